This design comes from an exercise in tuning for a short achievable clock period and few clock cycles on the open sky130 flow, not from production work. RTL that was checked went through simulation tests only; none was proved equivalent to the original. The runs stand in the order in which they began. Some may have run side by side, so a run need not build on the results above it, and the first need not be the original design. Some runs may be left out. An edit can pass the tests and still lose a function that they never use. For runs 1 to 12, 17 to 19, 21, 22, 25, 26, 28, 32, 34, 35, 38 to 41 and 46 to 49, only the layout was checked, not whether the RTL still works. The clock cells of runs 12 and 16 to 49 come from the design's own scripts or RTL, not from TritonCTS. No driver is modelled on the clock port, so clock power and skew are understated where the tree is cut down; a real chip needs a root buffer or a tree. Power figures rest on the tool's default switching activity, not on a simulated workload.

==> flow/design.v <==
module cm0_dbgctl #(
    parameter integer P_POLL_LIMIT = 100
) (
    input  wire        clk,
    input  wire        rst,            
    input  wire        cmd_valid,
    output wire        cmd_ready,
    input  wire [31:0] cmd_word,
    input  wire [31:0] cmd_arg,
    output reg         resp_valid,
    output reg  [2:0]  resp_status,
    output reg  [31:0] resp_data,
    output reg  [7:0]  resp_err,
    output wire        bus_req,
    output wire        bus_we,
    output wire [31:0] bus_addr,
    output wire [31:0] bus_wdata,
    input  wire        bus_ack,
    input  wire [31:0] bus_rdata,
    input  wire        bus_err,
    input  wire [7:0]  bus_err_code
);
    localparam [31:0] A_DHCSR   = 32'hE000_EDF0;
    localparam [31:0] A_DCRSR   = 32'hE000_EDF4;
    localparam [31:0] A_DCRDR   = 32'hE000_EDF8;
    localparam [31:0] A_BPCTRL  = 32'hE000_2000;
    localparam [31:0] A_BPCOMP  = 32'hE000_2008;
    localparam [31:0] DHCSR_HALT = 32'hA05F_0003;
    localparam [31:0] DHCSR_RUN  = 32'hA05F_0000;
    localparam [31:0] DHCSR_STEP = 32'hA05F_000D;
    localparam [2:0] ST_OK          = 3'd0;
    localparam [2:0] ST_TIMEOUT     = 3'd1;
    localparam [2:0] ST_TRANSPORT   = 3'd2;
    localparam [2:0] ST_UNSUPPORTED = 3'd3;
    localparam [2:0] ST_ILLEGAL     = 3'd4;
    localparam [3:0] OP_RDREG    = 4'h1;
    localparam [3:0] OP_WRREG    = 4'h2;
    localparam [3:0] OP_HALT     = 4'h3;
    localparam [3:0] OP_RUN      = 4'h4;
    localparam [3:0] OP_STEP     = 4'h5;
    localparam [3:0] OP_WAITH    = 4'h6;
    localparam [3:0] OP_BPUNITS  = 4'h7;
    localparam [3:0] OP_BPEN     = 4'h8;
    localparam [3:0] OP_SETBP    = 4'h9;
    localparam [3:0] OP_ENBP     = 4'hA;
    localparam [3:0] OP_DISBP    = 4'hB;
    localparam [3:0] OP_BASICREG = 4'hC;
    localparam [2:0] K_END    = 3'd0;    
    localparam [2:0] K_WRITE  = 3'd1;    
    localparam [2:0] K_READ   = 3'd2;    
    localparam [2:0] K_POLL   = 3'd3;    
    localparam [2:0] K_FAIL   = 3'd4;    
    reg        busy;           
    reg [31:0] cmd;            
    reg [31:0] arg;            
    reg [2:0]  mu;             
    reg [6:0]  poll_count;     
    reg [31:0] latch;          
    wire [3:0] op  = cmd[3:0];
    wire [4:0] reg_idx = cmd[8:4];
    wire       en  = cmd[12];
    wire [2:0] sel = cmd[18:16];
    reg legal;
    always @(*) begin
        case (op)
            OP_RDREG, OP_WRREG:          legal = (cmd[31:9] == 23'd0);
            OP_BPEN:                     legal = (cmd[31:13] == 19'd0) && (cmd[11:4] == 8'd0);
            OP_BASICREG:                 legal = (cmd[31:19] == 13'd0) && (cmd[15:4] == 12'd0);
            OP_HALT, OP_RUN, OP_STEP, OP_WAITH, OP_BPUNITS,
            OP_SETBP, OP_ENBP, OP_DISBP: legal = (cmd[31:4] == 28'd0);
            default:                     legal = 1'b0;
        endcase
    end
    reg [2:0]  step_kind;
    reg [31:0] step_addr;
    reg [31:0] step_wdata;
    reg        step_bit;       
    reg [2:0]  fail_status;
    always @(*) begin
        step_kind   = K_END;
        step_addr   = A_DHCSR;
        step_wdata  = 32'd0;
        step_bit    = 1'b0;
        fail_status = ST_ILLEGAL;
        if (!legal) begin
            step_kind   = K_FAIL;
            fail_status = ST_ILLEGAL;
        end else begin
            case (op)
                OP_RDREG: case (mu)
                    3'd0: begin step_kind = K_WRITE; step_addr = A_DCRSR; step_wdata = {27'd0, reg_idx}; end
                    3'd1: begin step_kind = K_POLL;  step_bit = 1'b0; end
                    3'd2: begin step_kind = K_READ;  step_addr = A_DCRDR; end
                    default: step_kind = K_END;
                endcase
                OP_WRREG: case (mu)
                    3'd0: begin step_kind = K_WRITE; step_addr = A_DCRSR; step_wdata = {15'd0, 1'b1, 11'd0, reg_idx}; end
                    3'd1: begin step_kind = K_POLL;  step_bit = 1'b0; end
                    3'd2: begin step_kind = K_WRITE; step_addr = A_DCRDR; step_wdata = arg; end
                    3'd3: begin step_kind = K_POLL;  step_bit = 1'b0; end
                    default: step_kind = K_END;
                endcase
                OP_HALT: case (mu)
                    3'd0: begin step_kind = K_WRITE; step_addr = A_DHCSR; step_wdata = DHCSR_HALT; end
                    3'd1: begin step_kind = K_WRITE; step_addr = A_DCRSR; step_wdata = 32'h0000_000F; end
                    3'd2: begin step_kind = K_POLL;  step_bit = 1'b0; end
                    3'd3: begin step_kind = K_READ;  step_addr = A_DCRDR; end
                    default: step_kind = K_END;
                endcase
                OP_RUN: case (mu)
                    3'd0: begin step_kind = K_WRITE; step_addr = A_DHCSR; step_wdata = DHCSR_RUN; end
                    default: step_kind = K_END;
                endcase
                OP_STEP: case (mu)
                    3'd0: begin step_kind = K_WRITE; step_addr = A_DHCSR; step_wdata = DHCSR_STEP; end
                    3'd1: begin step_kind = K_POLL;  step_bit = 1'b1; end
                    3'd2: begin step_kind = K_WRITE; step_addr = A_DCRSR; step_wdata = 32'h0000_000F; end
                    3'd3: begin step_kind = K_POLL;  step_bit = 1'b0; end
                    3'd4: begin step_kind = K_READ;  step_addr = A_DCRDR; end
                    default: step_kind = K_END;
                endcase
                OP_WAITH: case (mu)
                    3'd0: begin step_kind = K_POLL;  step_bit = 1'b1; end
                    default: step_kind = K_END;
                endcase
                OP_BPUNITS: case (mu)
                    3'd0: begin step_kind = K_READ;  step_addr = A_BPCTRL; end
                    3'd1: begin step_kind = K_POLL;  step_bit = 1'b0; end
                    default: step_kind = K_END;
                endcase
                OP_BPEN: case (mu)
                    3'd0: begin step_kind = K_WRITE; step_addr = A_BPCTRL; step_wdata = {30'd0, 1'b1, en}; end
                    3'd1: begin step_kind = K_POLL;  step_bit = 1'b1; end
                    default: step_kind = K_END;
                endcase
                OP_SETBP: case (mu)
                    3'd0: begin step_kind = K_WRITE; step_addr = A_BPCOMP;
                                step_wdata = 32'hC000_0001 | (arg & 32'h1FFF_FFFC); end
                    3'd1: begin step_kind = K_POLL;  step_bit = 1'b1; end
                    default: step_kind = K_END;
                endcase
                OP_ENBP, OP_DISBP: begin
                    step_kind   = K_FAIL;
                    fail_status = ST_UNSUPPORTED;
                end
                default: step_kind = K_END;    
            endcase
        end
    end
    reg [31:0] ok_data;
    always @(*) begin
        case (op)
            OP_RDREG, OP_HALT, OP_STEP: ok_data = latch;
            OP_BPUNITS:                 ok_data = {28'd0, latch[7:4]};
            OP_BASICREG: case (sel)
                3'd0: ok_data = 32'd0;
                3'd1: ok_data = 32'd1;
                3'd2: ok_data = 32'd2;
                3'd3: ok_data = 32'd3;
                3'd4: ok_data = 32'd9;
                3'd5: ok_data = 32'd15;
                3'd6: ok_data = 32'd14;
                default: ok_data = 32'd13;
            endcase
            default:                    ok_data = 32'd0;
        endcase
    end
    wire step_is_bus = (step_kind == K_WRITE) || (step_kind == K_READ) || (step_kind == K_POLL);
    assign cmd_ready = !busy;
    assign bus_req   = busy && step_is_bus;
    assign bus_we    = (step_kind == K_WRITE);
    assign bus_addr  = step_addr;
    assign bus_wdata = step_wdata;
    wire polled_bit = step_bit ? bus_rdata[17] : bus_rdata[16];
    always @(posedge clk) begin
        if (rst) begin
            busy        <= 1'b0;
            cmd         <= 32'd0;
            arg         <= 32'd0;
            mu          <= 3'd0;
            poll_count  <= 7'd0;
            latch       <= 32'd0;
            resp_valid  <= 1'b0;
            resp_status <= ST_OK;
            resp_data   <= 32'd0;
            resp_err    <= 8'd0;
        end else if (!busy) begin
            if (cmd_valid) begin
                busy       <= 1'b1;
                cmd        <= cmd_word;
                arg        <= cmd_arg;
                mu         <= 3'd0;
                poll_count <= 7'd0;
                latch      <= 32'd0;
                resp_valid <= 1'b0;
            end
        end else begin
            case (step_kind)
                K_END: begin
                    busy        <= 1'b0;
                    resp_valid  <= 1'b1;
                    resp_status <= ST_OK;
                    resp_data   <= ok_data;
                    resp_err    <= 8'd0;
                end
                K_FAIL: begin
                    busy        <= 1'b0;
                    resp_valid  <= 1'b1;
                    resp_status <= fail_status;
                    resp_data   <= 32'd0;
                    resp_err    <= 8'd0;
                end
                default: begin
                    if (bus_ack) begin
                        if (bus_err) begin
                            busy        <= 1'b0;
                            resp_valid  <= 1'b1;
                            resp_status <= ST_TRANSPORT;
                            resp_data   <= 32'd0;
                            resp_err    <= bus_err_code;
                        end else if (step_kind == K_POLL) begin
                            if (polled_bit) begin
                                mu         <= mu + 3'd1;
                                poll_count <= 7'd0;
                            end else if (poll_count + 7'd1 >= P_POLL_LIMIT) begin
                                busy        <= 1'b0;
                                resp_valid  <= 1'b1;
                                resp_status <= ST_TIMEOUT;
                                resp_data   <= 32'd0;
                                resp_err    <= 8'd0;
                            end else begin
                                poll_count <= poll_count + 7'd1;
                            end
                        end else begin
                            if (step_kind == K_READ)
                                latch <= bus_rdata;
                            mu <= mu + 3'd1;
                        end
                    end
                end
            endcase
        end
    end
endmodule
==> flow/run.sh <==
#!/bin/bash
# synth_recipe.tcl (not shown) runs the flow's synth.tcl, then flattens the netlist and writes it again
# the make line also repeats each setting of config.mk as NAME=value (left out here)
make -C /OpenROAD-flow-scripts/flow DESIGN_CONFIG=/design/flow/config.mk WORK_HOME=/design/flow/orfs CLKGATE_MAP_FILE= SYNTH_SCRIPT=/design/flow/synth_recipe.tcl finish
==> flow/config.mk <==
export PLATFORM = sky130hd
export DESIGN_NAME = cm0_dbgctl
export DESIGN_NICKNAME = cm0_dbgctl
export VERILOG_FILES = /design/flow/design.v
export SDC_FILE = /design/flow/constraint.sdc
export NUM_CORES = 4
export LEC_CHECK = 0
export CAP_MARGIN = 20
export CORE_MARGIN = 2
export CORE_UTILIZATION = 40
export SLEW_MARGIN = 20
==> flow/constraint.sdc <==
create_clock -name core_clock -period 5.0 [get_ports {clk}]
set_input_delay 1.0000 -clock core_clock [delete_from_list [all_inputs] [get_ports {clk}]]
set_output_delay 1.0000 -clock core_clock [all_outputs]
set_load 0.01 [all_outputs]
==> impl_metrics.sql, run 1 <==
INSERT INTO impl_metrics (metric_group, metric, value, unit) VALUES
('synthesis', 'synth_most_common_cell', 'sky130_fd_sc_hd__nand2_1', ''),
('floorplanning', 'initial_core_util', '41.16', '%'),
('clock_network', 'cts_made_buffers', '17', ''),
('synthesis', 'post_synth_arst_share', '0', '%'),
('synthesis', 'synth.lib_cells_used.distinct', '69', ''),
('power_and_ir_drop', 'seq_power_share', '42.8', '%'),
('sta', 'setup_viol', '0', ''),
('power_and_ir_drop', 'pwr-share-clk', '45.1', '%'),
('cells_and_area', 'area_growth', '33.62', '%'),
('worst_setup_path', 'critPathMaxFanout', '19', ''),
('grt', 'grt_max_degree', '65', ''),
('cells_and_area', 'final_cells', '1346', ''),
('synthesis', 'post_synth_most_frequent_cells', '218 x sky130_fd_sc_hd__nand2_1, 151 x sky130_fd_sc_hd__dfxtp_1, 127 x sky130_fd_sc_hd__a21oi_1', ''),
('clock_network', 'cts_tree', 'done', ''),
('route', 'totalWireLength', '22210', 'um'),
('power_and_ir_drop', 'power_switching_share', '25.65', '%'),
('outcome', 'outcome', 'complete, no violations', ''),
('synthesis', 'synth.yosys.seq_area_share', '40.47', '%'),
('worst_setup_path', 'crit_required', '4.00', 'ns'),
('sta', 'setup-tns-final', '0', 'ns'),
('power_and_ir_drop', 'ir_worst_vdd', '0.2546', 'mV'),
('sta', 'final_hold_violation_count', '0', ''),
('clock_network', 'post_cts_buffers', '0', ''),
('clock_network', 'cts_num_sinks', '151', ''),
('sta', 'slew_at_the_pin_closest_to_its_max_slew_limit', '0.9237', 'ns'),
('clock_network', 'clk_tree_root_cell', 'sky130_fd_sc_hd__clkbuf_16', ''),
('clock_network', 'worst_skew_pair.late_latency', '0.42', 'ns'),
('sta', 'fin_crit_sh', '90.65', '%'),
('synthesis', 'yosys-top-cells-area', 'sky130_fd_sc_hd__dfxtp_1 40%, sky130_fd_sc_hd__nand2_1 11%, sky130_fd_sc_hd__a21oi_1 8.5%, sky130_fd_sc_hd__o21ai_2 4.5%, sky130_fd_sc_hd__nand4_1 4.0%', ''),
('route', 'drtPass1Iterations', '5', ''),
('cells_and_area', 'nFillCells', '1797', ''),
('synthesis', 'synth_top_area_cell', 'sky130_fd_sc_hd__dfxtp_1', ''),
('place', 'post_placement_cell_count', '1314', ''),
('worst_setup_path', 'cp_data_arrival_time', '3.53', 'ns'),
('clock_network', 'count_of_hold_fix_buffers_inserted_at_cts', '0', ''),
('worst_setup_path', 'reg2regPathDepth', '10', ''),
('synthesis', 'synth.yosys.warnings', '1', ''),
('clock_network', 'clock_tree.htree_level_count', '4', ''),
('sta', 'maxSlewHeadroom', '38.28', '%'),
('sta', 'fmax', '0.2206', 'GHz'),
('clock_network', 'cts_buffer_depth', '2', ''),
('synthesis', 'synth_top_area_share', '40.47', '%'),
('route', 'first_iter_violations', '351', ''),
('cells_and_area', 'drive_above_1_share', '11.21', '%'),
('synthesis', 'synth_enable_flop_cells', '0', ''),
('route', 'detail_route.wl_per_cell', '16.50', 'um'),
('run', 'maxCapViolations', '0', ''),
('floorplanning', 'core_area', '18150', 'um2'),
('synthesis', 'syn_area', '7470', 'um2'),
('worst_hold_path', 'hold-path-cell-count', '2', ''),
('grt', 'global_route_wire_length_before_repair', '34860', 'um'),
('sta', 'layout_min_cycle_time', '4.532', 'ns'),
('floorplanning', 'num_io_pins', '220', ''),
('power_and_ir_drop', 'cellLeakagePower', '3.535', 'nW'),
('worst_setup_path', 'worstSetupStartpointType', 'flop', ''),
('synthesis', 'synth_cells', '958', ''),
('power_and_ir_drop', 'ratio_of_total_power_to_cell_area', '300.6', 'nW/um2'),
('place', 'io_buffers', '198', ''),
('route', 'drcViolationCount', '0', ''),
('floorplanning', 'die_height', '140.7', 'um'),
('floorplanning', 'std_cell_rows', '49', ''),
('power_and_ir_drop', 'internal-power', '2.231', 'mW'),
('route', 'post_drt_via_cell_ratio', '5.296', ''),
('floorplanning', 'dieWidth', '140.7', 'um'),
('sta', 'rsz0062_at_grt', 'false', ''),
('cells_and_area', 'nets', '1220', ''),
('sta', 'maxSlewViolCount', '0', ''),
('synthesis', 'dominantRegCellSynth', 'sky130_fd_sc_hd__dfxtp_1', ''),
('place', 'gp_congestion', '0.8823', ''),
('power_and_ir_drop', 'switching_power', '769.4', 'uW'),
('grt', 'globalRoute.totalOverflow', '0', '');
cell usage in the layout (no fill, tap or decap), drive strengths merged, types with 3 or more instances in the layout:
master | netlist | layout
a211oi | 5 | 5
a21o | 9 | 9
a21oi | 130 | 130
a22oi | 3 | 3
a31oi | 8 | 8
a32oi | 4 | 4
and2 | 24 | 24
and3 | 7 | 7
buf | 55 | 16
bufinv | 0 | 4
clkbuf | 50 | 18
clkdlybuf4s50 | 0 | 197
clkinv | 0 | 6
conb | 2 | 21
dfxtp | 151 | 151
ha | 7 | 7
inv | 13 | 14
mux2i | 5 | 5
nand2 | 238 | 238
nand2b | 6 | 6
nand3 | 46 | 46
nand4 | 49 | 49
nor2 | 21 | 21
nor2b | 6 | 6
nor3 | 9 | 9
nor3b | 4 | 4
nor4 | 6 | 6
o211ai | 4 | 4
o21ai | 49 | 49
o22ai | 5 | 5
or2 | 5 | 5
or4 | 5 | 5
or4b | 3 | 3
critical path: stages, from the launching register on:
cell	delay, ns
sky130_fd_sc_hd__dfxtp_1	0.32
sky130_fd_sc_hd__nor3_1	0.57
sky130_fd_sc_hd__nand4_1	0.28
sky130_fd_sc_hd__a211oi_4	0.35
sky130_fd_sc_hd__o21a_2	0.26
sky130_fd_sc_hd__o21ai_1	0.09
sky130_fd_sc_hd__buf_4	0.19
sky130_fd_sc_hd__nor2b_1	0.11
sky130_fd_sc_hd__buf_4	0.22
sky130_fd_sc_hd__and2_1	0.16
sky130_fd_sc_hd__clkdlybuf4s50_1	0.53
area by class of cell:
type | count | share of cell area [%]
Sequential cell | 151 | 30.30
Multi-Input combinational cell | 708 | 39.25
Tap cell | 229 | 2.871
Timing Repair Buffer | 213 | 20.96
Inverter | 13 | 0.4889
Clock inverter | 12 | 1.780
Clock buffer | 18 | 4.300
Antenna cell | 2 | 0.05014
power by group through the flow:
| stage | Sequential, mW | Combinational, mW | Clock [mW] |
|---|---|---|---|
| floorplan | 1.29 | 0.236 | 0 |
| global placement | 1.31 | 0.361 | 0 |
| detailed placement | 1.31 | 0.361 | 0 |
| CTS | 1.28 | 0.363 | 1.38 |
| global route | 1.29 | 0.399 | 1.42 |
| finish | 1.28 | 0.363 | 1.35 |
metrics by stage:
step / util (%) / total power [mW] / hold WS, ns / instance area, um2
floorplan: - / 1.527 / 0.4286 / 7541
global placement: 51.63 / 1.671 / 0.4373 / 9369
detailed placement: 51.63 / 1.672 / 0.4409 / 9369
CTS: 54.97 / 3.024 / 0.4453 / 9976
global route: 55.00 / 3.112 / 0.4647 / 9981
finish: 55.00 / 3.000 / 0.4477 / 9981
registers in the layout, indices dropped and copies added, names as in the netlist:
name,flops
resp_err,8
latch,32
cmd,32
arg,32
poll_count,7
resp_status,3
resp_valid,1
mu,3
resp_data,32
busy,1
cells by family (layout without fill, tap and decap cells):
kind of cell / count (synthesis) / count (layout) / synth area share (%)
and+or+nand+nor: 439 / 439 / 28.78
AOI/OAI and AO/OA: 234 / 234 / 20.23
DFF: 151 / 151 / 40.47
buffers and inverters: 118 / 256 / 8.342
adders and majority gates: 7 / 7 / 1.172
muxes: 5 / 5 / 0.6700
other: 2 / 23 / 0.1005
xor gates and xnor gates: 2 / 2 / 0.2345
final timing paths:
| check | start | end | slack (ns) |
|---|---|---|---|
| setup / recovery | cmd[4] | bus_wdata[24] | 0.47 |
| hold reg to reg | latch[26] | resp_data[26] | 0.45 |
| hold / removal | latch[26] | resp_data[26] | 0.45 |
| setup reg to reg | cmd[2] | resp_valid | 1.43 |
metal layers:
metal,vias up,wire (um),track usage [%]
li1,3571,-,-
met1,3292,9885,28.74
met2,237,10220,34.27
met3,22,1827,7.711
met4,6,238,5.421
met5,-,37,0
==> inputs of run 2 (changes only) <==
==> flow/design.v (replaced) <==
module cm0_dbgctl #(
    parameter integer P_POLL_LIMIT = 100
) (
    input  wire        clk,
    input  wire        rst,            
    input  wire        cmd_valid,
    output wire        cmd_ready,
    input  wire [31:0] cmd_word,
    input  wire [31:0] cmd_arg,
    output reg         resp_valid,
    output reg  [2:0]  resp_status,
    output reg  [31:0] resp_data,
    output reg  [7:0]  resp_err,
    output wire        bus_req,
    output wire        bus_we,
    output wire [31:0] bus_addr,
    output wire [31:0] bus_wdata,
    input  wire        bus_ack,
    input  wire [31:0] bus_rdata,
    input  wire        bus_err,
    input  wire [7:0]  bus_err_code
);
    localparam [2:0] ST_OK          = 3'd0;
    localparam [2:0] ST_TIMEOUT     = 3'd1;
    localparam [2:0] ST_TRANSPORT   = 3'd2;
    localparam [2:0] ST_UNSUPPORTED = 3'd3;
    localparam [2:0] ST_ILLEGAL     = 3'd4;
    localparam [3:0] OP_RDREG    = 4'h1;
    localparam [3:0] OP_WRREG    = 4'h2;
    localparam [3:0] OP_HALT     = 4'h3;
    localparam [3:0] OP_RUN      = 4'h4;
    localparam [3:0] OP_STEP     = 4'h5;
    localparam [3:0] OP_WAITH    = 4'h6;
    localparam [3:0] OP_BPUNITS  = 4'h7;
    localparam [3:0] OP_BPEN     = 4'h8;
    localparam [3:0] OP_SETBP    = 4'h9;
    localparam [3:0] OP_ENBP     = 4'hA;
    localparam [3:0] OP_DISBP    = 4'hB;
    localparam [3:0] OP_BASICREG = 4'hC;
    localparam [9:0] S_NONE  = 10'b0_0_0_0_0_0_0_0_0_0;
    localparam [9:0] S_WSEL  = 10'b1_1_1_0_1_0_0_0_0_0;    
    localparam [9:0] S_WDAT  = 10'b1_1_0_1_1_0_0_0_0_0;    
    localparam [9:0] S_WCTL  = 10'b1_1_0_0_1_0_0_0_0_0;    
    localparam [9:0] S_RDAT  = 10'b1_0_0_1_1_0_0_1_0_0;    
    localparam [9:0] S_P16   = 10'b1_0_0_0_1_1_0_0_0_0;    
    localparam [9:0] S_P17   = 10'b1_0_0_0_1_1_1_0_0_0;    
    localparam [9:0] S_RBP   = 10'b1_0_0_0_0_0_0_0_1_0;    
    localparam [9:0] S_P16B  = 10'b1_0_0_0_1_1_0_0_0_1;    
    localparam [9:0] S_WBP   = 10'b1_1_0_0_0_0_0_0_0_0;    
    localparam [9:0] S_WCMP  = 10'b1_1_0_1_0_0_0_0_0_0;    
    function [9:0] step;
        input [3:0] op;
        input [2:0] i;
        begin
            step = S_NONE;
            case (op)
                OP_RDREG: case (i)
                    3'd0: step = S_WSEL;
                    3'd1: step = S_P16;
                    3'd2: step = S_RDAT;
                    default: step = S_NONE;
                endcase
                OP_WRREG: case (i)
                    3'd0: step = S_WSEL;
                    3'd1: step = S_P16;
                    3'd2: step = S_WDAT;
                    3'd3: step = S_P16;
                    default: step = S_NONE;
                endcase
                OP_HALT: case (i)
                    3'd0: step = S_WCTL;
                    3'd1: step = S_WSEL;
                    3'd2: step = S_P16;
                    3'd3: step = S_RDAT;
                    default: step = S_NONE;
                endcase
                OP_RUN: case (i)
                    3'd0: step = S_WCTL;
                    default: step = S_NONE;
                endcase
                OP_STEP: case (i)
                    3'd0: step = S_WCTL;
                    3'd1: step = S_P17;
                    3'd2: step = S_WSEL;
                    3'd3: step = S_P16;
                    3'd4: step = S_RDAT;
                    default: step = S_NONE;
                endcase
                OP_WAITH: case (i)
                    3'd0: step = S_P17;
                    default: step = S_NONE;
                endcase
                OP_BPUNITS: case (i)
                    3'd0: step = S_RBP;
                    3'd1: step = S_P16B;
                    default: step = S_NONE;
                endcase
                OP_BPEN: case (i)
                    3'd0: step = S_WBP;
                    3'd1: step = S_P17;
                    default: step = S_NONE;
                endcase
                OP_SETBP: case (i)
                    3'd0: step = S_WCMP;
                    3'd1: step = S_P17;
                    default: step = S_NONE;
                endcase
                default: step = S_NONE;
            endcase
        end
    endfunction
    reg        ready_q;        
    reg        req_q;          
    reg        we_q, a2_q, a3_q, ae_q;           
    reg        poll_q, pbit_q, rd8_q, rdbp_q, bpo_q;
    reg        last_q;         
    reg [3:0]  op_q;           
    reg [2:0]  idx_q;          
    reg [6:0]  cnt_q;          
    reg        tc_q;           
    reg [31:0] wd_q;           
    reg [31:0] wd2_q;          
    reg [3:0]  bpl_q;          
    assign cmd_ready = ready_q;
    assign bus_req   = req_q;
    assign bus_we    = we_q;
    assign bus_addr  = {16'hE000, ae_q, ae_q, 1'b1, 1'b0, ae_q, ae_q, 1'b0, ae_q,
                        ae_q, ae_q, ae_q, ae_q, a3_q, a2_q, 2'b00};
    assign bus_wdata = wd_q;
    wire [3:0] c_op  = cmd_word[3:0];
    wire [4:0] c_reg = cmd_word[8:4];
    wire       c_en  = cmd_word[12];
    wire [2:0] c_sel = cmd_word[18:16];
    wire z_31_19 = (cmd_word[31:19] == 13'd0);
    wire z_18_16 = (cmd_word[18:16] == 3'd0);
    wire z_15_13 = (cmd_word[15:13] == 3'd0);
    wire z_12    = !cmd_word[12];
    wire z_11_9  = (cmd_word[11:9] == 3'd0);
    wire z_8_4   = (cmd_word[8:4] == 5'd0);
    wire z_31_13 = z_31_19 && z_18_16 && z_15_13;
    reg c_legal;
    always @(*) begin
        case (c_op)
            OP_RDREG, OP_WRREG:          c_legal = z_31_13 && z_12 && z_11_9;
            OP_BPEN:                     c_legal = z_31_13 && z_11_9 && z_8_4;
            OP_BASICREG:                 c_legal = z_31_19 && z_15_13 && z_12 && z_11_9 && z_8_4;
            OP_HALT, OP_RUN, OP_STEP, OP_WAITH, OP_BPUNITS,
            OP_SETBP, OP_ENBP, OP_DISBP: c_legal = z_31_13 && z_12 && z_11_9 && z_8_4;
            default:                     c_legal = 1'b0;
        endcase
    end
    wire c_bus   = (c_op >= OP_RDREG) && (c_op <= OP_SETBP);
    wire c_unsup = (c_op == OP_ENBP) || (c_op == OP_DISBP);
    wire c_start = c_legal && c_bus;           
    reg [31:0] c_wdata;        
    always @(*) begin
        case (c_op)
            OP_RDREG: c_wdata = {27'd0, c_reg};
            OP_WRREG: c_wdata = {15'd0, 1'b1, 11'd0, c_reg};
            OP_HALT:  c_wdata = 32'hA05F_0003;
            OP_STEP:  c_wdata = 32'hA05F_000D;
            OP_BPEN:  c_wdata = {30'd0, 1'b1, c_en};
            OP_SETBP: c_wdata = 32'hC000_0001 | (cmd_arg & 32'h1FFF_FFFC);
            default:  c_wdata = 32'hA05F_0000;
        endcase
    end
    reg [3:0] c_basic;
    always @(*) begin
        case (c_sel)
            3'd0: c_basic = 4'd0;
            3'd1: c_basic = 4'd1;
            3'd2: c_basic = 4'd2;
            3'd3: c_basic = 4'd3;
            3'd4: c_basic = 4'd9;
            3'd5: c_basic = 4'd15;
            3'd6: c_basic = 4'd14;
            default: c_basic = 4'd13;
        endcase
    end
    wire [9:0] c_first  = step(c_op, 3'd0);
    wire [9:0] c_second = step(c_op, 3'd1);
    wire bit_seen = pbit_q ? bus_rdata[17] : bus_rdata[16];
    wire good     = bus_ack && !bus_err && (!poll_q || bit_seen);    
    wire fin      = bus_ack && (bus_err || (poll_q && !bit_seen && tc_q) ||
                                ((!poll_q || bit_seen) && last_q));
    wire [2:0] n_idx  = idx_q + 3'd1;
    wire [9:0] n_step = step(op_q, n_idx);
    wire [9:0] n_next = step(op_q, idx_q + 3'd2);
    always @(posedge clk) begin
        if (rst) begin
            ready_q    <= 1'b1;
            req_q      <= 1'b0;
            resp_valid <= 1'b0;
        end else if (ready_q) begin
            if (cmd_valid) begin
                ready_q    <= !c_start;
                req_q      <= c_start;
                resp_valid <= !c_start;
            end
        end else begin
            ready_q    <= fin;
            req_q      <= !fin;
            resp_valid <= fin;
        end
    end
    always @(posedge clk) begin
        if (ready_q) begin
            {we_q, a2_q, a3_q, ae_q, poll_q, pbit_q, rd8_q, rdbp_q, bpo_q} <= c_first[8:0];
            last_q <= !c_second[9];
            op_q   <= c_op;
            idx_q  <= 3'd0;
            wd_q   <= c_wdata;
            wd2_q  <= (c_op == OP_WRREG) ? cmd_arg : 32'h0000_000F;
        end else begin
            if (good) begin
                {we_q, a2_q, a3_q, ae_q, poll_q, pbit_q, rd8_q, rdbp_q, bpo_q} <= n_step[8:0];
                last_q <= !n_next[9];
                idx_q  <= n_idx;
            end
            if (bus_ack)
                wd_q <= wd2_q;
        end
    end
    always @(posedge clk) begin
        if (ready_q || good) begin
            cnt_q <= 7'd0;
            tc_q  <= 1'b0;
        end else if (bus_ack) begin
            cnt_q <= cnt_q + 7'd1;
            tc_q  <= (cnt_q == P_POLL_LIMIT - 2);
        end
    end
    always @(posedge clk)
        if (rdbp_q)
            bpl_q <= bus_rdata[7:4];
    always @(posedge clk) begin
        if (ready_q) begin
            if (cmd_valid) begin
                resp_status <= !c_legal ? ST_ILLEGAL : (c_unsup ? ST_UNSUPPORTED : ST_OK);
                resp_data   <= {28'd0, (c_legal && c_op == OP_BASICREG) ? c_basic : 4'd0};
                resp_err    <= 8'd0;
            end
        end else begin
            resp_status <= {1'b0, bus_err, !bus_err && poll_q && !bit_seen};
            resp_err    <= bus_err ? bus_err_code : 8'd0;
            if (rd8_q && !bus_err)
                resp_data <= bus_rdata;
            else if (bpo_q && !bus_err && bit_seen)
                resp_data <= {28'd0, bpl_q};
            else
                resp_data <= 32'd0;
        end
    end
endmodule
==> run 2 against run 1 <==
Still clean; sequential share of layout area is 12 points higher; register-to-register slack better by 1.2 ns; first-iteration DRC count up 28%; combinational power down 25%; non-clock buffer count is 9 lower; utilization increased by 1.7 points; largest cell class is now registers; highest routed layer is now met4.
==> impl_metrics.sql, run 2 <==
INSERT INTO impl_metrics (metric_group, metric, value, unit) VALUES
('outcome', 'outcome', 'complete, no violations', ''),
('worst_setup_path', 'crit_required', '5.13', 'ns'),
('route', 'drcViolationCount', '0', ''),
('worst_setup_path', 'path_cells', 'clkdlybuf4s50_1, inv_1, xnor2_1, o21ai_1, o21ai_0', ''),
('grt', 'grt_most_used_layer', 'met2', ''),
('floorplanning', 'std_cell_rows', '47', ''),
('clock_network', 'clock_tree.htree_level_count', '4', ''),
('clock_network', 'worst_skew_pair.late_latency', '0.42', 'ns'),
('floorplanning', 'initial_core_util', '41.21', '%'),
('route', 'first_iter_violations', '451', ''),
('cells_and_area', 'nFillCells', '1384', ''),
('sta', 'layout_min_cycle_time', '2.873', 'ns'),
('grt', 'grt_max_degree', '55', ''),
('floorplanning', 'die_height', '134.9', 'um'),
('floorplanning', 'num_io_pins', '220', ''),
('place', 'post_placement_cell_count', '946', ''),
('sta', 'maxSlewHeadroom', '32.02', '%'),
('power_and_ir_drop', 'ir_worst_vdd', '0.2261', 'mV'),
('synthesis', 'synth.yosys.warnings', '1', ''),
('place', 'io_buffers', '198', ''),
('cells_and_area', 'num_antenna_cells', '0', ''),
('cells_and_area', 'area_growth', '37.55', '%'),
('clock_network', 'clk_tree_root_cell', 'sky130_fd_sc_hd__clkbuf_16', ''),
('sta', 'fin_crit_sh', '57.46', '%'),
('clock_network', 'count_of_hold_fix_buffers_inserted_at_cts', '0', ''),
('cells_and_area', 'nets', '864', ''),
('synthesis', 'synth_cells', '572', ''),
('sta', 'fmax', '0.3481', 'GHz'),
('worst_setup_path', 'critPathMaxFanout', '21', ''),
('worst_setup_path', 'crit_slowest_cell', 'sky130_fd_sc_hd__clkdlybuf4s50_1', ''),
('synthesis', 'synth_enable_flop_cells', '124', ''),
('cells_and_area', 'fin_area', '9433', 'um2'),
('route', 'post_drt_via_cell_ratio', '5.277', ''),
('worst_setup_path', 'critical-path-max-stage-delay', '0.86', 'ns');
## run 2: changes by cell type in the layout (fill, tap and decap cells not counted), sizes merged, moves of 9 or more
cell	before	now
nand3	46	12
and2	24	37
buf	16	6
and3	7	30
nand2	238	27
edfxtp	0	124
dfxtp	151	15
o21ai	49	19
a22o	0	18
nor2	21	30
a21oi	130	11
nand4	49	7
## run 2: final timing paths
path	startpoint	slack [ns]	cells after the start	to
worst max-delay path	cmd_word[1]	2.13	5	wd_q[29]
worst min-delay path	tc_q	0.48	2	tc_q
worst max register to register	ready_q	2.58	4	resp_valid
worst min register to register	tc_q	0.48	2	tc_q
## run 2: metrics by stage
step | util, % | hold WS [ns] | power (mW) | worst slack, ns
floorplan | - | 0.4503 | 1.447 | 1.982
global placement | 53.16 | 0.4697 | 1.600 | 1.704
detailed placement | 53.16 | 0.4681 | 1.603 | 1.643
CTS | 56.61 | 0.4784 | 2.824 | 2.067
global route | 56.68 | 0.5207 | 2.902 | 1.827
finish | 56.68 | 0.4818 | 2.802 | 2.127
## run 2: logic make-up (layout without fill, tap and decap cells)
| family | Yosys count | count (layout) | synth area share, % |
|---|---|---|---|
| and+or+nand+nor | 205 | 205 | 17.35 |
| xor gates and xnor gates | 14 | 14 | 1.788 |
| AOI/OAI and AO/OA | 111 | 111 | 12.32 |
| other | 2 | 21 | 0.1095 |
| adders and majority gates | 10 | 10 | 1.788 |
| buffers and inverters | 82 | 250 | 6.532 |
| muxes | 9 | 9 | 1.441 |
| DFF | 139 | 139 | 58.68 |
## run 2: final cells by class
class / count / area share (%)
clock buffer: 19 / 4.589
clock inverter: 13 / 1.499
inverter: 14 / 0.5571
multi-input combinational: 370 / 26.24
sequential: 139 / 42.67
tap: 220 / 2.918
timing repair buffer: 204 / 21.53
## run 2: power by group
| group | switching (mW) | internal (mW) | total (mW) |
|---|---|---|---|
| Combinational | 0.114 | 0.156 | 0.271 |
| Clock | 0.486 | 0.736 | 1.22 |
| Sequential | 0.0198 | 1.29 | 1.31 |
## run 2: per-layer routing
metal / share of wire [%] / wire (um) / vias up
met5: 0 / 0 / -
met4: 1.3 / 237 / 0
met3: 8.2 / 1472 / 20
met2: 48 / 8646 / 219
met1: 42 / 7515 / 2472
li1: - / - / 2455
## run 2: critical path: cells and delay by family
kind / cells / cell delay (ns)
xor+xnor: 1 / 0.20
buf+inv: 2 / 1.12
compound gates: 2 / 0.67
==> inputs of run 3 (changes only) <==
--- a/flow/config.mk
+++ b/flow/config.mk
@@ -10,2 +10,4 @@
 export CORE_UTILIZATION = 40
+export SETUP_SLACK_MARGIN = 3.5
 export SLEW_MARGIN = 20
+export TNS_END_PERCENT = 100
==> run 3 against run 2 <==
Critical path depth increased by 1; area after synthesis did not move; critical endpoint is now resp_data[2]; worst hold slack improved by 0.028 ns; highest routed layer unchanged; maximum frequency grew 35%; non-clock buffer count up 110; first-iteration DRC count grew 0.67%; critical path type unchanged; sequential share of layout area shrank 7.0 points; global-route usage is 5.0 points higher; utilization increased by 11 points; register-to-register slack improved by 0.48 ns; design area increased by 20%; synthesized cell count is the same.
==> impl_metrics.sql, run 3 <==
INSERT INTO impl_metrics (metric_group, metric, value, unit) VALUES
('outcome', 'outcome', 'complete, no violations', ''),
('run', 'maxCapViolations', '0', ''),
('grt', 'globalRoute.totalOverflow', '0', ''),
('power_and_ir_drop', 'ir_worst_vdd', '0.2428', 'mV'),
('cells_and_area', 'layout_common_cells', '124 x sky130_fd_sc_hd__edfxtp_1, 103 x sky130_fd_sc_hd__buf_2, 70 x sky130_fd_sc_hd__clkdlybuf4s50_1', ''),
('floorplanning', 'dieWidth', '134.9', 'um'),
('clock_network', 'clk_tree_root_cell', 'sky130_fd_sc_hd__clkbuf_16', ''),
('clock_network', 'cts_tree', 'done', ''),
('sta', 'final_hold_violation_count', '0', ''),
('synthesis', 'yosys-top-cells-area', 'sky130_fd_sc_hd__edfxtp_1 54%, sky130_fd_sc_hd__dfxtp_1 4.4%, sky130_fd_sc_hd__buf_4 3.6%, sky130_fd_sc_hd__and2_1 3.4%, sky130_fd_sc_hd__and3_1 2.7%', ''),
('worst_setup_path', 'crit_required', '5.25', 'ns'),
('sta', 'maxSlewViolCount', '0', ''),
('synthesis', 'post_synth_arst_share', '0', '%'),
('clock_network', 'cts_num_sinks', '139', ''),
('sta', 'fin_crit_sh', '42.71', '%'),
('synthesis', 'synth_enable_flop_cells', '124', ''),
('power_and_ir_drop', 'ratio_of_total_power_to_cell_area', '249.9', 'nW/um2'),
('route', 'drtPass1Iterations', '5', ''),
('floorplanning', 'num_io_pins', '220', ''),
('sta', 'slew_at_the_pin_closest_to_its_max_slew_limit', '0.7567', 'ns'),
('sta', 'setup-tns-final', '0', 'ns'),
('grt', 'global_route_wire_length_before_repair', '34200', 'um'),
('synthesis', 'synth.lib_cells_used.distinct', '74', ''),
('synthesis', 'post_synth_most_frequent_cells', '124 x sky130_fd_sc_hd__edfxtp_1, 37 x sky130_fd_sc_hd__and2_1, 33 x sky130_fd_sc_hd__buf_4', ''),
('sta', 'maxSlewHeadroom', '49.55', '%'),
('clock_network', 'clock_tree.htree_level_count', '4', ''),
('cells_and_area', 'drive_above_1_share', '49.20', '%'),
('route', 'post_drt_via_cell_ratio', '5.548', ''),
('cells_and_area', 'layout.cells.most_common', 'sky130_fd_sc_hd__edfxtp_1', ''),
('cells_and_area', 'nets', '983', ''),
('synthesis', 'synth_most_common_cell', 'sky130_fd_sc_hd__edfxtp_1', ''),
('worst_setup_path', 'critPathMaxFanout', '6', ''),
('synthesis', 'dominantRegCellSynth', 'sky130_fd_sc_hd__edfxtp_1', ''),
('clock_network', 'worst_skew_pair.late_latency', '0.42', 'ns');
==> run 3: cell counts after synthesis <==
No cell type changed its count.
==> run 3: final timing paths <==
kind                            slack (ns)        start  cells past startpoint            to
worst max-delay path                  2.86  cmd_word[1]                      6  resp_data[2]
worst max register to register        3.06      ready_q                      7  resp_data[0]
worst min register to register        0.51         tc_q                      2          tc_q
worst min-delay path                  0.51         tc_q                      2          tc_q
==> run 3: critical path: stages <==
cell and delay [ns]:
sky130_fd_sc_hd__buf_12 0.10, sky130_fd_sc_hd__buf_12 0.13, sky130_fd_sc_hd__or2_1 0.25, sky130_fd_sc_hd__or3_4 0.37, sky130_fd_sc_hd__or3_4 0.34, sky130_fd_sc_hd__o31ai_2 0.18
==> run 3: metrics by stage <==
stage / hold slack (ns) / setup WS [ns] / utilization (%) / total power [mW] / cell area [um2]
detailed placement: 0.4882 / 1.489 / 54.91 / 1.620 / 9139
floorplan: 0.4632 / 2.763 / - / 1.475 / 7453
finish: 0.5097 / 2.865 / 68.00 / 2.828 / 11320
global route: 0.5281 / 2.857 / 68.00 / 2.906 / 11320
global placement: 0.4769 / 1.608 / 54.91 / 1.618 / 9139
CTS: 0.5003 / 2.902 / 64.33 / 2.792 / 10710
==> run 3: timing repair <==
item | CTS | global route
pin swaps | 69 | 43
cloned | 15 | 1
endpoints found under the setup margin | 309 | 206
setup buffers | 84 | 20
gates resized for setup | 671 | 101
==> run 3: where the power goes <==
group	total (mW)	switching, mW	internal, mW
combinational	0.398	0.190	0.208
sequential	1.30	0.0121	1.29
clock	1.13	0.500	0.630
total	2.83	0.703	2.13
==> run 3: kinds of logic (layout without fill, tap and decap cells) <==
kind of cell / Yosys count / count (layout) / synth area share [%]
AO/OA/AOI/OAI: 111 / 111 / 12.32
XOR/XNOR: 14 / 14 / 1.788
adder cells (fa/ha/maj): 10 / 10 / 1.788
buffers and inverters: 82 / 360 / 6.532
flip-flops: 139 / 139 / 58.68
multiplexers: 9 / 9 / 1.441
other: 2 / 21 / 0.1095
AND/OR/NAND/NOR: 205 / 214 / 17.35
==> run 3: cell type report <==
type	count	area, um2	area share (%)
Inverter	14	75.07	0.6634
Timing Repair Buffer	314	2834	25.04
Clock inverter	15	101.3	0.8955
Tap cell	220	275.3	2.432
Multi-Input combinational cell	379	3565	31.50
Clock buffer	17	425.4	3.759
Sequential cell	139	4041	35.71
==> run 3: routing by layer <==
layer	routed length [um]	vias up	track usage, %
met5	0	-	0
met3	1938	60	5.706
met2	11880	322	42.89
met1	9304	2991	30.84
li1	-	2719	-
met4	625	0	7.118
==> inputs of run 4 (changes only) <==
--- a/flow/config.mk
+++ b/flow/config.mk
@@ -7,2 +7,3 @@
 export LEC_CHECK = 0
+export ABC_CLOCK_PERIOD_IN_PS = 1500
 export CAP_MARGIN = 20
==> run 4 against run 3 <==
Still clean; register-to-register slack barely moved; utilization is the same; via count stayed put; maximum frequency unchanged; clock skew unchanged; wire length did not move; critical endpoint unchanged; largest cell class unchanged.
==> impl_metrics.sql, run 4 <==
INSERT INTO impl_metrics (metric_group, metric, value, unit) VALUES
('sta', 'setup_ws', '2.865', 'ns'),
('sta', 'fin_crit_sh', '42.71', '%'),
('power_and_ir_drop', 'cellLeakagePower', '4.798', 'nW'),
('power_and_ir_drop', 'ir_worst_vdd', '0.2428', 'mV'),
('sta', 'rsz0062_at_grt', 'true', ''),
('power_and_ir_drop', 'switching_power', '702.7', 'uW'),
('worst_setup_path', 'cell_class_contributing_the_biggest_share_of_worst_path_delay', 'simple AND/OR/NAND/NOR gates', ''),
('cells_and_area', 'drive_above_1_share', '49.20', '%'),
('synthesis', 'synth_top_area_share', '54.30', '%'),
('power_and_ir_drop', 'pwr-share-clk', '40.0', '%'),
('worst_setup_path', 'crit_required', '5.25', 'ns'),
('sta', 'maxSlewViolCount', '0', ''),
('clock_network', 'clock_tree.htree_level_count', '4', ''),
('worst_setup_path', 'worstSetupStartpointType', 'primary input', ''),
('clock_network', 'worst_skew_pair.late_latency', '0.42', 'ns'),
('grt', 'global_route_wire_length_before_repair', '34200', 'um'),
('worst_setup_path', 'critPathMaxFanout', '6', ''),
('worst_setup_path', 'path_cells', 'buf_12, buf_12, or2_1, or3_4, or3_4, o31ai_2', ''),
('synthesis', 'syn_area', '6858', 'um2'),
('outcome', 'outcome', 'complete, no violations', ''),
('power_and_ir_drop', 'seq_power_share', '46.0', '%'),
('worst_setup_path', 'critical-path-max-stage-delay', '0.37', 'ns'),
('floorplanning', 'num_io_pins', '220', ''),
('synthesis', 'synth_enable_flop_cells', '124', ''),
('floorplanning', 'die_height', '134.9', 'um'),
('power_and_ir_drop', 'ratio_of_total_power_to_cell_area', '249.9', 'nW/um2'),
('synthesis', 'synth.yosys.seq_area_share', '58.68', '%'),
('sta', 'fmax', '0.4683', 'GHz'),
('cells_and_area', 'layout.cells.most_common', 'sky130_fd_sc_hd__edfxtp_1', ''),
('synthesis', 'synth_top_area_cell', 'sky130_fd_sc_hd__edfxtp_1', ''),
('cells_and_area', 'area_growth', '65.02', '%'),
('cells_and_area', 'nets', '983', ''),
('synthesis', 'dominantRegCellSynth', 'sky130_fd_sc_hd__edfxtp_1', ''),
('grt', 'globalRoute.totalOverflow', '0', '');
[run 4: cell counts after synthesis]
Identical to the previous run, type by type.
[run 4: layout make-up]
| type | count | area, um2 |
|---|---|---|
| tap | 220 | 275.3 |
| fill | 1208 | 5325 |
| multi-input combinational | 379 | 3565 |
| timing repair buffer | 314 | 2834 |
| clock buffer | 17 | 425.4 |
| clock inverter | 15 | 101.3 |
| inverter | 14 | 75.07 |
| sequential | 139 | 4041 |
[run 4: worst paths after layout]
kind,startpoint,depth (start not counted),slack (ns),end
max reg2reg,ready_q,7,3.06,resp_data[0]
min reg2reg,tc_q,2,0.51,tc_q
min,tc_q,2,0.51,tc_q
max,cmd_word[1],6,2.86,resp_data[2]
[run 4: timing repair]
item	in CTS	in global routing
gates resized for setup	671	101
gates cloned	15	1
hold endpoints to repair	0	0
setup endpoints to repair	309	206
setup buffers	84	20
pin swaps	69	43
[run 4: metrics by stage]
stage	utilization, %	hold slack, ns	instances	cell area, um2
finish	68.00	0.5097	1098	11320
global route	68.00	0.5281	1098	11320
CTS	64.33	0.5003	1077	10710
global placement	54.91	0.4769	946	9139
floorplan	-	0.4632	591	7453
detailed placement	54.91	0.4882	946	9139
[run 4: worst register-to-register path, stage by stage, from the launching register on]
cell	delay [ns]
sky130_fd_sc_hd__dfxtp_4	0.38
sky130_fd_sc_hd__buf_6	0.18
sky130_fd_sc_hd__buf_16	0.20
sky130_fd_sc_hd__nor2_4	0.05
sky130_fd_sc_hd__buf_4	0.18
sky130_fd_sc_hd__and2_1	0.23
sky130_fd_sc_hd__a22oi_1	0.33
sky130_fd_sc_hd__o41ai_4	0.13
[run 4: power by group through the flow]
stage	sequential, mW	combinational [mW]	clock, mW
after global routing	1.30	0.418	1.19
final	1.30	0.398	1.13
after CTS	1.30	0.351	1.14
after floorplan	1.34	0.139	0
after detailed placement	1.33	0.287	0
after global placement	1.33	0.286	0
[run 4: per-layer routing]
| metal | global-route usage [%] | vias up | part of all wire (%) |
|---|---|---|---|
| li1 | - | 2719 | - |
| met1 | 30.84 | 2991 | 39 |
| met2 | 42.89 | 322 | 50 |
| met3 | 5.706 | 60 | 8.2 |
| met4 | 7.118 | 0 | 2.6 |
| met5 | 0 | - | 0 |
[run 4: cells by family after synthesis]
kind of cell / count (synthesis) / share of synthesized area, %
AO/OA/AOI/OAI: 111 / 12.32
XOR/XNOR: 14 / 1.788
adder cells (fa/ha/maj): 10 / 1.788
buffers and inverters: 82 / 6.532
flip-flops: 139 / 58.68
multiplexers: 9 / 1.441
other: 2 / 0.1095
AND/OR/NAND/NOR: 205 / 17.35
==> inputs of run 5 (changes only) <==
--- a/flow/design.v
+++ b/flow/design.v
@@ -186,4 +186,7 @@
     wire [2:0] n_idx  = idx_q + 3'd1;
-    wire [9:0] n_step = step(op_q, n_idx);
+    wire [9:0] h_step = step(op_q, idx_q);           
+    wire [9:0] n_step = step(op_q, n_idx);           
     wire [9:0] n_next = step(op_q, idx_q + 3'd2);
+    wire [9:0] d_step = ready_q ? c_first  : (good ? n_step : h_step);
+    wire       d_last = ready_q ? !c_second[9] : (good ? !n_next[9] : last_q);
     always @(posedge clk) begin
@@ -206,18 +209,21 @@
     always @(posedge clk) begin
+        {we_q, a2_q, a3_q, ae_q, poll_q, pbit_q, rd8_q, rdbp_q, bpo_q} <= d_step[8:0];
+        last_q <= d_last;
+    end
+    always @(posedge clk) begin
         if (ready_q) begin
-            {we_q, a2_q, a3_q, ae_q, poll_q, pbit_q, rd8_q, rdbp_q, bpo_q} <= c_first[8:0];
-            last_q <= !c_second[9];
             op_q   <= c_op;
             idx_q  <= 3'd0;
-            wd_q   <= c_wdata;
             wd2_q  <= (c_op == OP_WRREG) ? cmd_arg : 32'h0000_000F;
-        end else begin
-            if (good) begin
-                {we_q, a2_q, a3_q, ae_q, poll_q, pbit_q, rd8_q, rdbp_q, bpo_q} <= n_step[8:0];
-                last_q <= !n_next[9];
-                idx_q  <= n_idx;
-            end
-            if (bus_ack)
-                wd_q <= wd2_q;
-        end
+        end else if (good) begin
+            idx_q  <= n_idx;
+        end
+    end
+    always @(posedge clk) begin
+        if (rst)
+            wd_q <= 32'd0;
+        else if (ready_q)
+            wd_q <= c_wdata;
+        else if (bus_ack)
+            wd_q <= wd2_q;
     end
@@ -236,3 +242,7 @@
     always @(posedge clk) begin
-        if (ready_q) begin
+        if (rst) begin
+            resp_status <= ST_OK;
+            resp_data   <= 32'd0;
+            resp_err    <= 8'd0;
+        end else if (ready_q) begin
             if (cmd_valid) begin
--- a/flow/config.mk
+++ b/flow/config.mk
@@ -7,3 +7,2 @@
 export LEC_CHECK = 0
-export ABC_CLOCK_PERIOD_IN_PS = 1500
 export CAP_MARGIN = 20
@@ -11,2 +10,4 @@
 export CORE_UTILIZATION = 40
+export CTS_CLUSTER_DIAMETER = 150
+export CTS_CLUSTER_SIZE = 40
 export SETUP_SLACK_MARGIN = 3.5
==> run 5 against run 4 <==
Die area down 0.35%; count of clock-buffer cells in the layout up 2; area after synthesis down 0.36%; highest routed layer unchanged.
==> impl_metrics.sql, run 5 <==
INSERT INTO impl_metrics (metric_group, metric, value, unit) VALUES
('synthesis', 'synth_most_common_cell', 'sky130_fd_sc_hd__nor2_1', ''),
('cells_and_area', 'layout_top_registers', 'resp_data x32, wd2_q x32, wd_q x32', ''),
('clock_network', 'worst_skew_pair.late_latency', '0.42', 'ns'),
('worst_setup_path', 'cp_data_arrival_time', '2.95', 'ns'),
('synthesis', 'synth.lib_cells_used.distinct', '63', ''),
('worst_setup_path', 'path_buf_inv', '1', ''),
('route', 'totalWireLength', '27880', 'um'),
('floorplanning', 'dieWidth', '134.7', 'um'),
('floorplanning', 'num_io_pins', '220', ''),
('cells_and_area', 'layout.core_utilization', '74.20', '%'),
('sta', 'setup_ws', '2.353', 'ns'),
('worst_setup_path', 'path_cells', 'buf_6, or4_4, or3b_4, a21oi_4, o2111ai_2, o21a_1, or3_1', ''),
('synthesis', 'post_synth_most_frequent_cells', '100 x sky130_fd_sc_hd__nor2_1, 98 x sky130_fd_sc_hd__dfxtp_1, 69 x sky130_fd_sc_hd__a21oi_1', ''),
('synthesis', 'synth.yosys.warnings', '1', ''),
('clock_network', 'clk_tree_root_cell', 'sky130_fd_sc_hd__clkbuf_16', ''),
('sta', 'setup_viol', '0', ''),
('outcome', 'outcome', 'complete, no violations', ''),
('power_and_ir_drop', 'cellLeakagePower', '4.975', 'nW'),
('cells_and_area', 'area_growth', '80.74', '%'),
('sta', 'fmax', '0.3778', 'GHz'),
('worst_setup_path', 'cell_class_contributing_the_biggest_share_of_worst_path_delay', 'simple AND/OR/NAND/NOR gates', ''),
('sta', 'setup-tns-final', '0', 'ns'),
('sta', 'final_hold_violation_count', '0', ''),
('cells_and_area', 'layout.cells.most_common', 'sky130_fd_sc_hd__buf_6', ''),
('clock_network', 'cts_made_buffers', '17', ''),
('place', 'io_buffers', '198', ''),
('sta', 'maxSlewHeadroom', '62.28', '%'),
('synthesis', 'synth_top_area_share', '28.71', '%'),
('synthesis', 'synth_enable_flop_cells', '41', ''),
('worst_setup_path', 'regToRegEndpoint', 'ae_q', ''),
('floorplanning', 'initial_core_util', '41.06', '%'),
('route', 'post_drt_via_cell_ratio', '5.578', ''),
('synthesis', 'synth_cells', '779', ''),
('grt', 'global_route_wire_length_before_repair', '39940', 'um');
==> run 5: changes by cell type in the layout (fill, tap and decap cells not counted), sizes merged, moves of 9 or more <==
cell           change
clkdlybuf4s50     +20
a211oi            +12
nor3              +31
a21oi             +59
a22o              -18
edfxtp            -83
buf               +20
dfxtp             +83
and3              -28
nor2              +69
a22oi             +40
nor4               -9
inv               +16
==> run 5: worst max path at each step <==
stage / slack, ns / cells after the start / end
after global routing: 2.30 / 7 / ready_q
after CTS: 2.44 / 7 / ready_q
after floorplan: 2.20 / 6 / ready_q
final: 2.35 / 7 / ready_q
after detailed placement: 1.59 / 7 / ready_q
after global placement: 1.62 / 7 / ready_q
==> run 5: timing repair <==
| item | CTS | global route |
|---|---|---|
| gates resized for setup | 747 | 112 |
| endpoints found under the setup margin | 251 | 223 |
| pin swaps | 67 | 42 |
| hold endpoints to repair | 0 | 0 |
| setup buffers | 95 | 42 |
| cloned | 11 | 7 |
==> run 5: cells by family (layout without fill, tap and decap cells) <==
family	after synthesis	after routing	synth area share [%]
simple gates	282	285	20.58
compound gates	207	207	20.01
flops	139	139	46.73
buf+inv	123	422	8.625
xor+xnor	12	12	1.538
fa+ha+maj	9	9	1.648
mux	5	5	0.7508
other cells	2	21	0.1099
==> run 5: where the power goes <==
group | internal, mW | leakage (nW) | switching, mW
clock network | 0.854 | 0.302 | 0.521
logic | 0.242 | 3.37 | 0.200
registers | 1.18 | 1.30 | 0.0156
total | 2.27 | 4.98 | 0.737
==> run 5: per-layer routing <==
metal  routed length [um]  vias up  global-route usage (%)
li1                     -     3354                       -
met1                10910     3554                   35.26
met2                13830      380                   47.52
met3                 2294       75                   8.296
met4                  847        0                   10.18
met5                    0        -                       0
==> run 5: area by class of cell <==
type	instances	area (um2)	share of cell area, %
Inverter	30	130.1	1.054
Clock buffer	19	442.9	3.587
Sequential cell	139	3312	26.82
Timing Repair Buffer	359	3877	31.40
Timing Repair inverter	1	7.507	0.06079
Clock inverter	13	190.2	1.540
Multi-Input combinational cell	539	4114	33.31
Tap cell	220	275.3	2.229
==> run 5: through the flow <==
stage / std cells / instance area, um2 / hold WS [ns]
floorplan: 798 / 7466 / 0.4610
global placement: 1133 / 9007 / 0.4708
detailed placement: 1133 / 9007 / 0.4787
CTS: 1271 / 11430 / 0.4953
global route: 1320 / 12350 / 0.5180
finish: 1320 / 12350 / 0.4959
==> run 5: worst min-delay path: cells and delay by family, from the launching register on <==
kind,cells,cell delay (ns)
AOI/OAI and AO/OA,1,0.05
DFF,1,0.34
and+or+nand+nor,1,0.07
==> inputs of run 6 (changes only) <==
--- a/flow/config.mk
+++ b/flow/config.mk
@@ -10,4 +10,2 @@
 export CORE_UTILIZATION = 40
-export CTS_CLUSTER_DIAMETER = 150
-export CTS_CLUSTER_SIZE = 40
 export SETUP_SLACK_MARGIN = 3.5
==> run 6 against run 5 <==
Still clean; critical path depth unchanged; wire length unchanged; final cell count unchanged; critical path type unchanged; highest routed layer unchanged.
==> impl_metrics.sql, run 6 <==
INSERT INTO impl_metrics (metric_group, metric, value, unit) VALUES
('outcome', 'outcome', 'complete, no violations', ''),
('place', 'gp_congestion', '0.8442', ''),
('floorplanning', 'initial_core_util', '41.06', '%'),
('clock_network', 'cts_buffer_depth', '2', ''),
('grt', 'globalRoute.totalOverflow', '0', ''),
('clock_network', 'clock_tree.htree_level_count', '4', ''),
('worst_setup_path', 'critical-path-max-stage-delay', '0.57', 'ns'),
('synthesis', 'synth_top_area_share', '28.71', '%'),
('synthesis', 'yosys-top-cells-area', 'sky130_fd_sc_hd__dfxtp_1 29%, sky130_fd_sc_hd__edfxtp_1 18%, sky130_fd_sc_hd__nor2_1 5.5%, sky130_fd_sc_hd__a21oi_1 5.1%, sky130_fd_sc_hd__a22oi_1 5.1%', ''),
('floorplanning', 'die_height', '134.7', 'um'),
('cells_and_area', 'area_growth', '80.74', '%'),
('clock_network', 'worst_skew_pair.late_latency', '0.42', 'ns'),
('power_and_ir_drop', 'ratio_of_total_power_to_cell_area', '243.6', 'nW/um2'),
('synthesis', 'post_synth_most_frequent_cells', '100 x sky130_fd_sc_hd__nor2_1, 98 x sky130_fd_sc_hd__dfxtp_1, 69 x sky130_fd_sc_hd__a21oi_1', ''),
('place', 'io_buffers', '198', ''),
('worst_setup_path', 'worstSetupStartpointType', 'primary input', ''),
('cells_and_area', 'num_antenna_cells', '0', ''),
('worst_setup_path', 'critPathMaxFanout', '2', ''),
('cells_and_area', 'nets', '1205', ''),
('route', 'drtPass1Iterations', '7', ''),
('route', 'first_iter_violations', '588', ''),
('synthesis', 'synth_cells', '779', ''),
('route', 'post_drt_via_cell_ratio', '5.578', ''),
('grt', 'grt_max_degree', '46', ''),
('synthesis', 'synth_top_area_cell', 'sky130_fd_sc_hd__dfxtp_1', ''),
('worst_setup_path', 'cp_data_arrival_time', '2.95', 'ns'),
('clock_network', 'cts_num_sinks', '139', ''),
('worst_setup_path', 'crit_slowest_cell', 'sky130_fd_sc_hd__or4_4', ''),
('route', 'drcViolationCount', '0', ''),
('sta', 'maxSlewHeadroom', '62.28', '%'),
('route', 'detail_route.wl_per_cell', '21.12', 'um'),
('clock_network', 'clk_tree_root_cell', 'sky130_fd_sc_hd__clkbuf_16', ''),
('synthesis', 'synth_most_common_cell', 'sky130_fd_sc_hd__nor2_1', ''),
('power_and_ir_drop', 'ir_worst_vdd', '0.2263', 'mV');
-- run 6: worst register-to-register path, stage by stage (launching register included) --
cell	delay, ns
sky130_fd_sc_hd__dfxtp_4	0.40
sky130_fd_sc_hd__inv_4	0.06
sky130_fd_sc_hd__ha_4	0.18
sky130_fd_sc_hd__or3_4	0.37
sky130_fd_sc_hd__mux2_4	0.27
sky130_fd_sc_hd__o21ai_2	0.11
sky130_fd_sc_hd__o31ai_1	0.08
sky130_fd_sc_hd__o31ai_1	0.26
sky130_fd_sc_hd__o21ai_1	0.08
-- run 6: layout make-up --
class                      count  area (um2)
clock inverter                13       190.2
timing repair buffer         359        3877
sequential                   139        3312
tap                          220       275.3
multi-input combinational    539        4114
clock buffer                  19       442.9
fill                        1149        4293
inverter                      30       130.1
timing repair inverter         1       7.507
-- run 6: repair_timing --
| action | in CTS | in global routing |
|---|---|---|
| resized for setup | 747 | 112 |
| setup buffers | 95 | 42 |
| pin swaps | 67 | 42 |
| cloned | 11 | 7 |
| setup endpoints to repair | 251 | 223 |
-- run 6: worst paths after layout --
check | startpoint | end | slack, ns | cells after the start
worst max register to register | idx_q[1] | ae_q | 3.08 | 8
worst min-delay path | resp_data[9] | resp_data[9] | 0.50 | 2
worst max-delay path | cmd_word[4] | ready_q | 2.35 | 7
worst min register to register | resp_data[9] | resp_data[9] | 0.50 | 2
-- run 6: routing by layer --
layer	up-vias	track usage (%)	share of wire (%)
li1	3354	-	-
met1	3554	35.26	39
met2	380	47.52	50
met3	75	8.296	8.2
met4	0	10.18	3.0
met5	-	0	0
-- run 6: kinds of logic after synthesis --
group                      count (synthesis)  synth area share [%]
AOI/OAI and AO/OA                        207                 20.01
xor gates and xnor gates                  12                 1.538
adders and majority gates                  9                 1.648
buffers and inverters                    123                 8.625
DFF                                      139                 46.73
muxes                                      5                0.7508
other                                      2                0.1099
and+or+nand+nor                          282                 20.58
-- run 6: where the power goes --
| group | switching (mW) | total [mW] | internal [mW] |
|---|---|---|---|
| sequential | 0.0156 | 1.19 | 1.18 |
| combinational | 0.200 | 0.442 | 0.242 |
| clock | 0.521 | 1.37 | 0.854 |
-- run 6: through the flow --
step                      hold WS (ns)  power, mW  cells  area (um2)  setup slack [ns]
after floorplan                 0.4610      1.376    798        7466             2.197
after global placement          0.4708      1.498   1133        9007             1.615
after detailed placement        0.4787      1.501   1133        9007             1.589
after CTS                       0.4953      2.964   1271       11430             2.436
after global routing            0.5180      3.093   1320       12350             2.302
final                           0.4959      3.008   1320       12350             2.353
==> inputs of run 7 (changes only) <==
--- a/flow/config.mk
+++ b/flow/config.mk
@@ -10,4 +10,4 @@
 export CORE_UTILIZATION = 40
-export SETUP_SLACK_MARGIN = 3.5
+export GPL_TIMING_DRIVEN = 1
+export SETUP_SLACK_MARGIN = 2.8
 export SLEW_MARGIN = 20
-export TNS_END_PERCENT = 100
==> run 7 against run 6 <==
Global-route usage down 3.8 points; total power down 5.6%; utilization down 15 points; worst setup slack better by 0.063 ns; still clean; via count down 12%; final cell count down 9.2%; count of clock-buffer cells in the layout down 2; worst hold slack worse by 0.011 ns.
==> impl_metrics.sql, run 7 <==
INSERT INTO impl_metrics (metric_group, metric, value, unit) VALUES
('sta', 'setup_viol', '0', ''),
('clock_network', 'clk_tree_root_cell', 'sky130_fd_sc_hd__clkbuf_16', ''),
('sta', 'setup_ws', '2.416', 'ns'),
('route', 'post_drt_via_cell_ratio', '5.417', ''),
('synthesis', 'synth.yosys.warnings', '1', ''),
('power_and_ir_drop', 'pwr-share-clk', '47.7', '%'),
('cells_and_area', 'area_growth', '44.81', '%'),
('power_and_ir_drop', 'p_comb_share', '10.5', '%'),
('synthesis', 'synth_compound_area_share', '20.01', '%'),
('worst_setup_path', 'critPathMaxFanout', '2', ''),
('clock_network', 'cts_tree', 'done', ''),
('route', 'drcViolationCount', '0', ''),
('cells_and_area', 'layout_top_registers', 'resp_data x32, wd2_q x32, wd_q x32', ''),
('floorplanning', 'die_height', '134.7', 'um'),
('place', 'detailedPlace.worstSlack', '1.365', 'ns'),
('synthesis', 'dominantRegCellSynth', 'sky130_fd_sc_hd__dfxtp_1', ''),
('cells_and_area', 'num_antenna_cells', '0', ''),
('outcome', 'outcome', 'complete, no violations', ''),
('synthesis', 'synth_cells', '779', ''),
('cells_and_area', 'nets', '1083', ''),
('power_and_ir_drop', 'ratio_of_total_power_to_cell_area', '287.1', 'nW/um2'),
('synthesis', 'yosys-top-cells-area', 'sky130_fd_sc_hd__dfxtp_1 29%, sky130_fd_sc_hd__edfxtp_1 18%, sky130_fd_sc_hd__nor2_1 5.5%, sky130_fd_sc_hd__a21oi_1 5.1%, sky130_fd_sc_hd__a22oi_1 5.1%', ''),
('power_and_ir_drop', 'ir_worst_vdd', '0.2122', 'mV'),
('route', 'totalWireLength', '22900', 'um'),
('sta', 'fin_crit_sh', '51.69', '%'),
('sta', 'maxSlewHeadroom', '34.28', '%'),
('floorplanning', 'initial_core_util', '41.06', '%'),
('cells_and_area', 'layout_common_cells', '97 x sky130_fd_sc_hd__nor2_1, 93 x sky130_fd_sc_hd__dfxtp_1, 92 x sky130_fd_sc_hd__dlygate4sd2_1', ''),
('clock_network', 'clock_tree.htree_level_count', '4', ''),
('synthesis', 'yosys.area_share.xor_xnor', '1.538', '%'),
('worst_setup_path', 'crit_required', '5.30', 'ns'),
('synthesis', 'synth.area.mux_share', '0.7508', '%'),
('floorplanning', 'core_area', '16640', 'um2'),
('place', 'gp_congestion', '0.8994', '');
==> run 7: cell families (layout without fill, tap and decap cells) <==
family | count (synthesis) | count (layout)
simple gates | 282 | 283
compound gates | 207 | 207
flops | 139 | 139
buf+inv | 123 | 302
xor+xnor | 12 | 12
fa+ha+maj | 9 | 9
mux | 5 | 5
other cells | 2 | 21
==> run 7: per-layer routing <==
layer	wire length (um)	part of all wire [%]	GRT usage (%)	up-vias
li1	-	-	-	3098
met1	9881	43	32.46	3087
met2	10720	47	39.68	277
met3	1883	8.2	7.170	28
met4	416	1.8	7.310	0
met5	0	0	0	-
==> run 7: area by class of cell <==
type	count	area, um2	share of cell area, %
multi-input combinational	537	3396	34.32
sequential	139	3209	32.44
timing repair buffer	240	2267	22.91
clock buffer	17	425.4	4.299
tap	220	275.3	2.782
clock inverter	15	203.9	2.061
inverter	30	117.6	1.189
==> run 7: timing repair <==
action | CTS | global route
setup buffers | 15 | 11
cloned | 5 | 0
gates resized for setup | 165 | 52
pin swaps | 13 | 24
endpoints found under the setup margin | 183 | 83
==> run 7: worst max-delay path, delay by kind of cell <==
family / cells / cell delay (ns)
buffers and inverters: 1 / 0.19
and+or+nand+nor: 3 / 1.14
AOI/OAI and AO/OA: 3 / 0.55
==> run 7: stage by stage <==
stage               total power [mW]  cells
floorplan                      1.350    798
global placement               1.487   1135
detailed placement             1.489   1135
CTS                            2.850   1187
global route                   2.934   1198
finish                         2.841   1198
==> run 7: path summary, 6_finish.rpt <==
check                                 start    endpoint  slack, ns  depth (start not counted)
worst max register to register      op_q[1]        we_q       2.87                          5
worst min register to register   resp_valid  resp_valid       0.48                          2
worst min-delay path             resp_valid  resp_valid       0.48                          2
worst max-delay path            cmd_word[7]     ready_q       2.42                          7
==> run 7: power groups by stage <==
stage / clock network, mW / registers (mW) / logic, mW
5_1_grt: 1.43 / 1.19 / 0.320
3_3_place_gp: 0 / 1.22 / 0.271
6_report: 1.36 / 1.19 / 0.299
3_5_place_dp: 0 / 1.22 / 0.273
4_1_cts: 1.38 / 1.19 / 0.283
2_1_floorplan: 0 / 1.21 / 0.136
==> inputs of run 8 (changes only) <==
--- a/flow/config.mk
+++ b/flow/config.mk
@@ -10,4 +10,3 @@
 export CORE_UTILIZATION = 40
-export GPL_TIMING_DRIVEN = 1
-export SETUP_SLACK_MARGIN = 2.8
+export SETUP_SLACK_MARGIN = 3.2
 export SLEW_MARGIN = 20
==> run 8 against run 7 <==
Non-clock buffer count increased by 48; total power decreased by 3.7%; synthesized cell count unchanged; still clean; worst hold slack got worse by 0.012 ns; maximum frequency increased by 0.84%; critical path depth unchanged.
==> impl_metrics.sql, run 8 <==
INSERT INTO impl_metrics (metric_group, metric, value, unit) VALUES
('route', 'drtPass1Iterations', '5', ''),
('synthesis', 'synth_cells', '779', ''),
('route', 'drcViolationCount', '0', ''),
('clock_network', 'worst_skew_pair.late_latency', '0.44', 'ns'),
('worst_hold_path', 'whs_endpoint', 'resp_valid', ''),
('grt', 'global_route_wire_length_before_repair', '36230', 'um'),
('worst_setup_path', 'timing.reg2reg.setup_slack', '3.05', 'ns'),
('worst_setup_path', 'crit_required', '5.32', 'ns'),
('sta', 'rsz0062_at_grt', 'true', ''),
('synthesis', 'synth.yosys.seq_area_share', '46.73', '%'),
('grt', 'globalRoute.totalOverflow', '0', ''),
('route', 'detail_route.wl_per_cell', '19.52', 'um'),
('power_and_ir_drop', 'cellLeakagePower', '4.286', 'nW'),
('synthesis', 'post_synth_arst_share', '0', '%'),
('floorplanning', 'initial_core_util', '41.06', '%'),
('sta', 'final_hold_violation_count', '0', ''),
('place', 'io_buffers', '198', ''),
('worst_setup_path', 'reg2reg_from', 'idx_q[0]', ''),
('worst_setup_path', 'crit_slowest_cell', 'sky130_fd_sc_hd__or4_4', ''),
('synthesis', 'synth.lib_cells_used.distinct', '63', ''),
('cells_and_area', 'layout_top_registers', 'resp_data x32, wd2_q x32, wd_q x32', ''),
('sta', 'fin_crit_sh', '51.25', '%'),
('floorplanning', 'die_height', '134.7', 'um'),
('clock_network', 'cts_made_buffers', '17', ''),
('cells_and_area', 'final_cells', '1251', ''),
('worst_setup_path', 'cp_data_arrival_time', '2.88', 'ns'),
('synthesis', 'dominantRegCellSynth', 'sky130_fd_sc_hd__dfxtp_1', ''),
('synthesis', 'synth_top_area_share', '28.71', '%'),
('clock_network', 'clk_tree_root_cell', 'sky130_fd_sc_hd__clkbuf_16', ''),
('worst_setup_path', 'regToRegEndpoint', 'ae_q', ''),
('worst_setup_path', 'critPathMaxFanout', '2', ''),
('worst_setup_path', 'reg2regPathDepth', '8', ''),
('outcome', 'outcome', 'complete, no violations', ''),
('synthesis', 'yosys-top-cells-area', 'sky130_fd_sc_hd__dfxtp_1 29%, sky130_fd_sc_hd__edfxtp_1 18%, sky130_fd_sc_hd__nor2_1 5.5%, sky130_fd_sc_hd__a21oi_1 5.1%, sky130_fd_sc_hd__a22oi_1 5.1%', '');
## run 8: cell counts after synthesis
No cell type changed its count.
## run 8: stage by stage
stage	setup WS (ns)	cell area [um2]	hold slack, ns
6_report	2.437	10950	0.4729
5_1_grt	2.412	10950	0.5070
4_1_cts	2.452	10400	0.4698
3_5_place_dp	1.312	8805	0.4497
3_3_place_gp	1.343	8805	0.4575
2_1_floorplan	2.195	7052	0.4612
## run 8: final cells by class
type	count	area [um2]	area share [%]
Timing Repair Buffer	288	2999	27.38
Clock buffer	18	429.2	3.919
Timing Repair inverter	1	5.005	0.04570
Multi-Input combinational cell	541	3676	33.57
Tap cell	220	275.3	2.513
Sequential cell	139	3311	30.23
Inverter	30	126.4	1.154
Clock inverter	14	130.1	1.188
## run 8: per-layer routing
layer  track usage [%]  part of all wire [%]  vias up
li1                  -                     -     3219
met1             32.95                    41     3332
met2             41.34                    48      340
met3             7.395                   9.3       45
met4             9.415                   2.1        0
met5                 0                     0        -
## run 8: what timing repair did
action,in CTS,in global routing
gates resized for setup,683,86
cloned,8,3
setup buffers,54,24
pin swaps,33,50
setup endpoints to repair,223,180
## run 8: power by group through the flow
stage	Combinational, mW	Sequential (mW)	Clock (mW)
2_1_floorplan	0.143	1.21	0
4_1_cts	0.317	1.19	1.21
3_3_place_gp	0.266	1.22	0
3_5_place_dp	0.269	1.22	0
5_1_grt	0.374	1.19	1.27
6_report	0.351	1.19	1.20
## run 8: kinds of logic after synthesis
family / count (synthesis) / synth area share (%)
mux: 5 / 0.7508
fa+ha+maj: 9 / 1.648
flops: 139 / 46.73
simple gates: 282 / 20.58
xor+xnor: 12 / 1.538
other cells: 2 / 0.1099
compound gates: 207 / 20.01
buf+inv: 123 / 8.625
## run 8: worst max-delay path by stage
stage / startpoint / endpoint / slack [ns] / cells after the start
2_1_floorplan: cmd_word[7] / ready_q / 2.20 / 6
3_3_place_gp: cmd_word[1] / ready_q / 1.34 / 7
3_5_place_dp: cmd_word[1] / ready_q / 1.31 / 7
4_1_cts: cmd_word[6] / ready_q / 2.45 / 7
5_1_grt: cmd_word[7] / ready_q / 2.41 / 7
6_report: cmd_word[4] / ready_q / 2.44 / 7
## run 8: critical path, delay by kind of cell
kind | cells | cell delay, ns
buffers and inverters | 1 | 0.20
AND/OR/NAND/NOR | 3 | 1.11
AO/OA/AOI/OAI | 3 | 0.56
==> inputs of run 9 (changes only) <==
==> flow/flow/run.sh (new file) <==
#!/bin/bash
# Layout flow: the standard synthesis unchanged, then the standard ORFS
# steps with port buffers that the resizer may size freely.
set -euo pipefail
W="$(pwd)"
bash "$W/standard.sh" synth > "$W/make_synth.log" 2>&1
bash "$W/standard.sh" \
    MATCH_CELL_FOOTPRINT=0 \
    "BUFFER_PORTS_ARGS=-buffer_cell sky130_fd_sc_hd__buf_4" \
    finish > "$W/make_layout.log" 2>&1
==> flow/standard.sh (new file) <==
#!/bin/bash
# synth_recipe.tcl (not shown) runs the flow's synth.tcl, then flattens the netlist and writes it again
# the make line also repeats each setting of config.mk as NAME=value (left out here)
make -C /OpenROAD-flow-scripts/flow DESIGN_CONFIG=/design/flow/config.mk WORK_HOME=/design/flow/orfs CLKGATE_MAP_FILE= SYNTH_SCRIPT=/design/flow/synth_recipe.tcl "${@:-finish}"
--- a/flow/config.mk
+++ b/flow/config.mk
@@ -10,3 +10,3 @@
 export CORE_UTILIZATION = 40
-export SETUP_SLACK_MARGIN = 3.2
+export SETUP_SLACK_MARGIN = 3.3
 export SLEW_MARGIN = 20
removed: flow/run.sh
==> run 9 against run 8 <==
Synthesized cell count unchanged; sequential power about the same; via count decreased by 1.9%; critical path depth unchanged; register-to-register slack better by 0.05 ns; total power grew 2.0%; design area grew 0.30%; die area unchanged; worst setup slack worse by 0.066 ns; highest routed layer unchanged.
==> impl_metrics.sql, run 9 <==
INSERT INTO impl_metrics (metric_group, metric, value, unit) VALUES
('outcome', 'outcome', 'complete, no violations', ''),
('sta', 'setup_viol', '0', ''),
('synthesis', 'synth.lib_cells_used.distinct', '63', ''),
('grt', 'grt_util_met3', '6.569', '%'),
('cells_and_area', 'layout.cells.most_common', 'sky130_fd_sc_hd__buf_4', ''),
('clock_network', 'clock_tree.htree_level_count', '4', ''),
('sta', 'slew_at_the_pin_closest_to_its_max_slew_limit', '0.9161', 'ns'),
('worst_setup_path', 'critPathMaxFanout', '4', ''),
('grt', 'globalRouteMet2Util', '42.78', '%'),
('synthesis', 'yosys-top-cells-area', 'sky130_fd_sc_hd__dfxtp_1 29%, sky130_fd_sc_hd__edfxtp_1 18%, sky130_fd_sc_hd__nor2_1 5.5%, sky130_fd_sc_hd__a21oi_1 5.1%, sky130_fd_sc_hd__a22oi_1 5.1%', ''),
('synthesis', 'post_synth_arst_share', '0', '%'),
('cells_and_area', 'nets', '1132', ''),
('power_and_ir_drop', 'internal-power', '2.089', 'mW'),
('power_and_ir_drop', 'p_comb_share', '12.4', '%'),
('worst_setup_path', 'cell_class_contributing_the_biggest_share_of_worst_path_delay', 'simple AND/OR/NAND/NOR gates', ''),
('synthesis', 'synth_top_area_share', '28.71', '%'),
('sta', 'maxSlewViolCount', '0', ''),
('floorplanning', 'std_cell_rows', '47', ''),
('floorplanning', 'num_io_pins', '220', ''),
('synthesis', 'synth.yosys.warnings', '1', ''),
('cells_and_area', 'drive_above_1_share', '51.02', '%'),
('grt', 'grt_most_used_layer', 'met2', ''),
('clock_network', 'worst_skew_pair.late_latency', '0.43', 'ns'),
('route', 'totalWireLength', '23800', 'um'),
('synthesis', 'synth_enable_flop_cells', '41', ''),
('worst_setup_path', 'path_cells', 'buf_6, or4_4, or3b_1, a21oi_2, o2111ai_2, o21a_1, or3_1', ''),
('cells_and_area', 'nFillCells', '1342', ''),
('cells_and_area', 'layout_top_registers', 'resp_data x32, wd2_q x32, wd_q x32', ''),
('power_and_ir_drop', 'cellLeakagePower', '4.470', 'nW'),
('route', 'post_drt_via_cell_ratio', '5.455', ''),
('grt', 'global_route_wire_length_before_repair', '35450', 'um'),
('route', 'drtPass1Iterations', '5', ''),
('sta', 'fin_crit_sh', '52.58', '%'),
('clock_network', 'cts_tree', 'done', '');
run 9: cell counts after synthesis:
No cell type changed its count.
run 9: layout make-up:
class / instances / area [um2] / area share, %
clock buffers: 21 / 471.7 / 4.294
clock inverters: 11 / 105.1 / 0.9568
inverters: 30 / 131.4 / 1.196
multi-input cells: 539 / 3820 / 34.78
flip-flops and latches: 139 / 3312 / 30.15
well taps: 220 / 275.3 / 2.506
repair buffers: 287 / 2869 / 26.12
run 9: stage by stage:
| step | std cells | util (%) | power (mW) |
|---|---|---|---|
| finish | 1247 | 66.00 | 2.789 |
| detailed placement | 1127 | 50.98 | 1.469 |
| global route | 1247 | 66.00 | 2.875 |
| floorplan | 798 | - | 1.370 |
| global placement | 1126 | 50.89 | 1.467 |
| CTS | 1219 | 62.58 | 2.767 |
run 9: kinds of logic (layout without fill, tap and decap cells):
logic type	after synthesis	after routing	share of synthesized area (%)
DFF	139	139	46.73
buffers and inverters	123	349	8.625
other	2	21	0.1099
and+or+nand+nor	282	285	20.58
muxes	5	5	0.7508
adders and majority gates	9	9	1.648
AOI/OAI and AO/OA	207	207	20.01
xor gates and xnor gates	12	12	1.538
run 9: routing by layer:
metal	up-vias	routed length (um)	part of all wire (%)
met2	290	11880	50
met3	37	1621	6.8
met1	3284	9862	41
li1	3192	-	-
met4	0	441	1.9
met5	-	0	0
run 9: power by group through the flow:
stage / Sequential [mW] / Combinational, mW / Clock, mW
floorplan: 1.21 / 0.157 / 0
global placement: 1.22 / 0.247 / 0
detailed placement: 1.22 / 0.250 / 0
CTS: 1.19 / 0.312 / 1.26
global route: 1.19 / 0.369 / 1.31
finish: 1.19 / 0.345 / 1.25
run 9: tightest hold or removal path: stages (launching register included):
cell and delay, ns:
sky130_fd_sc_hd__dfxtp_2 0.33, sky130_fd_sc_hd__nand2_1 0.06, sky130_fd_sc_hd__a21oi_1 0.06
run 9: path summary, 6_finish.rpt:
check / from / to / slack (ns) / cells after the start
worst min-delay path: resp_valid / resp_valid / 0.49 / 2
worst max-delay path: cmd_word[7] / ready_q / 2.37 / 7
worst min register to register: resp_valid / resp_valid / 0.49 / 2
worst max register to register: idx_q[1] / ae_q / 3.10 / 8
run 9: repair_timing:
item                       in CTS  in global routing
pin swaps                      35                 50
resized for setup             269                 59
setup endpoints to repair     204                195
setup buffers                  56                 23
cloned                          4                  5
==> inputs of run 10 (changes only) <==
--- a/flow/design.v
+++ b/flow/design.v
@@ -39,2 +39,3 @@
     localparam [3:0] OP_BASICREG = 4'hC;
+    localparam integer SW = 10;
     localparam [9:0] S_NONE  = 10'b0_0_0_0_0_0_0_0_0_0;
@@ -115,5 +116,3 @@
     reg        poll_q, pbit_q, rd8_q, rdbp_q, bpo_q;
-    reg        last_q;         
-    reg [3:0]  op_q;           
-    reg [2:0]  idx_q;          
+    reg [SW-1:0] q1, q2, q3, q4;                 
     reg [6:0]  cnt_q;          
@@ -133,23 +132,20 @@
     wire [2:0] c_sel = cmd_word[18:16];
-    wire z_31_19 = (cmd_word[31:19] == 13'd0);
-    wire z_18_16 = (cmd_word[18:16] == 3'd0);
-    wire z_15_13 = (cmd_word[15:13] == 3'd0);
-    wire z_12    = !cmd_word[12];
-    wire z_11_9  = (cmd_word[11:9] == 3'd0);
-    wire z_8_4   = (cmd_word[8:4] == 5'd0);
-    wire z_31_13 = z_31_19 && z_18_16 && z_15_13;
-    reg c_legal;
-    always @(*) begin
-        case (c_op)
-            OP_RDREG, OP_WRREG:          c_legal = z_31_13 && z_12 && z_11_9;
-            OP_BPEN:                     c_legal = z_31_13 && z_11_9 && z_8_4;
-            OP_BASICREG:                 c_legal = z_31_19 && z_15_13 && z_12 && z_11_9 && z_8_4;
-            OP_HALT, OP_RUN, OP_STEP, OP_WAITH, OP_BPUNITS,
-            OP_SETBP, OP_ENBP, OP_DISBP: c_legal = z_31_13 && z_12 && z_11_9 && z_8_4;
-            default:                     c_legal = 1'b0;
-        endcase
-    end
-    wire c_bus   = (c_op >= OP_RDREG) && (c_op <= OP_SETBP);
-    wire c_unsup = (c_op == OP_ENBP) || (c_op == OP_DISBP);
-    wire c_start = c_legal && c_bus;           
+    wire nz_h = |cmd_word[31:19];
+    wire nz_s = |cmd_word[18:16];
+    wire nz_m = |cmd_word[15:13];
+    wire nz_e = cmd_word[12];
+    wire nz_c = |cmd_word[11:9];
+    wire nz_r = |cmd_word[8:4];
+    wire o_rw  = (c_op == OP_RDREG) || (c_op == OP_WRREG);
+    wire o_en  = (c_op == OP_BPEN);
+    wire o_bas = (c_op == OP_BASICREG);
+    wire o_uns = (c_op == OP_ENBP) || (c_op == OP_DISBP);
+    wire o_fix = (c_op == OP_HALT) || (c_op == OP_RUN) || (c_op == OP_STEP) ||
+                 (c_op == OP_WAITH) || (c_op == OP_BPUNITS) || (c_op == OP_SETBP);
+    wire c_base  = !nz_h && !nz_m && !nz_c;
+    wire c_start = c_base && !nz_s &&
+                   ((o_rw && !nz_e) || (o_en && !nz_r) || (o_fix && !nz_e && !nz_r));
+    wire c_legal = c_start ||
+                   (c_base && !nz_e && !nz_r && ((o_bas) || (o_uns && !nz_s)));
+    wire c_basok = c_base && !nz_e && !nz_r && o_bas;
     reg [31:0] c_wdata;        
@@ -179,4 +175,2 @@
     end
-    wire [9:0] c_first  = step(c_op, 3'd0);
-    wire [9:0] c_second = step(c_op, 3'd1);
     wire bit_seen = pbit_q ? bus_rdata[17] : bus_rdata[16];
@@ -184,9 +178,3 @@
     wire fin      = bus_ack && (bus_err || (poll_q && !bit_seen && tc_q) ||
-                                ((!poll_q || bit_seen) && last_q));
-    wire [2:0] n_idx  = idx_q + 3'd1;
-    wire [9:0] h_step = step(op_q, idx_q);           
-    wire [9:0] n_step = step(op_q, n_idx);           
-    wire [9:0] n_next = step(op_q, idx_q + 3'd2);
-    wire [9:0] d_step = ready_q ? c_first  : (good ? n_step : h_step);
-    wire       d_last = ready_q ? !c_second[9] : (good ? !n_next[9] : last_q);
+                                ((!poll_q || bit_seen) && !q1[SW-1]));
     always @(posedge clk) begin
@@ -209,4 +197,9 @@
     always @(posedge clk) begin
-        {we_q, a2_q, a3_q, ae_q, poll_q, pbit_q, rd8_q, rdbp_q, bpo_q} <= d_step[8:0];
-        last_q <= d_last;
+        if (rst) begin
+            {we_q, a2_q, a3_q, ae_q, poll_q, pbit_q, rd8_q, rdbp_q, bpo_q} <= 9'd0;
+        end else if (ready_q) begin
+            {we_q, a2_q, a3_q, ae_q, poll_q, pbit_q, rd8_q, rdbp_q, bpo_q} <= step(c_op, 3'd0);
+        end else if (good) begin
+            {we_q, a2_q, a3_q, ae_q, poll_q, pbit_q, rd8_q, rdbp_q, bpo_q} <= q1[SW-2:0];
+        end
     end
@@ -214,8 +207,16 @@
         if (ready_q) begin
-            op_q   <= c_op;
-            idx_q  <= 3'd0;
-            wd2_q  <= (c_op == OP_WRREG) ? cmd_arg : 32'h0000_000F;
+            q1 <= step(c_op, 3'd1);
+            q2 <= step(c_op, 3'd2);
+            q3 <= step(c_op, 3'd3);
+            q4 <= step(c_op, 3'd4);
         end else if (good) begin
-            idx_q  <= n_idx;
-        end
+            q1 <= q2;
+            q2 <= q3;
+            q3 <= q4;
+            q4 <= S_NONE;
+        end
+    end
+    always @(posedge clk) begin
+        if (ready_q)
+            wd2_q <= (c_op == OP_WRREG) ? cmd_arg : 32'h0000_000F;
     end
@@ -248,4 +249,4 @@
             if (cmd_valid) begin
-                resp_status <= !c_legal ? ST_ILLEGAL : (c_unsup ? ST_UNSUPPORTED : ST_OK);
-                resp_data   <= {28'd0, (c_legal && c_op == OP_BASICREG) ? c_basic : 4'd0};
+                resp_status <= !c_legal ? ST_ILLEGAL : (o_uns ? ST_UNSUPPORTED : ST_OK);
+                resp_data   <= {28'd0, c_basok ? c_basic : 4'd0};
                 resp_err    <= 8'd0;
==> run 10 against run 9 <==
Clock skew down 0.0068 ns; sequential share of layout area grew 3.3 points; clock power about the same; sequential power grew 8%; synthesized cell count down 8.3%; sequential cell count increased by 9; register-to-register slack gained 0.11 ns.
==> impl_metrics.sql, run 10 <==
INSERT INTO impl_metrics (metric_group, metric, value, unit) VALUES
('floorplanning', 'die_height', '132.5', 'um'),
('sta', 'setup_viol', '0', ''),
('place', 'placement.cell_area', '8463', 'um2'),
('floorplanning', 'std_cell_rows', '46', ''),
('power_and_ir_drop', 'ir_worst_vdd', '0.2390', 'mV'),
('route', 'post_drt_via_cell_ratio', '5.208', ''),
('worst_setup_path', 'path_cells', 'buf_6, or4_4, buf_4, buf_6, nor2_4, o311ai_1, a311oi_1, a2111oi_0', ''),
('route', 'drtPass1Iterations', '5', ''),
('outcome', 'outcome', 'complete, no violations', ''),
('synthesis', 'synth.lib_cells_used.distinct', '54', ''),
('sta', 'slew_at_the_pin_closest_to_its_max_slew_limit', '0.5651', 'ns'),
('sta', 'final_hold_violation_count', '0', ''),
('power_and_ir_drop', 'ratio_of_total_power_to_cell_area', '266.8', 'nW/um2'),
('clock_network', 'clock_tree.htree_level_count', '4', ''),
('floorplanning', 'initial_core_util', '41.30', '%'),
('clock_network', 'clk_tree_root_cell', 'sky130_fd_sc_hd__clkbuf_16', ''),
('cells_and_area', 'area_growth', '62.84', '%'),
('synthesis', 'synth_most_common_cell', 'sky130_fd_sc_hd__nor2_1', ''),
('synthesis', 'synth_top_area_share', '28.78', '%'),
('clock_network', 'cts_made_buffers', '17', ''),
('cells_and_area', 'layout_common_cells', '160 x sky130_fd_sc_hd__buf_4, 101 x sky130_fd_sc_hd__nor2_1, 101 x sky130_fd_sc_hd__buf_6', ''),
('synthesis', 'yosys-top-cells-area', 'sky130_fd_sc_hd__dfxtp_1 29%, sky130_fd_sc_hd__edfxtp_1 24%, sky130_fd_sc_hd__nor2_1 6.2%, sky130_fd_sc_hd__a21oi_1 5.7%, sky130_fd_sc_hd__a22oi_1 4.2%', ''),
('sta', 'setup_ws', '2.641', 'ns'),
('floorplanning', 'dieWidth', '132.5', 'um'),
('cells_and_area', 'final_cells', '1190', ''),
('cells_and_area', 'drive_above_1_share', '52.36', '%'),
('route', 'totalWireLength', '22220', 'um'),
('clock_network', 'cts_tree', 'done', ''),
('synthesis', 'synth.yosys.warnings', '1', ''),
('grt', 'globalRoute.totalOverflow', '0', ''),
('cells_and_area', 'nFillCells', '1302', ''),
('cells_and_area', 'layout.cells.most_common', 'sky130_fd_sc_hd__buf_4', ''),
('clock_network', 'worst_skew_pair.late_latency', '0.41', 'ns'),
('worst_setup_path', 'crit_path_frequent_cell', 'sky130_fd_sc_hd__buf_6', '');
## run 10: cell count changes after synthesis, moves of 6 or more
cell                       previous run  this run
sky130_fd_sc_hd__clkbuf_1            57        40
sky130_fd_sc_hd__edfxtp_1            41        53
sky130_fd_sc_hd__nor2_1             100       110
sky130_fd_sc_hd__a22oi_1             46        37
sky130_fd_sc_hd__a211oi_1            15         7
sky130_fd_sc_hd__ha_1                 9         2
sky130_fd_sc_hd__inv_1               29        36
sky130_fd_sc_hd__o21ai_1              7         0
sky130_fd_sc_hd__a21oi_1             69        75
sky130_fd_sc_hd__nand3_1              9         3
## run 10: timing repair
action                     4_1_cts  5_1_grt
hold buffers                     0        0
setup endpoints to repair      247      191
setup buffers                   64       15
pin swaps                       29       13
gates cloned                     8        3
resized for setup              238       26
## run 10: final cells by class
class	instances	area (um2)	area share (%)
Clock buffer	27	566.8	5.267
Clock inverter	5	32.53	0.3023
Multi-Input combinational cell	470	3231	30.02
Timing Repair Buffer	286	2894	26.89
Inverter	37	155.1	1.442
Tap cell	216	270.3	2.511
Sequential cell	148	3601	33.46
Timing Repair inverter	1	11.26	0.1046
## run 10: cells by family after synthesis
kind of cell	synth area share, %
and+or+nand+nor	18.71
AOI/OAI and AO/OA	16.64
DFF	52.86
buffers and inverters	8.633
muxes	1.609
xor gates and xnor gates	1.060
adders and majority gates	0.3786
other	0.1136
## run 10: path summary, 6_finish.rpt
check                   end  depth (start not counted)            from  slack (ns)
min          resp_status[0]                          2  resp_status[0]        0.50
min reg2reg  resp_status[0]                          2  resp_status[0]        0.50
max reg2reg    resp_data[2]                          6          pbit_q        3.21
max          resp_status[2]                          8     cmd_word[4]        2.64
## run 10: where the power goes
group	internal (mW)	switching [mW]	leakage, nW
Clock	0.778	0.491	0.299
Sequential	1.26	0.0124	1.42
Combinational	0.172	0.153	2.80
Total	2.21	0.656	4.52
## run 10: worst min-delay path, cell delays in order (launching register included)
cell and delay [ns]:
sky130_fd_sc_hd__dfxtp_2 0.33, sky130_fd_sc_hd__inv_1 0.05, sky130_fd_sc_hd__a221oi_1 0.06
## run 10: layer usage
metal  up-vias  global-route usage [%]  wire, um
li1       2943                       -         -
met1      2961                   28.68      8920
met2       279                   43.29     11610
met3        15                   5.594      1509
met4         0                   6.571       177
met5         -                       0         0
==> inputs of run 11 (changes only) <==
==> flow/flow/run.sh (replaced) <==
#!/bin/bash
# Layout flow: the standard synthesis unchanged, then the standard ORFS
# steps with port buffers that the resizer may size freely and a shallow
# clock tree of large buffers.
set -euo pipefail
W="$(pwd)"
bash "$W/standard.sh" synth > "$W/make_synth.log" 2>&1
bash "$W/standard.sh" \
    MATCH_CELL_FOOTPRINT=0 \
    "BUFFER_PORTS_ARGS=-buffer_cell sky130_fd_sc_hd__buf_4" \
    "CTS_ARGS=-sink_clustering_enable -sink_clustering_size 40 -sink_clustering_max_diameter 400 -buf_list sky130_fd_sc_hd__clkbuf_16 -root_buf sky130_fd_sc_hd__clkbuf_16 -repair_clock_nets" \
    finish > "$W/make_layout.log" 2>&1
==> run 11 against run 10 <==
Critical path depth did not move; sequential share of layout area fell by 0.21 points; total power fell by 2.2%; sequential power barely moved; clock skew rose by 0.00073 ns; sequential cell count did not move; count of clock-buffer cells in the layout fell by 7; still clean; largest cell class unchanged; clock power fell by 6%; utilization rose by 0.43 points.
==> impl_metrics.sql, run 11 <==
INSERT INTO impl_metrics (metric_group, metric, value, unit) VALUES
('synthesis', 'syn_area', '6609', 'um2'),
('synthesis', 'synth_top_area_cell', 'sky130_fd_sc_hd__dfxtp_1', ''),
('synthesis', 'synth_most_common_cell', 'sky130_fd_sc_hd__nor2_1', ''),
('run', 'maxCapViolations', '0', ''),
('floorplanning', 'std_cell_rows', '46', ''),
('route', 'dr_wl_met2', '11670', 'um'),
('floorplanning', 'dieWidth', '132.5', 'um'),
('floorplanning', 'die_height', '132.5', 'um'),
('worst_setup_path', 'worstSetupStartpointType', 'primary input', ''),
('clock_network', 'clk_tree_root_cell', 'sky130_fd_sc_hd__clkbuf_16', ''),
('worst_setup_path', 'cp_data_arrival_time', '2.64', 'ns'),
('route', 'post_drt_via_cell_ratio', '5.175', ''),
('place', 'post_placement_cell_count', '1068', ''),
('sta', 'fmax', '0.4203', 'GHz'),
('synthesis', 'dominantRegCellSynth', 'sky130_fd_sc_hd__dfxtp_1', ''),
('worst_setup_path', 'critical-path-max-stage-delay', '0.55', 'ns'),
('sta', 'layout_min_cycle_time', '2.379', 'ns'),
('synthesis', 'post_synth_most_frequent_cells', '110 x sky130_fd_sc_hd__nor2_1, 95 x sky130_fd_sc_hd__dfxtp_1, 75 x sky130_fd_sc_hd__a21oi_1', ''),
('outcome', 'outcome', 'complete, no violations', ''),
('power_and_ir_drop', 'total_power', '2.807', 'mW'),
('route', 'totalWireLength', '22550', 'um'),
('clock_network', 'cts_buffer_depth', '2', ''),
('power_and_ir_drop', 'cellLeakagePower', '4.550', 'nW'),
('synthesis', 'synth_enable_flop_cells', '53', ''),
('clock_network', 'clock_tree.htree_level_count', '4', ''),
('worst_setup_path', 'crit_slowest_cell', 'sky130_fd_sc_hd__or4_4', ''),
('sta', 'slew_at_the_pin_closest_to_its_max_slew_limit', '0.6754', 'ns'),
('route', 'detail_route.wl_per_cell', '18.87', 'um'),
('synthesis', 'yosys.area_share.xor_xnor', '1.060', '%'),
('worst_setup_path', 'path_cells', 'buf_6, or4_4, buf_4, buf_6, nor2_4, o311ai_1, a311oi_1, a2111oi_0', ''),
('sta', 'setup_ws', '2.621', 'ns'),
('synthesis', 'synth.lib_cells_used.distinct', '54', ''),
('cells_and_area', 'num_antenna_cells', '0', ''),
('sta', 'rsz0062_at_grt', 'true', '');
run 11: cell counts after synthesis:
No cell type changed its count.
run 11: worst register-to-register path, stage by stage (launching register included):
cell	delay (ns)
sky130_fd_sc_hd__dfxtp_1	0.37
sky130_fd_sc_hd__mux2i_4	0.23
sky130_fd_sc_hd__buf_4	0.15
sky130_fd_sc_hd__nor4b_1	0.40
sky130_fd_sc_hd__and2_1	0.29
sky130_fd_sc_hd__a21oi_1	0.10
sky130_fd_sc_hd__a21oi_1	0.16
run 11: through the flow:
stage	utilization, %	area, um2
after floorplan	-	7357
after global placement	52.72	8436
after CTS	65.41	10470
after detailed placement	52.89	8463
final	67.69	10830
after global routing	67.69	10830
run 11: power breakdown:
part / internal (mW) / total, mW / switching [mW]
Sequential: 1.26 / 1.28 / 0.0125
Combinational: 0.174 / 0.328 / 0.154
Clock: 0.710 / 1.20 / 0.491
Total: 2.15 / 2.81 / 0.658
run 11: cells by family after synthesis:
kind of cell	after synthesis
flops	148
buf+inv	119
mux	10
xor+xnor	8
fa+ha+maj	2
other cells	2
compound gates	170
simple gates	255
run 11: per-layer routing:
layer / vias up / GRT usage (%)
li1: 2956 / -
met4: 0 / 7.228
met5: - / 0
met2: 243 / 42.75
met3: 24 / 5.594
met1: 2961 / 28.93
run 11: path summary, 6_finish.rpt:
kind                                   from              to  slack, ns  depth (start not counted)
worst max-delay path            cmd_word[4]  resp_status[2]       2.62                          8
worst min-delay path               wd_q[14]        wd_q[14]       0.50                          2
worst max register to register       pbit_q    resp_data[2]       3.22                          6
worst min register to register     wd_q[14]        wd_q[14]       0.50                          2
run 11: repair_timing:
item                                    in CTS  in global routing
pin swaps                                   29                 14
gates resized for setup                    240                 36
cloned                                       8                  4
endpoints found under the hold margin        0                  0
endpoints found under the setup margin     247                192
setup buffers                               67                 16
hold buffers                                 0                  0
run 11: area by class of cell:
class | instances | area [um2] | share of cell area [%]
Inverter | 37 | 155.1 | 1.433
Timing Repair Buffer | 290 | 2962 | 27.35
Sequential cell | 148 | 3601 | 33.25
Tap cell | 216 | 270.3 | 2.495
Timing Repair inverter | 2 | 27.53 | 0.2542
Clock buffer | 20 | 500.5 | 4.621
Multi-Input combinational cell | 470 | 3256 | 30.06
Clock inverter | 12 | 58.81 | 0.5430
## Run 12: large edit since run 11, in outline
flow/design.v: 265 -> 320 lines; modules unchanged: 0
  cm0_dbgctl: edited, 265 -> 276 lines, shown in part
  cm0_dbgctl_start: new, 29 lines, not shown
  cm0_dbgctl_nor3: new, 3 lines
  cm0_dbgctl_nand4: new, 3 lines
  cm0_dbgctl_and2: new, 3 lines
  cm0_dbgctl_opterm: new, 6 lines, not shown
==> module cm0_dbgctl, changes in run 12, first 12 of 163 lines <==
@@ -113,2 +113,3 @@
     reg        ready_q;        
+    reg        run_q;          
     reg        req_q;          
@@ -120,4 +121,11 @@
     reg [31:0] wd_q;           
-    reg [31:0] wd2_q;          
+    reg [31:0] arg_q;          
+    reg        wrreg_q;        
     reg [3:0]  bpl_q;          
+    reg        nzb_q;          
+    reg        nzd_q;          
==> module cm0_dbgctl_nor3 as of run 12 <==
module cm0_dbgctl_nor3 (input wire a, input wire b, input wire c, output wire y);
    assign y = !(a || b || c);
endmodule
==> module cm0_dbgctl_nand4 as of run 12 <==
module cm0_dbgctl_nand4 (input wire a, input wire b, input wire c, input wire d, output wire y);
    assign y = !(a && b && c && d);
endmodule
==> module cm0_dbgctl_and2 as of run 12 <==
module cm0_dbgctl_and2 (input wire a, input wire b, output wire y);
    assign y = a && b;
endmodule
new, not shown: flow/flow/cts_tree.tcl
==> flow/flow/run.sh (replaced) <==
#!/bin/bash
# Layout flow: the standard synthesis unchanged, then the standard ORFS
# steps with port buffers that the resizer may size freely and a two-level
# hand-built clock tree (flow/cts_hook.tcl).
set -euo pipefail
W="$(pwd)"
F="$W/flow"
bash "$W/standard.sh" synth > "$W/make_synth.log" 2>&1
bash "$W/standard.sh" \
    MATCH_CELL_FOOTPRINT=0 \
    "BUFFER_PORTS_ARGS=-buffer_cell sky130_fd_sc_hd__buf_4" \
    "PRE_CTS_TCL=$F/cts_hook.tcl" \
    finish > "$W/make_layout.log" 2>&1
==> flow/flow/cts_hook.tcl (new file) <==
# PRE_CTS hook: build a shallow, balanced clock tree by hand (four root
# buffers fed by the clock port, each driving two leaf buffers, each leaf
# driving the registers placed around it) in place of TritonCTS's deeper
# H-tree.  Every register is reached through exactly two buffers.
source [file join [file dirname [info script]] cts_tree.tcl]
my_manual_cts 4 8 sky130_fd_sc_hd__clkbuf_16 sky130_fd_sc_hd__clkbuf_16
rename clock_tree_synthesis my_unused_cts
proc clock_tree_synthesis { args } {
  puts "clock tree built by the PRE_CTS hook; TritonCTS not run"
  set_propagated_clock [all_clocks]
}
--- a/flow/config.mk
+++ b/flow/config.mk
@@ -12 +12,2 @@
 export SLEW_MARGIN = 20
+export SYNTH_HIERARCHICAL = 1
==> run 12 against run 11 <==
Still clean on timing, DRC and antenna; design area shrank 0.44%; final cell count shrank 5.6%; via count shrank 2.7%; maximum frequency grew 15%; sequential cell count grew 8; wire length shrank 10%; total power shrank 5.2%; clock power shrank 33%; largest cell class unchanged; largest power group unchanged.
==> impl_metrics.sql, run 12 <==
INSERT INTO impl_metrics (metric_group, metric, value, unit) VALUES
('sta', 'fmax', '0.4814', 'GHz'),
('outcome', 'outcome', 'complete, no violations', ''),
('run', 'maxCapViolations', '0', ''),
('floorplanning', 'core_area', '16520', 'um2'),
('floorplanning', 'dieWidth', '133.9', 'um'),
('sta', 'setup-tns-final', '0', 'ns'),
('cells_and_area', 'nets', '1021', ''),
('cells_and_area', 'layout_common_cells', '158 x sky130_fd_sc_hd__buf_4, 116 x sky130_fd_sc_hd__buf_6, 80 x sky130_fd_sc_hd__dfxtp_2', ''),
('cells_and_area', 'layout.cells.most_common', 'sky130_fd_sc_hd__buf_4', ''),
('clock_network', 'worst_skew_pair.late_latency', '0.27', 'ns'),
('grt', 'global_route_wire_length_before_repair', '31350', 'um'),
('cells_and_area', 'layout_top_registers', 'arg_q x32, resp_data x32, wd_q x32', ''),
('synthesis', 'post_synth_arst_share', '0', '%'),
('clock_network', 'post_cts_buffers', '59', ''),
('sta', 'fin_crit_sh', '41.55', '%'),
('sta', 'rsz0062_at_grt', 'true', ''),
('worst_setup_path', 'worstSetupStartpointType', 'primary input', ''),
('sta', 'slew_at_the_pin_closest_to_its_max_slew_limit', '0.7235', 'ns'),
('sta', 'setup_viol', '0', ''),
('power_and_ir_drop', 'seq_power_share', '53.4', '%'),
('floorplanning', 'initial_core_util', '40.86', '%'),
('synthesis', 'dominantRegCellSynth', 'sky130_fd_sc_hd__dfxtp_1', ''),
('place', 'post_placement_cell_count', '1016', ''),
('sta', 'layout_min_cycle_time', '2.077', 'ns'),
('clock_network', 'cts_resized', '260', ''),
('power_and_ir_drop', 'total_power', '2.661', 'mW'),
('route', 'drtPass1Iterations', '5', ''),
('synthesis', 'synth_top_area_cell', 'sky130_fd_sc_hd__dfxtp_1', ''),
('synthesis', 'synth_enable_flop_cells', '60', ''),
('synthesis', 'synth_top_area_share', '28.46', '%'),
('clock_network', 'count_of_hold_fix_buffers_inserted_at_cts', '0', ''),
('worst_setup_path', 'crit_required', '5.19', 'ns'),
('sta', 'maxSlewViolCount', '0', ''),
('synthesis', 'post_synth_most_frequent_cells', '96 x sky130_fd_sc_hd__dfxtp_1, 85 x sky130_fd_sc_hd__nor2_1, 60 x sky130_fd_sc_hd__edfxtp_1', '');
run 12: cell count changes after synthesis, moves of 9 or more:
cell                       delta
sky130_fd_sc_hd__inv_1       -28
sky130_fd_sc_hd__a21oi_1     -49
sky130_fd_sc_hd__buf_2        +9
sky130_fd_sc_hd__nor2_1      -25
sky130_fd_sc_hd__nand3_1     +11
sky130_fd_sc_hd__and2_1      -26
sky130_fd_sc_hd__clkbuf_1    -12
sky130_fd_sc_hd__nor3_2      +11
sky130_fd_sc_hd__a221oi_1    +13
run 12: through the flow:
stage / setup WS [ns] / hold slack [ns] / utilization, %
2_1_floorplan: 2.827 / 0.4563 / -
3_3_place_gp: 2.268 / 0.4485 / 51.72
3_5_place_dp: 2.197 / 0.4594 / 51.72
4_1_cts: 2.928 / 0.4724 / 62.59
5_1_grt: 2.858 / 0.4953 / 65.25
6_report: 2.923 / 0.4756 / 65.25
run 12: Yosys stat by module, one instance, submodules excluded:
module,flip-flops and latches,times used
cm0_dbgctl_opterm,0,1
cm0_dbgctl_start,0,1
cm0_dbgctl,156,1
cm0_dbgctl_and2,0,1
cm0_dbgctl_nor3,0,11
cm0_dbgctl_nand4,0,2
run 12: path summary, 6_finish.rpt:
path,from,endpoint,slack (ns),cells after the start
worst max-delay path,cmd_word[1],wd_q[0],2.92,7
worst min-delay path,resp_err[7],resp_err[7],0.48,2
worst max register to register,run_q,wd_q[28],3.21,7
worst min register to register,resp_err[7],resp_err[7],0.48,2
run 12: worst max-delay path, cell delays in order:
cell,delay (ns)
sky130_fd_sc_hd__buf_16,0.13
sky130_fd_sc_hd__buf_6,0.12
sky130_fd_sc_hd__buf_6,0.11
sky130_fd_sc_hd__o21a_1,0.18
sky130_fd_sc_hd__a311oi_2,0.30
sky130_fd_sc_hd__o211ai_1,0.19
sky130_fd_sc_hd__a211oi_1,0.24
run 12: routing by layer:
layer  share of wire (%)  vias to the layer above  global-route usage (%)
met3                 5.9                       23                   2.116
met5                   0                        -                       0
met2                  50                      214                   37.24
met1                  42                     2921                   29.10
met4                 1.8                        0                   2.955
li1                    -                     2859                       -
run 12: logic make-up after synthesis:
family,after synthesis,share of synthesized area (%)
AOI/OAI and AO/OA,145,15.60
xor gates and xnor gates,8,1.038
adders and majority gates,2,0.3705
buffers and inverters,86,7.078
DFF,156,55.14
muxes,8,1.241
other,3,0.1667
and+or+nand+nor,244,19.36
run 12: final cells by class:
type / count / area, um2
multi-input cells: 434 / 3333
fillers: 1297 / 5742
repair buffers: 298 / 3008
plain buffers: 12 / 300.3
inverters: 8 / 35.03
well taps: 220 / 275.3
flip-flops and latches: 156 / 3831
==> inputs of run 13 (changes only) <==
--- a/flow/design.v
+++ b/flow/design.v
@@ -124,7 +124,4 @@
     reg [3:0]  bpl_q;          
-    reg        nzb_q;          
-    reg        nzd_q;          
-    reg        nzs_q;          
-    reg        bas_q;          
-    reg        uns_q;          
+    reg        nzh_q, nzs_q, nzm_q, nze_q, nzc_q, nzr_q;
+    reg [3:0]  op_q;
     reg [2:0]  sel_q;
@@ -145,4 +142,8 @@
     wire nz_r = |cmd_word[8:4];
-    wire c_start;
-    cm0_dbgctl_start u_start (.w(cmd_word), .start(c_start));
+    wire c_start = !nz_h && !nz_m && !nz_c && !nz_s &&
+                   ((((c_op == OP_RDREG) || (c_op == OP_WRREG)) && !nz_e) ||
+                    ((c_op == OP_BPEN) && !nz_r) ||
+                    (((c_op == OP_HALT) || (c_op == OP_RUN) || (c_op == OP_STEP) ||
+                      (c_op == OP_WAITH) || (c_op == OP_BPUNITS) || (c_op == OP_SETBP)) &&
+                     !nz_e && !nz_r));
     reg [31:0] c_wdata;        
@@ -159,4 +160,5 @@
     end
-    wire d_basok = bas_q && !nzb_q && !nzd_q;
-    wire d_legal = d_basok || (uns_q && !nzb_q && !nzd_q && !nzs_q);
+    wire d_uns   = (op_q == OP_ENBP) || (op_q == OP_DISBP);
+    wire d_basok = !nzh_q && !nzm_q && !nzc_q && !nze_q && !nzr_q && (op_q == OP_BASICREG);
+    wire d_legal = d_basok || (d_uns && !nzh_q && !nzm_q && !nzc_q && !nze_q && !nzr_q && !nzs_q);
     reg [3:0] d_basic;
@@ -225,7 +227,9 @@
             wrreg_q <= (c_op == OP_WRREG);
-            nzb_q   <= nz_h || nz_m || nz_c;
-            nzd_q   <= nz_e || nz_r;
+            nzh_q   <= nz_h;
             nzs_q   <= nz_s;
-            bas_q   <= (c_op == OP_BASICREG);
-            uns_q   <= (c_op == OP_ENBP) || (c_op == OP_DISBP);
+            nzm_q   <= nz_m;
+            nze_q   <= nz_e;
+            nzc_q   <= nz_c;
+            nzr_q   <= nz_r;
+            op_q    <= c_op;
             sel_q   <= cmd_word[18:16];
@@ -260,3 +264,3 @@
             if (dec) begin
-                resp_status <= !d_legal ? ST_ILLEGAL : (uns_q ? ST_UNSUPPORTED : ST_OK);
+                resp_status <= !d_legal ? ST_ILLEGAL : (d_uns ? ST_UNSUPPORTED : ST_OK);
                 resp_data   <= {28'd0, d_basok ? d_basic : 4'd0};
@@ -276,45 +280 @@
 endmodule
-module cm0_dbgctl_start (
-    input  wire [31:0] w,
-    output wire        start
-);
-    wire [7:0] g;
-    cm0_dbgctl_nor3 u_g0 (.a(w[31]), .b(w[30]), .c(w[29]), .y(g[0]));
-    cm0_dbgctl_nor3 u_g1 (.a(w[28]), .b(w[27]), .c(w[26]), .y(g[1]));
-    cm0_dbgctl_nor3 u_g2 (.a(w[25]), .b(w[24]), .c(w[23]), .y(g[2]));
-    cm0_dbgctl_nor3 u_g3 (.a(w[22]), .b(w[21]), .c(w[20]), .y(g[3]));
-    cm0_dbgctl_nor3 u_g4 (.a(w[19]), .b(w[18]), .c(w[17]), .y(g[4]));
-    cm0_dbgctl_nor3 u_g5 (.a(w[16]), .b(w[15]), .c(w[14]), .y(g[5]));
-    cm0_dbgctl_nor3 u_g6 (.a(w[13]), .b(w[11]), .c(w[10]), .y(g[6]));
-    cm0_dbgctl_nor3 u_g7 (.a(w[9]),  .b(1'b0),  .c(1'b0),  .y(g[7]));
-    wire nz_lo, nz_hi;         
-    cm0_dbgctl_nand4 u_h0 (.a(g[0]), .b(g[1]), .c(g[2]), .d(g[3]), .y(nz_lo));
-    cm0_dbgctl_nand4 u_h1 (.a(g[4]), .b(g[5]), .c(g[6]), .d(g[7]), .y(nz_hi));
-    wire r0, r1, z_4;
-    cm0_dbgctl_nor3 u_r0 (.a(w[8]), .b(w[7]), .c(w[6]), .y(r0));
-    cm0_dbgctl_nor3 u_r1 (.a(w[5]), .b(w[4]), .c(1'b0), .y(r1));
-    cm0_dbgctl_and2 u_r2 (.a(r0), .b(r1), .y(z_4));
-    wire [3:0] op = w[3:0];
-    wire o_rw  = (op == 4'h1) || (op == 4'h2);
-    wire o_en  = (op == 4'h8);
-    wire o_fix = (op == 4'h3) || (op == 4'h4) || (op == 4'h5) ||
-                 (op == 4'h6) || (op == 4'h7) || (op == 4'h9);
-    wire t;
-    cm0_dbgctl_opterm u_t (.o_rw(o_rw), .o_en(o_en), .o_fix(o_fix), .b12(w[12]), .z_4(z_4), .t(t));
-    cm0_dbgctl_nor3 u_s (.a(nz_lo), .b(nz_hi), .c(!t), .y(start));
-endmodule
-module cm0_dbgctl_nor3 (input wire a, input wire b, input wire c, output wire y);
-    assign y = !(a || b || c);
-endmodule
-module cm0_dbgctl_nand4 (input wire a, input wire b, input wire c, input wire d, output wire y);
-    assign y = !(a && b && c && d);
-endmodule
-module cm0_dbgctl_and2 (input wire a, input wire b, output wire y);
-    assign y = a && b;
-endmodule
-module cm0_dbgctl_opterm (
-    input  wire o_rw, input wire o_en, input wire o_fix, input wire b12, input wire z_4,
-    output wire t
-);
-    assign t = (o_rw && !b12) || (o_en && z_4) || (o_fix && !b12 && z_4);
-endmodule
==> flow/flow/run.sh (replaced) <==
#!/bin/bash
# Layout flow: the standard synthesis unchanged, then the standard ORFS
# steps with port buffers that the resizer may size freely.
set -euo pipefail
W="$(pwd)"
bash "$W/standard.sh" synth > "$W/make_synth.log" 2>&1
bash "$W/standard.sh" \
    MATCH_CELL_FOOTPRINT=0 \
    "BUFFER_PORTS_ARGS=-buffer_cell sky130_fd_sc_hd__buf_4" \
    finish > "$W/make_layout.log" 2>&1
--- a/flow/config.mk
+++ b/flow/config.mk
@@ -12,2 +12 @@
 export SLEW_MARGIN = 20
-export SYNTH_HIERARCHICAL = 1
removed: flow/flow/cts_hook.tcl
removed: flow/flow/cts_tree.tcl
==> run 13 against run 12 <==
Total power increased by 23%; critical path depth decreased by 3; combinational power decreased by 5.5%; global-route usage increased by 0.17 points; sequential power increased by 5%; maximum frequency increased by 5.1%; design area increased by 1.5%; wire length increased by 0.81%; sequential cell count increased by 7; synthesized cell count unchanged; first-iteration DRC count decreased by 30%; sequential share of layout area increased by 1.4 points.
==> impl_metrics.sql, run 13 <==
INSERT INTO impl_metrics (metric_group, metric, value, unit) VALUES
('outcome', 'outcome', 'complete, no violations', ''),
('run', 'maxCapViolations', '0', ''),
('worst_setup_path', 'critical-path-max-stage-delay', '0.54', 'ns'),
('power_and_ir_drop', 'cellLeakagePower', '4.361', 'nW'),
('route', 'drtPass1Iterations', '6', ''),
('sta', 'setup_viol', '0', ''),
('sta', 'maxSlewViolCount', '0', ''),
('clock_network', 'clk_tree_root_cell', 'sky130_fd_sc_hd__clkbuf_16', ''),
('sta', 'slew_at_the_pin_closest_to_its_max_slew_limit', '0.5534', 'ns'),
('synthesis', 'post_synth_most_frequent_cells', '96 x sky130_fd_sc_hd__dfxtp_1, 73 x sky130_fd_sc_hd__nor2_1, 67 x sky130_fd_sc_hd__edfxtp_1', ''),
('synthesis', 'synth_top_area_share', '29.65', '%'),
('clock_network', 'count_of_hold_fix_buffers_inserted_at_cts', '0', ''),
('sta', 'fmax', '0.5060', 'GHz'),
('floorplanning', 'die_height', '134.3', 'um'),
('clock_network', 'worst_skew_pair.late_latency', '0.42', 'ns'),
('cells_and_area', 'num_antenna_cells', '0', ''),
('sta', 'maxSlewHeadroom', '62.77', '%'),
('grt', 'grt_max_degree', '76', ''),
('floorplanning', 'num_io_pins', '220', ''),
('route', 'totalWireLength', '20390', 'um'),
('worst_setup_path', 'worstSetupStartpointType', 'flop', ''),
('power_and_ir_drop', 'ratio_of_total_power_to_cell_area', '300.1', 'nW/um2'),
('worst_setup_path', 'critPathMaxFanout', '2', ''),
('sta', 'rsz0062_at_grt', 'true', ''),
('worst_setup_path', 'crit_slowest_cell', 'sky130_fd_sc_hd__or4_4', ''),
('route', 'first_iter_violations', '254', ''),
('synthesis', 'synth.lib_cells_used.distinct', '63', ''),
('worst_setup_path', 'crit_path_frequent_cell', 'sky130_fd_sc_hd__or4_4', ''),
('floorplanning', 'dieWidth', '134.3', 'um'),
('synthesis', 'synth_cells', '652', ''),
('cells_and_area', 'nets', '1019', ''),
('floorplanning', 'core_area', '16580', 'um2'),
('worst_setup_path', 'cp_data_arrival_time', '2.30', 'ns'),
('synthesis', 'synth_top_area_cell', 'sky130_fd_sc_hd__edfxtp_1', '');
==> run 13: cell types whose count changed in the layout (fill, tap and decap cells not counted), sizes merged, moves of 7 or more <==
cell / before / now
a211oi: 12 / 23
nor3: 39 / 11
a31oi: 4 / 12
edfxtp: 60 / 67
nor2: 88 / 73
a221oi: 20 / 1
clkbuf: 18 / 28
nand2: 32 / 46
a21oi: 26 / 36
a22oi: 37 / 51
==> run 13: worst paths after layout <==
path / startpoint / cells after the start / slack, ns / end
max: nzh_q / 4 / 3.02 / resp_data[0]
min: resp_err[7] / 2 / 0.47 / resp_err[7]
max reg2reg: nzh_q / 4 / 3.02 / resp_data[0]
min reg2reg: resp_err[7] / 2 / 0.47 / resp_err[7]
==> run 13: critical path: cells and delay by family (launching register included) <==
family | cells | cell delay, ns
AND/OR/NAND/NOR | 3 | 1.29
AO/OA/AOI/OAI | 1 | 0.24
flip-flops | 1 | 0.35
==> run 13: routing by layer <==
| layer | up-vias | routed length, um | global-route usage (%) | part of all wire [%] |
|---|---|---|---|---|
| met5 | - | 0 | 0 | 0 |
| met1 | 3027 | 8809 | 28.08 | 43 |
| met2 | 197 | 10300 | 36.11 | 51 |
| met4 | 0 | 243 | 6.082 | 1.2 |
| met3 | 18 | 1036 | 3.968 | 5.1 |
| li1 | 2864 | - | - | - |
==> run 13: report_power, final <==
group	switching (mW)	internal, mW	total, mW
clock	0.503	0.876	1.38
sequential	0.0369	1.46	1.49
combinational	0.200	0.214	0.414
total	0.740	2.55	3.29
==> run 13: per-stage QoR <==
stage | power (mW) | hold slack, ns | instances | utilization, % | setup WS [ns]
after floorplan | 1.703 | 0.4419 | 671 | - | 2.741
after global placement | 1.816 | 0.4517 | 1012 | 52.17 | 2.487
after detailed placement | 1.823 | 0.4569 | 1012 | 52.17 | 2.431
after CTS | 3.263 | 0.4693 | 1104 | 63.01 | 3.021
after global routing | 3.405 | 0.4944 | 1141 | 66.02 | 2.972
final | 3.285 | 0.4663 | 1141 | 66.02 | 3.024
==> run 13: final cells by class <==
class,instances,area (um2)
multi-input combinational,423,3110
sequential,163,4045
fill,1296,5635
inverter,9,51.30
clock inverter,10,152.6
tap,220,275.3
clock buffer,22,475.5
timing repair buffer,294,2838
==> run 13: kinds of logic (layout without fill, tap and decap cells) <==
group | count (synthesis) | count (layout) | share of synthesized area, %
simple gates | 206 | 211 | 14.92
compound gates | 176 | 176 | 17.57
flops | 163 | 163 | 57.96
buf+inv | 90 | 335 | 7.301
xor+xnor | 9 | 9 | 1.161
mux | 4 | 4 | 0.6084
fa+ha+maj | 2 | 2 | 0.3687
other cells | 2 | 21 | 0.1107
Testbench counts for the RTL of run 13, summed over its fixed seeds: cycles 273,952.
==> inputs of run 14 (changes only) <==
--- a/flow/design.v
+++ b/flow/design.v
@@ -124,4 +124,7 @@
     reg [3:0]  bpl_q;          
-    reg        nzh_q, nzs_q, nzm_q, nze_q, nzc_q, nzr_q;
-    reg [3:0]  op_q;
+    reg        nzb_q;          
+    reg        nzd_q;          
+    reg        nzs_q;          
+    reg        bas_q;          
+    reg        uns_q;          
     reg [2:0]  sel_q;
@@ -142,8 +145,4 @@
     wire nz_r = |cmd_word[8:4];
-    wire c_start = !nz_h && !nz_m && !nz_c && !nz_s &&
-                   ((((c_op == OP_RDREG) || (c_op == OP_WRREG)) && !nz_e) ||
-                    ((c_op == OP_BPEN) && !nz_r) ||
-                    (((c_op == OP_HALT) || (c_op == OP_RUN) || (c_op == OP_STEP) ||
-                      (c_op == OP_WAITH) || (c_op == OP_BPUNITS) || (c_op == OP_SETBP)) &&
-                     !nz_e && !nz_r));
+    wire c_start;
+    cm0_dbgctl_start u_start (.w(cmd_word), .start(c_start));
     reg [31:0] c_wdata;        
@@ -160,5 +159,4 @@
     end
-    wire d_uns   = (op_q == OP_ENBP) || (op_q == OP_DISBP);
-    wire d_basok = !nzh_q && !nzm_q && !nzc_q && !nze_q && !nzr_q && (op_q == OP_BASICREG);
-    wire d_legal = d_basok || (d_uns && !nzh_q && !nzm_q && !nzc_q && !nze_q && !nzr_q && !nzs_q);
+    wire d_basok = bas_q && !nzb_q && !nzd_q;
+    wire d_legal = d_basok || (uns_q && !nzb_q && !nzd_q && !nzs_q);
     reg [3:0] d_basic;
@@ -227,9 +225,7 @@
             wrreg_q <= (c_op == OP_WRREG);
-            nzh_q   <= nz_h;
+            nzb_q   <= nz_h || nz_m || nz_c;
+            nzd_q   <= nz_e || nz_r;
             nzs_q   <= nz_s;
-            nzm_q   <= nz_m;
-            nze_q   <= nz_e;
-            nzc_q   <= nz_c;
-            nzr_q   <= nz_r;
-            op_q    <= c_op;
+            bas_q   <= (c_op == OP_BASICREG);
+            uns_q   <= (c_op == OP_ENBP) || (c_op == OP_DISBP);
             sel_q   <= cmd_word[18:16];
@@ -264,3 +260,3 @@
             if (dec) begin
-                resp_status <= !d_legal ? ST_ILLEGAL : (d_uns ? ST_UNSUPPORTED : ST_OK);
+                resp_status <= !d_legal ? ST_ILLEGAL : (uns_q ? ST_UNSUPPORTED : ST_OK);
                 resp_data   <= {28'd0, d_basok ? d_basic : 4'd0};
@@ -280 +276,15 @@
 endmodule
+module cm0_dbgctl_start (
+    input  wire [31:0] w,
+    output wire        start
+);
+    wire z_hi  = (w[31:13] == 19'd0);
+    wire z_9   = (w[11:9] == 3'd0);
+    wire z_12  = !w[12];
+    wire z_4   = (w[8:4] == 5'd0);
+    wire o_rw  = (w[3:0] == 4'h1) || (w[3:0] == 4'h2);
+    wire o_en  = (w[3:0] == 4'h8);
+    wire o_fix = (w[3:0] == 4'h3) || (w[3:0] == 4'h4) || (w[3:0] == 4'h5) ||
+                 (w[3:0] == 4'h6) || (w[3:0] == 4'h7) || (w[3:0] == 4'h9);
+    assign start = z_hi && z_9 && ((o_rw && z_12) || (o_en && z_4) || (o_fix && z_12 && z_4));
+endmodule
==> flow/flow/run.sh (replaced) <==
#!/bin/bash
# Layout flow: the standard synthesis unchanged, then the standard ORFS
# steps with port buffers that the resizer may size freely and a two-level
# hand-built clock tree (flow/cts_hook.tcl).
set -euo pipefail
W="$(pwd)"
F="$W/flow"
bash "$W/standard.sh" synth > "$W/make_synth.log" 2>&1
bash "$W/standard.sh" \
    MATCH_CELL_FOOTPRINT=0 \
    "BUFFER_PORTS_ARGS=-buffer_cell sky130_fd_sc_hd__buf_4" \
    "PRE_CTS_TCL=$F/cts_hook.tcl" \
    finish > "$W/make_layout.log" 2>&1
==> flow/flow/cts_hook.tcl (new file) <==
# PRE_CTS hook: build a shallow, balanced clock tree by hand (four root
# buffers fed by the clock port, each driving two leaf buffers, each leaf
# driving the registers placed around it) in place of TritonCTS's deeper
# H-tree.  Every register is reached through exactly two buffers.
source [file join [file dirname [info script]] cts_tree.tcl]
my_manual_cts 4 8 sky130_fd_sc_hd__clkbuf_16 sky130_fd_sc_hd__clkbuf_16
rename clock_tree_synthesis my_unused_cts
proc clock_tree_synthesis { args } {
  puts "clock tree built by the PRE_CTS hook; TritonCTS not run"
  set_propagated_clock [all_clocks]
}
==> flow/flow/cts_tree.tcl (new file) <==
# Manual clock tree of one or two buffer levels.  The clock sinks are split
# into groups by placement (recursive bisection) and each group is driven by
# its own buffer; with two levels the leaf buffers are grouped the same way
# under root buffers fed by the clock port.  Every register sees the same
# number of buffer stages.
proc my_bisect { items n } {
  # items: list of {obj x y}; returns n groups
  set groups [list $items]
  set dir 0
  while { [llength $groups] < $n } {
    set new {}
    foreach g $groups {
      set idx [expr {$dir == 0 ? 1 : 2}]
      set s [lsort -integer -index $idx $g]
      set h [expr {[llength $s] / 2}]
      lappend new [lrange $s 0 [expr {$h - 1}]] [lrange $s $h end]
    }
    set groups $new
    set dir [expr {1 - $dir}]
  }
  return $groups
}

proc my_drive { block master name src_net group } {
  # a buffer fed by src_net driving the iterms of group, placed at their centroid
  set sx 0; set sy 0
  foreach s $group { incr sx [lindex $s 1]; incr sy [lindex $s 2] }
  set cx [expr {$sx / [llength $group]}]
  set cy [expr {$sy / [llength $group]}]
  set inst [odb::dbInst_create $block $master $name]
  set net [odb::dbNet_create $block "${name}_net"]
  $net setSigType CLOCK
  foreach s $group {
    set it [lindex $s 0]
    $it disconnect
    $it connect $net
  }
  [$inst findITerm X] connect $net
  [$inst findITerm A] connect $src_net
  $inst setLocation $cx $cy
  $inst setPlacementStatus PLACED
  return [list [$inst findITerm A] $cx $cy]
}

proc my_manual_cts { nroot nleaf rootcell leafcell } {
  set block [ord::get_db_block]
  set clk_net [$block findNet clk]
  set sinks {}
  foreach it [$clk_net getITerms] {
    set inst [$it getInst]
    lappend sinks [list $it [lindex [$inst getLocation] 0] [lindex [$inst getLocation] 1]]
  }
  set leafm [[ord::get_db] findMaster $leafcell]
  set rootm [[ord::get_db] findMaster $rootcell]
  if { $nleaf <= 0 } {
    set i 0
    foreach g [my_bisect $sinks $nroot] {
      my_drive $block $rootm "clkbuf_man_r$i" $clk_net $g
      incr i
    }
    return
  }
  # leaves first, fed temporarily from clk; then regroup their inputs
  set leaves {}
  set i 0
  foreach g [my_bisect $sinks $nleaf] {
    lappend leaves [my_drive $block $leafm "clkbuf_man_l$i" $clk_net $g]
    incr i
  }
  set i 0
  foreach g [my_bisect $leaves $nroot] {
    my_drive $block $rootm "clkbuf_man_r$i" $clk_net $g
    incr i
  }
}
--- a/flow/config.mk
+++ b/flow/config.mk
@@ -9,3 +9,4 @@
 export CORE_MARGIN = 2
-export CORE_UTILIZATION = 40
+export CORE_UTILIZATION = 65
+export PLACE_DENSITY = 0.8
 export SETUP_SLACK_MARGIN = 3.3
==> run 14 against run 13 <==
The flow now stops in 5_1_grt; area after synthesis shrank 0.17%; synthesized cell count down 2.1%.
==> impl_metrics.sql, run 14 <==
INSERT INTO impl_metrics (metric_group, metric, value, unit) VALUES
('synthesis', 'synth_cells', '638', ''),
('synthesis', 'dominantRegCellSynth', 'sky130_fd_sc_hd__dfxtp_1', ''),
('place', 'io_buffers', '198', ''),
('synthesis', 'post_synth_arst_share', '0', '%'),
('place', 'detailedPlace.worstSlack', '2.360', 'ns'),
('place', 'gp_congestion', '0.8524', ''),
('floorplanning', 'initial_core_util', '66.22', '%'),
('sta', 'worst-ep-kind', 'sequential cell input', ''),
('sta', 'timing.grt.repair.worst_endpoint', 'resp_data[2]$_SDFFE_PP0P_/D', ''),
('synthesis', 'synth.yosys.warnings', '1', ''),
('synthesis', 'synth_top_area_share', '28.37', '%'),
('place', 'placement.cell_area', '8224', 'um2'),
('grt', 'grt_max_degree', '74', ''),
('outcome', 'outcome', 'did not finish', ''),
('place', 'dp_hpwl', '11420', 'um'),
('synthesis', 'syn_area', '6775', 'um2'),
('floorplanning', 'num_io_pins', '220', ''),
('synthesis', 'synth.yosys.seq_area_share', '54.96', '%'),
('synthesis', 'post_synth_most_frequent_cells', '96 x sky130_fd_sc_hd__dfxtp_1, 75 x sky130_fd_sc_hd__nor2_1, 60 x sky130_fd_sc_hd__edfxtp_1', ''),
('synthesis', 'ys_seq_elements', '156', ''),
('outcome', 'failed_stage', '5_1_grt', ''),
('clock_network', 'count_of_hold_fix_buffers_inserted_at_cts', '0', ''),
('synthesis', 'synth_enable_flop_cells', '60', ''),
('synthesis', 'synth.lib_cells_used.distinct', '66', ''),
('floorplanning', 'dieWidth', '106.1', 'um'),
('synthesis', 'synth_area_per_cell', '10.62', 'um2'),
('outcome', 'firstError', '[ERROR DPL-0038] Utilization greater than 100%, impossible to legalize', ''),
('synthesis', 'synth_top_area_cell', 'sky130_fd_sc_hd__dfxtp_1', ''),
('synthesis', 'yosys-top-cells-area', 'sky130_fd_sc_hd__dfxtp_1 28%, sky130_fd_sc_hd__edfxtp_1 27%, sky130_fd_sc_hd__buf_4 4.3%, sky130_fd_sc_hd__nor2_1 4.2%, sky130_fd_sc_hd__a22oi_1 4.0%', ''),
('floorplanning', 'std_cell_rows', '37', ''),
('synthesis', 'synth_most_common_cell', 'sky130_fd_sc_hd__dfxtp_1', ''),
('floorplanning', 'die_height', '106.1', 'um');
## run 14: cell count changes after synthesis, moves of 8 or more
cell and delta:
sky130_fd_sc_hd__a22oi_1 -15, sky130_fd_sc_hd__clkbuf_1 -19, sky130_fd_sc_hd__a211oi_1 -12, sky130_fd_sc_hd__a21oi_1 +8, sky130_fd_sc_hd__a211oi_2 +12, sky130_fd_sc_hd__a22oi_2 +11, sky130_fd_sc_hd__buf_2 +8
## run 14: kinds of logic after synthesis
kind of cell | Yosys count | share of synthesized area [%]
flip-flops | 156 | 54.96
other | 2 | 0.1108
adder cells (fa/ha/maj) | 2 | 0.3693
buffers and inverters | 91 | 7.941
AND/OR/NAND/NOR | 193 | 13.94
multiplexers | 3 | 0.6279
AO/OA/AOI/OAI | 183 | 21.02
XOR/XNOR | 8 | 1.034
## run 14: repair_timing
item | CTS
endpoints found under the setup margin | 246
pin swaps | 41
resized for setup | 214
setup buffers | 53
cloned | 10
## run 14: worst min-delay path by stage
| stage | startpoint | endpoint | slack (ns) | cells past startpoint |
|---|---|---|---|---|
| floorplan | bpo_q | bpo_q | 0.43 | 2 |
| global placement | resp_status[2] | resp_status[2] | 0.45 | 2 |
| detailed placement | ready_q | ready_q | 0.45 | 2 |
| CTS | resp_status[2] | resp_status[2] | 0.47 | 2 |
## run 14: metrics by stage
step | std cells | power [mW]
floorplan | 657 | 1.630
global placement | 915 | 1.742
detailed placement | 915 | 1.753
CTS | 990 | 2.592
## run 14: power by group through the flow
stage	clock [mW]	combinational, mW	sequential, mW
2_1_floorplan	0	0.187	1.44
3_3_place_gp	0	0.302	1.44
3_5_place_dp	0	0.311	1.44
4_1_cts	0.798	0.375	1.42
Testbench counts for the RTL of run 14, summed over its fixed seeds: cycles 273,952.
==> inputs of run 15 (changes only) <==
--- a/flow/config.mk
+++ b/flow/config.mk
@@ -10,2 +10,3 @@
 export CORE_UTILIZATION = 65
+export GPL_TIMING_DRIVEN = 1
 export PLACE_DENSITY = 0.8
==> run 15 against run 14 <==
The flow again stops in 5_1_grt; synthesized cell count unchanged; area after synthesis stayed put.
==> impl_metrics.sql, run 15 <==
INSERT INTO impl_metrics (metric_group, metric, value, unit) VALUES
('place', 'io_buffers', '198', ''),
('synthesis', 'adder_and_majority_cell_fraction_of_the_synthesized_area', '0.3693', '%'),
('synthesis', 'synth_cells', '638', ''),
('grt', 'grt_max_degree', '74', ''),
('floorplanning', 'std_cell_rows', '37', ''),
('synthesis', 'synth_enable_flop_cells', '60', ''),
('place', 'placement.cell_area', '8224', 'um2'),
('synthesis', 'yosys-top-cells-area', 'sky130_fd_sc_hd__dfxtp_1 28%, sky130_fd_sc_hd__edfxtp_1 27%, sky130_fd_sc_hd__buf_4 4.3%, sky130_fd_sc_hd__nor2_1 4.2%, sky130_fd_sc_hd__a22oi_1 4.0%', ''),
('synthesis', 'synth.yosys.seq_area_share', '54.96', '%'),
('synthesis', 'synth_compound_area_share', '21.02', '%'),
('sta', 'worst-ep-kind', 'sequential cell input', ''),
('synthesis', 'synth_top_area_share', '28.37', '%'),
('synthesis', 'post_synth_most_frequent_cells', '96 x sky130_fd_sc_hd__dfxtp_1, 75 x sky130_fd_sc_hd__nor2_1, 60 x sky130_fd_sc_hd__edfxtp_1', ''),
('place', 'gp_congestion', '0.8524', ''),
('synthesis', 'syn_area', '6775', 'um2'),
('synthesis', 'dominantRegCellSynth', 'sky130_fd_sc_hd__dfxtp_1', ''),
('floorplanning', 'num_io_pins', '220', ''),
('synthesis', 'synth_most_common_cell', 'sky130_fd_sc_hd__dfxtp_1', ''),
('synthesis', 'synth.area.mux_share', '0.6279', '%'),
('clock_network', 'count_of_hold_fix_buffers_inserted_at_cts', '0', ''),
('synthesis', 'synth.yosys.warnings', '1', ''),
('synthesis', 'yosys.area_share.xor_xnor', '1.034', '%'),
('synthesis', 'post_synth_and_or_nand_nor_area_fraction', '13.94', '%'),
('floorplanning', 'dieWidth', '106.1', 'um'),
('sta', 'timing.grt.repair.worst_endpoint', 'resp_data[2]$_SDFFE_PP0P_/D', ''),
('synthesis', 'synth_top_area_cell', 'sky130_fd_sc_hd__dfxtp_1', ''),
('synthesis', 'dominant_combinational_cell_family_by_area_after_synthesis', 'compound AO/OA/AOI/OAI gates', ''),
('place', 'dp_hpwl', '11420', 'um'),
('synthesis', 'post_synth_arst_share', '0', '%'),
('floorplanning', 'initial_core_util', '66.22', '%'),
('outcome', 'firstError', '[ERROR DPL-0038] Utilization greater than 100%, impossible to legalize', ''),
('outcome', 'outcome', 'did not finish', ''),
('synthesis', 'synth_area_per_cell', '10.62', 'um2'),
('outcome', 'failed_stage', '5_1_grt', ''),
('synthesis', 'ys_seq_elements', '156', ''),
('floorplanning', 'die_height', '106.1', 'um'),
('synthesis', 'synth.lib_cells_used.distinct', '66', '');
==> run 15: power by group through the flow <==
stage / Sequential (mW) / Combinational [mW] / Clock, mW
floorplan: 1.44 / 0.187 / 0
CTS: 1.42 / 0.375 / 0.798
detailed placement: 1.44 / 0.311 / 0
global placement: 1.44 / 0.302 / 0
==> run 15: worst max path at each step <==
| stage | slack, ns | endpoint | cells after the start |
|---|---|---|---|
| 2_1_floorplan | 3.03 | wd_q[4] | 5 |
| 3_3_place_gp | 2.45 | resp_data[2] | 5 |
| 3_5_place_dp | 2.36 | resp_data[2] | 5 |
| 4_1_cts | 3.14 | wd_q[16] | 6 |
==> run 15: kinds of logic after synthesis <==
logic type      after synthesis
mux                           3
flops                       156
xor+xnor                      8
compound gates              183
buf+inv                      91
other cells                   2
fa+ha+maj                     2
simple gates                193
==> run 15: metrics by stage <==
stage / hold WS [ns] / util, % / power [mW] / std cells / setup slack (ns)
3_3_place_gp: 0.4480 / 80.38 / 1.742 / 915 / 2.455
3_5_place_dp: 0.4528 / 80.38 / 1.753 / 915 / 2.360
2_1_floorplan: 0.4313 / - / 1.630 / 657 / 3.028
4_1_cts: 0.4666 / 95.65 / 2.592 / 990 / 3.140
==> run 15: timing repair <==
| item | 4_1_cts |
|---|---|
| setup buffers | 53 |
| setup endpoints to repair | 246 |
| cloned | 10 |
| pin swaps | 41 |
| gates resized for setup | 214 |
==> inputs of run 16 (changes only) <==
--- a/flow/config.mk
+++ b/flow/config.mk
@@ -9,5 +9,3 @@
 export CORE_MARGIN = 2
-export CORE_UTILIZATION = 65
-export GPL_TIMING_DRIVEN = 1
-export PLACE_DENSITY = 0.8
+export CORE_UTILIZATION = 40
 export SETUP_SLACK_MARGIN = 3.3
==> run 16 against run 15 <==
Area after synthesis stayed put; the run now finishes clean; synthesized cell count stayed put.
==> impl_metrics.sql, run 16 <==
INSERT INTO impl_metrics (metric_group, metric, value, unit) VALUES
('outcome', 'outcome', 'complete, no violations', ''),
('cells_and_area', 'drive_above_1_share', '60.24', '%'),
('sta', 'final_hold_violation_count', '0', ''),
('power_and_ir_drop', 'cellLeakagePower', '4.224', 'nW'),
('floorplanning', 'core_area', '16580', 'um2'),
('synthesis', 'post_synth_arst_share', '0', '%'),
('cells_and_area', 'layout.core_utilization', '64.71', '%'),
('route', 'detail_route.wl_per_cell', '19.14', 'um'),
('power_and_ir_drop', 'ratio_of_total_power_to_cell_area', '249.7', 'nW/um2'),
('cells_and_area', 'num_antenna_cells', '0', ''),
('sta', 'rsz0062_at_grt', 'true', ''),
('worst_setup_path', 'reg2reg_from', 'run_q', ''),
('worst_setup_path', 'worstSetupStartpointType', 'primary input', ''),
('worst_setup_path', 'reg2regPathDepth', '5', ''),
('power_and_ir_drop', 'ir_worst_vdd', '0.1943', 'mV'),
('floorplanning', 'die_height', '134.1', 'um'),
('synthesis', 'synth_enable_flop_cells', '60', ''),
('synthesis', 'synth.yosys.warnings', '1', ''),
('synthesis', 'yosys-top-cells-area', 'sky130_fd_sc_hd__dfxtp_1 28%, sky130_fd_sc_hd__edfxtp_1 27%, sky130_fd_sc_hd__buf_4 4.3%, sky130_fd_sc_hd__nor2_1 4.2%, sky130_fd_sc_hd__a22oi_1 4.0%', ''),
('route', 'first_iter_violations', '369', ''),
('worst_setup_path', 'crit_required', '5.20', 'ns'),
('synthesis', 'synth_area_per_cell', '10.62', 'um2'),
('worst_hold_path', 'whs_endpoint', 'resp_status[2]', ''),
('sta', 'fmax', '0.5293', 'GHz'),
('place', 'io_buffers', '198', ''),
('place', 'gp_congestion', '0.7935', ''),
('synthesis', 'ys_seq_elements', '156', ''),
('synthesis', 'synth.lib_cells_used.distinct', '66', ''),
('sta', 'fin_crit_sh', '37.78', '%'),
('worst_hold_path', 'worstHoldStart', 'resp_status[2]', ''),
('route', 'drtPass1Iterations', '5', ''),
('sta', 'timing.hold.ws', '0.4652', 'ns'),
('floorplanning', 'initial_core_util', '40.86', '%'),
('synthesis', 'synth_top_area_cell', 'sky130_fd_sc_hd__dfxtp_1', '');
run 16: cell counts after synthesis:
Identical to the previous run, type by type.
run 16: metal layers:
metal | GRT usage [%] | routed length [um]
met1 | 29.78 | 8847
met3 | 2.192 | 1105
met2 | 39.40 | 11200
met4 | 3.392 | 253
met5 | 0 | 0
run 16: cells by family after synthesis:
| kind of cell | after synthesis | synth area share, % |
|---|---|---|
| other | 2 | 0.1108 |
| AOI/OAI and AO/OA | 183 | 21.02 |
| DFF | 156 | 54.96 |
| buffers and inverters | 91 | 7.941 |
| adders and majority gates | 2 | 0.3693 |
| xor gates and xnor gates | 8 | 1.034 |
| and+or+nand+nor | 193 | 13.94 |
| muxes | 3 | 0.6279 |
run 16: area by class of cell:
cell class                 count  area, um2
buffer                        12      300.3
fill                        1275       5852
inverter                      12      63.81
multi-input combinational    419       3318
sequential                   156       3837
tap                          220      275.3
timing repair buffer         299       2937
run 16: repair_timing:
item	4_1_cts	5_1_grt
hold buffers	0	0
gates cloned	14	2
setup endpoints to repair	227	189
gates resized for setup	272	48
pin swaps	60	63
setup buffers	68	23
run 16: worst max path at each step:
stage | from | endpoint | slack, ns | cells after the start
4_1_cts | ae_q | bus_addr[10] | 3.13 | 1
6_report | cmd_word[8] | req_q | 3.11 | 5
3_5_place_dp | bus_ack | wd_q[16] | 2.36 | 5
2_1_floorplan | cmd_word[3] | wd_q[4] | 3.03 | 5
5_1_grt | cmd_word[8] | req_q | 3.06 | 5
3_3_place_gp | bus_err | resp_data[1] | 2.45 | 5
run 16: power by group:
| group | switching [mW] | internal, mW | total (mW) |
|---|---|---|---|
| Sequential | 0.0395 | 1.39 | 1.42 |
| Combinational | 0.222 | 0.227 | 0.449 |
| Clock | 0.377 | 0.428 | 0.805 |
| Total | 0.639 | 2.04 | 2.68 |
run 16: metrics by stage:
step / cell area, um2 / setup slack, ns
finish: 10730 / 3.111
detailed placement: 8330 / 2.358
CTS: 10290 / 3.132
floorplan: 7116 / 3.028
global route: 10730 / 3.058
global placement: 8330 / 2.449
run 16: critical path, cell delays in order:
cell                        delay, ns
sky130_fd_sc_hd__buf_4           0.12
sky130_fd_sc_hd__or3_4           0.41
sky130_fd_sc_hd__nor4_1          0.33
sky130_fd_sc_hd__a31oi_2         0.10
sky130_fd_sc_hd__o2bb2ai_1       0.13
==> inputs of run 17 (changes only) <==
--- a/flow/design.v
+++ b/flow/design.v
@@ -209,3 +209,8 @@
     always @(posedge clk) begin
-        if (!run_q) begin
+        if (rst) begin
+            q1 <= S_NONE;
+            q2 <= S_NONE;
+            q3 <= S_NONE;
+            q4 <= S_NONE;
+        end else if (!run_q) begin
             q1 <= step(c_op, 3'd1);
==> run 17 against run 16 <==
Sequential power about the same; sequential share of layout area decreased by 1.2 points; combinational power decreased by 4%; still clean on timing, DRC and antenna; worst hold slack got worse by 0.0049 ns; critical path depth increased by 1; register-to-register slack about the same; first-iteration DRC count increased by 4.9%; sequential cell count increased by 3; global-route usage decreased by 0.66 points; wire length decreased by 2.5%.
==> impl_metrics.sql, run 17 <==
INSERT INTO impl_metrics (metric_group, metric, value, unit) VALUES
('floorplanning', 'num_io_pins', '220', ''),
('synthesis', 'synth_top_area_share', '34.32', '%'),
('worst_setup_path', 'crit_required', '5.22', 'ns'),
('synthesis', 'synth.lib_cells_used.distinct', '62', ''),
('cells_and_area', 'nets', '1053', ''),
('synthesis', 'ys_seq_elements', '159', ''),
('power_and_ir_drop', 'ratio_of_total_power_to_cell_area', '244.7', 'nW/um2'),
('power_and_ir_drop', 'total_power', '2.651', 'mW'),
('place', 'detailedPlace.worstSlack', '2.261', 'ns'),
('worst_setup_path', 'reg2regPathDepth', '6', ''),
('synthesis', 'dominantRegCellSynth', 'sky130_fd_sc_hd__dfxtp_1', ''),
('sta', 'slew_at_the_pin_closest_to_its_max_slew_limit', '0.6840', 'ns'),
('worst_hold_path', 'worstHoldStart', 'q2[7]', ''),
('grt', 'grt_max_degree', '63', ''),
('worst_setup_path', 'timing.critical_path.from', 'cmd_word[8]', ''),
('route', 'drcViolationCount', '0', ''),
('synthesis', 'synth_cells', '682', ''),
('sta', 'fin_crit_sh', '45.21', '%'),
('outcome', 'outcome', 'complete, no violations', ''),
('cells_and_area', 'area_growth', '62.95', '%'),
('synthesis', 'adder_and_majority_cell_fraction_of_the_synthesized_area', '0.3763', '%'),
('place', 'dp_hpwl', '12390', 'um'),
('worst_setup_path', 'reg2reg_from', 'run_q', ''),
('cells_and_area', 'layout_top_registers', 'arg_q x32, resp_data x32, wd_q x32', ''),
('worst_setup_path', 'cp_data_arrival_time', '2.48', 'ns'),
('route', 'totalWireLength', '20870', 'um'),
('synthesis', 'post_synth_most_frequent_cells', '114 x sky130_fd_sc_hd__dfxtp_1, 99 x sky130_fd_sc_hd__nor2_1, 54 x sky130_fd_sc_hd__nand2_1', ''),
('place', 'gp_congestion', '0.8322', ''),
('grt', 'globalRoute.totalOverflow', '0', ''),
('cells_and_area', 'layout_common_cells', '168 x sky130_fd_sc_hd__buf_4, 111 x sky130_fd_sc_hd__buf_6, 83 x sky130_fd_sc_hd__nor2_1', ''),
('cells_and_area', 'drive_above_1_share', '61.17', '%'),
('synthesis', 'post_synth_arst_share', '0', '%'),
('sta', 'maxSlewHeadroom', '54.40', '%'),
('clock_network', 'worst_skew_pair.late_latency', '0.28', 'ns');
[run 17: path summary, 6_finish.rpt]
path | end | slack [ns]
max | req_q | 2.74
min | q2[7] | 0.46
max reg2reg | wd_q[24] | 3.23
min reg2reg | q2[7] | 0.46
[run 17: area by class of cell]
cell class                 instances  area (um2)  share of cell area (%)
buffer                            12       300.3                   2.771
inverter                           9       57.56                  0.5311
multi-input combinational        454        3438                   31.73
sequential                       159        3741                   34.52
tap                              220       275.3                   2.540
timing repair buffer             306        3024                   27.91
[run 17: per-layer routing]
metal  share of wire, %  up-vias  GRT usage, %
li1                   -     2934             -
met1                 43     3050         29.40
met2                 51      175         37.05
met3                4.7       19         2.567
met4                1.2        0         3.524
met5                  0        -             0
[run 17: critical path, cell delays in order]
cell,delay (ns)
sky130_fd_sc_hd__buf_6,0.09
sky130_fd_sc_hd__or4_4,0.53
sky130_fd_sc_hd__or3_4,0.34
sky130_fd_sc_hd__or3_4,0.33
sky130_fd_sc_hd__nand3_2,0.07
sky130_fd_sc_hd__a22o_1,0.12
[run 17: timing repair]
item,in CTS,in global routing
cloned,7,2
endpoints found under the setup margin,239,195
hold buffers,0,0
pin swaps,50,61
resized for setup,276,94
hold endpoints to repair,0,0
setup buffers,74,22
[run 17: stage by stage]
step | hold WS, ns | cells | area, um2 | utilization, %
3_3_place_gp | 0.4445 | 1043 | 8399 | 51.19
6_report | 0.4602 | 1160 | 10840 | 66.05
2_1_floorplan | 0.4312 | 701 | 7181 | -
3_5_place_dp | 0.4533 | 1043 | 8399 | 51.19
5_1_grt | 0.4813 | 1160 | 10840 | 66.05
4_1_cts | 0.4602 | 1136 | 10270 | 62.57
[run 17: power breakdown]
part / total (mW) / switching [mW] / leakage [nW] / internal (mW)
registers: 1.41 / 0.0362 / 1.42 / 1.38
clock network: 0.807 / 0.379 / 0.148 / 0.428
logic: 0.430 / 0.210 / 2.74 / 0.221
[run 17: cells by family (layout without fill, tap and decap cells)]
group / count (synthesis) / count (layout)
and+or+nand+nor: 225 / 227
AOI/OAI and AO/OA: 190 / 191
DFF: 159 / 159
buffers and inverters: 91 / 327
xor gates and xnor gates: 8 / 8
muxes: 5 / 5
adders and majority gates: 2 / 2
other: 2 / 21
==> inputs of run 18 (changes only) <==
--- a/flow/design.v
+++ b/flow/design.v
@@ -247,3 +247,3 @@
     always @(posedge clk) begin
-        if (!run_q || good) begin
+        if (!run_q || !poll_q) begin
             cnt_q <= 7'd0;
@@ -285,11 +285,46 @@
 );
-    wire z_hi  = (w[31:13] == 19'd0);
-    wire z_9   = (w[11:9] == 3'd0);
-    wire z_12  = !w[12];
-    wire z_4   = (w[8:4] == 5'd0);
-    wire o_rw  = (w[3:0] == 4'h1) || (w[3:0] == 4'h2);
-    wire o_en  = (w[3:0] == 4'h8);
-    wire o_fix = (w[3:0] == 4'h3) || (w[3:0] == 4'h4) || (w[3:0] == 4'h5) ||
-                 (w[3:0] == 4'h6) || (w[3:0] == 4'h7) || (w[3:0] == 4'h9);
-    assign start = z_hi && z_9 && ((o_rw && z_12) || (o_en && z_4) || (o_fix && z_12 && z_4));
+    wire [7:0] g;              
+    cm0_dbgctl_nor3 u_g0 (.a(w[31]), .b(w[30]), .c(w[29]), .y(g[0]));
+    cm0_dbgctl_nor3 u_g1 (.a(w[28]), .b(w[27]), .c(w[26]), .y(g[1]));
+    cm0_dbgctl_nor3 u_g2 (.a(w[25]), .b(w[24]), .c(w[23]), .y(g[2]));
+    cm0_dbgctl_nor3 u_g3 (.a(w[22]), .b(w[21]), .c(w[20]), .y(g[3]));
+    cm0_dbgctl_nor3 u_g4 (.a(w[19]), .b(w[18]), .c(w[17]), .y(g[4]));
+    cm0_dbgctl_nor3 u_g5 (.a(w[16]), .b(w[15]), .c(w[14]), .y(g[5]));
+    cm0_dbgctl_nor3 u_g6 (.a(w[13]), .b(w[11]), .c(w[10]), .y(g[6]));
+    cm0_dbgctl_inv  u_g7 (.a(w[9]), .y(g[7]));
+    wire nz_lo, nz_hi;         
+    cm0_dbgctl_nand4 u_h0 (.a(g[0]), .b(g[1]), .c(g[2]), .d(g[3]), .y(nz_lo));
+    cm0_dbgctl_nand4 u_h1 (.a(g[4]), .b(g[5]), .c(g[6]), .d(g[7]), .y(nz_hi));
+    wire r0, r1;               
+    cm0_dbgctl_nor3 u_r0 (.a(w[8]), .b(w[7]), .c(w[6]), .y(r0));
+    cm0_dbgctl_nor2 u_r1 (.a(w[5]), .b(w[4]), .y(r1));
+    wire p, q;
+    cm0_dbgctl_opp u_p (.op(w[3:0]), .b12(w[12]), .p(p));
+    cm0_dbgctl_opq u_q (.op(w[3:0]), .b12(w[12]), .q(q));
+    wire tn;                   
+    cm0_dbgctl_a31oi u_t (.a1(r0), .a2(r1), .a3(q), .b1(p), .y(tn));
+    cm0_dbgctl_nor3 u_s (.a(nz_lo), .b(nz_hi), .c(tn), .y(start));
+endmodule
+module cm0_dbgctl_opp (input wire [3:0] op, input wire b12, output wire p);
+    assign p = ((op == 4'h1) || (op == 4'h2)) && !b12;
+endmodule
+module cm0_dbgctl_opq (input wire [3:0] op, input wire b12, output wire q);
+    assign q = (op == 4'h8) ||
+               (((op == 4'h3) || (op == 4'h4) || (op == 4'h5) ||
+                 (op == 4'h6) || (op == 4'h7) || (op == 4'h9)) && !b12);
+endmodule
+module cm0_dbgctl_inv (input wire a, output wire y);
+    assign y = !a;
+endmodule
+module cm0_dbgctl_nor2 (input wire a, input wire b, output wire y);
+    assign y = !(a || b);
+endmodule
+module cm0_dbgctl_nor3 (input wire a, input wire b, input wire c, output wire y);
+    assign y = !(a || b || c);
+endmodule
+module cm0_dbgctl_nand4 (input wire a, input wire b, input wire c, input wire d, output wire y);
+    assign y = !(a && b && c && d);
+endmodule
+module cm0_dbgctl_a31oi (input wire a1, input wire a2, input wire a3, input wire b1, output wire y);
+    assign y = !((a1 && a2 && a3) || b1);
 endmodule
--- a/flow/config.mk
+++ b/flow/config.mk
@@ -12 +12,2 @@
 export SLEW_MARGIN = 20
+export SYNTH_HIERARCHICAL = 1
==> run 18 against run 17 <==
Worst setup slack better by 0.34 ns; sequential power hardly changed; critical path depth stayed put; via count increased by 5.4%; design area grew 0.81%; synthesized cell count increased by 1.2%; first-iteration DRC count is 53% higher; combinational power grew 6.3%.
==> impl_metrics.sql, run 18 <==
INSERT INTO impl_metrics (metric_group, metric, value, unit) VALUES
('sta', 'rsz0062_at_grt', 'true', ''),
('place', 'placement.cell_area', '8488', 'um2'),
('power_and_ir_drop', 'ratio_of_total_power_to_cell_area', '246.7', 'nW/um2'),
('cells_and_area', 'nFillCells', '1260', ''),
('outcome', 'outcome', 'complete, no violations', ''),
('sta', 'setup_ws', '3.081', 'ns'),
('worst_hold_path', 'hold-path-cell-count', '2', ''),
('worst_setup_path', 'reg2regPathDepth', '4', ''),
('worst_setup_path', 'cp_data_arrival_time', '2.09', 'ns'),
('cells_and_area', 'layout.cells.most_common', 'sky130_fd_sc_hd__buf_4', ''),
('sta', 'maxSlewViolCount', '0', ''),
('cells_and_area', 'layout_top_registers', 'arg_q x32, resp_data x32, wd_q x32', ''),
('floorplanning', 'die_height', '134.6', 'um'),
('synthesis', 'synth_area_per_cell', '9.890', 'um2'),
('route', 'first_iter_violations', '591', ''),
('route', 'drtPass1Iterations', '6', ''),
('synthesis', 'syn_area', '6824', 'um2'),
('synthesis', 'synth.lib_cells_used.distinct', '72', ''),
('synthesis', 'ys_seq_elements', '159', ''),
('sta', 'setup-tns-final', '0', 'ns'),
('worst_setup_path', 'path_buf_inv', '2', ''),
('sta', 'fin_crit_sh', '38.39', '%'),
('run', 'maxCapViolations', '0', ''),
('worst_setup_path', 'crit_slowest_cell', 'sky130_fd_sc_hd__a311oi_2', ''),
('sta', 'maxSlewHeadroom', '66.40', '%'),
('sta', 'slew_at_the_pin_closest_to_its_max_slew_limit', '0.5041', 'ns'),
('worst_setup_path', 'critPathMaxFanout', '8', ''),
('cells_and_area', 'num_antenna_cells', '0', ''),
('cells_and_area', 'area_growth', '60.08', '%'),
('worst_setup_path', 'cell_class_contributing_the_biggest_share_of_worst_path_delay', 'compound AO/OA/AOI/OAI gates', ''),
('route', 'detail_route.wl_per_cell', '19.19', 'um'),
('worst_setup_path', 'reg2reg_from', 'run_q', ''),
('synthesis', 'synth_cells', '690', ''),
('cells_and_area', 'layout_common_cells', '172 x sky130_fd_sc_hd__buf_4, 99 x sky130_fd_sc_hd__buf_6, 80 x sky130_fd_sc_hd__dfxtp_2', '');
[run 18: cell type report]
class	instances	area [um2]	share of cell area (%)
buffer	12	300.3	2.749
timing repair inverter	3	22.52	0.2062
multi-input combinational	462	3495	31.99
timing repair buffer	299	3029	27.73
inverter	10	57.56	0.5269
sequential	159	3745	34.28
tap	220	275.3	2.520
[run 18: worst paths after layout]
kind	end	slack (ns)
setup / recovery	req_q	3.08
hold / removal	q3[4]	0.46
setup reg to reg	wd_q[4]	3.19
hold reg to reg	q3[4]	0.46
[run 18: Yosys stat by module, one instance, submodules excluded, excerpt]
| module | flops+latches | cells inside |
|---|---|---|
| cm0_dbgctl | 159 | 669 |
| cm0_dbgctl_a31oi | 0 | 1 |
| cm0_dbgctl_inv | 0 | 1 |
| cm0_dbgctl_nand4 | 0 | 1 |
| cm0_dbgctl_nor2 | 0 | 1 |
| cm0_dbgctl_nor3 | 0 | 1 |
| cm0_dbgctl_opp | 0 | 2 |
| cm0_dbgctl_opq | 0 | 5 |
[run 18: layer usage]
| layer | vias to the layer above | track usage (%) | share of wire, % |
|---|---|---|---|
| met4 | 0 | 3.918 | 2.6 |
| met1 | 3197 | 29.99 | 41 |
| met5 | - | 0 | 0 |
| met3 | 42 | 3.228 | 7.0 |
| met2 | 274 | 38.44 | 49 |
| li1 | 2998 | - | - |
[run 18: cell families (layout without fill, tap and decap cells)]
kind of cell	Yosys count	count (layout)	synth area share [%]
xor+xnor	9	9	1.155
fa+ha+maj	2	2	0.3666
mux	8	8	1.247
simple gates	221	222	16.87
other cells	2	21	0.1101
buf+inv	92	324	7.847
compound gates	197	200	19.16
flops	159	159	53.25
[run 18: repair_timing]
action                                  CTS  global route
setup buffers                            68            19
endpoints found under the setup margin  199           187
resized for setup                       261            53
pin swaps                                43            43
hold buffers                              0             0
gates cloned                             12             6
[run 18: power by group]
group	switching, mW	total (mW)	internal (mW)
registers	0.0384	1.42	1.38
clock network	0.392	0.820	0.429
logic	0.225	0.457	0.232
total	0.654	2.70	2.04
[run 18: stage by stage]
| step | util (%) | power [mW] |
|---|---|---|
| CTS | 62.37 | 2.660 |
| global route | 65.64 | 2.791 |
| detailed placement | 51.00 | 1.759 |
| floorplan | - | 1.626 |
| finish | 65.64 | 2.695 |
| global placement | 50.91 | 1.751 |
[run 18: worst reg2reg max path, stage by stage (launching register included)]
cell and delay (ns):
sky130_fd_sc_hd__dfxtp_4 0.54, sky130_fd_sc_hd__buf_12 0.31, sky130_fd_sc_hd__and2_4 0.55, sky130_fd_sc_hd__a21oi_1 0.17
sky130_fd_sc_hd__a21oi_1 0.17
==> inputs of run 19 (changes only) <==
--- a/flow/design.v
+++ b/flow/design.v
@@ -124,5 +124,6 @@
     reg [3:0]  bpl_q;          
-    reg        nzb_q;          
-    reg        nzd_q;          
-    reg        nzs_q;          
+    reg        errq_q;         
+    reg [7:0]  errc_q;         
+    reg [8:0]  zr_q;           
+    reg        zs_q;           
     reg        bas_q;          
@@ -137,26 +138,31 @@
     wire [3:0] c_op  = cmd_word[3:0];
-    wire [4:0] c_reg = cmd_word[8:4];
-    wire       c_en  = cmd_word[12];
-    wire nz_h = |cmd_word[31:19];
-    wire nz_s = |cmd_word[18:16];
-    wire nz_m = |cmd_word[15:13];
-    wire nz_e = cmd_word[12];
-    wire nz_c = |cmd_word[11:9];
-    wire nz_r = |cmd_word[8:4];
     wire c_start;
     cm0_dbgctl_start u_start (.w(cmd_word), .start(c_start));
-    reg [31:0] c_wdata;        
-    always @(*) begin
-        case (c_op)
-            OP_RDREG: c_wdata = {27'd0, c_reg};
-            OP_WRREG: c_wdata = {15'd0, 1'b1, 11'd0, c_reg};
-            OP_HALT:  c_wdata = 32'hA05F_0003;
-            OP_STEP:  c_wdata = 32'hA05F_000D;
-            OP_BPEN:  c_wdata = {30'd0, 1'b1, c_en};
-            OP_SETBP: c_wdata = 32'hC000_0001 | (cmd_arg & 32'h1FFF_FFFC);
-            default:  c_wdata = 32'hA05F_0000;
-        endcase
-    end
-    wire d_basok = bas_q && !nzb_q && !nzd_q;
-    wire d_legal = d_basok || (uns_q && !nzb_q && !nzd_q && !nzs_q);
+    wire k_rw    = !c_op[3] && !c_op[2] && !(c_op[1] && c_op[0]);    
+    wire k_wrreg = !c_op[3] && c_op[1] && !c_op[0];                   
+    wire k_hrs   = !c_op[3] && (c_op[2] || (c_op[1] && c_op[0]));    
+    wire k_halt  = c_op[1] && c_op[0];                                
+    wire k_step  = c_op[2] && c_op[0];                                
+    wire k_en    = c_op[3] && !c_op[0];                               
+    wire k_setbp = c_op[3] && c_op[0];                                
+    wire [31:0] sa = cmd_arg & {32{k_setbp}};
+    wire [31:0] c_wdata;
+    assign c_wdata[31]    = k_hrs || k_setbp;
+    assign c_wdata[30]    = k_setbp;
+    assign c_wdata[29]    = k_hrs;
+    assign c_wdata[28:23] = sa[28:23];
+    assign c_wdata[22]    = k_hrs || sa[22];
+    assign c_wdata[21]    = sa[21];
+    assign c_wdata[20:17] = {4{k_hrs}} | sa[20:17];
+    assign c_wdata[16]    = k_hrs || k_wrreg || sa[16];
+    assign c_wdata[15:5]  = sa[15:5];
+    assign c_wdata[4]     = (k_rw && cmd_word[8]) || sa[4];
+    assign c_wdata[3]     = (k_rw && cmd_word[7]) || sa[3] || k_step;
+    assign c_wdata[2]     = (k_rw && cmd_word[6]) || sa[2] || k_step;
+    assign c_wdata[1]     = (k_rw && cmd_word[5]) || k_halt || k_en;
+    assign c_wdata[0]     = (k_rw && cmd_word[4]) || k_halt || k_step ||
+                            (k_en && cmd_word[12]) || k_setbp;
+    wire d_zr    = &zr_q;
+    wire d_basok = bas_q && d_zr;
+    wire d_legal = d_basok || (uns_q && d_zr && zs_q);
     reg [3:0] d_basic;
@@ -176,5 +182,6 @@
     wire good     = bus_ack && !bus_err && (!poll_q || bit_seen);    
-    wire fin      = bus_ack && (bus_err || (poll_q && !bit_seen && tc_q) ||
-                                ((!poll_q || bit_seen) && !q1[SW-1]));
-    wire dec      = !req_q;    
+    wire fin_ok   = bus_ack && !bus_err && ((poll_q && !bit_seen && tc_q) ||
+                                            ((!poll_q || bit_seen) && !q1[SW-1]));
+    wire fin      = fin_ok || (bus_ack && bus_err);
+    wire dec      = !req_q;
     always @(posedge clk) begin
@@ -192,7 +199,11 @@
             end
+        end else if (dec) begin
+            ready_q    <= 1'b1;
+            run_q      <= 1'b0;
+            resp_valid <= 1'b1;
         end else begin
-            ready_q    <= dec || fin;
-            run_q      <= !dec && !fin;
-            req_q      <= !dec && !fin;
-            resp_valid <= dec || fin;
+            ready_q    <= fin_ok;
+            run_q      <= !fin_ok;
+            req_q      <= !fin;
+            resp_valid <= fin_ok;
         end
@@ -230,8 +241,2 @@
             wrreg_q <= (c_op == OP_WRREG);
-            nzb_q   <= nz_h || nz_m || nz_c;
-            nzd_q   <= nz_e || nz_r;
-            nzs_q   <= nz_s;
-            bas_q   <= (c_op == OP_BASICREG);
-            uns_q   <= (c_op == OP_ENBP) || (c_op == OP_DISBP);
-            sel_q   <= cmd_word[18:16];
         end
@@ -239,2 +244,21 @@
     always @(posedge clk) begin
+        zr_q  <= {!(cmd_word[31] || cmd_word[30] || cmd_word[29]),
+                  !(cmd_word[28] || cmd_word[27] || cmd_word[26]),
+                  !(cmd_word[25] || cmd_word[24] || cmd_word[23]),
+                  !(cmd_word[22] || cmd_word[21] || cmd_word[20]),
+                  !(cmd_word[19] || cmd_word[15] || cmd_word[14]),
+                  !(cmd_word[13] || cmd_word[12] || cmd_word[11]),
+                  !(cmd_word[10] || cmd_word[9]  || cmd_word[8]),
+                  !(cmd_word[7]  || cmd_word[6]  || cmd_word[5]),
+                  !cmd_word[4]};
+        zs_q  <= !(cmd_word[18] || cmd_word[17] || cmd_word[16]);
+        bas_q <= (c_op == OP_BASICREG);
+        uns_q <= (c_op == OP_ENBP) || (c_op == OP_DISBP);
+        sel_q <= cmd_word[18:16];
+    end
+    always @(posedge clk) begin
+        errq_q <= req_q && bus_ack && bus_err;
+        errc_q <= bus_err_code;
+    end
+    always @(posedge clk) begin
         if (rst)
@@ -265,11 +289,17 @@
             if (dec) begin
-                resp_status <= !d_legal ? ST_ILLEGAL : (uns_q ? ST_UNSUPPORTED : ST_OK);
-                resp_data   <= {28'd0, d_basok ? d_basic : 4'd0};
-                resp_err    <= 8'd0;
+                if (errq_q) begin
+                    resp_status <= ST_TRANSPORT;
+                    resp_data   <= 32'd0;
+                    resp_err    <= errc_q;
+                end else begin
+                    resp_status <= !d_legal ? ST_ILLEGAL : (uns_q ? ST_UNSUPPORTED : ST_OK);
+                    resp_data   <= {28'd0, d_basok ? d_basic : 4'd0};
+                    resp_err    <= 8'd0;
+                end
             end else begin
-                resp_status <= {1'b0, bus_err, !bus_err && poll_q && !bit_seen};
-                resp_err    <= bus_err ? bus_err_code : 8'd0;
-                if (rd8_q && !bus_err)
+                resp_status <= {2'b00, poll_q && !bit_seen};
+                resp_err    <= 8'd0;
+                if (rd8_q)
                     resp_data <= bus_rdata;
-                else if (bpo_q && !bus_err && bit_seen)
+                else if (bpo_q && bit_seen)
                     resp_data <= {28'd0, bpl_q};
==> run 19 against run 18 <==
Die area up 2.8%; clock skew up 0.0048 ns; synthesized cell count grew 2.8%; via count down 5.5%; total power is 4.8% higher; worst hold slack is essentially flat; maximum frequency decreased by 3.3%; sequential power grew 8%; clock power is 2% higher; wire length down 9.8%; critical path depth up 2; utilization shrank 4.6 points; critical endpoint is now q1[7].
==> impl_metrics.sql, run 19 <==
INSERT INTO impl_metrics (metric_group, metric, value, unit) VALUES
('sta', 'layout_min_cycle_time', '1.984', 'ns'),
('sta', 'setup-tns-final', '0', 'ns'),
('clock_network', 'worst_skew_pair.late_latency', '0.29', 'ns'),
('route', 'drtPass1Iterations', '4', ''),
('synthesis', 'post_synth_most_frequent_cells', '138 x sky130_fd_sc_hd__dfxtp_1, 83 x sky130_fd_sc_hd__nor2_1, 48 x sky130_fd_sc_hd__nand2_1', ''),
('worst_setup_path', 'crit_required', '5.20', 'ns'),
('power_and_ir_drop', 'ir_worst_vdd', '0.2229', 'mV'),
('sta', 'fmax', '0.5039', 'GHz'),
('clock_network', 'count_of_hold_fix_buffers_inserted_at_cts', '0', ''),
('cells_and_area', 'layout_top_registers', 'arg_q x32, resp_data x32, wd_q x32', ''),
('sta', 'timing.hold.ws', '0.4625', 'ns'),
('outcome', 'outcome', 'complete, no violations', ''),
('power_and_ir_drop', 'cellLeakagePower', '4.181', 'nW'),
('synthesis', 'synth.yosys.warnings', '7', ''),
('cells_and_area', 'nets', '1033', ''),
('place', 'gp_congestion', '0.7954', ''),
('sta', 'slew_at_the_pin_closest_to_its_max_slew_limit', '0.5397', 'ns'),
('place', 'post_placement_cell_count', '1074', ''),
('floorplanning', 'die_height', '136.5', 'um'),
('sta', 'maxSlewViolCount', '0', ''),
('synthesis', 'synth_cells', '709', ''),
('place', 'dp_hpwl', '12570', 'um'),
('worst_setup_path', 'worstSetupStartpointType', 'primary input', ''),
('cells_and_area', 'num_antenna_cells', '0', ''),
('synthesis', 'post_synth_arst_share', '0', '%'),
('route', 'first_iter_violations', '202', ''),
('route', 'totalWireLength', '20180', 'um'),
('floorplanning', 'dieWidth', '136.5', 'um'),
('grt', 'grt_max_degree', '54', ''),
('worst_setup_path', 'cp_data_arrival_time', '2.19', 'ns'),
('sta', 'final_hold_violation_count', '0', ''),
('floorplanning', 'initial_core_util', '40.75', '%'),
('worst_setup_path', 'timing.reg2reg.setup_slack', '3.28', 'ns'),
('cells_and_area', 'final_cells', '1145', '');
run 19: logic make-up after synthesis:
logic type	after synthesis	synth area share [%]
compound gates	171	17.28
xor+xnor	7	0.8728
fa+ha+maj	2	0.3562
buf+inv	96	7.481
flops	175	55.15
mux	8	1.318
other cells	2	0.1069
simple gates	248	17.44
run 19: routing by layer:
metal  vias up  routed length (um)  GRT usage [%]
li1       2943                   -              -
met1      2978                8723          27.57
met2       218                9677          35.03
met3        15                1591          4.000
met4         0                 184          2.025
met5         -                   0              0
run 19: layout make-up:
| cell class | instances | area (um2) | share of cell area (%) |
|---|---|---|---|
| Buffer | 12 | 300.3 | 2.854 |
| Inverter | 15 | 65.06 | 0.6185 |
| Multi-Input combinational cell | 462 | 3333 | 31.68 |
| Sequential cell | 175 | 3985 | 37.88 |
| Tap cell | 225 | 281.5 | 2.676 |
| Timing Repair Buffer | 256 | 2555 | 24.29 |
run 19: Yosys stat by module, one instance, submodules excluded, excerpt:
module / cells inside / flip-flops and latches / cell area, um2
cm0_dbgctl: 688 / 175 / 6855
cm0_dbgctl_opp: 2 / 0 / 21.27
cm0_dbgctl_nand4: 1 / 0 / 6.256
cm0_dbgctl_a31oi: 1 / 0 / 6.256
cm0_dbgctl_nor2: 1 / 0 / 3.754
cm0_dbgctl_inv: 1 / 0 / 3.754
run 19: worst max-delay path: stages:
cell and delay [ns]:
sky130_fd_sc_hd__buf_8 0.08, sky130_fd_sc_hd__mux2i_4 0.06, sky130_fd_sc_hd__buf_12 0.15, sky130_fd_sc_hd__buf_6 0.11, sky130_fd_sc_hd__buf_6 0.11, sky130_fd_sc_hd__a22o_4 0.30
sky130_fd_sc_hd__buf_12 0.15, sky130_fd_sc_hd__a221oi_2 0.24
run 19: what timing repair did:
action                     in CTS  in global routing
setup buffers                  36                 15
setup endpoints to repair     227                176
pin swaps                      19                 20
resized for setup             239                 67
gates cloned                    8                  0
hold endpoints to repair        0                  0
run 19: power by group:
group          leakage, nW  internal [mW]  switching (mW)  total [mW]
sequential            1.54           1.50          0.0404        1.54
clock                0.148          0.429           0.408       0.837
combinational         2.49          0.232           0.210       0.442
total                 4.18           2.17           0.659        2.82
run 19: stage by stage:
step	power, mW	instance area [um2]
4_1_cts	2.802	10100
3_3_place_gp	1.885	8646
2_1_floorplan	1.758	7415
5_1_grt	2.949	10520
3_5_place_dp	1.893	8647
6_report	2.824	10520
run 19: worst paths after layout:
kind | startpoint | to | depth (start not counted)
setup / recovery | bus_rdata[16] | q1[7] | 8
hold / removal | errc_q[0] | resp_err[0] | 2
setup reg to reg | req_q | resp_data[0] | 5
hold reg to reg | errc_q[0] | resp_err[0] | 2
==> inputs of run 20 (changes only) <==
==> flow/design.v: back to that of run 14 <==
--- a/flow/config.mk
+++ b/flow/config.mk
@@ -10,4 +10,4 @@
 export CORE_UTILIZATION = 40
+export GPL_TIMING_DRIVEN = 1
 export SETUP_SLACK_MARGIN = 3.3
 export SLEW_MARGIN = 20
-export SYNTH_HIERARCHICAL = 1
==> run 20 against run 19 <==
Still clean; wire length up 6.1%; via count decreased by 1.6%; design area increased by 2.0%.
==> impl_metrics.sql, run 20 <==
INSERT INTO impl_metrics (metric_group, metric, value, unit) VALUES
('sta', 'final_hold_violation_count', '0', ''),
('floorplanning', 'num_io_pins', '220', ''),
('sta', 'setup-tns-final', '0', 'ns'),
('grt', 'globalRoute.totalOverflow', '0', ''),
('route', 'post_drt_via_cell_ratio', '5.418', ''),
('worst_setup_path', 'critPathMaxFanout', '4', ''),
('worst_setup_path', 'crit_required', '5.20', 'ns'),
('synthesis', 'synth.yosys.warnings', '1', ''),
('sta', 'setup_viol', '0', ''),
('cells_and_area', 'layout_top_registers', 'arg_q x32, resp_data x32, wd_q x32', ''),
('synthesis', 'yosys-top-cells-area', 'sky130_fd_sc_hd__dfxtp_1 28%, sky130_fd_sc_hd__edfxtp_1 27%, sky130_fd_sc_hd__buf_4 4.3%, sky130_fd_sc_hd__nor2_1 4.2%, sky130_fd_sc_hd__a22oi_1 4.0%', ''),
('floorplanning', 'initial_core_util', '40.86', '%'),
('sta', 'maxSlewViolCount', '0', ''),
('synthesis', 'dominantRegCellSynth', 'sky130_fd_sc_hd__dfxtp_1', ''),
('place', 'placement.cell_area', '8330', 'um2'),
('worst_setup_path', 'path_buf_inv', '1', ''),
('cells_and_area', 'fin_area', '10730', 'um2'),
('cells_and_area', 'layout.cells.most_common', 'sky130_fd_sc_hd__buf_4', ''),
('place', 'io_buffers', '198', ''),
('floorplanning', 'core_area', '16580', 'um2'),
('sta', 'layout_min_cycle_time', '1.889', 'ns'),
('power_and_ir_drop', 'ir_worst_vdd', '0.1943', 'mV'),
('outcome', 'outcome', 'complete, no violations', ''),
('synthesis', 'post_synth_most_frequent_cells', '96 x sky130_fd_sc_hd__dfxtp_1, 75 x sky130_fd_sc_hd__nor2_1, 60 x sky130_fd_sc_hd__edfxtp_1', ''),
('worst_setup_path', 'cell_class_contributing_the_biggest_share_of_worst_path_delay', 'simple AND/OR/NAND/NOR gates', ''),
('power_and_ir_drop', 'ratio_of_total_power_to_cell_area', '249.7', 'nW/um2'),
('grt', 'global_route_wire_length_before_repair', '32130', 'um'),
('route', 'drcViolationCount', '0', ''),
('synthesis', 'post_synth_arst_share', '0', '%'),
('cells_and_area', 'layout.core_utilization', '64.71', '%'),
('synthesis', 'synth_enable_flop_cells', '60', ''),
('worst_setup_path', 'path_cells', 'buf_4, or3_4, nor4_1, a31oi_2, o2bb2ai_1', ''),
('run', 'maxCapViolations', '0', ''),
('synthesis', 'synth_cells', '638', '');
==> run 20: kinds of logic after synthesis <==
group / after synthesis / share of synthesized area (%)
AO/OA/AOI/OAI: 183 / 21.02
other: 2 / 0.1108
flip-flops: 156 / 54.96
XOR/XNOR: 8 / 1.034
adder cells (fa/ha/maj): 2 / 0.3693
multiplexers: 3 / 0.6279
buffers and inverters: 91 / 7.941
AND/OR/NAND/NOR: 193 / 13.94
==> run 20: what timing repair did <==
action | CTS | global route
setup buffers | 68 | 23
cloned | 14 | 2
endpoints found under the setup margin | 227 | 189
pin swaps | 60 | 63
resized for setup | 272 | 48
==> run 20: final cells by class <==
class / instances / area (um2)
multi-input cells: 419 / 3318
repair buffers: 299 / 2937
well taps: 220 / 275.3
inverters: 12 / 63.81
flip-flops and latches: 156 / 3837
plain buffers: 12 / 300.3
fillers: 1275 / 5852
==> run 20: routing by layer <==
layer  track usage, %  vias to the layer above  routed length (um)
met5                0                        -                   0
met4            3.392                        0                 253
met3            2.192                       16                1105
met2            39.40                      206               11200
met1            29.78                     3009                8847
li1                 -                     2826                   -
==> run 20: metrics by stage <==
stage / setup WS, ns / hold slack [ns] / std cells
after global placement: 2.449 / 0.4486 / 999
after CTS: 3.132 / 0.4657 / 1093
after detailed placement: 2.358 / 0.4519 / 999
final: 3.111 / 0.4652 / 1118
after global routing: 3.058 / 0.4843 / 1118
after floorplan: 3.028 / 0.4313 / 657
==> run 20: report_power, final <==
| part | switching, mW | internal (mW) |
|---|---|---|
| logic | 0.222 | 0.227 |
| clock network | 0.377 | 0.428 |
| registers | 0.0395 | 1.39 |
| total | 0.639 | 2.04 |
==> run 20: final timing paths <==
check | from | depth (start not counted) | to | slack [ns]
worst max-delay path | cmd_word[8] | 5 | req_q | 3.11
worst min-delay path | resp_status[2] | 2 | resp_status[2] | 0.47
worst max register to register | run_q | 5 | wd_q[22] | 3.22
worst min register to register | resp_status[2] | 2 | resp_status[2] | 0.47
==> run 20: worst min-delay path, delay by kind of cell (launching register included) <==
family	cells	cell delay, ns
flops	1	0.33
compound gates	1	0.05
simple gates	1	0.05
Testbench counts for the RTL of run 20, summed over its fixed seeds: cycles 273,952.
--- run 21: outline of the changes from run 20 ---
flow/design.v: 290 -> 373 lines; modules unchanged: 0
  cm0_dbgctl: edited, 276 -> 324 lines, not shown
  cm0_dbgctl_start: edited, 14 -> 26 lines, not shown
  cm0_dbgctl_opp: new, 3 lines, not shown
  cm0_dbgctl_opq: new, 5 lines, not shown
  cm0_dbgctl_inv: new, 3 lines
  cm0_dbgctl_nor2: new, 3 lines, not shown
  cm0_dbgctl_nor3: new, 3 lines, not shown
  cm0_dbgctl_nand4: new, 3 lines, not shown
  cm0_dbgctl_a31oi: new, 3 lines, not shown
==> module cm0_dbgctl_inv as of run 21 <==
module cm0_dbgctl_inv (input wire a, output wire y);
    assign y = !a;
endmodule
==> flow/flow/run.sh (replaced) <==
#!/bin/bash
# Layout flow: the standard synthesis unchanged, then the standard ORFS
# steps with port buffers that the resizer may size freely, a two-level
# hand-built clock tree (flow/cts_hook.tcl) and timing repair run to rising
# margins (flow/repair_steps.tcl).
set -euo pipefail
W="$(pwd)"
F="$W/flow"
bash "$W/standard.sh" synth > "$W/make_synth.log" 2>&1
bash "$W/standard.sh" \
    MATCH_CELL_FOOTPRINT=0 \
    "BUFFER_PORTS_ARGS=-buffer_cell sky130_fd_sc_hd__buf_4" \
    "PRE_CTS_TCL=$F/cts_hook.tcl" \
    "PRE_GLOBAL_ROUTE_TCL=$F/grt_hook.tcl" \
    finish > "$W/make_layout.log" 2>&1
--- a/flow/flow/cts_hook.tcl
+++ b/flow/flow/cts_hook.tcl
@@ -5,2 +5,3 @@
 source [file join [file dirname [info script]] cts_tree.tcl]
+source [file join [file dirname [info script]] repair_steps.tcl]
 my_manual_cts 4 8 sky130_fd_sc_hd__clkbuf_16 sky130_fd_sc_hd__clkbuf_16
==> flow/flow/grt_hook.tcl (new file) <==
# PRE_GLOBAL_ROUTE hook: the same stepped timing repair after global routing.
source [file join [file dirname [info script]] repair_steps.tcl]
==> flow/flow/repair_steps.tcl (new file) <==
# Timing repair in steps: the resizer is run to a series of rising setup
# margins, so that each pass starts from a design that met the last one,
# then once more for hold.
proc repair_timing_helper { args } {
  set margins {2.4 2.7 2.9 3.0 3.1 3.2 3.3 3.4}
  foreach m $margins {
    log_cmd repair_timing -setup -setup_margin $m -repair_tns 100 -verbose
  }
  log_cmd repair_timing -hold -hold_margin 0 -verbose
}
--- a/flow/config.mk
+++ b/flow/config.mk
@@ -10,4 +10,4 @@
 export CORE_UTILIZATION = 40
-export GPL_TIMING_DRIVEN = 1
 export SETUP_SLACK_MARGIN = 3.3
 export SLEW_MARGIN = 20
+export SYNTH_HIERARCHICAL = 1
==> run 21 against run 20 <==
Still clean on timing, DRC and antenna; die area grew 2.8%; critical path depth unchanged; global-route usage fell by 0.77 points; clock power grew 3.9%; total power increased by 6.2%; synthesized cell count increased by 6.9%; clock skew rose by 0.0046 ns; highest routed layer unchanged.
==> impl_metrics.sql, run 21 <==
INSERT INTO impl_metrics (metric_group, metric, value, unit) VALUES
('sta', 'rsz0062_at_grt', 'true', ''),
('cells_and_area', 'nets', '1036', ''),
('synthesis', 'post_synth_and_or_nand_nor_area_fraction', '15.98', '%'),
('power_and_ir_drop', 'power_switching_share', '23.39', '%'),
('floorplanning', 'initial_core_util', '40.58', '%'),
('power_and_ir_drop', 'internal-power', '2.179', 'mW'),
('outcome', 'outcome', 'complete, no violations', ''),
('grt', 'global_route_wire_length_before_repair', '31890', 'um'),
('synthesis', 'synth.yosys.seq_area_share', '56.87', '%'),
('sta', 'maxSlewViolCount', '0', ''),
('floorplanning', 'num_io_pins', '220', ''),
('clock_network', 'worst_skew_pair.late_latency', '0.28', 'ns'),
('cells_and_area', 'layout.core_utilization', '62.47', '%'),
('sta', 'maxSlewHeadroom', '62.85', '%'),
('sta', 'fmax', '0.5130', 'GHz'),
('route', 'first_iter_violations', '351', ''),
('cells_and_area', 'layout_top_registers', 'arg_q x32, resp_data x32, wd_q x32', ''),
('synthesis', 'synth_cells', '682', ''),
('synthesis', 'synth_area_per_cell', '10.22', 'um2'),
('power_and_ir_drop', 'switching_power', '665.3', 'uW'),
('grt', 'grt_max_degree', '81', ''),
('grt', 'globalRoute.totalOverflow', '0', ''),
('sta', 'final_hold_violation_count', '0', ''),
('worst_setup_path', 'reg2regPathDepth', '6', ''),
('worst_setup_path', 'critPathMaxFanout', '5', ''),
('route', 'detail_route.wl_per_cell', '19.08', 'um'),
('route', 'post_drt_via_cell_ratio', '5.434', ''),
('route', 'drcViolationCount', '0', ''),
('power_and_ir_drop', 'ir_worst_vdd', '0.2598', 'mV'),
('synthesis', 'yosys.area_share.xor_xnor', '1.005', '%'),
('sta', 'layout_min_cycle_time', '1.949', 'ns'),
('synthesis', 'dominantRegCellSynth', 'sky130_fd_sc_hd__dfxtp_1', ''),
('run', 'maxCapViolations', '0', ''),
('floorplanning', 'std_cell_rows', '48', '');
-- run 21: cell count changes in the layout (fill, tap and decap cells not counted), sizes merged, moves of 10 or more --
cell	before	now
nor3	12	45
a22oi	47	32
a221oi	7	26
dfxtp	96	123
a211oi	23	8
edfxtp	60	50
buf	293	279
-- run 21: final timing paths --
path,startpoint,to,slack (ns)
hold / removal,errc_q[3],resp_err[3],0.46
setup reg to reg,run_q,wd_q[4],3.20
hold reg to reg,errc_q[3],resp_err[3],0.46
setup / recovery,bus_rdata[16],ready_q,3.05
-- run 21: per-module statistics from Yosys (local to each module, per instance), excerpt --
| module | times used | flops+latches |
|---|---|---|
| cm0_dbgctl_inv | 1 | 0 |
| cm0_dbgctl_opp | 1 | 0 |
| cm0_dbgctl_nand4 | 2 | 0 |
| cm0_dbgctl_nor3 | 9 | 0 |
| cm0_dbgctl_a31oi | 1 | 0 |
| cm0_dbgctl | 1 | 173 |
| cm0_dbgctl_nor2 | 1 | 0 |
| cm0_dbgctl_opq | 1 | 0 |
-- run 21: routing by layer --
layer	vias to the layer above	GRT usage (%)
met3	29	4.400
met4	0	3.646
li1	2897	-
met2	248	37.55
met5	-	0
met1	3042	27.36
-- run 21: timing repair --
| item | 4_1_cts | 5_1_grt |
|---|---|---|
| hold endpoints to repair | 0 | 0 |
| pin swaps | 43 | 48 |
| setup buffers | 40 | 35 |
| resized for setup | 244 | 62 |
| cloned | 6 | 2 |
| endpoints found under the setup margin | 2 | 1 |
-- run 21: power groups by stage --
stage / clock network, mW / registers, mW / logic [mW]
after global routing: 0.905 / 1.56 / 0.485
after floorplan: 0 / 1.57 / 0.182
after global placement: 0 / 1.57 / 0.316
final: 0.836 / 1.55 / 0.456
after detailed placement: 0 / 1.57 / 0.322
after CTS: 0.856 / 1.55 / 0.398
-- run 21: worst max-delay path: stages --
cell and delay [ns]:
sky130_fd_sc_hd__buf_8 0.10, sky130_fd_sc_hd__mux2_4 0.30, sky130_fd_sc_hd__o21ai_4 0.24, sky130_fd_sc_hd__o221ai_4 0.16, sky130_fd_sc_hd__a221o_1 0.33
-- run 21: cell type report --
type | count | area, um2
inverter | 14 | 70.07
tap | 225 | 281.5
buffer | 12 | 300.3
multi-input combinational | 437 | 3213
fill | 1342 | 6446
timing repair buffer | 283 | 2794
sequential | 173 | 4071
-- run 21: cell families (layout without fill, tap and decap cells) --
| group | count (synthesis) | count (layout) |
|---|---|---|
| xor+xnor | 8 | 8 |
| simple gates | 229 | 232 |
| compound gates | 165 | 165 |
| mux | 5 | 5 |
| other cells | 2 | 21 |
| buf+inv | 94 | 309 |
| fa+ha+maj | 6 | 6 |
| flops | 173 | 173 |
==> inputs of run 22 (changes only) <==
==> flow/flow/run.sh (replaced) <==
#!/bin/bash
# Layout flow: the standard synthesis unchanged, then the standard ORFS
# steps with port buffers that the resizer may size freely and a two-level
# hand-built clock tree (flow/cts_hook.tcl).
set -euo pipefail
W="$(pwd)"
F="$W/flow"
bash "$W/standard.sh" synth > "$W/make_synth.log" 2>&1
bash "$W/standard.sh" \
    MATCH_CELL_FOOTPRINT=0 \
    "BUFFER_PORTS_ARGS=-buffer_cell sky130_fd_sc_hd__buf_4" \
    "PRE_CTS_TCL=$F/cts_hook.tcl" \
    finish > "$W/make_layout.log" 2>&1
--- a/flow/flow/cts_hook.tcl
+++ b/flow/flow/cts_hook.tcl
@@ -5,3 +5,2 @@
 source [file join [file dirname [info script]] cts_tree.tcl]
-source [file join [file dirname [info script]] repair_steps.tcl]
 my_manual_cts 4 8 sky130_fd_sc_hd__clkbuf_16 sky130_fd_sc_hd__clkbuf_16
--- a/flow/config.mk
+++ b/flow/config.mk
@@ -10,3 +10,3 @@
 export CORE_UTILIZATION = 40
-export SETUP_SLACK_MARGIN = 3.3
+export SETUP_SLACK_MARGIN = 3.1
 export SLEW_MARGIN = 20
removed: flow/flow/grt_hook.tcl
removed: flow/flow/repair_steps.tcl
==> run 22 against run 21 <==
Still clean on timing, DRC and antenna; design area is 15% lower; register-to-register slack hardly changed; utilization is 9.1 points lower; total power is 5.0% lower; global-route usage is 2.3 points lower; sequential power hardly changed; combinational power is 26% lower; die area stayed put; area after synthesis stayed put; highest routed layer unchanged.
==> impl_metrics.sql, run 22 <==
INSERT INTO impl_metrics (metric_group, metric, value, unit) VALUES
('outcome', 'outcome', 'complete, no violations', ''),
('sta', 'setup-tns-final', '0', 'ns'),
('power_and_ir_drop', 'cellLeakagePower', '3.665', 'nW'),
('synthesis', 'post_synth_most_frequent_cells', '123 x sky130_fd_sc_hd__dfxtp_1, 82 x sky130_fd_sc_hd__nor2_1, 50 x sky130_fd_sc_hd__edfxtp_1', ''),
('floorplanning', 'std_cell_rows', '48', ''),
('synthesis', 'ys_seq_elements', '173', ''),
('sta', 'timing.hold.ws', '0.4613', 'ns'),
('route', 'totalWireLength', '18980', 'um'),
('synthesis', 'synth_top_area_cell', 'sky130_fd_sc_hd__dfxtp_1', ''),
('sta', 'slew_at_the_pin_closest_to_its_max_slew_limit', '0.6308', 'ns'),
('power_and_ir_drop', 'pwr-share-clk', '30.5', '%'),
('power_and_ir_drop', 'power_switching_share', '22.37', '%'),
('place', 'post_placement_cell_count', '1051', ''),
('grt', 'global_route_wire_length_before_repair', '28920', 'um'),
('worst_setup_path', 'crit_slowest_cell', 'sky130_fd_sc_hd__a221o_1', ''),
('worst_setup_path', 'critical-path-max-stage-delay', '0.34', 'ns'),
('cells_and_area', 'fin_area', '9169', 'um2'),
('place', 'detailedPlace.worstSlack', '2.442', 'ns'),
('grt', 'grt_max_degree', '81', ''),
('worst_setup_path', 'cp_data_arrival_time', '2.12', 'ns'),
('cells_and_area', 'drive_above_1_share', '33.92', '%'),
('clock_network', 'worst_skew_pair.late_latency', '0.28', 'ns'),
('synthesis', 'synth.yosys.seq_area_share', '56.87', '%'),
('synthesis', 'synth.yosys.warnings', '7', ''),
('synthesis', 'synth_area_per_cell', '10.22', 'um2'),
('cells_and_area', 'layout_common_cells', '201 x sky130_fd_sc_hd__buf_4, 119 x sky130_fd_sc_hd__dfxtp_1, 82 x sky130_fd_sc_hd__nor2_1', ''),
('synthesis', 'synth.lib_cells_used.distinct', '61', ''),
('worst_setup_path', 'crit_required', '5.17', 'ns'),
('floorplanning', 'die_height', '136.0', 'um'),
('worst_setup_path', 'critPathMaxFanout', '4', ''),
('sta', 'layout_min_cycle_time', '1.948', 'ns'),
('synthesis', 'synth_top_area_share', '35.33', '%'),
('synthesis', 'synth_most_common_cell', 'sky130_fd_sc_hd__dfxtp_1', ''),
('place', 'placement.cell_area', '8534', 'um2');
## run 22: cell types whose count changed in the layout (fill, tap and decap cells not counted), sizes merged
cell	previous run	this run
buf	279	213
and3	3	2
clkbuf	16	15
nand2b	8	7
nor2	84	83
## run 22: path summary, 6_finish.rpt
kind                                startpoint             end  slack, ns
worst max register to register        idx_q[0]         ready_q       3.19
worst min-delay path            resp_status[1]  resp_status[1]       0.46
worst min register to register  resp_status[1]  resp_status[1]       0.46
worst max-delay path             bus_rdata[16]         ready_q       3.05
## run 22: repair_timing
item,4_1_cts,5_1_grt
pin swaps,4,13
setup buffers,2,6
endpoints found under the setup margin,86,65
endpoints found under the hold margin,0,0
gates cloned,0,3
resized for setup,23,27
## run 22: cell families (layout without fill, tap and decap cells)
| group | count (synthesis) | in the layout | synth area share, % |
|---|---|---|---|
| buffers and inverters | 94 | 242 | 7.198 |
| flip-flops | 173 | 173 | 56.87 |
| XOR/XNOR | 8 | 8 | 1.005 |
| AND/OR/NAND/NOR | 229 | 229 | 15.98 |
| other | 2 | 21 | 0.1077 |
| adder cells (fa/ha/maj) | 6 | 6 | 1.077 |
| multiplexers | 5 | 5 | 0.7898 |
| AO/OA/AOI/OAI | 165 | 165 | 16.98 |
## run 22: per-module statistics from Yosys, one instance, submodules excluded, a selection
module,cell area (um2),flops+latches
cm0_dbgctl_nor3,10.01,0
cm0_dbgctl_opq,31.28,0
cm0_dbgctl_inv,3.754,0
cm0_dbgctl_nor2,3.754,0
cm0_dbgctl_a31oi,6.256,0
cm0_dbgctl,6802,173
cm0_dbgctl_nand4,6.256,0
cm0_dbgctl_opp,21.27,0
## run 22: per-layer routing
layer	global-route usage, %	up-vias	part of all wire [%]
li1	-	2767	-
met1	27.19	2812	44
met2	30.79	243	46
met3	3.356	21	7.9
met4	2.894	0	1.6
met5	0	-	0
## run 22: power by group through the flow
stage / clock network (mW) / logic (mW) / registers, mW
after floorplan: 0 / 0.167 / 1.57
after global placement: 0 / 0.298 / 1.57
after detailed placement: 0 / 0.305 / 1.57
after CTS: 0.850 / 0.312 / 1.54
after global routing: 0.898 / 0.364 / 1.55
final: 0.825 / 0.337 / 1.54
## run 22: layout make-up
class | count | area [um2] | share of cell area (%)
Multi-Input combinational cell | 434 | 2769 | 30.20
Sequential cell | 173 | 3974 | 43.34
Inverter | 14 | 53.80 | 0.5868
Timing Repair Buffer | 216 | 1790 | 19.53
Buffer | 12 | 300.3 | 3.275
Tap cell | 225 | 281.5 | 3.070
## run 22: critical path, delay by kind of cell
family | cells | cell delay (ns)
multiplexers | 1 | 0.30
AO/OA/AOI/OAI | 3 | 0.71
buffers and inverters | 1 | 0.10
==> inputs of run 23 (changes only) <==
==> flow/design.v: back to that of run 14 <==
--- a/flow/config.mk
+++ b/flow/config.mk
@@ -12,2 +12 @@
 export SLEW_MARGIN = 20
-export SYNTH_HIERARCHICAL = 1
==> run 23 against run 22 <==
Clock power down 3.4%; critical path depth up 1; die area down 2.7%; synthesized cell count down 6.5%; sequential power down 8%; via count down 3.8%; maximum frequency up 4.1%; total power down 5.3%; wire length down 1.3%; final cell count down 3.4%; utilization up 0.85 points; sequential cell count down 17.
==> impl_metrics.sql, run 23 <==
INSERT INTO impl_metrics (metric_group, metric, value, unit) VALUES
('worst_setup_path', 'worstSetupStartpointType', 'primary input', ''),
('place', 'io_buffers', '198', ''),
('cells_and_area', 'num_antenna_cells', '0', ''),
('outcome', 'outcome', 'complete, no violations', ''),
('synthesis', 'post_synth_most_frequent_cells', '96 x sky130_fd_sc_hd__dfxtp_1, 75 x sky130_fd_sc_hd__nor2_1, 60 x sky130_fd_sc_hd__edfxtp_1', ''),
('grt', 'globalRoute.totalOverflow', '0', ''),
('route', 'post_drt_via_cell_ratio', '5.416', ''),
('grt', 'use_met1', '25.78', '%'),
('synthesis', 'synth_top_area_share', '28.37', '%'),
('worst_setup_path', 'crit_required', '5.21', 'ns'),
('power_and_ir_drop', 'p_comb_share', '13.5', '%'),
('power_and_ir_drop', 'ratio_of_total_power_to_cell_area', '284.5', 'nW/um2'),
('cells_and_area', 'nets', '931', ''),
('synthesis', 'synth.yosys.warnings', '1', ''),
('sta', 'final_hold_violation_count', '0', ''),
('route', 'drcViolationCount', '0', ''),
('synthesis', 'synth_top_area_cell', 'sky130_fd_sc_hd__dfxtp_1', ''),
('sta', 'fin_crit_sh', '37.42', '%'),
('cells_and_area', 'layout_common_cells', '206 x sky130_fd_sc_hd__buf_4, 93 x sky130_fd_sc_hd__dfxtp_1, 72 x sky130_fd_sc_hd__nor2_1', ''),
('run', 'maxCapViolations', '0', ''),
('route', 'first_iter_violations', '274', ''),
('synthesis', 'synth_most_common_cell', 'sky130_fd_sc_hd__dfxtp_1', ''),
('worst_setup_path', 'timing.critical_path.from', 'bus_err', ''),
('worst_setup_path', 'path_cells', 'buf_6, nand3b_1, buf_4, nor4b_4, a222oi_1, a21oi_1', ''),
('power_and_ir_drop', 'internal-power', '1.974', 'mW'),
('grt', 'global_route_wire_length_before_repair', '28050', 'um'),
('power_and_ir_drop', 'switching_power', '583.6', 'uW'),
('power_and_ir_drop', 'cellLeakagePower', '3.533', 'nW'),
('floorplanning', 'core_area', '16580', 'um2'),
('floorplanning', 'std_cell_rows', '47', ''),
('place', 'dp_hpwl', '12170', 'um'),
('worst_hold_path', 'hold-path-cell-count', '2', ''),
('worst_setup_path', 'timing.reg2reg.setup_slack', '3.22', 'ns'),
('place', 'gp_congestion', '0.8033', '');
==> run 23: cell count changes in the layout (fill, tap and decap cells not counted), sizes merged, moves of 7 or more <==
cell    change
edfxtp     +10
a221oi     -19
a211oi     +15
nor3       -33
dfxtp      -27
a21oi       +8
buf         +8
a22oi      +15
nor2        -7
a32o        -8
==> run 23: worst max-delay path by stage <==
stage / end / slack (ns) / cells past startpoint
after CTS: resp_data[3] / 3.11 / 6
after floorplan: a3_q / 3.03 / 5
final: resp_data[2] / 3.13 / 6
after global placement: resp_data[2] / 2.21 / 5
after detailed placement: wd_q[16] / 2.36 / 5
after global routing: resp_data[2] / 3.07 / 6
==> run 23: power groups by stage <==
stage               Combinational [mW]  Sequential [mW]  Clock (mW)
floorplan                        0.177             1.44           0
global placement                 0.299             1.44           0
detailed placement               0.303             1.45           0
CTS                              0.328             1.42       0.823
global route                     0.372             1.42       0.873
finish                           0.344             1.42       0.797
==> run 23: final cells by class <==
| type | instances | area [um2] |
|---|---|---|
| Sequential cell | 156 | 3732 |
| Multi-Input combinational cell | 414 | 2773 |
| Fill cell | 1462 | 7591 |
| Timing Repair Buffer | 224 | 1857 |
| Buffer | 12 | 300.3 |
| Inverter | 12 | 55.05 |
| Tap cell | 220 | 275.3 |
==> run 23: cells by family after synthesis <==
kind of cell / after synthesis / share of synthesized area, %
AOI/OAI and AO/OA: 183 / 21.02
xor gates and xnor gates: 8 / 1.034
adders and majority gates: 2 / 0.3693
buffers and inverters: 91 / 7.941
DFF: 156 / 54.96
muxes: 3 / 0.6279
other: 2 / 0.1108
and+or+nand+nor: 193 / 13.94
==> run 23: per-stage QoR <==
step | total power, mW | setup WS [ns] | instance area, um2 | std cells
finish | 2.558 | 3.129 | 8992 | 1038
global route | 2.669 | 3.070 | 8992 | 1038
CTS | 2.568 | 3.108 | 8821 | 1031
detailed placement | 1.749 | 2.363 | 8198 | 1000
global placement | 1.743 | 2.214 | 8193 | 1000
floorplan | 1.620 | 3.027 | 6912 | 657
==> run 23: worst min-delay path: stages, from the launching register on <==
cell and delay [ns]:
sky130_fd_sc_hd__dfxtp_1 0.31, sky130_fd_sc_hd__nand2_1 0.06, sky130_fd_sc_hd__a21oi_1 0.05
==> run 23: layer usage <==
layer  share of wire, %  vias to the layer above
met1                 43                     2728
met4                1.5                        0
met3                6.8                       22
met2                 49                      211
met5                  0                        -
li1                   -                     2661
==> run 23: timing repair <==
action,4_1_cts,5_1_grt
endpoints found under the hold margin,0,0
setup endpoints to repair,140,40
cloned,4,3
gates resized for setup,34,17
setup buffers,15,4
pin swaps,10,14
Testbench counts for the RTL of run 23, summed over its fixed seeds: cycles 273,952.
==> inputs of run 24 (changes only) <==
--- a/flow/config.mk
+++ b/flow/config.mk
@@ -10,3 +10,3 @@
 export CORE_UTILIZATION = 40
-export SETUP_SLACK_MARGIN = 3.1
+export SETUP_SLACK_MARGIN = 3.0
 export SLEW_MARGIN = 20
==> run 24 against run 23 <==
Largest power group unchanged; clock skew grew 0.0023 ns; maximum frequency shrank 3.3%; global-route usage down 0.34 points; register-to-register slack lost 0.05 ns; final cell count down 1.3%; area after synthesis unchanged; sequential power barely moved; highest routed layer unchanged.
==> impl_metrics.sql, run 24 <==
INSERT INTO impl_metrics (metric_group, metric, value, unit) VALUES
('outcome', 'outcome', 'complete, no violations', ''),
('cells_and_area', 'layout_top_registers', 'arg_q x32, resp_data x32, wd_q x32', ''),
('sta', 'layout_min_cycle_time', '1.934', 'ns'),
('cells_and_area', 'area.sequential', '3729', 'um2'),
('worst_setup_path', 'crit_required', '5.20', 'ns'),
('floorplanning', 'core_area', '16580', 'um2'),
('power_and_ir_drop', 'ratio_of_total_power_to_cell_area', '290.1', 'nW/um2'),
('power_and_ir_drop', 'pwr-share-clk', '31.4', '%'),
('route', 'post_drt_via_cell_ratio', '5.342', ''),
('run', 'maxCapViolations', '0', ''),
('cells_and_area', 'nets', '917', ''),
('power_and_ir_drop', 'p_comb_share', '12.5', '%'),
('cells_and_area', 'drive_above_1_share', '34.33', '%'),
('synthesis', 'synth_enable_flop_cells', '60', ''),
('floorplanning', 'num_io_pins', '220', ''),
('route', 'detail_route.wl_per_cell', '17.33', 'um'),
('worst_setup_path', 'cell_class_contributing_the_biggest_share_of_worst_path_delay', 'simple AND/OR/NAND/NOR gates', ''),
('sta', 'maxSlewHeadroom', '66.43', '%'),
('grt', 'grt_util_met3', '2.192', '%'),
('floorplanning', 'dieWidth', '134.1', 'um'),
('worst_setup_path', 'path_cells', 'buf_8, nor2_2, and3_2, a22oi_2, a211oi_2', ''),
('clock_network', 'worst_skew_pair.late_latency', '0.27', 'ns'),
('cells_and_area', 'nFillCells', '1525', ''),
('cells_and_area', 'num_antenna_cells', '0', ''),
('synthesis', 'dominantRegCellSynth', 'sky130_fd_sc_hd__dfxtp_1', ''),
('place', 'detailedPlace.worstSlack', '2.185', 'ns'),
('floorplanning', 'die_height', '134.1', 'um'),
('worst_setup_path', 'critPathMaxFanout', '27', ''),
('power_and_ir_drop', 'seq_power_share', '56.0', '%'),
('sta', 'fmax', '0.5170', 'GHz'),
('synthesis', 'yosys-top-cells-area', 'sky130_fd_sc_hd__dfxtp_1 28%, sky130_fd_sc_hd__edfxtp_1 27%, sky130_fd_sc_hd__buf_4 4.3%, sky130_fd_sc_hd__nor2_1 4.2%, sky130_fd_sc_hd__a22oi_1 4.0%', ''),
('cells_and_area', 'multi_input_area', '2694', 'um2'),
('power_and_ir_drop', 'switching_power', '569.4', 'uW'),
('worst_hold_path', 'whs_endpoint', 'resp_err[1]', '');
run 24: power by group through the flow:
stage / Sequential [mW] / Combinational [mW] / Clock (mW)
3_3_place_gp: 1.44 / 0.296 / 0
2_1_floorplan: 1.44 / 0.175 / 0
4_1_cts: 1.42 / 0.314 / 0.821
3_5_place_dp: 1.45 / 0.302 / 0
5_1_grt: 1.42 / 0.345 / 0.871
6_report: 1.42 / 0.317 / 0.795
run 24: timing repair:
item / in CTS / in global routing
gates cloned: 3 / 0
endpoints found under the setup margin: 131 / 28
pin swaps: 2 / 1
gates resized for setup: 17 / 10
setup buffers: 8 / 1
hold buffers: 0 / 0
run 24: kinds of logic (layout without fill, tap and decap cells):
| logic type | count (synthesis) | after routing | synth area share (%) |
|---|---|---|---|
| AND/OR/NAND/NOR | 193 | 196 | 13.94 |
| AO/OA/AOI/OAI | 183 | 183 | 21.02 |
| flip-flops | 156 | 156 | 54.96 |
| buffers and inverters | 91 | 235 | 7.941 |
| XOR/XNOR | 8 | 8 | 1.034 |
| multiplexers | 3 | 3 | 0.6279 |
| adder cells (fa/ha/maj) | 2 | 2 | 0.3693 |
| other | 2 | 21 | 0.1108 |
run 24: stage by stage:
step	total power, mW	hold slack [ns]	instance area, um2	instances	util [%]
after global routing	2.640	0.4927	8710	1024	52.52
after global placement	1.740	0.4505	8172	1000	49.28
after detailed placement	1.747	0.4557	8172	1000	49.28
after floorplan	1.617	0.4286	6878	657	-
final	2.527	0.4622	8710	1024	52.52
after CTS	2.552	0.4677	8661	1023	52.23
run 24: worst min-delay path: stages, from the launching register on:
cell and delay [ns]:
sky130_fd_sc_hd__dfxtp_1 0.31, sky130_fd_sc_hd__nand2_1 0.06, sky130_fd_sc_hd__a21oi_1 0.05
run 24: area by class of cell:
class / instances / share of cell area, %
plain buffers: 12 / 3.448
multi-input cells: 413 / 30.93
repair buffers: 211 / 19.08
flip-flops and latches: 156 / 42.81
inverters: 12 / 0.5746
well taps: 220 / 3.160
run 24: worst max path at each step:
stage	start	endpoint	slack, ns
floorplan	cmd_word[2]	wd_q[17]	3.00
global placement	bus_err	resp_data[2]	2.28
detailed placement	bus_err	resp_data[0]	2.18
CTS	cmd_word[0]	req_q	3.00
global route	bus_ack	run_q	3.00
finish	cmd_word[1]	wd_q[25]	3.07
run 24: per-layer routing:
metal | wire length, um | vias up
li1 | - | 2625
met5 | 0 | -
met1 | 7847 | 2629
met4 | 279 | 0
met2 | 8567 | 192
met3 | 1052 | 24
==> inputs of run 25 (changes only) <==
--- a/flow/design.v
+++ b/flow/design.v
@@ -124,2 +124,5 @@
     reg [3:0]  bpl_q;          
+    reg        errq_q;         
+    reg        toq_q;          
+    reg [7:0]  errc_q;         
     reg        nzb_q;          
@@ -176,5 +179,6 @@
     wire good     = bus_ack && !bus_err && (!poll_q || bit_seen);    
+    wire fin_ok   = good && !q1[SW-1];             
     wire fin      = bus_ack && (bus_err || (poll_q && !bit_seen && tc_q) ||
                                 ((!poll_q || bit_seen) && !q1[SW-1]));
-    wire dec      = !req_q;    
+    wire dec      = !req_q;
     always @(posedge clk) begin
@@ -192,7 +196,11 @@
             end
+        end else if (dec) begin
+            ready_q    <= 1'b1;
+            run_q      <= 1'b0;
+            resp_valid <= 1'b1;
         end else begin
-            ready_q    <= dec || fin;
-            run_q      <= !dec && !fin;
-            req_q      <= !dec && !fin;
-            resp_valid <= dec || fin;
+            ready_q    <= fin_ok;
+            run_q      <= !fin_ok;
+            req_q      <= !fin;
+            resp_valid <= fin_ok;
         end
@@ -242,3 +250,8 @@
     always @(posedge clk) begin
-        if (!run_q || good) begin
+        errq_q <= req_q && bus_ack && bus_err;
+        toq_q  <= req_q && bus_ack && !bus_err && poll_q && !bit_seen;
+        errc_q <= bus_err_code;
+    end
+    always @(posedge clk) begin
+        if (!run_q || !poll_q) begin
             cnt_q <= 7'd0;
@@ -260,11 +273,19 @@
             if (dec) begin
-                resp_status <= !d_legal ? ST_ILLEGAL : (uns_q ? ST_UNSUPPORTED : ST_OK);
-                resp_data   <= {28'd0, d_basok ? d_basic : 4'd0};
-                resp_err    <= 8'd0;
+                resp_err <= errq_q ? errc_q : 8'd0;
+                if (errq_q) begin
+                    resp_status <= ST_TRANSPORT;
+                    resp_data   <= 32'd0;
+                end else if (toq_q) begin
+                    resp_status <= ST_TIMEOUT;
+                    resp_data   <= 32'd0;
+                end else begin
+                    resp_status <= !d_legal ? ST_ILLEGAL : (uns_q ? ST_UNSUPPORTED : ST_OK);
+                    resp_data   <= {28'd0, d_basok ? d_basic : 4'd0};
+                end
             end else begin
-                resp_status <= {1'b0, bus_err, !bus_err && poll_q && !bit_seen};
-                resp_err    <= bus_err ? bus_err_code : 8'd0;
-                if (rd8_q && !bus_err)
+                resp_status <= ST_OK;
+                resp_err    <= 8'd0;
+                if (rd8_q)
                     resp_data <= bus_rdata;
-                else if (bpo_q && !bus_err && bit_seen)
+                else if (bpo_q)
                     resp_data <= {28'd0, bpl_q};
--- a/flow/config.mk
+++ b/flow/config.mk
@@ -10,3 +10,3 @@
 export CORE_UTILIZATION = 40
-export SETUP_SLACK_MARGIN = 3.0
+export SETUP_SLACK_MARGIN = 3.3
 export SLEW_MARGIN = 20
==> run 25 against run 24 <==
Area after synthesis decreased by 0.28%; sequential share of layout area decreased by 2.3 points; maximum frequency decreased by 14%; worst setup slack got worse by 0.31 ns; clock power increased by 2.9%; wire length increased by 3.7%; global-route usage increased by 0.40 points; via count increased by 3.0%; die area decreased by 0.27%; combinational power increased by about 20%; critical path type unchanged; highest routed layer unchanged.
==> impl_metrics.sql, run 25 <==
INSERT INTO impl_metrics (metric_group, metric, value, unit) VALUES
('worst_setup_path', 'critPathMaxFanout', '3', ''),
('power_and_ir_drop', 'cellLeakagePower', '3.987', 'nW'),
('cells_and_area', 'nets', '967', ''),
('run', 'maxCapViolations', '0', ''),
('synthesis', 'dominantRegCellSynth', 'sky130_fd_sc_hd__dfxtp_1', ''),
('worst_setup_path', 'reg2reg_from', 'pbit_q', ''),
('power_and_ir_drop', 'internal-power', '2.094', 'mW'),
('power_and_ir_drop', 'seq_power_share', '55.6', '%'),
('sta', 'maxSlewHeadroom', '49.29', '%'),
('power_and_ir_drop', 'ratio_of_total_power_to_cell_area', '269.7', 'nW/um2'),
('synthesis', 'yosys.area_share.xor_xnor', '1.037', '%'),
('cells_and_area', 'layout.core_utilization', '60.63', '%'),
('worst_setup_path', 'path_cells', 'buf_6, or4_4, or3_4, a211o_1, o311ai_2, o2bb2ai_1', ''),
('synthesis', 'synth_top_area_share', '31.41', '%'),
('synthesis', 'post_synth_arst_share', '0', '%'),
('grt', 'global_route_wire_length_before_repair', '28430', 'um'),
('place', 'io_buffers', '198', ''),
('sta', 'rsz0062_at_grt', 'true', ''),
('floorplanning', 'initial_core_util', '40.89', '%'),
('worst_setup_path', 'timing.critical_path.from', 'cmd_word[8]', ''),
('place', 'dp_hpwl', '11890', 'um'),
('worst_setup_path', 'regToRegEndpoint', 'ae_q', ''),
('power_and_ir_drop', 'ir_worst_vdd', '0.1304', 'mV'),
('worst_setup_path', 'worstSetupStartpointType', 'primary input', ''),
('outcome', 'outcome', 'complete, no violations', ''),
('floorplanning', 'dieWidth', '134.0', 'um'),
('sta', 'final_hold_violation_count', '0', ''),
('power_and_ir_drop', 'pg_clk', '818', 'uW'),
('worst_setup_path', 'timing.reg2reg.setup_slack', '3.36', 'ns'),
('cells_and_area', 'area_growth', '48.28', '%'),
('grt', 'globalRoute.totalOverflow', '0', ''),
('cells_and_area', 'layout.cells.most_common', 'sky130_fd_sc_hd__buf_4', ''),
('sta', 'slew_at_the_pin_closest_to_its_max_slew_limit', '0.7587', 'ns'),
('route', 'detail_route.wl_per_cell', '17.14', 'um');
-- run 25: changes by cell type after synthesis, moves of 6 or more --
| cell | change |
|---|---|
| sky130_fd_sc_hd__a221oi_1 | +22 |
| sky130_fd_sc_hd__nor3_1 | +17 |
| sky130_fd_sc_hd__nor2_1 | +14 |
| sky130_fd_sc_hd__a21oi_1 | -13 |
| sky130_fd_sc_hd__a211oi_2 | -12 |
| sky130_fd_sc_hd__a22oi_2 | -11 |
| sky130_fd_sc_hd__clkbuf_1 | +11 |
| sky130_fd_sc_hd__dfxtp_1 | +10 |
| sky130_fd_sc_hd__buf_4 | -7 |
| sky130_fd_sc_hd__buf_2 | -6 |
| sky130_fd_sc_hd__nor4_1 | +6 |
-- run 25: routing by layer --
| metal | GRT usage [%] | vias to the layer above |
|---|---|---|
| met2 | 33.99 | 189 |
| met3 | 2.230 | 14 |
| met5 | 0 | - |
| met1 | 25.50 | 2702 |
| met4 | 3.014 | 0 |
| li1 | - | 2728 |
-- run 25: cell type report --
type / instances / area, um2 / area share (%)
flip-flops and latches: 167 / 4061 / 40.54
multi-input cells: 415 / 2917 / 29.11
repair buffers: 251 / 2424 / 24.19
plain buffers: 12 / 300.3 / 2.997
well taps: 220 / 275.3 / 2.748
inverters: 9 / 41.29 / 0.4121
-- run 25: cells by family (layout without fill, tap and decap cells) --
| family | Yosys count | after routing |
|---|---|---|
| DFF | 167 | 167 |
| AOI/OAI and AO/OA | 147 | 147 |
| and+or+nand+nor | 222 | 227 |
| other | 2 | 21 |
| buffers and inverters | 88 | 272 |
| muxes | 10 | 10 |
| adders and majority gates | 2 | 2 |
| xor gates and xnor gates | 8 | 8 |
-- run 25: metrics by stage --
stage | std cells | instance area (um2) | worst slack (ns) | power (mW) | hold WS (ns)
after floorplan | 665 | 7151 | 2.651 | 1.703 | 0.4463
after global placement | 1008 | 8361 | 2.462 | 1.812 | 0.4535
after detailed placement | 1008 | 8361 | 2.336 | 1.819 | 0.4580
after CTS | 1052 | 9612 | 2.752 | 2.691 | 0.4645
after global routing | 1074 | 10020 | 2.721 | 2.804 | 0.4854
final | 1074 | 10020 | 2.751 | 2.702 | 0.4669
-- run 25: timing repair --
| item | in CTS | in global routing |
|---|---|---|
| endpoints found under the setup margin | 203 | 191 |
| cloned | 4 | 1 |
| gates resized for setup | 224 | 47 |
| pin swaps | 12 | 8 |
| setup buffers | 28 | 21 |
-- run 25: tightest hold or removal path: stages, from the launching register on --
cell                      delay (ns)
sky130_fd_sc_hd__dfxtp_1        0.30
sky130_fd_sc_hd__nand3_1        0.07
sky130_fd_sc_hd__a21oi_1        0.06
==> inputs of run 26 (changes only) <==
--- a/flow/config.mk
+++ b/flow/config.mk
@@ -10,3 +10,3 @@
 export CORE_UTILIZATION = 40
-export SETUP_SLACK_MARGIN = 3.3
+export SETUP_SLACK_MARGIN = 3.1
 export SLEW_MARGIN = 20
==> run 26 against run 25 <==
Still clean on timing, DRC and antenna; wire length shrank 4.0%; die area did not move; maximum frequency increased by 1.1%; sequential cell count is the same; sequential power is essentially flat; combinational power fell by 11%; critical endpoint unchanged.
==> impl_metrics.sql, run 26 <==
INSERT INTO impl_metrics (metric_group, metric, value, unit) VALUES
('run', 'maxCapViolations', '0', ''),
('cells_and_area', 'multi_input_area', '2750', 'um2'),
('sta', 'rsz0062_at_grt', 'true', ''),
('power_and_ir_drop', 'cellLeakagePower', '3.743', 'nW'),
('worst_setup_path', 'reg2regPathDepth', '4', ''),
('floorplanning', 'core_area', '16520', 'um2'),
('sta', 'final_hold_violation_count', '0', ''),
('synthesis', 'synth.lib_cells_used.distinct', '56', ''),
('sta', 'maxSlewHeadroom', '52.47', '%'),
('power_and_ir_drop', 'power_switching_share', '22.36', '%'),
('cells_and_area', 'layout.cells.most_common', 'sky130_fd_sc_hd__buf_4', ''),
('clock_network', 'count_of_hold_fix_buffers_inserted_at_cts', '0', ''),
('power_and_ir_drop', 'seq_power_share', '56.3', '%'),
('synthesis', 'dominantRegCellSynth', 'sky130_fd_sc_hd__dfxtp_1', ''),
('route', 'post_drt_via_cell_ratio', '5.305', ''),
('grt', 'globalRoute.totalOverflow', '0', ''),
('worst_setup_path', 'regToRegEndpoint', 'wd_q[17]', ''),
('synthesis', 'syn_area', '6756', 'um2'),
('cells_and_area', 'drive_above_1_share', '36.97', '%'),
('route', 'detail_route.wl_per_cell', '16.78', 'um'),
('clock_network', 'worst_skew_pair.late_latency', '0.28', 'ns'),
('cells_and_area', 'area_growth', '37.22', '%'),
('worst_hold_path', 'hold-path-cell-count', '2', ''),
('floorplanning', 'std_cell_rows', '47', ''),
('synthesis', 'post_synth_arst_share', '0', '%'),
('place', 'gp_congestion', '0.7869', ''),
('synthesis', 'synth_enable_flop_cells', '61', ''),
('sta', 'maxSlewViolCount', '0', ''),
('floorplanning', 'dieWidth', '134.0', 'um'),
('cells_and_area', 'layout_top_registers', 'arg_q x32, resp_data x32, wd_q x32', ''),
('power_and_ir_drop', 'switching_power', '594.2', 'uW'),
('route', 'totalWireLength', '17670', 'um'),
('grt', 'grt_util_met3', '1.436', '%'),
('outcome', 'outcome', 'complete, no violations', '');
## run 26: power by group through the flow
stage	combinational (mW)	clock, mW	sequential (mW)
global route	0.365	0.891	1.50
CTS	0.313	0.844	1.50
finish	0.338	0.822	1.50
global placement	0.276	0	1.52
detailed placement	0.282	0	1.53
floorplan	0.163	0	1.53
## run 26: worst max-delay path, stage by stage
cell and delay (ns):
sky130_fd_sc_hd__buf_6 0.09, sky130_fd_sc_hd__or4_4 0.52, sky130_fd_sc_hd__or3_4 0.35, sky130_fd_sc_hd__a211o_1 0.23, sky130_fd_sc_hd__o311ai_1 0.09, sky130_fd_sc_hd__o2bb2ai_1 0.14
## run 26: worst max path at each step
| stage | from | to | slack, ns | cells after the start |
|---|---|---|---|---|
| finish | cmd_word[8] | req_q | 2.78 | 6 |
| detailed placement | cmd_word[20] | req_q | 2.38 | 6 |
| floorplan | cmd_word[8] | req_q | 2.65 | 5 |
| CTS | cmd_word[8] | req_q | 2.78 | 6 |
| global route | cmd_word[8] | req_q | 2.69 | 6 |
| global placement | bus_ack | wd_q[22] | 2.39 | 4 |
## run 26: cell type report
type / instances / area share [%]
Inverter: 9 / 0.4184
Multi-Input combinational cell: 414 / 29.66
Tap cell: 220 / 2.969
Sequential cell: 167 / 42.70
Timing Repair Buffer: 231 / 21.01
Buffer: 12 / 3.239
## run 26: timing repair
item                       CTS  global route
pin swaps                   12            26
gates resized for setup     40            39
setup buffers               13            16
setup endpoints to repair  105            93
gates cloned                 5             1
## run 26: cells by family (layout without fill, tap and decap cells)
kind of cell	Yosys count	count (layout)	synth area share [%]
adder cells (fa/ha/maj)	2	2	0.3703
AO/OA/AOI/OAI	147	147	15.00
buffers and inverters	88	252	7.926
multiplexers	10	10	1.556
XOR/XNOR	8	8	1.037
flip-flops	167	167	58.52
other	2	21	0.1112
AND/OR/NAND/NOR	222	226	15.48
## run 26: through the flow
step | power (mW) | util (%) | instances
final | 2.657 | 56.11 | 1053
after global routing | 2.760 | 56.11 | 1053
after CTS | 2.652 | 53.98 | 1036
after detailed placement | 1.808 | 49.89 | 1006
after global placement | 1.800 | 49.88 | 1006
after floorplan | 1.690 | - | 665
## run 26: metal layers
metal,part of all wire (%),wire length [um]
met3,4.8,846
met1,43,7635
met4,1.6,291
met5,0,0
met2,50,8896
==> inputs of run 27 (changes only) <==
==> flow/design.v: back to that of run 14 <==
==> flow/flow/run.sh (replaced) <==
#!/bin/bash
# Layout flow: the standard synthesis unchanged; before floorplanning the
# slow wide OR/AND gates of the netlist are rewritten as NOR/NAND pairs
# (flow/remap.tcl); then the standard ORFS steps with port buffers that the
# resizer may size freely and a two-level hand-built clock tree
# (flow/cts_hook.tcl).
set -euo pipefail
W="$(pwd)"
F="$W/flow"
bash "$W/standard.sh" synth > "$W/make_synth.log" 2>&1
bash "$W/standard.sh" \
    MATCH_CELL_FOOTPRINT=0 \
    "BUFFER_PORTS_ARGS=-buffer_cell sky130_fd_sc_hd__buf_4" \
    "PRE_FLOORPLAN_TCL=$F/remap_hook.tcl" \
    "PRE_CTS_TCL=$F/cts_hook.tcl" \
    finish > "$W/make_layout.log" 2>&1
==> flow/flow/remap.tcl (new file) <==
# Rewrites the slow non-inverting wide gates that synthesis picks (sky130
# OR3/OR4/AND3/AND4 and their one-inverted-input forms) as two levels of
# NOR2/NAND2, with an inverter where an input must be inverted.  The logic
# function is unchanged and no register is touched.
proc my_gate { block db cell name conns } {
  set inst [odb::dbInst_create $block [$db findMaster "sky130_fd_sc_hd__$cell"] $name]
  foreach {pin net} $conns {
    [$inst findITerm $pin] connect $net
  }
}

proc my_remap_cell { block db inst fn } {
  set pins [dict create]
  foreach it [$inst getITerms] {
    set sig [[$it getMTerm] getSigType]
    if { $sig == "POWER" || $sig == "GROUND" } { continue }
    dict set pins [[$it getMTerm] getName] [$it getNet]
  }
  foreach {p n} $pins { if { $n == "NULL" } { return 0 } }
  set out [dict get $pins X]
  set name [$inst getName]
  odb::dbInst_destroy $inst
  set n1 [odb::dbNet_create $block "${name}_rn1"]
  switch $fn {
    or4 {
      set n2 [odb::dbNet_create $block "${name}_rn2"]
      my_gate $block $db nor2_2 "${name}_rg1" [list A [dict get $pins A] B [dict get $pins B] Y $n1]
      my_gate $block $db nor2_2 "${name}_rg2" [list A [dict get $pins C] B [dict get $pins D] Y $n2]
      my_gate $block $db nand2_2 "${name}_rg3" [list A $n1 B $n2 Y $out]
    }
    or3 {
      set n2 [odb::dbNet_create $block "${name}_rn2"]
      my_gate $block $db nor2_2 "${name}_rg1" [list A [dict get $pins A] B [dict get $pins B] Y $n1]
      my_gate $block $db inv_2 "${name}_rg2" [list A [dict get $pins C] Y $n2]
      my_gate $block $db nand2_2 "${name}_rg3" [list A $n1 B $n2 Y $out]
    }
    or3b {
      my_gate $block $db nor2_2 "${name}_rg1" [list A [dict get $pins A] B [dict get $pins B] Y $n1]
      my_gate $block $db nand2_2 "${name}_rg3" [list A $n1 B [dict get $pins C_N] Y $out]
    }
    and4 {
      set n2 [odb::dbNet_create $block "${name}_rn2"]
      my_gate $block $db nand2_2 "${name}_rg1" [list A [dict get $pins A] B [dict get $pins B] Y $n1]
      my_gate $block $db nand2_2 "${name}_rg2" [list A [dict get $pins C] B [dict get $pins D] Y $n2]
      my_gate $block $db nor2_2 "${name}_rg3" [list A $n1 B $n2 Y $out]
    }
    and3 {
      set n2 [odb::dbNet_create $block "${name}_rn2"]
      my_gate $block $db nand2_2 "${name}_rg1" [list A [dict get $pins A] B [dict get $pins B] Y $n1]
      my_gate $block $db inv_2 "${name}_rg2" [list A [dict get $pins C] Y $n2]
      my_gate $block $db nor2_2 "${name}_rg3" [list A $n1 B $n2 Y $out]
    }
    and3b {
      my_gate $block $db nand2_2 "${name}_rg1" [list A [dict get $pins B] B [dict get $pins C] Y $n1]
      my_gate $block $db nor2_2 "${name}_rg3" [list A [dict get $pins A_N] B $n1 Y $out]
    }
  }
  return 1
}

proc my_remap { } {
  set block [ord::get_db_block]
  set db [ord::get_db]
  set n 0
  foreach inst [$block getInsts] {
    set m [[$inst getMaster] getName]
    if { [regexp {^sky130_fd_sc_hd__(or4|or3|or3b|and4|and3|and3b)_[0-9]+$} $m -> fn] } {
      incr n [my_remap_cell $block $db $inst $fn]
    }
  }
  puts "my_remap: rewrote $n gates"
}
==> flow/flow/remap_hook.tcl (new file) <==
# PRE_FLOORPLAN hook: rewrite slow wide non-inverting gates (flow/remap.tcl).
source [file join [file dirname [info script]] remap.tcl]
my_remap
==> run 27 against run 26 <==
Largest power group unchanged; total power is 2.9% lower; area after synthesis up 2.1%; maximum frequency is 19% higher; still clean on timing, DRC and antenna; critical endpoint is now a3_q; worst hold slack gained 0.0032 ns; die area increased by 2.0%.
==> impl_metrics.sql, run 27 <==
INSERT INTO impl_metrics (metric_group, metric, value, unit) VALUES
('worst_setup_path', 'critPathMaxFanout', '7', ''),
('worst_setup_path', 'timing.reg2reg.setup_slack', '3.25', 'ns'),
('worst_setup_path', 'timing.critical_path.from', 'bus_err', ''),
('route', 'post_drt_via_cell_ratio', '5.294', ''),
('cells_and_area', 'layout_common_cells', '208 x sky130_fd_sc_hd__buf_4, 93 x sky130_fd_sc_hd__dfxtp_1, 73 x sky130_fd_sc_hd__nor2_1', ''),
('route', 'first_iter_violations', '240', ''),
('worst_setup_path', 'crit_required', '5.17', 'ns'),
('cells_and_area', 'num_antenna_cells', '0', ''),
('power_and_ir_drop', 'switching_power', '600.5', 'uW'),
('sta', 'setup-tns-final', '0', 'ns'),
('run', 'maxCapViolations', '0', ''),
('sta', 'setup_viol', '0', ''),
('grt', 'grt_max_degree', '74', ''),
('grt', 'globalRoute.totalOverflow', '0', ''),
('worst_setup_path', 'reg2reg_from', 'run_q', ''),
('floorplanning', 'std_cell_rows', '48', ''),
('outcome', 'outcome', 'complete, no violations', ''),
('cells_and_area', 'layout.cells.most_common', 'sky130_fd_sc_hd__buf_4', ''),
('power_and_ir_drop', 'total_power', '2.580', 'mW'),
('route', 'detail_route.wl_per_cell', '17.20', 'um'),
('floorplanning', 'die_height', '135.3', 'um'),
('floorplanning', 'initial_core_util', '40.44', '%'),
('floorplanning', 'core_area', '17060', 'um2'),
('worst_setup_path', 'reg2regPathDepth', '3', ''),
('route', 'totalWireLength', '18340', 'um'),
('sta', 'layout_min_cycle_time', '1.871', 'ns'),
('cells_and_area', 'area_growth', '32.00', '%'),
('cells_and_area', 'fin_area', '9105', 'um2'),
('worst_setup_path', 'regToRegEndpoint', 'arg_q[11]', ''),
('cells_and_area', 'nets', '954', ''),
('power_and_ir_drop', 'cellLeakagePower', '3.574', 'nW'),
('route', 'drcViolationCount', '0', ''),
('cells_and_area', 'multi_input_area', '2836', 'um2'),
('worst_setup_path', 'critical_path.endpoint', 'a3_q', '');
run 27: changes by cell type in the layout (fill, tap and decap cells not counted), sizes merged, moves of 7 or more:
| cell | change |
|---|---|
| a221oi | -17 |
| nor3 | -17 |
| a22oi | +15 |
| a21oi | +14 |
| nand2 | +13 |
| a211oi | +12 |
| dfxtp | -10 |
| inv | +10 |
| buf | -7 |
run 27: layout make-up:
cell class / instances / area share (%)
timing repair buffer: 224 / 20.41
buffer: 12 / 3.298
multi-input combinational: 427 / 31.15
sequential: 156 / 40.96
tap: 225 / 3.092
inverter: 22 / 1.086
run 27: how the worst min path moves through the flow:
| stage | from | to | slack, ns | depth (start not counted) |
|---|---|---|---|---|
| 2_1_floorplan | bpo_q | bpo_q | 0.43 | 2 |
| 3_3_place_gp | bpo_q | bpo_q | 0.45 | 2 |
| 3_5_place_dp | bpo_q | bpo_q | 0.45 | 2 |
| 4_1_cts | resp_err[6] | resp_err[6] | 0.47 | 2 |
| 5_1_grt | resp_err[1] | resp_err[1] | 0.50 | 2 |
| 6_report | resp_err[6] | resp_err[6] | 0.47 | 2 |
run 27: layer usage:
| metal | GRT usage (%) | vias to the layer above | share of wire, % |
|---|---|---|---|
| met4 | 3.356 | 0 | 1.8 |
| li1 | - | 2686 | - |
| met5 | 0 | - | 0 |
| met2 | 31.90 | 196 | 50 |
| met1 | 24.26 | 2738 | 42 |
| met3 | 1.983 | 23 | 5.7 |
run 27: per-stage QoR:
step	worst slack [ns]	hold WS, ns	instances
finish	3.129	0.4664	1066
global route	3.072	0.4963	1066
CTS	3.026	0.4695	1049
detailed placement	2.202	0.4527	1032
global placement	1.877	0.4478	1032
floorplan	3.027	0.4286	681
run 27: timing repair:
| action | 4_1_cts | 5_1_grt |
|---|---|---|
| pin swaps | 3 | 18 |
| setup buffers | 4 | 13 |
| gates resized for setup | 22 | 30 |
| gates cloned | 1 | 4 |
| hold endpoints to repair | 0 | 0 |
| setup endpoints to repair | 92 | 68 |
run 27: power groups by stage:
stage	Sequential, mW	Combinational [mW]	Clock, mW
after global placement	1.44	0.313	0
final	1.41	0.360	0.806
after detailed placement	1.44	0.318	0
after CTS	1.41	0.331	0.825
after global routing	1.42	0.391	0.869
after floorplan	1.44	0.186	0
run 27: critical path: stages:
cell and delay [ns]:
sky130_fd_sc_hd__buf_6 0.11, sky130_fd_sc_hd__nand2b_1 0.18, sky130_fd_sc_hd__a21o_4 0.26, sky130_fd_sc_hd__buf_4 0.15, sky130_fd_sc_hd__o21a_1 0.15, sky130_fd_sc_hd__o221a_1 0.19
Testbench counts for the RTL of run 27, summed over its fixed seeds: cycles 273,952.
==> inputs of run 28 (changes only) <==
--- a/flow/design.v
+++ b/flow/design.v
@@ -124,2 +124,3 @@
     reg [3:0]  bpl_q;          
+    reg        dec_q;          
     reg        nzb_q;          
@@ -178,3 +179,3 @@
                                 ((!poll_q || bit_seen) && !q1[SW-1]));
-    wire dec      = !req_q;    
+    wire dec      = dec_q;
     always @(posedge clk) begin
@@ -242,3 +243,9 @@
     always @(posedge clk) begin
-        if (!run_q || good) begin
+        if (rst)
+            dec_q <= 1'b0;
+        else
+            dec_q <= !run_q && cmd_valid && !c_start;
+    end
+    always @(posedge clk) begin
+        if (!run_q || !poll_q) begin
             cnt_q <= 7'd0;
==> run 28 against run 27 <==
First-iteration DRC count is 17% higher; area after synthesis is 5.5% lower; maximum frequency is 5.9% lower; global-route usage is 1.1 points higher; via count is 2.6% lower; design area is 1.2% higher; critical endpoint is now wd_q[5]; largest cell class unchanged; largest power group unchanged.
==> impl_metrics.sql, run 28 <==
INSERT INTO impl_metrics (metric_group, metric, value, unit) VALUES
('place', 'gp_congestion', '0.8194', ''),
('synthesis', 'syn_area', '6520', 'um2'),
('sta', 'rsz0062_at_grt', 'true', ''),
('route', 'totalWireLength', '18280', 'um'),
('cells_and_area', 'multi_input_area', '2786', 'um2'),
('worst_hold_path', 'worstHoldStart', 'resp_status[2]', ''),
('route', 'first_iter_violations', '280', ''),
('sta', 'setup-tns-final', '0', 'ns'),
('floorplanning', 'die_height', '131.7', 'um'),
('sta', 'setup_viol', '0', ''),
('cells_and_area', 'drive_above_1_share', '41.95', '%'),
('worst_setup_path', 'worstSetupStartpointType', 'primary input', ''),
('outcome', 'outcome', 'complete, no violations', ''),
('place', 'dp_hpwl', '12110', 'um'),
('clock_network', 'count_of_hold_fix_buffers_inserted_at_cts', '0', ''),
('power_and_ir_drop', 'power_switching_share', '23.17', '%'),
('cells_and_area', 'nets', '933', ''),
('power_and_ir_drop', 'p_comb_share', '14.8', '%'),
('power_and_ir_drop', 'cellLeakagePower', '3.761', 'nW'),
('sta', 'final_hold_violation_count', '0', ''),
('worst_hold_path', 'hold-path-cell-count', '2', ''),
('sta', 'maxSlewHeadroom', '62.18', '%'),
('cells_and_area', 'layout_top_registers', 'arg_q x32, resp_data x32, wd_q x32', ''),
('worst_setup_path', 'cp_data_arrival_time', '2.19', 'ns'),
('power_and_ir_drop', 'ratio_of_total_power_to_cell_area', '284.9', 'nW/um2'),
('power_and_ir_drop', 'internal-power', '2.018', 'mW'),
('power_and_ir_drop', 'pwr-share-clk', '30.5', '%'),
('grt', 'grt_max_degree', '82', ''),
('clock_network', 'worst_skew_pair.late_latency', '0.28', 'ns'),
('worst_setup_path', 'reg2reg_from', 'run_q', ''),
('sta', 'timing.hold.ws', '0.4683', 'ns'),
('route', 'post_drt_via_cell_ratio', '5.308', ''),
('worst_setup_path', 'critPathMaxFanout', '8', ''),
('sta', 'layout_min_cycle_time', '1.990', 'ns');
## run 28: cell count changes in the layout (fill, tap and decap cells not counted), sizes merged, moves of 4 or more
cell,before,now
buf,222,227
clkbuf,14,18
nand2,53,41
a211oi,23,33
a22o,0,8
a21oi,45,25
a32oi,0,4
nand3,13,4
nor3,12,6
a31oi,6,2
nor2,90,100
## run 28: area by class of cell
type	instances	share of cell area [%]
well taps	216	2.932
inverters	18	0.8144
plain buffers	12	3.258
repair buffers	233	22.07
flip-flops and latches	157	40.70
multi-input cells	400	30.23
## run 28: worst max path at each step
stage | from | endpoint | slack [ns] | depth (start not counted)
final | cmd_word[2] | wd_q[5] | 3.01 | 7
after CTS | cmd_word[2] | wd_q[7] | 3.01 | 7
after global placement | cmd_word[3] | wd_q[16] | 2.10 | 6
after detailed placement | cmd_word[3] | wd_q[16] | 2.01 | 6
after global routing | cmd_word[2] | wd_q[18] | 2.97 | 8
after floorplan | bus_ack | ae_q | 2.89 | 7
## run 28: power groups by stage
stage	Clock [mW]	Combinational, mW	Sequential [mW]
2_1_floorplan	0	0.187	1.47
3_5_place_dp	0	0.327	1.46
4_1_cts	0.826	0.349	1.44
6_report	0.801	0.388	1.44
5_1_grt	0.878	0.417	1.44
3_3_place_gp	0	0.323	1.46
## run 28: critical path, cell delays in order
cell and delay [ns]:
sky130_fd_sc_hd__buf_16 0.11, sky130_fd_sc_hd__and2b_2 0.26, sky130_fd_sc_hd__nand2_4 0.08, sky130_fd_sc_hd__nor2_4 0.22
sky130_fd_sc_hd__clkbuf_16 0.21, sky130_fd_sc_hd__a22oi_2 0.08, sky130_fd_sc_hd__a211oi_2 0.23
## run 28: what timing repair did
item	in CTS	in global routing
endpoints found under the setup margin	139	81
cloned	2	5
pin swaps	10	24
resized for setup	35	39
endpoints found under the hold margin	0	0
setup buffers	13	12
## run 28: metal layers
layer	part of all wire (%)	track usage (%)
met3	6.2	2.816
met4	1.6	3.200
met5	0	0
met1	42	25.56
met2	50	33.45
## run 28: metrics by stage
step	instance area, um2	util [%]	cells
finish	9218	58.03	1036
global route	9218	58.03	1036
CTS	8778	55.26	1019
detailed placement	8183	51.51	992
global placement	8168	51.42	991
floorplan	6888	-	648
==> inputs of run 29 (changes only) <==
--- a/flow/design.v
+++ b/flow/design.v
@@ -124,3 +124,2 @@
     reg [3:0]  bpl_q;          
-    reg        dec_q;          
     reg        nzb_q;          
@@ -138,4 +137,2 @@
     wire [3:0] c_op  = cmd_word[3:0];
-    wire [4:0] c_reg = cmd_word[8:4];
-    wire       c_en  = cmd_word[12];
     wire nz_h = |cmd_word[31:19];
@@ -148,14 +145,37 @@
     cm0_dbgctl_start u_start (.w(cmd_word), .start(c_start));
-    reg [31:0] c_wdata;        
-    always @(*) begin
-        case (c_op)
-            OP_RDREG: c_wdata = {27'd0, c_reg};
-            OP_WRREG: c_wdata = {15'd0, 1'b1, 11'd0, c_reg};
-            OP_HALT:  c_wdata = 32'hA05F_0003;
-            OP_STEP:  c_wdata = 32'hA05F_000D;
-            OP_BPEN:  c_wdata = {30'd0, 1'b1, c_en};
-            OP_SETBP: c_wdata = 32'hC000_0001 | (cmd_arg & 32'h1FFF_FFFC);
-            default:  c_wdata = 32'hA05F_0000;
-        endcase
-    end
+    wire k_rw    = !c_op[3] && !c_op[2] && !(c_op[1] && c_op[0]);    
+    wire k_wrreg = !c_op[3] && c_op[1] && !c_op[0];                   
+    wire k_hrs   = !c_op[3] && (c_op[2] || (c_op[1] && c_op[0]));    
+    wire k_halt  = c_op[1] && c_op[0];                                
+    wire k_step  = c_op[2] && c_op[0];                                
+    wire k_en    = c_op[3] && !c_op[0];                               
+    wire k_setbp = c_op[3] && c_op[0];                                
+    wire [31:0] sa = cmd_arg & {32{k_setbp}};
+    wire [31:0] c_wdata;
+    assign c_wdata[31]    = k_hrs || k_setbp;
+    assign c_wdata[30]    = k_setbp;
+    assign c_wdata[29]    = k_hrs;
+    assign c_wdata[28:23] = sa[28:23];
+    assign c_wdata[22]    = k_hrs || sa[22];
+    assign c_wdata[21]    = sa[21];
+    assign c_wdata[20:17] = {4{k_hrs}} | sa[20:17];
+    assign c_wdata[16]    = k_hrs || k_wrreg || sa[16];
+    assign c_wdata[15:5]  = sa[15:5];
+    assign c_wdata[4]     = (k_rw && cmd_word[8]) || sa[4];
+    assign c_wdata[3]     = (k_rw && cmd_word[7]) || sa[3] || k_step;
+    assign c_wdata[2]     = (k_rw && cmd_word[6]) || sa[2] || k_step;
+    assign c_wdata[1]     = (k_rw && cmd_word[5]) || k_halt || k_en;
+    assign c_wdata[0]     = (k_rw && cmd_word[4]) || k_halt || k_step ||
+                            (k_en && cmd_word[12]) || k_setbp;
+    wire [SW-1:0] c_first;
+    assign c_first[9] = 1'b1;                                         
+    assign c_first[8] = !(c_op[2] && c_op[1]);                        
+    assign c_first[7] = k_rw;                                         
+    assign c_first[6] = k_setbp;                                      
+    assign c_first[5] = !c_op[3] && !(c_op[2] && c_op[1] && c_op[0]); 
+    assign c_first[4] = c_op[2] && c_op[1] && !c_op[0];               
+    assign c_first[3] = c_op[2] && c_op[1] && !c_op[0];               
+    assign c_first[2] = 1'b0;                                         
+    assign c_first[1] = c_op[2] && c_op[1] && c_op[0];                
+    assign c_first[0] = 1'b0;                                         
     wire d_basok = bas_q && !nzb_q && !nzd_q;
@@ -179,3 +199,3 @@
                                 ((!poll_q || bit_seen) && !q1[SW-1]));
-    wire dec      = dec_q;
+    wire dec      = !req_q;    
     always @(posedge clk) begin
@@ -204,3 +224,3 @@
         end else if (!run_q) begin
-            {we_q, a2_q, a3_q, ae_q, poll_q, pbit_q, rd8_q, rdbp_q, bpo_q} <= step(c_op, 3'd0);
+            {we_q, a2_q, a3_q, ae_q, poll_q, pbit_q, rd8_q, rdbp_q, bpo_q} <= c_first[SW-2:0];
         end else if (good) begin
@@ -242,8 +262,2 @@
     end
-    always @(posedge clk) begin
-        if (rst)
-            dec_q <= 1'b0;
-        else
-            dec_q <= !run_q && cmd_valid && !c_start;
-    end
     always @(posedge clk) begin
==> run 29 against run 28 <==
Maximum frequency grew 4.6%; first-iteration DRC count grew 10%; via count up 0.44%; utilization decreased by 4.2 points; worst setup slack better by 0.087 ns; sequential cell count up 1; global-route usage is 0.28 points lower; synthesized cell count is 4.9% higher; design area is 4.2% lower; sequential power about the same.
==> impl_metrics.sql, run 29 <==
INSERT INTO impl_metrics (metric_group, metric, value, unit) VALUES
('outcome', 'outcome', 'complete, no violations', ''),
('floorplanning', 'num_io_pins', '220', ''),
('sta', 'fmax', '0.5257', 'GHz'),
('power_and_ir_drop', 'ratio_of_total_power_to_cell_area', '290.5', 'nW/um2'),
('synthesis', 'synth_area_per_cell', '10.06', 'um2'),
('place', 'dp_hpwl', '12040', 'um'),
('sta', 'layout_min_cycle_time', '1.902', 'ns'),
('cells_and_area', 'nets', '939', ''),
('sta', 'final_hold_violation_count', '0', ''),
('sta', 'maxSlewViolCount', '0', ''),
('cells_and_area', 'num_antenna_cells', '0', ''),
('worst_setup_path', 'timing.critical_path.from', 'bus_err', ''),
('place', 'gp_congestion', '0.8070', ''),
('cells_and_area', 'layout_top_registers', 'arg_q x32, resp_data x32, wd_q x32', ''),
('worst_setup_path', 'reg2regPathDepth', '5', ''),
('sta', 'setup-tns-final', '0', 'ns'),
('floorplanning', 'die_height', '132.9', 'um'),
('place', 'io_buffers', '198', ''),
('route', 'post_drt_via_cell_ratio', '5.280', ''),
('cells_and_area', 'layout.core_utilization', '53.80', '%'),
('run', 'maxCapViolations', '0', ''),
('synthesis', 'syn_area', '6641', 'um2'),
('grt', 'global_route_wire_length_before_repair', '27680', 'um'),
('synthesis', 'synth.yosys.warnings', '1', ''),
('floorplanning', 'std_cell_rows', '47', ''),
('worst_setup_path', 'critPathMaxFanout', '32', ''),
('cells_and_area', 'drive_above_1_share', '37.05', '%'),
('route', 'drcViolationCount', '0', ''),
('route', 'first_iter_violations', '308', ''),
('clock_network', 'worst_skew_pair.late_latency', '0.28', 'ns'),
('cells_and_area', 'area_growth', '32.91', '%'),
('cells_and_area', 'fin_area', '8827', 'um2'),
('place', 'placement.cell_area', '8230', 'um2'),
('cells_and_area', 'layout_common_cells', '201 x sky130_fd_sc_hd__buf_4, 93 x sky130_fd_sc_hd__dfxtp_1, 74 x sky130_fd_sc_hd__nor2_1', ''),
('route', 'drtPass1Iterations', '5', ''),
('power_and_ir_drop', 'ir_worst_vdd', '0.2148', 'mV'),
('worst_setup_path', 'regToRegEndpoint', 'wd_q[16]', ''),
('sta', 'slew_at_the_pin_closest_to_its_max_slew_limit', '0.5856', 'ns'),
('route', 'totalWireLength', '17820', 'um'),
('floorplanning', 'core_area', '16410', 'um2'),
('sta', 'fin_crit_sh', '38.05', '%'),
('sta', 'setup_viol', '0', ''),
('sta', 'maxSlewHeadroom', '60.96', '%'),
('power_and_ir_drop', 'cellLeakagePower', '3.538', 'nW'),
('sta', 'rsz0062_at_grt', 'true', ''),
('worst_setup_path', 'worstSetupStartpointType', 'primary input', ''),
('route', 'detail_route.wl_per_cell', '17.04', 'um'),
('worst_setup_path', 'timing.reg2reg.setup_slack', '3.19', 'ns'),
('cells_and_area', 'final_cells', '1046', '');
run 29: how the worst min path moves through the flow:
stage               cells past startpoint  startpoint       to
floorplan                               2       bpo_q    bpo_q
global placement                        2     wd_q[1]  wd_q[1]
detailed placement                      2     wd_q[0]  wd_q[0]
CTS                                     2     wd_q[0]  wd_q[0]
global route                            2     wd_q[2]  wd_q[2]
finish                                  2     wd_q[0]  wd_q[0]
run 29: final cells by class:
class                   count  area [um2]
flip-flops and latches    158        3792
multi-input cells         424        2694
fillers                  1479        7580
repair buffers            212        1680
plain buffers              12       300.3
well taps                 220       275.3
inverters                  20       85.08
run 29: where the power goes:
group | switching, mW | internal [mW]
clock network | 0.376 | 0.428
logic | 0.174 | 0.153
registers | 0.0327 | 1.40
total | 0.583 | 1.98
run 29: timing repair:
action | in CTS | in global routing
pin swaps | 4 | 2
resized for setup | 26 | 21
hold buffers | 0 | 0
setup buffers | 7 | 1
cloned | 2 | 1
setup endpoints to repair | 94 | 55
run 29: critical path, cell delays in order:
cell                       delay [ns]
sky130_fd_sc_hd__buf_4           0.14
sky130_fd_sc_hd__and4b_1         0.24
sky130_fd_sc_hd__buf_12          0.18
sky130_fd_sc_hd__and2_0          0.16
sky130_fd_sc_hd__a221oi_1        0.21
sky130_fd_sc_hd__a21oi_1         0.09
run 29: metal layers:
layer	routed length (um)	part of all wire (%)	track usage, %	up-vias
li1	-	-	-	2651
met4	163	0.91	1.792	0
met5	0	0	0	-
met2	8823	50	32.84	173
met1	7859	44	26.37	2688
met3	974	5.5	1.992	11
run 29: per-stage QoR:
step | power [mW] | setup slack, ns
after detailed placement | 1.764 | 2.185
after CTS | 2.575 | 3.083
after floorplan | 1.636 | 3.000
after global placement | 1.759 | 2.284
after global routing | 2.662 | 3.056
final | 2.564 | 3.098
Testbench counts for the RTL of run 29, summed over its fixed seeds: cycles 273,952.
==> inputs of run 30 (changes only) <==
--- a/flow/config.mk
+++ b/flow/config.mk
@@ -10,3 +10,3 @@
 export CORE_UTILIZATION = 40
-export SETUP_SLACK_MARGIN = 3.1
+export SETUP_SLACK_MARGIN = 3.3
 export SLEW_MARGIN = 20
==> run 30 against run 29 <==
Utilization is 9.5 points higher; maximum frequency up 5.3%; synthesized cell count unchanged; final cell count is 7.7% higher; via count rose by 6.4%.
==> impl_metrics.sql, run 30 <==
INSERT INTO impl_metrics (metric_group, metric, value, unit) VALUES
('worst_setup_path', 'reg2reg_from', 'run_q', ''),
('worst_setup_path', 'critPathMaxFanout', '10', ''),
('sta', 'maxSlewViolCount', '0', ''),
('sta', 'slew_at_the_pin_closest_to_its_max_slew_limit', '0.5041', 'ns'),
('power_and_ir_drop', 'total_power', '2.653', 'mW'),
('sta', 'final_hold_violation_count', '0', ''),
('grt', 'global_route_wire_length_before_repair', '30420', 'um'),
('route', 'totalWireLength', '19740', 'um'),
('worst_setup_path', 'path_cells', 'buf_4', ''),
('outcome', 'outcome', 'complete, no violations', ''),
('worst_setup_path', 'critical-path-max-stage-delay', '0.40', 'ns'),
('cells_and_area', 'nFillCells', '1346', ''),
('worst_setup_path', 'cp_data_arrival_time', '0.81', 'ns'),
('floorplanning', 'num_io_pins', '220', ''),
('power_and_ir_drop', 'cellLeakagePower', '4.165', 'nW'),
('floorplanning', 'std_cell_rows', '47', ''),
('route', 'drtPass1Iterations', '4', ''),
('sta', 'setup-tns-final', '0', 'ns'),
('cells_and_area', 'nets', '1020', ''),
('place', 'dp_hpwl', '12220', 'um'),
('clock_network', 'worst_skew_pair.late_latency', '0.28', 'ns'),
('sta', 'maxSlewHeadroom', '66.31', '%'),
('synthesis', 'synth.yosys.warnings', '1', ''),
('floorplanning', 'core_area', '16410', 'um2'),
('sta', 'fmax', '0.5534', 'GHz'),
('route', 'detail_route.wl_per_cell', '17.52', 'um'),
('synthesis', 'synth_cells', '660', ''),
('cells_and_area', 'area_growth', '56.35', '%'),
('worst_setup_path', 'path_buf_inv', '1', ''),
('grt', 'grt_max_degree', '90', ''),
('run', 'maxCapViolations', '0', ''),
('synthesis', 'syn_area', '6641', 'um2'),
('cells_and_area', 'layout_top_registers', 'arg_q x32, resp_data x32, wd_q x32', ''),
('floorplanning', 'dieWidth', '132.9', 'um'),
('place', 'placement.cell_area', '8481', 'um2'),
('power_and_ir_drop', 'ir_worst_vdd', '0.1783', 'mV'),
('cells_and_area', 'num_antenna_cells', '0', ''),
('grt', 'globalRoute.totalOverflow', '0', ''),
('cells_and_area', 'area.sequential', '3895', 'um2'),
('worst_setup_path', 'cell_class_contributing_the_biggest_share_of_worst_path_delay', 'flip-flops', ''),
('worst_setup_path', 'timing.critical_path.from', 'ae_q', ''),
('route', 'drcViolationCount', '0', ''),
('sta', 'setup_viol', '0', ''),
('sta', 'rsz0062_at_grt', 'true', ''),
('worst_setup_path', 'crit_slowest_cell', 'sky130_fd_sc_hd__dfxtp_4', ''),
('worst_hold_path', 'worstHoldStart', 'resp_err[7]', ''),
('cells_and_area', 'layout.cells.most_common', 'sky130_fd_sc_hd__buf_4', ''),
('route', 'first_iter_violations', '256', ''),
('worst_setup_path', 'worstSetupStartpointType', 'flop', '');
==> run 30: path summary, 6_finish.rpt <==
| path | endpoint | depth (start not counted) |
|---|---|---|
| min | resp_err[7] | 2 |
| min reg2reg | resp_err[7] | 2 |
| max | bus_addr[11] | 1 |
| max reg2reg | q2[6] | 5 |
==> run 30: per-stage QoR <==
stage | instances | hold slack [ns] | setup slack, ns
detailed placement | 1021 | 0.4528 | 2.217
CTS | 1101 | 0.4654 | 3.182
global route | 1127 | 0.4794 | 3.148
floorplan | 679 | 0.4369 | 3.000
global placement | 1021 | 0.4477 | 2.279
finish | 1127 | 0.4698 | 3.193
==> run 30: area by class of cell <==
class	count	share of cell area [%]
plain buffers	12	2.892
inverters	20	0.8917
multi-input cells	427	29.47
flip-flops and latches	158	37.51
well taps	220	2.651
repair buffers	288	26.46
repair inverters	2	0.1205
==> run 30: timing repair <==
action,CTS,global route
gates cloned,7,2
setup buffers,61,24
gates resized for setup,234,22
hold endpoints to repair,0,0
setup endpoints to repair,218,152
pin swaps,26,27
==> run 30: layer usage <==
layer	global-route usage [%]	routed length [um]	up-vias
met3	3.065	1160	24
met4	4.062	419	0
met5	0	0	-
met1	27.42	8443	2823
met2	36.96	9720	207
li1	-	-	2821
==> run 30: report_power, final <==
part | switching, mW | internal [mW]
sequential | 0.0380 | 1.40
combinational | 0.199 | 0.212
clock | 0.372 | 0.428
==> inputs of run 31 (changes only) <==
--- a/flow/flow/run.sh
+++ b/flow/flow/run.sh
@@ -4,4 +4,5 @@
 # (flow/remap.tcl); then the standard ORFS steps with port buffers that the
-# resizer may size freely and a two-level hand-built clock tree
-# (flow/cts_hook.tcl).
+# resizer may size freely, a two-level hand-built clock tree
+# (flow/cts_hook.tcl) and timing repair run to rising margins
+# (flow/repair_steps.tcl).
 set -euo pipefail
@@ -15,2 +16,3 @@
     "PRE_CTS_TCL=$F/cts_hook.tcl" \
+    "PRE_GLOBAL_ROUTE_TCL=$F/grt_hook.tcl" \
     finish > "$W/make_layout.log" 2>&1
--- a/flow/flow/cts_hook.tcl
+++ b/flow/flow/cts_hook.tcl
@@ -3,4 +3,6 @@
 # driving the registers placed around it) in place of TritonCTS's deeper
-# H-tree.  Every register is reached through exactly two buffers.
+# H-tree.  Every register is reached through exactly two buffers.  Timing
+# repair after it runs in steps (flow/repair_steps.tcl).
 source [file join [file dirname [info script]] cts_tree.tcl]
+source [file join [file dirname [info script]] repair_steps.tcl]
 my_manual_cts 4 8 sky130_fd_sc_hd__clkbuf_16 sky130_fd_sc_hd__clkbuf_16
==> flow/flow/grt_hook.tcl (new file) <==
# PRE_GLOBAL_ROUTE hook: the same stepped timing repair after global routing.
source [file join [file dirname [info script]] repair_steps.tcl]
==> flow/flow/repair_steps.tcl (new file) <==
# Timing repair in steps: the resizer is run to a series of rising setup
# margins, so that each pass starts from a design that met the one before,
# then once for hold.
proc repair_timing_helper { args } {
  foreach m {3.0 3.1 3.15 3.2 3.25 3.3} {
    log_cmd repair_timing -setup -setup_margin $m -repair_tns 100 -verbose
  }
  log_cmd repair_timing -hold -hold_margin 0 -verbose
}
==> run 31 against run 30 <==
Still clean on timing, DRC and antenna; area after synthesis unchanged; utilization shrank 0.15 points; total power shrank 0.21%; wire length fell by 0.55%; clock power is 0.5% lower; critical endpoint unchanged; largest cell class unchanged; highest routed layer unchanged.
==> impl_metrics.sql, run 31 <==
INSERT INTO impl_metrics (metric_group, metric, value, unit) VALUES
('outcome', 'outcome', 'complete, no violations', ''),
('sta', 'fin_crit_sh', '36.08', '%'),
('route', 'drcViolationCount', '0', ''),
('cells_and_area', 'num_antenna_cells', '0', ''),
('grt', 'grt_max_degree', '90', ''),
('sta', 'setup_viol', '0', ''),
('cells_and_area', 'nets', '1013', ''),
('worst_setup_path', 'crit_required', '4.00', 'ns'),
('place', 'placement.cell_area', '8481', 'um2'),
('sta', 'maxSlewViolCount', '0', ''),
('place', 'detailedPlace.worstSlack', '2.217', 'ns'),
('worst_setup_path', 'path_buf_inv', '1', ''),
('sta', 'maxSlewHeadroom', '64.41', '%'),
('floorplanning', 'initial_core_util', '40.48', '%'),
('run', 'maxCapViolations', '0', ''),
('clock_network', 'worst_skew_pair.late_latency', '0.28', 'ns'),
('sta', 'fmax', '0.5543', 'GHz'),
('power_and_ir_drop', 'cellLeakagePower', '4.132', 'nW'),
('sta', 'timing.hold.ws', '0.4699', 'ns'),
('sta', 'final_hold_violation_count', '0', ''),
('floorplanning', 'std_cell_rows', '47', ''),
('grt', 'global_route_wire_length_before_repair', '30330', 'um'),
('route', 'post_drt_via_cell_ratio', '5.215', ''),
('sta', 'layout_min_cycle_time', '1.804', 'ns'),
('worst_setup_path', 'critPathMaxFanout', '10', ''),
('synthesis', 'syn_area', '6641', 'um2'),
('place', 'gp_congestion', '0.8029', ''),
('place', 'io_buffers', '198', ''),
('cells_and_area', 'fin_area', '10360', 'um2'),
('route', 'detail_route.wl_per_cell', '17.53', 'um'),
('route', 'totalWireLength', '19640', 'um'),
('clock_network', 'count_of_hold_fix_buffers_inserted_at_cts', '0', ''),
('sta', 'slew_at_the_pin_closest_to_its_max_slew_limit', '0.5327', 'ns'),
('grt', 'globalRoute.totalOverflow', '0', '');
-- run 31: repair_timing --
item / CTS / global route
gates cloned: 7 / 2
pin swaps: 25 / 35
setup buffers: 57 / 21
gates resized for setup: 224 / 38
setup endpoints to repair: 93 / 1
-- run 31: layout make-up --
type                    count  area, um2  share of cell area (%)
plain buffers              12      300.3                   2.899
inverters                  20      92.59                  0.8938
multi-input cells         426       3072                   29.65
flip-flops and latches    158       3895                   37.60
well taps                 220      275.3                   2.657
repair buffers            281       2685                   25.92
repair inverters            3      38.79                  0.3744
-- run 31: worst reg2reg max path, stage by stage, from the launching register on --
cell                       delay (ns)
sky130_fd_sc_hd__dfxtp_4         0.40
sky130_fd_sc_hd__inv_8           0.30
sky130_fd_sc_hd__buf_12          0.34
sky130_fd_sc_hd__nor2_4          0.09
sky130_fd_sc_hd__buf_12          0.16
sky130_fd_sc_hd__a221oi_1        0.27
-- run 31: per-layer routing --
metal / vias up / wire [um] / track usage [%]
met2: 212 / 9674 / 36.93
met1: 2798 / 8352 / 27.33
li1: 2805 / - / -
met5: - / 0 / 0
met3: 26 / 1159 / 2.950
met4: 0 / 449 / 3.943
-- run 31: where the power goes --
part	total [mW]	switching [mW]	internal, mW
logic	0.409	0.200	0.209
registers	1.44	0.0382	1.40
clock network	0.796	0.369	0.428
-- run 31: path summary, 6_finish.rpt --
path | cells past startpoint | end | slack, ns | start
worst min register to register | 2 | resp_err[7] | 0.47 | resp_err[7]
worst max-delay path | 1 | bus_addr[11] | 3.20 | ae_q
worst max register to register | 5 | a2_q | 3.35 | run_q
worst min-delay path | 2 | resp_err[7] | 0.47 | resp_err[7]
-- run 31: metrics by stage --
stage / total power, mW / instances / util [%]
final: 2.647 / 1120 / 63.14
after global routing: 2.758 / 1120 / 63.14
after CTS: 2.643 / 1097 / 60.84
after detailed placement: 1.781 / 1021 / 51.69
after global placement: 1.773 / 1021 / 51.69
after floorplan: 1.650 / 679 / -
==> inputs of run 32 (changes only) <==
--- a/flow/design.v
+++ b/flow/design.v
@@ -124,8 +124,2 @@
     reg [3:0]  bpl_q;          
-    reg        nzb_q;          
-    reg        nzd_q;          
-    reg        nzs_q;          
-    reg        bas_q;          
-    reg        uns_q;          
-    reg [2:0]  sel_q;
     assign cmd_ready = ready_q;
@@ -180,15 +174,17 @@
     assign c_first[0] = 1'b0;                                         
-    wire d_basok = bas_q && !nzb_q && !nzd_q;
-    wire d_legal = d_basok || (uns_q && !nzb_q && !nzd_q && !nzs_q);
-    reg [3:0] d_basic;
+    wire c_z     = !nz_h && !nz_m && !nz_c && !nz_e && !nz_r;    
+    wire c_uns   = (c_op == OP_ENBP) || (c_op == OP_DISBP);
+    wire c_basok = c_z && (c_op == OP_BASICREG);
+    wire c_legal = c_start || c_basok || (c_z && !nz_s && c_uns);
+    reg [3:0] c_basic;
     always @(*) begin
-        case (sel_q)
-            3'd0: d_basic = 4'd0;
-            3'd1: d_basic = 4'd1;
-            3'd2: d_basic = 4'd2;
-            3'd3: d_basic = 4'd3;
-            3'd4: d_basic = 4'd9;
-            3'd5: d_basic = 4'd15;
-            3'd6: d_basic = 4'd14;
-            default: d_basic = 4'd13;
+        case (cmd_word[18:16])
+            3'd0: c_basic = 4'd0;
+            3'd1: c_basic = 4'd1;
+            3'd2: c_basic = 4'd2;
+            3'd3: c_basic = 4'd3;
+            3'd4: c_basic = 4'd9;
+            3'd5: c_basic = 4'd15;
+            3'd6: c_basic = 4'd14;
+            default: c_basic = 4'd13;
         endcase
@@ -199,3 +195,2 @@
                                 ((!poll_q || bit_seen) && !q1[SW-1]));
-    wire dec      = !req_q;    
     always @(posedge clk) begin
@@ -208,12 +203,12 @@
             if (cmd_valid) begin
-                ready_q    <= 1'b0;
-                run_q      <= 1'b1;
+                ready_q    <= !c_start;
+                run_q      <= c_start;
                 req_q      <= c_start;
-                resp_valid <= 1'b0;
+                resp_valid <= !c_start;
             end
         end else begin
-            ready_q    <= dec || fin;
-            run_q      <= !dec && !fin;
-            req_q      <= !dec && !fin;
-            resp_valid <= dec || fin;
+            ready_q    <= fin;
+            run_q      <= !fin;
+            req_q      <= !fin;
+            resp_valid <= fin;
         end
@@ -246,8 +241,2 @@
             wrreg_q <= (c_op == OP_WRREG);
-            nzb_q   <= nz_h || nz_m || nz_c;
-            nzd_q   <= nz_e || nz_r;
-            nzs_q   <= nz_s;
-            bas_q   <= (c_op == OP_BASICREG);
-            uns_q   <= (c_op == OP_ENBP) || (c_op == OP_DISBP);
-            sel_q   <= cmd_word[18:16];
         end
@@ -279,17 +268,17 @@
             resp_err    <= 8'd0;
-        end else if (run_q) begin
-            if (dec) begin
-                resp_status <= !d_legal ? ST_ILLEGAL : (uns_q ? ST_UNSUPPORTED : ST_OK);
-                resp_data   <= {28'd0, d_basok ? d_basic : 4'd0};
+        end else if (!run_q) begin
+            if (cmd_valid) begin
+                resp_status <= !c_legal ? ST_ILLEGAL : (c_uns ? ST_UNSUPPORTED : ST_OK);
+                resp_data   <= {28'd0, c_basok ? c_basic : 4'd0};
                 resp_err    <= 8'd0;
-            end else begin
-                resp_status <= {1'b0, bus_err, !bus_err && poll_q && !bit_seen};
-                resp_err    <= bus_err ? bus_err_code : 8'd0;
-                if (rd8_q && !bus_err)
-                    resp_data <= bus_rdata;
-                else if (bpo_q && !bus_err && bit_seen)
-                    resp_data <= {28'd0, bpl_q};
-                else
-                    resp_data <= 32'd0;
             end
+        end else begin
+            resp_status <= {1'b0, bus_err, !bus_err && poll_q && !bit_seen};
+            resp_err    <= bus_err ? bus_err_code : 8'd0;
+            if (rd8_q && !bus_err)
+                resp_data <= bus_rdata;
+            else if (bpo_q && !bus_err && bit_seen)
+                resp_data <= {28'd0, bpl_q};
+            else
+                resp_data <= 32'd0;
         end
==> run 32 against run 31 <==
Still clean on timing, DRC and antenna; register-to-register slack worse by 0.05 ns; final cell count is 2.9% lower; area after synthesis is 4.2% lower; clock skew hardly changed; critical path type is now primary input to flop.
==> impl_metrics.sql, run 32 <==
INSERT INTO impl_metrics (metric_group, metric, value, unit) VALUES
('route', 'drcViolationCount', '0', ''),
('sta', 'maxSlewHeadroom', '58.87', '%'),
('worst_setup_path', 'cp_data_arrival_time', '1.95', 'ns'),
('cells_and_area', 'num_antenna_cells', '0', ''),
('power_and_ir_drop', 'total_power', '2.463', 'mW'),
('floorplanning', 'initial_core_util', '40.48', '%'),
('floorplanning', 'dieWidth', '130.1', 'um'),
('worst_setup_path', 'crit_required', '5.00', 'ns'),
('floorplanning', 'die_height', '130.1', 'um'),
('sta', 'setup_viol', '0', ''),
('grt', 'grt_max_degree', '88', ''),
('synthesis', 'synth_area_per_cell', '9.908', 'um2'),
('sta', 'fin_crit_sh', '38.82', '%'),
('synthesis', 'syn_area', '6361', 'um2'),
('outcome', 'outcome', 'complete, no violations', ''),
('sta', 'rsz0062_at_grt', 'true', ''),
('worst_setup_path', 'reg2regPathDepth', '6', ''),
('place', 'gp_congestion', '0.8023', ''),
('sta', 'maxSlewViolCount', '0', ''),
('clock_network', 'count_of_hold_fix_buffers_inserted_at_cts', '0', ''),
('power_and_ir_drop', 'cellLeakagePower', '4.174', 'nW'),
('floorplanning', 'num_io_pins', '220', ''),
('cells_and_area', 'fin_area', '10260', 'um2'),
('cells_and_area', 'layout_common_cells', '131 x sky130_fd_sc_hd__buf_4, 105 x sky130_fd_sc_hd__buf_6, 82 x sky130_fd_sc_hd__dfxtp_2', ''),
('power_and_ir_drop', 'seq_power_share', '53.6', '%'),
('sta', 'final_hold_violation_count', '0', ''),
('run', 'maxCapViolations', '0', ''),
('place', 'placement.cell_area', '8155', 'um2'),
('route', 'detail_route.wl_per_cell', '18.24', 'um'),
('cells_and_area', 'layout.core_utilization', '65.30', '%'),
('power_and_ir_drop', 'internal-power', '1.911', 'mW'),
('worst_hold_path', 'hold-path-cell-count', '2', ''),
('power_and_ir_drop', 'p_comb_share', '13.8', '%'),
('floorplanning', 'std_cell_rows', '46', '');
## run 32: changes by cell type in the layout (fill, tap and decap cells not counted), sizes merged, moves of 6 or more
cell / previous run / this run
buf: 279 / 262
o21ai: 15 / 24
nand2: 67 / 52
a32oi: 2 / 8
edfxtp: 62 / 54
a21oi: 34 / 22
## run 32: stage by stage
| stage | hold slack (ns) | setup WS, ns |
|---|---|---|
| 2_1_floorplan | 0.4443 | 3.013 |
| 3_3_place_gp | 0.4522 | 2.324 |
| 3_5_place_dp | 0.4627 | 2.275 |
| 4_1_cts | 0.4740 | 3.126 |
| 5_1_grt | 0.5083 | 3.014 |
| 6_report | 0.4800 | 3.059 |
## run 32: path summary, 6_finish.rpt
| check | slack (ns) | start | to |
|---|---|---|---|
| setup / recovery | 3.06 | bus_rdata[17] | q1[5] |
| hold / removal | 0.48 | tc_q | tc_q |
| setup reg to reg | 3.30 | run_q | resp_data[1] |
| hold reg to reg | 0.48 | tc_q | tc_q |
## run 32: timing repair
action,CTS,global route
pin swaps,59,32
cloned,10,1
setup endpoints to repair,66,1
resized for setup,260,55
setup buffers,42,19
## run 32: final cells by class
cell class	instances	area [um2]	share of cell area, %
sequential	150	3650	35.57
multi-input combinational	422	3146	30.66
timing repair buffer	267	2773	27.02
buffer	12	300.3	2.927
tap	216	270.3	2.634
inverter	17	82.58	0.8049
timing repair inverter	3	38.79	0.3781
## run 32: layer usage
layer  vias to the layer above  GRT usage, %  share of wire [%]
li1                       2741             -                  -
met1                      2853         28.69                 41
met2                       191         37.60                 51
met3                        23         2.952                5.7
met4                         0         3.542                1.7
met5                         -             0                  0
## run 32: power by group through the flow
stage,Sequential (mW),Clock [mW],Combinational [mW]
6_report,1.32,0.802,0.340
3_3_place_gp,1.34,0,0.239
5_1_grt,1.32,0.851,0.363
3_5_place_dp,1.34,0,0.243
4_1_cts,1.32,0.814,0.315
2_1_floorplan,1.35,0,0.136
## run 32: worst max-delay path, stage by stage
cell and delay [ns]:
sky130_fd_sc_hd__buf_8 0.08, sky130_fd_sc_hd__mux2i_4 0.08, sky130_fd_sc_hd__buf_6 0.14, sky130_fd_sc_hd__a21oi_4 0.21, sky130_fd_sc_hd__nor2_4 0.06, sky130_fd_sc_hd__buf_12 0.17
sky130_fd_sc_hd__buf_12 0.13, sky130_fd_sc_hd__inv_8 0.06
==> inputs of run 33 (changes only) <==
==> flow/design.v: back to that of run 29 <==
--- a/flow/flow/cts_hook.tcl
+++ b/flow/flow/cts_hook.tcl
@@ -7,3 +7,3 @@
 source [file join [file dirname [info script]] repair_steps.tcl]
-my_manual_cts 4 8 sky130_fd_sc_hd__clkbuf_16 sky130_fd_sc_hd__clkbuf_16
+my_manual_cts 4 8 sky130_fd_sc_hd__buf_16 sky130_fd_sc_hd__buf_16
 rename clock_tree_synthesis my_unused_cts
==> run 33 against run 32 <==
Clock skew shrank 0.0015 ns; critical endpoint is now req_q; critical path type unchanged; final cell count rose by 3.3%; via count up 0.93%; worst setup slack improved by 0.070 ns; design area increased by 1.8%; critical path depth down 3; sequential power increased by 9%; maximum frequency rose by 3.7%.
==> impl_metrics.sql, run 33 <==
INSERT INTO impl_metrics (metric_group, metric, value, unit) VALUES
('sta', 'maxSlewHeadroom', '64.57', '%'),
('sta', 'layout_min_cycle_time', '1.871', 'ns'),
('power_and_ir_drop', 'pwr-share-clk', '33.5', '%'),
('power_and_ir_drop', 'cellLeakagePower', '4.158', 'nW'),
('grt', 'globalRoute.totalOverflow', '0', ''),
('route', 'drtPass1Iterations', '4', ''),
('clock_network', 'count_of_hold_fix_buffers_inserted_at_cts', '0', ''),
('route', 'first_iter_violations', '285', ''),
('place', 'dp_hpwl', '12220', 'um'),
('route', 'drcViolationCount', '0', ''),
('worst_setup_path', 'critPathMaxFanout', '20', ''),
('route', 'totalWireLength', '19690', 'um'),
('outcome', 'outcome', 'complete, no violations', ''),
('floorplanning', 'core_area', '16410', 'um2'),
('sta', 'maxSlewViolCount', '0', ''),
('worst_hold_path', 'hold-path-cell-count', '2', ''),
('place', 'io_buffers', '198', ''),
('grt', 'grt_max_degree', '90', ''),
('floorplanning', 'initial_core_util', '40.48', '%'),
('worst_setup_path', 'path_cells', 'buf_12, or4b_4, nor3_2, o311ai_1, o211ai_1', ''),
('synthesis', 'syn_area', '6641', 'um2'),
('worst_setup_path', 'crit_required', '5.16', 'ns'),
('route', 'detail_route.wl_per_cell', '17.54', 'um'),
('worst_setup_path', 'reg2regPathDepth', '6', ''),
('sta', 'fin_crit_sh', '37.42', '%'),
('power_and_ir_drop', 'ir_worst_vdd', '0.2052', 'mV'),
('clock_network', 'worst_skew_pair.late_latency', '0.24', 'ns'),
('place', 'placement.cell_area', '8481', 'um2'),
('route', 'route.met3.wl', '1080', 'um'),
('grt', 'global_route_wire_length_before_repair', '30480', 'um'),
('sta', 'slew_at_the_pin_closest_to_its_max_slew_limit', '0.5302', 'ns'),
('cells_and_area', 'drive_above_1_share', '58.36', '%'),
('worst_setup_path', 'crit_slowest_cell', 'sky130_fd_sc_hd__or4b_4', ''),
('cells_and_area', 'num_antenna_cells', '0', ''),
('synthesis', 'synth.yosys.warnings', '1', ''),
('sta', 'setup_ws', '3.129', 'ns'),
('floorplanning', 'std_cell_rows', '47', ''),
('power_and_ir_drop', 'power_switching_share', '22.92', '%'),
('cells_and_area', 'fin_area', '10440', 'um2'),
('power_and_ir_drop', 'ratio_of_total_power_to_cell_area', '267.3', 'nW/um2'),
('worst_setup_path', 'crit_cells', '5', ''),
('place', 'gp_congestion', '0.8029', ''),
('sta', 'final_hold_violation_count', '0', ''),
('place', 'detailedPlace.worstSlack', '2.217', 'ns'),
('floorplanning', 'die_height', '132.9', 'um'),
('run', 'maxCapViolations', '0', ''),
('route', 'post_drt_via_cell_ratio', '5.220', ''),
('cells_and_area', 'nets', '1016', ''),
('sta', 'setup_viol', '0', '');
==> run 33: path summary, 6_finish.rpt <==
| check | start | slack (ns) | end |
|---|---|---|---|
| hold / removal | resp_err[7] | 0.46 | resp_err[7] |
| hold reg to reg | resp_err[7] | 0.46 | resp_err[7] |
| setup reg to reg | run_q | 3.30 | a2_q |
| setup / recovery | cmd_word[2] | 3.13 | req_q |
==> run 33: what timing repair did <==
item	4_1_cts	5_1_grt
setup endpoints to repair	92	8
gates resized for setup	199	65
pin swaps	38	31
gates cloned	11	0
setup buffers	60	19
==> run 33: per-stage QoR <==
step	total power, mW	instances	hold WS, ns
2_1_floorplan	1.650	679	0.4369
3_3_place_gp	1.773	1021	0.4477
3_5_place_dp	1.781	1021	0.4528
4_1_cts	2.794	1104	0.4577
5_1_grt	2.902	1123	0.4795
6_report	2.791	1123	0.4613
==> run 33: routing by layer <==
layer  track usage (%)  vias to the layer above
met5                 0                        -
met4             3.883                        0
met3             2.874                       30
met2             37.48                      204
met1             27.50                     2808
li1                  -                     2820
==> run 33: tightest hold or removal path, cell delays in order (launching register included) <==
cell	delay, ns
sky130_fd_sc_hd__dfxtp_2	0.33
sky130_fd_sc_hd__nand2_1	0.05
sky130_fd_sc_hd__a21oi_1	0.05
==> run 33: layout make-up <==
type	count	area, um2
Timing Repair Buffer	283	2739
Fill cell	1353	5966
Timing Repair inverter	3	21.27
Sequential cell	158	3892
Multi-Input combinational cell	427	3093
Inverter	20	90.09
Buffer	12	330.3
Tap cell	220	275.3
==> run 33: power groups by stage <==
stage	clock network, mW	registers [mW]	logic (mW)
after detailed placement	0	1.47	0.314
after global placement	0	1.46	0.309
final	0.935	1.44	0.413
after floorplan	0	1.46	0.186
after CTS	0.961	1.44	0.392
after global routing	1.01	1.45	0.441
Testbench counts for the RTL of run 33, summed over its fixed seeds: cycles 273,952.
==> inputs of run 34 (changes only) <==
--- a/flow/design.v
+++ b/flow/design.v
@@ -117,3 +117,5 @@
     reg        poll_q, pbit_q, rd8_q, rdbp_q, bpo_q;
-    reg [SW-1:0] q1, q2, q3, q4;                 
+    reg [SW-1:0] s1, s2, s3, s4;                 
+    reg [1:0]  idx_q;          
+    reg        at0_q;          
     reg [6:0]  cnt_q;          
@@ -195,2 +197,13 @@
     end
+    reg [SW-1:0] nx;
+    always @(*) begin
+        if (at0_q)
+            nx = s1;
+        else case (idx_q)
+            2'd0: nx = s2;
+            2'd1: nx = s3;
+            2'd2: nx = s4;
+            default: nx = S_NONE;
+        endcase
+    end
     wire bit_seen = pbit_q ? bus_rdata[17] : bus_rdata[16];
@@ -198,3 +211,3 @@
     wire fin      = bus_ack && (bus_err || (poll_q && !bit_seen && tc_q) ||
-                                ((!poll_q || bit_seen) && !q1[SW-1]));
+                                ((!poll_q || bit_seen) && !nx[SW-1]));
     wire dec      = !req_q;    
@@ -226,3 +239,11 @@
         end else if (good) begin
-            {we_q, a2_q, a3_q, ae_q, poll_q, pbit_q, rd8_q, rdbp_q, bpo_q} <= q1[SW-2:0];
+            {we_q, a2_q, a3_q, ae_q, poll_q, pbit_q, rd8_q, rdbp_q, bpo_q} <= nx[SW-2:0];
+        end
+    end
+    always @(posedge clk) begin
+        if (!run_q) begin
+            s1 <= step(c_op, 3'd1);
+            s2 <= step(c_op, 3'd2);
+            s3 <= step(c_op, 3'd3);
+            s4 <= step(c_op, 3'd4);
         end
@@ -231,11 +252,8 @@
         if (!run_q) begin
-            q1 <= step(c_op, 3'd1);
-            q2 <= step(c_op, 3'd2);
-            q3 <= step(c_op, 3'd3);
-            q4 <= step(c_op, 3'd4);
+            at0_q <= 1'b1;
+            idx_q <= 2'd0;
         end else if (good) begin
-            q1 <= q2;
-            q2 <= q3;
-            q3 <= q4;
-            q4 <= S_NONE;
+            at0_q <= 1'b0;
+            if (!at0_q)
+                idx_q <= idx_q + 2'd1;
         end
--- a/flow/flow/cts_hook.tcl
+++ b/flow/flow/cts_hook.tcl
@@ -7,3 +7,3 @@
 source [file join [file dirname [info script]] repair_steps.tcl]
-my_manual_cts 4 8 sky130_fd_sc_hd__buf_16 sky130_fd_sc_hd__buf_16
+my_manual_cts 4 8 sky130_fd_sc_hd__clkbuf_16 sky130_fd_sc_hd__clkbuf_16
 rename clock_tree_synthesis my_unused_cts
==> run 34 against run 33 <==
Still clean on timing, DRC and antenna; area after synthesis shrank 0.58%; die area decreased by 0.57%; global-route usage fell by 0.30 points; worst setup slack lost 0.025 ns; maximum frequency is 1.3% lower; first-iteration DRC count is 3.9% lower; final cell count fell by 1.2%; combinational power increased by 3%; worst hold slack better by 0.0093 ns; sequential share of layout area hardly changed; sequential cell count is 1 lower; wire length up 5.1%; critical path type unchanged; critical endpoint unchanged; highest routed layer unchanged.
==> impl_metrics.sql, run 34 <==
INSERT INTO impl_metrics (metric_group, metric, value, unit) VALUES
('outcome', 'outcome', 'complete, no violations', ''),
('grt', 'global_route_wire_length_before_repair', '30040', 'um'),
('cells_and_area', 'area_growth', '55.88', '%'),
('place', 'gp_congestion', '0.7896', ''),
('synthesis', 'synth.yosys.warnings', '1', ''),
('power_and_ir_drop', 'ratio_of_total_power_to_cell_area', '258.5', 'nW/um2'),
('synthesis', 'synth_cells', '663', ''),
('worst_setup_path', 'reg2reg_from', 'idx_q[0]', ''),
('worst_hold_path', 'hold-path-cell-count', '2', ''),
('grt', 'grt_max_degree', '88', ''),
('cells_and_area', 'layout.core_utilization', '64.33', '%'),
('sta', 'fin_crit_sh', '37.92', '%'),
('place', 'io_buffers', '198', ''),
('worst_setup_path', 'crit_required', '5.22', 'ns'),
('route', 'drt-met1-wl', '8671', 'um'),
('floorplanning', 'dieWidth', '132.5', 'um'),
('worst_setup_path', 'cp_data_arrival_time', '2.11', 'ns'),
('cells_and_area', 'nets', '1010', ''),
('worst_setup_path', 'reg2regPathDepth', '6', ''),
('sta', 'fmax', '0.5274', 'GHz'),
('sta', 'layout_min_cycle_time', '1.896', 'ns'),
('power_and_ir_drop', 'ir_worst_vdd', '0.2132', 'mV'),
('synthesis', 'synth_area_per_cell', '9.959', 'um2'),
('cells_and_area', 'drive_above_1_share', '57.33', '%'),
('route', 'post_drt_via_cell_ratio', '5.378', ''),
('clock_network', 'worst_skew_pair.late_latency', '0.28', 'ns'),
('cells_and_area', 'layout_top_registers', 'arg_q x32, resp_data x32, wd_q x32', ''),
('route', 'drtPass1Iterations', '5', ''),
('sta', 'final_hold_violation_count', '0', ''),
('clock_network', 'count_of_hold_fix_buffers_inserted_at_cts', '0', ''),
('worst_setup_path', 'regToRegEndpoint', 'req_q', ''),
('power_and_ir_drop', 'cellLeakagePower', '4.131', 'nW'),
('sta', 'setup_viol', '0', ''),
('run', 'maxCapViolations', '0', '');
[run 34: repair_timing]
action / 4_1_cts / 5_1_grt
gates resized for setup: 218 / 61
gates cloned: 6 / 5
setup buffers: 26 / 38
setup endpoints to repair: 46 / 7
pin swaps: 29 / 60
[run 34: metal layers]
metal	GRT usage (%)	vias up
met4	3.286	0
met5	0	-
li1	-	2793
met1	28.00	2942
met2	36.61	203
met3	2.222	26
[run 34: cell type report]
cell class / count / area, um2 / share of cell area [%]
sequential: 157 / 3832 / 37.24
multi-input combinational: 430 / 3098 / 30.10
timing repair buffer: 271 / 2695 / 26.19
buffer: 12 / 300.3 / 2.918
tap: 216 / 270.3 / 2.626
inverter: 23 / 96.34 / 0.9361
[run 34: power by group]
part	leakage, nW	switching (mW)	internal (mW)	total (mW)
combinational	2.54	0.208	0.216	0.424
sequential	1.44	0.0403	1.39	1.43
clock	0.148	0.378	0.428	0.806
total	4.13	0.626	2.03	2.66
[run 34: worst max-delay path by stage]
stage,cells past startpoint,slack (ns),end
after global placement,5,2.20,wd_q[22]
after CTS,6,3.13,req_q
after floorplan,4,3.01,ready_q
final,6,3.10,req_q
after global routing,6,3.08,req_q
after detailed placement,5,2.14,wd_q[19]
[run 34: metrics by stage]
stage | instance area, um2 | std cells | total power [mW] | hold WS [ns]
finish | 10290 | 1109 | 2.661 | 0.4706
global route | 10290 | 1109 | 2.760 | 0.4952
CTS | 9570 | 1066 | 2.631 | 0.4720
detailed placement | 8317 | 1022 | 1.774 | 0.4578
global placement | 8312 | 1022 | 1.768 | 0.4516
floorplan | 7108 | 682 | 1.642 | 0.4319
[run 34: worst max-delay path, stage by stage]
cell	delay (ns)
sky130_fd_sc_hd__buf_8	0.11
sky130_fd_sc_hd__mux2_4	0.29
sky130_fd_sc_hd__o41ai_4	0.26
sky130_fd_sc_hd__a32oi_1	0.12
sky130_fd_sc_hd__a211oi_2	0.22
sky130_fd_sc_hd__a21o_1	0.11
==> inputs of run 35 (changes only) <==
--- a/flow/design.v
+++ b/flow/design.v
@@ -117,5 +117,3 @@
     reg        poll_q, pbit_q, rd8_q, rdbp_q, bpo_q;
-    reg [SW-1:0] s1, s2, s3, s4;                 
-    reg [1:0]  idx_q;          
-    reg        at0_q;          
+    reg [SW-1:0] q1, q2, q3, q4;                 
     reg [6:0]  cnt_q;          
@@ -197,13 +195,2 @@
     end
-    reg [SW-1:0] nx;
-    always @(*) begin
-        if (at0_q)
-            nx = s1;
-        else case (idx_q)
-            2'd0: nx = s2;
-            2'd1: nx = s3;
-            2'd2: nx = s4;
-            default: nx = S_NONE;
-        endcase
-    end
     wire bit_seen = pbit_q ? bus_rdata[17] : bus_rdata[16];
@@ -211,3 +198,3 @@
     wire fin      = bus_ack && (bus_err || (poll_q && !bit_seen && tc_q) ||
-                                ((!poll_q || bit_seen) && !nx[SW-1]));
+                                ((!poll_q || bit_seen) && !q1[SW-1]));
     wire dec      = !req_q;    
@@ -239,11 +226,3 @@
         end else if (good) begin
-            {we_q, a2_q, a3_q, ae_q, poll_q, pbit_q, rd8_q, rdbp_q, bpo_q} <= nx[SW-2:0];
-        end
-    end
-    always @(posedge clk) begin
-        if (!run_q) begin
-            s1 <= step(c_op, 3'd1);
-            s2 <= step(c_op, 3'd2);
-            s3 <= step(c_op, 3'd3);
-            s4 <= step(c_op, 3'd4);
+            {we_q, a2_q, a3_q, ae_q, poll_q, pbit_q, rd8_q, rdbp_q, bpo_q} <= q1[SW-2:0];
         end
@@ -252,8 +231,11 @@
         if (!run_q) begin
-            at0_q <= 1'b1;
-            idx_q <= 2'd0;
+            q1 <= step(c_op, 3'd1);
+            q2 <= step(c_op, 3'd2);
+            q3 <= step(c_op, 3'd3);
+            q4 <= step(c_op, 3'd4);
         end else if (good) begin
-            at0_q <= 1'b0;
-            if (!at0_q)
-                idx_q <= idx_q + 2'd1;
+            q1 <= q2;
+            q2 <= q3;
+            q3 <= q4;
+            q4 <= S_NONE;
         end
@@ -273,5 +255,3 @@
     always @(posedge clk) begin
-        if (rst)
-            wd_q <= 32'd0;
-        else if (!run_q)
+        if (!run_q)
             wd_q <= c_wdata;
@@ -293,7 +273,3 @@
     always @(posedge clk) begin
-        if (rst) begin
-            resp_status <= ST_OK;
-            resp_data   <= 32'd0;
-            resp_err    <= 8'd0;
-        end else if (run_q) begin
+        if (run_q) begin
             if (dec) begin
==> run 35 against run 34 <==
Highest routed layer unchanged; first-iteration DRC count fell by 22%; critical path depth did not move; still clean on timing, DRC and antenna; global-route usage fell by 3.7 points; wire length fell by 22%; clock skew rose by 0.0066 ns.
==> impl_metrics.sql, run 35 <==
INSERT INTO impl_metrics (metric_group, metric, value, unit) VALUES
('outcome', 'outcome', 'complete, no violations', ''),
('route', 'route.met3.wl', '1297', 'um'),
('grt', 'grt_max_degree', '49', ''),
('cells_and_area', 'area.sequential', '4522', 'um2'),
('sta', 'setup_viol', '0', ''),
('cells_and_area', 'multi_input_area', '2191', 'um2'),
('worst_setup_path', 'path_cells', 'buf_8, mux2_4, o21ai_4, buf_6, mux2i_1, a211oi_1', ''),
('worst_setup_path', 'crit_slowest_cell', 'sky130_fd_sc_hd__mux2_4', ''),
('sta', 'maxSlewViolCount', '0', ''),
('worst_setup_path', 'path_buf_inv', '2', ''),
('synthesis', 'synth.yosys.warnings', '1', ''),
('cells_and_area', 'drive_above_1_share', '49.05', '%'),
('worst_setup_path', 'reg2regPathDepth', '5', ''),
('grt', 'global_route_wire_length_before_repair', '24560', 'um'),
('sta', 'maxSlewHeadroom', '61.52', '%'),
('worst_setup_path', 'reg2reg_from', 'pbit_q', ''),
('worst_setup_path', 'critical_path.endpoint', 'a2_q', ''),
('sta', 'slew_at_the_pin_closest_to_its_max_slew_limit', '0.5772', 'ns'),
('route', 'dr_wl_met2', '7992', 'um'),
('cells_and_area', 'area_growth', '45.26', '%'),
('floorplanning', 'num_io_pins', '220', ''),
('sta', 'fin_crit_sh', '38.25', '%'),
('cells_and_area', 'layout_common_cells', '136 x sky130_fd_sc_hd__edfxtp_1, 134 x sky130_fd_sc_hd__buf_4, 90 x sky130_fd_sc_hd__buf_6', ''),
('route', 'first_iter_violations', '215', ''),
('floorplanning', 'initial_core_util', '40.62', '%'),
('cells_and_area', 'num_antenna_cells', '0', ''),
('synthesis', 'synth_area_per_cell', '12.86', 'um2'),
('power_and_ir_drop', 'ratio_of_total_power_to_cell_area', '292.2', 'nW/um2'),
('worst_setup_path', 'critPathMaxFanout', '5', ''),
('clock_network', 'worst_skew_pair.late_latency', '0.28', 'ns'),
('run', 'maxCapViolations', '0', ''),
('route', 'drtPass1Iterations', '4', ''),
('synthesis', 'syn_area', '6688', 'um2'),
('worst_setup_path', 'cell_class_contributing_the_biggest_share_of_worst_path_delay', 'multiplexers', '');
## run 35: layout make-up
cell class                      count  share of cell area [%]
Inverter                           28                   1.327
Multi-Input combinational cell    302                   22.55
Timing Repair Buffer              237                   23.65
Tap cell                          220                   2.834
Buffer                             12                   3.091
Sequential cell                   157                   46.55
## run 35: timing repair
action / 4_1_cts / 5_1_grt
hold buffers: 0 / 0
cloned: 5 / 1
pin swaps: 24 / 13
setup buffers: 27 / 9
gates resized for setup: 95 / 56
setup endpoints to repair: 98 / 16
## run 35: power by group
| group | internal, mW | total, mW | leakage, nW | switching [mW] |
|---|---|---|---|---|
| Combinational | 0.246 | 0.458 | 2.22 | 0.212 |
| Clock | 0.428 | 0.806 | 0.148 | 0.378 |
| Sequential | 1.53 | 1.58 | 1.55 | 0.0452 |
| Total | 2.20 | 2.84 | 3.92 | 0.635 |
## run 35: per-stage QoR
stage               total power, mW  worst slack (ns)  utilization, %  cells  cell area [um2]
global placement              1.954             2.219           51.15    902             8423
floorplan                     1.790             2.955               -    539             7131
CTS                           2.829             3.107           57.20    946             9418
global route                  2.951             3.043           59.00    956             9714
finish                        2.839             3.088           59.00    956             9714
detailed placement            1.961             2.158           51.15    902             8423
## run 35: routing by layer
metal / GRT usage (%) / up-vias
met5: 0 / -
met1: 22.94 / 2226
met4: 3.014 / 0
met2: 29.81 / 174
met3: 2.588 / 17
li1: - / 2258
## run 35: worst min-delay path by stage
stage | from | end | depth (start not counted)
after floorplan | tc_q | tc_q | 2
after global placement | q1[2] | rd8_q | 2
after global routing | tc_q | tc_q | 2
after detailed placement | ready_q | ready_q | 2
after CTS | tc_q | tc_q | 2
final | tc_q | tc_q | 2
## run 35: worst register-to-register path: stages, from the launching register on
cell,delay [ns]
sky130_fd_sc_hd__dfxtp_1,0.53
sky130_fd_sc_hd__mux2_4,0.37
sky130_fd_sc_hd__o21ai_4,0.26
sky130_fd_sc_hd__buf_6,0.16
sky130_fd_sc_hd__mux2i_1,0.18
sky130_fd_sc_hd__a211oi_1,0.08
==> inputs of run 36 (changes only) <==
--- a/flow/design.v
+++ b/flow/design.v
@@ -255,3 +255,5 @@
     always @(posedge clk) begin
-        if (!run_q)
+        if (rst)
+            wd_q <= 32'd0;
+        else if (!run_q)
             wd_q <= c_wdata;
@@ -273,3 +275,7 @@
     always @(posedge clk) begin
-        if (run_q) begin
+        if (rst) begin
+            resp_status <= ST_OK;
+            resp_data   <= 32'd0;
+            resp_err    <= 8'd0;
+        end else if (run_q) begin
             if (dec) begin
--- a/flow/config.mk
+++ b/flow/config.mk
@@ -9,3 +9,4 @@
 export CORE_MARGIN = 2
-export CORE_UTILIZATION = 40
+export CORE_UTILIZATION = 45
+export PLACE_DENSITY = 0.65
 export SETUP_SLACK_MARGIN = 3.3
==> run 36 against run 35 <==
Maximum frequency up 4.0%; critical path depth unchanged; design area is 8.4% higher; sequential power decreased by 9%; global-route usage grew 4.9 points; clock skew down 0.0072 ns; register-to-register slack better by 0.05 ns; still clean; highest routed layer unchanged; sequential cell count rose by 1.
==> impl_metrics.sql, run 36 <==
INSERT INTO impl_metrics (metric_group, metric, value, unit) VALUES
('grt', 'grt_max_degree', '90', ''),
('sta', 'maxSlewViolCount', '0', ''),
('worst_setup_path', 'critical-path-max-stage-delay', '0.25', 'ns'),
('cells_and_area', 'layout_top_registers', 'arg_q x32, resp_data x32, wd_q x32', ''),
('floorplanning', 'num_io_pins', '220', ''),
('worst_setup_path', 'crit_slowest_cell', 'sky130_fd_sc_hd__nor4_2', ''),
('worst_hold_path', 'whs_endpoint', 'bpo_q', ''),
('floorplanning', 'initial_core_util', '45.87', '%'),
('floorplanning', 'dieWidth', '125.5', 'um'),
('sta', 'rsz0062_at_grt', 'true', ''),
('worst_setup_path', 'reg2regPathDepth', '5', ''),
('sta', 'maxSlewHeadroom', '62.81', '%'),
('cells_and_area', 'fin_area', '10530', 'um2'),
('worst_setup_path', 'regToRegEndpoint', 'resp_data[3]', ''),
('outcome', 'outcome', 'complete, no violations', ''),
('power_and_ir_drop', 'cellLeakagePower', '4.240', 'nW'),
('place', 'placement.cell_area', '8436', 'um2'),
('sta', 'setup_viol', '0', ''),
('worst_setup_path', 'path_cells', 'buf_12, nor2_2, nand2_2, nor4_2, o311ai_2, o211ai_1', ''),
('synthesis', 'synth.yosys.warnings', '1', ''),
('sta', 'fmax', '0.5439', 'GHz'),
('run', 'maxCapViolations', '0', ''),
('sta', 'final_hold_violation_count', '0', ''),
('cells_and_area', 'final_cells', '1098', ''),
('worst_setup_path', 'crit_required', '5.20', 'ns'),
('floorplanning', 'std_cell_rows', '44', ''),
('cells_and_area', 'layout.cells.most_common', 'sky130_fd_sc_hd__buf_4', ''),
('synthesis', 'synth_cells', '660', ''),
('place', 'gp_congestion', '0.7942', ''),
('sta', 'layout_min_cycle_time', '1.839', 'ns'),
('worst_setup_path', 'timing.reg2reg.setup_slack', '3.36', 'ns'),
('sta', 'setup-tns-final', '0', 'ns'),
('sta', 'slew_at_the_pin_closest_to_its_max_slew_limit', '0.5565', 'ns'),
('worst_setup_path', 'critPathMaxFanout', '89', '');
-- run 36: cell count changes in the layout (fill, tap and decap cells not counted), sizes merged, moves of 9 or more --
cell	before	now
a221oi	1	24
nand3	5	14
buf	235	291
nor3	10	28
nand2	49	67
nor2	56	94
a21oi	16	34
edfxtp	136	62
a22oi	6	34
dfxtp	21	96
a22o	20	2
and2	32	6
-- run 36: layout make-up --
| type | count | area [um2] | share of cell area, % |
|---|---|---|---|
| Buffer | 12 | 300.3 | 2.851 |
| Inverter | 20 | 92.59 | 0.8791 |
| Multi-Input combinational cell | 426 | 3124 | 29.66 |
| Sequential cell | 158 | 3892 | 36.96 |
| Tap cell | 184 | 230.2 | 2.186 |
| Timing Repair Buffer | 296 | 2870 | 27.25 |
| Timing Repair inverter | 2 | 22.52 | 0.2138 |
-- run 36: report_power, final --
group	switching, mW	leakage (nW)	internal [mW]
Clock	0.366	0.148	0.428
Sequential	0.0387	1.46	1.40
Combinational	0.206	2.63	0.224
-- run 36: worst max-delay path, delay by kind of cell --
kind / cells / cell delay (ns)
buffers and inverters: 1 / 0.17
AOI/OAI and AO/OA: 2 / 0.29
and+or+nand+nor: 3 / 0.47
-- run 36: per-layer routing --
metal	up-vias	global-route usage, %	wire length, um	part of all wire [%]
li1	2849	-	-	-
met1	2867	29.26	7897	41
met2	246	38.89	9692	50
met3	17	2.867	1458	7.6
met4	0	3.333	218	1.1
met5	-	0	0	0
-- run 36: worst max-delay path by stage --
stage / from / cells past startpoint / slack (ns) / to
6_report: rst / 6 / 3.16 / req_q
5_1_grt: rst / 6 / 3.14 / req_q
4_1_cts: ae_q / 1 / 3.17 / bus_addr[11]
3_5_place_dp: bus_ack / 4 / 2.24 / wd_q[2]
3_3_place_gp: bus_ack / 4 / 2.26 / wd_q[1]
2_1_floorplan: cmd_word[0] / 5 / 3.00 / req_q
-- run 36: what timing repair did --
action	CTS	global route
gates cloned	7	4
pin swaps	27	35
endpoints found under the setup margin	126	1
hold endpoints to repair	0	0
setup buffers	56	34
resized for setup	235	41
-- run 36: metrics by stage --
step	util (%)	setup WS (ns)
2_1_floorplan	-	3.000
3_3_place_gp	58.26	2.259
3_5_place_dp	58.26	2.240
4_1_cts	68.82	3.168
5_1_grt	72.74	3.143
6_report	72.74	3.161
Testbench counts for the RTL of run 36, summed over its fixed seeds: cycles 273,952.
==> inputs of run 37 (changes only) <==
--- a/flow/config.mk
+++ b/flow/config.mk
@@ -9,5 +9,4 @@
 export CORE_MARGIN = 2
-export CORE_UTILIZATION = 45
-export PLACE_DENSITY = 0.65
-export SETUP_SLACK_MARGIN = 3.3
+export CORE_UTILIZATION = 40
+export SETUP_SLACK_MARGIN = 3.1
 export SLEW_MARGIN = 20
==> run 37 against run 36 <==
Area after synthesis unchanged; highest routed layer unchanged; critical path depth down 1; register-to-register slack better by 0.05 ns; critical endpoint unchanged; worst hold slack worse by 0.00096 ns; via count down 2.2%; maximum frequency down 1.3%.
==> impl_metrics.sql, run 37 <==
INSERT INTO impl_metrics (metric_group, metric, value, unit) VALUES
('outcome', 'outcome', 'complete, no violations', ''),
('sta', 'maxSlewHeadroom', '59.05', '%'),
('cells_and_area', 'drive_above_1_share', '56.40', '%'),
('worst_setup_path', 'path_buf_inv', '1', ''),
('worst_hold_path', 'worstHoldStart', 'wd_q[2]', ''),
('grt', 'globalRoute.totalOverflow', '0', ''),
('sta', 'fin_crit_sh', '37.27', '%'),
('worst_setup_path', 'worstSetupStartpointType', 'primary input', ''),
('floorplanning', 'die_height', '132.9', 'um'),
('synthesis', 'synth.yosys.warnings', '1', ''),
('worst_setup_path', 'critPathMaxFanout', '5', ''),
('worst_setup_path', 'cell_class_contributing_the_biggest_share_of_worst_path_delay', 'simple AND/OR/NAND/NOR gates', ''),
('worst_setup_path', 'timing.reg2reg.setup_slack', '3.41', 'ns'),
('place', 'io_buffers', '198', ''),
('power_and_ir_drop', 'ir_worst_vdd', '0.2136', 'mV'),
('worst_setup_path', 'cp_data_arrival_time', '2.06', 'ns'),
('cells_and_area', 'layout_common_cells', '145 x sky130_fd_sc_hd__buf_4, 92 x sky130_fd_sc_hd__buf_6, 81 x sky130_fd_sc_hd__dfxtp_2', ''),
('grt', 'grt_max_degree', '90', ''),
('sta', 'timing.hold.ws', '0.4620', 'ns'),
('floorplanning', 'std_cell_rows', '47', ''),
('route', 'first_iter_violations', '270', ''),
('route', 'post_drt_via_cell_ratio', '5.303', ''),
('run', 'maxCapViolations', '0', ''),
('worst_setup_path', 'reg2reg_from', 'run_q', ''),
('worst_setup_path', 'crit_required', '5.20', 'ns'),
('sta', 'slew_at_the_pin_closest_to_its_max_slew_limit', '0.6143', 'ns'),
('worst_hold_path', 'hold-path-cell-count', '2', ''),
('floorplanning', 'initial_core_util', '40.48', '%'),
('sta', 'layout_min_cycle_time', '1.863', 'ns'),
('route', 'drtPass1Iterations', '6', ''),
('floorplanning', 'dieWidth', '132.9', 'um'),
('cells_and_area', 'nFillCells', '1277', ''),
('floorplanning', 'num_io_pins', '220', ''),
('worst_setup_path', 'path_cells', 'buf_12, nand2b_1, nor4b_2, o311ai_1, o211ai_1', '');
run 37: metrics by stage:
| step | instance area, um2 | setup slack [ns] | instances | power (mW) | util (%) |
|---|---|---|---|---|---|
| floorplan | 6957 | 3.000 | 679 | 1.636 | - |
| global placement | 8230 | 2.284 | 1023 | 1.759 | 50.16 |
| detailed placement | 8230 | 2.185 | 1023 | 1.764 | 50.16 |
| CTS | 9731 | 3.134 | 1075 | 2.639 | 59.31 |
| global route | 10380 | 3.135 | 1103 | 2.777 | 63.24 |
| finish | 10380 | 3.137 | 1103 | 2.685 | 63.24 |
run 37: cell type report:
cell class	instances	area, um2	area share, %
timing repair buffer	266	2725	26.27
inverter	20	87.58	0.8442
tap	220	275.3	2.653
sequential	158	3892	37.52
buffer	12	300.3	2.894
multi-input combinational	424	3055	29.45
timing repair inverter	3	38.79	0.3739
run 37: power breakdown:
part           switching [mW]  total (mW)  internal, mW
Clock                   0.381       0.810         0.428
Combinational           0.210       0.433         0.223
Sequential             0.0395        1.44          1.40
Total                   0.630        2.69          2.06
run 37: worst max-delay path by stage:
stage,from,end,slack [ns],depth (start not counted)
6_report,cmd_word[1],req_q,3.14,5
5_1_grt,bus_rdata[16],resp_status[0],3.13,6
4_1_cts,cmd_word[1],req_q,3.13,5
3_5_place_dp,bus_ack,wd_q[1],2.19,4
3_3_place_gp,bus_ack,wd_q[0],2.28,4
2_1_floorplan,cmd_word[0],req_q,3.00,5
run 37: worst min-delay path: cells and delay by family, from the launching register on:
kind	cells	cell delay (ns)
simple gates	1	0.05
compound gates	1	0.05
flops	1	0.33
run 37: per-layer routing:
layer	global-route usage, %	wire length [um]
met5	0	0
met4	2.151	317
met3	2.261	1153
met2	37.05	10440
met1	27.07	8611
run 37: timing repair:
item,4_1_cts,5_1_grt
setup buffers,32,21
resized for setup,258,70
hold buffers,0,0
pin swaps,52,47
gates cloned,8,7
endpoints found under the setup margin,43,3
==> inputs of run 38 (changes only) <==
--- a/flow/design.v
+++ b/flow/design.v
@@ -230,3 +230,8 @@
     always @(posedge clk) begin
-        if (!run_q) begin
+        if (rst) begin
+            q1 <= S_NONE;
+            q2 <= S_NONE;
+            q3 <= S_NONE;
+            q4 <= S_NONE;
+        end else if (!run_q) begin
             q1 <= step(c_op, 3'd1);
--- a/flow/config.mk
+++ b/flow/config.mk
@@ -10,3 +10,3 @@
 export CORE_UTILIZATION = 40
-export SETUP_SLACK_MARGIN = 3.1
+export SETUP_SLACK_MARGIN = 3.3
 export SLEW_MARGIN = 20
==> run 38 against run 37 <==
Sequential cell count increased by 1; worst setup slack got worse by 0.0067 ns; clock skew about the same; combinational power increased by 3%; design area decreased by 2.4%; global-route usage decreased by 0.46 points; first-iteration DRC count increased by 54%; wire length decreased by 3.5%; maximum frequency decreased by 0.36%; via count increased by 0.44%; worst hold slack improved by 0.0020 ns.
==> impl_metrics.sql, run 38 <==
INSERT INTO impl_metrics (metric_group, metric, value, unit) VALUES
('worst_setup_path', 'worstSetupStartpointType', 'primary input', ''),
('cells_and_area', 'area_growth', '53.59', '%'),
('place', 'post_placement_cell_count', '1009', ''),
('sta', 'timing.hold.ws', '0.4640', 'ns'),
('cells_and_area', 'layout.cells.most_common', 'sky130_fd_sc_hd__buf_4', ''),
('sta', 'setup_viol', '0', ''),
('worst_setup_path', 'cp_data_arrival_time', '2.02', 'ns'),
('run', 'maxCapViolations', '0', ''),
('worst_setup_path', 'crit_required', '5.15', 'ns'),
('floorplanning', 'core_area', '16000', 'um2'),
('route', 'detail_route.wl_per_cell', '18.12', 'um'),
('floorplanning', 'initial_core_util', '41.22', '%'),
('power_and_ir_drop', 'cellLeakagePower', '4.149', 'nW'),
('place', 'io_buffers', '198', ''),
('power_and_ir_drop', 'ratio_of_total_power_to_cell_area', '264.9', 'nW/um2'),
('worst_setup_path', 'critPathMaxFanout', '5', ''),
('cells_and_area', 'layout_top_registers', 'arg_q x32, resp_data x32, wd_q x32', ''),
('cells_and_area', 'layout.core_utilization', '63.31', '%'),
('place', 'detailedPlace.worstSlack', '2.188', 'ns'),
('route', 'drtPass1Iterations', '5', ''),
('floorplanning', 'die_height', '132.4', 'um'),
('route', 'first_iter_violations', '415', ''),
('grt', 'global_route_wire_length_before_repair', '29160', 'um'),
('floorplanning', 'std_cell_rows', '46', ''),
('outcome', 'outcome', 'complete, no violations', ''),
('route', 'drcViolationCount', '0', ''),
('cells_and_area', 'layout_common_cells', '150 x sky130_fd_sc_hd__buf_4, 96 x sky130_fd_sc_hd__buf_6, 80 x sky130_fd_sc_hd__dfxtp_2', ''),
('sta', 'fin_crit_sh', '37.40', '%'),
('synthesis', 'synth.yosys.warnings', '1', ''),
('sta', 'layout_min_cycle_time', '1.870', 'ns'),
('synthesis', 'syn_area', '6595', 'um2'),
('sta', 'slew_at_the_pin_closest_to_its_max_slew_limit', '0.6131', 'ns'),
('place', 'gp_congestion', '0.7879', ''),
('floorplanning', 'dieWidth', '132.4', 'um'),
('sta', 'setup_ws', '3.130', 'ns'),
('place', 'placement.cell_area', '8054', 'um2'),
('cells_and_area', 'num_antenna_cells', '0', ''),
('route', 'totalWireLength', '19800', 'um'),
('grt', 'grt_max_degree', '72', ''),
('sta', 'final_hold_violation_count', '0', ''),
('power_and_ir_drop', 'total_power', '2.684', 'mW'),
('synthesis', 'synth_cells', '652', ''),
('sta', 'maxSlewHeadroom', '59.13', '%'),
('cells_and_area', 'area.sequential', '3745', 'um2'),
('power_and_ir_drop', 'ir_worst_vdd', '0.2123', 'mV'),
('route', 'post_drt_via_cell_ratio', '5.375', ''),
('sta', 'setup-tns-final', '0', 'ns'),
('floorplanning', 'num_io_pins', '220', ''),
('grt', 'globalRoute.totalOverflow', '0', '');
[run 38: repair_timing]
item | in CTS | in global routing
pin swaps | 39 | 41
gates cloned | 5 | 6
resized for setup | 234 | 85
endpoints found under the setup margin | 96 | 1
setup buffers | 30 | 31
[run 38: path summary, 6_finish.rpt]
kind | startpoint | to | slack [ns] | cells after the start
max | bus_rdata[17] | q2[5] | 3.13 | 7
min | resp_err[7] | resp_err[7] | 0.46 | 2
max reg2reg | poll_q | run_q | 3.35 | 4
min reg2reg | resp_err[7] | resp_err[7] | 0.46 | 2
[run 38: critical path, stage by stage]
cell and delay, ns:
sky130_fd_sc_hd__buf_8 0.08, sky130_fd_sc_hd__mux2i_4 0.09, sky130_fd_sc_hd__buf_6 0.14, sky130_fd_sc_hd__a21oi_4 0.26, sky130_fd_sc_hd__buf_6 0.18, sky130_fd_sc_hd__mux2i_1 0.19
sky130_fd_sc_hd__a21boi_1 0.07
[run 38: final cells by class]
class                           instances  area share (%)
Sequential cell                       159           36.97
Multi-Input combinational cell        425           30.81
Timing Repair Buffer                  266           26.04
Buffer                                 12           2.964
Tap cell                              216           2.668
Inverter                               15          0.5558
[run 38: power breakdown]
part	leakage [nW]	internal, mW	switching [mW]
Combinational	2.58	0.236	0.211
Clock	0.148	0.428	0.382
Sequential	1.42	1.39	0.0412
Total	4.15	2.05	0.634
[run 38: layer usage]
metal | wire length (um) | track usage [%]
met5 | 0 | 0
met4 | 228 | 2.509
met3 | 1342 | 3.191
met2 | 9938 | 35.03
met1 | 8294 | 26.59
==> inputs of run 39 (changes only) <==
--- a/flow/config.mk
+++ b/flow/config.mk
@@ -9,3 +9,4 @@
 export CORE_MARGIN = 2
-export CORE_UTILIZATION = 40
+export CORE_UTILIZATION = 45
+export PLACE_DENSITY = 0.65
 export SETUP_SLACK_MARGIN = 3.3
==> run 39 against run 38 <==
Register-to-register slack worse by 0.08 ns; critical path type unchanged; area after synthesis unchanged; maximum frequency down 0.49%; sequential cell count unchanged; via count down 0.44%; global-route usage up 2.3 points; first-iteration DRC count down 2.2%; combinational power down 4%; synthesized cell count unchanged; clock power down 0.9%; sequential share of layout area up 0.76 points.
==> impl_metrics.sql, run 39 <==
INSERT INTO impl_metrics (metric_group, metric, value, unit) VALUES
('worst_setup_path', 'cell_class_contributing_the_biggest_share_of_worst_path_delay', 'compound AO/OA/AOI/OAI gates', ''),
('floorplanning', 'dieWidth', '125.1', 'um'),
('grt', 'grt_max_degree', '73', ''),
('cells_and_area', 'layout_top_registers', 'arg_q x32, resp_data x32, wd_q x32', ''),
('sta', 'setup_viol', '0', ''),
('floorplanning', 'num_io_pins', '220', ''),
('grt', 'grt_most_used_layer', 'met2', ''),
('floorplanning', 'die_area', '15640', 'um2'),
('synthesis', 'synth_area_per_cell', '10.12', 'um2'),
('cells_and_area', 'drive_above_1_share', '52.25', '%'),
('worst_setup_path', 'crit_slowest_cell', 'sky130_fd_sc_hd__o41ai_2', ''),
('cells_and_area', 'layout_common_cells', '137 x sky130_fd_sc_hd__buf_4, 94 x sky130_fd_sc_hd__buf_6, 80 x sky130_fd_sc_hd__dfxtp_2', ''),
('route', 'first_iter_violations', '406', ''),
('sta', 'slew_at_the_pin_closest_to_its_max_slew_limit', '0.5025', 'ns'),
('sta', 'fin_crit_sh', '37.58', '%'),
('power_and_ir_drop', 'ratio_of_total_power_to_cell_area', '267.9', 'nW/um2'),
('cells_and_area', 'layout.cells.most_common', 'sky130_fd_sc_hd__buf_4', ''),
('synthesis', 'syn_area', '6595', 'um2'),
('worst_setup_path', 'critical-path-max-stage-delay', '0.33', 'ns'),
('sta', 'fmax', '0.5321', 'GHz'),
('cells_and_area', 'area_growth', '50.48', '%'),
('floorplanning', 'std_cell_rows', '44', ''),
('floorplanning', 'die_height', '125.1', 'um'),
('outcome', 'outcome', 'complete, no violations', ''),
('route', 'drtPass1Iterations', '5', ''),
('worst_setup_path', 'path_buf_inv', '1', ''),
('cells_and_area', 'num_antenna_cells', '0', ''),
('clock_network', 'worst_skew_pair.late_latency', '0.28', 'ns'),
('grt', 'globalRouteMet2Util', '40.03', '%'),
('sta', 'maxSlewHeadroom', '66.45', '%'),
('place', 'post_placement_cell_count', '976', ''),
('power_and_ir_drop', 'total_power', '2.659', 'mW'),
('worst_setup_path', 'critPathMaxFanout', '2', ''),
('sta', 'rsz0062_at_grt', 'true', ''),
('grt', 'globalRoute.totalOverflow', '0', ''),
('sta', 'layout_min_cycle_time', '1.879', 'ns'),
('place', 'io_buffers', '198', ''),
('worst_setup_path', 'crit_required', '5.18', 'ns'),
('power_and_ir_drop', 'cellLeakagePower', '4.075', 'nW'),
('synthesis', 'synth.yosys.warnings', '1', ''),
('route', 'totalWireLength', '19330', 'um'),
('cells_and_area', 'nets', '978', ''),
('route', 'detail_route.wl_per_cell', '18.43', 'um'),
('floorplanning', 'core_area', '14420', 'um2'),
('cells_and_area', 'final_cells', '1049', ''),
('sta', 'setup-tns-final', '0', 'ns'),
('worst_setup_path', 'worstSetupStartpointType', 'primary input', ''),
('run', 'maxCapViolations', '0', ''),
('sta', 'final_hold_violation_count', '0', '');
run 39: worst paths after layout:
kind	startpoint	endpoint	slack, ns	cells after the start
worst max-delay path	cmd_word[6]	req_q	3.12	5
worst min-delay path	q1[2]	rd8_q	0.46	2
worst max register to register	run_q	resp_data[21]	3.27	6
worst min register to register	q1[2]	rd8_q	0.46	2
run 39: repair_timing:
action	in CTS	in global routing
hold buffers	0	0
setup buffers	32	15
gates resized for setup	256	43
pin swaps	49	33
gates cloned	8	6
setup endpoints to repair	99	1
run 39: power breakdown:
group          total (mW)  switching [mW]  leakage, nW  internal [mW]
Sequential           1.43          0.0417         1.42           1.39
Combinational       0.429           0.203         2.51          0.225
Clock               0.803           0.375        0.148          0.428
run 39: final cells by class:
type / instances / area, um2
tap: 184 / 230.2
timing repair buffer: 253 / 2559
buffer: 12 / 300.3
sequential: 159 / 3745
multi-input combinational: 426 / 3032
fill: 1048 / 4499
inverter: 15 / 58.81
run 39: worst min-delay path: cells and delay by family, from the launching register on:
kind | cells | cell delay (ns)
AOI/OAI and AO/OA | 1 | 0.05
and+or+nand+nor | 1 | 0.05
DFF | 1 | 0.32
run 39: stage by stage:
step	setup WS, ns	cell area [um2]	hold slack (ns)
2_1_floorplan	2.988	6810	0.4321
3_3_place_gp	2.215	7996	0.4413
3_5_place_dp	2.121	7996	0.4467
4_1_cts	3.171	9457	0.4591
5_1_grt	3.062	9925	0.4808
6_report	3.121	9925	0.4580
run 39: routing by layer:
metal  vias up  routed length [um]
met1      2880                8052
met4         0                 373
met5         -                   0
met2       208                9829
li1       2742                   -
met3        19                1078
==> inputs of run 40 (changes only) <==
==> flow/design.v: back to that of run 32 <==
--- a/flow/config.mk
+++ b/flow/config.mk
@@ -9,5 +9,4 @@
 export CORE_MARGIN = 2
-export CORE_UTILIZATION = 45
-export PLACE_DENSITY = 0.65
-export SETUP_SLACK_MARGIN = 3.3
+export CORE_UTILIZATION = 40
+export SETUP_SLACK_MARGIN = 3.1
 export SLEW_MARGIN = 20
==> run 40 against run 39 <==
Largest power group unchanged; critical path depth grew 2; highest routed layer unchanged; wire length grew 2.3%; critical path type unchanged; first-iteration DRC count grew 9.4%; synthesized cell count shrank 1.5%; utilization shrank 3.7 points; design area grew 3.0%.
==> impl_metrics.sql, run 40 <==
INSERT INTO impl_metrics (metric_group, metric, value, unit) VALUES
('worst_setup_path', 'reg2reg_from', 'run_q', ''),
('power_and_ir_drop', 'p_comb_share', '13.9', '%'),
('cells_and_area', 'area_growth', '60.76', '%'),
('cells_and_area', 'num_antenna_cells', '0', ''),
('worst_hold_path', 'whs_endpoint', 'wd_q[1]', ''),
('power_and_ir_drop', 'internal-power', '1.913', 'mW'),
('cells_and_area', 'fin_area', '10230', 'um2'),
('worst_setup_path', 'regToRegEndpoint', 'poll_q', ''),
('power_and_ir_drop', 'ratio_of_total_power_to_cell_area', '240.0', 'nW/um2'),
('worst_setup_path', 'cell_class_contributing_the_biggest_share_of_worst_path_delay', 'simple AND/OR/NAND/NOR gates', ''),
('worst_setup_path', 'crit_required', '5.20', 'ns'),
('sta', 'fmax', '0.5141', 'GHz'),
('sta', 'maxSlewViolCount', '0', ''),
('synthesis', 'syn_area', '6361', 'um2'),
('route', 'drcViolationCount', '0', ''),
('clock_network', 'worst_skew_pair.late_latency', '0.27', 'ns'),
('place', 'dp_hpwl', '12160', 'um'),
('place', 'io_buffers', '198', ''),
('cells_and_area', 'layout_common_cells', '143 x sky130_fd_sc_hd__buf_4, 101 x sky130_fd_sc_hd__buf_6, 81 x sky130_fd_sc_hd__dfxtp_2', ''),
('route', 'post_drt_via_cell_ratio', '5.321', ''),
('outcome', 'outcome', 'complete, no violations', ''),
('sta', 'timing.hold.ws', '0.4702', 'ns'),
('worst_hold_path', 'worstHoldStart', 'wd_q[1]', ''),
('power_and_ir_drop', 'seq_power_share', '53.8', '%'),
('place', 'post_placement_cell_count', '1005', ''),
('worst_setup_path', 'critical-path-max-stage-delay', '0.26', 'ns'),
('power_and_ir_drop', 'power_switching_share', '22.06', '%'),
('sta', 'final_hold_violation_count', '0', ''),
('floorplanning', 'die_height', '130.1', 'um'),
('sta', 'fin_crit_sh', '38.90', '%'),
('place', 'gp_congestion', '0.7985', ''),
('route', 'detail_route.wl_per_cell', '18.10', 'um'),
('worst_setup_path', 'critPathMaxFanout', '2', ''),
('route', 'totalWireLength', '19790', 'um');
[run 40: stage by stage]
step	total power [mW]	setup slack, ns	utilization (%)
floorplan	1.475	3.011	-
global placement	1.580	2.220	51.72
detailed placement	1.585	2.093	51.72
CTS	2.441	3.087	62.89
global route	2.545	2.990	65.08
finish	2.454	3.055	65.08
[run 40: repair_timing]
item	CTS	global route
gates resized for setup	269	38
hold buffers	0	0
setup endpoints to repair	96	3
pin swaps	65	26
cloned	9	1
setup buffers	50	16
[run 40: final cells by class]
type | instances | area [um2]
flip-flops and latches | 150 | 3652
repair buffers | 275 | 2839
repair inverters | 3 | 43.79
plain buffers | 12 | 300.3
fillers | 1244 | 5487
multi-input cells | 420 | 3045
inverters | 17 | 75.07
well taps | 216 | 270.3
[run 40: tightest hold or removal path: stages (launching register included)]
cell and delay [ns]:
sky130_fd_sc_hd__dfxtp_2 0.33, sky130_fd_sc_hd__nand2_1 0.05, sky130_fd_sc_hd__a21oi_1 0.05
[run 40: worst max-delay path by stage]
stage / start / endpoint / slack, ns / depth (start not counted)
after detailed placement: bus_ack / wd_q[17] / 2.09 / 5
after global routing: cmd_word[8] / resp_data[2] / 2.99 / 7
after global placement: bus_ack / wd_q[19] / 2.22 / 5
after CTS: cmd_word[8] / resp_data[3] / 3.09 / 7
final: cmd_word[8] / resp_data[3] / 3.05 / 7
after floorplan: cmd_word[1] / ready_q / 3.01 / 8
[run 40: layer usage]
metal / track usage [%] / wire length (um)
met4: 3.099 / 337
met5: 0 / 0
met1: 29.42 / 8088
met2: 38.71 / 10080
met3: 3.444 / 1283
[run 40: power by group through the flow]
| stage | clock network, mW | logic [mW] | registers, mW |
|---|---|---|---|
| detailed placement | 0 | 0.241 | 1.34 |
| CTS | 0.807 | 0.313 | 1.32 |
| finish | 0.791 | 0.342 | 1.32 |
| floorplan | 0 | 0.130 | 1.34 |
| global route | 0.854 | 0.365 | 1.33 |
| global placement | 0 | 0.237 | 1.34 |
==> inputs of run 41 (changes only) <==
--- a/flow/config.mk
+++ b/flow/config.mk
@@ -9,4 +9,5 @@
 export CORE_MARGIN = 2
-export CORE_UTILIZATION = 40
-export SETUP_SLACK_MARGIN = 3.1
+export CORE_UTILIZATION = 45
+export PLACE_DENSITY = 0.65
+export SETUP_SLACK_MARGIN = 3.3
 export SLEW_MARGIN = 20
==> run 41 against run 40 <==
Synthesized cell count did not move; global-route usage rose by 3.2 points; clock skew up 0.0026 ns; critical path depth rose by 2; register-to-register slack got worse by 0.07 ns; maximum frequency down 2.9%; design area rose by 3.8%; sequential share of layout area fell by 1.3 points; largest cell class unchanged; area after synthesis did not move; sequential cell count unchanged; worst hold slack gained 0.011 ns.
==> impl_metrics.sql, run 41 <==
INSERT INTO impl_metrics (metric_group, metric, value, unit) VALUES
('outcome', 'outcome', 'complete, no violations', ''),
('grt', 'global_route_wire_length_before_repair', '30520', 'um'),
('clock_network', 'count_of_hold_fix_buffers_inserted_at_cts', '0', ''),
('clock_network', 'worst_skew_pair.late_latency', '0.27', 'ns'),
('worst_hold_path', 'worstHoldStart', 'tc_q', ''),
('sta', 'maxSlewHeadroom', '51.81', '%'),
('sta', 'maxSlewViolCount', '0', ''),
('cells_and_area', 'layout.cells.most_common', 'sky130_fd_sc_hd__buf_4', ''),
('synthesis', 'syn_area', '6361', 'um2'),
('cells_and_area', 'nets', '1011', ''),
('worst_setup_path', 'regToRegEndpoint', 'ready_q', ''),
('run', 'maxCapViolations', '0', ''),
('place', 'io_buffers', '198', ''),
('route', 'post_drt_via_cell_ratio', '5.639', ''),
('worst_setup_path', 'worstSetupStartpointType', 'primary input', ''),
('cells_and_area', 'fin_area', '10620', 'um2'),
('floorplanning', 'num_io_pins', '220', ''),
('cells_and_area', 'num_antenna_cells', '0', ''),
('worst_setup_path', 'timing.reg2reg.setup_slack', '3.20', 'ns'),
('grt', 'globalRoute.totalOverflow', '0', ''),
('floorplanning', 'initial_core_util', '46.00', '%'),
('place', 'gp_congestion', '0.8034', ''),
('sta', 'fmax', '0.4994', 'GHz'),
('sta', 'fin_crit_sh', '40.05', '%'),
('sta', 'final_hold_violation_count', '0', ''),
('power_and_ir_drop', 'total_power', '2.471', 'mW'),
('cells_and_area', 'drive_above_1_share', '61.14', '%'),
('cells_and_area', 'layout_top_registers', 'arg_q x32, resp_data x32, wd_q x32', ''),
('worst_setup_path', 'timing.critical_path.from', 'cmd_word[8]', ''),
('synthesis', 'synth_area_per_cell', '9.908', 'um2'),
('worst_setup_path', 'critPathMaxFanout', '3', ''),
('worst_setup_path', 'crit_required', '5.17', 'ns'),
('grt', 'grt_max_degree', '88', ''),
('route', 'totalWireLength', '20970', 'um');
-- run 41: metal layers --
metal | global-route usage, % | share of wire (%) | up-vias
li1 | - | - | 2794
met2 | 45.13 | 52 | 258
met4 | 3.376 | 2.4 | 0
met1 | 33.41 | 40 | 2986
met5 | 0 | 0 | -
met3 | 3.137 | 6.0 | 41
-- run 41: area by class of cell --
| type | count | area, um2 | area share (%) |
|---|---|---|---|
| inverters | 17 | 82.58 | 0.7778 |
| flip-flops and latches | 150 | 3649 | 34.37 |
| repair buffers | 296 | 3048 | 28.71 |
| multi-input cells | 420 | 3273 | 30.83 |
| well taps | 180 | 225.2 | 2.121 |
| plain buffers | 12 | 300.3 | 2.829 |
| repair inverters | 3 | 38.79 | 0.3654 |
-- run 41: worst min path at each step --
stage | slack [ns] | cells after the start | endpoint
after detailed placement | 0.47 | 2 | tc_q
final | 0.48 | 2 | tc_q
after CTS | 0.48 | 2 | tc_q
after floorplan | 0.44 | 2 | tc_q
after global placement | 0.45 | 2 | wd_q[1]
after global routing | 0.51 | 2 | tc_q
-- run 41: per-stage QoR --
step | hold slack (ns) | setup slack (ns) | std cells | util (%)
detailed placement | 0.4661 | 2.308 | 969 | 58.71
finish | 0.4812 | 2.997 | 1078 | 76.78
global route | 0.5147 | 2.948 | 1078 | 76.78
CTS | 0.4808 | 3.087 | 1033 | 70.94
floorplan | 0.4443 | 3.013 | 661 | -
global placement | 0.4471 | 2.362 | 969 | 58.71
-- run 41: critical path, cell delays in order --
cell,delay (ns)
sky130_fd_sc_hd__buf_6,0.10
sky130_fd_sc_hd__nor2_4,0.12
sky130_fd_sc_hd__nand2_4,0.08
sky130_fd_sc_hd__o32ai_4,0.34
sky130_fd_sc_hd__nand2_2,0.13
sky130_fd_sc_hd__nor2_4,0.11
sky130_fd_sc_hd__nand4_1,0.16
sky130_fd_sc_hd__nand2_2,0.10
sky130_fd_sc_hd__nor2_2,0.03
-- run 41: report_power, final --
part           total [mW]  switching, mW  internal [mW]
clock               0.787          0.360          0.427
sequential           1.32         0.0227           1.30
combinational       0.362          0.167          0.195
-- run 41: repair_timing --
action / in CTS / in global routing
setup endpoints to repair: 54 / 5
endpoints found under the hold margin: 0 / 0
gates cloned: 12 / 2
resized for setup: 261 / 94
setup buffers: 40 / 43
pin swaps: 56 / 46
==> inputs of run 42 (changes only) <==
==> flow/design.v: back to that of run 29 <==
--- a/flow/flow/remap.tcl
+++ b/flow/flow/remap.tcl
@@ -1,5 +1,6 @@
-# Rewrites the slow non-inverting wide gates that synthesis picks (sky130
-# OR3/OR4/AND3/AND4 and their one-inverted-input forms) as two levels of
-# NOR2/NAND2, with an inverter where an input must be inverted.  The logic
-# function is unchanged and no register is touched.
+# Rewrites the slow wide gates that synthesis picks (sky130 OR3/OR4/AND3/
+# AND4 and their one-inverted-input forms as two levels of NOR2/NAND2, with
+# an inverter where an input must be inverted; NOR4 and NOR4B, whose four
+# stacked pull-ups are slow, as two NOR2s into an AND2).  The logic function
+# is unchanged and no register is touched.
 proc my_gate { block db cell name conns } {
@@ -19,3 +20,3 @@
   foreach {p n} $pins { if { $n == "NULL" } { return 0 } }
-  set out [dict get $pins X]
+  if { [dict exists $pins X] } { set out [dict get $pins X] } else { set out [dict get $pins Y] }
   set name [$inst getName]
@@ -52,2 +53,14 @@
     }
+    nor4 {
+      set n2 [odb::dbNet_create $block "${name}_rn2"]
+      my_gate $block $db nor2_2 "${name}_rg1" [list A [dict get $pins A] B [dict get $pins B] Y $n1]
+      my_gate $block $db nor2_2 "${name}_rg2" [list A [dict get $pins C] B [dict get $pins D] Y $n2]
+      my_gate $block $db and2_2 "${name}_rg3" [list A $n1 B $n2 X $out]
+    }
+    nor4b {
+      set n2 [odb::dbNet_create $block "${name}_rn2"]
+      my_gate $block $db nor2_2 "${name}_rg1" [list A [dict get $pins A] B [dict get $pins B] Y $n1]
+      my_gate $block $db nor2b_2 "${name}_rg2" [list A [dict get $pins C] B_N [dict get $pins D_N] Y $n2]
+      my_gate $block $db and2_2 "${name}_rg3" [list A $n1 B $n2 X $out]
+    }
     and3b {
@@ -66,3 +79,3 @@
     set m [[$inst getMaster] getName]
-    if { [regexp {^sky130_fd_sc_hd__(or4|or3|or3b|and4|and3|and3b)_[0-9]+$} $m -> fn] } {
+    if { [regexp {^sky130_fd_sc_hd__(or4|or3|or3b|and4|and3|and3b|nor4|nor4b)_[0-9]+$} $m -> fn] } {
       incr n [my_remap_cell $block $db $inst $fn]
--- a/flow/config.mk
+++ b/flow/config.mk
@@ -9,4 +9,3 @@
 export CORE_MARGIN = 2
-export CORE_UTILIZATION = 45
-export PLACE_DENSITY = 0.65
+export CORE_UTILIZATION = 40
 export SETUP_SLACK_MARGIN = 3.3
==> run 42 against run 41 <==
Combinational power grew 17%; final cell count increased by 6.9%; first-iteration DRC count decreased by 22%; clock skew increased by 0.0016 ns; sequential cell count is 8 higher; via count down 1.7%; worst hold slack got worse by 0.020 ns; worst setup slack better by 0.12 ns.
==> impl_metrics.sql, run 42 <==
INSERT INTO impl_metrics (metric_group, metric, value, unit) VALUES
('outcome', 'outcome', 'complete, no violations', ''),
('route', 'post_drt_via_cell_ratio', '5.185', ''),
('sta', 'setup-tns-final', '0', 'ns'),
('worst_setup_path', 'path_cells', 'buf_8, nor2_1, nor2b_2, and2_2, o311ai_2, o211ai_1', ''),
('floorplanning', 'core_area', '16520', 'um2'),
('floorplanning', 'dieWidth', '133.9', 'um'),
('grt', 'grt_max_degree', '90', ''),
('floorplanning', 'std_cell_rows', '47', ''),
('power_and_ir_drop', 'seq_power_share', '53.9', '%'),
('power_and_ir_drop', 'ir_worst_vdd', '0.1810', 'mV'),
('worst_setup_path', 'critPathMaxFanout', '20', ''),
('cells_and_area', 'area_growth', '57.08', '%'),
('place', 'io_buffers', '198', ''),
('cells_and_area', 'layout.cells.most_common', 'sky130_fd_sc_hd__buf_4', ''),
('clock_network', 'count_of_hold_fix_buffers_inserted_at_cts', '0', ''),
('synthesis', 'synth.yosys.warnings', '1', ''),
('route', 'first_iter_violations', '314', ''),
('worst_setup_path', 'critical-path-max-stage-delay', '0.32', 'ns'),
('cells_and_area', 'layout.core_utilization', '64.18', '%'),
('power_and_ir_drop', 'pwr-share-clk', '30.2', '%'),
('place', 'dp_hpwl', '12410', 'um'),
('sta', 'timing.hold.ws', '0.4616', 'ns'),
('grt', 'via_count_of_the_first_global_routing_pass', '5845', ''),
('sta', 'layout_min_cycle_time', '1.880', 'ns'),
('route', 'drcViolationCount', '0', ''),
('grt', 'globalRoute.totalOverflow', '0', ''),
('cells_and_area', 'num_antenna_cells', '0', ''),
('sta', 'setup_viol', '0', ''),
('synthesis', 'syn_area', '6751', 'um2'),
('worst_setup_path', 'crit_slowest_cell', 'sky130_fd_sc_hd__o311ai_2', ''),
('clock_network', 'worst_skew_pair.late_latency', '0.28', 'ns'),
('cells_and_area', 'drive_above_1_share', '59.23', '%'),
('worst_setup_path', 'crit_required', '5.15', 'ns'),
('worst_hold_path', 'hold-path-cell-count', '2', ''),
('grt', 'global_route_wire_length_before_repair', '30440', 'um'),
('route', 'drtPass1Iterations', '5', ''),
('floorplanning', 'num_io_pins', '220', ''),
('sta', 'maxSlewViolCount', '0', ''),
('worst_setup_path', 'reg2regPathDepth', '6', ''),
('worst_setup_path', 'cp_data_arrival_time', '2.03', 'ns'),
('worst_setup_path', 'worstSetupStartpointType', 'primary input', ''),
('sta', 'fin_crit_sh', '37.61', '%'),
('floorplanning', 'die_area', '17930', 'um2'),
('cells_and_area', 'layout_common_cells', '180 x sky130_fd_sc_hd__buf_4, 96 x sky130_fd_sc_hd__buf_6, 78 x sky130_fd_sc_hd__dfxtp_2', ''),
('power_and_ir_drop', 'ratio_of_total_power_to_cell_area', '252.2', 'nW/um2'),
('sta', 'final_hold_violation_count', '0', ''),
('floorplanning', 'die_height', '133.9', 'um'),
('place', 'gp_congestion', '0.8026', ''),
('power_and_ir_drop', 'power_switching_share', '23.25', '%');
[run 42: path summary, 6_finish.rpt]
check | from | to | slack, ns
worst min-delay path | bpo_q | bpo_q | 0.46
worst min register to register | bpo_q | bpo_q | 0.46
worst max register to register | run_q | pbit_q | 3.24
worst max-delay path | cmd_word[2] | req_q | 3.12
[run 42: what timing repair did]
action	4_1_cts	5_1_grt
endpoints found under the setup margin	115	4
cloned	7	3
pin swaps	23	23
resized for setup	232	29
setup buffers	65	27
[run 42: power by group through the flow]
stage               logic (mW)  registers [mW]  clock network [mW]
finish                   0.425            1.44               0.808
CTS                      0.389            1.44               0.825
detailed placement       0.317            1.47                   0
global placement         0.312            1.46                   0
global route             0.455            1.45               0.868
floorplan                0.191            1.46                   0
[run 42: area by class of cell]
type                            instances  area [um2]
Inverter                               20       98.84
Timing Repair inverter                  3       23.77
Multi-Input combinational cell        441        3128
Sequential cell                       158        3896
Fill cell                            1279        5919
Buffer                                 12       300.3
Timing Repair Buffer                  298        2883
Tap cell                              220       275.3
[run 42: metrics by stage]
step                      cells  setup WS (ns)  cell area, um2
after floorplan             695          3.007            7383
after global placement     1038          2.350            8579
after global routing       1152          3.096           10610
final                      1152          3.120           10610
after detailed placement   1038          2.298            8579
after CTS                  1122          3.166           10170
[run 42: critical path, delay by kind of cell]
kind,cells,cell delay [ns]
AOI/OAI and AO/OA,2,0.45
buffers and inverters,1,0.16
and+or+nand+nor,3,0.42
[run 42: metal layers]
metal  vias to the layer above  GRT usage (%)  part of all wire [%]  wire [um]
li1                       2862              -                     -          -
met1                      2852          27.57                    42       8426
met2                       225          35.81                    49       9691
met3                        34          2.721                   6.1       1217
met4                         0          4.905                   2.7        533
met5                         -              0                     0          0
Testbench counts for the RTL of run 42, summed over its fixed seeds: cycles 273,952.
==> inputs of run 43 (changes only) <==
--- a/flow/flow/cts_hook.tcl
+++ b/flow/flow/cts_hook.tcl
@@ -7,3 +7,3 @@
 source [file join [file dirname [info script]] repair_steps.tcl]
-my_manual_cts 4 8 sky130_fd_sc_hd__clkbuf_16 sky130_fd_sc_hd__clkbuf_16
+my_manual_cts 4 8 sky130_fd_sc_hd__buf_16 sky130_fd_sc_hd__buf_16
 rename clock_tree_synthesis my_unused_cts
==> run 43 against run 42 <==
Maximum frequency down 1.3%; still clean on timing, DRC and antenna; final cell count shrank 0.52%; design area rose by 0.68%; die area is the same; sequential share of layout area is 0.25 points lower; sequential cell count did not move; area after synthesis is the same.
==> impl_metrics.sql, run 43 <==
INSERT INTO impl_metrics (metric_group, metric, value, unit) VALUES
('outcome', 'outcome', 'complete, no violations', ''),
('floorplanning', 'initial_core_util', '40.86', '%'),
('cells_and_area', 'fin_area', '10680', 'um2'),
('cells_and_area', 'area_growth', '58.15', '%'),
('grt', 'globalRoute.totalOverflow', '0', ''),
('run', 'maxCapViolations', '0', ''),
('floorplanning', 'std_cell_rows', '47', ''),
('route', 'first_iter_violations', '282', ''),
('sta', 'rsz0062_at_grt', 'true', ''),
('cells_and_area', 'layout.cells.most_common', 'sky130_fd_sc_hd__buf_4', ''),
('worst_setup_path', 'crit_required', '5.11', 'ns'),
('cells_and_area', 'layout_top_registers', 'arg_q x32, resp_data x32, wd_q x32', ''),
('route', 'detail_route.wl_per_cell', '17.22', 'um'),
('grt', 'grt_max_degree', '90', ''),
('route', 'totalWireLength', '19730', 'um'),
('grt', 'grt_most_used_layer', 'met2', ''),
('synthesis', 'synth_cells', '676', ''),
('sta', 'setup_ws', '3.095', 'ns'),
('clock_network', 'worst_skew_pair.late_latency', '0.24', 'ns'),
('synthesis', 'synth_area_per_cell', '9.987', 'um2'),
('sta', 'maxSlewViolCount', '0', ''),
('grt', 'use_met1', '27.73', '%'),
('sta', 'setup_viol', '0', ''),
('worst_setup_path', 'cp_data_arrival_time', '2.01', 'ns'),
('cells_and_area', 'nets', '1039', ''),
('place', 'detailedPlace.worstSlack', '2.298', 'ns'),
('sta', 'fin_crit_sh', '38.10', '%'),
('place', 'placement.cell_area', '8579', 'um2'),
('floorplanning', 'core_area', '16520', 'um2'),
('route', 'drcViolationCount', '0', ''),
('synthesis', 'synth.yosys.warnings', '1', ''),
('place', 'io_buffers', '198', ''),
('synthesis', 'syn_area', '6751', 'um2'),
('floorplanning', 'num_io_pins', '220', ''),
('route', 'post_drt_via_cell_ratio', '5.200', ''),
('cells_and_area', 'drive_above_1_share', '59.83', '%'),
('cells_and_area', 'num_antenna_cells', '0', ''),
('power_and_ir_drop', 'ir_worst_vdd', '0.1985', 'mV'),
('worst_setup_path', 'critPathMaxFanout', '5', ''),
('sta', 'final_hold_violation_count', '0', ''),
('worst_setup_path', 'worstSetupStartpointType', 'primary input', ''),
('floorplanning', 'die_height', '133.9', 'um'),
('place', 'gp_congestion', '0.8026', ''),
('sta', 'setup-tns-final', '0', 'ns'),
('floorplanning', 'die_area', '17930', 'um2'),
('cells_and_area', 'layout.core_utilization', '64.62', '%'),
('sta', 'timing.hold.ws', '0.4651', 'ns'),
('power_and_ir_drop', 'cellLeakagePower', '4.284', 'nW'),
('power_and_ir_drop', 'ratio_of_total_power_to_cell_area', '263.6', 'nW/um2');
-- run 43: worst max-delay path: stages --
cell,delay [ns]
sky130_fd_sc_hd__buf_8,0.10
sky130_fd_sc_hd__mux2i_4,0.25
sky130_fd_sc_hd__buf_6,0.14
sky130_fd_sc_hd__nor2_2,0.03
sky130_fd_sc_hd__and2_4,0.14
sky130_fd_sc_hd__buf_4,0.13
sky130_fd_sc_hd__buf_6,0.11
sky130_fd_sc_hd__nand2_2,0.05
sky130_fd_sc_hd__a21oi_1,0.05
-- run 43: repair_timing --
action	CTS	global route
pin swaps	32	35
setup buffers	61	26
resized for setup	197	86
cloned	8	1
hold endpoints to repair	0	0
setup endpoints to repair	106	15
-- run 43: cell type report --
cell class,instances,area (um2)
Inverter,20,98.84
Fill cell,1291,5847
Timing Repair inverter,3,23.77
Tap cell,220,275.3
Timing Repair Buffer,292,2864
Buffer,12,330.3
Multi-Input combinational cell,441,3189
Sequential cell,158,3896
-- run 43: routing by layer --
metal / vias to the layer above / routed length (um) / share of wire (%)
met2: 203 / 9486 / 48
met4: 0 / 433 / 2.2
met1: 2863 / 8630 / 44
li1: 2865 / - / -
met5: - / 0 / 0
met3: 28 / 1179 / 6.0
-- run 43: per-stage QoR --
stage	std cells	total power, mW
CTS	1119	2.799
global placement	1038	1.777
detailed placement	1038	1.784
finish	1146	2.815
floorplan	695	1.655
global route	1146	2.917
-- run 43: path summary, 6_finish.rpt --
path	slack, ns	endpoint	cells past startpoint	from
worst max register to register	3.26	a2_q	6	run_q
worst min register to register	0.47	wd_q[3]	2	wd_q[3]
worst max-delay path	3.09	resp_data[1]	9	bus_rdata[16]
worst min-delay path	0.47	wd_q[3]	2	wd_q[3]
-- run 43: power breakdown --
group,switching (mW),leakage (nW),internal (mW)
Clock,0.405,0.152,0.534
Sequential,0.0389,1.46,1.40
Combinational,0.206,2.67,0.227
==> inputs of run 44 (changes only) <==
--- a/flow/config.mk
+++ b/flow/config.mk
@@ -10,3 +10,3 @@
 export CORE_UTILIZATION = 40
-export SETUP_SLACK_MARGIN = 3.3
+export SETUP_SLACK_MARGIN = 3.1
 export SLEW_MARGIN = 20
==> run 44 against run 43 <==
Still clean; wire length fell by 4.8%; maximum frequency grew 1.8%; design area decreased by 4.8%; global-route usage is 1.2 points lower; worst setup slack gained 0.034 ns; sequential share of layout area grew 1.8 points; clock skew down 0.00088 ns; sequential cell count unchanged.
==> impl_metrics.sql, run 44 <==
INSERT INTO impl_metrics (metric_group, metric, value, unit) VALUES
('worst_setup_path', 'cp_data_arrival_time', '1.98', 'ns'),
('sta', 'layout_min_cycle_time', '1.871', 'ns'),
('worst_setup_path', 'timing.critical_path.from', 'bus_rdata[16]', ''),
('cells_and_area', 'layout_common_cells', '149 x sky130_fd_sc_hd__buf_4, 89 x sky130_fd_sc_hd__buf_6, 80 x sky130_fd_sc_hd__dfxtp_2', ''),
('worst_setup_path', 'crit_slowest_cell', 'sky130_fd_sc_hd__mux2i_4', ''),
('floorplanning', 'core_area', '16520', 'um2'),
('cells_and_area', 'nets', '1006', ''),
('synthesis', 'synth_cells', '676', ''),
('outcome', 'outcome', 'complete, no violations', ''),
('route', 'post_drt_via_cell_ratio', '5.219', ''),
('cells_and_area', 'layout_top_registers', 'arg_q x32, resp_data x32, wd_q x32', ''),
('place', 'placement.cell_area', '8334', 'um2'),
('sta', 'final_hold_violation_count', '0', ''),
('grt', 'grt_max_degree', '90', ''),
('cells_and_area', 'final_cells', '1113', ''),
('cells_and_area', 'fin_area', '10160', 'um2'),
('cells_and_area', 'layout.cells.most_common', 'sky130_fd_sc_hd__buf_4', ''),
('power_and_ir_drop', 'ir_worst_vdd', '0.1888', 'mV'),
('worst_setup_path', 'critPathMaxFanout', '4', ''),
('floorplanning', 'initial_core_util', '40.86', '%'),
('route', 'first_iter_violations', '283', ''),
('place', 'dp_hpwl', '12000', 'um'),
('route', 'drcViolationCount', '0', ''),
('cells_and_area', 'num_antenna_cells', '0', ''),
('worst_setup_path', 'critical_path.endpoint', 'resp_data[2]', ''),
('clock_network', 'count_of_hold_fix_buffers_inserted_at_cts', '0', ''),
('synthesis', 'synth.yosys.warnings', '1', ''),
('worst_setup_path', 'critical-path-max-stage-delay', '0.23', 'ns'),
('place', 'post_placement_cell_count', '1038', ''),
('floorplanning', 'die_area', '17930', 'um2'),
('worst_setup_path', 'timing.reg2reg.setup_slack', '3.32', 'ns'),
('sta', 'slew_at_the_pin_closest_to_its_max_slew_limit', '0.5395', 'ns'),
('sta', 'fmax', '0.5345', 'GHz'),
('worst_setup_path', 'worstSetupStartpointType', 'primary input', '');
run 44: cell type report:
class / count / area [um2]
plain buffers: 12 / 330.3
fillers: 1367 / 6360
inverters: 20 / 87.58
multi-input cells: 441 / 2982
flip-flops and latches: 158 / 3895
well taps: 220 / 275.3
repair buffers: 259 / 2556
repair inverters: 3 / 38.79
run 44: how the worst min path moves through the flow:
| stage | cells past startpoint | slack [ns] | from | endpoint |
|---|---|---|---|---|
| after global placement | 2 | 0.44 | resp_err[7] | resp_err[7] |
| after CTS | 2 | 0.46 | resp_err[7] | resp_err[7] |
| after global routing | 2 | 0.47 | resp_err[7] | resp_err[7] |
| after floorplan | 2 | 0.43 | bpo_q | bpo_q |
| after detailed placement | 2 | 0.44 | resp_err[7] | resp_err[7] |
| final | 2 | 0.46 | resp_err[7] | resp_err[7] |
run 44: metrics by stage:
| step | worst slack [ns] | utilization [%] | hold WS, ns |
|---|---|---|---|
| 2_1_floorplan | 3.007 | - | 0.4316 |
| 3_3_place_gp | 2.297 | 50.44 | 0.4410 |
| 3_5_place_dp | 2.263 | 50.44 | 0.4446 |
| 4_1_cts | 3.161 | 59.12 | 0.4559 |
| 5_1_grt | 3.077 | 61.51 | 0.4728 |
| 6_report | 3.129 | 61.51 | 0.4582 |
run 44: layer usage:
metal | part of all wire (%) | track usage [%] | vias to the layer above
met4 | 1.4 | 3.191 | 0
li1 | - | - | 2805
met2 | 49 | 33.19 | 191
met1 | 44 | 27.21 | 2793
met3 | 6.0 | 2.494 | 20
met5 | 0 | 0 | -
run 44: worst max-delay path, delay by kind of cell:
| kind | cells | cell delay, ns |
|---|---|---|
| AO/OA/AOI/OAI | 2 | 0.32 |
| buffers and inverters | 2 | 0.26 |
| multiplexers | 1 | 0.23 |
| AND/OR/NAND/NOR | 2 | 0.17 |
run 44: report_power, final:
part           switching [mW]  leakage, nW  total [mW]  internal, mW
sequential             0.0397         1.46        1.44          1.40
combinational           0.195         2.46       0.409         0.214
clock                   0.398        0.152       0.931         0.533
total                   0.632         4.07        2.78          2.15
run 44: what timing repair did:
action | 4_1_cts | 5_1_grt
resized for setup | 201 | 75
endpoints found under the hold margin | 0 | 0
cloned | 11 | 0
endpoints found under the setup margin | 83 | 3
setup buffers | 37 | 15
pin swaps | 37 | 25
==> inputs of run 45 (changes only) <==
--- a/flow/config.mk
+++ b/flow/config.mk
@@ -9,4 +9,5 @@
 export CORE_MARGIN = 2
-export CORE_UTILIZATION = 40
-export SETUP_SLACK_MARGIN = 3.1
+export CORE_UTILIZATION = 45
+export PLACE_DENSITY = 0.65
+export SETUP_SLACK_MARGIN = 3.3
 export SLEW_MARGIN = 20
==> run 45 against run 44 <==
Final cell count up 0.90%; sequential share of layout area down 2.1 points; largest cell class unchanged; global-route usage up 3.0 points; sequential cell count unchanged; maximum frequency down 2.3%; worst hold slack better by 0.0057 ns; clock power up 1%; critical path depth unchanged; worst setup slack worse by 0.044 ns; die area down 11%; wire length up 7.4%; largest power group unchanged; clock skew up 0.0019 ns.
==> impl_metrics.sql, run 45 <==
INSERT INTO impl_metrics (metric_group, metric, value, unit) VALUES
('place', 'io_buffers', '198', ''),
('clock_network', 'count_of_hold_fix_buffers_inserted_at_cts', '0', ''),
('synthesis', 'synth_cells', '676', ''),
('cells_and_area', 'layout.cells.most_common', 'sky130_fd_sc_hd__buf_4', ''),
('synthesis', 'synth.yosys.warnings', '1', ''),
('cells_and_area', 'drive_above_1_share', '61.66', '%'),
('sta', 'final_hold_violation_count', '0', ''),
('run', 'maxCapViolations', '0', ''),
('power_and_ir_drop', 'ratio_of_total_power_to_cell_area', '262.8', 'nW/um2'),
('worst_setup_path', 'crit_required', '5.11', 'ns'),
('power_and_ir_drop', 'seq_power_share', '51.1', '%'),
('power_and_ir_drop', 'cellLeakagePower', '4.379', 'nW'),
('synthesis', 'syn_area', '6751', 'um2'),
('place', 'dp_hpwl', '12160', 'um'),
('worst_setup_path', 'timing.reg2reg.setup_slack', '3.37', 'ns'),
('worst_hold_path', 'worstHoldStart', 'resp_err[7]', ''),
('cells_and_area', 'layout_top_registers', 'arg_q x32, resp_data x32, wd_q x32', ''),
('power_and_ir_drop', 'p_comb_share', '15.6', '%'),
('power_and_ir_drop', 'power_switching_share', '23.20', '%'),
('route', 'drtPass1Iterations', '5', ''),
('floorplanning', 'num_io_pins', '220', ''),
('power_and_ir_drop', 'ir_worst_vdd', '0.2031', 'mV'),
('route', 'first_iter_violations', '330', ''),
('outcome', 'outcome', 'complete, no violations', ''),
('power_and_ir_drop', 'switching_power', '655.4', 'uW'),
('grt', 'grt_max_degree', '90', ''),
('place', 'gp_congestion', '0.8301', ''),
('power_and_ir_drop', 'pwr-share-clk', '33.3', '%'),
('route', 'detail_route.wl_per_cell', '17.95', 'um'),
('floorplanning', 'std_cell_rows', '44', ''),
('clock_network', 'worst_skew_pair.late_latency', '0.24', 'ns'),
('power_and_ir_drop', 'internal-power', '2.169', 'mW'),
('floorplanning', 'die_area', '16000', 'um2'),
('cells_and_area', 'num_antenna_cells', '0', '');
-- run 45: area by class of cell --
type                    instances  area [um2]  area share, %
well taps                     184       230.2          2.142
flip-flops and latches        158        3892          36.22
repair inverters                2       20.02         0.1863
repair buffers                305        2949          27.44
inverters                      20       98.84         0.9197
multi-input cells             442        3227          30.02
plain buffers                  12       330.3          3.073
-- run 45: worst max-delay path, stage by stage --
cell,delay [ns]
sky130_fd_sc_hd__buf_8,0.10
sky130_fd_sc_hd__mux2i_4,0.20
sky130_fd_sc_hd__buf_6,0.14
sky130_fd_sc_hd__nor2_2,0.03
sky130_fd_sc_hd__and2_4,0.16
sky130_fd_sc_hd__a222oi_1,0.26
sky130_fd_sc_hd__a21oi_1,0.13
-- run 45: metal layers --
| metal | vias to the layer above | wire (um) | GRT usage, % |
|---|---|---|---|
| met5 | - | 0 | 0 |
| met4 | 0 | 348 | 3.491 |
| met1 | 2956 | 8295 | 28.98 |
| met3 | 26 | 1179 | 2.699 |
| li1 | 2882 | - | - |
| met2 | 228 | 10340 | 41.27 |
-- run 45: what timing repair did --
item | in CTS | in global routing
endpoints found under the setup margin | 119 | 9
pin swaps | 25 | 38
resized for setup | 195 | 87
setup buffers | 57 | 44
endpoints found under the hold margin | 0 | 0
cloned | 7 | 2
-- run 45: how the worst max path moves through the flow --
stage,from,end,slack [ns],cells past startpoint
6_report,bus_rdata[16],resp_data[2],3.08,7
5_1_grt,bus_rdata[16],resp_data[2],3.10,7
4_1_cts,bus_rdata[16],q2[6],3.16,5
3_5_place_dp,bus_ack,wd_q[0],2.20,4
3_3_place_gp,bus_ack,wd_q[1],2.30,4
2_1_floorplan,cmd_word[0],req_q,3.01,5
-- run 45: power groups by stage --
| stage | clock [mW] | combinational (mW) | sequential [mW] |
|---|---|---|---|
| 4_1_cts | 0.960 | 0.378 | 1.44 |
| 6_report | 0.941 | 0.440 | 1.44 |
| 2_1_floorplan | 0 | 0.191 | 1.46 |
| 3_3_place_gp | 0 | 0.310 | 1.47 |
| 3_5_place_dp | 0 | 0.315 | 1.47 |
| 5_1_grt | 1.00 | 0.469 | 1.45 |
-- run 45: per-stage QoR --
stage	std cells	worst slack, ns	instance area (um2)	util, %	power [mW]
after floorplan	695	3.007	7383	-	1.655
after global placement	1001	2.298	8527	58.45	1.776
after detailed placement	1001	2.196	8527	58.45	1.783
after CTS	1077	3.156	9943	68.16	2.780
after global routing	1123	3.098	10750	73.67	2.920
final	1123	3.085	10750	73.67	2.825
==> inputs of run 46 (changes only) <==
--- a/flow/design.v
+++ b/flow/design.v
@@ -289,3 +289,3 @@
                     resp_data <= bus_rdata;
-                else if (bpo_q && !bus_err && bit_seen)
+                else if (bpo_q && !bus_err && bus_rdata[16])    
                     resp_data <= {28'd0, bpl_q};
--- a/flow/flow/cts_hook.tcl
+++ b/flow/flow/cts_hook.tcl
@@ -7,3 +7,3 @@
 source [file join [file dirname [info script]] repair_steps.tcl]
-my_manual_cts 4 8 sky130_fd_sc_hd__buf_16 sky130_fd_sc_hd__buf_16
+my_manual_cts 4 8 sky130_fd_sc_hd__clkbuf_16 sky130_fd_sc_hd__clkbuf_16
 rename clock_tree_synthesis my_unused_cts
--- a/flow/flow/remap.tcl
+++ b/flow/flow/remap.tcl
@@ -1,6 +1,5 @@
-# Rewrites the slow wide gates that synthesis picks (sky130 OR3/OR4/AND3/
-# AND4 and their one-inverted-input forms as two levels of NOR2/NAND2, with
-# an inverter where an input must be inverted; NOR4 and NOR4B, whose four
-# stacked pull-ups are slow, as two NOR2s into an AND2).  The logic function
-# is unchanged and no register is touched.
+# Rewrites the slow non-inverting wide gates that synthesis picks (sky130
+# OR3/OR4/AND3/AND4 and their one-inverted-input forms) as two levels of
+# NOR2/NAND2, with an inverter where an input must be inverted.  The logic
+# function is unchanged and no register is touched.
 proc my_gate { block db cell name conns } {
@@ -20,3 +19,3 @@
   foreach {p n} $pins { if { $n == "NULL" } { return 0 } }
-  if { [dict exists $pins X] } { set out [dict get $pins X] } else { set out [dict get $pins Y] }
+  set out [dict get $pins X]
   set name [$inst getName]
@@ -53,14 +52,2 @@
     }
-    nor4 {
-      set n2 [odb::dbNet_create $block "${name}_rn2"]
-      my_gate $block $db nor2_2 "${name}_rg1" [list A [dict get $pins A] B [dict get $pins B] Y $n1]
-      my_gate $block $db nor2_2 "${name}_rg2" [list A [dict get $pins C] B [dict get $pins D] Y $n2]
-      my_gate $block $db and2_2 "${name}_rg3" [list A $n1 B $n2 X $out]
-    }
-    nor4b {
-      set n2 [odb::dbNet_create $block "${name}_rn2"]
-      my_gate $block $db nor2_2 "${name}_rg1" [list A [dict get $pins A] B [dict get $pins B] Y $n1]
-      my_gate $block $db nor2b_2 "${name}_rg2" [list A [dict get $pins C] B_N [dict get $pins D_N] Y $n2]
-      my_gate $block $db and2_2 "${name}_rg3" [list A $n1 B $n2 X $out]
-    }
     and3b {
@@ -79,3 +66,3 @@
     set m [[$inst getMaster] getName]
-    if { [regexp {^sky130_fd_sc_hd__(or4|or3|or3b|and4|and3|and3b|nor4|nor4b)_[0-9]+$} $m -> fn] } {
+    if { [regexp {^sky130_fd_sc_hd__(or4|or3|or3b|and4|and3|and3b)_[0-9]+$} $m -> fn] } {
       incr n [my_remap_cell $block $db $inst $fn]
--- a/flow/config.mk
+++ b/flow/config.mk
@@ -9,4 +9,3 @@
 export CORE_MARGIN = 2
-export CORE_UTILIZATION = 45
-export PLACE_DENSITY = 0.65
+export CORE_UTILIZATION = 40
 export SETUP_SLACK_MARGIN = 3.3
==> run 46 against run 45 <==
Still clean; design area shrank 3.9%; worst setup slack gained 0.030 ns; synthesized cell count shrank 4.4%; clock power shrank 14%; combinational power grew 3%; sequential share of layout area grew 1.5 points; via count shrank 5.5%; critical path depth shrank 1; clock skew grew 0.0022 ns.
==> impl_metrics.sql, run 46 <==
INSERT INTO impl_metrics (metric_group, metric, value, unit) VALUES
('floorplanning', 'core_area', '16000', 'um2'),
('floorplanning', 'num_io_pins', '220', ''),
('floorplanning', 'die_height', '132.3', 'um'),
('cells_and_area', 'layout_common_cells', '142 x sky130_fd_sc_hd__buf_4, 98 x sky130_fd_sc_hd__buf_6, 80 x sky130_fd_sc_hd__dfxtp_2', ''),
('worst_setup_path', 'critPathMaxFanout', '4', ''),
('synthesis', 'synth.yosys.warnings', '1', ''),
('cells_and_area', 'drive_above_1_share', '56.60', '%'),
('worst_hold_path', 'hold-path-cell-count', '2', ''),
('grt', 'global_route_wire_length_before_repair', '30020', 'um'),
('worst_setup_path', 'crit_slowest_cell', 'sky130_fd_sc_hd__a211o_4', ''),
('sta', 'maxSlewHeadroom', '60.68', '%'),
('place', 'dp_hpwl', '11760', 'um'),
('synthesis', 'synth_area_per_cell', '10.20', 'um2'),
('outcome', 'outcome', 'complete, no violations', ''),
('cells_and_area', 'layout_top_registers', 'arg_q x32, resp_data x32, wd_q x32', ''),
('worst_setup_path', 'crit_cells', '6', ''),
('grt', 'via_count_of_the_first_global_routing_pass', '5665', ''),
('worst_setup_path', 'worstSetupStartpointType', 'primary input', ''),
('route', 'post_drt_via_cell_ratio', '5.294', ''),
('place', 'gp_congestion', '0.7571', ''),
('worst_setup_path', 'cell_class_contributing_the_biggest_share_of_worst_path_delay', 'compound AO/OA/AOI/OAI gates', ''),
('worst_hold_path', 'worstHoldStart', 'wd_q[1]', ''),
('cells_and_area', 'layout.cells.most_common', 'sky130_fd_sc_hd__buf_4', ''),
('worst_setup_path', 'reg2reg_from', 'pbit_q', ''),
('run', 'maxCapViolations', '0', ''),
('worst_setup_path', 'cp_data_arrival_time', '2.05', 'ns'),
('synthesis', 'syn_area', '6586', 'um2'),
('cells_and_area', 'num_antenna_cells', '0', ''),
('synthesis', 'synth_cells', '646', ''),
('sta', 'maxSlewViolCount', '0', ''),
('sta', 'layout_min_cycle_time', '1.885', 'ns'),
('worst_setup_path', 'path_cells', 'buf_8, mux2i_4, buf_6, a211o_4, o21a_1, o221a_2', ''),
('worst_setup_path', 'path_buf_inv', '2', ''),
('grt', 'globalRoute.totalOverflow', '0', ''),
('sta', 'setup-tns-final', '0', 'ns'),
('worst_setup_path', 'timing.critical_path.from', 'bus_rdata[17]', ''),
('sta', 'rsz0062_at_grt', 'true', ''),
('floorplanning', 'std_cell_rows', '46', ''),
('clock_network', 'worst_skew_pair.late_latency', '0.28', 'ns'),
('sta', 'fmax', '0.5305', 'GHz'),
('cells_and_area', 'area_growth', '56.88', '%'),
('cells_and_area', 'nets', '984', ''),
('worst_setup_path', 'crit_required', '5.17', 'ns'),
('power_and_ir_drop', 'ratio_of_total_power_to_cell_area', '262.2', 'nW/um2'),
('sta', 'setup_viol', '0', ''),
('power_and_ir_drop', 'cellLeakagePower', '4.097', 'nW'),
('route', 'first_iter_violations', '289', ''),
('place', 'io_buffers', '198', ''),
('sta', 'final_hold_violation_count', '0', '');
run 46: final timing paths:
check,to,slack [ns]
worst max-delay path,a2_q,3.12
worst min-delay path,wd_q[1],0.47
worst max register to register,a2_q,3.39
worst min register to register,wd_q[1],0.47
run 46: cell type report:
type                    instances  area (um2)
flip-flops and latches        158        3895
fillers                      1287        5668
inverters                      21       96.34
plain buffers                  12       300.3
repair buffers                264        2710
well taps                     216       270.3
multi-input cells             416        3060
run 46: metal layers:
| metal | GRT usage [%] | part of all wire, % |
|---|---|---|
| met5 | 0 | 0 |
| met4 | 3.644 | 2.1 |
| met3 | 2.230 | 5.7 |
| met2 | 35.92 | 50 |
| met1 | 27.78 | 42 |
run 46: stage by stage:
stage	cells	cell area, um2	util [%]	hold slack, ns	total power [mW]
after floorplan	665	6995	-	0.4368	1.655
after CTS	1056	9678	60.49	0.4653	2.668
after global placement	1007	8240	51.50	0.4424	1.781
final	1087	10330	64.58	0.4654	2.709
after detailed placement	1007	8240	51.50	0.4534	1.789
after global routing	1087	10330	64.58	0.4858	2.809
run 46: what timing repair did:
action / CTS / global route
gates cloned: 8 / 7
endpoints found under the setup margin: 94 / 1
setup buffers: 29 / 24
gates resized for setup: 244 / 56
pin swaps: 26 / 55
run 46: power by group:
part,switching (mW),internal (mW)
Combinational,0.217,0.236
Clock,0.379,0.428
Sequential,0.0400,1.41
Total,0.636,2.07
run 46: tightest hold or removal path: stages (launching register included):
cell and delay (ns):
sky130_fd_sc_hd__dfxtp_2 0.33, sky130_fd_sc_hd__nand2_1 0.05, sky130_fd_sc_hd__a21oi_1 0.05
==> inputs of run 47 (changes only) <==
--- a/flow/flow/remap.tcl
+++ b/flow/flow/remap.tcl
@@ -1,5 +1,6 @@
-# Rewrites the slow non-inverting wide gates that synthesis picks (sky130
-# OR3/OR4/AND3/AND4 and their one-inverted-input forms) as two levels of
-# NOR2/NAND2, with an inverter where an input must be inverted.  The logic
-# function is unchanged and no register is touched.
+# Rewrites the slow wide gates that synthesis picks (sky130 OR3/OR4/AND3/
+# AND4 and their one-inverted-input forms as two levels of NOR2/NAND2, with
+# an inverter where an input must be inverted; NOR4 and NOR4B, whose four
+# stacked pull-ups are slow, as two NOR2s into an AND2).  The logic function
+# is unchanged and no register is touched.
 proc my_gate { block db cell name conns } {
@@ -19,3 +20,3 @@
   foreach {p n} $pins { if { $n == "NULL" } { return 0 } }
-  set out [dict get $pins X]
+  if { [dict exists $pins X] } { set out [dict get $pins X] } else { set out [dict get $pins Y] }
   set name [$inst getName]
@@ -52,2 +53,14 @@
     }
+    nor4 {
+      set n2 [odb::dbNet_create $block "${name}_rn2"]
+      my_gate $block $db nor2_2 "${name}_rg1" [list A [dict get $pins A] B [dict get $pins B] Y $n1]
+      my_gate $block $db nor2_2 "${name}_rg2" [list A [dict get $pins C] B [dict get $pins D] Y $n2]
+      my_gate $block $db and2_2 "${name}_rg3" [list A $n1 B $n2 X $out]
+    }
+    nor4b {
+      set n2 [odb::dbNet_create $block "${name}_rn2"]
+      my_gate $block $db nor2_2 "${name}_rg1" [list A [dict get $pins A] B [dict get $pins B] Y $n1]
+      my_gate $block $db nor2b_2 "${name}_rg2" [list A [dict get $pins C] B_N [dict get $pins D_N] Y $n2]
+      my_gate $block $db and2_2 "${name}_rg3" [list A $n1 B $n2 X $out]
+    }
     and3b {
@@ -66,3 +79,3 @@
     set m [[$inst getMaster] getName]
-    if { [regexp {^sky130_fd_sc_hd__(or4|or3|or3b|and4|and3|and3b)_[0-9]+$} $m -> fn] } {
+    if { [regexp {^sky130_fd_sc_hd__(or4|or3|or3b|and4|and3|and3b|nor4|nor4b)_[0-9]+$} $m -> fn] } {
       incr n [my_remap_cell $block $db $inst $fn]
==> run 47 against run 46 <==
First-iteration DRC count rose by 5.2%; worst setup slack better by 0.036 ns; critical endpoint is now bus_addr[6]; utilization down 0.41 points; register-to-register slack is essentially flat; sequential share of layout area decreased by 0.94 points; final cell count rose by 4.1%; die area grew 2.4%; clock skew is 0.0011 ns lower; total power rose by 0.64%; synthesized cell count is 3.7% higher; clock power is 0.5% higher.
==> impl_metrics.sql, run 47 <==
INSERT INTO impl_metrics (metric_group, metric, value, unit) VALUES
('power_and_ir_drop', 'switching_power', '644.2', 'uW'),
('cells_and_area', 'drive_above_1_share', '59.87', '%'),
('worst_hold_path', 'whs_endpoint', 'wd_q[1]', ''),
('floorplanning', 'initial_core_util', '40.86', '%'),
('worst_setup_path', 'crit_slowest_cell', 'sky130_fd_sc_hd__dfxtp_4', ''),
('place', 'post_placement_cell_count', '1036', ''),
('worst_setup_path', 'regToRegEndpoint', 'resp_data[2]', ''),
('clock_network', 'count_of_hold_fix_buffers_inserted_at_cts', '0', ''),
('floorplanning', 'die_area', '17930', 'um2'),
('clock_network', 'worst_skew_pair.late_latency', '0.28', 'ns'),
('power_and_ir_drop', 'seq_power_share', '53.2', '%'),
('place', 'gp_congestion', '0.7885', ''),
('route', 'drcViolationCount', '0', ''),
('synthesis', 'syn_area', '6751', 'um2'),
('worst_setup_path', 'worstSetupStartpointType', 'flop', ''),
('outcome', 'outcome', 'complete, no violations', ''),
('sta', 'fin_crit_sh', '36.98', '%'),
('worst_setup_path', 'path_buf_inv', '1', ''),
('power_and_ir_drop', 'ir_worst_vdd', '0.1666', 'mV'),
('floorplanning', 'die_height', '133.9', 'um'),
('worst_setup_path', 'reg2regPathDepth', '6', ''),
('cells_and_area', 'layout.cells.most_common', 'sky130_fd_sc_hd__buf_4', ''),
('cells_and_area', 'nFillCells', '1325', ''),
('power_and_ir_drop', 'power_switching_share', '23.63', '%'),
('synthesis', 'synth_area_per_cell', '10.08', 'um2'),
('sta', 'rsz0062_at_grt', 'true', ''),
('grt', 'globalRoute.totalOverflow', '0', ''),
('route', 'totalWireLength', '20510', 'um'),
('floorplanning', 'dieWidth', '133.9', 'um'),
('floorplanning', 'std_cell_rows', '47', ''),
('power_and_ir_drop', 'pwr-share-clk', '29.7', '%'),
('route', 'post_drt_via_cell_ratio', '5.310', ''),
('cells_and_area', 'area_growth', '57.04', '%'),
('floorplanning', 'core_area', '16520', 'um2');
==> run 47: area by class of cell <==
cell class                      instances  area [um2]  share of cell area (%)
Sequential cell                       158        3897                   36.76
Inverter                               21       97.59                  0.9205
Timing Repair Buffer                  278        2835                   26.74
Buffer                                 12       300.3                   2.832
Tap cell                              220       275.3                   2.596
Multi-Input combinational cell        443        3197                   30.15
==> run 47: worst register-to-register path, stage by stage, from the launching register on <==
cell and delay (ns):
sky130_fd_sc_hd__dfxtp_4 0.41, sky130_fd_sc_hd__inv_6 0.23, sky130_fd_sc_hd__buf_12 0.28, sky130_fd_sc_hd__nor2_2 0.08, sky130_fd_sc_hd__and2_4 0.15, sky130_fd_sc_hd__a222oi_1 0.24, sky130_fd_sc_hd__a21oi_1 0.10
==> run 47: per-stage QoR <==
stage / util (%) / power, mW / setup slack [ns] / instance area, um2 / hold WS, ns
floorplan: - / 1.661 / 3.002 / 7144 / 0.4368
global placement: 50.78 / 1.791 / 2.310 / 8391 / 0.4438
detailed placement: 50.78 / 1.797 / 2.227 / 8391 / 0.4549
CTS: 60.23 / 2.689 / 3.135 / 9952 / 0.4688
global route: 64.16 / 2.835 / 3.108 / 10600 / 0.4962
finish: 64.16 / 2.726 / 3.151 / 10600 / 0.4690
==> run 47: power by group through the flow <==
stage	Combinational, mW	Clock [mW]	Sequential, mW
floorplan	0.193	0	1.47
global placement	0.320	0	1.47
detailed placement	0.325	0	1.47
CTS	0.410	0.831	1.45
global route	0.498	0.879	1.46
finish	0.466	0.811	1.45
==> run 47: repair_timing <==
item	4_1_cts	5_1_grt
setup endpoints to repair	133	13
setup buffers	47	19
pin swaps	34	76
resized for setup	236	82
gates cloned	11	7
==> run 47: how the worst max path moves through the flow <==
stage | slack (ns) | from | to | depth (start not counted)
after CTS | 3.14 | ae_q | bus_addr[6] | 1
after floorplan | 3.00 | bus_rdata[17] | a2_q | 5
final | 3.15 | ae_q | bus_addr[6] | 1
after detailed placement | 2.23 | bus_err | resp_data[2] | 6
after global placement | 2.31 | bus_ack | wd_q[1] | 5
after global routing | 3.11 | ae_q | bus_addr[6] | 1
==> run 47: routing by layer <==
layer | part of all wire, % | wire [um] | global-route usage [%] | vias up
met3 | 5.9 | 1212 | 2.116 | 30
met2 | 51 | 10400 | 37.12 | 231
li1 | - | - | - | 2818
met1 | 41 | 8509 | 27.64 | 2932
met4 | 1.9 | 388 | 3.191 | 0
met5 | 0 | 0 | 0 | -
==> inputs of run 48 (changes only) <==
--- a/flow/design.v
+++ b/flow/design.v
@@ -117,3 +117,5 @@
     reg        poll_q, pbit_q, rd8_q, rdbp_q, bpo_q;
-    reg [SW-1:0] q1, q2, q3, q4;                 
+    reg [SW-1:0] s1, s2, s3, s4;                 
+    reg [1:0]  idx_q;          
+    reg        at0_q;          
     reg [6:0]  cnt_q;          
@@ -195,2 +197,13 @@
     end
+    reg [SW-1:0] nx;
+    always @(*) begin
+        if (at0_q)
+            nx = s1;
+        else case (idx_q)
+            2'd0: nx = s2;
+            2'd1: nx = s3;
+            2'd2: nx = s4;
+            default: nx = S_NONE;
+        endcase
+    end
     wire bit_seen = pbit_q ? bus_rdata[17] : bus_rdata[16];
@@ -198,3 +211,3 @@
     wire fin      = bus_ack && (bus_err || (poll_q && !bit_seen && tc_q) ||
-                                ((!poll_q || bit_seen) && !q1[SW-1]));
+                                ((!poll_q || bit_seen) && !nx[SW-1]));
     wire dec      = !req_q;    
@@ -226,3 +239,11 @@
         end else if (good) begin
-            {we_q, a2_q, a3_q, ae_q, poll_q, pbit_q, rd8_q, rdbp_q, bpo_q} <= q1[SW-2:0];
+            {we_q, a2_q, a3_q, ae_q, poll_q, pbit_q, rd8_q, rdbp_q, bpo_q} <= nx[SW-2:0];
+        end
+    end
+    always @(posedge clk) begin
+        if (!run_q) begin
+            s1 <= step(c_op, 3'd1);
+            s2 <= step(c_op, 3'd2);
+            s3 <= step(c_op, 3'd3);
+            s4 <= step(c_op, 3'd4);
         end
@@ -231,11 +252,8 @@
         if (!run_q) begin
-            q1 <= step(c_op, 3'd1);
-            q2 <= step(c_op, 3'd2);
-            q3 <= step(c_op, 3'd3);
-            q4 <= step(c_op, 3'd4);
+            at0_q <= 1'b1;
+            idx_q <= 2'd0;
         end else if (good) begin
-            q1 <= q2;
-            q2 <= q3;
-            q3 <= q4;
-            q4 <= S_NONE;
+            at0_q <= 1'b0;
+            if (!at0_q)
+                idx_q <= idx_q + 2'd1;
         end
@@ -255,5 +273,3 @@
     always @(posedge clk) begin
-        if (rst)
-            wd_q <= 32'd0;
-        else if (!run_q)
+        if (!run_q)
             wd_q <= c_wdata;
@@ -275,7 +291,3 @@
     always @(posedge clk) begin
-        if (rst) begin
-            resp_status <= ST_OK;
-            resp_data   <= 32'd0;
-            resp_err    <= 8'd0;
-        end else if (run_q) begin
+        if (run_q) begin
             if (dec) begin
--- a/flow/flow/remap.tcl
+++ b/flow/flow/remap.tcl
@@ -1,6 +1,5 @@
-# Rewrites the slow wide gates that synthesis picks (sky130 OR3/OR4/AND3/
-# AND4 and their one-inverted-input forms as two levels of NOR2/NAND2, with
-# an inverter where an input must be inverted; NOR4 and NOR4B, whose four
-# stacked pull-ups are slow, as two NOR2s into an AND2).  The logic function
-# is unchanged and no register is touched.
+# Rewrites the slow non-inverting wide gates that synthesis picks (sky130
+# OR3/OR4/AND3/AND4 and their one-inverted-input forms) as two levels of
+# NOR2/NAND2, with an inverter where an input must be inverted.  The logic
+# function is unchanged and no register is touched.
 proc my_gate { block db cell name conns } {
@@ -20,3 +19,3 @@
   foreach {p n} $pins { if { $n == "NULL" } { return 0 } }
-  if { [dict exists $pins X] } { set out [dict get $pins X] } else { set out [dict get $pins Y] }
+  set out [dict get $pins X]
   set name [$inst getName]
@@ -53,14 +52,2 @@
     }
-    nor4 {
-      set n2 [odb::dbNet_create $block "${name}_rn2"]
-      my_gate $block $db nor2_2 "${name}_rg1" [list A [dict get $pins A] B [dict get $pins B] Y $n1]
-      my_gate $block $db nor2_2 "${name}_rg2" [list A [dict get $pins C] B [dict get $pins D] Y $n2]
-      my_gate $block $db and2_2 "${name}_rg3" [list A $n1 B $n2 X $out]
-    }
-    nor4b {
-      set n2 [odb::dbNet_create $block "${name}_rn2"]
-      my_gate $block $db nor2_2 "${name}_rg1" [list A [dict get $pins A] B [dict get $pins B] Y $n1]
-      my_gate $block $db nor2b_2 "${name}_rg2" [list A [dict get $pins C] B_N [dict get $pins D_N] Y $n2]
-      my_gate $block $db and2_2 "${name}_rg3" [list A $n1 B $n2 X $out]
-    }
     and3b {
@@ -79,3 +66,3 @@
     set m [[$inst getMaster] getName]
-    if { [regexp {^sky130_fd_sc_hd__(or4|or3|or3b|and4|and3|and3b|nor4|nor4b)_[0-9]+$} $m -> fn] } {
+    if { [regexp {^sky130_fd_sc_hd__(or4|or3|or3b|and4|and3|and3b)_[0-9]+$} $m -> fn] } {
       incr n [my_remap_cell $block $db $inst $fn]
==> run 48 against run 47 <==
First-iteration DRC count shrank 26%; die area barely moved; worst setup slack worse by 0.029 ns; total power up 1.1%; maximum frequency down 1.5%; critical path type is now primary input to flop.
==> impl_metrics.sql, run 48 <==
INSERT INTO impl_metrics (metric_group, metric, value, unit) VALUES
('worst_setup_path', 'critPathMaxFanout', '4', ''),
('worst_setup_path', 'regToRegEndpoint', 'ready_q', ''),
('sta', 'setup_viol', '0', ''),
('cells_and_area', 'nets', '860', ''),
('cells_and_area', 'layout_top_registers', 'arg_q x32, resp_data x32, wd_q x32', ''),
('power_and_ir_drop', 'p_comb_share', '14.8', '%'),
('sta', 'final_hold_violation_count', '0', ''),
('route', 'first_iter_violations', '224', ''),
('power_and_ir_drop', 'cellLeakagePower', '3.913', 'nW'),
('power_and_ir_drop', 'total_power', '2.756', 'mW'),
('worst_setup_path', 'timing.reg2reg.setup_slack', '3.29', 'ns'),
('sta', 'timing.hold.ws', '0.4870', 'ns'),
('floorplanning', 'num_io_pins', '220', ''),
('worst_setup_path', 'crit_required', '5.16', 'ns'),
('synthesis', 'synth_cells', '537', ''),
('synthesis', 'syn_area', '6753', 'um2'),
('place', 'io_buffers', '198', ''),
('place', 'detailedPlace.worstSlack', '2.520', 'ns'),
('run', 'maxCapViolations', '0', ''),
('floorplanning', 'die_area', '17940', 'um2'),
('cells_and_area', 'layout_common_cells', '133 x sky130_fd_sc_hd__edfxtp_1, 129 x sky130_fd_sc_hd__buf_4, 87 x sky130_fd_sc_hd__buf_6', ''),
('synthesis', 'synth_area_per_cell', '12.57', 'um2'),
('sta', 'maxSlewViolCount', '0', ''),
('worst_setup_path', 'critical-path-max-stage-delay', '0.29', 'ns'),
('sta', 'maxSlewHeadroom', '61.77', '%'),
('sta', 'setup-tns-final', '0', 'ns'),
('worst_setup_path', 'crit_slowest_cell', 'sky130_fd_sc_hd__mux2_4', ''),
('worst_setup_path', 'cp_data_arrival_time', '2.04', 'ns'),
('worst_setup_path', 'reg2reg_from', 'idx_q[0]', ''),
('outcome', 'outcome', 'complete, no violations', ''),
('power_and_ir_drop', 'ratio_of_total_power_to_cell_area', '286.6', 'nW/um2'),
('sta', 'fin_crit_sh', '37.55', '%'),
('power_and_ir_drop', 'seq_power_share', '56.5', '%'),
('clock_network', 'worst_skew_pair.late_latency', '0.28', 'ns');
==> run 48: cell count changes in the layout (fill, tap and decap cells not counted), moves of 11 or more <==
cell                       change
sky130_fd_sc_hd__a22oi_2      -11
sky130_fd_sc_hd__buf_4        -22
sky130_fd_sc_hd__buf_6        -17
sky130_fd_sc_hd__a22o_1       +16
sky130_fd_sc_hd__and2_1       +28
sky130_fd_sc_hd__nor2_2       -11
sky130_fd_sc_hd__dfxtp_2      -73
sky130_fd_sc_hd__edfxtp_1     +71
sky130_fd_sc_hd__nor2_1       -42
sky130_fd_sc_hd__a22oi_1      -15
sky130_fd_sc_hd__nor3_1       -14
sky130_fd_sc_hd__a221oi_2     -17
==> run 48: worst max path at each step <==
stage	startpoint	endpoint	slack, ns	cells after the start
after floorplan	bus_rdata[17]	ae_q	2.92	5
after global placement	run_q	wd_q[4]	2.17	5
after detailed placement	run_q	wd_q[7]	2.52	5
after CTS	cmd_word[28]	req_q	3.15	5
after global routing	cmd_word[21]	req_q	3.08	5
final	bus_rdata[16]	ae_q	3.12	7
==> run 48: area by class of cell <==
cell class | count | area, um2
fillers | 1350 | 6907
flip-flops and latches | 157 | 4493
repair buffers | 229 | 2218
multi-input cells | 318 | 2212
plain buffers | 12 | 300.3
well taps | 220 | 275.3
inverters | 27 | 118.9
==> run 48: timing repair <==
item / in CTS / in global routing
setup buffers: 26 / 2
resized for setup: 105 / 45
gates cloned: 1 / 2
pin swaps: 34 / 16
endpoints found under the setup margin: 78 / 3
==> run 48: layer usage <==
| metal | up-vias | global-route usage (%) | share of wire, % |
|---|---|---|---|
| li1 | 2271 | - | - |
| met1 | 2278 | 22.88 | 42 |
| met2 | 169 | 30.28 | 50 |
| met3 | 24 | 2.494 | 6.3 |
| met4 | 0 | 3.546 | 2.1 |
| met5 | - | 0 | 0 |
==> run 48: power groups by stage <==
stage	logic (mW)	clock network (mW)	registers [mW]
6_report	0.409	0.790	1.56
5_1_grt	0.437	0.859	1.57
4_1_cts	0.392	0.809	1.56
3_5_place_dp	0.325	0	1.59
3_3_place_gp	0.320	0	1.59
2_1_floorplan	0.157	0	1.60
==> run 48: per-stage QoR <==
stage / cell area (um2) / cells
2_1_floorplan: 7119 / 556
3_3_place_gp: 8417 / 919
5_1_grt: 9618 / 963
3_5_place_dp: 8432 / 920
4_1_cts: 9369 / 959
6_report: 9618 / 963
==> inputs of run 49 (changes only) <==
--- a/flow/flow/cts_hook.tcl
+++ b/flow/flow/cts_hook.tcl
@@ -7,3 +7,3 @@
 source [file join [file dirname [info script]] repair_steps.tcl]
-my_manual_cts 4 8 sky130_fd_sc_hd__clkbuf_16 sky130_fd_sc_hd__clkbuf_16
+my_manual_cts 4 8 sky130_fd_sc_hd__buf_16 sky130_fd_sc_hd__buf_16
 rename clock_tree_synthesis my_unused_cts
--- a/flow/flow/remap.tcl
+++ b/flow/flow/remap.tcl
@@ -1,5 +1,6 @@
-# Rewrites the slow non-inverting wide gates that synthesis picks (sky130
-# OR3/OR4/AND3/AND4 and their one-inverted-input forms) as two levels of
-# NOR2/NAND2, with an inverter where an input must be inverted.  The logic
-# function is unchanged and no register is touched.
+# Rewrites the slow wide gates that synthesis picks (sky130 OR3/OR4/AND3/
+# AND4 and their one-inverted-input forms as two levels of NOR2/NAND2, with
+# an inverter where an input must be inverted; NOR4 and NOR4B, whose four
+# stacked pull-ups are slow, as two NOR2s into an AND2).  The logic function
+# is unchanged and no register is touched.
 proc my_gate { block db cell name conns } {
@@ -19,3 +20,3 @@
   foreach {p n} $pins { if { $n == "NULL" } { return 0 } }
-  set out [dict get $pins X]
+  if { [dict exists $pins X] } { set out [dict get $pins X] } else { set out [dict get $pins Y] }
   set name [$inst getName]
@@ -52,2 +53,14 @@
     }
+    nor4 {
+      set n2 [odb::dbNet_create $block "${name}_rn2"]
+      my_gate $block $db nor2_2 "${name}_rg1" [list A [dict get $pins A] B [dict get $pins B] Y $n1]
+      my_gate $block $db nor2_2 "${name}_rg2" [list A [dict get $pins C] B [dict get $pins D] Y $n2]
+      my_gate $block $db and2_2 "${name}_rg3" [list A $n1 B $n2 X $out]
+    }
+    nor4b {
+      set n2 [odb::dbNet_create $block "${name}_rn2"]
+      my_gate $block $db nor2_2 "${name}_rg1" [list A [dict get $pins A] B [dict get $pins B] Y $n1]
+      my_gate $block $db nor2b_2 "${name}_rg2" [list A [dict get $pins C] B_N [dict get $pins D_N] Y $n2]
+      my_gate $block $db and2_2 "${name}_rg3" [list A $n1 B $n2 X $out]
+    }
     and3b {
@@ -66,3 +79,3 @@
     set m [[$inst getMaster] getName]
-    if { [regexp {^sky130_fd_sc_hd__(or4|or3|or3b|and4|and3|and3b)_[0-9]+$} $m -> fn] } {
+    if { [regexp {^sky130_fd_sc_hd__(or4|or3|or3b|and4|and3|and3b|nor4|nor4b)_[0-9]+$} $m -> fn] } {
       incr n [my_remap_cell $block $db $inst $fn]
==> run 49 against run 48 <==
Area after synthesis grew 0.30%; first-iteration DRC count grew 10%; critical path depth grew 1; utilization grew 1.1 points; via count grew 1.2%; die area grew 0.28%; critical path type unchanged; critical endpoint is now ready_q.
==> impl_metrics.sql, run 49 <==
INSERT INTO impl_metrics (metric_group, metric, value, unit) VALUES
('power_and_ir_drop', 'ir_worst_vdd', '0.1886', 'mV'),
('place', 'detailedPlace.worstSlack', '2.446', 'ns'),
('worst_hold_path', 'whs_endpoint', 'bpo_q', ''),
('place', 'dp_hpwl', '11250', 'um'),
('clock_network', 'worst_skew_pair.late_latency', '0.24', 'ns'),
('outcome', 'outcome', 'complete, no violations', ''),
('grt', 'via_count_of_the_first_global_routing_pass', '4725', ''),
('sta', 'layout_min_cycle_time', '1.902', 'ns'),
('cells_and_area', 'layout_top_registers', 'arg_q x32, resp_data x32, wd_q x32', ''),
('grt', 'globalRoute.totalOverflow', '0', ''),
('cells_and_area', 'layout.cells.most_common', 'sky130_fd_sc_hd__edfxtp_1', ''),
('place', 'post_placement_cell_count', '925', ''),
('sta', 'maxSlewHeadroom', '62.23', '%'),
('sta', 'slew_at_the_pin_closest_to_its_max_slew_limit', '0.5665', 'ns'),
('cells_and_area', 'layout_common_cells', '133 x sky130_fd_sc_hd__edfxtp_1, 112 x sky130_fd_sc_hd__buf_4, 108 x sky130_fd_sc_hd__buf_6', ''),
('route', 'drtPass1Iterations', '5', ''),
('worst_hold_path', 'worstHoldStart', 'bpo_q', ''),
('sta', 'final_hold_violation_count', '0', ''),
('sta', 'setup_viol', '0', ''),
('cells_and_area', 'area_growth', '45.26', '%'),
('worst_setup_path', 'reg2reg_from', 'idx_q[0]', ''),
('floorplanning', 'num_io_pins', '220', ''),
('floorplanning', 'std_cell_rows', '47', ''),
('run', 'maxCapViolations', '0', ''),
('sta', 'setup_ws', '3.098', 'ns'),
('synthesis', 'synth_area_per_cell', '12.47', 'um2'),
('worst_hold_path', 'hold-path-cell-count', '2', ''),
('clock_network', 'count_of_hold_fix_buffers_inserted_at_cts', '0', ''),
('floorplanning', 'initial_core_util', '40.84', '%'),
('sta', 'fmax', '0.5258', 'GHz'),
('worst_setup_path', 'timing.reg2reg.setup_slack', '3.30', 'ns'),
('sta', 'maxSlewViolCount', '0', ''),
('worst_setup_path', 'critPathMaxFanout', '3', ''),
('place', 'io_buffers', '198', '');
-- run 49: worst max-delay path by stage --
stage                  start  endpoint  slack (ns)  cells past startpoint
2_1_floorplan  bus_rdata[17]      ae_q        2.92                      5
3_3_place_gp           run_q   wd_q[4]        2.16                      5
3_5_place_dp           run_q   wd_q[4]        2.45                      5
4_1_cts        bus_rdata[17]      a3_q        3.11                      7
5_1_grt        bus_rdata[17]      ae_q        3.07                      7
6_report       bus_rdata[17]   ready_q        3.10                      8
-- run 49: layout make-up --
type / count / area (um2)
repair buffers: 233 / 2327
well taps: 220 / 275.3
multi-input cells: 325 / 2287
inverters: 27 / 123.9
plain buffers: 12 / 330.3
flip-flops and latches: 157 / 4494
fillers: 1376 / 6745
-- run 49: through the flow --
step	hold slack (ns)	cell area, um2	utilization (%)
finish	0.4736	9838	59.33
global route	0.4844	9838	59.33
CTS	0.4773	9489	57.22
detailed placement	0.4646	8442	50.91
global placement	0.4494	8437	50.88
floorplan	0.4320	7139	-
-- run 49: critical path, stage by stage --
cell	delay, ns
sky130_fd_sc_hd__buf_8	0.08
sky130_fd_sc_hd__mux2i_4	0.07
sky130_fd_sc_hd__buf_4	0.15
sky130_fd_sc_hd__buf_6	0.11
sky130_fd_sc_hd__a31oi_4	0.17
sky130_fd_sc_hd__o21ai_2	0.07
sky130_fd_sc_hd__and2_4	0.15
sky130_fd_sc_hd__a211o_1	0.22
-- run 49: where the power goes --
group,internal (mW),total [mW],switching (mW)
registers,1.52,1.56,0.0435
clock network,0.534,0.930,0.396
logic,0.226,0.421,0.195
total,2.27,2.91,0.635
-- run 49: repair_timing --
item / CTS / global route
endpoints found under the setup margin: 73 / 6
cloned: 4 / 1
pin swaps: 54 / 27
resized for setup: 117 / 79
setup buffers: 25 / 7
-- run 49: routing by layer --
layer	vias up	share of wire, %	track usage (%)
met5	-	0	0
met4	0	1.2	1.813
met3	14	5.9	2.494
met2	160	52	32.54
met1	2325	41	23.49
li1	2301	-	-

what the ideal ports hide:
The results above use ideal ports. As a check the final layouts listed here were re-extracted and re-timed, cells and wires unchanged.
Step 1 sets driving cells, clkbuf_16 on the clock port and buf_2 on the other inputs (assumed; they add their load-dependent delay and slew).
Step 2, shift: input delay + t, output delay - t, t = (earliest + latest rising clock arrival at the registers) / 2. This alone moves slack from input paths to output paths.
a / b / c = ideal / step 1 / step 2; a / b = the first two.
run	t, ns	setup WS [ns]	worst setup path after step 2	slew at the worst register clock pin (ns)
run 1	0.460	0.468 / 0.422 / 0.881	register to output	0.06 / 0.06
run 2	0.451	2.127 / 2.139 / 1.688	input to register	0.06 / 0.06
run 3	0.457	2.865 / 2.857 / 2.400	input to register	0.06 / 0.06
run 4	0.457	2.865 / 2.857 / 2.400	input to register	0.06 / 0.06
run 5	0.465	2.353 / 2.366 / 1.901	input to register	0.07 / 0.07
run 6	0.465	2.353 / 2.366 / 1.901	input to register	0.07 / 0.07
run 7	0.464	2.416 / 2.405 / 1.941	input to register	0.07 / 0.07
run 8	0.475	2.437 / 2.434 / 1.959	input to register	0.07 / 0.07
run 9	0.470	2.371 / 2.385 / 1.915	input to register	0.07 / 0.07
run 10	0.458	2.641 / 2.583 / 2.125	input to register	0.06 / 0.06
run 11	0.464	2.621 / 2.586 / 2.122	input to register	0.06 / 0.06
run 12	0.358	2.923 / 2.810 / 2.452	input to register	0.08 / 0.08
run 13	0.455	3.024 / 3.012 / 2.617	input to register	0.06 / 0.06
run 16	0.361	3.111 / 3.052 / 2.691	input to register	0.09 / 0.09
run 17	0.365	2.740 / 2.800 / 2.434	input to register	0.08 / 0.08
run 18	0.367	3.081 / 3.004 / 2.637	input to register	0.09 / 0.09
run 19	0.370	3.016 / 3.012 / 2.666	input to register	0.09 / 0.09
run 20	0.361	3.111 / 3.052 / 2.691	input to register	0.09 / 0.09
run 21	0.365	3.051 / 3.064 / 2.734	input to register	0.09 / 0.09
run 22	0.362	3.052 / 3.032 / 2.730	input to register	0.09 / 0.09
run 23	0.362	3.129 / 3.058 / 2.759	input to register	0.08 / 0.08
run 24	0.358	3.066 / 2.995 / 2.737	input to register	0.08 / 0.08
run 25	0.362	2.751 / 2.718 / 2.443	input to register	0.08 / 0.08
run 26	0.360	2.775 / 2.804 / 2.469	input to register	0.09 / 0.09
run 27	0.364	3.129 / 3.052 / 2.756	input to register	0.08 / 0.08
run 28	0.363	3.010 / 2.991 / 2.628	input to register	0.08 / 0.08
run 29	0.360	3.098 / 3.074 / 2.759	input to register	0.08 / 0.08
run 30	0.364	3.193 / 3.102 / 2.844	input to register	0.08 / 0.08
run 31	0.362	3.196 / 3.105 / 2.891	input to register	0.08 / 0.08
run 32	0.366	3.059 / 3.085 / 2.719	input to register	0.09 / 0.09
run 33	0.349	3.129 / 3.062 / 2.847	input to register	0.09 / 0.09
run 34	0.365	3.104 / 3.038 / 2.779	input to register	0.08 / 0.08
run 35	0.367	3.088 / 3.011 / 2.760	input to register	0.09 / 0.09
run 36	0.362	3.161 / 3.095 / 2.830	input to register	0.08 / 0.08
run 37	0.362	3.137 / 3.074 / 2.770	input to register	0.08 / 0.08
run 38	0.363	3.130 / 3.074 / 2.790	input to register	0.09 / 0.09
run 39	0.358	3.121 / 3.061 / 2.805	input to register	0.09 / 0.09
run 40	0.361	3.055 / 3.083 / 2.742	input to register	0.08 / 0.08
run 41	0.360	2.997 / 3.035 / 2.688	input to register	0.08 / 0.08
run 42	0.366	3.120 / 3.082 / 2.789	input to register	0.08 / 0.08
run 43	0.347	3.095 / 3.104 / 2.797	input to register	0.08 / 0.08
run 44	0.347	3.129 / 3.107 / 2.836	input to register	0.08 / 0.08
run 45	0.350	3.085 / 3.059 / 2.812	input to register	0.09 / 0.09
run 46	0.367	3.115 / 3.067 / 2.771	input to register	0.08 / 0.08
run 47	0.363	3.151 / 3.061 / 2.804	input to register	0.08 / 0.08
run 48	0.354	3.122 / 3.084 / 2.749	input to register	0.08 / 0.08
run 49	0.342	3.098 / 3.060 / 2.796	input to register	0.08 / 0.08
After both steps setup and hold are still met in every run listed. For run 10, which loses most, drivers alone change the setup slack by -0.058 ns; drivers and shift together by -0.516 ns.
